From an optimization exercise on the open Yosys and OpenROAD flow, aimed at small area, a short achievable clock period and few clock cycles per item; shortcuts taken in it are not production practice. Where RTL was checked, it was by simulation tests only, not by an equivalence proof against the original. The runs stand in the order in which they began. Some may have run side by side, so a run need not build on the results above it, and the first need not be the original design. Not every run is shown, and edits may drop behaviour that the tests do not exercise. Only the layout flow was run in runs 2 to 9, 11 and 12; the RTL was not checked for function there. No activity file was given, so power comes from the tool's default toggle rates.

===== flow/design.v =====
module tone_planner (
    input  wire        clk,
    input  wire        rst,
    input  wire        in_valid,
    output wire        in_ready,
    input  wire        in_is_note,
    input  wire [7:0]  in_note,
    input  wire [15:0] in_freq,
    input  wire [15:0] in_dur,
    input  wire [7:0]  in_vol,
    output wire        out_valid,
    input  wire        out_ready,
    output reg  [15:0] out_freq,
    output reg         out_pre,
    output reg  [15:0] out_top,
    output reg  [15:0] out_duty,
    output reg  [15:0] out_timeout,
    output reg         out_fault
);
    localparam [2:0] S_IDLE  = 3'd0,
                     S_NOTE  = 3'd1,
                     S_PREP  = 3'd2,
                     S_DIV1  = 3'd3,
                     S_MUL   = 3'd4,
                     S_DIV2  = 3'd5,
                     S_DONE  = 3'd6;
    reg [2:0] state;
    reg        r_is_note;
    reg [7:0]  r_note;
    reg [15:0] r_freq;
    reg [15:0] r_dur;
    reg [7:0]  r_vol;
    reg [15:0] fw_eff;
    reg [3:0]  vol_eff;
    reg [14:0] f_div;      
    reg [13:0] f_hz;       
    reg [31:0] div_q;      
    reg [16:0] div_r;      
    reg [15:0] div_d;      
    reg [5:0]  div_cnt;
    assign in_ready  = (state == S_IDLE);
    assign out_valid = (state == S_DONE);
    function [9:0] note_table;
        input [3:0] k;
        begin
            case (k)
                4'd0:  note_table = 10'd412;
                4'd1:  note_table = 10'd437;
                4'd2:  note_table = 10'd462;
                4'd3:  note_table = 10'd490;
                4'd4:  note_table = 10'd519;
                4'd5:  note_table = 10'd550;
                4'd6:  note_table = 10'd583;
                4'd7:  note_table = 10'd617;
                4'd8:  note_table = 10'd654;
                4'd9:  note_table = 10'd693;
                4'd10: note_table = 10'd734;
                default: note_table = 10'd778;
            endcase
        end
    endfunction
    wire [7:0]  n_cl   = (r_note < 8'd16) ? 8'd16 : (r_note > 8'd111) ? 8'd111 : r_note;
    wire [6:0]  n_off  = n_cl - 8'd16;
    wire [2:0]  n_oct  = n_off / 7'd12;
    wire [3:0]  n_pc   = n_off % 7'd12;
    wire [9:0]  n_base = note_table(n_pc);
    wire [15:0] n_x    = {6'd0, n_base} << n_oct;
    wire [15:0] n_hz   = (n_x + 16'd5) / 16'd10;
    wire [15:0] n_top  = ({n_base, 6'd0} + 16'd2) / 16'd5;
    wire [15:0] n_freq = (n_oct == 3'd7) ? n_top :
                         (n_oct >= 3'd2) ? n_hz  : {1'b1, n_x[14:0]};
    wire        silent = r_is_note && ((r_note == 8'd255) || (r_vol == 8'd0));
    wire        tenths = fw_eff[15];
    wire [14:0] f_raw  = fw_eff[14:0];
    wire [14:0] f_lo   = tenths ? 15'd400 : 15'd40;
    wire [14:0] f_cl   = (f_raw < f_lo) ? f_lo :
                         (!tenths && f_raw > 15'd10000) ? 15'd10000 : f_raw;
    wire        div8   = tenths ? (f_cl <= 15'd2000) : (f_cl <= 15'd200);
    wire [26:0] rate   = div8 ? (tenths ? 27'd10000000 : 27'd1000000)
                              : (tenths ? 27'd80000000 : 27'd8000000);
    wire [26:0] num    = rate + {13'd0, f_cl[14:1]};
    wire [15:0] hz_t   = ({1'b0, f_cl} + 16'd5) / 16'd10;
    wire [13:0] hz     = tenths ? hz_t[13:0] : f_cl[13:0];
    wire [29:0] dur_hz = r_dur * f_hz;
    wire [16:0] div_sh  = {div_r[15:0], div_q[31]};
    wire [16:0] div_sub = div_sh - {1'b0, div_d};
    wire        div_ge  = !div_sub[16];
    always @(posedge clk) begin
        if (rst) begin
            state     <= S_IDLE;
            out_freq  <= 16'd0;
            out_pre   <= 1'b0;
            out_top   <= 16'd0;
            out_duty  <= 16'd0;
            out_timeout <= 16'd0;
            out_fault <= 1'b0;
        end else begin
            case (state)
                S_IDLE: begin
                    if (in_valid) begin
                        r_is_note <= in_is_note;
                        r_note    <= in_note;
                        r_freq    <= in_freq;
                        r_dur     <= in_dur;
                        r_vol     <= in_vol;
                        state     <= S_NOTE;
                    end
                end
                S_NOTE: begin
                    if (silent) begin
                        fw_eff  <= 16'd1000;
                        vol_eff <= 4'd0;
                    end else begin
                        fw_eff  <= r_is_note ? n_freq : r_freq;
                        vol_eff <= (r_vol > 8'd15) ? 4'd15 : r_vol[3:0];
                    end
                    state <= S_PREP;
                end
                S_PREP: begin
                    out_freq  <= {tenths, f_cl};
                    out_pre   <= div8;
                    out_fault <= 1'b0;
                    f_div     <= f_cl;
                    f_hz      <= hz;
                    div_q     <= {5'd0, num};
                    div_r     <= 17'd0;
                    div_d     <= {1'b0, f_cl};
                    div_cnt   <= 6'd0;
                    state     <= S_DIV1;
                end
                S_DIV1: begin
                    div_q   <= {div_q[30:0], div_ge};
                    div_r   <= div_ge ? div_sub : div_sh;
                    div_cnt <= div_cnt + 6'd1;
                    if (div_cnt == 6'd31) begin
                        out_top  <= {div_q[14:0], div_ge};
                        out_duty <= {div_q[14:0], div_ge} >> (5'd16 - {1'b0, vol_eff});
                        state    <= S_MUL;
                    end
                end
                S_MUL: begin
                    if (f_hz == 14'd1000) begin
                        out_timeout <= r_dur;
                        state       <= S_DONE;
                    end else if (dur_hz >= 30'd65536000) begin
                        out_fault <= 1'b1;
                        state     <= S_DONE;
                    end else begin
                        div_q   <= {2'd0, dur_hz};
                        div_r   <= 17'd0;
                        div_d   <= 16'd1000;
                        div_cnt <= 6'd0;
                        state   <= S_DIV2;
                    end
                end
                S_DIV2: begin
                    div_q   <= {div_q[30:0], div_ge};
                    div_r   <= div_ge ? div_sub : div_sh;
                    div_cnt <= div_cnt + 6'd1;
                    if (div_cnt == 6'd31) begin
                        out_timeout <= {div_q[14:0], div_ge};
                        state       <= S_DONE;
                    end
                end
                S_DONE: begin
                    if (out_ready)
                        state <= S_IDLE;
                end
                default: state <= S_IDLE;
            endcase
        end
    end
endmodule

===== flow/run.sh =====
#!/bin/bash
# synth_recipe.tcl (not shown) runs the flow's synth.tcl, then flattens the netlist and writes it again
# the make line also repeats each setting of config.mk as NAME=value (left out here)
make -C /OpenROAD-flow-scripts/flow DESIGN_CONFIG=/design/flow/config.mk WORK_HOME=/design/flow/orfs CLKGATE_MAP_FILE= SYNTH_SCRIPT=/design/flow/synth_recipe.tcl finish

===== flow/config.mk =====
export PLATFORM = sky130hd
export DESIGN_NAME = tone_planner
export DESIGN_NICKNAME = tone_planner
export VERILOG_FILES = /design/flow/design.v
export SDC_FILE = /design/flow/constraint.sdc
export NUM_CORES = 4
export LEC_CHECK = 0
export CAP_MARGIN = 20
export CORE_MARGIN = 2
export CORE_UTILIZATION = 40
export SLEW_MARGIN = 20

===== flow/constraint.sdc =====
create_clock -name core_clock -period 12.0 [get_ports {clk}]
set_input_delay 2.4000 -clock core_clock [delete_from_list [all_inputs] [get_ports {clk}]]
set_output_delay 2.4000 -clock core_clock [all_outputs]
set_load 0.01 [all_outputs]

==> flow_summary_export.csv, run 1 <==
group,metric,value,unit
worst_setup_path,cp.required,12.29,ns
placement,placed_area,27400,sq um
placement,place_hpwl,58.0,mm
route,drcViolationCount,0,
synth,synth_edf_count,152,
clock_network,clock_latency,0.59,ns
worst_setup_path,cp-start-kind,"flip-flop",
synth,synth_ff_type,"edfxtp_1",
clock_network,clk_pin_slew,0.06,ns
worst_setup_path,rrSetupSlack,0.60,ns
layout,final_common_cell,"nand2_1",
route,vias,23000,
worst_setup_path,crit_buf_inv,5,
floorplanning,die_area,65500,sq um
worst_setup_path,reg2reg_to,"fw_eff[1]",
timing,period_needed,11.40,ns
clock_network,postCtsHoldBufs,0,
timing,min_period_over_period,95.0,%
worst_setup_path,crit_top_cell,"ha_1",
placement,dp.cells,3813,
grt,grt.total_usage,23.0,%
synth,synth_area,25400,sq um
worst_setup_path,cp_slowest_cell,"edfxtp_1",
grt,grt_pass1_wl,123,mm
timing,setup_viol_count_final,0,
layout,area_growth,12.0,%
synth,synth_area_leaders,"edfxtp_1, fa_1, ha_1",
layout,finalNetCount,3377,
route,post_drt_wl_per_cell,20.0,um
layout,mostFrequentLayoutCells,"nand2_1, inv_1, nor2_1, fa_1",
clock_network,clock_sinks,221,
layout,utilization,45.2,%
clock_network,clk_path_buf_depth,3,
timing,slew_headroom,28.3,%
worst_setup_path,cp-startpoint,"r_note[4]",
timing,fin_skew,0.0268,ns
worst_setup_path,critPathKind,"reg2reg",
route,drt_wl_total,77.5,mm
worst_setup_path,worst_r2r_path_depth,47,
placement,gp_congestion,0.917,
synth,ys_types,131,
floorplanning,ios,121,
synth,yosysSeqAreaShare,23.4,%
synth,synth_cells,2965,
worst_setup_path,crit_family,"simple AND/OR/NAND/NOR gates",
floorplanning,initial_core_util,40.3,%
worst_setup_path,cp.arrival,11.69,ns
worst_hold_path,min-delay-start,"out_top[2]",
layout,layout.cells.non_filler,3880,
synth,yosysWarnings,1,
floorplanning,coreArea,63000,sq um
route,drtIter0Drc,1548,
timing,report.final.hold_viol_count,0,
clock_network,cts_root_buf,"clkbuf_16",
status,outcome,"complete, no violations",
worst_setup_path,crit_end,"fw_eff[1]",
floorplanning,row_count,92,
timing,worst_pin_slew,1.07,ns
run,maxCapViolCount,0,
grt,gr-total-overflow,0,
clock_network,htree_levels,1,
clock_network,cts_buffers,29,
worst_setup_path,r2r_start,"r_note[4]",
layout,diodes,0,
synth,synth_top_area_share,18.0,%
layout,fill_cells,6155,
layout,multiInputGateArea,17800,sq um
placement,io_buffers,120,
timing,max_freq,87.7,MHz
grt,grt_max_degree,77,
synth,synth_top_area_cell,"edfxtp_1",
route,viasPerCell,5.92,
worst_hold_path,min_path_type,"reg2reg",
timing,slew_viol_final,0,
route,antenna_left,0,
synth,async_flop_share,0,%
layout,final_layout_size_suffix_gt1_share,8.37,%
clock_network,cts_tree,"built",
worst_setup_path,critPathMaxStageDelay,0.47,ns
worst_setup_path,crit_fanout,17,
route,first_pass_iters,6,
layout,seqCellArea,5950,sq um
grt,grt_pass1_vias,22400,
floorplanning,die_w,256,um
worst_setup_path,endpoint_kind,"flip-flop",
synth,synth_seq_cells,221,
floorplanning,die-height,256,um
grt,antenna_found_initial,0,
worst_setup_path,cp.depth,47,
layout,fin_area,28400,sq um
synth,synth_area_per_cell,8.57,sq um
==> flip-flops by register name (all words and copies together) (netlist names), 16 cells and up <==
| register | count |
|---|---|
| out_duty | 16 |
| r_freq | 16 |
| out_freq | 16 |
| r_dur | 16 |
| out_timeout | 16 |
| fw_eff | 16 |
| div_q | 32 |
| div_r | 16 |
| out_top | 16 |
==> cell families (layout without fill, tap and decap cells) <==
family	count (synthesis)	in the layout	share of synthesized area, %
compound gates	783	783	22.8
xor+xnor	98	98	3.49
fa+ha+maj	319	319	20.6
buf+inv	432	501	6.81
flops	221	221	23.4
mux	66	66	3.01
simple gates	1046	1046	19.9
==> cells in the mapped netlist, types with 28 or more instances <==
| cell | count |
|---|---|
| nand3_1 | 68 |
| nor2_1 | 226 |
| o21ai_0 | 123 |
| nor3_1 | 74 |
| a22oi_1 | 38 |
| nor4_1 | 29 |
| a211oi_1 | 32 |
| mux2i_1 | 49 |
| xnor2_1 | 63 |
| and2_1 | 104 |
| clkbuf_1 | 133 |
| inv_1 | 252 |
| a311oi_1 | 28 |
| edfxtp_1 | 152 |
| a21oi_1 | 153 |
| fa_1 | 167 |
| a21o_1 | 36 |
| ha_1 | 146 |
| xor2_1 | 33 |
| dfxtp_1 | 69 |
| nand2_1 | 385 |
==> metal layers <==
| layer | share of wire (%) | global-route usage (%) |
|---|---|---|
| met5 | 0 | 0 |
| met4 | 3.2 | 7.33 |
| met3 | 5.3 | 2.56 |
| met2 | 48 | 39.9 |
| met1 | 43 | 30.0 |
==> worst min-delay path by stage <==
stage / endpoint / slack [ns] / depth (start not counted)
5_1_grt: out_freq[12] / 0.47 / 2
3_5_place_dp: out_top[5] / 0.45 / 2
4_1_cts: out_top[5] / 0.45 / 2
3_3_place_gp: out_top[15] / 0.45 / 2
2_1_floorplan: out_freq[11] / 0.48 / 2
6_report: out_top[2] / 0.46 / 2
==> what timing repair did <==
action                     in CTS  in global routing
setup buffers                   0                 13
resized for setup               0                  7
setup endpoints to repair       0                  2
==> area by class of cell <==
class                      count  share of cell area [%]
clock buffer                  38                    2.87
clock inverter                16                   0.409
inverter                     260                    3.46
tap                          846                    3.72
sequential                   221                    20.9
multi-input combinational   2312                    62.7
timing repair buffer         187                    5.97
==> tightest hold or removal path, delay by kind of cell, from the launching register on <==
kind | cells | cell delay (ns)
AND/OR/NAND/NOR | 1 | 0.05
flip-flops | 1 | 0.31
AO/OA/AOI/OAI | 1 | 0.05
==> through the flow <==
step | TNS (ns) | hold slack [ns] | setup slack, ns
floorplan | 0 | 0.481 | 0.986
global placement | 0 | 0.445 | 0.634
detailed placement | 0 | 0.447 | 0.268
CTS | 0 | 0.455 | 0.229
global route | -0.0441 | 0.469 | -0.0441
finish | 0 | 0.455 | 0.602
Testbench counts, summed over its fixed seeds: cycles 220,800, items 3,200.
Power of run 1 is left out: the tool's default activity adds up to more than one toggle a clock period on the data nets, which glitch-free logic cannot reach.
==> inputs of run 2 (changes only) <==
==> flow/design.v (replaced) <==
module tone_planner (
    input  wire        clk,
    input  wire        rst,
    input  wire        in_valid,
    output wire        in_ready,
    input  wire        in_is_note,
    input  wire [7:0]  in_note,
    input  wire [15:0] in_freq,
    input  wire [15:0] in_dur,
    input  wire [7:0]  in_vol,
    output wire        out_valid,
    input  wire        out_ready,
    output wire [15:0] out_freq,
    output wire        out_pre,
    output wire [15:0] out_top,
    output wire [15:0] out_duty,
    output wire [15:0] out_timeout,
    output wire        out_fault
);
    wire en;
    reg  [17:0] v;
    assign out_valid = v[17];
    assign en = !v[17] || out_ready;
    reg        sk_full;
    reg        sk_isn, sk_sil;
    reg [15:0] sk_x, sk_d;
    reg [3:0]  sk_vol;
    assign in_ready = !sk_full;
    wire       i_sil = in_is_note && (in_note == 8'd255 || in_vol == 8'd0);
    wire [3:0] i_vol = i_sil ? 4'd0 : (in_vol > 8'd15) ? 4'd15 : in_vol[3:0];
    wire [15:0] i_x  = in_is_note ? {8'd0, in_note} : in_freq;
    wire       a_in_v   = sk_full || in_valid;
    wire       a_in_isn = sk_full ? sk_isn : in_is_note;
    wire       a_in_sil = sk_full ? sk_sil : i_sil;
    wire [15:0] a_in_x  = sk_full ? sk_x : i_x;
    wire [15:0] a_in_d  = sk_full ? sk_d : in_dur;
    wire [3:0] a_in_vol = sk_full ? sk_vol : i_vol;
    always @(posedge clk) begin
        if (rst) sk_full <= 1'b0;
        else if (en) sk_full <= 1'b0;
        else if (in_valid && !sk_full) sk_full <= 1'b1;
        if (!en && !sk_full) begin
            sk_isn <= in_is_note; sk_sil <= i_sil; sk_x <= i_x;
            sk_d <= in_dur; sk_vol <= i_vol;
        end
    end
    always @(posedge clk) begin
        if (rst) v <= 0;
        else if (en) v <= {v[16:0], a_in_v};
    end
    reg        s0_isn, s0_sil;
    reg [15:0] s0_x, s0_d;
    reg [3:0]  s0_vol;
    always @(posedge clk) if (en) begin
        s0_isn <= a_in_isn; s0_sil <= a_in_sil; s0_x <= a_in_x;
        s0_d <= a_in_d; s0_vol <= a_in_vol;
    end
    wire [7:0] n_cl = (s0_x[7:0] < 8'd16) ? 8'd16 : (s0_x[7:0] > 8'd111) ? 8'd111 : s0_x[7:0];
    reg [15:0] n_fw;
    always @* begin
        case (n_cl[6:0])
            7'd16: n_fw = 16'd33180;
            7'd17: n_fw = 16'd33205;
            7'd18: n_fw = 16'd33230;
            7'd19: n_fw = 16'd33258;
            7'd20: n_fw = 16'd33287;
            7'd21: n_fw = 16'd33318;
            7'd22: n_fw = 16'd33351;
            7'd23: n_fw = 16'd33385;
            7'd24: n_fw = 16'd33422;
            7'd25: n_fw = 16'd33461;
            7'd26: n_fw = 16'd33502;
            7'd27: n_fw = 16'd33546;
            7'd28: n_fw = 16'd33592;
            7'd29: n_fw = 16'd33642;
            7'd30: n_fw = 16'd33692;
            7'd31: n_fw = 16'd33748;
            7'd32: n_fw = 16'd33806;
            7'd33: n_fw = 16'd33868;
            7'd34: n_fw = 16'd33934;
            7'd35: n_fw = 16'd34002;
            7'd36: n_fw = 16'd34076;
            7'd37: n_fw = 16'd34154;
            7'd38: n_fw = 16'd34236;
            7'd39: n_fw = 16'd34324;
            7'd40: n_fw = 16'd165;
            7'd41: n_fw = 16'd175;
            7'd42: n_fw = 16'd185;
            7'd43: n_fw = 16'd196;
            7'd44: n_fw = 16'd208;
            7'd45: n_fw = 16'd220;
            7'd46: n_fw = 16'd233;
            7'd47: n_fw = 16'd247;
            7'd48: n_fw = 16'd262;
            7'd49: n_fw = 16'd277;
            7'd50: n_fw = 16'd294;
            7'd51: n_fw = 16'd311;
            7'd52: n_fw = 16'd330;
            7'd53: n_fw = 16'd350;
            7'd54: n_fw = 16'd370;
            7'd55: n_fw = 16'd392;
            7'd56: n_fw = 16'd415;
            7'd57: n_fw = 16'd440;
            7'd58: n_fw = 16'd466;
            7'd59: n_fw = 16'd494;
            7'd60: n_fw = 16'd523;
            7'd61: n_fw = 16'd554;
            7'd62: n_fw = 16'd587;
            7'd63: n_fw = 16'd622;
            7'd64: n_fw = 16'd659;
            7'd65: n_fw = 16'd699;
            7'd66: n_fw = 16'd739;
            7'd67: n_fw = 16'd784;
            7'd68: n_fw = 16'd830;
            7'd69: n_fw = 16'd880;
            7'd70: n_fw = 16'd933;
            7'd71: n_fw = 16'd987;
            7'd72: n_fw = 16'd1046;
            7'd73: n_fw = 16'd1109;
            7'd74: n_fw = 16'd1174;
            7'd75: n_fw = 16'd1245;
            7'd76: n_fw = 16'd1318;
            7'd77: n_fw = 16'd1398;
            7'd78: n_fw = 16'd1478;
            7'd79: n_fw = 16'd1568;
            7'd80: n_fw = 16'd1661;
            7'd81: n_fw = 16'd1760;
            7'd82: n_fw = 16'd1866;
            7'd83: n_fw = 16'd1974;
            7'd84: n_fw = 16'd2093;
            7'd85: n_fw = 16'd2218;
            7'd86: n_fw = 16'd2349;
            7'd87: n_fw = 16'd2490;
            7'd88: n_fw = 16'd2637;
            7'd89: n_fw = 16'd2797;
            7'd90: n_fw = 16'd2957;
            7'd91: n_fw = 16'd3136;
            7'd92: n_fw = 16'd3322;
            7'd93: n_fw = 16'd3520;
            7'd94: n_fw = 16'd3731;
            7'd95: n_fw = 16'd3949;
            7'd96: n_fw = 16'd4186;
            7'd97: n_fw = 16'd4435;
            7'd98: n_fw = 16'd4698;
            7'd99: n_fw = 16'd4979;
            7'd100: n_fw = 16'd5274;
            7'd101: n_fw = 16'd5594;
            7'd102: n_fw = 16'd5914;
            7'd103: n_fw = 16'd6272;
            7'd104: n_fw = 16'd6643;
            7'd105: n_fw = 16'd7040;
            7'd106: n_fw = 16'd7462;
            7'd107: n_fw = 16'd7898;
            7'd108: n_fw = 16'd8371;
            7'd109: n_fw = 16'd8870;
            7'd110: n_fw = 16'd9395;
            7'd111: n_fw = 16'd9958;
            default: n_fw = 16'd0;
        endcase
    end
    wire [15:0] fw   = s0_sil ? 16'd1000 : s0_isn ? n_fw : s0_x;
    wire        t1   = fw[15];
    wire [14:0] fr   = fw[14:0];
    wire [14:0] f1   = t1 ? ((fr < 15'd400) ? 15'd400 : fr)
                          : ((fr < 15'd40) ? 15'd40 : (fr > 15'd10000) ? 15'd10000 : fr);
    wire        p1   = t1 ? (f1 <= 15'd2000) : (f1 <= 15'd200);
    wire [14:0] r1_in = p1 ? (t1 ? 15'd152 : 15'd15) : (t1 ? 15'd1220 : 15'd122);
    wire [15:0] r15_sh = {r1_in, (p1 && t1) || (!p1 && t1)};
    wire [16:0] r15_sub = {1'b0, r15_sh} - {2'b0, f1};
    wire        q15 = !r15_sub[16];
    wire [14:0] r15 = q15 ? r15_sub[14:0] : r15_sh[14:0];
    reg [14:0] s1_f, s1_r; reg s1_t, s1_p; reg [15:0] s1_d; reg [3:0] s1_vol;
    reg [0:0] s1_q;
    always @(posedge clk) if (en) begin
        s1_f <= f1; s1_t <= t1; s1_p <= p1; s1_d <= s0_d; s1_vol <= s0_vol; s1_r <= r15;
        s1_q <= {q15};
    end
    wire [15:0] r14_sh = {s1_r, (s1_p && !s1_t)};
    wire [16:0] r14_sub = {1'b0, r14_sh} - {2'b0, s1_f};
    wire        q14 = !r14_sub[16];
    wire [14:0] r14 = q14 ? r14_sub[14:0] : r14_sh[14:0];
    reg [14:0] s2_f, s2_r; reg s2_t, s2_p; reg [3:0] s2_vol;
    reg [1:0] s2_q;
    wire [15:0] fh_x = {1'b0, s1_f} + 16'd5;
    wire [31:0] fh_m = fh_x * 32'd26215;
    wire [13:0] fhz = s1_t ? fh_m[31:18] : s1_f[13:0];
    reg [15:0] s2_d; reg [13:0] s2_fhz;
    always @(posedge clk) if (en) begin
        s2_f <= s1_f; s2_t <= s1_t; s2_p <= s1_p; s2_vol <= s1_vol;
        s2_r <= r14; s2_q <= {s1_q, q14};
        s2_d <= s1_d; s2_fhz <= fhz;
    end
    wire [15:0] r13_sh = {s2_r, (!s2_p && s2_t)};
    wire [16:0] r13_sub = {1'b0, r13_sh} - {2'b0, s2_f};
    wire        q13 = !r13_sub[16];
    wire [14:0] r13 = q13 ? r13_sub[14:0] : r13_sh[14:0];
    reg [14:0] s3_f, s3_r; reg s3_t, s3_p; reg [3:0] s3_vol;
    reg [2:0] s3_q;
    wire [29:0] pm = s2_d * s2_fhz;
    reg s3_fault; reg [22:0] s3_pp;
    always @(posedge clk) if (en) begin
        s3_f <= s2_f; s3_t <= s2_t; s3_p <= s2_p; s3_vol <= s2_vol;
        s3_r <= r13; s3_q <= {s2_q, q13};
        s3_fault <= (pm >= 30'd65536000); s3_pp <= pm[25:3];
    end
    wire [15:0] r12_sh = {s3_r, (s3_p && s3_t) || (!s3_p && s3_t) || (!s3_p && !s3_t)};
    wire [16:0] r12_sub = {1'b0, r12_sh} - {2'b0, s3_f};
    wire        q12 = !r12_sub[16];
    wire [14:0] r12 = q12 ? r12_sub[14:0] : r12_sh[14:0];
    reg [14:0] s4_f, s4_r; reg s4_t, s4_p; reg [3:0] s4_vol;
    reg [3:0] s4_q;
    wire [46:0] tm = s3_pp * 47'd8589935;
    reg s4_fault; reg [15:0] s4_to;
    always @(posedge clk) if (en) begin
        s4_f <= s3_f; s4_t <= s3_t; s4_p <= s3_p; s4_vol <= s3_vol;
        s4_r <= r12; s4_q <= {s3_q, q12};
        s4_fault <= s3_fault; s4_to <= tm[45:30];
    end
    wire [15:0] r11_sh = {s4_r, 1'b0};
    wire [16:0] r11_sub = {1'b0, r11_sh} - {2'b0, s4_f};
    wire        q11 = !r11_sub[16];
    wire [14:0] r11 = q11 ? r11_sub[14:0] : r11_sh[14:0];
    reg [14:0] s5_f, s5_r; reg s5_t, s5_p; reg [3:0] s5_vol;
    reg [4:0] s5_q;
    reg s5_fault; reg [15:0] s5_to;
    always @(posedge clk) if (en) begin
        s5_f <= s4_f; s5_t <= s4_t; s5_p <= s4_p; s5_vol <= s4_vol;
        s5_r <= r11; s5_q <= {s4_q, q11};
        s5_fault <= s4_fault; s5_to <= s4_to;
    end
    wire [15:0] r10_sh = {s5_r, (s5_p && s5_t) || (!s5_p && s5_t)};
    wire [16:0] r10_sub = {1'b0, r10_sh} - {2'b0, s5_f};
    wire        q10 = !r10_sub[16];
    wire [14:0] r10 = q10 ? r10_sub[14:0] : r10_sh[14:0];
    reg [14:0] s6_f, s6_r; reg s6_t, s6_p; reg [3:0] s6_vol;
    reg [5:0] s6_q;
    reg s6_fault; reg [15:0] s6_to;
    always @(posedge clk) if (en) begin
        s6_f <= s5_f; s6_t <= s5_t; s6_p <= s5_p; s6_vol <= s5_vol;
        s6_r <= r10; s6_q <= {s5_q, q10};
        s6_fault <= s5_fault; s6_to <= s5_to;
    end
    wire [15:0] r9_sh = {s6_r, (s6_p && s6_t) || (s6_p && !s6_t) || (!s6_p && !s6_t)};
    wire [16:0] r9_sub = {1'b0, r9_sh} - {2'b0, s6_f};
    wire        q9 = !r9_sub[16];
    wire [14:0] r9 = q9 ? r9_sub[14:0] : r9_sh[14:0];
    reg [14:0] s7_f, s7_r; reg s7_t, s7_p; reg [3:0] s7_vol;
    reg [6:0] s7_q;
    reg s7_fault; reg [15:0] s7_to;
    always @(posedge clk) if (en) begin
        s7_f <= s6_f; s7_t <= s6_t; s7_p <= s6_p; s7_vol <= s6_vol;
        s7_r <= r9; s7_q <= {s6_q, q9};
        s7_fault <= s6_fault; s7_to <= s6_to;
    end
    wire [15:0] r8_sh = {s7_r, 1'b0};
    wire [16:0] r8_sub = {1'b0, r8_sh} - {2'b0, s7_f};
    wire        q8 = !r8_sub[16];
    wire [14:0] r8 = q8 ? r8_sub[14:0] : r8_sh[14:0];
    reg [14:0] s8_f, s8_r; reg s8_t, s8_p; reg [3:0] s8_vol;
    reg [7:0] s8_q;
    reg s8_fault; reg [15:0] s8_to;
    always @(posedge clk) if (en) begin
        s8_f <= s7_f; s8_t <= s7_t; s8_p <= s7_p; s8_vol <= s7_vol;
        s8_r <= r8; s8_q <= {s7_q, q8};
        s8_fault <= s7_fault; s8_to <= s7_to;
    end
    wire [15:0] r7_sh = {s8_r, (s8_p && s8_t)};
    wire [16:0] r7_sub = {1'b0, r7_sh} - {2'b0, s8_f};
    wire        q7 = !r7_sub[16];
    wire [14:0] r7 = q7 ? r7_sub[14:0] : r7_sh[14:0];
    reg [14:0] s9_f, s9_r; reg s9_t, s9_p; reg [3:0] s9_vol;
    reg [8:0] s9_q;
    reg s9_fault; reg [15:0] s9_to;
    always @(posedge clk) if (en) begin
        s9_f <= s8_f; s9_t <= s8_t; s9_p <= s8_p; s9_vol <= s8_vol;
        s9_r <= r7; s9_q <= {s8_q, q7};
        s9_fault <= s8_fault; s9_to <= s8_to;
    end
    wire [15:0] r6_sh = {s9_r, (s9_p && !s9_t)};
    wire [16:0] r6_sub = {1'b0, r6_sh} - {2'b0, s9_f};
    wire        q6 = !r6_sub[16];
    wire [14:0] r6 = q6 ? r6_sub[14:0] : r6_sh[14:0];
    reg [14:0] s10_f, s10_r; reg s10_t, s10_p; reg [3:0] s10_vol;
    reg [9:0] s10_q;
    reg s10_fault; reg [15:0] s10_to;
    always @(posedge clk) if (en) begin
        s10_f <= s9_f; s10_t <= s9_t; s10_p <= s9_p; s10_vol <= s9_vol;
        s10_r <= r6; s10_q <= {s9_q, q6};
        s10_fault <= s9_fault; s10_to <= s9_to;
    end
    wire [15:0] r5_sh = {s10_r, 1'b0};
    wire [16:0] r5_sub = {1'b0, r5_sh} - {2'b0, s10_f};
    wire        q5 = !r5_sub[16];
    wire [14:0] r5 = q5 ? r5_sub[14:0] : r5_sh[14:0];
    reg [14:0] s11_f, s11_r; reg s11_t, s11_p; reg [3:0] s11_vol;
    reg [10:0] s11_q;
    reg s11_fault; reg [15:0] s11_to;
    always @(posedge clk) if (en) begin
        s11_f <= s10_f; s11_t <= s10_t; s11_p <= s10_p; s11_vol <= s10_vol;
        s11_r <= r5; s11_q <= {s10_q, q5};
        s11_fault <= s10_fault; s11_to <= s10_to;
    end
    wire [15:0] r4_sh = {s11_r, 1'b0};
    wire [16:0] r4_sub = {1'b0, r4_sh} - {2'b0, s11_f};
    wire        q4 = !r4_sub[16];
    wire [14:0] r4 = q4 ? r4_sub[14:0] : r4_sh[14:0];
    reg [14:0] s12_f, s12_r; reg s12_t, s12_p; reg [3:0] s12_vol;
    reg [11:0] s12_q;
    reg s12_fault; reg [15:0] s12_to;
    always @(posedge clk) if (en) begin
        s12_f <= s11_f; s12_t <= s11_t; s12_p <= s11_p; s12_vol <= s11_vol;
        s12_r <= r4; s12_q <= {s11_q, q4};
        s12_fault <= s11_fault; s12_to <= s11_to;
    end
    wire [15:0] r3_sh = {s12_r, 1'b0};
    wire [16:0] r3_sub = {1'b0, r3_sh} - {2'b0, s12_f};
    wire        q3 = !r3_sub[16];
    wire [14:0] r3 = q3 ? r3_sub[14:0] : r3_sh[14:0];
    reg [14:0] s13_f, s13_r; reg s13_t, s13_p; reg [3:0] s13_vol;
    reg [12:0] s13_q;
    reg s13_fault; reg [15:0] s13_to;
    always @(posedge clk) if (en) begin
        s13_f <= s12_f; s13_t <= s12_t; s13_p <= s12_p; s13_vol <= s12_vol;
        s13_r <= r3; s13_q <= {s12_q, q3};
        s13_fault <= s12_fault; s13_to <= s12_to;
    end
    wire [15:0] r2_sh = {s13_r, 1'b0};
    wire [16:0] r2_sub = {1'b0, r2_sh} - {2'b0, s13_f};
    wire        q2 = !r2_sub[16];
    wire [14:0] r2 = q2 ? r2_sub[14:0] : r2_sh[14:0];
    reg [14:0] s14_f, s14_r; reg s14_t, s14_p; reg [3:0] s14_vol;
    reg [13:0] s14_q;
    reg s14_fault; reg [15:0] s14_to;
    always @(posedge clk) if (en) begin
        s14_f <= s13_f; s14_t <= s13_t; s14_p <= s13_p; s14_vol <= s13_vol;
        s14_r <= r2; s14_q <= {s13_q, q2};
        s14_fault <= s13_fault; s14_to <= s13_to;
    end
    wire [15:0] r1_sh = {s14_r, 1'b0};
    wire [16:0] r1_sub = {1'b0, r1_sh} - {2'b0, s14_f};
    wire        q1 = !r1_sub[16];
    wire [14:0] r1 = q1 ? r1_sub[14:0] : r1_sh[14:0];
    reg [14:0] s15_f, s15_r; reg s15_t, s15_p; reg [3:0] s15_vol;
    reg [14:0] s15_q;
    reg s15_fault; reg [15:0] s15_to;
    always @(posedge clk) if (en) begin
        s15_f <= s14_f; s15_t <= s14_t; s15_p <= s14_p; s15_vol <= s14_vol;
        s15_r <= r1; s15_q <= {s14_q, q1};
        s15_fault <= s14_fault; s15_to <= s14_to;
    end
    wire [15:0] r0_sh = {s15_r, 1'b0};
    wire [16:0] r0_sub = {1'b0, r0_sh} - {2'b0, s15_f};
    wire        q0 = !r0_sub[16];
    wire [14:0] r0 = q0 ? r0_sub[14:0] : r0_sh[14:0];
    reg [14:0] s16_f, s16_r; reg s16_t, s16_p; reg [3:0] s16_vol;
    reg [15:0] s16_q;
    reg s16_fault; reg [15:0] s16_to;
    always @(posedge clk) if (en) begin
        s16_f <= s15_f; s16_t <= s15_t; s16_p <= s15_p; s16_vol <= s15_vol;
        s16_r <= r0; s16_q <= {s15_q, q0};
        s16_fault <= s15_fault; s16_to <= s15_to;
    end
    wire [16:0] rd_cmp = {1'b0, s16_r, 1'b0} - {2'b0, s16_f} - {16'd0, s16_f[0]};
    wire [15:0] top = s16_q + {15'd0, !rd_cmp[16]};
    wire [4:0]  dsh = 5'd16 - {1'b0, s16_vol};
    wire [15:0] duty = top >> dsh;
    reg [15:0] o_freq, o_top, o_duty, o_to; reg o_pre, o_fault;
    always @(posedge clk) if (en) begin
        o_freq <= {s16_t, s16_f}; o_pre <= s16_p; o_top <= top; o_duty <= duty;
        o_to <= s16_to; o_fault <= s16_fault;
    end
    assign out_freq = o_freq; assign out_pre = o_pre; assign out_top = o_top;
    assign out_duty = o_duty; assign out_timeout = o_to; assign out_fault = o_fault;
endmodule
==> run 2 against run 1 <==
Against the previous run:
- fmax is 39% higher
- design area grew to 2.8 times the previous value
- synthesized cell count is 97% higher
- setup slack better by 3.2 ns
- first-iteration DRC count is 37% higher
- non-clock buffer count is 25 lower
- highest routed layer unchanged
- critical path depth is 18 lower
- clock-buffer cell count is 124 higher
- die area grew to 2.8 times the previous value
- still clean on timing, DRC and antenna
- routed wire length is 73% higher
- via count is 83% higher
- cell count is 120% higher
==> flow_summary_export.csv, run 2 <==
group,metric,value,unit
synth,synth_top_area_cell,"edfxtp_1",
timing,finalSetupTns,0,ns
synth,yosys.area_share.xor_xnor,2.20,%
synth,synth_comb_area_leader,"adder cells",
timing,report.final.hold_viol_count,0,
worst_hold_path,holdPathEnd,"s16_fault",
route,drtIter0Drc,2122,
worst_setup_path,cp.arrival,8.70,ns
floorplanning,die_area,181000,sq um
grt,antenna_found_initial,2,
clock_network,clk_path_buf_depth,3,
placement,place_hpwl,99.7,mm
worst_setup_path,r2r_start,"s0_x[7]",
layout,mostFrequentLayoutCells,"edfxtp_1, inv_1, ha_1, nand2_1, fa_1",
synth,synth_top_area_share,48.4,%
worst_setup_path,cp_slowest_cell,"ha_1",
layout,largest_reg_flops,23,
synth,synth_edf_count,1145,
timing,rsz0062_at_grt,"no",
clock_network,post_cts_buffers,0,
route,vias,42000,
route,post_drt_wl_per_cell,15.9,um
run,maxCapViolCount,0,
worst_setup_path,endpoint_kind,"flip-flop",
worst_hold_path,min-delay-start,"s15_fault",
route,route.met3.wl,4.95,mm
route,highest_layer,"met4",
worst_setup_path,crit_fanout,33,
clock_network,htree_levels,4,
clock_network,cts_buffers,132,
placement,io_buffers,120,
layout,area_growth,11.5,%
grt,gr-total-overflow,0,
route,drcViolationCount,0,
clock_network,cts_tree,"built",
grt,grt_pass1_vias,43700,
timing,worst_pin_slew,1.14,ns
layout,reg_top3,"s3_pp x23, v x18",
timing,holdWs,0.396,ns
clock_network,clock_latency,0.76,ns
synth,synth_area_leaders,"edfxtp_1, ha_1, fa_1",
route,wirelength_met1,58.9,mm
synth,synth_commonest_cells,"edfxtp_1, inv_1, ha_1, nand2_1, fa_1",
grt,grt.total_usage,15.1,%
synth,async_flop_share,0,%
timing,min_period_over_period,68.3,%
synth,yosysSeqAreaShare,48.9,%
worst_setup_path,critPathKind,"reg2reg",
floorplanning,row_count,154,
clock_network,cts_root_buf,"clkbuf_16",
worst_setup_path,reg2reg_to,"s1_r[1]",
status,outcome,"complete, no violations",
layout,finalNetCount,7208,
timing,setup_viol_count_final,0,
worst_setup_path,worst_r2r_path_depth,29,
worst_hold_path,min_path_type,"reg2reg",
route,drt_wl_total,134,mm
worst_hold_path,hold_depth,0,
placement,gp_congestion,0.869,
timing,period_needed,8.20,ns
synth,yosysWarnings,1,
synth,synth_ff_type,"edfxtp_1",
clock_network,clock_sinks,1164,
synth,ys_types,104,
clock_network,clk_pin_slew,0.06,ns
floorplanning,die_w,425,um
floorplanning,coreArea,176000,sq um
worst_setup_path,crit_top_cell,"inv_1",
timing,max_freq,122,MHz
worst_setup_path,critPathMaxStageDelay,0.71,ns
synth,synth_area,71000,sq um
worst_setup_path,cp-start-kind,"flip-flop",
worst_setup_path,cp.required,12.50,ns
synth,synth_area_per_cell,12.1,sq um
synth,yosys.area_share.simple,7.78,%
clock_network,postCtsHoldBufs,0,
synth,synth_cells,5852,
timing,fin_skew,0.0446,ns
layout,final_layout_size_suffix_gt1_share,6.16,%
synth,synth_seq_cells,1164,
route,antenna_left,0,
layout,utilization,44.9,%
synth,synthAdderAreaFrac,24.4,%
floorplanning,initial_core_util,40.3,%
synth,synth_compound_area_share,8.95,%
grt,grt_pass1_wl,221,mm
layout,top_register,"s3_pp",
clock_network,ctsResizeCount,0,
floorplanning,die-height,425,um
synth,post-synth-top-count-cell,"edfxtp_1",
route,viasPerCell,4.96,
timing,slew_headroom,23.1,%
synth,synth.area.mux_share,1.75,%
layout,final_common_cell,"edfxtp_1",
floorplanning,ios,121,
grt,grt_max_degree,207,
route,wl_met2,67.0,mm
route,first_pass_iters,5,
worst_setup_path,rrSetupSlack,3.80,ns
timing,slew_viol_final,0,
-- run 2: cell count changes in the layout (fill, tap and decap cells not counted), moves of 62 or more --
cell,before,now
ha_1,146,719
mux2_2,9,73
a21boi_0,10,101
o21ai_0,123,255
edfxtp_1,152,1145
nor2_1,225,287
o31ai_1,20,102
inv_1,252,965
fa_1,167,417
clkbuf_16,30,133
nand2_1,385,500
-- run 2: layout make-up --
cell class,count,area [sq um]
Timing Repair Buffer,162,1570
Tap cell,2340,2930
Clock buffer,162,3440
Fill cell,16100,97100
Antenna cell,3,7.51
Multi-Input combinational cell,3588,32100
Sequential cell,1164,34800
Clock inverter,74,649
Inverter,971,3650
-- run 2: logic make-up (layout without fill, tap and decap cells) --
family                   count (synthesis)  in the layout
buffers and inverters                 1100           1369
AO/OA/AOI/OAI                          955            955
multiplexers                           114            114
flip-flops                            1164           1164
XOR/XNOR                               178            178
other                                    1              4
adder cells (fa/ha/maj)               1137           1137
AND/OR/NAND/NOR                       1203           1203
-- run 2: worst max path at each step --
| stage | to | depth (start not counted) | slack (ns) | startpoint |
|---|---|---|---|---|
| 2_1_floorplan | sk_d[0] | 5 | 1.17 | out_ready |
| 3_3_place_gp | s1_r[1] | 29 | 4.14 | s0_x[7] |
| 3_5_place_dp | s1_r[1] | 29 | 3.94 | s0_x[7] |
| 4_1_cts | s1_r[1] | 30 | 3.91 | s0_x[4] |
| 5_1_grt | s1_r[1] | 28 | 3.20 | s0_x[4] |
| 6_report | s1_r[1] | 29 | 3.80 | s0_x[7] |
-- run 2: per-layer routing --
layer / global-route usage (%) / up-vias
met3: 2.50 / 221
met4: 4.54 / 0
li1: - / 20600
met5: 0 / -
met2: 26.7 / 684
met1: 18.8 / 20600
-- run 2: critical path, delay by kind of cell, from the launching register on --
family	cells	cell delay, ns
AO/OA/AOI/OAI	17	4.32
adder cells (fa/ha/maj)	3	1.29
buffers and inverters	6	1.25
flip-flops	1	0.32
multiplexers	1	0.38
AND/OR/NAND/NOR	2	0.37
-- run 2: through the flow --
stage | worst slack, ns | area (sq um) | instances
2_1_floorplan | 1.17 | 71000 | 5852
3_3_place_gp | 4.14 | 75000 | 8224
3_5_place_dp | 3.94 | 75000 | 8224
4_1_cts | 3.91 | 79100 | 8460
5_1_grt | 3.20 | 79200 | 8462
6_report | 3.80 | 79200 | 8464
Power of run 2 is left out for the same reason.
==> inputs of run 3 (changes only) <==
--- a/flow/design.v
+++ b/flow/design.v
@@ -20,5 +20,5 @@
     wire en;
-    reg  [17:0] v;
-    assign out_valid = v[17];
-    assign en = !v[17] || out_ready;
+    reg  [10:0] v;
+    assign out_valid = v[10];
+    assign en = !v[10] || out_ready;
     reg        sk_full;
@@ -48,3 +48,3 @@
         if (rst) v <= 0;
-        else if (en) v <= {v[16:0], a_in_v};
+        else if (en) v <= {v[9:0], a_in_v};
     end
@@ -181,4 +181,8 @@
     wire [14:0] r14 = q14 ? r14_sub[14:0] : r14_sh[14:0];
+    wire [15:0] r13_sh = {r14, (!s1_p && s1_t)};
+    wire [16:0] r13_sub = {1'b0, r13_sh} - {2'b0, s1_f};
+    wire        q13 = !r13_sub[16];
+    wire [14:0] r13 = q13 ? r13_sub[14:0] : r13_sh[14:0];
     reg [14:0] s2_f, s2_r; reg s2_t, s2_p; reg [3:0] s2_vol;
-    reg [1:0] s2_q;
+    reg [2:0] s2_q;
     wire [15:0] fh_x = {1'b0, s1_f} + 16'd5;
@@ -189,11 +193,15 @@
         s2_f <= s1_f; s2_t <= s1_t; s2_p <= s1_p; s2_vol <= s1_vol;
-        s2_r <= r14; s2_q <= {s1_q, q14};
+        s2_r <= r13; s2_q <= {s1_q, q14, q13};
         s2_d <= s1_d; s2_fhz <= fhz;
     end
-    wire [15:0] r13_sh = {s2_r, (!s2_p && s2_t)};
-    wire [16:0] r13_sub = {1'b0, r13_sh} - {2'b0, s2_f};
-    wire        q13 = !r13_sub[16];
-    wire [14:0] r13 = q13 ? r13_sub[14:0] : r13_sh[14:0];
+    wire [15:0] r12_sh = {s2_r, (s2_p && s2_t) || (!s2_p && s2_t) || (!s2_p && !s2_t)};
+    wire [16:0] r12_sub = {1'b0, r12_sh} - {2'b0, s2_f};
+    wire        q12 = !r12_sub[16];
+    wire [14:0] r12 = q12 ? r12_sub[14:0] : r12_sh[14:0];
+    wire [15:0] r11_sh = {r12, 1'b0};
+    wire [16:0] r11_sub = {1'b0, r11_sh} - {2'b0, s2_f};
+    wire        q11 = !r11_sub[16];
+    wire [14:0] r11 = q11 ? r11_sub[14:0] : r11_sh[14:0];
     reg [14:0] s3_f, s3_r; reg s3_t, s3_p; reg [3:0] s3_vol;
-    reg [2:0] s3_q;
+    reg [4:0] s3_q;
     wire [29:0] pm = s2_d * s2_fhz;
@@ -202,11 +210,15 @@
         s3_f <= s2_f; s3_t <= s2_t; s3_p <= s2_p; s3_vol <= s2_vol;
-        s3_r <= r13; s3_q <= {s2_q, q13};
+        s3_r <= r11; s3_q <= {s2_q, q12, q11};
         s3_fault <= (pm >= 30'd65536000); s3_pp <= pm[25:3];
     end
-    wire [15:0] r12_sh = {s3_r, (s3_p && s3_t) || (!s3_p && s3_t) || (!s3_p && !s3_t)};
-    wire [16:0] r12_sub = {1'b0, r12_sh} - {2'b0, s3_f};
-    wire        q12 = !r12_sub[16];
-    wire [14:0] r12 = q12 ? r12_sub[14:0] : r12_sh[14:0];
+    wire [15:0] r10_sh = {s3_r, (s3_p && s3_t) || (!s3_p && s3_t)};
+    wire [16:0] r10_sub = {1'b0, r10_sh} - {2'b0, s3_f};
+    wire        q10 = !r10_sub[16];
+    wire [14:0] r10 = q10 ? r10_sub[14:0] : r10_sh[14:0];
+    wire [15:0] r9_sh = {r10, (s3_p && s3_t) || (s3_p && !s3_t) || (!s3_p && !s3_t)};
+    wire [16:0] r9_sub = {1'b0, r9_sh} - {2'b0, s3_f};
+    wire        q9 = !r9_sub[16];
+    wire [14:0] r9 = q9 ? r9_sub[14:0] : r9_sh[14:0];
     reg [14:0] s4_f, s4_r; reg s4_t, s4_p; reg [3:0] s4_vol;
-    reg [3:0] s4_q;
+    reg [6:0] s4_q;
     wire [46:0] tm = s3_pp * 47'd8589935;
@@ -215,11 +227,15 @@
         s4_f <= s3_f; s4_t <= s3_t; s4_p <= s3_p; s4_vol <= s3_vol;
-        s4_r <= r12; s4_q <= {s3_q, q12};
+        s4_r <= r9; s4_q <= {s3_q, q10, q9};
         s4_fault <= s3_fault; s4_to <= tm[45:30];
     end
-    wire [15:0] r11_sh = {s4_r, 1'b0};
-    wire [16:0] r11_sub = {1'b0, r11_sh} - {2'b0, s4_f};
-    wire        q11 = !r11_sub[16];
-    wire [14:0] r11 = q11 ? r11_sub[14:0] : r11_sh[14:0];
+    wire [15:0] r8_sh = {s4_r, 1'b0};
+    wire [16:0] r8_sub = {1'b0, r8_sh} - {2'b0, s4_f};
+    wire        q8 = !r8_sub[16];
+    wire [14:0] r8 = q8 ? r8_sub[14:0] : r8_sh[14:0];
+    wire [15:0] r7_sh = {r8, (s4_p && s4_t)};
+    wire [16:0] r7_sub = {1'b0, r7_sh} - {2'b0, s4_f};
+    wire        q7 = !r7_sub[16];
+    wire [14:0] r7 = q7 ? r7_sub[14:0] : r7_sh[14:0];
     reg [14:0] s5_f, s5_r; reg s5_t, s5_p; reg [3:0] s5_vol;
-    reg [4:0] s5_q;
+    reg [8:0] s5_q;
     reg s5_fault; reg [15:0] s5_to;
@@ -227,11 +243,15 @@
         s5_f <= s4_f; s5_t <= s4_t; s5_p <= s4_p; s5_vol <= s4_vol;
-        s5_r <= r11; s5_q <= {s4_q, q11};
+        s5_r <= r7; s5_q <= {s4_q, q8, q7};
         s5_fault <= s4_fault; s5_to <= s4_to;
     end
-    wire [15:0] r10_sh = {s5_r, (s5_p && s5_t) || (!s5_p && s5_t)};
-    wire [16:0] r10_sub = {1'b0, r10_sh} - {2'b0, s5_f};
-    wire        q10 = !r10_sub[16];
-    wire [14:0] r10 = q10 ? r10_sub[14:0] : r10_sh[14:0];
+    wire [15:0] r6_sh = {s5_r, (s5_p && !s5_t)};
+    wire [16:0] r6_sub = {1'b0, r6_sh} - {2'b0, s5_f};
+    wire        q6 = !r6_sub[16];
+    wire [14:0] r6 = q6 ? r6_sub[14:0] : r6_sh[14:0];
+    wire [15:0] r5_sh = {r6, 1'b0};
+    wire [16:0] r5_sub = {1'b0, r5_sh} - {2'b0, s5_f};
+    wire        q5 = !r5_sub[16];
+    wire [14:0] r5 = q5 ? r5_sub[14:0] : r5_sh[14:0];
     reg [14:0] s6_f, s6_r; reg s6_t, s6_p; reg [3:0] s6_vol;
-    reg [5:0] s6_q;
+    reg [10:0] s6_q;
     reg s6_fault; reg [15:0] s6_to;
@@ -239,11 +259,15 @@
         s6_f <= s5_f; s6_t <= s5_t; s6_p <= s5_p; s6_vol <= s5_vol;
-        s6_r <= r10; s6_q <= {s5_q, q10};
+        s6_r <= r5; s6_q <= {s5_q, q6, q5};
         s6_fault <= s5_fault; s6_to <= s5_to;
     end
-    wire [15:0] r9_sh = {s6_r, (s6_p && s6_t) || (s6_p && !s6_t) || (!s6_p && !s6_t)};
-    wire [16:0] r9_sub = {1'b0, r9_sh} - {2'b0, s6_f};
-    wire        q9 = !r9_sub[16];
-    wire [14:0] r9 = q9 ? r9_sub[14:0] : r9_sh[14:0];
+    wire [15:0] r4_sh = {s6_r, 1'b0};
+    wire [16:0] r4_sub = {1'b0, r4_sh} - {2'b0, s6_f};
+    wire        q4 = !r4_sub[16];
+    wire [14:0] r4 = q4 ? r4_sub[14:0] : r4_sh[14:0];
+    wire [15:0] r3_sh = {r4, 1'b0};
+    wire [16:0] r3_sub = {1'b0, r3_sh} - {2'b0, s6_f};
+    wire        q3 = !r3_sub[16];
+    wire [14:0] r3 = q3 ? r3_sub[14:0] : r3_sh[14:0];
     reg [14:0] s7_f, s7_r; reg s7_t, s7_p; reg [3:0] s7_vol;
-    reg [6:0] s7_q;
+    reg [12:0] s7_q;
     reg s7_fault; reg [15:0] s7_to;
@@ -251,11 +275,15 @@
         s7_f <= s6_f; s7_t <= s6_t; s7_p <= s6_p; s7_vol <= s6_vol;
-        s7_r <= r9; s7_q <= {s6_q, q9};
+        s7_r <= r3; s7_q <= {s6_q, q4, q3};
         s7_fault <= s6_fault; s7_to <= s6_to;
     end
-    wire [15:0] r8_sh = {s7_r, 1'b0};
-    wire [16:0] r8_sub = {1'b0, r8_sh} - {2'b0, s7_f};
-    wire        q8 = !r8_sub[16];
-    wire [14:0] r8 = q8 ? r8_sub[14:0] : r8_sh[14:0];
+    wire [15:0] r2_sh = {s7_r, 1'b0};
+    wire [16:0] r2_sub = {1'b0, r2_sh} - {2'b0, s7_f};
+    wire        q2 = !r2_sub[16];
+    wire [14:0] r2 = q2 ? r2_sub[14:0] : r2_sh[14:0];
+    wire [15:0] r1_sh = {r2, 1'b0};
+    wire [16:0] r1_sub = {1'b0, r1_sh} - {2'b0, s7_f};
+    wire        q1 = !r1_sub[16];
+    wire [14:0] r1 = q1 ? r1_sub[14:0] : r1_sh[14:0];
     reg [14:0] s8_f, s8_r; reg s8_t, s8_p; reg [3:0] s8_vol;
-    reg [7:0] s8_q;
+    reg [14:0] s8_q;
     reg s8_fault; reg [15:0] s8_to;
@@ -263,11 +291,11 @@
         s8_f <= s7_f; s8_t <= s7_t; s8_p <= s7_p; s8_vol <= s7_vol;
-        s8_r <= r8; s8_q <= {s7_q, q8};
+        s8_r <= r1; s8_q <= {s7_q, q2, q1};
         s8_fault <= s7_fault; s8_to <= s7_to;
     end
-    wire [15:0] r7_sh = {s8_r, (s8_p && s8_t)};
-    wire [16:0] r7_sub = {1'b0, r7_sh} - {2'b0, s8_f};
-    wire        q7 = !r7_sub[16];
-    wire [14:0] r7 = q7 ? r7_sub[14:0] : r7_sh[14:0];
+    wire [15:0] r0_sh = {s8_r, 1'b0};
+    wire [16:0] r0_sub = {1'b0, r0_sh} - {2'b0, s8_f};
+    wire        q0 = !r0_sub[16];
+    wire [14:0] r0 = q0 ? r0_sub[14:0] : r0_sh[14:0];
     reg [14:0] s9_f, s9_r; reg s9_t, s9_p; reg [3:0] s9_vol;
-    reg [8:0] s9_q;
+    reg [15:0] s9_q;
     reg s9_fault; reg [15:0] s9_to;
@@ -275,92 +303,8 @@
         s9_f <= s8_f; s9_t <= s8_t; s9_p <= s8_p; s9_vol <= s8_vol;
-        s9_r <= r7; s9_q <= {s8_q, q7};
+        s9_r <= r0; s9_q <= {s8_q, q0};
         s9_fault <= s8_fault; s9_to <= s8_to;
     end
-    wire [15:0] r6_sh = {s9_r, (s9_p && !s9_t)};
-    wire [16:0] r6_sub = {1'b0, r6_sh} - {2'b0, s9_f};
-    wire        q6 = !r6_sub[16];
-    wire [14:0] r6 = q6 ? r6_sub[14:0] : r6_sh[14:0];
-    reg [14:0] s10_f, s10_r; reg s10_t, s10_p; reg [3:0] s10_vol;
-    reg [9:0] s10_q;
-    reg s10_fault; reg [15:0] s10_to;
-    always @(posedge clk) if (en) begin
-        s10_f <= s9_f; s10_t <= s9_t; s10_p <= s9_p; s10_vol <= s9_vol;
-        s10_r <= r6; s10_q <= {s9_q, q6};
-        s10_fault <= s9_fault; s10_to <= s9_to;
-    end
-    wire [15:0] r5_sh = {s10_r, 1'b0};
-    wire [16:0] r5_sub = {1'b0, r5_sh} - {2'b0, s10_f};
-    wire        q5 = !r5_sub[16];
-    wire [14:0] r5 = q5 ? r5_sub[14:0] : r5_sh[14:0];
-    reg [14:0] s11_f, s11_r; reg s11_t, s11_p; reg [3:0] s11_vol;
-    reg [10:0] s11_q;
-    reg s11_fault; reg [15:0] s11_to;
-    always @(posedge clk) if (en) begin
-        s11_f <= s10_f; s11_t <= s10_t; s11_p <= s10_p; s11_vol <= s10_vol;
-        s11_r <= r5; s11_q <= {s10_q, q5};
-        s11_fault <= s10_fault; s11_to <= s10_to;
-    end
-    wire [15:0] r4_sh = {s11_r, 1'b0};
-    wire [16:0] r4_sub = {1'b0, r4_sh} - {2'b0, s11_f};
-    wire        q4 = !r4_sub[16];
-    wire [14:0] r4 = q4 ? r4_sub[14:0] : r4_sh[14:0];
-    reg [14:0] s12_f, s12_r; reg s12_t, s12_p; reg [3:0] s12_vol;
-    reg [11:0] s12_q;
-    reg s12_fault; reg [15:0] s12_to;
-    always @(posedge clk) if (en) begin
-        s12_f <= s11_f; s12_t <= s11_t; s12_p <= s11_p; s12_vol <= s11_vol;
-        s12_r <= r4; s12_q <= {s11_q, q4};
-        s12_fault <= s11_fault; s12_to <= s11_to;
-    end
-    wire [15:0] r3_sh = {s12_r, 1'b0};
-    wire [16:0] r3_sub = {1'b0, r3_sh} - {2'b0, s12_f};
-    wire        q3 = !r3_sub[16];
-    wire [14:0] r3 = q3 ? r3_sub[14:0] : r3_sh[14:0];
-    reg [14:0] s13_f, s13_r; reg s13_t, s13_p; reg [3:0] s13_vol;
-    reg [12:0] s13_q;
-    reg s13_fault; reg [15:0] s13_to;
-    always @(posedge clk) if (en) begin
-        s13_f <= s12_f; s13_t <= s12_t; s13_p <= s12_p; s13_vol <= s12_vol;
-        s13_r <= r3; s13_q <= {s12_q, q3};
-        s13_fault <= s12_fault; s13_to <= s12_to;
-    end
-    wire [15:0] r2_sh = {s13_r, 1'b0};
-    wire [16:0] r2_sub = {1'b0, r2_sh} - {2'b0, s13_f};
-    wire        q2 = !r2_sub[16];
-    wire [14:0] r2 = q2 ? r2_sub[14:0] : r2_sh[14:0];
-    reg [14:0] s14_f, s14_r; reg s14_t, s14_p; reg [3:0] s14_vol;
-    reg [13:0] s14_q;
-    reg s14_fault; reg [15:0] s14_to;
-    always @(posedge clk) if (en) begin
-        s14_f <= s13_f; s14_t <= s13_t; s14_p <= s13_p; s14_vol <= s13_vol;
-        s14_r <= r2; s14_q <= {s13_q, q2};
-        s14_fault <= s13_fault; s14_to <= s13_to;
-    end
-    wire [15:0] r1_sh = {s14_r, 1'b0};
-    wire [16:0] r1_sub = {1'b0, r1_sh} - {2'b0, s14_f};
-    wire        q1 = !r1_sub[16];
-    wire [14:0] r1 = q1 ? r1_sub[14:0] : r1_sh[14:0];
-    reg [14:0] s15_f, s15_r; reg s15_t, s15_p; reg [3:0] s15_vol;
-    reg [14:0] s15_q;
-    reg s15_fault; reg [15:0] s15_to;
-    always @(posedge clk) if (en) begin
-        s15_f <= s14_f; s15_t <= s14_t; s15_p <= s14_p; s15_vol <= s14_vol;
-        s15_r <= r1; s15_q <= {s14_q, q1};
-        s15_fault <= s14_fault; s15_to <= s14_to;
-    end
-    wire [15:0] r0_sh = {s15_r, 1'b0};
-    wire [16:0] r0_sub = {1'b0, r0_sh} - {2'b0, s15_f};
-    wire        q0 = !r0_sub[16];
-    wire [14:0] r0 = q0 ? r0_sub[14:0] : r0_sh[14:0];
-    reg [14:0] s16_f, s16_r; reg s16_t, s16_p; reg [3:0] s16_vol;
-    reg [15:0] s16_q;
-    reg s16_fault; reg [15:0] s16_to;
-    always @(posedge clk) if (en) begin
-        s16_f <= s15_f; s16_t <= s15_t; s16_p <= s15_p; s16_vol <= s15_vol;
-        s16_r <= r0; s16_q <= {s15_q, q0};
-        s16_fault <= s15_fault; s16_to <= s15_to;
-    end
-    wire [16:0] rd_cmp = {1'b0, s16_r, 1'b0} - {2'b0, s16_f} - {16'd0, s16_f[0]};
-    wire [15:0] top = s16_q + {15'd0, !rd_cmp[16]};
-    wire [4:0]  dsh = 5'd16 - {1'b0, s16_vol};
+    wire [16:0] rd_cmp = {1'b0, s9_r, 1'b0} - {2'b0, s9_f} - {16'd0, s9_f[0]};
+    wire [15:0] top = s9_q + {15'd0, !rd_cmp[16]};
+    wire [4:0]  dsh = 5'd16 - {1'b0, s9_vol};
     wire [15:0] duty = top >> dsh;
@@ -368,4 +312,4 @@
     always @(posedge clk) if (en) begin
-        o_freq <= {s16_t, s16_f}; o_pre <= s16_p; o_top <= top; o_duty <= duty;
-        o_to <= s16_to; o_fault <= s16_fault;
+        o_freq <= {s9_t, s9_f}; o_pre <= s9_p; o_top <= top; o_duty <= duty;
+        o_to <= s9_to; o_fault <= s9_fault;
     end
==> run 3 against run 2 <==
Against the previous run:
- area after synthesis shrank 17%
- cell count shrank 11%
- fmax shrank 5.8%
==> flow_summary_export.csv, run 3 <==
group,metric,value,unit
clock_network,clock_latency,0.72,ns
synth,yosysSeqAreaShare,36.8,%
clock_network,clk_path_buf_depth,3,
worst_setup_path,reg2reg_to,"s2_r[8]",
clock_network,htree_levels,3,
floorplanning,die-height,389,um
timing,rsz0062_at_grt,"no",
worst_setup_path,rrSetupSlack,3.29,ns
grt,grt_pass1_wl,203,mm
worst_setup_path,crit_top_cell,"o21ai_0",
synth,post-synth-top-count-cell,"inv_1",
synth,synth_top_area_share,36.4,%
synth,synth_cells,5392,
timing,min_period_over_period,72.6,%
layout,largest_reg_flops,23,
clock_network,clk_pin_slew,0.06,ns
placement,place_hpwl,95.0,mm
route,highest_layer,"met4",
timing,slew_viol_final,0,
clock_network,post_cts_buffers,0,
worst_hold_path,hold_depth,0,
worst_setup_path,r2r_start,"s1_t",
route,post_drt_wl_per_cell,16.3,um
floorplanning,die_w,389,um
grt,grt_pass1_vias,39900,
status,outcome,"complete, no violations",
layout,finalNetCount,6698,
layout,area_growth,10.8,%
route,antenna_left,0,
synth,synth_ff_type,"edfxtp_1",
synth,synth_commonest_cells,"inv_1, ha_1, edfxtp_1, fa_1, nand2_1",
worst_setup_path,critPathKind,"reg2reg",
route,first_pass_iters,5,
worst_setup_path,crit_fanout,27,
run,maxCapViolCount,0,
timing,worst_pin_slew,1.08,ns
grt,antenna_found_initial,0,
synth,yosysWarnings,1,
floorplanning,initial_core_util,40.2,%
timing,max_freq,115,MHz
synth,synth_area_leaders,"edfxtp_1, ha_1, fa_1",
grt,gr-total-overflow,0,
route,drcViolationCount,0,
floorplanning,row_count,141,
synth,ys_types,114,
synth,async_flop_share,0,%
worst_setup_path,worst_r2r_path_depth,30,
layout,mostFrequentLayoutCells,"inv_1, ha_1, edfxtp_1, fa_1, nand2_1",
route,viasPerCell,5.08,
route,drt_wl_total,122,mm
route,route.met3.wl,4.20,mm
worst_setup_path,cp_slowest_cell,"edfxtp_1",
clock_network,cts_root_buf,"clkbuf_16",
floorplanning,die_area,151000,sq um
synth,synth_seq_cells,730,
placement,gp_congestion,0.885,
worst_hold_path,min_path_type,"reg2reg",
timing,report.final.hold_viol_count,0,
timing,fin_skew,0.0678,ns
clock_network,clock_sinks,730,
floorplanning,ios,121,
clock_network,cts_buffers,86,
clock_network,postCtsHoldBufs,0,
layout,final_layout_size_suffix_gt1_share,7.74,%
synth,synth_area,59200,sq um
layout,diodes,0,
timing,slew_headroom,27.5,%
route,wirelength_met1,56.6,mm
clock_network,cts_tree,"built",
clock_network,ctsResizeCount,0,
worst_setup_path,critPathMaxStageDelay,0.94,ns
timing,setup_viol_count_final,0,
layout,top_register,"s3_pp",
synth,synth_edf_count,718,
floorplanning,coreArea,147000,sq um
worst_setup_path,cp-start-kind,"flip-flop",
grt,grt_max_degree,182,
placement,io_buffers,120,
grt,grt.total_usage,16.4,%
timing,period_needed,8.71,ns
layout,final_common_cell,"inv_1",
timing,finalSetupTns,0,ns
route,drtIter0Drc,1907,
worst_hold_path,holdPathEnd,"s6_q[8]",
synth,synth_top_area_cell,"edfxtp_1",
route,wl_met2,58.5,mm
route,vias,38100,
worst_hold_path,min-delay-start,"s5_q[6]",
worst_setup_path,endpoint_kind,"flip-flop",
worst_setup_path,cp.required,12.41,ns
worst_setup_path,cp.arrival,9.12,ns
synth,synth_area_per_cell,11.0,sq um
==> run 3: changes by cell type after synthesis, sizes merged, moves of 19 or more <==
cell	change
edfxtp	-427
nand2	-119
mux2	+112
o31ai	-83
inv	-76
a21oi	+51
o21ai	-49
a211oi	+24
a21boi	-22
xnor2	+19
==> run 3: how the worst max path moves through the flow <==
stage,startpoint,endpoint,slack [ns],cells past startpoint
after global routing,s1_t,s2_r[10],2.37,30
after detailed placement,s1_t,s2_r[10],3.43,30
after floorplan,out_ready,sk_d[0],1.33,4
after global placement,s1_t,s2_r[2],3.37,30
after CTS,s1_t,s2_r[10],3.33,30
final,s1_t,s2_r[8],3.29,30
==> run 3: logic make-up (layout without fill, tap and decap cells) <==
| group | Yosys count | in the layout | share of synthesized area [%] |
|---|---|---|---|
| buffers and inverters | 1016 | 1203 | 6.71 |
| xor gates and xnor gates | 196 | 196 | 2.90 |
| muxes | 240 | 240 | 4.47 |
| adders and majority gates | 1134 | 1134 | 29.2 |
| DFF | 730 | 730 | 36.8 |
| and+or+nand+nor | 1170 | 1170 | 9.59 |
| other | 1 | 1 | 0.00633 |
| AOI/OAI and AO/OA | 905 | 905 | 10.3 |
==> run 3: final cells by class <==
| cell class | instances | area (sq um) |
|---|---|---|
| clock buffers | 92 | 2170 |
| inverters | 892 | 3360 |
| repair buffers | 155 | 1510 |
| flip-flops and latches | 730 | 21800 |
| well taps | 1930 | 2410 |
| fillers | 13600 | 81700 |
| clock inverters | 64 | 878 |
| multi-input cells | 3646 | 33500 |
==> run 3: worst max-delay path: cells and delay by family, from the launching register on <==
kind / cells / cell delay [ns]
compound gates: 20 / 4.37
fa+ha+maj: 3 / 1.00
buf+inv: 2 / 0.35
flops: 1 / 0.94
mux: 2 / 0.82
simple gates: 3 / 0.91
==> run 3: layer usage <==
| metal | vias up | track usage (%) |
|---|---|---|
| li1 | 18900 | - |
| met1 | 18500 | 21.5 |
| met2 | 569 | 28.1 |
| met3 | 163 | 2.21 |
| met4 | 0 | 4.88 |
| met5 | - | 0 |
==> run 3: through the flow <==
step / worst slack [ns] / util [%] / hold WS (ns) / area, sq um / std cells
6_report: 3.29 / 44.5 / 0.355 / 65600 / 7509
5_1_grt: 2.37 / 44.5 / 0.370 / 65600 / 7509
4_1_cts: 3.33 / 44.5 / 0.342 / 65600 / 7509
3_5_place_dp: 3.43 / 42.5 / 0.405 / 62500 / 7353
3_3_place_gp: 3.37 / 42.4 / 0.402 / 62500 / 7353
2_1_floorplan: 1.33 / - / 0.400 / 59200 / 5392
Power of run 3 is left out for the same reason.
==> run 4: too many edits to list; what changed since run 3 <==
flow/design.v: 318 -> 1252 lines; modules unchanged: 0
  tone_planner: edited, 318 -> 1252 lines, shown in part
==> module tone_planner, changes in run 4, first 45 of 1289 lines <==
@@ -20,5 +20,5 @@
     wire en;
-    reg  [10:0] v;
-    assign out_valid = v[10];
-    assign en = !v[10] || out_ready;
+    reg  [18:0] v;
+    assign out_valid = v[18];
+    assign en = !v[18] || out_ready;
     reg        sk_full;
@@ -31,8 +31,2 @@
     wire [15:0] i_x  = in_is_note ? {8'd0, in_note} : in_freq;
-    wire       a_in_v   = sk_full || in_valid;
-    wire       a_in_isn = sk_full ? sk_isn : in_is_note;
-    wire       a_in_sil = sk_full ? sk_sil : i_sil;
-    wire [15:0] a_in_x  = sk_full ? sk_x : i_x;
-    wire [15:0] a_in_d  = sk_full ? sk_d : in_dur;
-    wire [3:0] a_in_vol = sk_full ? sk_vol : i_vol;
     always @(posedge clk) begin
@@ -40,3 +34,3 @@
         else if (en) sk_full <= 1'b0;
-        else if (in_valid && !sk_full) sk_full <= 1'b1;
+        else if (in_valid) sk_full <= 1'b1;
         if (!en && !sk_full) begin
@@ -48,3 +42,3 @@
         if (rst) v <= 0;
-        else if (en) v <= {v[9:0], a_in_v};
+        else if (en) v <= {v[17:0], sk_full || in_valid};
     end
@@ -54,4 +48,7 @@
     always @(posedge clk) if (en) begin
-        s0_isn <= a_in_isn; s0_sil <= a_in_sil; s0_x <= a_in_x;
-        s0_d <= a_in_d; s0_vol <= a_in_vol;
+        s0_isn <= sk_full ? sk_isn : in_is_note;
+        s0_sil <= sk_full ? sk_sil : i_sil;
+        s0_x   <= sk_full ? sk_x : i_x;
+        s0_d   <= sk_full ? sk_d : in_dur;
+        s0_vol <= sk_full ? sk_vol : i_vol;
     end
@@ -160,159 +157,1096 @@
     end
-    wire [15:0] fw   = s0_sil ? 16'd1000 : s0_isn ? n_fw : s0_x;
-    wire        t1   = fw[15];
-    wire [14:0] fr   = fw[14:0];
-    wire [14:0] f1   = t1 ? ((fr < 15'd400) ? 15'd400 : fr)
-                          : ((fr < 15'd40) ? 15'd40 : (fr > 15'd10000) ? 15'd10000 : fr);
==> run 4 against run 3 <==
Against the previous run:
- still clean on timing, DRC and antenna
- fmax shrank 10%
- worst hold slack better by 0.045 ns
- sequential share of layout area increased by 16 points
- critical endpoint is now s2_hr[1]
==> flow_summary_export.csv, run 4 <==
group,metric,value,unit
worst_setup_path,cp.required,12.52,ns
worst_setup_path,endpoint_kind,"flip-flop",
synth,synth_area_per_cell,12.0,sq um
synth,async_flop_share,0,%
placement,io_buffers,120,
timing,period_needed,9.68,ns
synth,ys_types,114,
worst_setup_path,reg2reg_to,"s2_hr[1]",
timing,slew_headroom,20.2,%
grt,busiest_layer,"met2",
synth,synth_seq_cells,1246,
grt,grt_pass1_vias,42100,
worst_setup_path,crit_fanout,17,
synth,synth_area,66400,sq um
layout,diodes,0,
grt,use_met2,27.5,%
layout,fill_cells,14900,
worst_hold_path,min-delay-start,"s8_vol[2]",
layout,finalNetCount,6287,
clock_network,ctsResizeCount,0,
layout,area_growth,12.9,%
clock_network,clk_pin_slew,0.06,ns
clock_network,postCtsHoldBufs,0,
worst_setup_path,critPathMaxStageDelay,0.49,ns
route,vias,40900,
clock_network,clk_path_buf_depth,3,
timing,finalSetupTns,0,ns
route,viasPerCell,5.11,
floorplanning,row_count,149,
synth,synth_top_area_cell,"edfxtp_1",
timing,worst_pin_slew,1.19,ns
synth,synth_ff_type,"edfxtp_1",
grt,antenna_found_initial,0,
route,post_drt_wl_per_cell,15.9,um
clock_network,htree_levels,4,
floorplanning,ios,121,
clock_network,clock_latency,0.78,ns
route,drcViolationCount,0,
clock_network,cts_root_buf,"clkbuf_16",
route,antenna_left,0,
synth,synth_top_area_share,55.5,%
worst_hold_path,hold_depth,0,
timing,rsz0062_at_grt,"no",
run,maxCapViolCount,0,
worst_hold_path,holdPathEnd,"s9_vol[2]",
worst_setup_path,cp_slowest_cell,"edfxtp_1",
grt,use_met3,2.51,%
floorplanning,die-height,411,um
synth,synth_edf_count,1226,
route,first_pass_iters,6,
layout,seqCellArea,37200,sq um
grt,grtUsageMet1,17.3,%
layout,final_common_cell,"edfxtp_1",
layout,final_layout_size_suffix_gt1_share,8.05,%
timing,fin_skew,0.0382,ns
worst_setup_path,crit_top_cell,"ha_1",
route,drt_wl_total,127,mm
worst_setup_path,rrSetupSlack,2.32,ns
worst_setup_path,worst_r2r_path_depth,41,
grt,grt_max_degree,200,
timing,min_period_over_period,80.7,%
synth,synth_cells,5528,
floorplanning,die_area,169000,sq um
grt,gr-total-overflow,0,
clock_network,cts_tree,"built",
floorplanning,coreArea,165000,sq um
synth,synth_area_leaders,"edfxtp_1, ha_1, fa_1",
status,outcome,"complete, no violations",
layout,multiInputGateArea,26000,sq um
placement,place_hpwl,91.2,mm
clock_network,post_cts_buffers,0,
worst_setup_path,cp-start-kind,"flip-flop",
grt,grt_pass1_wl,210,mm
clock_network,cts_buffers,139,
placement,gp_congestion,0.861,
worst_setup_path,r2r_start,"s1_f[1]",
synth,post-synth-top-count-cell,"edfxtp_1",
timing,slew_viol_final,0,
timing,report.final.hold_viol_count,0,
floorplanning,initial_core_util,40.3,%
clock_network,clock_sinks,1246,
route,drtIter0Drc,2285,
synth,synth_commonest_cells,"edfxtp_1, inv_1, nor2_1, nand2_1, ha_1",
worst_setup_path,critPathKind,"reg2reg",
synth,yosysSeqAreaShare,56.1,%
grt,grt.total_usage,15.2,%
timing,max_freq,103,MHz
layout,top_register,"v",
worst_hold_path,min_path_type,"reg2reg",
worst_setup_path,cp.arrival,10.20,ns
layout,largest_reg_flops,19,
timing,setup_viol_count_final,0,
floorplanning,die_w,411,um
synth,yosysWarnings,1,
layout,mostFrequentLayoutCells,"edfxtp_1, inv_1, nor2_1, nand2_1, ha_1",
[run 4: cell count changes after synthesis, sizes merged, moves of 92 or more]
cell	before	now
nor2	300	423
inv	892	732
edfxtp	718	1226
ha	719	346
o21ai	221	320
nand3	38	130
fa	415	184
a21boi	82	177
[run 4: stage by stage]
stage | hold WS, ns | instances | worst slack (ns) | area, sq um | util, %
after floorplan | 0.400 | 5529 | 0.607 | 66400 | -
after global placement | 0.401 | 7751 | 2.34 | 70200 | 42.6
after detailed placement | 0.405 | 7751 | 2.48 | 70300 | 42.6
after CTS | 0.398 | 7999 | 2.41 | 74900 | 45.4
after global routing | 0.401 | 8000 | 1.49 | 74900 | 45.5
final | 0.400 | 8000 | 2.32 | 74900 | 45.5
[run 4: worst max-delay path by stage]
stage	slack (ns)	start	cells past startpoint	to
CTS	2.41	s1_f[1]	41	s2_hr[1]
detailed placement	2.48	s1_f[1]	41	s2_hr[1]
finish	2.32	s1_f[1]	41	s2_hr[1]
global route	1.49	s1_f[1]	41	s2_hr[1]
floorplan	0.61	out_ready	5	sk_d[0]
global placement	2.34	s1_f[1]	41	s2_hr[1]
[run 4: routing by layer]
| layer | vias up | wire (um) |
|---|---|---|
| li1 | 20100 | - |
| met1 | 19700 | 52100 |
| met2 | 743 | 65300 |
| met3 | 309 | 4670 |
| met4 | 0 | 5270 |
| met5 | - | 0 |
[run 4: kinds of logic after synthesis]
group                      after synthesis  synth area share [%]
AOI/OAI and AO/OA                     1078                  11.1
adders and majority gates              530                  12.1
buffers and inverters                  861                  4.90
other                                    1               0.00565
muxes                                  218                  3.63
xor gates and xnor gates               127                  1.68
and+or+nand+nor                       1467                  10.6
DFF                                   1246                  56.1
[run 4: cell type report]
cell class | instances | share of cell area, %
clock buffers | 165 | 4.77
clock inverters | 83 | 1.40
inverters | 736 | 3.70
multi-input cells | 3422 | 34.7
flip-flops and latches | 1246 | 49.7
well taps | 2189 | 3.66
repair buffers | 159 | 2.06
[run 4: worst max-delay path: cells and delay by family, from the launching register on]
kind	cells	cell delay [ns]
buf+inv	5	0.79
fa+ha+maj	7	2.24
simple gates	6	0.66
flops	1	0.49
xor+xnor	2	0.34
compound gates	21	4.88
Power of run 4 is not shown: the default activity estimate is doubtful for this run.
==> inputs of run 5 (changes only) <==
==> flow/design.v (replaced) <==
module tone_planner (
    input  wire        clk,
    input  wire        rst,
    input  wire        in_valid,
    output wire        in_ready,
    input  wire        in_is_note,
    input  wire [7:0]  in_note,
    input  wire [15:0] in_freq,
    input  wire [15:0] in_dur,
    input  wire [7:0]  in_vol,
    output wire        out_valid,
    input  wire        out_ready,
    output wire [15:0] out_freq,
    output wire        out_pre,
    output wire [15:0] out_top,
    output wire [15:0] out_duty,
    output wire [15:0] out_timeout,
    output wire        out_fault
);
    wire en;
    reg  [10:0] v;
    assign out_valid = v[10];
    assign en = !v[10] || out_ready;
    reg        sk_full;
    reg        sk_isn, sk_sil;
    reg [15:0] sk_x, sk_d;
    reg [3:0]  sk_vol;
    assign in_ready = !sk_full;
    wire       i_sil = in_is_note && (in_note == 8'd255 || in_vol == 8'd0);
    wire [3:0] i_vol = i_sil ? 4'd0 : (in_vol > 8'd15) ? 4'd15 : in_vol[3:0];
    wire [15:0] i_x  = in_is_note ? {8'd0, in_note} : in_freq;
    always @(posedge clk) begin
        if (rst) sk_full <= 1'b0;
        else if (en) sk_full <= 1'b0;
        else if (in_valid) sk_full <= 1'b1;
        if (!en && !sk_full) begin
            sk_isn <= in_is_note; sk_sil <= i_sil; sk_x <= i_x;
            sk_d <= in_dur; sk_vol <= i_vol;
        end
    end
    always @(posedge clk) begin
        if (rst) v <= 0;
        else if (en) v <= {v[9:0], sk_full || in_valid};
    end
    reg        s0_isn, s0_sil;
    reg [15:0] s0_x, s0_d;
    reg [3:0]  s0_vol;
    always @(posedge clk) if (en) begin
        s0_isn <= sk_full ? sk_isn : in_is_note;
        s0_sil <= sk_full ? sk_sil : i_sil;
        s0_x   <= sk_full ? sk_x : i_x;
        s0_d   <= sk_full ? sk_d : in_dur;
        s0_vol <= sk_full ? sk_vol : i_vol;
    end
    wire [7:0] n_cl = (s0_x[7:0] < 8'd16) ? 8'd16 : (s0_x[7:0] > 8'd111) ? 8'd111 : s0_x[7:0];
    reg [15:0] n_fw;
    always @* begin
        case (n_cl[6:0])
            7'd16: n_fw = 16'd33180;
            7'd17: n_fw = 16'd33205;
            7'd18: n_fw = 16'd33230;
            7'd19: n_fw = 16'd33258;
            7'd20: n_fw = 16'd33287;
            7'd21: n_fw = 16'd33318;
            7'd22: n_fw = 16'd33351;
            7'd23: n_fw = 16'd33385;
            7'd24: n_fw = 16'd33422;
            7'd25: n_fw = 16'd33461;
            7'd26: n_fw = 16'd33502;
            7'd27: n_fw = 16'd33546;
            7'd28: n_fw = 16'd33592;
            7'd29: n_fw = 16'd33642;
            7'd30: n_fw = 16'd33692;
            7'd31: n_fw = 16'd33748;
            7'd32: n_fw = 16'd33806;
            7'd33: n_fw = 16'd33868;
            7'd34: n_fw = 16'd33934;
            7'd35: n_fw = 16'd34002;
            7'd36: n_fw = 16'd34076;
            7'd37: n_fw = 16'd34154;
            7'd38: n_fw = 16'd34236;
            7'd39: n_fw = 16'd34324;
            7'd40: n_fw = 16'd165;
            7'd41: n_fw = 16'd175;
            7'd42: n_fw = 16'd185;
            7'd43: n_fw = 16'd196;
            7'd44: n_fw = 16'd208;
            7'd45: n_fw = 16'd220;
            7'd46: n_fw = 16'd233;
            7'd47: n_fw = 16'd247;
            7'd48: n_fw = 16'd262;
            7'd49: n_fw = 16'd277;
            7'd50: n_fw = 16'd294;
            7'd51: n_fw = 16'd311;
            7'd52: n_fw = 16'd330;
            7'd53: n_fw = 16'd350;
            7'd54: n_fw = 16'd370;
            7'd55: n_fw = 16'd392;
            7'd56: n_fw = 16'd415;
            7'd57: n_fw = 16'd440;
            7'd58: n_fw = 16'd466;
            7'd59: n_fw = 16'd494;
            7'd60: n_fw = 16'd523;
            7'd61: n_fw = 16'd554;
            7'd62: n_fw = 16'd587;
            7'd63: n_fw = 16'd622;
            7'd64: n_fw = 16'd659;
            7'd65: n_fw = 16'd699;
            7'd66: n_fw = 16'd739;
            7'd67: n_fw = 16'd784;
            7'd68: n_fw = 16'd830;
            7'd69: n_fw = 16'd880;
            7'd70: n_fw = 16'd933;
            7'd71: n_fw = 16'd987;
            7'd72: n_fw = 16'd1046;
            7'd73: n_fw = 16'd1109;
            7'd74: n_fw = 16'd1174;
            7'd75: n_fw = 16'd1245;
            7'd76: n_fw = 16'd1318;
            7'd77: n_fw = 16'd1398;
            7'd78: n_fw = 16'd1478;
            7'd79: n_fw = 16'd1568;
            7'd80: n_fw = 16'd1661;
            7'd81: n_fw = 16'd1760;
            7'd82: n_fw = 16'd1866;
            7'd83: n_fw = 16'd1974;
            7'd84: n_fw = 16'd2093;
            7'd85: n_fw = 16'd2218;
            7'd86: n_fw = 16'd2349;
            7'd87: n_fw = 16'd2490;
            7'd88: n_fw = 16'd2637;
            7'd89: n_fw = 16'd2797;
            7'd90: n_fw = 16'd2957;
            7'd91: n_fw = 16'd3136;
            7'd92: n_fw = 16'd3322;
            7'd93: n_fw = 16'd3520;
            7'd94: n_fw = 16'd3731;
            7'd95: n_fw = 16'd3949;
            7'd96: n_fw = 16'd4186;
            7'd97: n_fw = 16'd4435;
            7'd98: n_fw = 16'd4698;
            7'd99: n_fw = 16'd4979;
            7'd100: n_fw = 16'd5274;
            7'd101: n_fw = 16'd5594;
            7'd102: n_fw = 16'd5914;
            7'd103: n_fw = 16'd6272;
            7'd104: n_fw = 16'd6643;
            7'd105: n_fw = 16'd7040;
            7'd106: n_fw = 16'd7462;
            7'd107: n_fw = 16'd7898;
            7'd108: n_fw = 16'd8371;
            7'd109: n_fw = 16'd8870;
            7'd110: n_fw = 16'd9395;
            7'd111: n_fw = 16'd9958;
            default: n_fw = 16'd0;
        endcase
    end
    wire [15:0] fw = s0_sil ? 16'd1000 : s0_isn ? n_fw : s0_x;
    wire [14:0] fr = fw[14:0];
    wire [14:0] f1 = fw[15] ? ((fr < 15'd400) ? 15'd400 : fr)
                        : ((fr < 15'd40) ? 15'd40 : (fr > 15'd10000) ? 15'd10000 : fr);
    wire        p1 = fw[15] ? (f1 <= 15'd2000) : (f1 <= 15'd200);
    reg [14:0] s1_f;
    reg s1_t;
    reg s1_p;
    reg [3:0] s1_vol;
    reg [15:0] s1_d;
    reg [14:0] s1_r;
    always @(posedge clk) if (en) begin
        s1_f <= f1;
        s1_t <= fw[15];
        s1_p <= p1;
        s1_vol <= s0_vol;
        s1_d <= s0_d;
        s1_r <= p1 ? (fw[15] ? 15'd152 : 15'd15) : (fw[15] ? 15'd1220 : 15'd122);
    end
    wire [15:0] m15_sh = {s1_r, ((s1_p && s1_t) || (!s1_p && s1_t))};
    wire [16:0] m15_df = {1'b0, m15_sh} - {2'b0, s1_f};
    wire        m15_q = !m15_df[16];
    wire [14:0] m15_r = m15_q ? m15_df[14:0] : m15_sh[14:0];
    wire [15:0] m14_sh = {m15_r, ((s1_p && !s1_t))};
    wire [16:0] m14_df = {1'b0, m14_sh} - {2'b0, s1_f};
    wire        m14_q = !m14_df[16];
    wire [14:0] m14_r = m14_q ? m14_df[14:0] : m14_sh[14:0];
    wire [15:0] hx2 = {1'b0, s1_f} + 16'd5;
    wire [11:0] hsx2_0 = hx2[11:0];
    wire [4:0] h11_sh = {hx2[15:12], hsx2_0[11]};
    wire       h11_q = (h11_sh >= 5'd10);
    wire [3:0] h11_r = h11_q ? (h11_sh[3:0] - 4'd10) : h11_sh[3:0];
    wire [4:0] h10_sh = {h11_r, hsx2_0[10]};
    wire       h10_q = (h10_sh >= 5'd10);
    wire [3:0] h10_r = h10_q ? (h10_sh[3:0] - 4'd10) : h10_sh[3:0];
    wire [4:0] h9_sh = {h10_r, hsx2_0[9]};
    wire       h9_q = (h9_sh >= 5'd10);
    wire [3:0] h9_r = h9_q ? (h9_sh[3:0] - 4'd10) : h9_sh[3:0];
    wire [4:0] h8_sh = {h9_r, hsx2_0[8]};
    wire       h8_q = (h8_sh >= 5'd10);
    wire [3:0] h8_r = h8_q ? (h8_sh[3:0] - 4'd10) : h8_sh[3:0];
    wire [4:0] h7_sh = {h8_r, hsx2_0[7]};
    wire       h7_q = (h7_sh >= 5'd10);
    wire [3:0] h7_r = h7_q ? (h7_sh[3:0] - 4'd10) : h7_sh[3:0];
    wire [4:0] h6_sh = {h7_r, hsx2_0[6]};
    wire       h6_q = (h6_sh >= 5'd10);
    wire [3:0] h6_r = h6_q ? (h6_sh[3:0] - 4'd10) : h6_sh[3:0];
    wire [4:0] h5_sh = {h6_r, hsx2_0[5]};
    wire       h5_q = (h5_sh >= 5'd10);
    wire [3:0] h5_r = h5_q ? (h5_sh[3:0] - 4'd10) : h5_sh[3:0];
    wire [4:0] h4_sh = {h5_r, hsx2_0[4]};
    wire       h4_q = (h4_sh >= 5'd10);
    wire [3:0] h4_r = h4_q ? (h4_sh[3:0] - 4'd10) : h4_sh[3:0];
    wire [4:0] h3_sh = {h4_r, hsx2_0[3]};
    wire       h3_q = (h3_sh >= 5'd10);
    wire [3:0] h3_r = h3_q ? (h3_sh[3:0] - 4'd10) : h3_sh[3:0];
    wire [4:0] h2_sh = {h3_r, hsx2_0[2]};
    wire       h2_q = (h2_sh >= 5'd10);
    wire [3:0] h2_r = h2_q ? (h2_sh[3:0] - 4'd10) : h2_sh[3:0];
    wire [4:0] h1_sh = {h2_r, hsx2_0[1]};
    wire       h1_q = (h1_sh >= 5'd10);
    wire [3:0] h1_r = h1_q ? (h1_sh[3:0] - 4'd10) : h1_sh[3:0];
    wire [4:0] h0_sh = {h1_r, hsx2_0[0]};
    wire       h0_q = (h0_sh >= 5'd10);
    wire [3:0] h0_r = h0_q ? (h0_sh[3:0] - 4'd10) : h0_sh[3:0];
    wire [11:0] hsx2_1 = {h11_q, h10_q, h9_q, h8_q, h7_q, h6_q, h5_q, h4_q, h3_q, h2_q, h1_q, h0_q};
    wire [13:0] fhz2 = s1_t ? {2'b0, hsx2_1} : s1_f[13:0];
    reg [14:0] s2_f;
    reg s2_t;
    reg s2_p;
    reg [3:0] s2_vol;
    reg [15:0] s2_d;
    reg [14:0] s2_r;
    reg [1:0] s2_q;
    reg [13:0] s2_g;
    always @(posedge clk) if (en) begin
        s2_f <= s1_f;
        s2_t <= s1_t;
        s2_p <= s1_p;
        s2_vol <= s1_vol;
        s2_d <= s1_d;
        s2_r <= m14_r;
        s2_q <= {m15_q, m14_q};
        s2_g <= fhz2;
    end
    wire [15:0] m13_sh = {s2_r, ((!s2_p && s2_t))};
    wire [16:0] m13_df = {1'b0, m13_sh} - {2'b0, s2_f};
    wire        m13_q = !m13_df[16];
    wire [14:0] m13_r = m13_q ? m13_df[14:0] : m13_sh[14:0];
    wire [15:0] m12_sh = {m13_r, ((s2_p && s2_t) || (!s2_p && s2_t) || (!s2_p && !s2_t))};
    wire [16:0] m12_df = {1'b0, m12_sh} - {2'b0, s2_f};
    wire        m12_q = !m12_df[16];
    wire [14:0] m12_r = m12_q ? m12_df[14:0] : m12_sh[14:0];
    wire [15:0] md3 = s2_d;
    wire mu3_pp0_0 = md3[0] & s2_g[0];
    wire mu3_pp0_1 = md3[1] & s2_g[0];
    wire mu3_pp0_2 = md3[2] & s2_g[0];
    wire mu3_pp0_3 = md3[3] & s2_g[0];
    wire mu3_pp0_4 = md3[4] & s2_g[0];
    wire mu3_pp0_5 = md3[5] & s2_g[0];
    wire mu3_pp0_6 = md3[6] & s2_g[0];
    wire mu3_pp0_7 = md3[7] & s2_g[0];
    wire mu3_pp0_8 = md3[8] & s2_g[0];
    wire mu3_pp0_9 = md3[9] & s2_g[0];
    wire mu3_pp0_10 = md3[10] & s2_g[0];
    wire mu3_pp0_11 = md3[11] & s2_g[0];
    wire mu3_pp0_12 = md3[12] & s2_g[0];
    wire mu3_pp0_13 = md3[13] & s2_g[0];
    wire mu3_pp0_14 = md3[14] & s2_g[0];
    wire mu3_pp0_15 = md3[15] & s2_g[0];
    wire mu3_pp1_0 = md3[0] & s2_g[1];
    wire mu3_pp1_1 = md3[1] & s2_g[1];
    wire mu3_pp1_2 = md3[2] & s2_g[1];
    wire mu3_pp1_3 = md3[3] & s2_g[1];
    wire mu3_pp1_4 = md3[4] & s2_g[1];
    wire mu3_pp1_5 = md3[5] & s2_g[1];
    wire mu3_pp1_6 = md3[6] & s2_g[1];
    wire mu3_pp1_7 = md3[7] & s2_g[1];
    wire mu3_pp1_8 = md3[8] & s2_g[1];
    wire mu3_pp1_9 = md3[9] & s2_g[1];
    wire mu3_pp1_10 = md3[10] & s2_g[1];
    wire mu3_pp1_11 = md3[11] & s2_g[1];
    wire mu3_pp1_12 = md3[12] & s2_g[1];
    wire mu3_pp1_13 = md3[13] & s2_g[1];
    wire mu3_pp1_14 = md3[14] & s2_g[1];
    wire mu3_pp1_15 = md3[15] & s2_g[1];
    wire mu3_pp2_0 = md3[0] & s2_g[2];
    wire mu3_pp2_1 = md3[1] & s2_g[2];
    wire mu3_pp2_2 = md3[2] & s2_g[2];
    wire mu3_pp2_3 = md3[3] & s2_g[2];
    wire mu3_pp2_4 = md3[4] & s2_g[2];
    wire mu3_pp2_5 = md3[5] & s2_g[2];
    wire mu3_pp2_6 = md3[6] & s2_g[2];
    wire mu3_pp2_7 = md3[7] & s2_g[2];
    wire mu3_pp2_8 = md3[8] & s2_g[2];
    wire mu3_pp2_9 = md3[9] & s2_g[2];
    wire mu3_pp2_10 = md3[10] & s2_g[2];
    wire mu3_pp2_11 = md3[11] & s2_g[2];
    wire mu3_pp2_12 = md3[12] & s2_g[2];
    wire mu3_pp2_13 = md3[13] & s2_g[2];
    wire mu3_pp2_14 = md3[14] & s2_g[2];
    wire mu3_pp2_15 = md3[15] & s2_g[2];
    wire mu3_pp3_0 = md3[0] & s2_g[3];
    wire mu3_pp3_1 = md3[1] & s2_g[3];
    wire mu3_pp3_2 = md3[2] & s2_g[3];
    wire mu3_pp3_3 = md3[3] & s2_g[3];
    wire mu3_pp3_4 = md3[4] & s2_g[3];
    wire mu3_pp3_5 = md3[5] & s2_g[3];
    wire mu3_pp3_6 = md3[6] & s2_g[3];
    wire mu3_pp3_7 = md3[7] & s2_g[3];
    wire mu3_pp3_8 = md3[8] & s2_g[3];
    wire mu3_pp3_9 = md3[9] & s2_g[3];
    wire mu3_pp3_10 = md3[10] & s2_g[3];
    wire mu3_pp3_11 = md3[11] & s2_g[3];
    wire mu3_pp3_12 = md3[12] & s2_g[3];
    wire mu3_pp3_13 = md3[13] & s2_g[3];
    wire mu3_pp3_14 = md3[14] & s2_g[3];
    wire mu3_pp3_15 = md3[15] & s2_g[3];
    wire mu3_pp4_0 = md3[0] & s2_g[4];
    wire mu3_pp4_1 = md3[1] & s2_g[4];
    wire mu3_pp4_2 = md3[2] & s2_g[4];
    wire mu3_pp4_3 = md3[3] & s2_g[4];
    wire mu3_pp4_4 = md3[4] & s2_g[4];
    wire mu3_pp4_5 = md3[5] & s2_g[4];
    wire mu3_pp4_6 = md3[6] & s2_g[4];
    wire mu3_pp4_7 = md3[7] & s2_g[4];
    wire mu3_pp4_8 = md3[8] & s2_g[4];
    wire mu3_pp4_9 = md3[9] & s2_g[4];
    wire mu3_pp4_10 = md3[10] & s2_g[4];
    wire mu3_pp4_11 = md3[11] & s2_g[4];
    wire mu3_pp4_12 = md3[12] & s2_g[4];
    wire mu3_pp4_13 = md3[13] & s2_g[4];
    wire mu3_pp4_14 = md3[14] & s2_g[4];
    wire mu3_pp4_15 = md3[15] & s2_g[4];
    wire mu3_pp5_0 = md3[0] & s2_g[5];
    wire mu3_pp5_1 = md3[1] & s2_g[5];
    wire mu3_pp5_2 = md3[2] & s2_g[5];
    wire mu3_pp5_3 = md3[3] & s2_g[5];
    wire mu3_pp5_4 = md3[4] & s2_g[5];
    wire mu3_pp5_5 = md3[5] & s2_g[5];
    wire mu3_pp5_6 = md3[6] & s2_g[5];
    wire mu3_pp5_7 = md3[7] & s2_g[5];
    wire mu3_pp5_8 = md3[8] & s2_g[5];
    wire mu3_pp5_9 = md3[9] & s2_g[5];
    wire mu3_pp5_10 = md3[10] & s2_g[5];
    wire mu3_pp5_11 = md3[11] & s2_g[5];
    wire mu3_pp5_12 = md3[12] & s2_g[5];
    wire mu3_pp5_13 = md3[13] & s2_g[5];
    wire mu3_pp5_14 = md3[14] & s2_g[5];
    wire mu3_pp5_15 = md3[15] & s2_g[5];
    wire mu3_pp6_0 = md3[0] & s2_g[6];
    wire mu3_pp6_1 = md3[1] & s2_g[6];
    wire mu3_pp6_2 = md3[2] & s2_g[6];
    wire mu3_pp6_3 = md3[3] & s2_g[6];
    wire mu3_pp6_4 = md3[4] & s2_g[6];
    wire mu3_pp6_5 = md3[5] & s2_g[6];
    wire mu3_pp6_6 = md3[6] & s2_g[6];
    wire mu3_pp6_7 = md3[7] & s2_g[6];
    wire mu3_pp6_8 = md3[8] & s2_g[6];
    wire mu3_pp6_9 = md3[9] & s2_g[6];
    wire mu3_pp6_10 = md3[10] & s2_g[6];
    wire mu3_pp6_11 = md3[11] & s2_g[6];
    wire mu3_pp6_12 = md3[12] & s2_g[6];
    wire mu3_pp6_13 = md3[13] & s2_g[6];
    wire mu3_pp6_14 = md3[14] & s2_g[6];
    wire mu3_pp6_15 = md3[15] & s2_g[6];
    wire mu3_pp7_0 = md3[0] & s2_g[7];
    wire mu3_pp7_1 = md3[1] & s2_g[7];
    wire mu3_pp7_2 = md3[2] & s2_g[7];
    wire mu3_pp7_3 = md3[3] & s2_g[7];
    wire mu3_pp7_4 = md3[4] & s2_g[7];
    wire mu3_pp7_5 = md3[5] & s2_g[7];
    wire mu3_pp7_6 = md3[6] & s2_g[7];
    wire mu3_pp7_7 = md3[7] & s2_g[7];
    wire mu3_pp7_8 = md3[8] & s2_g[7];
    wire mu3_pp7_9 = md3[9] & s2_g[7];
    wire mu3_pp7_10 = md3[10] & s2_g[7];
    wire mu3_pp7_11 = md3[11] & s2_g[7];
    wire mu3_pp7_12 = md3[12] & s2_g[7];
    wire mu3_pp7_13 = md3[13] & s2_g[7];
    wire mu3_pp7_14 = md3[14] & s2_g[7];
    wire mu3_pp7_15 = md3[15] & s2_g[7];
    wire mu3_pp8_0 = md3[0] & s2_g[8];
    wire mu3_pp8_1 = md3[1] & s2_g[8];
    wire mu3_pp8_2 = md3[2] & s2_g[8];
    wire mu3_pp8_3 = md3[3] & s2_g[8];
    wire mu3_pp8_4 = md3[4] & s2_g[8];
    wire mu3_pp8_5 = md3[5] & s2_g[8];
    wire mu3_pp8_6 = md3[6] & s2_g[8];
    wire mu3_pp8_7 = md3[7] & s2_g[8];
    wire mu3_pp8_8 = md3[8] & s2_g[8];
    wire mu3_pp8_9 = md3[9] & s2_g[8];
    wire mu3_pp8_10 = md3[10] & s2_g[8];
    wire mu3_pp8_11 = md3[11] & s2_g[8];
    wire mu3_pp8_12 = md3[12] & s2_g[8];
    wire mu3_pp8_13 = md3[13] & s2_g[8];
    wire mu3_pp8_14 = md3[14] & s2_g[8];
    wire mu3_pp8_15 = md3[15] & s2_g[8];
    wire mu3_pp9_0 = md3[0] & s2_g[9];
    wire mu3_pp9_1 = md3[1] & s2_g[9];
    wire mu3_pp9_2 = md3[2] & s2_g[9];
    wire mu3_pp9_3 = md3[3] & s2_g[9];
    wire mu3_pp9_4 = md3[4] & s2_g[9];
    wire mu3_pp9_5 = md3[5] & s2_g[9];
    wire mu3_pp9_6 = md3[6] & s2_g[9];
    wire mu3_pp9_7 = md3[7] & s2_g[9];
    wire mu3_pp9_8 = md3[8] & s2_g[9];
    wire mu3_pp9_9 = md3[9] & s2_g[9];
    wire mu3_pp9_10 = md3[10] & s2_g[9];
    wire mu3_pp9_11 = md3[11] & s2_g[9];
    wire mu3_pp9_12 = md3[12] & s2_g[9];
    wire mu3_pp9_13 = md3[13] & s2_g[9];
    wire mu3_pp9_14 = md3[14] & s2_g[9];
    wire mu3_pp9_15 = md3[15] & s2_g[9];
    wire mu3_pp10_0 = md3[0] & s2_g[10];
    wire mu3_pp10_1 = md3[1] & s2_g[10];
    wire mu3_pp10_2 = md3[2] & s2_g[10];
    wire mu3_pp10_3 = md3[3] & s2_g[10];
    wire mu3_pp10_4 = md3[4] & s2_g[10];
    wire mu3_pp10_5 = md3[5] & s2_g[10];
    wire mu3_pp10_6 = md3[6] & s2_g[10];
    wire mu3_pp10_7 = md3[7] & s2_g[10];
    wire mu3_pp10_8 = md3[8] & s2_g[10];
    wire mu3_pp10_9 = md3[9] & s2_g[10];
    wire mu3_pp10_10 = md3[10] & s2_g[10];
    wire mu3_pp10_11 = md3[11] & s2_g[10];
    wire mu3_pp10_12 = md3[12] & s2_g[10];
    wire mu3_pp10_13 = md3[13] & s2_g[10];
    wire mu3_pp10_14 = md3[14] & s2_g[10];
    wire mu3_pp10_15 = md3[15] & s2_g[10];
    wire mu3_pp11_0 = md3[0] & s2_g[11];
    wire mu3_pp11_1 = md3[1] & s2_g[11];
    wire mu3_pp11_2 = md3[2] & s2_g[11];
    wire mu3_pp11_3 = md3[3] & s2_g[11];
    wire mu3_pp11_4 = md3[4] & s2_g[11];
    wire mu3_pp11_5 = md3[5] & s2_g[11];
    wire mu3_pp11_6 = md3[6] & s2_g[11];
    wire mu3_pp11_7 = md3[7] & s2_g[11];
    wire mu3_pp11_8 = md3[8] & s2_g[11];
    wire mu3_pp11_9 = md3[9] & s2_g[11];
    wire mu3_pp11_10 = md3[10] & s2_g[11];
    wire mu3_pp11_11 = md3[11] & s2_g[11];
    wire mu3_pp11_12 = md3[12] & s2_g[11];
    wire mu3_pp11_13 = md3[13] & s2_g[11];
    wire mu3_pp11_14 = md3[14] & s2_g[11];
    wire mu3_pp11_15 = md3[15] & s2_g[11];
    wire mu3_pp12_0 = md3[0] & s2_g[12];
    wire mu3_pp12_1 = md3[1] & s2_g[12];
    wire mu3_pp12_2 = md3[2] & s2_g[12];
    wire mu3_pp12_3 = md3[3] & s2_g[12];
    wire mu3_pp12_4 = md3[4] & s2_g[12];
    wire mu3_pp12_5 = md3[5] & s2_g[12];
    wire mu3_pp12_6 = md3[6] & s2_g[12];
    wire mu3_pp12_7 = md3[7] & s2_g[12];
    wire mu3_pp12_8 = md3[8] & s2_g[12];
    wire mu3_pp12_9 = md3[9] & s2_g[12];
    wire mu3_pp12_10 = md3[10] & s2_g[12];
    wire mu3_pp12_11 = md3[11] & s2_g[12];
    wire mu3_pp12_12 = md3[12] & s2_g[12];
    wire mu3_pp12_13 = md3[13] & s2_g[12];
    wire mu3_pp12_14 = md3[14] & s2_g[12];
    wire mu3_pp12_15 = md3[15] & s2_g[12];
    wire mu3_pp13_0 = md3[0] & s2_g[13];
    wire mu3_pp13_1 = md3[1] & s2_g[13];
    wire mu3_pp13_2 = md3[2] & s2_g[13];
    wire mu3_pp13_3 = md3[3] & s2_g[13];
    wire mu3_pp13_4 = md3[4] & s2_g[13];
    wire mu3_pp13_5 = md3[5] & s2_g[13];
    wire mu3_pp13_6 = md3[6] & s2_g[13];
    wire mu3_pp13_7 = md3[7] & s2_g[13];
    wire mu3_pp13_8 = md3[8] & s2_g[13];
    wire mu3_pp13_9 = md3[9] & s2_g[13];
    wire mu3_pp13_10 = md3[10] & s2_g[13];
    wire mu3_pp13_11 = md3[11] & s2_g[13];
    wire mu3_pp13_12 = md3[12] & s2_g[13];
    wire mu3_pp13_13 = md3[13] & s2_g[13];
    wire mu3_pp13_14 = md3[14] & s2_g[13];
    wire mu3_pp13_15 = md3[15] & s2_g[13];
    wire mu3_s0 = mu3_pp0_13 ^ mu3_pp1_12;
    wire mu3_c0 = mu3_pp0_13 & mu3_pp1_12;
    wire mu3_s1 = mu3_pp0_14 ^ mu3_pp1_13 ^ mu3_pp2_12;
    wire mu3_c1 = (mu3_pp0_14 & mu3_pp1_13) | (mu3_pp0_14 & mu3_pp2_12) | (mu3_pp1_13 & mu3_pp2_12);
    wire mu3_s2 = mu3_pp0_15 ^ mu3_pp1_14 ^ mu3_pp2_13;
    wire mu3_c2 = (mu3_pp0_15 & mu3_pp1_14) | (mu3_pp0_15 & mu3_pp2_13) | (mu3_pp1_14 & mu3_pp2_13);
    wire mu3_s3 = mu3_pp1_15 ^ mu3_pp2_14;
    wire mu3_c3 = mu3_pp1_15 & mu3_pp2_14;
    wire mu3_s4 = mu3_pp0_9 ^ mu3_pp1_8;
    wire mu3_c4 = mu3_pp0_9 & mu3_pp1_8;
    wire mu3_s5 = mu3_pp0_10 ^ mu3_pp1_9 ^ mu3_pp2_8;
    wire mu3_c5 = (mu3_pp0_10 & mu3_pp1_9) | (mu3_pp0_10 & mu3_pp2_8) | (mu3_pp1_9 & mu3_pp2_8);
    wire mu3_s6 = mu3_pp3_7 ^ mu3_pp4_6;
    wire mu3_c6 = mu3_pp3_7 & mu3_pp4_6;
    wire mu3_s7 = mu3_pp0_11 ^ mu3_pp1_10 ^ mu3_pp2_9;
    wire mu3_c7 = (mu3_pp0_11 & mu3_pp1_10) | (mu3_pp0_11 & mu3_pp2_9) | (mu3_pp1_10 & mu3_pp2_9);
    wire mu3_s8 = mu3_pp3_8 ^ mu3_pp4_7 ^ mu3_pp5_6;
    wire mu3_c8 = (mu3_pp3_8 & mu3_pp4_7) | (mu3_pp3_8 & mu3_pp5_6) | (mu3_pp4_7 & mu3_pp5_6);
    wire mu3_s9 = mu3_pp6_5 ^ mu3_pp7_4;
    wire mu3_c9 = mu3_pp6_5 & mu3_pp7_4;
    wire mu3_s10 = mu3_pp0_12 ^ mu3_pp1_11 ^ mu3_pp2_10;
    wire mu3_c10 = (mu3_pp0_12 & mu3_pp1_11) | (mu3_pp0_12 & mu3_pp2_10) | (mu3_pp1_11 & mu3_pp2_10);
    wire mu3_s11 = mu3_pp3_9 ^ mu3_pp4_8 ^ mu3_pp5_7;
    wire mu3_c11 = (mu3_pp3_9 & mu3_pp4_8) | (mu3_pp3_9 & mu3_pp5_7) | (mu3_pp4_8 & mu3_pp5_7);
    wire mu3_s12 = mu3_pp6_6 ^ mu3_pp7_5 ^ mu3_pp8_4;
    wire mu3_c12 = (mu3_pp6_6 & mu3_pp7_5) | (mu3_pp6_6 & mu3_pp8_4) | (mu3_pp7_5 & mu3_pp8_4);
    wire mu3_s13 = mu3_pp9_3 ^ mu3_pp10_2;
    wire mu3_c13 = mu3_pp9_3 & mu3_pp10_2;
    wire mu3_s14 = mu3_s0 ^ mu3_pp2_11 ^ mu3_pp3_10;
    wire mu3_c14 = (mu3_s0 & mu3_pp2_11) | (mu3_s0 & mu3_pp3_10) | (mu3_pp2_11 & mu3_pp3_10);
    wire mu3_s15 = mu3_pp4_9 ^ mu3_pp5_8 ^ mu3_pp6_7;
    wire mu3_c15 = (mu3_pp4_9 & mu3_pp5_8) | (mu3_pp4_9 & mu3_pp6_7) | (mu3_pp5_8 & mu3_pp6_7);
    wire mu3_s16 = mu3_pp7_6 ^ mu3_pp8_5 ^ mu3_pp9_4;
    wire mu3_c16 = (mu3_pp7_6 & mu3_pp8_5) | (mu3_pp7_6 & mu3_pp9_4) | (mu3_pp8_5 & mu3_pp9_4);
    wire mu3_s17 = mu3_pp10_3 ^ mu3_pp11_2 ^ mu3_pp12_1;
    wire mu3_c17 = (mu3_pp10_3 & mu3_pp11_2) | (mu3_pp10_3 & mu3_pp12_1) | (mu3_pp11_2 & mu3_pp12_1);
    wire mu3_s18 = mu3_c0 ^ mu3_s1 ^ mu3_pp3_11;
    wire mu3_c18 = (mu3_c0 & mu3_s1) | (mu3_c0 & mu3_pp3_11) | (mu3_s1 & mu3_pp3_11);
    wire mu3_s19 = mu3_pp4_10 ^ mu3_pp5_9 ^ mu3_pp6_8;
    wire mu3_c19 = (mu3_pp4_10 & mu3_pp5_9) | (mu3_pp4_10 & mu3_pp6_8) | (mu3_pp5_9 & mu3_pp6_8);
    wire mu3_s20 = mu3_pp7_7 ^ mu3_pp8_6 ^ mu3_pp9_5;
    wire mu3_c20 = (mu3_pp7_7 & mu3_pp8_6) | (mu3_pp7_7 & mu3_pp9_5) | (mu3_pp8_6 & mu3_pp9_5);
    wire mu3_s21 = mu3_pp10_4 ^ mu3_pp11_3 ^ mu3_pp12_2;
    wire mu3_c21 = (mu3_pp10_4 & mu3_pp11_3) | (mu3_pp10_4 & mu3_pp12_2) | (mu3_pp11_3 & mu3_pp12_2);
    wire mu3_s22 = mu3_c1 ^ mu3_s2 ^ mu3_pp3_12;
    wire mu3_c22 = (mu3_c1 & mu3_s2) | (mu3_c1 & mu3_pp3_12) | (mu3_s2 & mu3_pp3_12);
    wire mu3_s23 = mu3_pp4_11 ^ mu3_pp5_10 ^ mu3_pp6_9;
    wire mu3_c23 = (mu3_pp4_11 & mu3_pp5_10) | (mu3_pp4_11 & mu3_pp6_9) | (mu3_pp5_10 & mu3_pp6_9);
    wire mu3_s24 = mu3_pp7_8 ^ mu3_pp8_7 ^ mu3_pp9_6;
    wire mu3_c24 = (mu3_pp7_8 & mu3_pp8_7) | (mu3_pp7_8 & mu3_pp9_6) | (mu3_pp8_7 & mu3_pp9_6);
    wire mu3_s25 = mu3_pp10_5 ^ mu3_pp11_4 ^ mu3_pp12_3;
    wire mu3_c25 = (mu3_pp10_5 & mu3_pp11_4) | (mu3_pp10_5 & mu3_pp12_3) | (mu3_pp11_4 & mu3_pp12_3);
    wire mu3_s26 = mu3_c2 ^ mu3_s3 ^ mu3_pp3_13;
    wire mu3_c26 = (mu3_c2 & mu3_s3) | (mu3_c2 & mu3_pp3_13) | (mu3_s3 & mu3_pp3_13);
    wire mu3_s27 = mu3_pp4_12 ^ mu3_pp5_11 ^ mu3_pp6_10;
    wire mu3_c27 = (mu3_pp4_12 & mu3_pp5_11) | (mu3_pp4_12 & mu3_pp6_10) | (mu3_pp5_11 & mu3_pp6_10);
    wire mu3_s28 = mu3_pp7_9 ^ mu3_pp8_8 ^ mu3_pp9_7;
    wire mu3_c28 = (mu3_pp7_9 & mu3_pp8_8) | (mu3_pp7_9 & mu3_pp9_7) | (mu3_pp8_8 & mu3_pp9_7);
    wire mu3_s29 = mu3_pp10_6 ^ mu3_pp11_5 ^ mu3_pp12_4;
    wire mu3_c29 = (mu3_pp10_6 & mu3_pp11_5) | (mu3_pp10_6 & mu3_pp12_4) | (mu3_pp11_5 & mu3_pp12_4);
    wire mu3_s30 = mu3_c3 ^ mu3_pp2_15 ^ mu3_pp3_14;
    wire mu3_c30 = (mu3_c3 & mu3_pp2_15) | (mu3_c3 & mu3_pp3_14) | (mu3_pp2_15 & mu3_pp3_14);
    wire mu3_s31 = mu3_pp4_13 ^ mu3_pp5_12 ^ mu3_pp6_11;
    wire mu3_c31 = (mu3_pp4_13 & mu3_pp5_12) | (mu3_pp4_13 & mu3_pp6_11) | (mu3_pp5_12 & mu3_pp6_11);
    wire mu3_s32 = mu3_pp7_10 ^ mu3_pp8_9 ^ mu3_pp9_8;
    wire mu3_c32 = (mu3_pp7_10 & mu3_pp8_9) | (mu3_pp7_10 & mu3_pp9_8) | (mu3_pp8_9 & mu3_pp9_8);
    wire mu3_s33 = mu3_pp10_7 ^ mu3_pp11_6 ^ mu3_pp12_5;
    wire mu3_c33 = (mu3_pp10_7 & mu3_pp11_6) | (mu3_pp10_7 & mu3_pp12_5) | (mu3_pp11_6 & mu3_pp12_5);
    wire mu3_s34 = mu3_pp3_15 ^ mu3_pp4_14 ^ mu3_pp5_13;
    wire mu3_c34 = (mu3_pp3_15 & mu3_pp4_14) | (mu3_pp3_15 & mu3_pp5_13) | (mu3_pp4_14 & mu3_pp5_13);
    wire mu3_s35 = mu3_pp6_12 ^ mu3_pp7_11 ^ mu3_pp8_10;
    wire mu3_c35 = (mu3_pp6_12 & mu3_pp7_11) | (mu3_pp6_12 & mu3_pp8_10) | (mu3_pp7_11 & mu3_pp8_10);
    wire mu3_s36 = mu3_pp9_9 ^ mu3_pp10_8 ^ mu3_pp11_7;
    wire mu3_c36 = (mu3_pp9_9 & mu3_pp10_8) | (mu3_pp9_9 & mu3_pp11_7) | (mu3_pp10_8 & mu3_pp11_7);
    wire mu3_s37 = mu3_pp4_15 ^ mu3_pp5_14 ^ mu3_pp6_13;
    wire mu3_c37 = (mu3_pp4_15 & mu3_pp5_14) | (mu3_pp4_15 & mu3_pp6_13) | (mu3_pp5_14 & mu3_pp6_13);
    wire mu3_s38 = mu3_pp7_12 ^ mu3_pp8_11 ^ mu3_pp9_10;
    wire mu3_c38 = (mu3_pp7_12 & mu3_pp8_11) | (mu3_pp7_12 & mu3_pp9_10) | (mu3_pp8_11 & mu3_pp9_10);
    wire mu3_s39 = mu3_pp5_15 ^ mu3_pp6_14 ^ mu3_pp7_13;
    wire mu3_c39 = (mu3_pp5_15 & mu3_pp6_14) | (mu3_pp5_15 & mu3_pp7_13) | (mu3_pp6_14 & mu3_pp7_13);
    wire mu3_s40 = mu3_pp0_6 ^ mu3_pp1_5;
    wire mu3_c40 = mu3_pp0_6 & mu3_pp1_5;
    wire mu3_s41 = mu3_pp0_7 ^ mu3_pp1_6 ^ mu3_pp2_5;
    wire mu3_c41 = (mu3_pp0_7 & mu3_pp1_6) | (mu3_pp0_7 & mu3_pp2_5) | (mu3_pp1_6 & mu3_pp2_5);
    wire mu3_s42 = mu3_pp3_4 ^ mu3_pp4_3;
    wire mu3_c42 = mu3_pp3_4 & mu3_pp4_3;
    wire mu3_s43 = mu3_pp0_8 ^ mu3_pp1_7 ^ mu3_pp2_6;
    wire mu3_c43 = (mu3_pp0_8 & mu3_pp1_7) | (mu3_pp0_8 & mu3_pp2_6) | (mu3_pp1_7 & mu3_pp2_6);
    wire mu3_s44 = mu3_pp3_5 ^ mu3_pp4_4 ^ mu3_pp5_3;
    wire mu3_c44 = (mu3_pp3_5 & mu3_pp4_4) | (mu3_pp3_5 & mu3_pp5_3) | (mu3_pp4_4 & mu3_pp5_3);
    wire mu3_s45 = mu3_pp6_2 ^ mu3_pp7_1;
    wire mu3_c45 = mu3_pp6_2 & mu3_pp7_1;
    wire mu3_s46 = mu3_s4 ^ mu3_pp2_7 ^ mu3_pp3_6;
    wire mu3_c46 = (mu3_s4 & mu3_pp2_7) | (mu3_s4 & mu3_pp3_6) | (mu3_pp2_7 & mu3_pp3_6);
    wire mu3_s47 = mu3_pp4_5 ^ mu3_pp5_4 ^ mu3_pp6_3;
    wire mu3_c47 = (mu3_pp4_5 & mu3_pp5_4) | (mu3_pp4_5 & mu3_pp6_3) | (mu3_pp5_4 & mu3_pp6_3);
    wire mu3_s48 = mu3_pp7_2 ^ mu3_pp8_1 ^ mu3_pp9_0;
    wire mu3_c48 = (mu3_pp7_2 & mu3_pp8_1) | (mu3_pp7_2 & mu3_pp9_0) | (mu3_pp8_1 & mu3_pp9_0);
    wire mu3_s49 = mu3_c4 ^ mu3_s5 ^ mu3_s6;
    wire mu3_c49 = (mu3_c4 & mu3_s5) | (mu3_c4 & mu3_s6) | (mu3_s5 & mu3_s6);
    wire mu3_s50 = mu3_pp5_5 ^ mu3_pp6_4 ^ mu3_pp7_3;
    wire mu3_c50 = (mu3_pp5_5 & mu3_pp6_4) | (mu3_pp5_5 & mu3_pp7_3) | (mu3_pp6_4 & mu3_pp7_3);
    wire mu3_s51 = mu3_pp8_2 ^ mu3_pp9_1 ^ mu3_pp10_0;
    wire mu3_c51 = (mu3_pp8_2 & mu3_pp9_1) | (mu3_pp8_2 & mu3_pp10_0) | (mu3_pp9_1 & mu3_pp10_0);
    wire mu3_s52 = mu3_c5 ^ mu3_c6 ^ mu3_s7;
    wire mu3_c52 = (mu3_c5 & mu3_c6) | (mu3_c5 & mu3_s7) | (mu3_c6 & mu3_s7);
    wire mu3_s53 = mu3_s8 ^ mu3_s9 ^ mu3_pp8_3;
    wire mu3_c53 = (mu3_s8 & mu3_s9) | (mu3_s8 & mu3_pp8_3) | (mu3_s9 & mu3_pp8_3);
    wire mu3_s54 = mu3_pp9_2 ^ mu3_pp10_1 ^ mu3_pp11_0;
    wire mu3_c54 = (mu3_pp9_2 & mu3_pp10_1) | (mu3_pp9_2 & mu3_pp11_0) | (mu3_pp10_1 & mu3_pp11_0);
    wire mu3_s55 = mu3_c7 ^ mu3_c8 ^ mu3_c9;
    wire mu3_c55 = (mu3_c7 & mu3_c8) | (mu3_c7 & mu3_c9) | (mu3_c8 & mu3_c9);
    wire mu3_s56 = mu3_s10 ^ mu3_s11 ^ mu3_s12;
    wire mu3_c56 = (mu3_s10 & mu3_s11) | (mu3_s10 & mu3_s12) | (mu3_s11 & mu3_s12);
    wire mu3_s57 = mu3_s13 ^ mu3_pp11_1 ^ mu3_pp12_0;
    wire mu3_c57 = (mu3_s13 & mu3_pp11_1) | (mu3_s13 & mu3_pp12_0) | (mu3_pp11_1 & mu3_pp12_0);
    wire mu3_s58 = mu3_c10 ^ mu3_c11 ^ mu3_c12;
    wire mu3_c58 = (mu3_c10 & mu3_c11) | (mu3_c10 & mu3_c12) | (mu3_c11 & mu3_c12);
    wire mu3_s59 = mu3_c13 ^ mu3_s14 ^ mu3_s15;
    wire mu3_c59 = (mu3_c13 & mu3_s14) | (mu3_c13 & mu3_s15) | (mu3_s14 & mu3_s15);
    wire mu3_s60 = mu3_s16 ^ mu3_s17 ^ mu3_pp13_0;
    wire mu3_c60 = (mu3_s16 & mu3_s17) | (mu3_s16 & mu3_pp13_0) | (mu3_s17 & mu3_pp13_0);
    wire mu3_s61 = mu3_c14 ^ mu3_c15 ^ mu3_c16;
    wire mu3_c61 = (mu3_c14 & mu3_c15) | (mu3_c14 & mu3_c16) | (mu3_c15 & mu3_c16);
    wire mu3_s62 = mu3_c17 ^ mu3_s18 ^ mu3_s19;
    wire mu3_c62 = (mu3_c17 & mu3_s18) | (mu3_c17 & mu3_s19) | (mu3_s18 & mu3_s19);
    wire mu3_s63 = mu3_s20 ^ mu3_s21 ^ mu3_pp13_1;
    wire mu3_c63 = (mu3_s20 & mu3_s21) | (mu3_s20 & mu3_pp13_1) | (mu3_s21 & mu3_pp13_1);
    wire mu3_s64 = mu3_c18 ^ mu3_c19 ^ mu3_c20;
    wire mu3_c64 = (mu3_c18 & mu3_c19) | (mu3_c18 & mu3_c20) | (mu3_c19 & mu3_c20);
    wire mu3_s65 = mu3_c21 ^ mu3_s22 ^ mu3_s23;
    wire mu3_c65 = (mu3_c21 & mu3_s22) | (mu3_c21 & mu3_s23) | (mu3_s22 & mu3_s23);
    wire mu3_s66 = mu3_s24 ^ mu3_s25 ^ mu3_pp13_2;
    wire mu3_c66 = (mu3_s24 & mu3_s25) | (mu3_s24 & mu3_pp13_2) | (mu3_s25 & mu3_pp13_2);
    wire mu3_s67 = mu3_c22 ^ mu3_c23 ^ mu3_c24;
    wire mu3_c67 = (mu3_c22 & mu3_c23) | (mu3_c22 & mu3_c24) | (mu3_c23 & mu3_c24);
    wire mu3_s68 = mu3_c25 ^ mu3_s26 ^ mu3_s27;
    wire mu3_c68 = (mu3_c25 & mu3_s26) | (mu3_c25 & mu3_s27) | (mu3_s26 & mu3_s27);
    wire mu3_s69 = mu3_s28 ^ mu3_s29 ^ mu3_pp13_3;
    wire mu3_c69 = (mu3_s28 & mu3_s29) | (mu3_s28 & mu3_pp13_3) | (mu3_s29 & mu3_pp13_3);
    wire mu3_s70 = mu3_c26 ^ mu3_c27 ^ mu3_c28;
    wire mu3_c70 = (mu3_c26 & mu3_c27) | (mu3_c26 & mu3_c28) | (mu3_c27 & mu3_c28);
    wire mu3_s71 = mu3_c29 ^ mu3_s30 ^ mu3_s31;
    wire mu3_c71 = (mu3_c29 & mu3_s30) | (mu3_c29 & mu3_s31) | (mu3_s30 & mu3_s31);
    wire mu3_s72 = mu3_s32 ^ mu3_s33 ^ mu3_pp13_4;
    wire mu3_c72 = (mu3_s32 & mu3_s33) | (mu3_s32 & mu3_pp13_4) | (mu3_s33 & mu3_pp13_4);
    wire mu3_s73 = mu3_c30 ^ mu3_c31 ^ mu3_c32;
    wire mu3_c73 = (mu3_c30 & mu3_c31) | (mu3_c30 & mu3_c32) | (mu3_c31 & mu3_c32);
    wire mu3_s74 = mu3_c33 ^ mu3_s34 ^ mu3_s35;
    wire mu3_c74 = (mu3_c33 & mu3_s34) | (mu3_c33 & mu3_s35) | (mu3_s34 & mu3_s35);
    wire mu3_s75 = mu3_s36 ^ mu3_pp12_6 ^ mu3_pp13_5;
    wire mu3_c75 = (mu3_s36 & mu3_pp12_6) | (mu3_s36 & mu3_pp13_5) | (mu3_pp12_6 & mu3_pp13_5);
    wire mu3_s76 = mu3_c34 ^ mu3_c35 ^ mu3_c36;
    wire mu3_c76 = (mu3_c34 & mu3_c35) | (mu3_c34 & mu3_c36) | (mu3_c35 & mu3_c36);
    wire mu3_s77 = mu3_s37 ^ mu3_s38 ^ mu3_pp10_9;
    wire mu3_c77 = (mu3_s37 & mu3_s38) | (mu3_s37 & mu3_pp10_9) | (mu3_s38 & mu3_pp10_9);
    wire mu3_s78 = mu3_pp11_8 ^ mu3_pp12_7 ^ mu3_pp13_6;
    wire mu3_c78 = (mu3_pp11_8 & mu3_pp12_7) | (mu3_pp11_8 & mu3_pp13_6) | (mu3_pp12_7 & mu3_pp13_6);
    wire mu3_s79 = mu3_c37 ^ mu3_c38 ^ mu3_s39;
    wire mu3_c79 = (mu3_c37 & mu3_c38) | (mu3_c37 & mu3_s39) | (mu3_c38 & mu3_s39);
    wire mu3_s80 = mu3_pp8_12 ^ mu3_pp9_11 ^ mu3_pp10_10;
    wire mu3_c80 = (mu3_pp8_12 & mu3_pp9_11) | (mu3_pp8_12 & mu3_pp10_10) | (mu3_pp9_11 & mu3_pp10_10);
    wire mu3_s81 = mu3_pp11_9 ^ mu3_pp12_8 ^ mu3_pp13_7;
    wire mu3_c81 = (mu3_pp11_9 & mu3_pp12_8) | (mu3_pp11_9 & mu3_pp13_7) | (mu3_pp12_8 & mu3_pp13_7);
    wire mu3_s82 = mu3_c39 ^ mu3_pp6_15 ^ mu3_pp7_14;
    wire mu3_c82 = (mu3_c39 & mu3_pp6_15) | (mu3_c39 & mu3_pp7_14) | (mu3_pp6_15 & mu3_pp7_14);
    wire mu3_s83 = mu3_pp8_13 ^ mu3_pp9_12 ^ mu3_pp10_11;
    wire mu3_c83 = (mu3_pp8_13 & mu3_pp9_12) | (mu3_pp8_13 & mu3_pp10_11) | (mu3_pp9_12 & mu3_pp10_11);
    wire mu3_s84 = mu3_pp11_10 ^ mu3_pp12_9 ^ mu3_pp13_8;
    wire mu3_c84 = (mu3_pp11_10 & mu3_pp12_9) | (mu3_pp11_10 & mu3_pp13_8) | (mu3_pp12_9 & mu3_pp13_8);
    wire mu3_s85 = mu3_pp7_15 ^ mu3_pp8_14 ^ mu3_pp9_13;
    wire mu3_c85 = (mu3_pp7_15 & mu3_pp8_14) | (mu3_pp7_15 & mu3_pp9_13) | (mu3_pp8_14 & mu3_pp9_13);
    wire mu3_s86 = mu3_pp10_12 ^ mu3_pp11_11 ^ mu3_pp12_10;
    wire mu3_c86 = (mu3_pp10_12 & mu3_pp11_11) | (mu3_pp10_12 & mu3_pp12_10) | (mu3_pp11_11 & mu3_pp12_10);
    wire mu3_s87 = mu3_pp8_15 ^ mu3_pp9_14 ^ mu3_pp10_13;
    wire mu3_c87 = (mu3_pp8_15 & mu3_pp9_14) | (mu3_pp8_15 & mu3_pp10_13) | (mu3_pp9_14 & mu3_pp10_13);
    wire mu3_s88 = mu3_pp0_4 ^ mu3_pp1_3;
    wire mu3_c88 = mu3_pp0_4 & mu3_pp1_3;
    wire mu3_s89 = mu3_pp0_5 ^ mu3_pp1_4 ^ mu3_pp2_3;
    wire mu3_c89 = (mu3_pp0_5 & mu3_pp1_4) | (mu3_pp0_5 & mu3_pp2_3) | (mu3_pp1_4 & mu3_pp2_3);
    wire mu3_s90 = mu3_pp3_2 ^ mu3_pp4_1;
    wire mu3_c90 = mu3_pp3_2 & mu3_pp4_1;
    wire mu3_s91 = mu3_s40 ^ mu3_pp2_4 ^ mu3_pp3_3;
    wire mu3_c91 = (mu3_s40 & mu3_pp2_4) | (mu3_s40 & mu3_pp3_3) | (mu3_pp2_4 & mu3_pp3_3);
    wire mu3_s92 = mu3_pp4_2 ^ mu3_pp5_1 ^ mu3_pp6_0;
    wire mu3_c92 = (mu3_pp4_2 & mu3_pp5_1) | (mu3_pp4_2 & mu3_pp6_0) | (mu3_pp5_1 & mu3_pp6_0);
    wire mu3_s93 = mu3_c40 ^ mu3_s41 ^ mu3_s42;
    wire mu3_c93 = (mu3_c40 & mu3_s41) | (mu3_c40 & mu3_s42) | (mu3_s41 & mu3_s42);
    wire mu3_s94 = mu3_pp5_2 ^ mu3_pp6_1 ^ mu3_pp7_0;
    wire mu3_c94 = (mu3_pp5_2 & mu3_pp6_1) | (mu3_pp5_2 & mu3_pp7_0) | (mu3_pp6_1 & mu3_pp7_0);
    wire mu3_s95 = mu3_c41 ^ mu3_c42 ^ mu3_s43;
    wire mu3_c95 = (mu3_c41 & mu3_c42) | (mu3_c41 & mu3_s43) | (mu3_c42 & mu3_s43);
    wire mu3_s96 = mu3_s44 ^ mu3_s45 ^ mu3_pp8_0;
    wire mu3_c96 = (mu3_s44 & mu3_s45) | (mu3_s44 & mu3_pp8_0) | (mu3_s45 & mu3_pp8_0);
    wire mu3_s97 = mu3_c43 ^ mu3_c44 ^ mu3_c45;
    wire mu3_c97 = (mu3_c43 & mu3_c44) | (mu3_c43 & mu3_c45) | (mu3_c44 & mu3_c45);
    wire mu3_s98 = mu3_s46 ^ mu3_s47 ^ mu3_s48;
    wire mu3_c98 = (mu3_s46 & mu3_s47) | (mu3_s46 & mu3_s48) | (mu3_s47 & mu3_s48);
    wire mu3_s99 = mu3_c46 ^ mu3_c47 ^ mu3_c48;
    wire mu3_c99 = (mu3_c46 & mu3_c47) | (mu3_c46 & mu3_c48) | (mu3_c47 & mu3_c48);
    wire mu3_s100 = mu3_s49 ^ mu3_s50 ^ mu3_s51;
    wire mu3_c100 = (mu3_s49 & mu3_s50) | (mu3_s49 & mu3_s51) | (mu3_s50 & mu3_s51);
    wire mu3_s101 = mu3_c49 ^ mu3_c50 ^ mu3_c51;
    wire mu3_c101 = (mu3_c49 & mu3_c50) | (mu3_c49 & mu3_c51) | (mu3_c50 & mu3_c51);
    wire mu3_s102 = mu3_s52 ^ mu3_s53 ^ mu3_s54;
    wire mu3_c102 = (mu3_s52 & mu3_s53) | (mu3_s52 & mu3_s54) | (mu3_s53 & mu3_s54);
    wire mu3_s103 = mu3_c52 ^ mu3_c53 ^ mu3_c54;
    wire mu3_c103 = (mu3_c52 & mu3_c53) | (mu3_c52 & mu3_c54) | (mu3_c53 & mu3_c54);
    wire mu3_s104 = mu3_s55 ^ mu3_s56 ^ mu3_s57;
    wire mu3_c104 = (mu3_s55 & mu3_s56) | (mu3_s55 & mu3_s57) | (mu3_s56 & mu3_s57);
    wire mu3_s105 = mu3_c55 ^ mu3_c56 ^ mu3_c57;
    wire mu3_c105 = (mu3_c55 & mu3_c56) | (mu3_c55 & mu3_c57) | (mu3_c56 & mu3_c57);
    wire mu3_s106 = mu3_s58 ^ mu3_s59 ^ mu3_s60;
    wire mu3_c106 = (mu3_s58 & mu3_s59) | (mu3_s58 & mu3_s60) | (mu3_s59 & mu3_s60);
    wire mu3_s107 = mu3_c58 ^ mu3_c59 ^ mu3_c60;
    wire mu3_c107 = (mu3_c58 & mu3_c59) | (mu3_c58 & mu3_c60) | (mu3_c59 & mu3_c60);
    wire mu3_s108 = mu3_s61 ^ mu3_s62 ^ mu3_s63;
    wire mu3_c108 = (mu3_s61 & mu3_s62) | (mu3_s61 & mu3_s63) | (mu3_s62 & mu3_s63);
    wire mu3_s109 = mu3_c61 ^ mu3_c62 ^ mu3_c63;
    wire mu3_c109 = (mu3_c61 & mu3_c62) | (mu3_c61 & mu3_c63) | (mu3_c62 & mu3_c63);
    wire mu3_s110 = mu3_s64 ^ mu3_s65 ^ mu3_s66;
    wire mu3_c110 = (mu3_s64 & mu3_s65) | (mu3_s64 & mu3_s66) | (mu3_s65 & mu3_s66);
    wire mu3_s111 = mu3_c64 ^ mu3_c65 ^ mu3_c66;
    wire mu3_c111 = (mu3_c64 & mu3_c65) | (mu3_c64 & mu3_c66) | (mu3_c65 & mu3_c66);
    wire mu3_s112 = mu3_s67 ^ mu3_s68 ^ mu3_s69;
    wire mu3_c112 = (mu3_s67 & mu3_s68) | (mu3_s67 & mu3_s69) | (mu3_s68 & mu3_s69);
    wire mu3_s113 = mu3_c67 ^ mu3_c68 ^ mu3_c69;
    wire mu3_c113 = (mu3_c67 & mu3_c68) | (mu3_c67 & mu3_c69) | (mu3_c68 & mu3_c69);
    wire mu3_s114 = mu3_s70 ^ mu3_s71 ^ mu3_s72;
    wire mu3_c114 = (mu3_s70 & mu3_s71) | (mu3_s70 & mu3_s72) | (mu3_s71 & mu3_s72);
    wire mu3_s115 = mu3_c70 ^ mu3_c71 ^ mu3_c72;
    wire mu3_c115 = (mu3_c70 & mu3_c71) | (mu3_c70 & mu3_c72) | (mu3_c71 & mu3_c72);
    wire mu3_s116 = mu3_s73 ^ mu3_s74 ^ mu3_s75;
    wire mu3_c116 = (mu3_s73 & mu3_s74) | (mu3_s73 & mu3_s75) | (mu3_s74 & mu3_s75);
    wire mu3_s117 = mu3_c73 ^ mu3_c74 ^ mu3_c75;
    wire mu3_c117 = (mu3_c73 & mu3_c74) | (mu3_c73 & mu3_c75) | (mu3_c74 & mu3_c75);
    wire mu3_s118 = mu3_s76 ^ mu3_s77 ^ mu3_s78;
    wire mu3_c118 = (mu3_s76 & mu3_s77) | (mu3_s76 & mu3_s78) | (mu3_s77 & mu3_s78);
    wire mu3_s119 = mu3_c76 ^ mu3_c77 ^ mu3_c78;
    wire mu3_c119 = (mu3_c76 & mu3_c77) | (mu3_c76 & mu3_c78) | (mu3_c77 & mu3_c78);
    wire mu3_s120 = mu3_s79 ^ mu3_s80 ^ mu3_s81;
    wire mu3_c120 = (mu3_s79 & mu3_s80) | (mu3_s79 & mu3_s81) | (mu3_s80 & mu3_s81);
    wire mu3_s121 = mu3_c79 ^ mu3_c80 ^ mu3_c81;
    wire mu3_c121 = (mu3_c79 & mu3_c80) | (mu3_c79 & mu3_c81) | (mu3_c80 & mu3_c81);
    wire mu3_s122 = mu3_s82 ^ mu3_s83 ^ mu3_s84;
    wire mu3_c122 = (mu3_s82 & mu3_s83) | (mu3_s82 & mu3_s84) | (mu3_s83 & mu3_s84);
    wire mu3_s123 = mu3_c82 ^ mu3_c83 ^ mu3_c84;
    wire mu3_c123 = (mu3_c82 & mu3_c83) | (mu3_c82 & mu3_c84) | (mu3_c83 & mu3_c84);
    wire mu3_s124 = mu3_s85 ^ mu3_s86 ^ mu3_pp13_9;
    wire mu3_c124 = (mu3_s85 & mu3_s86) | (mu3_s85 & mu3_pp13_9) | (mu3_s86 & mu3_pp13_9);
    wire mu3_s125 = mu3_c85 ^ mu3_c86 ^ mu3_s87;
    wire mu3_c125 = (mu3_c85 & mu3_c86) | (mu3_c85 & mu3_s87) | (mu3_c86 & mu3_s87);
    wire mu3_s126 = mu3_pp11_12 ^ mu3_pp12_11 ^ mu3_pp13_10;
    wire mu3_c126 = (mu3_pp11_12 & mu3_pp12_11) | (mu3_pp11_12 & mu3_pp13_10) | (mu3_pp12_11 & mu3_pp13_10);
    wire mu3_s127 = mu3_c87 ^ mu3_pp9_15 ^ mu3_pp10_14;
    wire mu3_c127 = (mu3_c87 & mu3_pp9_15) | (mu3_c87 & mu3_pp10_14) | (mu3_pp9_15 & mu3_pp10_14);
    wire mu3_s128 = mu3_pp11_13 ^ mu3_pp12_12 ^ mu3_pp13_11;
    wire mu3_c128 = (mu3_pp11_13 & mu3_pp12_12) | (mu3_pp11_13 & mu3_pp13_11) | (mu3_pp12_12 & mu3_pp13_11);
    wire mu3_s129 = mu3_pp10_15 ^ mu3_pp11_14 ^ mu3_pp12_13;
    wire mu3_c129 = (mu3_pp10_15 & mu3_pp11_14) | (mu3_pp10_15 & mu3_pp12_13) | (mu3_pp11_14 & mu3_pp12_13);
    wire mu3_s130 = mu3_pp0_3 ^ mu3_pp1_2;
    wire mu3_c130 = mu3_pp0_3 & mu3_pp1_2;
    wire mu3_s131 = mu3_s88 ^ mu3_pp2_2 ^ mu3_pp3_1;
    wire mu3_c131 = (mu3_s88 & mu3_pp2_2) | (mu3_s88 & mu3_pp3_1) | (mu3_pp2_2 & mu3_pp3_1);
    wire mu3_s132 = mu3_c88 ^ mu3_s89 ^ mu3_s90;
    wire mu3_c132 = (mu3_c88 & mu3_s89) | (mu3_c88 & mu3_s90) | (mu3_s89 & mu3_s90);
    wire mu3_s133 = mu3_c89 ^ mu3_c90 ^ mu3_s91;
    wire mu3_c133 = (mu3_c89 & mu3_c90) | (mu3_c89 & mu3_s91) | (mu3_c90 & mu3_s91);
    wire mu3_s134 = mu3_c91 ^ mu3_c92 ^ mu3_s93;
    wire mu3_c134 = (mu3_c91 & mu3_c92) | (mu3_c91 & mu3_s93) | (mu3_c92 & mu3_s93);
    wire mu3_s135 = mu3_c93 ^ mu3_c94 ^ mu3_s95;
    wire mu3_c135 = (mu3_c93 & mu3_c94) | (mu3_c93 & mu3_s95) | (mu3_c94 & mu3_s95);
    wire mu3_s136 = mu3_c95 ^ mu3_c96 ^ mu3_s97;
    wire mu3_c136 = (mu3_c95 & mu3_c96) | (mu3_c95 & mu3_s97) | (mu3_c96 & mu3_s97);
    wire mu3_s137 = mu3_c97 ^ mu3_c98 ^ mu3_s99;
    wire mu3_c137 = (mu3_c97 & mu3_c98) | (mu3_c97 & mu3_s99) | (mu3_c98 & mu3_s99);
    wire mu3_s138 = mu3_c99 ^ mu3_c100 ^ mu3_s101;
    wire mu3_c138 = (mu3_c99 & mu3_c100) | (mu3_c99 & mu3_s101) | (mu3_c100 & mu3_s101);
    wire mu3_s139 = mu3_c101 ^ mu3_c102 ^ mu3_s103;
    wire mu3_c139 = (mu3_c101 & mu3_c102) | (mu3_c101 & mu3_s103) | (mu3_c102 & mu3_s103);
    wire mu3_s140 = mu3_c103 ^ mu3_c104 ^ mu3_s105;
    wire mu3_c140 = (mu3_c103 & mu3_c104) | (mu3_c103 & mu3_s105) | (mu3_c104 & mu3_s105);
    wire mu3_s141 = mu3_c105 ^ mu3_c106 ^ mu3_s107;
    wire mu3_c141 = (mu3_c105 & mu3_c106) | (mu3_c105 & mu3_s107) | (mu3_c106 & mu3_s107);
    wire mu3_s142 = mu3_c107 ^ mu3_c108 ^ mu3_s109;
    wire mu3_c142 = (mu3_c107 & mu3_c108) | (mu3_c107 & mu3_s109) | (mu3_c108 & mu3_s109);
    wire mu3_s143 = mu3_c109 ^ mu3_c110 ^ mu3_s111;
    wire mu3_c143 = (mu3_c109 & mu3_c110) | (mu3_c109 & mu3_s111) | (mu3_c110 & mu3_s111);
    wire mu3_s144 = mu3_c111 ^ mu3_c112 ^ mu3_s113;
    wire mu3_c144 = (mu3_c111 & mu3_c112) | (mu3_c111 & mu3_s113) | (mu3_c112 & mu3_s113);
    wire mu3_s145 = mu3_c113 ^ mu3_c114 ^ mu3_s115;
    wire mu3_c145 = (mu3_c113 & mu3_c114) | (mu3_c113 & mu3_s115) | (mu3_c114 & mu3_s115);
    wire mu3_s146 = mu3_c115 ^ mu3_c116 ^ mu3_s117;
    wire mu3_c146 = (mu3_c115 & mu3_c116) | (mu3_c115 & mu3_s117) | (mu3_c116 & mu3_s117);
    wire mu3_s147 = mu3_c117 ^ mu3_c118 ^ mu3_s119;
    wire mu3_c147 = (mu3_c117 & mu3_c118) | (mu3_c117 & mu3_s119) | (mu3_c118 & mu3_s119);
    wire mu3_s148 = mu3_c119 ^ mu3_c120 ^ mu3_s121;
    wire mu3_c148 = (mu3_c119 & mu3_c120) | (mu3_c119 & mu3_s121) | (mu3_c120 & mu3_s121);
    wire mu3_s149 = mu3_c121 ^ mu3_c122 ^ mu3_s123;
    wire mu3_c149 = (mu3_c121 & mu3_c122) | (mu3_c121 & mu3_s123) | (mu3_c122 & mu3_s123);
    wire mu3_s150 = mu3_c123 ^ mu3_c124 ^ mu3_s125;
    wire mu3_c150 = (mu3_c123 & mu3_c124) | (mu3_c123 & mu3_s125) | (mu3_c124 & mu3_s125);
    wire mu3_s151 = mu3_c125 ^ mu3_c126 ^ mu3_s127;
    wire mu3_c151 = (mu3_c125 & mu3_c126) | (mu3_c125 & mu3_s127) | (mu3_c126 & mu3_s127);
    wire mu3_s152 = mu3_c127 ^ mu3_c128 ^ mu3_s129;
    wire mu3_c152 = (mu3_c127 & mu3_c128) | (mu3_c127 & mu3_s129) | (mu3_c128 & mu3_s129);
    wire mu3_s153 = mu3_c129 ^ mu3_pp11_15 ^ mu3_pp12_14;
    wire mu3_c153 = (mu3_c129 & mu3_pp11_15) | (mu3_c129 & mu3_pp12_14) | (mu3_pp11_15 & mu3_pp12_14);
    wire mu3_s154 = mu3_pp0_2 ^ mu3_pp1_1;
    wire mu3_c154 = mu3_pp0_2 & mu3_pp1_1;
    wire mu3_s155 = mu3_s130 ^ mu3_pp2_1 ^ mu3_pp3_0;
    wire mu3_c155 = (mu3_s130 & mu3_pp2_1) | (mu3_s130 & mu3_pp3_0) | (mu3_pp2_1 & mu3_pp3_0);
    wire mu3_s156 = mu3_c130 ^ mu3_s131 ^ mu3_pp4_0;
    wire mu3_c156 = (mu3_c130 & mu3_s131) | (mu3_c130 & mu3_pp4_0) | (mu3_s131 & mu3_pp4_0);
    wire mu3_s157 = mu3_c131 ^ mu3_s132 ^ mu3_pp5_0;
    wire mu3_c157 = (mu3_c131 & mu3_s132) | (mu3_c131 & mu3_pp5_0) | (mu3_s132 & mu3_pp5_0);
    wire mu3_s158 = mu3_c132 ^ mu3_s133 ^ mu3_s92;
    wire mu3_c158 = (mu3_c132 & mu3_s133) | (mu3_c132 & mu3_s92) | (mu3_s133 & mu3_s92);
    wire mu3_s159 = mu3_c133 ^ mu3_s134 ^ mu3_s94;
    wire mu3_c159 = (mu3_c133 & mu3_s134) | (mu3_c133 & mu3_s94) | (mu3_s134 & mu3_s94);
    wire mu3_s160 = mu3_c134 ^ mu3_s135 ^ mu3_s96;
    wire mu3_c160 = (mu3_c134 & mu3_s135) | (mu3_c134 & mu3_s96) | (mu3_s135 & mu3_s96);
    wire mu3_s161 = mu3_c135 ^ mu3_s136 ^ mu3_s98;
    wire mu3_c161 = (mu3_c135 & mu3_s136) | (mu3_c135 & mu3_s98) | (mu3_s136 & mu3_s98);
    wire mu3_s162 = mu3_c136 ^ mu3_s137 ^ mu3_s100;
    wire mu3_c162 = (mu3_c136 & mu3_s137) | (mu3_c136 & mu3_s100) | (mu3_s137 & mu3_s100);
    wire mu3_s163 = mu3_c137 ^ mu3_s138 ^ mu3_s102;
    wire mu3_c163 = (mu3_c137 & mu3_s138) | (mu3_c137 & mu3_s102) | (mu3_s138 & mu3_s102);
    wire mu3_s164 = mu3_c138 ^ mu3_s139 ^ mu3_s104;
    wire mu3_c164 = (mu3_c138 & mu3_s139) | (mu3_c138 & mu3_s104) | (mu3_s139 & mu3_s104);
    wire mu3_s165 = mu3_c139 ^ mu3_s140 ^ mu3_s106;
    wire mu3_c165 = (mu3_c139 & mu3_s140) | (mu3_c139 & mu3_s106) | (mu3_s140 & mu3_s106);
    wire mu3_s166 = mu3_c140 ^ mu3_s141 ^ mu3_s108;
    wire mu3_c166 = (mu3_c140 & mu3_s141) | (mu3_c140 & mu3_s108) | (mu3_s141 & mu3_s108);
    wire mu3_s167 = mu3_c141 ^ mu3_s142 ^ mu3_s110;
    wire mu3_c167 = (mu3_c141 & mu3_s142) | (mu3_c141 & mu3_s110) | (mu3_s142 & mu3_s110);
    wire mu3_s168 = mu3_c142 ^ mu3_s143 ^ mu3_s112;
    wire mu3_c168 = (mu3_c142 & mu3_s143) | (mu3_c142 & mu3_s112) | (mu3_s143 & mu3_s112);
    wire mu3_s169 = mu3_c143 ^ mu3_s144 ^ mu3_s114;
    wire mu3_c169 = (mu3_c143 & mu3_s144) | (mu3_c143 & mu3_s114) | (mu3_s144 & mu3_s114);
    wire mu3_s170 = mu3_c144 ^ mu3_s145 ^ mu3_s116;
    wire mu3_c170 = (mu3_c144 & mu3_s145) | (mu3_c144 & mu3_s116) | (mu3_s145 & mu3_s116);
    wire mu3_s171 = mu3_c145 ^ mu3_s146 ^ mu3_s118;
    wire mu3_c171 = (mu3_c145 & mu3_s146) | (mu3_c145 & mu3_s118) | (mu3_s146 & mu3_s118);
    wire mu3_s172 = mu3_c146 ^ mu3_s147 ^ mu3_s120;
    wire mu3_c172 = (mu3_c146 & mu3_s147) | (mu3_c146 & mu3_s120) | (mu3_s147 & mu3_s120);
    wire mu3_s173 = mu3_c147 ^ mu3_s148 ^ mu3_s122;
    wire mu3_c173 = (mu3_c147 & mu3_s148) | (mu3_c147 & mu3_s122) | (mu3_s148 & mu3_s122);
    wire mu3_s174 = mu3_c148 ^ mu3_s149 ^ mu3_s124;
    wire mu3_c174 = (mu3_c148 & mu3_s149) | (mu3_c148 & mu3_s124) | (mu3_s149 & mu3_s124);
    wire mu3_s175 = mu3_c149 ^ mu3_s150 ^ mu3_s126;
    wire mu3_c175 = (mu3_c149 & mu3_s150) | (mu3_c149 & mu3_s126) | (mu3_s150 & mu3_s126);
    wire mu3_s176 = mu3_c150 ^ mu3_s151 ^ mu3_s128;
    wire mu3_c176 = (mu3_c150 & mu3_s151) | (mu3_c150 & mu3_s128) | (mu3_s151 & mu3_s128);
    wire mu3_s177 = mu3_c151 ^ mu3_s152 ^ mu3_pp13_12;
    wire mu3_c177 = (mu3_c151 & mu3_s152) | (mu3_c151 & mu3_pp13_12) | (mu3_s152 & mu3_pp13_12);
    wire mu3_s178 = mu3_c152 ^ mu3_s153 ^ mu3_pp13_13;
    wire mu3_c178 = (mu3_c152 & mu3_s153) | (mu3_c152 & mu3_pp13_13) | (mu3_s153 & mu3_pp13_13);
    wire mu3_s179 = mu3_c153 ^ mu3_pp12_15 ^ mu3_pp13_14;
    wire mu3_c179 = (mu3_c153 & mu3_pp12_15) | (mu3_c153 & mu3_pp13_14) | (mu3_pp12_15 & mu3_pp13_14);
    wire [29:0] mu3_r0 = {1'b0, mu3_c179, mu3_c178, mu3_c177, mu3_c176, mu3_c175, mu3_c174, mu3_c173, mu3_c172, mu3_c171, mu3_c170, mu3_c169, mu3_c168, mu3_c167, mu3_c166, mu3_c165, mu3_c164, mu3_c163, mu3_c162, mu3_c161, mu3_c160, mu3_c159, mu3_c158, mu3_c157, mu3_c156, mu3_c155, mu3_c154, mu3_s154, mu3_pp0_1, mu3_pp0_0};
    wire [29:0] mu3_r1 = {1'b0, mu3_pp13_15, mu3_s179, mu3_s178, mu3_s177, mu3_s176, mu3_s175, mu3_s174, mu3_s173, mu3_s172, mu3_s171, mu3_s170, mu3_s169, mu3_s168, mu3_s167, mu3_s166, mu3_s165, mu3_s164, mu3_s163, mu3_s162, mu3_s161, mu3_s160, mu3_s159, mu3_s158, mu3_s157, mu3_s156, mu3_s155, mu3_pp2_0, mu3_pp1_0, 1'b0};
    wire [29:0] pm3 = mu3_r0 + mu3_r1;
    wire pf3 = (pm3 >= 30'd65536000);
    reg [14:0] s3_f;
    reg s3_t;
    reg s3_p;
    reg [3:0] s3_vol;
    reg [14:0] s3_r;
    reg [3:0] s3_q;
    reg s3_flt;
    reg [15:0] s3_tq;
    reg [6:0] s3_tr;
    always @(posedge clk) if (en) begin
        s3_f <= s2_f;
        s3_t <= s2_t;
        s3_p <= s2_p;
        s3_vol <= s2_vol;
        s3_r <= m12_r;
        s3_q <= {{s2_q, m13_q}, m12_q};
        s3_flt <= pf3;
        s3_tq <= pm3[18:3];
        s3_tr <= pm3[25:19];
    end
    wire [15:0] m11_sh = {s3_r, 1'b0};
    wire [16:0] m11_df = {1'b0, m11_sh} - {2'b0, s3_f};
    wire        m11_q = !m11_df[16];
    wire [14:0] m11_r = m11_q ? m11_df[14:0] : m11_sh[14:0];
    wire [15:0] m10_sh = {m11_r, ((s3_p && s3_t) || (!s3_p && s3_t))};
    wire [16:0] m10_df = {1'b0, m10_sh} - {2'b0, s3_f};
    wire        m10_q = !m10_df[16];
    wire [14:0] m10_r = m10_q ? m10_df[14:0] : m10_sh[14:0];
    wire [15:0] tsx4_0 = s3_tq;
    wire [7:0] t15_sh = {s3_tr, tsx4_0[15]};
    wire       t15_q = (t15_sh >= 8'd125);
    wire [6:0] t15_r = t15_q ? (t15_sh[6:0] - 7'd125) : t15_sh[6:0];
    wire [7:0] t14_sh = {t15_r, tsx4_0[14]};
    wire       t14_q = (t14_sh >= 8'd125);
    wire [6:0] t14_r = t14_q ? (t14_sh[6:0] - 7'd125) : t14_sh[6:0];
    wire [7:0] t13_sh = {t14_r, tsx4_0[13]};
    wire       t13_q = (t13_sh >= 8'd125);
    wire [6:0] t13_r = t13_q ? (t13_sh[6:0] - 7'd125) : t13_sh[6:0];
    wire [7:0] t12_sh = {t13_r, tsx4_0[12]};
    wire       t12_q = (t12_sh >= 8'd125);
    wire [6:0] t12_r = t12_q ? (t12_sh[6:0] - 7'd125) : t12_sh[6:0];
    wire [7:0] t11_sh = {t12_r, tsx4_0[11]};
    wire       t11_q = (t11_sh >= 8'd125);
    wire [6:0] t11_r = t11_q ? (t11_sh[6:0] - 7'd125) : t11_sh[6:0];
    wire [7:0] t10_sh = {t11_r, tsx4_0[10]};
    wire       t10_q = (t10_sh >= 8'd125);
    wire [6:0] t10_r = t10_q ? (t10_sh[6:0] - 7'd125) : t10_sh[6:0];
    wire [7:0] t9_sh = {t10_r, tsx4_0[9]};
    wire       t9_q = (t9_sh >= 8'd125);
    wire [6:0] t9_r = t9_q ? (t9_sh[6:0] - 7'd125) : t9_sh[6:0];
    wire [7:0] t8_sh = {t9_r, tsx4_0[8]};
    wire       t8_q = (t8_sh >= 8'd125);
    wire [6:0] t8_r = t8_q ? (t8_sh[6:0] - 7'd125) : t8_sh[6:0];
    wire [15:0] tsx4_1 = {t15_q, t14_q, t13_q, t12_q, t11_q, t10_q, t9_q, t8_q, tsx4_0[7:0]};
    reg [14:0] s4_f;
    reg s4_t;
    reg s4_p;
    reg [3:0] s4_vol;
    reg [14:0] s4_r;
    reg [5:0] s4_q;
    reg s4_flt;
    reg [15:0] s4_tq;
    reg [6:0] s4_tr;
    always @(posedge clk) if (en) begin
        s4_f <= s3_f;
        s4_t <= s3_t;
        s4_p <= s3_p;
        s4_vol <= s3_vol;
        s4_r <= m10_r;
        s4_q <= {{s3_q, m11_q}, m10_q};
        s4_flt <= s3_flt;
        s4_tq <= tsx4_1;
        s4_tr <= t8_r;
    end
    wire [15:0] m9_sh = {s4_r, ((s4_p && s4_t) || (s4_p && !s4_t) || (!s4_p && !s4_t))};
    wire [16:0] m9_df = {1'b0, m9_sh} - {2'b0, s4_f};
    wire        m9_q = !m9_df[16];
    wire [14:0] m9_r = m9_q ? m9_df[14:0] : m9_sh[14:0];
    wire [15:0] m8_sh = {m9_r, 1'b0};
    wire [16:0] m8_df = {1'b0, m8_sh} - {2'b0, s4_f};
    wire        m8_q = !m8_df[16];
    wire [14:0] m8_r = m8_q ? m8_df[14:0] : m8_sh[14:0];
    wire [15:0] tsx5_0 = s4_tq;
    wire [7:0] t7_sh = {s4_tr, tsx5_0[7]};
    wire       t7_q = (t7_sh >= 8'd125);
    wire [6:0] t7_r = t7_q ? (t7_sh[6:0] - 7'd125) : t7_sh[6:0];
    wire [7:0] t6_sh = {t7_r, tsx5_0[6]};
    wire       t6_q = (t6_sh >= 8'd125);
    wire [6:0] t6_r = t6_q ? (t6_sh[6:0] - 7'd125) : t6_sh[6:0];
    wire [7:0] t5_sh = {t6_r, tsx5_0[5]};
    wire       t5_q = (t5_sh >= 8'd125);
    wire [6:0] t5_r = t5_q ? (t5_sh[6:0] - 7'd125) : t5_sh[6:0];
    wire [7:0] t4_sh = {t5_r, tsx5_0[4]};
    wire       t4_q = (t4_sh >= 8'd125);
    wire [6:0] t4_r = t4_q ? (t4_sh[6:0] - 7'd125) : t4_sh[6:0];
    wire [7:0] t3_sh = {t4_r, tsx5_0[3]};
    wire       t3_q = (t3_sh >= 8'd125);
    wire [6:0] t3_r = t3_q ? (t3_sh[6:0] - 7'd125) : t3_sh[6:0];
    wire [7:0] t2_sh = {t3_r, tsx5_0[2]};
    wire       t2_q = (t2_sh >= 8'd125);
    wire [6:0] t2_r = t2_q ? (t2_sh[6:0] - 7'd125) : t2_sh[6:0];
    wire [7:0] t1_sh = {t2_r, tsx5_0[1]};
    wire       t1_q = (t1_sh >= 8'd125);
    wire [6:0] t1_r = t1_q ? (t1_sh[6:0] - 7'd125) : t1_sh[6:0];
    wire [7:0] t0_sh = {t1_r, tsx5_0[0]};
    wire       t0_q = (t0_sh >= 8'd125);
    wire [6:0] t0_r = t0_q ? (t0_sh[6:0] - 7'd125) : t0_sh[6:0];
    wire [15:0] tsx5_1 = {tsx5_0[15:8], t7_q, t6_q, t5_q, t4_q, t3_q, t2_q, t1_q, t0_q};
    reg [14:0] s5_f;
    reg s5_t;
    reg s5_p;
    reg [3:0] s5_vol;
    reg [14:0] s5_r;
    reg [7:0] s5_q;
    reg s5_flt;
    reg [15:0] s5_tq;
    always @(posedge clk) if (en) begin
        s5_f <= s4_f;
        s5_t <= s4_t;
        s5_p <= s4_p;
        s5_vol <= s4_vol;
        s5_r <= m8_r;
        s5_q <= {{s4_q, m9_q}, m8_q};
        s5_flt <= s4_flt;
        s5_tq <= tsx5_1;
    end
    wire [15:0] m7_sh = {s5_r, ((s5_p && s5_t))};
    wire [16:0] m7_df = {1'b0, m7_sh} - {2'b0, s5_f};
    wire        m7_q = !m7_df[16];
    wire [14:0] m7_r = m7_q ? m7_df[14:0] : m7_sh[14:0];
    wire [15:0] m6_sh = {m7_r, ((s5_p && !s5_t))};
    wire [16:0] m6_df = {1'b0, m6_sh} - {2'b0, s5_f};
    wire        m6_q = !m6_df[16];
    wire [14:0] m6_r = m6_q ? m6_df[14:0] : m6_sh[14:0];
    reg [14:0] s6_f;
    reg s6_t;
    reg s6_p;
    reg [3:0] s6_vol;
    reg [14:0] s6_r;
    reg [9:0] s6_q;
    reg s6_flt;
    reg [15:0] s6_tq;
    always @(posedge clk) if (en) begin
        s6_f <= s5_f;
        s6_t <= s5_t;
        s6_p <= s5_p;
        s6_vol <= s5_vol;
        s6_r <= m6_r;
        s6_q <= {{s5_q, m7_q}, m6_q};
        s6_flt <= s5_flt;
        s6_tq <= s5_tq;
    end
    wire [15:0] m5_sh = {s6_r, 1'b0};
    wire [16:0] m5_df = {1'b0, m5_sh} - {2'b0, s6_f};
    wire        m5_q = !m5_df[16];
    wire [14:0] m5_r = m5_q ? m5_df[14:0] : m5_sh[14:0];
    wire [15:0] m4_sh = {m5_r, 1'b0};
    wire [16:0] m4_df = {1'b0, m4_sh} - {2'b0, s6_f};
    wire        m4_q = !m4_df[16];
    wire [14:0] m4_r = m4_q ? m4_df[14:0] : m4_sh[14:0];
    reg [14:0] s7_f;
    reg s7_t;
    reg s7_p;
    reg [3:0] s7_vol;
    reg [14:0] s7_r;
    reg [11:0] s7_q;
    reg s7_flt;
    reg [15:0] s7_tq;
    always @(posedge clk) if (en) begin
        s7_f <= s6_f;
        s7_t <= s6_t;
        s7_p <= s6_p;
        s7_vol <= s6_vol;
        s7_r <= m4_r;
        s7_q <= {{s6_q, m5_q}, m4_q};
        s7_flt <= s6_flt;
        s7_tq <= s6_tq;
    end
    wire [15:0] m3_sh = {s7_r, 1'b0};
    wire [16:0] m3_df = {1'b0, m3_sh} - {2'b0, s7_f};
    wire        m3_q = !m3_df[16];
    wire [14:0] m3_r = m3_q ? m3_df[14:0] : m3_sh[14:0];
    wire [15:0] m2_sh = {m3_r, 1'b0};
    wire [16:0] m2_df = {1'b0, m2_sh} - {2'b0, s7_f};
    wire        m2_q = !m2_df[16];
    wire [14:0] m2_r = m2_q ? m2_df[14:0] : m2_sh[14:0];
    reg [14:0] s8_f;
    reg s8_t;
    reg s8_p;
    reg [3:0] s8_vol;
    reg [14:0] s8_r;
    reg [13:0] s8_q;
    reg s8_flt;
    reg [15:0] s8_tq;
    always @(posedge clk) if (en) begin
        s8_f <= s7_f;
        s8_t <= s7_t;
        s8_p <= s7_p;
        s8_vol <= s7_vol;
        s8_r <= m2_r;
        s8_q <= {{s7_q, m3_q}, m2_q};
        s8_flt <= s7_flt;
        s8_tq <= s7_tq;
    end
    wire [15:0] m1_sh = {s8_r, 1'b0};
    wire [16:0] m1_df = {1'b0, m1_sh} - {2'b0, s8_f};
    wire        m1_q = !m1_df[16];
    wire [14:0] m1_r = m1_q ? m1_df[14:0] : m1_sh[14:0];
    wire [15:0] m0_sh = {m1_r, 1'b0};
    wire [16:0] m0_df = {1'b0, m0_sh} - {2'b0, s8_f};
    wire        m0_q = !m0_df[16];
    wire [14:0] m0_r = m0_q ? m0_df[14:0] : m0_sh[14:0];
    reg [14:0] s9_f;
    reg s9_t;
    reg s9_p;
    reg [3:0] s9_vol;
    reg [14:0] s9_r;
    reg [15:0] s9_q;
    reg s9_flt;
    reg [15:0] s9_tq;
    always @(posedge clk) if (en) begin
        s9_f <= s8_f;
        s9_t <= s8_t;
        s9_p <= s8_p;
        s9_vol <= s8_vol;
        s9_r <= m0_r;
        s9_q <= {{s8_q, m1_q}, m0_q};
        s9_flt <= s8_flt;
        s9_tq <= s8_tq;
    end
    wire [16:0] rd_df = {1'b0, s9_r, 1'b0} - {2'b0, s9_f} - {16'd0, s9_f[0]};
    wire [15:0] top = s9_q + {15'd0, !rd_df[16]};
    wire [4:0]  dsh = 5'd16 - {1'b0, s9_vol};
    wire [15:0] duty = top >> dsh;
    reg [14:0] s10_f;
    reg s10_t;
    reg s10_p;
    reg s10_flt;
    reg [15:0] s10_tq;
    reg [15:0] s10_top;
    reg [15:0] s10_duty;
    always @(posedge clk) if (en) begin
        s10_f <= s9_f;
        s10_t <= s9_t;
        s10_p <= s9_p;
        s10_flt <= s9_flt;
        s10_tq <= s9_tq;
        s10_top <= top;
        s10_duty <= duty;
    end
    assign out_freq = {s10_t, s10_f};
    assign out_pre = s10_p;
    assign out_top = s10_top;
    assign out_duty = s10_duty;
    assign out_timeout = s10_tq;
    assign out_fault = s10_flt;
endmodule
==> run 5 against run 4 <==
Against the previous run:
- still clean
- first-iteration DRC count is 20% lower
- non-clock buffer count rose by 42
- clock skew decreased by 0.0051 ns
- highest routed layer unchanged
- critical path type unchanged
- area after synthesis fell by 24%
- critical path depth grew 17
- register-to-register slack lost 1.7 ns
- global-route usage increased by 0.91 points
- sequential share of layout area shrank 12 points
==> flow_summary_export.csv, run 5 <==
group,metric,value,unit
status,outcome,"complete, no violations",
placement,place_ws,-0.126,ns
layout,multiInputGateArea,26500,sq um
clock_network,clk_path_buf_depth,3,
grt,gr-total-overflow,0,
grt,grt.total_usage,16.1,%
layout,seqCellArea,21600,sq um
worst_setup_path,critPathKind,"reg2reg",
floorplanning,die_w,358,um
worst_setup_path,cp_slowest_cell,"or4_4",
route,antenna_left,0,
timing,period_needed,11.40,ns
route,post_drt_wl_per_cell,15.6,um
layout,finalNetCount,5474,
timing,setup_viol_count_final,0,
synth,synth_top_area_cell,"edfxtp_1",
worst_setup_path,cp.arrival,11.82,ns
route,vias,34700,
route,drtIter0Drc,1834,
worst_setup_path,critPathMaxStageDelay,0.55,ns
clock_network,clk_pin_slew,0.07,ns
timing,worst_pin_slew,1.04,ns
worst_setup_path,cp-start-kind,"flip-flop",
clock_network,cts_buffers,85,
synth,synth_edf_count,710,
floorplanning,coreArea,124000,sq um
timing,max_freq,87.7,MHz
worst_setup_path,endpoint_kind,"flip-flop",
timing,fin_skew,0.0332,ns
worst_hold_path,min_path_type,"reg2reg",
layout,mostFrequentLayoutCells,"edfxtp_1, inv_1, nor2_1, nand2_1, ha_1",
worst_setup_path,crit_top_cell,"ha_2",
timing,slew_viol_final,0,
synth,synth_commonest_cells,"edfxtp_1, inv_1, nor2_1, ha_1, nand2_1",
layout,area_growth,13.2,%
timing,rsz0062_at_grt,"yes",
clock_network,htree_levels,3,
synth,synth_area_per_cell,10.6,sq um
placement,io_buffers,120,
floorplanning,die-height,358,um
run,maxCapViolCount,0,
layout,fill_cells,11400,
clock_network,postCtsHoldBufs,0,
synth,ys_types,116,
floorplanning,row_count,129,
route,drt_wl_total,103,mm
floorplanning,ios,121,
worst_setup_path,crit_fanout,7,
grt,grt_pass1_vias,34500,
route,viasPerCell,5.25,
timing,slew_headroom,30.6,%
synth,async_flop_share,0,%
clock_network,clock_sinks,722,
grt,antenna_found_initial,0,
worst_setup_path,cp.required,12.41,ns
floorplanning,die_area,128000,sq um
grt,grt_pass1_wl,171,mm
synth,yosysSeqAreaShare,42.9,%
layout,final_layout_size_suffix_gt1_share,9.95,%
clock_network,cts_root_buf,"clkbuf_16",
synth,synth_top_area_share,42.5,%
placement,gp_congestion,0.869,
synth,synth_seq_cells,722,
synth,yosysWarnings,1,
synth,post-synth-top-count-cell,"edfxtp_1",
placement,place_hpwl,75.1,mm
timing,report.final.hold_viol_count,0,
synth,synth_area,50200,sq um
floorplanning,initial_core_util,40.4,%
timing,fin_ws,0.598,ns
route,drcViolationCount,0,
synth,synth_cells,4751,
grt,grt_max_degree,192,
clock_network,clock_latency,0.69,ns
synth,synth_area_leaders,"edfxtp_1, ha_1, fa_1",
timing,min_period_over_period,95.0,%
clock_network,cts_tree,"built",
route,first_pass_iters,6,
synth,synth_ff_type,"edfxtp_1",
layout,final_common_cell,"edfxtp_1",
## run 5: changes by cell type in the layout (fill, tap and decap cells not counted), sizes merged, moves of 62 or more
cell    change
xnor2      +62
inv       -261
a21o       +63
o21ai      -62
nor2       -67
a21oi     +112
edfxtp    -516
a21boi    -166
and2       +95
nand2      -64
nand2b     +67
nand3      -79
clkbuf     -72
## run 5: cell type report
| type | count | share of cell area, % |
|---|---|---|
| antenna | 2 | 0.00881 |
| multi-input combinational | 3405 | 46.7 |
| clock buffer | 93 | 3.85 |
| clock inverter | 63 | 1.48 |
| sequential | 722 | 38.0 |
| inverter | 479 | 3.18 |
| tap | 1637 | 3.61 |
| timing repair buffer | 201 | 3.26 |
## run 5: repair_timing
item / CTS / global route
pin swaps: 0 / 15
endpoints found under the setup margin: 2 / 11
setup buffers: 0 / 20
gates cloned: 0 / 0
gates resized for setup: 3 / 38
## run 5: final timing paths
kind / from / endpoint / slack [ns] / depth (start not counted)
min: s5_vol[3] / s6_vol[3] / 0.39 / 0
max: s1_f[4] / s2_g[1] / 0.60 / 58
min reg2reg: s5_vol[3] / s6_vol[3] / 0.39 / 0
max reg2reg: s1_f[4] / s2_g[1] / 0.60 / 58
## run 5: per-stage QoR
step | area, sq um | instances | TNS (ns) | utilization (%) | hold slack (ns)
2_1_floorplan | 50200 | 4751 | 0 | - | 0.400
3_3_place_gp | 53400 | 6423 | 0 | 43.0 | 0.400
3_5_place_dp | 53400 | 6423 | -0.198 | 43.0 | 0.405
4_1_cts | 56400 | 6579 | 0 | 45.5 | 0.377
5_1_grt | 56800 | 6600 | -0.303 | 45.8 | 0.396
6_report | 56800 | 6602 | 0 | 45.8 | 0.390
## run 5: cell families after synthesis
family	after synthesis	synth area share, %
compound gates	1040	13.8
xor+xnor	222	3.89
fa+ha+maj	528	15.9
buf+inv	624	4.73
flops	722	42.9
mux	226	4.93
other cells	1	0.00747
simple gates	1388	13.8
## run 5: layer usage
layer / GRT usage, % / share of wire, % / up-vias
li1: - / - / 17200
met5: 0 / 0 / -
met4: 4.49 / 2.5 / 0
met3: 2.61 / 3.9 / 151
met2: 27.7 / 48 / 657
met1: 20.9 / 45 / 16600
## run 5: critical path: cells and delay by family (launching register included)
kind            cells  cell delay [ns]
simple gates       18             4.02
compound gates     23             3.59
fa+ha+maj          10             2.15
flops               1             0.47
xor+xnor            3             0.40
mux                 1             0.27
buf+inv             3             0.20
Power of run 5 is left out: the tool's default activity adds up to more than one toggle a clock period on the data nets, which glitch-free logic cannot reach.
==> run 6: too many edits to list; what changed since run 5 <==
flow/design.v: 1096 -> 1351 lines; modules unchanged: 0
  tone_planner: edited, 1096 -> 1351 lines, shown in part
==> module tone_planner, changes in run 6, first 48 of 2267 lines <==
@@ -19,26 +19,12 @@
 );
-    wire en;
+    reg        sk_full;             
+    reg        o_v;                 
+    wire       up = !sk_full;
+    wire       o_en = !o_v || out_ready;
     reg  [10:0] v;
-    assign out_valid = v[10];
-    assign en = !v[10] || out_ready;
-    reg        sk_full;
-    reg        sk_isn, sk_sil;
-    reg [15:0] sk_x, sk_d;
-    reg [3:0]  sk_vol;
-    assign in_ready = !sk_full;
-    wire       i_sil = in_is_note && (in_note == 8'd255 || in_vol == 8'd0);
-    wire [3:0] i_vol = i_sil ? 4'd0 : (in_vol > 8'd15) ? 4'd15 : in_vol[3:0];
-    wire [15:0] i_x  = in_is_note ? {8'd0, in_note} : in_freq;
-    always @(posedge clk) begin
-        if (rst) sk_full <= 1'b0;
-        else if (en) sk_full <= 1'b0;
-        else if (in_valid) sk_full <= 1'b1;
-        if (!en && !sk_full) begin
-            sk_isn <= in_is_note; sk_sil <= i_sil; sk_x <= i_x;
-            sk_d <= in_dur; sk_vol <= i_vol;
-        end
-    end
+    assign in_ready  = up;
+    assign out_valid = o_v;
     always @(posedge clk) begin
         if (rst) v <= 0;
-        else if (en) v <= {v[9:0], sk_full || in_valid};
+        else if (up) v <= {v[9:0], in_valid};
     end
@@ -47,117 +33,278 @@
     reg [3:0]  s0_vol;
-    always @(posedge clk) if (en) begin
-        s0_isn <= sk_full ? sk_isn : in_is_note;
-        s0_sil <= sk_full ? sk_sil : i_sil;
-        s0_x   <= sk_full ? sk_x : i_x;
-        s0_d   <= sk_full ? sk_d : in_dur;
-        s0_vol <= sk_full ? sk_vol : i_vol;
+    wire       i_sil = in_is_note && (in_note == 8'd255 || in_vol == 8'd0);
+    always @(posedge clk) if (up) begin
+        s0_isn <= in_is_note;
+        s0_sil <= i_sil;
+        s0_x   <= in_is_note ? {8'd0, in_note} : in_freq;
+        s0_d   <= in_dur;
==> run 6 against run 5 <==
Against the previous run:
- still clean on timing, DRC and antenna
- cell count is 26% higher
- setup slack better by 5.9 ns
- core utilization is 0.79 points lower
- highest routed layer unchanged
- die area is 28% higher
- first-iteration DRC count is 37% higher
- area after synthesis is 29% higher
- sequential share of layout area is 3.7 points higher
- critical endpoint is now n_tfp[9]
==> flow_summary_export.csv, run 6 <==
group,metric,value,unit
worst_hold_path,min-delay-start,"s6_tq[1]",
worst_setup_path,critPathKind,"in2reg",
route,vias,43600,
synth,ys_types,104,
floorplanning,ios,121,
synth,synth_area_per_cell,10.9,sq um
worst_setup_path,cp-startpoint,"in_is_note",
floorplanning,die-height,406,um
worst_hold_path,min_path_type,"reg2reg",
synth,synth.area.mux_share,3.17,%
route,drcViolationCount,0,
floorplanning,die_area,165000,sq um
worst_setup_path,r2r_start,"s3_t",
timing,fin_skew,0.0455,ns
worst_setup_path,worst_r2r_path_depth,15,
clock_network,cts_tree,"built",
synth,synth_edf_count,976,
synth,synth_compound_area_share,13.5,%
synth,yosysSeqAreaShare,46.5,%
timing,setup_viol_count_final,0,
clock_network,ctsResizeCount,0,
synth,synth_ff_type,"edfxtp_1",
run,maxCapViolCount,0,
placement,gp_congestion,0.867,
clock_network,clk_pin_slew,0.06,ns
layout,area_growth,11.7,%
grt,grt.total_usage,17.3,%
synth,synth_top_area_cell,"edfxtp_1",
route,first_pass_iters,6,
timing,finalSetupTns,0,ns
synth,synth_area,64600,sq um
placement,place_hpwl,105,mm
timing,slew_headroom,32.4,%
synth,yosysWarnings,1,
worst_setup_path,endpoint_kind,"flip-flop",
synth,async_flop_share,0,%
placement,io_buffers,120,
timing,report.final.hold_viol_count,0,
floorplanning,coreArea,160000,sq um
timing,min_period_over_period,45.9,%
timing,rsz0062_at_grt,"no",
worst_setup_path,cp-start-kind,"input port",
clock_network,cts_root_buf,"clkbuf_16",
floorplanning,row_count,147,
synth,synth_comb_area_leader,"adder cells",
grt,grt_max_degree,122,
timing,period_needed,5.51,ns
worst_hold_path,hold_depth,0,
clock_network,clock_sinks,1011,
clock_network,htree_levels,3,
timing,slew_viol_final,0,
worst_setup_path,crit_fanout,18,
layout,final_layout_size_suffix_gt1_share,6.14,%
layout,mostFrequentLayoutCells,"edfxtp_1, inv_1, ha_1, nand2_1, nor2_1",
route,viasPerCell,5.23,
synth,synth_seq_cells,1011,
clock_network,post_cts_buffers,0,
grt,gr-total-overflow,0,
grt,antenna_found_initial,1,
status,outcome,"complete, no violations",
timing,worst_pin_slew,1.01,ns
grt,grt_pass1_wl,231,mm
clock_network,clk_path_buf_depth,3,
timing,max_freq,182,MHz
synth,synthAdderAreaFrac,16.7,%
layout,reg_top3,"s5_pa x29, s5_pb x29",
route,drtIter0Drc,2519,
floorplanning,initial_core_util,40.3,%
clock_network,postCtsHoldBufs,0,
synth,synth_commonest_cells,"edfxtp_1, inv_1, ha_1, nand2_1, nor2_1",
worst_setup_path,cp.required,12.61,ns
grt,grt_pass1_vias,44500,
synth,yosys.area_share.xor_xnor,3.59,%
route,antenna_left,0,
layout,final_common_cell,"edfxtp_1",
synth,synth_top_area_share,45.4,%
layout,diodes,0,
clock_network,cts_buffers,116,
synth,synth_area_leaders,"edfxtp_1, ha_1, fa_1",
route,drt_wl_total,142,mm
route,post_drt_wl_per_cell,17.0,um
synth,yosys.area_share.simple,11.5,%
synth,synth_cells,5952,
worst_setup_path,cp.arrival,6.12,ns
clock_network,clock_latency,0.75,ns
synth,post-synth-top-count-cell,"edfxtp_1",
floorplanning,die_w,406,um
layout,finalNetCount,6874,
## run 6: cell count changes after synthesis, moves of 51 or more
cell and change:
nand2_1 +89, nand2b_1 -51, mux2i_1 +61, inv_1 +256, a21oi_1 +100, ha_1 +196, edfxtp_1 +266, o21ai_0 +75
mux2_2 -98, and2_1 -67
## run 6: critical path, cell delays in order
cell and delay, ns:
clkdlybuf4s50_1 0.85, mux2_2 0.30, mux2i_1 0.07, buf_4 0.20, inv_1 0.24, ha_1 0.59
inv_1 0.32, ha_1 0.31, nand2_1 0.07, o21ai_0 0.15, a21oi_1 0.21, nor2_1 0.05
o311a_1 0.34
## run 6: cells by family (layout without fill, tap and decap cells)
logic type | Yosys count | after routing
and+or+nand+nor | 1525 | 1525
xor gates and xnor gates | 263 | 263
adders and majority gates | 741 | 741
DFF | 1011 | 1011
muxes | 191 | 191
other | 1 | 1
buffers and inverters | 887 | 1111
AOI/OAI and AO/OA | 1333 | 1333
## run 6: area by class of cell
type	count	area, sq um
fill	15000	88300
multi-input combinational	4054	31300
sequential	1011	30000
clock buffer	153	3090
inverter	726	2730
tap	2160	2700
timing repair buffer	171	1600
clock inverter	61	673
## run 6: path summary, 6_finish.rpt
check / end / slack, ns
hold reg to reg: s7_tq[5] / 0.39
hold / removal: s7_tq[5] / 0.39
setup / recovery: n_tfp[9] / 6.49
setup reg to reg: s4_r[2] / 6.95
## run 6: routing by layer
layer | share of wire, % | global-route usage, % | vias up
li1 | - | - | 21600
met1 | 45 | 22.3 | 21000
met2 | 48 | 30.0 | 733
met3 | 3.4 | 2.32 | 241
met4 | 3.0 | 5.39 | 0
met5 | 0 | 0 | -
## run 6: stage by stage
stage	std cells	cell area (sq um)	worst slack [ns]	hold WS (ns)	util [%]
floorplan	5952	64600	2.74	0.386	-
global placement	8122	68400	5.67	0.392	42.6
detailed placement	8122	68400	5.73	0.395	42.6
CTS	8336	72100	6.52	0.380	45.0
global route	8336	72100	6.21	0.392	45.0
finish	8336	72100	6.49	0.390	45.0
Power of run 6 is not shown: the default activity estimate is doubtful for this run.
==> inputs of run 7 (changes only) <==
--- a/flow/design.v
+++ b/flow/design.v
@@ -23,3 +23,3 @@
     wire       o_en = !o_v || out_ready;
-    reg  [10:0] v;
+    reg  [18:0] v;
     assign in_ready  = up;
@@ -28,3 +28,3 @@
         if (rst) v <= 0;
-        else if (up) v <= {v[9:0], in_valid};
+        else if (up) v <= {v[17:0], in_valid};
     end
@@ -327,3 +327,2 @@
     wire [14:0] a1_r = a1_q ? a1_d[14:0] : a1_y[14:0];
-    wire [16:0] f3_2 = {2'b0, s1_f} + {1'b0, s1_f, 1'b0};
     wire [5:0] h2_y = {{1'b0, s1_f[14:12]}, s1_f[11], s1_f[10]};
@@ -428,3 +427,2 @@
     reg [14:0] s2_r;
-    reg [16:0] s2_f3;
     reg s2_q;
@@ -439,3 +437,2 @@
         s2_r <= a1_r;
-        s2_f3 <= f3_2;
         s2_q <= a1_q;
@@ -444,9 +441,6 @@
     end
-    wire [16:0] b4_y = {s2_r, ((s2_p && !s2_t)), ((!s2_p && s2_t))};
-    wire [17:0] b4_d1 = {1'b0, b4_y} - {3'b0, s2_f};
-    wire [17:0] b4_d2 = {1'b0, b4_y} - {2'b0, s2_f, 1'b0};
-    wire [17:0] b4_d3 = {1'b0, b4_y} - {1'b0, s2_f3};
-    wire b4_g1 = !b4_d1[17], b4_g2 = !b4_d2[17], b4_g3 = !b4_d3[17];
-    wire [14:0] b4_r = b4_g3 ? b4_d3[14:0] : b4_g2 ? b4_d2[14:0] : b4_g1 ? b4_d1[14:0] : b4_y[14:0];
-    wire [1:0] b4_q = {b4_g2, b4_g3 | (b4_g1 & !b4_g2)};
+    wire [15:0] a4_y = {s2_r, ((s2_p && !s2_t))};
+    wire [16:0] a4_d = {1'b0, a4_y} - {2'b0, s2_f};
+    wire        a4_q = !a4_d[16];
+    wire [14:0] a4_r = a4_q ? a4_d[14:0] : a4_y[14:0];
     wire [5:0] h5_y = {s2_hr, s2_f[7], s2_f[6]};
@@ -551,4 +545,3 @@
     reg [14:0] s3_r;
-    reg [16:0] s3_f3;
-    reg [2:0] s3_q;
+    reg [1:0] s3_q;
     reg [3:0] s3_hr;
@@ -561,5 +554,4 @@
         s3_d <= s2_d;
-        s3_r <= b4_r;
-        s3_f3 <= s2_f3;
-        s3_q <= {s2_q, b4_q};
+        s3_r <= a4_r;
+        s3_q <= {s2_q, a4_q};
         s3_hr <= h6_r;
@@ -567,9 +559,6 @@
     end
-    wire [16:0] b7_y = {s3_r, ((s3_p && s3_t) || (!s3_p && s3_t) || (!s3_p && !s3_t)), 1'b0};
-    wire [17:0] b7_d1 = {1'b0, b7_y} - {3'b0, s3_f};
-    wire [17:0] b7_d2 = {1'b0, b7_y} - {2'b0, s3_f, 1'b0};
-    wire [17:0] b7_d3 = {1'b0, b7_y} - {1'b0, s3_f3};
-    wire b7_g1 = !b7_d1[17], b7_g2 = !b7_d2[17], b7_g3 = !b7_d3[17];
-    wire [14:0] b7_r = b7_g3 ? b7_d3[14:0] : b7_g2 ? b7_d2[14:0] : b7_g1 ? b7_d1[14:0] : b7_y[14:0];
-    wire [1:0] b7_q = {b7_g2, b7_g3 | (b7_g1 & !b7_g2)};
+    wire [15:0] a7_y = {s3_r, ((!s3_p && s3_t))};
+    wire [16:0] a7_d = {1'b0, a7_y} - {2'b0, s3_f};
+    wire        a7_q = !a7_d[16];
+    wire [14:0] a7_r = a7_q ? a7_d[14:0] : a7_y[14:0];
     wire [5:0] h8_y = {s3_hr, s3_f[3], s3_f[2]};
@@ -676,4 +665,3 @@
     reg [14:0] s4_r;
-    reg [16:0] s4_f3;
-    reg [4:0] s4_q;
+    reg [2:0] s4_q;
     reg [13:0] s4_g;
@@ -686,5 +674,4 @@
         s4_d <= s3_d;
-        s4_r <= b7_r;
-        s4_f3 <= s3_f3;
-        s4_q <= {s3_q, b7_q};
+        s4_r <= a7_r;
+        s4_q <= {s3_q, a7_q};
         s4_g <= g4;
@@ -692,9 +679,6 @@
     end
-    wire [16:0] b10_y = {s4_r, ((s4_p && s4_t) || (!s4_p && s4_t)), ((s4_p && s4_t) || (s4_p && !s4_t) || (!s4_p && !s4_t))};
-    wire [17:0] b10_d1 = {1'b0, b10_y} - {3'b0, s4_f};
-    wire [17:0] b10_d2 = {1'b0, b10_y} - {2'b0, s4_f, 1'b0};
-    wire [17:0] b10_d3 = {1'b0, b10_y} - {1'b0, s4_f3};
-    wire b10_g1 = !b10_d1[17], b10_g2 = !b10_d2[17], b10_g3 = !b10_d3[17];
-    wire [14:0] b10_r = b10_g3 ? b10_d3[14:0] : b10_g2 ? b10_d2[14:0] : b10_g1 ? b10_d1[14:0] : b10_y[14:0];
-    wire [1:0] b10_q = {b10_g2, b10_g3 | (b10_g1 & !b10_g2)};
+    wire [15:0] a10_y = {s4_r, ((s4_p && s4_t) || (!s4_p && s4_t) || (!s4_p && !s4_t))};
+    wire [16:0] a10_d = {1'b0, a10_y} - {2'b0, s4_f};
+    wire        a10_q = !a10_d[16];
+    wire [14:0] a10_r = a10_q ? a10_d[14:0] : a10_y[14:0];
     wire [15:0] m11_d = s4_d; wire [13:0] m11_g = s4_g; wire m11_i = s4_gi;
@@ -1097,4 +1081,3 @@
     reg [14:0] s5_r;
-    reg [16:0] s5_f3;
-    reg [6:0] s5_q;
+    reg [3:0] s5_q;
     reg [29:0] s5_pa;
@@ -1106,5 +1089,4 @@
         s5_vol <= s4_vol;
-        s5_r <= b10_r;
-        s5_f3 <= s4_f3;
-        s5_q <= {s4_q, b10_q};
+        s5_r <= a10_r;
+        s5_q <= {s4_q, a10_q};
         s5_pa <= m11_a;
@@ -1112,18 +1094,7 @@
     end
-    wire [16:0] b12_y = {s5_r, 1'b0, ((s5_p && s5_t))};
-    wire [17:0] b12_d1 = {1'b0, b12_y} - {3'b0, s5_f};
-    wire [17:0] b12_d2 = {1'b0, b12_y} - {2'b0, s5_f, 1'b0};
-    wire [17:0] b12_d3 = {1'b0, b12_y} - {1'b0, s5_f3};
-    wire b12_g1 = !b12_d1[17], b12_g2 = !b12_d2[17], b12_g3 = !b12_d3[17];
-    wire [14:0] b12_r = b12_g3 ? b12_d3[14:0] : b12_g2 ? b12_d2[14:0] : b12_g1 ? b12_d1[14:0] : b12_y[14:0];
-    wire [1:0] b12_q = {b12_g2, b12_g3 | (b12_g1 & !b12_g2)};
+    wire [15:0] a12_y = {s5_r, 1'b0};
+    wire [16:0] a12_d = {1'b0, a12_y} - {2'b0, s5_f};
+    wire        a12_q = !a12_d[16];
+    wire [14:0] a12_r = a12_q ? a12_d[14:0] : a12_y[14:0];
     wire [29:0] m13_p = s5_pa + s5_pb;
-    wire [29:0] p14 = m13_p;
-    wire p14_flt = (p14[29:19] >= 11'd125);
-    wire [15:0] p14_x = p14[18:3];
-    wire [8:0] e15_y = {p14[25:19], p14_x[15], p14_x[14]};
-    wire e15_g1 = (e15_y >= 9'd125), e15_g2 = (e15_y >= 9'd250), e15_g3 = (e15_y >= 9'd375);
-    wire [8:0] e15_s = e15_g3 ? e15_y - 9'd375 : e15_g2 ? e15_y - 9'd250 : e15_g1 ? e15_y - 9'd125 : e15_y;
-    wire [6:0] e15_r = e15_s[6:0];
-    wire [1:0] e15_q = {e15_g2, e15_g3 | (e15_g1 & !e15_g2)};
     reg [14:0] s6_f;
@@ -1133,8 +1104,4 @@
     reg [14:0] s6_r;
-    reg [16:0] s6_f3;
-    reg [8:0] s6_q;
-    reg s6_flt;
-    reg [6:0] s6_tr;
-    reg [13:0] s6_tx;
-    reg [1:0] s6_tq;
+    reg [4:0] s6_q;
+    reg [29:0] s6_pm;
     always @(posedge clk) if (up) begin
@@ -1144,27 +1111,19 @@
         s6_vol <= s5_vol;
-        s6_r <= b12_r;
-        s6_f3 <= s5_f3;
-        s6_q <= {s5_q, b12_q};
-        s6_flt <= p14_flt;
-        s6_tr <= e15_r;
-        s6_tx <= p14_x[13:0];
-        s6_tq <= e15_q;
-    end
-    wire [16:0] b16_y = {s6_r, ((s6_p && !s6_t)), 1'b0};
-    wire [17:0] b16_d1 = {1'b0, b16_y} - {3'b0, s6_f};
-    wire [17:0] b16_d2 = {1'b0, b16_y} - {2'b0, s6_f, 1'b0};
-    wire [17:0] b16_d3 = {1'b0, b16_y} - {1'b0, s6_f3};
-    wire b16_g1 = !b16_d1[17], b16_g2 = !b16_d2[17], b16_g3 = !b16_d3[17];
-    wire [14:0] b16_r = b16_g3 ? b16_d3[14:0] : b16_g2 ? b16_d2[14:0] : b16_g1 ? b16_d1[14:0] : b16_y[14:0];
-    wire [1:0] b16_q = {b16_g2, b16_g3 | (b16_g1 & !b16_g2)};
-    wire [8:0] e17_y = {s6_tr, s6_tx[13], s6_tx[12]};
-    wire e17_g1 = (e17_y >= 9'd125), e17_g2 = (e17_y >= 9'd250), e17_g3 = (e17_y >= 9'd375);
-    wire [8:0] e17_s = e17_g3 ? e17_y - 9'd375 : e17_g2 ? e17_y - 9'd250 : e17_g1 ? e17_y - 9'd125 : e17_y;
-    wire [6:0] e17_r = e17_s[6:0];
-    wire [1:0] e17_q = {e17_g2, e17_g3 | (e17_g1 & !e17_g2)};
-    wire [8:0] e18_y = {e17_r, s6_tx[11], s6_tx[10]};
-    wire e18_g1 = (e18_y >= 9'd125), e18_g2 = (e18_y >= 9'd250), e18_g3 = (e18_y >= 9'd375);
-    wire [8:0] e18_s = e18_g3 ? e18_y - 9'd375 : e18_g2 ? e18_y - 9'd250 : e18_g1 ? e18_y - 9'd125 : e18_y;
-    wire [6:0] e18_r = e18_s[6:0];
-    wire [1:0] e18_q = {e18_g2, e18_g3 | (e18_g1 & !e18_g2)};
+        s6_r <= a12_r;
+        s6_q <= {s5_q, a12_q};
+        s6_pm <= m13_p;
+    end
+    wire [15:0] a14_y = {s6_r, ((s6_p && s6_t) || (!s6_p && s6_t))};
+    wire [16:0] a14_d = {1'b0, a14_y} - {2'b0, s6_f};
+    wire        a14_q = !a14_d[16];
+    wire [14:0] a14_r = a14_q ? a14_d[14:0] : a14_y[14:0];
+    wire [29:0] p15 = s6_pm;
+    wire p15_flt = (p15[29:19] >= 11'd125);
+    wire [15:0] p15_x = p15[18:3];
+    wire [7:0] e16_y = {p15[25:19], p15_x[15]};
+    wire       e16_q = (e16_y >= 8'd125);
+    wire [6:0] e16_r = e16_q ? (e16_y[6:0] - 7'd125) : e16_y[6:0];
+    wire [7:0] e17_y = {e16_r, p15_x[14]};
+    wire       e17_q = (e17_y >= 8'd125);
+    wire [6:0] e17_r = e17_q ? (e17_y[6:0] - 7'd125) : e17_y[6:0];
     reg [14:0] s7_f;
@@ -1174,8 +1133,7 @@
     reg [14:0] s7_r;
-    reg [16:0] s7_f3;
-    reg [10:0] s7_q;
+    reg [5:0] s7_q;
     reg s7_flt;
     reg [6:0] s7_tr;
-    reg [9:0] s7_tx;
-    reg [5:0] s7_tq;
+    reg [13:0] s7_tx;
+    reg [1:0] s7_tq;
     always @(posedge clk) if (up) begin
@@ -1185,27 +1143,19 @@
         s7_vol <= s6_vol;
-        s7_r <= b16_r;
-        s7_f3 <= s6_f3;
-        s7_q <= {s6_q, b16_q};
-        s7_flt <= s6_flt;
-        s7_tr <= e18_r;
-        s7_tx <= s6_tx[9:0];
-        s7_tq <= {{s6_tq, e17_q}, e18_q};
-    end
-    wire [16:0] b19_y = {s7_r, 1'b0, 1'b0};
-    wire [17:0] b19_d1 = {1'b0, b19_y} - {3'b0, s7_f};
-    wire [17:0] b19_d2 = {1'b0, b19_y} - {2'b0, s7_f, 1'b0};
-    wire [17:0] b19_d3 = {1'b0, b19_y} - {1'b0, s7_f3};
-    wire b19_g1 = !b19_d1[17], b19_g2 = !b19_d2[17], b19_g3 = !b19_d3[17];
-    wire [14:0] b19_r = b19_g3 ? b19_d3[14:0] : b19_g2 ? b19_d2[14:0] : b19_g1 ? b19_d1[14:0] : b19_y[14:0];
-    wire [1:0] b19_q = {b19_g2, b19_g3 | (b19_g1 & !b19_g2)};
-    wire [8:0] e20_y = {s7_tr, s7_tx[9], s7_tx[8]};
-    wire e20_g1 = (e20_y >= 9'd125), e20_g2 = (e20_y >= 9'd250), e20_g3 = (e20_y >= 9'd375);
-    wire [8:0] e20_s = e20_g3 ? e20_y - 9'd375 : e20_g2 ? e20_y - 9'd250 : e20_g1 ? e20_y - 9'd125 : e20_y;
-    wire [6:0] e20_r = e20_s[6:0];
-    wire [1:0] e20_q = {e20_g2, e20_g3 | (e20_g1 & !e20_g2)};
-    wire [8:0] e21_y = {e20_r, s7_tx[7], s7_tx[6]};
-    wire e21_g1 = (e21_y >= 9'd125), e21_g2 = (e21_y >= 9'd250), e21_g3 = (e21_y >= 9'd375);
-    wire [8:0] e21_s = e21_g3 ? e21_y - 9'd375 : e21_g2 ? e21_y - 9'd250 : e21_g1 ? e21_y - 9'd125 : e21_y;
-    wire [6:0] e21_r = e21_s[6:0];
-    wire [1:0] e21_q = {e21_g2, e21_g3 | (e21_g1 & !e21_g2)};
+        s7_r <= a14_r;
+        s7_q <= {s6_q, a14_q};
+        s7_flt <= p15_flt;
+        s7_tr <= e17_r;
+        s7_tx <= p15_x[13:0];
+        s7_tq <= {e16_q, e17_q};
+    end
+    wire [15:0] a18_y = {s7_r, ((s7_p && s7_t) || (s7_p && !s7_t) || (!s7_p && !s7_t))};
+    wire [16:0] a18_d = {1'b0, a18_y} - {2'b0, s7_f};
+    wire        a18_q = !a18_d[16];
+    wire [14:0] a18_r = a18_q ? a18_d[14:0] : a18_y[14:0];
+    wire [7:0] e19_y = {s7_tr, s7_tx[13]};
+    wire       e19_q = (e19_y >= 8'd125);
+    wire [6:0] e19_r = e19_q ? (e19_y[6:0] - 7'd125) : e19_y[6:0];
+    wire [7:0] e20_y = {e19_r, s7_tx[12]};
+    wire       e20_q = (e20_y >= 8'd125);
+    wire [6:0] e20_r = e20_q ? (e20_y[6:0] - 7'd125) : e20_y[6:0];
     reg [14:0] s8_f;
@@ -1215,8 +1165,7 @@
     reg [14:0] s8_r;
-    reg [16:0] s8_f3;
-    reg [12:0] s8_q;
+    reg [6:0] s8_q;
     reg s8_flt;
     reg [6:0] s8_tr;
-    reg [5:0] s8_tx;
-    reg [9:0] s8_tq;
+    reg [11:0] s8_tx;
+    reg [3:0] s8_tq;
     always @(posedge clk) if (up) begin
@@ -1226,27 +1175,19 @@
         s8_vol <= s7_vol;
-        s8_r <= b19_r;
-        s8_f3 <= s7_f3;
-        s8_q <= {s7_q, b19_q};
+        s8_r <= a18_r;
+        s8_q <= {s7_q, a18_q};
         s8_flt <= s7_flt;
-        s8_tr <= e21_r;
-        s8_tx <= s7_tx[5:0];
-        s8_tq <= {{s7_tq, e20_q}, e21_q};
-    end
-    wire [16:0] b22_y = {s8_r, 1'b0, 1'b0};
-    wire [17:0] b22_d1 = {1'b0, b22_y} - {3'b0, s8_f};
-    wire [17:0] b22_d2 = {1'b0, b22_y} - {2'b0, s8_f, 1'b0};
-    wire [17:0] b22_d3 = {1'b0, b22_y} - {1'b0, s8_f3};
-    wire b22_g1 = !b22_d1[17], b22_g2 = !b22_d2[17], b22_g3 = !b22_d3[17];
-    wire [14:0] b22_r = b22_g3 ? b22_d3[14:0] : b22_g2 ? b22_d2[14:0] : b22_g1 ? b22_d1[14:0] : b22_y[14:0];
-    wire [1:0] b22_q = {b22_g2, b22_g3 | (b22_g1 & !b22_g2)};
-    wire [8:0] e23_y = {s8_tr, s8_tx[5], s8_tx[4]};
-    wire e23_g1 = (e23_y >= 9'd125), e23_g2 = (e23_y >= 9'd250), e23_g3 = (e23_y >= 9'd375);
-    wire [8:0] e23_s = e23_g3 ? e23_y - 9'd375 : e23_g2 ? e23_y - 9'd250 : e23_g1 ? e23_y - 9'd125 : e23_y;
-    wire [6:0] e23_r = e23_s[6:0];
-    wire [1:0] e23_q = {e23_g2, e23_g3 | (e23_g1 & !e23_g2)};
-    wire [8:0] e24_y = {e23_r, s8_tx[3], s8_tx[2]};
-    wire e24_g1 = (e24_y >= 9'd125), e24_g2 = (e24_y >= 9'd250), e24_g3 = (e24_y >= 9'd375);
-    wire [8:0] e24_s = e24_g3 ? e24_y - 9'd375 : e24_g2 ? e24_y - 9'd250 : e24_g1 ? e24_y - 9'd125 : e24_y;
-    wire [6:0] e24_r = e24_s[6:0];
-    wire [1:0] e24_q = {e24_g2, e24_g3 | (e24_g1 & !e24_g2)};
+        s8_tr <= e20_r;
+        s8_tx <= s7_tx[11:0];
+        s8_tq <= {{s7_tq, e19_q}, e20_q};
+    end
+    wire [15:0] a21_y = {s8_r, 1'b0};
+    wire [16:0] a21_d = {1'b0, a21_y} - {2'b0, s8_f};
+    wire        a21_q = !a21_d[16];
+    wire [14:0] a21_r = a21_q ? a21_d[14:0] : a21_y[14:0];
+    wire [7:0] e22_y = {s8_tr, s8_tx[11]};
+    wire       e22_q = (e22_y >= 8'd125);
+    wire [6:0] e22_r = e22_q ? (e22_y[6:0] - 7'd125) : e22_y[6:0];
+    wire [7:0] e23_y = {e22_r, s8_tx[10]};
+    wire       e23_q = (e23_y >= 8'd125);
+    wire [6:0] e23_r = e23_q ? (e23_y[6:0] - 7'd125) : e23_y[6:0];
     reg [14:0] s9_f;
@@ -1256,8 +1197,7 @@
     reg [14:0] s9_r;
-    reg [16:0] s9_f3;
-    reg [14:0] s9_q;
+    reg [7:0] s9_q;
     reg s9_flt;
     reg [6:0] s9_tr;
-    reg [1:0] s9_tx;
-    reg [13:0] s9_tq;
+    reg [9:0] s9_tx;
+    reg [5:0] s9_tq;
     always @(posedge clk) if (up) begin
@@ -1267,22 +1207,19 @@
         s9_vol <= s8_vol;
-        s9_r <= b22_r;
-        s9_f3 <= s8_f3;
-        s9_q <= {s8_q, b22_q};
+        s9_r <= a21_r;
+        s9_q <= {s8_q, a21_q};
         s9_flt <= s8_flt;
-        s9_tr <= e24_r;
-        s9_tx <= s8_tx[1:0];
-        s9_tq <= {{s8_tq, e23_q}, e24_q};
-    end
-    wire [16:0] b25_y = {s9_r, 1'b0, 1'b0};
-    wire [17:0] b25_d1 = {1'b0, b25_y} - {3'b0, s9_f} - {17'd0, s9_f[0]};
-    wire [17:0] b25_d2 = {1'b0, b25_y} - {2'b0, s9_f, 1'b0};
-    wire [17:0] b25_d3 = {1'b0, b25_y} - {1'b0, s9_f3} - {17'd0, s9_f[0]};
-    wire b25_g1 = !b25_d1[17], b25_g2 = !b25_d2[17], b25_g3 = !b25_d3[17];
-    wire b25_q0 = b25_g2;
-    wire b25_rb = b25_g2 ? b25_g3 : b25_g1;
-    wire [8:0] e26_y = {s9_tr, s9_tx[1], s9_tx[0]};
-    wire e26_g1 = (e26_y >= 9'd125), e26_g2 = (e26_y >= 9'd250), e26_g3 = (e26_y >= 9'd375);
-    wire [8:0] e26_s = e26_g3 ? e26_y - 9'd375 : e26_g2 ? e26_y - 9'd250 : e26_g1 ? e26_y - 9'd125 : e26_y;
-    wire [6:0] e26_r = e26_s[6:0];
-    wire [1:0] e26_q = {e26_g2, e26_g3 | (e26_g1 & !e26_g2)};
+        s9_tr <= e23_r;
+        s9_tx <= s8_tx[9:0];
+        s9_tq <= {{s8_tq, e22_q}, e23_q};
+    end
+    wire [15:0] a24_y = {s9_r, ((s9_p && s9_t))};
+    wire [16:0] a24_d = {1'b0, a24_y} - {2'b0, s9_f};
+    wire        a24_q = !a24_d[16];
+    wire [14:0] a24_r = a24_q ? a24_d[14:0] : a24_y[14:0];
+    wire [7:0] e25_y = {s9_tr, s9_tx[9]};
+    wire       e25_q = (e25_y >= 8'd125);
+    wire [6:0] e25_r = e25_q ? (e25_y[6:0] - 7'd125) : e25_y[6:0];
+    wire [7:0] e26_y = {e25_r, s9_tx[8]};
+    wire       e26_q = (e26_y >= 8'd125);
+    wire [6:0] e26_r = e26_q ? (e26_y[6:0] - 7'd125) : e26_y[6:0];
     reg [14:0] s10_f;
@@ -1291,6 +1228,8 @@
     reg [3:0] s10_vol;
-    reg [15:0] s10_q;
+    reg [14:0] s10_r;
+    reg [8:0] s10_q;
     reg s10_flt;
-    reg [15:0] s10_tq;
-    reg s10_c;
+    reg [6:0] s10_tr;
+    reg [7:0] s10_tx;
+    reg [7:0] s10_tq;
     always @(posedge clk) if (up) begin
@@ -1300,6 +1239,217 @@
         s10_vol <= s9_vol;
-        s10_q <= {s9_q, b25_q0};
+        s10_r <= a24_r;
+        s10_q <= {s9_q, a24_q};
         s10_flt <= s9_flt;
-        s10_tq <= {s9_tq, e26_q};
-        s10_c <= b25_rb;
+        s10_tr <= e26_r;
+        s10_tx <= s9_tx[7:0];
+        s10_tq <= {{s9_tq, e25_q}, e26_q};
+    end
+    wire [15:0] a27_y = {s10_r, ((s10_p && !s10_t))};
+    wire [16:0] a27_d = {1'b0, a27_y} - {2'b0, s10_f};
+    wire        a27_q = !a27_d[16];
+    wire [14:0] a27_r = a27_q ? a27_d[14:0] : a27_y[14:0];
+    wire [7:0] e28_y = {s10_tr, s10_tx[7]};
+    wire       e28_q = (e28_y >= 8'd125);
+    wire [6:0] e28_r = e28_q ? (e28_y[6:0] - 7'd125) : e28_y[6:0];
+    wire [7:0] e29_y = {e28_r, s10_tx[6]};
+    wire       e29_q = (e29_y >= 8'd125);
+    wire [6:0] e29_r = e29_q ? (e29_y[6:0] - 7'd125) : e29_y[6:0];
+    reg [14:0] s11_f;
+    reg s11_t;
+    reg s11_p;
+    reg [3:0] s11_vol;
+    reg [14:0] s11_r;
+    reg [9:0] s11_q;
+    reg s11_flt;
+    reg [6:0] s11_tr;
+    reg [5:0] s11_tx;
+    reg [9:0] s11_tq;
+    always @(posedge clk) if (up) begin
+        s11_f <= s10_f;
+        s11_t <= s10_t;
+        s11_p <= s10_p;
+        s11_vol <= s10_vol;
+        s11_r <= a27_r;
+        s11_q <= {s10_q, a27_q};
+        s11_flt <= s10_flt;
+        s11_tr <= e29_r;
+        s11_tx <= s10_tx[5:0];
+        s11_tq <= {{s10_tq, e28_q}, e29_q};
+    end
+    wire [15:0] a30_y = {s11_r, 1'b0};
+    wire [16:0] a30_d = {1'b0, a30_y} - {2'b0, s11_f};
+    wire        a30_q = !a30_d[16];
+    wire [14:0] a30_r = a30_q ? a30_d[14:0] : a30_y[14:0];
+    wire [7:0] e31_y = {s11_tr, s11_tx[5]};
+    wire       e31_q = (e31_y >= 8'd125);
+    wire [6:0] e31_r = e31_q ? (e31_y[6:0] - 7'd125) : e31_y[6:0];
+    wire [7:0] e32_y = {e31_r, s11_tx[4]};
+    wire       e32_q = (e32_y >= 8'd125);
+    wire [6:0] e32_r = e32_q ? (e32_y[6:0] - 7'd125) : e32_y[6:0];
+    reg [14:0] s12_f;
+    reg s12_t;
+    reg s12_p;
+    reg [3:0] s12_vol;
+    reg [14:0] s12_r;
+    reg [10:0] s12_q;
+    reg s12_flt;
+    reg [6:0] s12_tr;
+    reg [3:0] s12_tx;
+    reg [11:0] s12_tq;
+    always @(posedge clk) if (up) begin
+        s12_f <= s11_f;
+        s12_t <= s11_t;
+        s12_p <= s11_p;
+        s12_vol <= s11_vol;
+        s12_r <= a30_r;
+        s12_q <= {s11_q, a30_q};
+        s12_flt <= s11_flt;
+        s12_tr <= e32_r;
+        s12_tx <= s11_tx[3:0];
+        s12_tq <= {{s11_tq, e31_q}, e32_q};
+    end
+    wire [15:0] a33_y = {s12_r, 1'b0};
+    wire [16:0] a33_d = {1'b0, a33_y} - {2'b0, s12_f};
+    wire        a33_q = !a33_d[16];
+    wire [14:0] a33_r = a33_q ? a33_d[14:0] : a33_y[14:0];
+    wire [7:0] e34_y = {s12_tr, s12_tx[3]};
+    wire       e34_q = (e34_y >= 8'd125);
+    wire [6:0] e34_r = e34_q ? (e34_y[6:0] - 7'd125) : e34_y[6:0];
+    wire [7:0] e35_y = {e34_r, s12_tx[2]};
+    wire       e35_q = (e35_y >= 8'd125);
+    wire [6:0] e35_r = e35_q ? (e35_y[6:0] - 7'd125) : e35_y[6:0];
+    reg [14:0] s13_f;
+    reg s13_t;
+    reg s13_p;
+    reg [3:0] s13_vol;
+    reg [14:0] s13_r;
+    reg [11:0] s13_q;
+    reg s13_flt;
+    reg [6:0] s13_tr;
+    reg [1:0] s13_tx;
+    reg [13:0] s13_tq;
+    always @(posedge clk) if (up) begin
+        s13_f <= s12_f;
+        s13_t <= s12_t;
+        s13_p <= s12_p;
+        s13_vol <= s12_vol;
+        s13_r <= a33_r;
+        s13_q <= {s12_q, a33_q};
+        s13_flt <= s12_flt;
+        s13_tr <= e35_r;
+        s13_tx <= s12_tx[1:0];
+        s13_tq <= {{s12_tq, e34_q}, e35_q};
+    end
+    wire [15:0] a36_y = {s13_r, 1'b0};
+    wire [16:0] a36_d = {1'b0, a36_y} - {2'b0, s13_f};
+    wire        a36_q = !a36_d[16];
+    wire [14:0] a36_r = a36_q ? a36_d[14:0] : a36_y[14:0];
+    wire [7:0] e37_y = {s13_tr, s13_tx[1]};
+    wire       e37_q = (e37_y >= 8'd125);
+    wire [6:0] e37_r = e37_q ? (e37_y[6:0] - 7'd125) : e37_y[6:0];
+    wire [7:0] e38_y = {e37_r, s13_tx[0]};
+    wire       e38_q = (e38_y >= 8'd125);
+    wire [6:0] e38_r = e38_q ? (e38_y[6:0] - 7'd125) : e38_y[6:0];
+    reg [14:0] s14_f;
+    reg s14_t;
+    reg s14_p;
+    reg [3:0] s14_vol;
+    reg [14:0] s14_r;
+    reg [12:0] s14_q;
+    reg s14_flt;
+    reg [15:0] s14_tq;
+    always @(posedge clk) if (up) begin
+        s14_f <= s13_f;
+        s14_t <= s13_t;
+        s14_p <= s13_p;
+        s14_vol <= s13_vol;
+        s14_r <= a36_r;
+        s14_q <= {s13_q, a36_q};
+        s14_flt <= s13_flt;
+        s14_tq <= {{s13_tq, e37_q}, e38_q};
+    end
+    wire [15:0] a39_y = {s14_r, 1'b0};
+    wire [16:0] a39_d = {1'b0, a39_y} - {2'b0, s14_f};
+    wire        a39_q = !a39_d[16];
+    wire [14:0] a39_r = a39_q ? a39_d[14:0] : a39_y[14:0];
+    reg [14:0] s15_f;
+    reg s15_t;
+    reg s15_p;
+    reg [3:0] s15_vol;
+    reg [14:0] s15_r;
+    reg [13:0] s15_q;
+    reg s15_flt;
+    reg [15:0] s15_tq;
+    always @(posedge clk) if (up) begin
+        s15_f <= s14_f;
+        s15_t <= s14_t;
+        s15_p <= s14_p;
+        s15_vol <= s14_vol;
+        s15_r <= a39_r;
+        s15_q <= {s14_q, a39_q};
+        s15_flt <= s14_flt;
+        s15_tq <= s14_tq;
+    end
+    wire [15:0] a40_y = {s15_r, 1'b0};
+    wire [16:0] a40_d = {1'b0, a40_y} - {2'b0, s15_f};
+    wire        a40_q = !a40_d[16];
+    wire [14:0] a40_r = a40_q ? a40_d[14:0] : a40_y[14:0];
+    reg [14:0] s16_f;
+    reg s16_t;
+    reg s16_p;
+    reg [3:0] s16_vol;
+    reg [14:0] s16_r;
+    reg [14:0] s16_q;
+    reg s16_flt;
+    reg [15:0] s16_tq;
+    always @(posedge clk) if (up) begin
+        s16_f <= s15_f;
+        s16_t <= s15_t;
+        s16_p <= s15_p;
+        s16_vol <= s15_vol;
+        s16_r <= a40_r;
+        s16_q <= {s15_q, a40_q};
+        s16_flt <= s15_flt;
+        s16_tq <= s15_tq;
+    end
+    wire [15:0] a41_y = {s16_r, 1'b0};
+    wire [16:0] a41_d = {1'b0, a41_y} - {2'b0, s16_f};
+    wire        a41_q = !a41_d[16];
+    wire [14:0] a41_r = a41_q ? a41_d[14:0] : a41_y[14:0];
+    reg [14:0] s17_f;
+    reg s17_t;
+    reg s17_p;
+    reg [3:0] s17_vol;
+    reg [14:0] s17_r;
+    reg [15:0] s17_q;
+    reg s17_flt;
+    reg [15:0] s17_tq;
+    always @(posedge clk) if (up) begin
+        s17_f <= s16_f;
+        s17_t <= s16_t;
+        s17_p <= s16_p;
+        s17_vol <= s16_vol;
+        s17_r <= a41_r;
+        s17_q <= {s16_q, a41_q};
+        s17_flt <= s16_flt;
+        s17_tq <= s16_tq;
+    end
+    wire [16:0] c42_d = {1'b0, s17_r, 1'b0} - {2'b0, s17_f} - {16'd0, s17_f[0]};
+    reg [14:0] s18_f;
+    reg s18_t;
+    reg s18_p;
+    reg [3:0] s18_vol;
+    reg [15:0] s18_q;
+    reg s18_flt;
+    reg [15:0] s18_tq;
+    reg s18_c;
+    always @(posedge clk) if (up) begin
+        s18_f <= s17_f;
+        s18_t <= s17_t;
+        s18_p <= s17_p;
+        s18_vol <= s17_vol;
+        s18_q <= s17_q;
+        s18_flt <= s17_flt;
+        s18_tq <= s17_tq;
+        s18_c <= !c42_d[16];
     end
@@ -1316,22 +1466,22 @@
         else if (sk_full) sk_full <= !o_en;
-        else sk_full <= !o_en && v[10];
+        else sk_full <= !o_en && v[18];
         if (!sk_full && !o_en) begin
-            k_f <= s10_f;
-            k_t <= s10_t;
-            k_p <= s10_p;
-            k_vol <= s10_vol;
-            k_q <= s10_q;
-            k_flt <= s10_flt;
-            k_tq <= s10_tq;
-            k_c <= s10_c;
+            k_f <= s18_f;
+            k_t <= s18_t;
+            k_p <= s18_p;
+            k_vol <= s18_vol;
+            k_q <= s18_q;
+            k_flt <= s18_flt;
+            k_tq <= s18_tq;
+            k_c <= s18_c;
         end
     end
-    wire [14:0] x_f = sk_full ? k_f : s10_f;
-    wire x_t = sk_full ? k_t : s10_t;
-    wire x_p = sk_full ? k_p : s10_p;
-    wire [3:0] x_vol = sk_full ? k_vol : s10_vol;
-    wire [15:0] x_q = sk_full ? k_q : s10_q;
-    wire x_flt = sk_full ? k_flt : s10_flt;
-    wire [15:0] x_tq = sk_full ? k_tq : s10_tq;
-    wire x_c = sk_full ? k_c : s10_c;
+    wire [14:0] x_f = sk_full ? k_f : s18_f;
+    wire x_t = sk_full ? k_t : s18_t;
+    wire x_p = sk_full ? k_p : s18_p;
+    wire [3:0] x_vol = sk_full ? k_vol : s18_vol;
+    wire [15:0] x_q = sk_full ? k_q : s18_q;
+    wire x_flt = sk_full ? k_flt : s18_flt;
+    wire [15:0] x_tq = sk_full ? k_tq : s18_tq;
+    wire x_c = sk_full ? k_c : s18_c;
     wire [15:0] top = x_q + {15'd0, x_c};
@@ -1342,3 +1492,3 @@
         if (rst) o_v <= 1'b0;
-        else if (o_en) o_v <= sk_full || v[10];
+        else if (o_en) o_v <= sk_full || v[18];
         if (o_en) begin
==> run 7 against run 6 <==
Against the previous run:
- via count is 7.3% lower
- critical path type unchanged
- synthesized cell count shrank 7.7%
- register-to-register slack improved by 0.51 ns
==> flow_summary_export.csv, run 7 <==
group,metric,value,unit
worst_setup_path,rrSetupSlack,7.46,ns
route,antenna_left,0,
worst_setup_path,endpoint_kind,"flip-flop",
synth,post-synth-top-count-cell,"edfxtp_1",
worst_hold_path,min-delay-start,"s3_d[14]",
power_and_ir_drop,finalPower,0.0198,W
timing,max_freq,181,MHz
synth,yosysWarnings,1,
clock_network,htree_levels,4,
floorplanning,ios,121,
synth,synth_edf_count,1375,
timing,min_period_over_period,46.2,%
worst_setup_path,cp.required,12.70,ns
synth,synth_ff_type,"edfxtp_1",
placement,gp_congestion,0.816,
clock_network,clock_sinks,1418,
synth,synth_area,70300,sq um
timing,finalSetupTns,0,ns
clock_network,post_cts_buffers,0,
grt,grt_pass1_wl,210,mm
clock_network,clk_pin_slew,0.06,ns
route,drcViolationCount,0,
synth,synth_area_leaders,"edfxtp_1, ha_1, fa_1",
worst_setup_path,critPathMaxStageDelay,0.87,ns
route,post_drt_wl_per_cell,15.7,um
worst_setup_path,r2r_start,"sk_full",
route,vias,40400,
synth,ys_types,90,
worst_hold_path,min_path_type,"reg2reg",
route,drtIter0Drc,2441,
synth,synth_commonest_cells,"edfxtp_1, inv_1, nand2_1, o21ai_0, ha_1",
grt,grt_max_degree,182,
power_and_ir_drop,p_leak,30.8,nW
layout,final_layout_size_suffix_gt1_share,6.32,%
timing,period_needed,5.54,ns
timing,slew_viol_final,0,
layout,area_growth,12.5,%
route,drt_wl_total,127,mm
clock_network,clk_path_buf_depth,3,
grt,antenna_found_initial,0,
route,first_pass_iters,5,
placement,io_buffers,120,
synth,synth_top_area_share,58.7,%
timing,setup_viol_count_final,0,
layout,reg_top3,"s5_pa x29, s5_pb x29, s6_pm x27",
synth,async_flop_share,0,%
clock_network,cts_tree,"built",
timing,slew_headroom,32.5,%
synth,synth_seq_cells,1418,
floorplanning,die_w,423,um
power_and_ir_drop,ir_drop,0.118,mV
worst_setup_path,crit_path_cell_trace,"clkdlybuf4s50_1 > mux2_2 > mux2i_2 > buf_4 > inv_1 > ha_1 > clkinv_1 > nor2_1 > nor3_1 > a21oi_1 > nand2_1 > a32oi_1 > a311oi_1 > o21ai_0",
clock_network,clock_latency,0.79,ns
worst_setup_path,cp-startpoint,"in_is_note",
layout,mostFrequentLayoutCells,"edfxtp_1, inv_1, nand2_1, o21ai_0, ha_1",
synth,synth_cells,5491,
floorplanning,initial_core_util,40.4,%
worst_setup_path,crit_fanout,18,
run,maxCapViolCount,0,
worst_setup_path,cp-start-kind,"input port",
floorplanning,die-height,423,um
clock_network,postCtsHoldBufs,0,
worst_setup_path,cp_slowest_cell,"clkdlybuf4s50_1",
grt,grt_pass1_vias,41400,
power_and_ir_drop,power_density,250,nW/um^2
timing,rsz0062_at_grt,"no",
floorplanning,coreArea,174000,sq um
worst_setup_path,critPathKind,"in2reg",
timing,worst_pin_slew,0.984,ns
status,outcome,"complete, no violations",
synth,yosysSeqAreaShare,59.9,%
clock_network,ctsResizeCount,0,
placement,place_hpwl,88.0,mm
worst_setup_path,cp.arrival,6.24,ns
timing,fin_skew,0.0486,ns
worst_setup_path,crit_buf_inv,4,
grt,gr-total-overflow,0,
synth,synth_area_per_cell,12.8,sq um
grt,grt.total_usage,14.3,%
floorplanning,row_count,153,
timing,report.final.hold_viol_count,0,
layout,final_common_cell,"edfxtp_1",
floorplanning,die_area,179000,sq um
route,viasPerCell,4.98,
synth,synth_top_area_cell,"edfxtp_1",
layout,finalNetCount,6275,
worst_setup_path,crit_family,"buffers and inverters",
clock_network,cts_buffers,154,
clock_network,cts_root_buf,"clkbuf_16",
## run 7: cells by family after synthesis
family / synth area share (%)
DFF: 59.9
and+or+nand+nor: 9.14
AOI/OAI and AO/OA: 9.03
buffers and inverters: 3.99
adders and majority gates: 12.2
xor gates and xnor gates: 3.29
muxes: 2.47
other: 0.00533
## run 7: final timing paths
path | to | depth (start not counted)
hold reg to reg | s4_d[14] | 0
setup reg to reg | s18_f[8] | 5
setup / recovery | n_tfp[3] | 14
hold / removal | s4_d[14] | 0
## run 7: routing by layer
layer / track usage (%) / wire (um)
met2: 25.1 / 63800
met3: 2.30 / 4480
met1: 17.9 / 55800
met4: 4.76 / 3090
met5: 0 / 0
## run 7: layout make-up
class	count	area, sq um
timing repair buffer	151	1460
inverter	591	2230
clock buffer	190	4050
antenna	2	5.00
fill	15500	95100
multi-input combinational	3341	25400
sequential	1418	42200
clock inverter	88	876
tap	2325	2910
## run 7: worst register-to-register path, stage by stage (launching register included)
cell,delay [ns]
dfxtp_4,0.53
inv_8,0.48
buf_4,0.67
buf_4,0.67
buf_4,0.85
buf_4,0.94
## run 7: report_power, final
group / total [W] / leakage [nW] / internal [W] / switching, W
clock network: 0.00458 / 2.38 / 0.00264 / 0.00194
logic: 0.00683 / 13.6 / 0.00303 / 0.00380
registers: 0.00835 / 14.8 / 0.00761 / 0.000740
## run 7: through the flow
stage               std cells  hold slack, ns  utilization [%]  setup slack, ns  instance area [sq um]
finish                   8106           0.403             45.4             6.46                  79100
global route             8104           0.403             45.4             6.16                  79100
CTS                      8104           0.395             45.4             6.46                  79100
global placement         7826           0.391             42.6             5.51                  74200
detailed placement       7826           0.396             42.6             5.62                  74200
floorplan                5492           0.386                -            0.139                  70400
==> inputs of run 8 (changes only) <==
--- a/flow/design.v
+++ b/flow/design.v
@@ -19,8 +19,9 @@
 );
-    reg        sk_full;             
+    reg        sk_empty;            
     reg        o_v;                 
-    wire       up = !sk_full;
+    wire       sk_full = !sk_empty;
+    wire       up = sk_empty;
     wire       o_en = !o_v || out_ready;
-    reg  [18:0] v;
-    assign in_ready  = up;
+    reg  [10:0] v;
+    assign in_ready  = sk_empty;
     assign out_valid = o_v;
@@ -28,3 +29,3 @@
         if (rst) v <= 0;
-        else if (up) v <= {v[17:0], in_valid};
+        else if (up) v <= {v[9:0], in_valid};
     end
@@ -41,261 +42,103 @@
     end
+    wire [7:0] n_cl = (s0_x[7:0] < 8'd16) ? 8'd16 : (s0_x[7:0] > 8'd111) ? 8'd111 : s0_x[7:0];
     reg [16:0] n_tfp;
     always @* begin
-        case (s0_x[7:0])
-            8'd0: n_tfp = {1'b1, 15'd412, 1'b1};
-            8'd1: n_tfp = {1'b1, 15'd412, 1'b1};
-            8'd2: n_tfp = {1'b1, 15'd412, 1'b1};
-            8'd3: n_tfp = {1'b1, 15'd412, 1'b1};
-            8'd4: n_tfp = {1'b1, 15'd412, 1'b1};
-            8'd5: n_tfp = {1'b1, 15'd412, 1'b1};
-            8'd6: n_tfp = {1'b1, 15'd412, 1'b1};
-            8'd7: n_tfp = {1'b1, 15'd412, 1'b1};
-            8'd8: n_tfp = {1'b1, 15'd412, 1'b1};
-            8'd9: n_tfp = {1'b1, 15'd412, 1'b1};
-            8'd10: n_tfp = {1'b1, 15'd412, 1'b1};
-            8'd11: n_tfp = {1'b1, 15'd412, 1'b1};
-            8'd12: n_tfp = {1'b1, 15'd412, 1'b1};
-            8'd13: n_tfp = {1'b1, 15'd412, 1'b1};
-            8'd14: n_tfp = {1'b1, 15'd412, 1'b1};
-            8'd15: n_tfp = {1'b1, 15'd412, 1'b1};
-            8'd16: n_tfp = {1'b1, 15'd412, 1'b1};
-            8'd17: n_tfp = {1'b1, 15'd437, 1'b1};
-            8'd18: n_tfp = {1'b1, 15'd462, 1'b1};
-            8'd19: n_tfp = {1'b1, 15'd490, 1'b1};
-            8'd20: n_tfp = {1'b1, 15'd519, 1'b1};
-            8'd21: n_tfp = {1'b1, 15'd550, 1'b1};
-            8'd22: n_tfp = {1'b1, 15'd583, 1'b1};
-            8'd23: n_tfp = {1'b1, 15'd617, 1'b1};
-            8'd24: n_tfp = {1'b1, 15'd654, 1'b1};
-            8'd25: n_tfp = {1'b1, 15'd693, 1'b1};
-            8'd26: n_tfp = {1'b1, 15'd734, 1'b1};
-            8'd27: n_tfp = {1'b1, 15'd778, 1'b1};
-            8'd28: n_tfp = {1'b1, 15'd824, 1'b1};
-            8'd29: n_tfp = {1'b1, 15'd874, 1'b1};
-            8'd30: n_tfp = {1'b1, 15'd924, 1'b1};
-            8'd31: n_tfp = {1'b1, 15'd980, 1'b1};
-            8'd32: n_tfp = {1'b1, 15'd1038, 1'b1};
-            8'd33: n_tfp = {1'b1, 15'd1100, 1'b1};
-            8'd34: n_tfp = {1'b1, 15'd1166, 1'b1};
-            8'd35: n_tfp = {1'b1, 15'd1234, 1'b1};
-            8'd36: n_tfp = {1'b1, 15'd1308, 1'b1};
-            8'd37: n_tfp = {1'b1, 15'd1386, 1'b1};
-            8'd38: n_tfp = {1'b1, 15'd1468, 1'b1};
-            8'd39: n_tfp = {1'b1, 15'd1556, 1'b1};
-            8'd40: n_tfp = {1'b0, 15'd165, 1'b1};
-            8'd41: n_tfp = {1'b0, 15'd175, 1'b1};
-            8'd42: n_tfp = {1'b0, 15'd185, 1'b1};
-            8'd43: n_tfp = {1'b0, 15'd196, 1'b1};
-            8'd44: n_tfp = {1'b0, 15'd208, 1'b0};
-            8'd45: n_tfp = {1'b0, 15'd220, 1'b0};
-            8'd46: n_tfp = {1'b0, 15'd233, 1'b0};
-            8'd47: n_tfp = {1'b0, 15'd247, 1'b0};
-            8'd48: n_tfp = {1'b0, 15'd262, 1'b0};
-            8'd49: n_tfp = {1'b0, 15'd277, 1'b0};
-            8'd50: n_tfp = {1'b0, 15'd294, 1'b0};
-            8'd51: n_tfp = {1'b0, 15'd311, 1'b0};
-            8'd52: n_tfp = {1'b0, 15'd330, 1'b0};
-            8'd53: n_tfp = {1'b0, 15'd350, 1'b0};
-            8'd54: n_tfp = {1'b0, 15'd370, 1'b0};
-            8'd55: n_tfp = {1'b0, 15'd392, 1'b0};
-            8'd56: n_tfp = {1'b0, 15'd415, 1'b0};
-            8'd57: n_tfp = {1'b0, 15'd440, 1'b0};
-            8'd58: n_tfp = {1'b0, 15'd466, 1'b0};
-            8'd59: n_tfp = {1'b0, 15'd494, 1'b0};
-            8'd60: n_tfp = {1'b0, 15'd523, 1'b0};
-            8'd61: n_tfp = {1'b0, 15'd554, 1'b0};
-            8'd62: n_tfp = {1'b0, 15'd587, 1'b0};
-            8'd63: n_tfp = {1'b0, 15'd622, 1'b0};
-            8'd64: n_tfp = {1'b0, 15'd659, 1'b0};
-            8'd65: n_tfp = {1'b0, 15'd699, 1'b0};
-            8'd66: n_tfp = {1'b0, 15'd739, 1'b0};
-            8'd67: n_tfp = {1'b0, 15'd784, 1'b0};
-            8'd68: n_tfp = {1'b0, 15'd830, 1'b0};
-            8'd69: n_tfp = {1'b0, 15'd880, 1'b0};
-            8'd70: n_tfp = {1'b0, 15'd933, 1'b0};
-            8'd71: n_tfp = {1'b0, 15'd987, 1'b0};
-            8'd72: n_tfp = {1'b0, 15'd1046, 1'b0};
-            8'd73: n_tfp = {1'b0, 15'd1109, 1'b0};
-            8'd74: n_tfp = {1'b0, 15'd1174, 1'b0};
-            8'd75: n_tfp = {1'b0, 15'd1245, 1'b0};
-            8'd76: n_tfp = {1'b0, 15'd1318, 1'b0};
-            8'd77: n_tfp = {1'b0, 15'd1398, 1'b0};
-            8'd78: n_tfp = {1'b0, 15'd1478, 1'b0};
-            8'd79: n_tfp = {1'b0, 15'd1568, 1'b0};
-            8'd80: n_tfp = {1'b0, 15'd1661, 1'b0};
-            8'd81: n_tfp = {1'b0, 15'd1760, 1'b0};
-            8'd82: n_tfp = {1'b0, 15'd1866, 1'b0};
-            8'd83: n_tfp = {1'b0, 15'd1974, 1'b0};
-            8'd84: n_tfp = {1'b0, 15'd2093, 1'b0};
-            8'd85: n_tfp = {1'b0, 15'd2218, 1'b0};
-            8'd86: n_tfp = {1'b0, 15'd2349, 1'b0};
-            8'd87: n_tfp = {1'b0, 15'd2490, 1'b0};
-            8'd88: n_tfp = {1'b0, 15'd2637, 1'b0};
-            8'd89: n_tfp = {1'b0, 15'd2797, 1'b0};
-            8'd90: n_tfp = {1'b0, 15'd2957, 1'b0};
-            8'd91: n_tfp = {1'b0, 15'd3136, 1'b0};
-            8'd92: n_tfp = {1'b0, 15'd3322, 1'b0};
-            8'd93: n_tfp = {1'b0, 15'd3520, 1'b0};
-            8'd94: n_tfp = {1'b0, 15'd3731, 1'b0};
-            8'd95: n_tfp = {1'b0, 15'd3949, 1'b0};
-            8'd96: n_tfp = {1'b0, 15'd4186, 1'b0};
-            8'd97: n_tfp = {1'b0, 15'd4435, 1'b0};
-            8'd98: n_tfp = {1'b0, 15'd4698, 1'b0};
-            8'd99: n_tfp = {1'b0, 15'd4979, 1'b0};
-            8'd100: n_tfp = {1'b0, 15'd5274, 1'b0};
-            8'd101: n_tfp = {1'b0, 15'd5594, 1'b0};
-            8'd102: n_tfp = {1'b0, 15'd5914, 1'b0};
-            8'd103: n_tfp = {1'b0, 15'd6272, 1'b0};
-            8'd104: n_tfp = {1'b0, 15'd6643, 1'b0};
-            8'd105: n_tfp = {1'b0, 15'd7040, 1'b0};
-            8'd106: n_tfp = {1'b0, 15'd7462, 1'b0};
-            8'd107: n_tfp = {1'b0, 15'd7898, 1'b0};
-            8'd108: n_tfp = {1'b0, 15'd8371, 1'b0};
-            8'd109: n_tfp = {1'b0, 15'd8870, 1'b0};
-            8'd110: n_tfp = {1'b0, 15'd9395, 1'b0};
-            8'd111: n_tfp = {1'b0, 15'd9958, 1'b0};
-            8'd112: n_tfp = {1'b0, 15'd9958, 1'b0};
-            8'd113: n_tfp = {1'b0, 15'd9958, 1'b0};
-            8'd114: n_tfp = {1'b0, 15'd9958, 1'b0};
-            8'd115: n_tfp = {1'b0, 15'd9958, 1'b0};
-            8'd116: n_tfp = {1'b0, 15'd9958, 1'b0};
-            8'd117: n_tfp = {1'b0, 15'd9958, 1'b0};
-            8'd118: n_tfp = {1'b0, 15'd9958, 1'b0};
-            8'd119: n_tfp = {1'b0, 15'd9958, 1'b0};
-            8'd120: n_tfp = {1'b0, 15'd9958, 1'b0};
-            8'd121: n_tfp = {1'b0, 15'd9958, 1'b0};
-            8'd122: n_tfp = {1'b0, 15'd9958, 1'b0};
-            8'd123: n_tfp = {1'b0, 15'd9958, 1'b0};
-            8'd124: n_tfp = {1'b0, 15'd9958, 1'b0};
-            8'd125: n_tfp = {1'b0, 15'd9958, 1'b0};
-            8'd126: n_tfp = {1'b0, 15'd9958, 1'b0};
-            8'd127: n_tfp = {1'b0, 15'd9958, 1'b0};
-            8'd128: n_tfp = {1'b0, 15'd9958, 1'b0};
-            8'd129: n_tfp = {1'b0, 15'd9958, 1'b0};
-            8'd130: n_tfp = {1'b0, 15'd9958, 1'b0};
-            8'd131: n_tfp = {1'b0, 15'd9958, 1'b0};
-            8'd132: n_tfp = {1'b0, 15'd9958, 1'b0};
-            8'd133: n_tfp = {1'b0, 15'd9958, 1'b0};
-            8'd134: n_tfp = {1'b0, 15'd9958, 1'b0};
-            8'd135: n_tfp = {1'b0, 15'd9958, 1'b0};
-            8'd136: n_tfp = {1'b0, 15'd9958, 1'b0};
-            8'd137: n_tfp = {1'b0, 15'd9958, 1'b0};
-            8'd138: n_tfp = {1'b0, 15'd9958, 1'b0};
-            8'd139: n_tfp = {1'b0, 15'd9958, 1'b0};
-            8'd140: n_tfp = {1'b0, 15'd9958, 1'b0};
-            8'd141: n_tfp = {1'b0, 15'd9958, 1'b0};
-            8'd142: n_tfp = {1'b0, 15'd9958, 1'b0};
-            8'd143: n_tfp = {1'b0, 15'd9958, 1'b0};
-            8'd144: n_tfp = {1'b0, 15'd9958, 1'b0};
-            8'd145: n_tfp = {1'b0, 15'd9958, 1'b0};
-            8'd146: n_tfp = {1'b0, 15'd9958, 1'b0};
-            8'd147: n_tfp = {1'b0, 15'd9958, 1'b0};
-            8'd148: n_tfp = {1'b0, 15'd9958, 1'b0};
-            8'd149: n_tfp = {1'b0, 15'd9958, 1'b0};
-            8'd150: n_tfp = {1'b0, 15'd9958, 1'b0};
-            8'd151: n_tfp = {1'b0, 15'd9958, 1'b0};
-            8'd152: n_tfp = {1'b0, 15'd9958, 1'b0};
-            8'd153: n_tfp = {1'b0, 15'd9958, 1'b0};
-            8'd154: n_tfp = {1'b0, 15'd9958, 1'b0};
-            8'd155: n_tfp = {1'b0, 15'd9958, 1'b0};
-            8'd156: n_tfp = {1'b0, 15'd9958, 1'b0};
-            8'd157: n_tfp = {1'b0, 15'd9958, 1'b0};
-            8'd158: n_tfp = {1'b0, 15'd9958, 1'b0};
-            8'd159: n_tfp = {1'b0, 15'd9958, 1'b0};
-            8'd160: n_tfp = {1'b0, 15'd9958, 1'b0};
-            8'd161: n_tfp = {1'b0, 15'd9958, 1'b0};
-            8'd162: n_tfp = {1'b0, 15'd9958, 1'b0};
-            8'd163: n_tfp = {1'b0, 15'd9958, 1'b0};
-            8'd164: n_tfp = {1'b0, 15'd9958, 1'b0};
-            8'd165: n_tfp = {1'b0, 15'd9958, 1'b0};
-            8'd166: n_tfp = {1'b0, 15'd9958, 1'b0};
-            8'd167: n_tfp = {1'b0, 15'd9958, 1'b0};
-            8'd168: n_tfp = {1'b0, 15'd9958, 1'b0};
-            8'd169: n_tfp = {1'b0, 15'd9958, 1'b0};
-            8'd170: n_tfp = {1'b0, 15'd9958, 1'b0};
-            8'd171: n_tfp = {1'b0, 15'd9958, 1'b0};
-            8'd172: n_tfp = {1'b0, 15'd9958, 1'b0};
-            8'd173: n_tfp = {1'b0, 15'd9958, 1'b0};
-            8'd174: n_tfp = {1'b0, 15'd9958, 1'b0};
-            8'd175: n_tfp = {1'b0, 15'd9958, 1'b0};
-            8'd176: n_tfp = {1'b0, 15'd9958, 1'b0};
-            8'd177: n_tfp = {1'b0, 15'd9958, 1'b0};
-            8'd178: n_tfp = {1'b0, 15'd9958, 1'b0};
-            8'd179: n_tfp = {1'b0, 15'd9958, 1'b0};
-            8'd180: n_tfp = {1'b0, 15'd9958, 1'b0};
-            8'd181: n_tfp = {1'b0, 15'd9958, 1'b0};
-            8'd182: n_tfp = {1'b0, 15'd9958, 1'b0};
-            8'd183: n_tfp = {1'b0, 15'd9958, 1'b0};
-            8'd184: n_tfp = {1'b0, 15'd9958, 1'b0};
-            8'd185: n_tfp = {1'b0, 15'd9958, 1'b0};
-            8'd186: n_tfp = {1'b0, 15'd9958, 1'b0};
-            8'd187: n_tfp = {1'b0, 15'd9958, 1'b0};
-            8'd188: n_tfp = {1'b0, 15'd9958, 1'b0};
-            8'd189: n_tfp = {1'b0, 15'd9958, 1'b0};
-            8'd190: n_tfp = {1'b0, 15'd9958, 1'b0};
-            8'd191: n_tfp = {1'b0, 15'd9958, 1'b0};
-            8'd192: n_tfp = {1'b0, 15'd9958, 1'b0};
-            8'd193: n_tfp = {1'b0, 15'd9958, 1'b0};
-            8'd194: n_tfp = {1'b0, 15'd9958, 1'b0};
-            8'd195: n_tfp = {1'b0, 15'd9958, 1'b0};
-            8'd196: n_tfp = {1'b0, 15'd9958, 1'b0};
-            8'd197: n_tfp = {1'b0, 15'd9958, 1'b0};
-            8'd198: n_tfp = {1'b0, 15'd9958, 1'b0};
-            8'd199: n_tfp = {1'b0, 15'd9958, 1'b0};
-            8'd200: n_tfp = {1'b0, 15'd9958, 1'b0};
-            8'd201: n_tfp = {1'b0, 15'd9958, 1'b0};
-            8'd202: n_tfp = {1'b0, 15'd9958, 1'b0};
-            8'd203: n_tfp = {1'b0, 15'd9958, 1'b0};
-            8'd204: n_tfp = {1'b0, 15'd9958, 1'b0};
-            8'd205: n_tfp = {1'b0, 15'd9958, 1'b0};
-            8'd206: n_tfp = {1'b0, 15'd9958, 1'b0};
-            8'd207: n_tfp = {1'b0, 15'd9958, 1'b0};
-            8'd208: n_tfp = {1'b0, 15'd9958, 1'b0};
-            8'd209: n_tfp = {1'b0, 15'd9958, 1'b0};
-            8'd210: n_tfp = {1'b0, 15'd9958, 1'b0};
-            8'd211: n_tfp = {1'b0, 15'd9958, 1'b0};
-            8'd212: n_tfp = {1'b0, 15'd9958, 1'b0};
-            8'd213: n_tfp = {1'b0, 15'd9958, 1'b0};
-            8'd214: n_tfp = {1'b0, 15'd9958, 1'b0};
-            8'd215: n_tfp = {1'b0, 15'd9958, 1'b0};
-            8'd216: n_tfp = {1'b0, 15'd9958, 1'b0};
-            8'd217: n_tfp = {1'b0, 15'd9958, 1'b0};
-            8'd218: n_tfp = {1'b0, 15'd9958, 1'b0};
-            8'd219: n_tfp = {1'b0, 15'd9958, 1'b0};
-            8'd220: n_tfp = {1'b0, 15'd9958, 1'b0};
-            8'd221: n_tfp = {1'b0, 15'd9958, 1'b0};
-            8'd222: n_tfp = {1'b0, 15'd9958, 1'b0};
-            8'd223: n_tfp = {1'b0, 15'd9958, 1'b0};
-            8'd224: n_tfp = {1'b0, 15'd9958, 1'b0};
-            8'd225: n_tfp = {1'b0, 15'd9958, 1'b0};
-            8'd226: n_tfp = {1'b0, 15'd9958, 1'b0};
-            8'd227: n_tfp = {1'b0, 15'd9958, 1'b0};
-            8'd228: n_tfp = {1'b0, 15'd9958, 1'b0};
-            8'd229: n_tfp = {1'b0, 15'd9958, 1'b0};
-            8'd230: n_tfp = {1'b0, 15'd9958, 1'b0};
-            8'd231: n_tfp = {1'b0, 15'd9958, 1'b0};
-            8'd232: n_tfp = {1'b0, 15'd9958, 1'b0};
-            8'd233: n_tfp = {1'b0, 15'd9958, 1'b0};
-            8'd234: n_tfp = {1'b0, 15'd9958, 1'b0};
-            8'd235: n_tfp = {1'b0, 15'd9958, 1'b0};
-            8'd236: n_tfp = {1'b0, 15'd9958, 1'b0};
-            8'd237: n_tfp = {1'b0, 15'd9958, 1'b0};
-            8'd238: n_tfp = {1'b0, 15'd9958, 1'b0};
-            8'd239: n_tfp = {1'b0, 15'd9958, 1'b0};
-            8'd240: n_tfp = {1'b0, 15'd9958, 1'b0};
-            8'd241: n_tfp = {1'b0, 15'd9958, 1'b0};
-            8'd242: n_tfp = {1'b0, 15'd9958, 1'b0};
-            8'd243: n_tfp = {1'b0, 15'd9958, 1'b0};
-            8'd244: n_tfp = {1'b0, 15'd9958, 1'b0};
-            8'd245: n_tfp = {1'b0, 15'd9958, 1'b0};
-            8'd246: n_tfp = {1'b0, 15'd9958, 1'b0};
-            8'd247: n_tfp = {1'b0, 15'd9958, 1'b0};
-            8'd248: n_tfp = {1'b0, 15'd9958, 1'b0};
-            8'd249: n_tfp = {1'b0, 15'd9958, 1'b0};
-            8'd250: n_tfp = {1'b0, 15'd9958, 1'b0};
-            8'd251: n_tfp = {1'b0, 15'd9958, 1'b0};
-            8'd252: n_tfp = {1'b0, 15'd9958, 1'b0};
-            8'd253: n_tfp = {1'b0, 15'd9958, 1'b0};
-            8'd254: n_tfp = {1'b0, 15'd9958, 1'b0};
-            8'd255: n_tfp = {1'b0, 15'd9958, 1'b0};
+        case (n_cl[6:0])
+            7'd16: n_tfp = {1'b1, 15'd412, 1'b1};
+            7'd17: n_tfp = {1'b1, 15'd437, 1'b1};
+            7'd18: n_tfp = {1'b1, 15'd462, 1'b1};
+            7'd19: n_tfp = {1'b1, 15'd490, 1'b1};
+            7'd20: n_tfp = {1'b1, 15'd519, 1'b1};
+            7'd21: n_tfp = {1'b1, 15'd550, 1'b1};
+            7'd22: n_tfp = {1'b1, 15'd583, 1'b1};
+            7'd23: n_tfp = {1'b1, 15'd617, 1'b1};
+            7'd24: n_tfp = {1'b1, 15'd654, 1'b1};
+            7'd25: n_tfp = {1'b1, 15'd693, 1'b1};
+            7'd26: n_tfp = {1'b1, 15'd734, 1'b1};
+            7'd27: n_tfp = {1'b1, 15'd778, 1'b1};
+            7'd28: n_tfp = {1'b1, 15'd824, 1'b1};
+            7'd29: n_tfp = {1'b1, 15'd874, 1'b1};
+            7'd30: n_tfp = {1'b1, 15'd924, 1'b1};
+            7'd31: n_tfp = {1'b1, 15'd980, 1'b1};
+            7'd32: n_tfp = {1'b1, 15'd1038, 1'b1};
+            7'd33: n_tfp = {1'b1, 15'd1100, 1'b1};
+            7'd34: n_tfp = {1'b1, 15'd1166, 1'b1};
+            7'd35: n_tfp = {1'b1, 15'd1234, 1'b1};
+            7'd36: n_tfp = {1'b1, 15'd1308, 1'b1};
+            7'd37: n_tfp = {1'b1, 15'd1386, 1'b1};
+            7'd38: n_tfp = {1'b1, 15'd1468, 1'b1};
+            7'd39: n_tfp = {1'b1, 15'd1556, 1'b1};
+            7'd40: n_tfp = {1'b0, 15'd165, 1'b1};
+            7'd41: n_tfp = {1'b0, 15'd175, 1'b1};
+            7'd42: n_tfp = {1'b0, 15'd185, 1'b1};
+            7'd43: n_tfp = {1'b0, 15'd196, 1'b1};
+            7'd44: n_tfp = {1'b0, 15'd208, 1'b0};
+            7'd45: n_tfp = {1'b0, 15'd220, 1'b0};
+            7'd46: n_tfp = {1'b0, 15'd233, 1'b0};
+            7'd47: n_tfp = {1'b0, 15'd247, 1'b0};
+            7'd48: n_tfp = {1'b0, 15'd262, 1'b0};
+            7'd49: n_tfp = {1'b0, 15'd277, 1'b0};
+            7'd50: n_tfp = {1'b0, 15'd294, 1'b0};
+            7'd51: n_tfp = {1'b0, 15'd311, 1'b0};
+            7'd52: n_tfp = {1'b0, 15'd330, 1'b0};
+            7'd53: n_tfp = {1'b0, 15'd350, 1'b0};
+            7'd54: n_tfp = {1'b0, 15'd370, 1'b0};
+            7'd55: n_tfp = {1'b0, 15'd392, 1'b0};
+            7'd56: n_tfp = {1'b0, 15'd415, 1'b0};
+            7'd57: n_tfp = {1'b0, 15'd440, 1'b0};
+            7'd58: n_tfp = {1'b0, 15'd466, 1'b0};
+            7'd59: n_tfp = {1'b0, 15'd494, 1'b0};
+            7'd60: n_tfp = {1'b0, 15'd523, 1'b0};
+            7'd61: n_tfp = {1'b0, 15'd554, 1'b0};
+            7'd62: n_tfp = {1'b0, 15'd587, 1'b0};
+            7'd63: n_tfp = {1'b0, 15'd622, 1'b0};
+            7'd64: n_tfp = {1'b0, 15'd659, 1'b0};
+            7'd65: n_tfp = {1'b0, 15'd699, 1'b0};
+            7'd66: n_tfp = {1'b0, 15'd739, 1'b0};
+            7'd67: n_tfp = {1'b0, 15'd784, 1'b0};
+            7'd68: n_tfp = {1'b0, 15'd830, 1'b0};
+            7'd69: n_tfp = {1'b0, 15'd880, 1'b0};
+            7'd70: n_tfp = {1'b0, 15'd933, 1'b0};
+            7'd71: n_tfp = {1'b0, 15'd987, 1'b0};
+            7'd72: n_tfp = {1'b0, 15'd1046, 1'b0};
+            7'd73: n_tfp = {1'b0, 15'd1109, 1'b0};
+            7'd74: n_tfp = {1'b0, 15'd1174, 1'b0};
+            7'd75: n_tfp = {1'b0, 15'd1245, 1'b0};
+            7'd76: n_tfp = {1'b0, 15'd1318, 1'b0};
+            7'd77: n_tfp = {1'b0, 15'd1398, 1'b0};
+            7'd78: n_tfp = {1'b0, 15'd1478, 1'b0};
+            7'd79: n_tfp = {1'b0, 15'd1568, 1'b0};
+            7'd80: n_tfp = {1'b0, 15'd1661, 1'b0};
+            7'd81: n_tfp = {1'b0, 15'd1760, 1'b0};
+            7'd82: n_tfp = {1'b0, 15'd1866, 1'b0};
+            7'd83: n_tfp = {1'b0, 15'd1974, 1'b0};
+            7'd84: n_tfp = {1'b0, 15'd2093, 1'b0};
+            7'd85: n_tfp = {1'b0, 15'd2218, 1'b0};
+            7'd86: n_tfp = {1'b0, 15'd2349, 1'b0};
+            7'd87: n_tfp = {1'b0, 15'd2490, 1'b0};
+            7'd88: n_tfp = {1'b0, 15'd2637, 1'b0};
+            7'd89: n_tfp = {1'b0, 15'd2797, 1'b0};
+            7'd90: n_tfp = {1'b0, 15'd2957, 1'b0};
+            7'd91: n_tfp = {1'b0, 15'd3136, 1'b0};
+            7'd92: n_tfp = {1'b0, 15'd3322, 1'b0};
+            7'd93: n_tfp = {1'b0, 15'd3520, 1'b0};
+            7'd94: n_tfp = {1'b0, 15'd3731, 1'b0};
+            7'd95: n_tfp = {1'b0, 15'd3949, 1'b0};
+            7'd96: n_tfp = {1'b0, 15'd4186, 1'b0};
+            7'd97: n_tfp = {1'b0, 15'd4435, 1'b0};
+            7'd98: n_tfp = {1'b0, 15'd4698, 1'b0};
+            7'd99: n_tfp = {1'b0, 15'd4979, 1'b0};
+            7'd100: n_tfp = {1'b0, 15'd5274, 1'b0};
+            7'd101: n_tfp = {1'b0, 15'd5594, 1'b0};
+            7'd102: n_tfp = {1'b0, 15'd5914, 1'b0};
+            7'd103: n_tfp = {1'b0, 15'd6272, 1'b0};
+            7'd104: n_tfp = {1'b0, 15'd6643, 1'b0};
+            7'd105: n_tfp = {1'b0, 15'd7040, 1'b0};
+            7'd106: n_tfp = {1'b0, 15'd7462, 1'b0};
+            7'd107: n_tfp = {1'b0, 15'd7898, 1'b0};
+            7'd108: n_tfp = {1'b0, 15'd8371, 1'b0};
+            7'd109: n_tfp = {1'b0, 15'd8870, 1'b0};
+            7'd110: n_tfp = {1'b0, 15'd9395, 1'b0};
+            7'd111: n_tfp = {1'b0, 15'd9958, 1'b0};
+            default: n_tfp = 17'd0;
         endcase
@@ -327,2 +170,3 @@
     wire [14:0] a1_r = a1_q ? a1_d[14:0] : a1_y[14:0];
+    wire [16:0] f3_2 = {2'b0, s1_f} + {1'b0, s1_f, 1'b0};
     wire [5:0] h2_y = {{1'b0, s1_f[14:12]}, s1_f[11], s1_f[10]};
@@ -427,2 +271,3 @@
     reg [14:0] s2_r;
+    reg [16:0] s2_f3;
     reg s2_q;
@@ -437,2 +282,3 @@
         s2_r <= a1_r;
+        s2_f3 <= f3_2;
         s2_q <= a1_q;
@@ -441,6 +287,9 @@
     end
-    wire [15:0] a4_y = {s2_r, ((s2_p && !s2_t))};
-    wire [16:0] a4_d = {1'b0, a4_y} - {2'b0, s2_f};
-    wire        a4_q = !a4_d[16];
-    wire [14:0] a4_r = a4_q ? a4_d[14:0] : a4_y[14:0];
+    wire [16:0] b4_y = {s2_r, ((s2_p && !s2_t)), ((!s2_p && s2_t))};
+    wire [17:0] b4_d1 = {1'b0, b4_y} - {3'b0, s2_f};
+    wire [17:0] b4_d2 = {1'b0, b4_y} - {2'b0, s2_f, 1'b0};
+    wire [17:0] b4_d3 = {1'b0, b4_y} - {1'b0, s2_f3};
+    wire b4_g1 = !b4_d1[17], b4_g2 = !b4_d2[17], b4_g3 = !b4_d3[17];
+    wire [14:0] b4_r = b4_g3 ? b4_d3[14:0] : b4_g2 ? b4_d2[14:0] : b4_g1 ? b4_d1[14:0] : b4_y[14:0];
+    wire [1:0] b4_q = {b4_g2, b4_g3 | (b4_g1 & !b4_g2)};
     wire [5:0] h5_y = {s2_hr, s2_f[7], s2_f[6]};
@@ -545,3 +394,4 @@
     reg [14:0] s3_r;
-    reg [1:0] s3_q;
+    reg [16:0] s3_f3;
+    reg [2:0] s3_q;
     reg [3:0] s3_hr;
@@ -554,4 +404,5 @@
         s3_d <= s2_d;
-        s3_r <= a4_r;
-        s3_q <= {s2_q, a4_q};
+        s3_r <= b4_r;
+        s3_f3 <= s2_f3;
+        s3_q <= {s2_q, b4_q};
         s3_hr <= h6_r;
@@ -559,6 +410,9 @@
     end
-    wire [15:0] a7_y = {s3_r, ((!s3_p && s3_t))};
-    wire [16:0] a7_d = {1'b0, a7_y} - {2'b0, s3_f};
-    wire        a7_q = !a7_d[16];
-    wire [14:0] a7_r = a7_q ? a7_d[14:0] : a7_y[14:0];
+    wire [16:0] b7_y = {s3_r, ((s3_p && s3_t) || (!s3_p && s3_t) || (!s3_p && !s3_t)), 1'b0};
+    wire [17:0] b7_d1 = {1'b0, b7_y} - {3'b0, s3_f};
+    wire [17:0] b7_d2 = {1'b0, b7_y} - {2'b0, s3_f, 1'b0};
+    wire [17:0] b7_d3 = {1'b0, b7_y} - {1'b0, s3_f3};
+    wire b7_g1 = !b7_d1[17], b7_g2 = !b7_d2[17], b7_g3 = !b7_d3[17];
+    wire [14:0] b7_r = b7_g3 ? b7_d3[14:0] : b7_g2 ? b7_d2[14:0] : b7_g1 ? b7_d1[14:0] : b7_y[14:0];
+    wire [1:0] b7_q = {b7_g2, b7_g3 | (b7_g1 & !b7_g2)};
     wire [5:0] h8_y = {s3_hr, s3_f[3], s3_f[2]};
@@ -665,3 +519,4 @@
     reg [14:0] s4_r;
-    reg [2:0] s4_q;
+    reg [16:0] s4_f3;
+    reg [4:0] s4_q;
     reg [13:0] s4_g;
@@ -674,4 +529,5 @@
         s4_d <= s3_d;
-        s4_r <= a7_r;
-        s4_q <= {s3_q, a7_q};
+        s4_r <= b7_r;
+        s4_f3 <= s3_f3;
+        s4_q <= {s3_q, b7_q};
         s4_g <= g4;
@@ -679,6 +535,9 @@
     end
-    wire [15:0] a10_y = {s4_r, ((s4_p && s4_t) || (!s4_p && s4_t) || (!s4_p && !s4_t))};
-    wire [16:0] a10_d = {1'b0, a10_y} - {2'b0, s4_f};
-    wire        a10_q = !a10_d[16];
-    wire [14:0] a10_r = a10_q ? a10_d[14:0] : a10_y[14:0];
+    wire [16:0] b10_y = {s4_r, ((s4_p && s4_t) || (!s4_p && s4_t)), ((s4_p && s4_t) || (s4_p && !s4_t) || (!s4_p && !s4_t))};
+    wire [17:0] b10_d1 = {1'b0, b10_y} - {3'b0, s4_f};
+    wire [17:0] b10_d2 = {1'b0, b10_y} - {2'b0, s4_f, 1'b0};
+    wire [17:0] b10_d3 = {1'b0, b10_y} - {1'b0, s4_f3};
+    wire b10_g1 = !b10_d1[17], b10_g2 = !b10_d2[17], b10_g3 = !b10_d3[17];
+    wire [14:0] b10_r = b10_g3 ? b10_d3[14:0] : b10_g2 ? b10_d2[14:0] : b10_g1 ? b10_d1[14:0] : b10_y[14:0];
+    wire [1:0] b10_q = {b10_g2, b10_g3 | (b10_g1 & !b10_g2)};
     wire [15:0] m11_d = s4_d; wire [13:0] m11_g = s4_g; wire m11_i = s4_gi;
@@ -1081,3 +940,4 @@
     reg [14:0] s5_r;
-    reg [3:0] s5_q;
+    reg [16:0] s5_f3;
+    reg [6:0] s5_q;
     reg [29:0] s5_pa;
@@ -1089,4 +949,5 @@
         s5_vol <= s4_vol;
-        s5_r <= a10_r;
-        s5_q <= {s4_q, a10_q};
+        s5_r <= b10_r;
+        s5_f3 <= s4_f3;
+        s5_q <= {s4_q, b10_q};
         s5_pa <= m11_a;
@@ -1094,7 +955,18 @@
     end
-    wire [15:0] a12_y = {s5_r, 1'b0};
-    wire [16:0] a12_d = {1'b0, a12_y} - {2'b0, s5_f};
-    wire        a12_q = !a12_d[16];
-    wire [14:0] a12_r = a12_q ? a12_d[14:0] : a12_y[14:0];
+    wire [16:0] b12_y = {s5_r, 1'b0, ((s5_p && s5_t))};
+    wire [17:0] b12_d1 = {1'b0, b12_y} - {3'b0, s5_f};
+    wire [17:0] b12_d2 = {1'b0, b12_y} - {2'b0, s5_f, 1'b0};
+    wire [17:0] b12_d3 = {1'b0, b12_y} - {1'b0, s5_f3};
+    wire b12_g1 = !b12_d1[17], b12_g2 = !b12_d2[17], b12_g3 = !b12_d3[17];
+    wire [14:0] b12_r = b12_g3 ? b12_d3[14:0] : b12_g2 ? b12_d2[14:0] : b12_g1 ? b12_d1[14:0] : b12_y[14:0];
+    wire [1:0] b12_q = {b12_g2, b12_g3 | (b12_g1 & !b12_g2)};
     wire [29:0] m13_p = s5_pa + s5_pb;
+    wire [29:0] p14 = m13_p;
+    wire p14_flt = (p14[29:19] >= 11'd125);
+    wire [15:0] p14_x = p14[18:3];
+    wire [8:0] e15_y = {p14[25:19], p14_x[15], p14_x[14]};
+    wire e15_g1 = (e15_y >= 9'd125), e15_g2 = (e15_y >= 9'd250), e15_g3 = (e15_y >= 9'd375);
+    wire [8:0] e15_s = e15_g3 ? e15_y - 9'd375 : e15_g2 ? e15_y - 9'd250 : e15_g1 ? e15_y - 9'd125 : e15_y;
+    wire [6:0] e15_r = e15_s[6:0];
+    wire [1:0] e15_q = {e15_g2, e15_g3 | (e15_g1 & !e15_g2)};
     reg [14:0] s6_f;
@@ -1104,4 +976,8 @@
     reg [14:0] s6_r;
-    reg [4:0] s6_q;
-    reg [29:0] s6_pm;
+    reg [16:0] s6_f3;
+    reg [8:0] s6_q;
+    reg s6_flt;
+    reg [6:0] s6_tr;
+    reg [13:0] s6_tx;
+    reg [1:0] s6_tq;
     always @(posedge clk) if (up) begin
@@ -1111,19 +987,27 @@
         s6_vol <= s5_vol;
-        s6_r <= a12_r;
-        s6_q <= {s5_q, a12_q};
-        s6_pm <= m13_p;
-    end
-    wire [15:0] a14_y = {s6_r, ((s6_p && s6_t) || (!s6_p && s6_t))};
-    wire [16:0] a14_d = {1'b0, a14_y} - {2'b0, s6_f};
-    wire        a14_q = !a14_d[16];
-    wire [14:0] a14_r = a14_q ? a14_d[14:0] : a14_y[14:0];
-    wire [29:0] p15 = s6_pm;
-    wire p15_flt = (p15[29:19] >= 11'd125);
-    wire [15:0] p15_x = p15[18:3];
-    wire [7:0] e16_y = {p15[25:19], p15_x[15]};
-    wire       e16_q = (e16_y >= 8'd125);
-    wire [6:0] e16_r = e16_q ? (e16_y[6:0] - 7'd125) : e16_y[6:0];
-    wire [7:0] e17_y = {e16_r, p15_x[14]};
-    wire       e17_q = (e17_y >= 8'd125);
-    wire [6:0] e17_r = e17_q ? (e17_y[6:0] - 7'd125) : e17_y[6:0];
+        s6_r <= b12_r;
+        s6_f3 <= s5_f3;
+        s6_q <= {s5_q, b12_q};
+        s6_flt <= p14_flt;
+        s6_tr <= e15_r;
+        s6_tx <= p14_x[13:0];
+        s6_tq <= e15_q;
+    end
+    wire [16:0] b16_y = {s6_r, ((s6_p && !s6_t)), 1'b0};
+    wire [17:0] b16_d1 = {1'b0, b16_y} - {3'b0, s6_f};
+    wire [17:0] b16_d2 = {1'b0, b16_y} - {2'b0, s6_f, 1'b0};
+    wire [17:0] b16_d3 = {1'b0, b16_y} - {1'b0, s6_f3};
+    wire b16_g1 = !b16_d1[17], b16_g2 = !b16_d2[17], b16_g3 = !b16_d3[17];
+    wire [14:0] b16_r = b16_g3 ? b16_d3[14:0] : b16_g2 ? b16_d2[14:0] : b16_g1 ? b16_d1[14:0] : b16_y[14:0];
+    wire [1:0] b16_q = {b16_g2, b16_g3 | (b16_g1 & !b16_g2)};
+    wire [8:0] e17_y = {s6_tr, s6_tx[13], s6_tx[12]};
+    wire e17_g1 = (e17_y >= 9'd125), e17_g2 = (e17_y >= 9'd250), e17_g3 = (e17_y >= 9'd375);
+    wire [8:0] e17_s = e17_g3 ? e17_y - 9'd375 : e17_g2 ? e17_y - 9'd250 : e17_g1 ? e17_y - 9'd125 : e17_y;
+    wire [6:0] e17_r = e17_s[6:0];
+    wire [1:0] e17_q = {e17_g2, e17_g3 | (e17_g1 & !e17_g2)};
+    wire [8:0] e18_y = {e17_r, s6_tx[11], s6_tx[10]};
+    wire e18_g1 = (e18_y >= 9'd125), e18_g2 = (e18_y >= 9'd250), e18_g3 = (e18_y >= 9'd375);
+    wire [8:0] e18_s = e18_g3 ? e18_y - 9'd375 : e18_g2 ? e18_y - 9'd250 : e18_g1 ? e18_y - 9'd125 : e18_y;
+    wire [6:0] e18_r = e18_s[6:0];
+    wire [1:0] e18_q = {e18_g2, e18_g3 | (e18_g1 & !e18_g2)};
     reg [14:0] s7_f;
@@ -1133,7 +1017,8 @@
     reg [14:0] s7_r;
-    reg [5:0] s7_q;
+    reg [16:0] s7_f3;
+    reg [10:0] s7_q;
     reg s7_flt;
     reg [6:0] s7_tr;
-    reg [13:0] s7_tx;
-    reg [1:0] s7_tq;
+    reg [9:0] s7_tx;
+    reg [5:0] s7_tq;
     always @(posedge clk) if (up) begin
@@ -1143,19 +1028,27 @@
         s7_vol <= s6_vol;
-        s7_r <= a14_r;
-        s7_q <= {s6_q, a14_q};
-        s7_flt <= p15_flt;
-        s7_tr <= e17_r;
-        s7_tx <= p15_x[13:0];
-        s7_tq <= {e16_q, e17_q};
-    end
-    wire [15:0] a18_y = {s7_r, ((s7_p && s7_t) || (s7_p && !s7_t) || (!s7_p && !s7_t))};
-    wire [16:0] a18_d = {1'b0, a18_y} - {2'b0, s7_f};
-    wire        a18_q = !a18_d[16];
-    wire [14:0] a18_r = a18_q ? a18_d[14:0] : a18_y[14:0];
-    wire [7:0] e19_y = {s7_tr, s7_tx[13]};
-    wire       e19_q = (e19_y >= 8'd125);
-    wire [6:0] e19_r = e19_q ? (e19_y[6:0] - 7'd125) : e19_y[6:0];
-    wire [7:0] e20_y = {e19_r, s7_tx[12]};
-    wire       e20_q = (e20_y >= 8'd125);
-    wire [6:0] e20_r = e20_q ? (e20_y[6:0] - 7'd125) : e20_y[6:0];
+        s7_r <= b16_r;
+        s7_f3 <= s6_f3;
+        s7_q <= {s6_q, b16_q};
+        s7_flt <= s6_flt;
+        s7_tr <= e18_r;
+        s7_tx <= s6_tx[9:0];
+        s7_tq <= {{s6_tq, e17_q}, e18_q};
+    end
+    wire [16:0] b19_y = {s7_r, 1'b0, 1'b0};
+    wire [17:0] b19_d1 = {1'b0, b19_y} - {3'b0, s7_f};
+    wire [17:0] b19_d2 = {1'b0, b19_y} - {2'b0, s7_f, 1'b0};
+    wire [17:0] b19_d3 = {1'b0, b19_y} - {1'b0, s7_f3};
+    wire b19_g1 = !b19_d1[17], b19_g2 = !b19_d2[17], b19_g3 = !b19_d3[17];
+    wire [14:0] b19_r = b19_g3 ? b19_d3[14:0] : b19_g2 ? b19_d2[14:0] : b19_g1 ? b19_d1[14:0] : b19_y[14:0];
+    wire [1:0] b19_q = {b19_g2, b19_g3 | (b19_g1 & !b19_g2)};
+    wire [8:0] e20_y = {s7_tr, s7_tx[9], s7_tx[8]};
+    wire e20_g1 = (e20_y >= 9'd125), e20_g2 = (e20_y >= 9'd250), e20_g3 = (e20_y >= 9'd375);
+    wire [8:0] e20_s = e20_g3 ? e20_y - 9'd375 : e20_g2 ? e20_y - 9'd250 : e20_g1 ? e20_y - 9'd125 : e20_y;
+    wire [6:0] e20_r = e20_s[6:0];
+    wire [1:0] e20_q = {e20_g2, e20_g3 | (e20_g1 & !e20_g2)};
+    wire [8:0] e21_y = {e20_r, s7_tx[7], s7_tx[6]};
+    wire e21_g1 = (e21_y >= 9'd125), e21_g2 = (e21_y >= 9'd250), e21_g3 = (e21_y >= 9'd375);
+    wire [8:0] e21_s = e21_g3 ? e21_y - 9'd375 : e21_g2 ? e21_y - 9'd250 : e21_g1 ? e21_y - 9'd125 : e21_y;
+    wire [6:0] e21_r = e21_s[6:0];
+    wire [1:0] e21_q = {e21_g2, e21_g3 | (e21_g1 & !e21_g2)};
     reg [14:0] s8_f;
@@ -1165,7 +1058,8 @@
     reg [14:0] s8_r;
-    reg [6:0] s8_q;
+    reg [16:0] s8_f3;
+    reg [12:0] s8_q;
     reg s8_flt;
     reg [6:0] s8_tr;
-    reg [11:0] s8_tx;
-    reg [3:0] s8_tq;
+    reg [5:0] s8_tx;
+    reg [9:0] s8_tq;
     always @(posedge clk) if (up) begin
@@ -1175,19 +1069,27 @@
         s8_vol <= s7_vol;
-        s8_r <= a18_r;
-        s8_q <= {s7_q, a18_q};
+        s8_r <= b19_r;
+        s8_f3 <= s7_f3;
+        s8_q <= {s7_q, b19_q};
         s8_flt <= s7_flt;
-        s8_tr <= e20_r;
-        s8_tx <= s7_tx[11:0];
-        s8_tq <= {{s7_tq, e19_q}, e20_q};
-    end
-    wire [15:0] a21_y = {s8_r, 1'b0};
-    wire [16:0] a21_d = {1'b0, a21_y} - {2'b0, s8_f};
-    wire        a21_q = !a21_d[16];
-    wire [14:0] a21_r = a21_q ? a21_d[14:0] : a21_y[14:0];
-    wire [7:0] e22_y = {s8_tr, s8_tx[11]};
-    wire       e22_q = (e22_y >= 8'd125);
-    wire [6:0] e22_r = e22_q ? (e22_y[6:0] - 7'd125) : e22_y[6:0];
-    wire [7:0] e23_y = {e22_r, s8_tx[10]};
-    wire       e23_q = (e23_y >= 8'd125);
-    wire [6:0] e23_r = e23_q ? (e23_y[6:0] - 7'd125) : e23_y[6:0];
+        s8_tr <= e21_r;
+        s8_tx <= s7_tx[5:0];
+        s8_tq <= {{s7_tq, e20_q}, e21_q};
+    end
+    wire [16:0] b22_y = {s8_r, 1'b0, 1'b0};
+    wire [17:0] b22_d1 = {1'b0, b22_y} - {3'b0, s8_f};
+    wire [17:0] b22_d2 = {1'b0, b22_y} - {2'b0, s8_f, 1'b0};
+    wire [17:0] b22_d3 = {1'b0, b22_y} - {1'b0, s8_f3};
+    wire b22_g1 = !b22_d1[17], b22_g2 = !b22_d2[17], b22_g3 = !b22_d3[17];
+    wire [14:0] b22_r = b22_g3 ? b22_d3[14:0] : b22_g2 ? b22_d2[14:0] : b22_g1 ? b22_d1[14:0] : b22_y[14:0];
+    wire [1:0] b22_q = {b22_g2, b22_g3 | (b22_g1 & !b22_g2)};
+    wire [8:0] e23_y = {s8_tr, s8_tx[5], s8_tx[4]};
+    wire e23_g1 = (e23_y >= 9'd125), e23_g2 = (e23_y >= 9'd250), e23_g3 = (e23_y >= 9'd375);
+    wire [8:0] e23_s = e23_g3 ? e23_y - 9'd375 : e23_g2 ? e23_y - 9'd250 : e23_g1 ? e23_y - 9'd125 : e23_y;
+    wire [6:0] e23_r = e23_s[6:0];
+    wire [1:0] e23_q = {e23_g2, e23_g3 | (e23_g1 & !e23_g2)};
+    wire [8:0] e24_y = {e23_r, s8_tx[3], s8_tx[2]};
+    wire e24_g1 = (e24_y >= 9'd125), e24_g2 = (e24_y >= 9'd250), e24_g3 = (e24_y >= 9'd375);
+    wire [8:0] e24_s = e24_g3 ? e24_y - 9'd375 : e24_g2 ? e24_y - 9'd250 : e24_g1 ? e24_y - 9'd125 : e24_y;
+    wire [6:0] e24_r = e24_s[6:0];
+    wire [1:0] e24_q = {e24_g2, e24_g3 | (e24_g1 & !e24_g2)};
     reg [14:0] s9_f;
@@ -1197,7 +1099,8 @@
     reg [14:0] s9_r;
-    reg [7:0] s9_q;
+    reg [16:0] s9_f3;
+    reg [14:0] s9_q;
     reg s9_flt;
     reg [6:0] s9_tr;
-    reg [9:0] s9_tx;
-    reg [5:0] s9_tq;
+    reg [1:0] s9_tx;
+    reg [13:0] s9_tq;
     always @(posedge clk) if (up) begin
@@ -1207,19 +1110,22 @@
         s9_vol <= s8_vol;
-        s9_r <= a21_r;
-        s9_q <= {s8_q, a21_q};
+        s9_r <= b22_r;
+        s9_f3 <= s8_f3;
+        s9_q <= {s8_q, b22_q};
         s9_flt <= s8_flt;
-        s9_tr <= e23_r;
-        s9_tx <= s8_tx[9:0];
-        s9_tq <= {{s8_tq, e22_q}, e23_q};
-    end
-    wire [15:0] a24_y = {s9_r, ((s9_p && s9_t))};
-    wire [16:0] a24_d = {1'b0, a24_y} - {2'b0, s9_f};
-    wire        a24_q = !a24_d[16];
-    wire [14:0] a24_r = a24_q ? a24_d[14:0] : a24_y[14:0];
-    wire [7:0] e25_y = {s9_tr, s9_tx[9]};
-    wire       e25_q = (e25_y >= 8'd125);
-    wire [6:0] e25_r = e25_q ? (e25_y[6:0] - 7'd125) : e25_y[6:0];
-    wire [7:0] e26_y = {e25_r, s9_tx[8]};
-    wire       e26_q = (e26_y >= 8'd125);
-    wire [6:0] e26_r = e26_q ? (e26_y[6:0] - 7'd125) : e26_y[6:0];
+        s9_tr <= e24_r;
+        s9_tx <= s8_tx[1:0];
+        s9_tq <= {{s8_tq, e23_q}, e24_q};
+    end
+    wire [16:0] b25_y = {s9_r, 1'b0, 1'b0};
+    wire [17:0] b25_d1 = {1'b0, b25_y} - {3'b0, s9_f} - {17'd0, s9_f[0]};
+    wire [17:0] b25_d2 = {1'b0, b25_y} - {2'b0, s9_f, 1'b0};
+    wire [17:0] b25_d3 = {1'b0, b25_y} - {1'b0, s9_f3} - {17'd0, s9_f[0]};
+    wire b25_g1 = !b25_d1[17], b25_g2 = !b25_d2[17], b25_g3 = !b25_d3[17];
+    wire b25_q0 = b25_g2;
+    wire b25_rb = b25_g2 ? b25_g3 : b25_g1;
+    wire [8:0] e26_y = {s9_tr, s9_tx[1], s9_tx[0]};
+    wire e26_g1 = (e26_y >= 9'd125), e26_g2 = (e26_y >= 9'd250), e26_g3 = (e26_y >= 9'd375);
+    wire [8:0] e26_s = e26_g3 ? e26_y - 9'd375 : e26_g2 ? e26_y - 9'd250 : e26_g1 ? e26_y - 9'd125 : e26_y;
+    wire [6:0] e26_r = e26_s[6:0];
+    wire [1:0] e26_q = {e26_g2, e26_g3 | (e26_g1 & !e26_g2)};
     reg [14:0] s10_f;
@@ -1228,8 +1134,6 @@
     reg [3:0] s10_vol;
-    reg [14:0] s10_r;
-    reg [8:0] s10_q;
+    reg [15:0] s10_q;
     reg s10_flt;
-    reg [6:0] s10_tr;
-    reg [7:0] s10_tx;
-    reg [7:0] s10_tq;
+    reg [15:0] s10_tq;
+    reg s10_c;
     always @(posedge clk) if (up) begin
@@ -1239,217 +1143,6 @@
         s10_vol <= s9_vol;
-        s10_r <= a24_r;
-        s10_q <= {s9_q, a24_q};
+        s10_q <= {s9_q, b25_q0};
         s10_flt <= s9_flt;
-        s10_tr <= e26_r;
-        s10_tx <= s9_tx[7:0];
-        s10_tq <= {{s9_tq, e25_q}, e26_q};
-    end
-    wire [15:0] a27_y = {s10_r, ((s10_p && !s10_t))};
-    wire [16:0] a27_d = {1'b0, a27_y} - {2'b0, s10_f};
-    wire        a27_q = !a27_d[16];
-    wire [14:0] a27_r = a27_q ? a27_d[14:0] : a27_y[14:0];
-    wire [7:0] e28_y = {s10_tr, s10_tx[7]};
-    wire       e28_q = (e28_y >= 8'd125);
-    wire [6:0] e28_r = e28_q ? (e28_y[6:0] - 7'd125) : e28_y[6:0];
-    wire [7:0] e29_y = {e28_r, s10_tx[6]};
-    wire       e29_q = (e29_y >= 8'd125);
-    wire [6:0] e29_r = e29_q ? (e29_y[6:0] - 7'd125) : e29_y[6:0];
-    reg [14:0] s11_f;
-    reg s11_t;
-    reg s11_p;
-    reg [3:0] s11_vol;
-    reg [14:0] s11_r;
-    reg [9:0] s11_q;
-    reg s11_flt;
-    reg [6:0] s11_tr;
-    reg [5:0] s11_tx;
-    reg [9:0] s11_tq;
-    always @(posedge clk) if (up) begin
-        s11_f <= s10_f;
-        s11_t <= s10_t;
-        s11_p <= s10_p;
-        s11_vol <= s10_vol;
-        s11_r <= a27_r;
-        s11_q <= {s10_q, a27_q};
-        s11_flt <= s10_flt;
-        s11_tr <= e29_r;
-        s11_tx <= s10_tx[5:0];
-        s11_tq <= {{s10_tq, e28_q}, e29_q};
-    end
-    wire [15:0] a30_y = {s11_r, 1'b0};
-    wire [16:0] a30_d = {1'b0, a30_y} - {2'b0, s11_f};
-    wire        a30_q = !a30_d[16];
-    wire [14:0] a30_r = a30_q ? a30_d[14:0] : a30_y[14:0];
-    wire [7:0] e31_y = {s11_tr, s11_tx[5]};
-    wire       e31_q = (e31_y >= 8'd125);
-    wire [6:0] e31_r = e31_q ? (e31_y[6:0] - 7'd125) : e31_y[6:0];
-    wire [7:0] e32_y = {e31_r, s11_tx[4]};
-    wire       e32_q = (e32_y >= 8'd125);
-    wire [6:0] e32_r = e32_q ? (e32_y[6:0] - 7'd125) : e32_y[6:0];
-    reg [14:0] s12_f;
-    reg s12_t;
-    reg s12_p;
-    reg [3:0] s12_vol;
-    reg [14:0] s12_r;
-    reg [10:0] s12_q;
-    reg s12_flt;
-    reg [6:0] s12_tr;
-    reg [3:0] s12_tx;
-    reg [11:0] s12_tq;
-    always @(posedge clk) if (up) begin
-        s12_f <= s11_f;
-        s12_t <= s11_t;
-        s12_p <= s11_p;
-        s12_vol <= s11_vol;
-        s12_r <= a30_r;
-        s12_q <= {s11_q, a30_q};
-        s12_flt <= s11_flt;
-        s12_tr <= e32_r;
-        s12_tx <= s11_tx[3:0];
-        s12_tq <= {{s11_tq, e31_q}, e32_q};
-    end
-    wire [15:0] a33_y = {s12_r, 1'b0};
-    wire [16:0] a33_d = {1'b0, a33_y} - {2'b0, s12_f};
-    wire        a33_q = !a33_d[16];
-    wire [14:0] a33_r = a33_q ? a33_d[14:0] : a33_y[14:0];
-    wire [7:0] e34_y = {s12_tr, s12_tx[3]};
-    wire       e34_q = (e34_y >= 8'd125);
-    wire [6:0] e34_r = e34_q ? (e34_y[6:0] - 7'd125) : e34_y[6:0];
-    wire [7:0] e35_y = {e34_r, s12_tx[2]};
-    wire       e35_q = (e35_y >= 8'd125);
-    wire [6:0] e35_r = e35_q ? (e35_y[6:0] - 7'd125) : e35_y[6:0];
-    reg [14:0] s13_f;
-    reg s13_t;
-    reg s13_p;
-    reg [3:0] s13_vol;
-    reg [14:0] s13_r;
-    reg [11:0] s13_q;
-    reg s13_flt;
-    reg [6:0] s13_tr;
-    reg [1:0] s13_tx;
-    reg [13:0] s13_tq;
-    always @(posedge clk) if (up) begin
-        s13_f <= s12_f;
-        s13_t <= s12_t;
-        s13_p <= s12_p;
-        s13_vol <= s12_vol;
-        s13_r <= a33_r;
-        s13_q <= {s12_q, a33_q};
-        s13_flt <= s12_flt;
-        s13_tr <= e35_r;
-        s13_tx <= s12_tx[1:0];
-        s13_tq <= {{s12_tq, e34_q}, e35_q};
-    end
-    wire [15:0] a36_y = {s13_r, 1'b0};
-    wire [16:0] a36_d = {1'b0, a36_y} - {2'b0, s13_f};
-    wire        a36_q = !a36_d[16];
-    wire [14:0] a36_r = a36_q ? a36_d[14:0] : a36_y[14:0];
-    wire [7:0] e37_y = {s13_tr, s13_tx[1]};
-    wire       e37_q = (e37_y >= 8'd125);
-    wire [6:0] e37_r = e37_q ? (e37_y[6:0] - 7'd125) : e37_y[6:0];
-    wire [7:0] e38_y = {e37_r, s13_tx[0]};
-    wire       e38_q = (e38_y >= 8'd125);
-    wire [6:0] e38_r = e38_q ? (e38_y[6:0] - 7'd125) : e38_y[6:0];
-    reg [14:0] s14_f;
-    reg s14_t;
-    reg s14_p;
-    reg [3:0] s14_vol;
-    reg [14:0] s14_r;
-    reg [12:0] s14_q;
-    reg s14_flt;
-    reg [15:0] s14_tq;
-    always @(posedge clk) if (up) begin
-        s14_f <= s13_f;
-        s14_t <= s13_t;
-        s14_p <= s13_p;
-        s14_vol <= s13_vol;
-        s14_r <= a36_r;
-        s14_q <= {s13_q, a36_q};
-        s14_flt <= s13_flt;
-        s14_tq <= {{s13_tq, e37_q}, e38_q};
-    end
-    wire [15:0] a39_y = {s14_r, 1'b0};
-    wire [16:0] a39_d = {1'b0, a39_y} - {2'b0, s14_f};
-    wire        a39_q = !a39_d[16];
-    wire [14:0] a39_r = a39_q ? a39_d[14:0] : a39_y[14:0];
-    reg [14:0] s15_f;
-    reg s15_t;
-    reg s15_p;
-    reg [3:0] s15_vol;
-    reg [14:0] s15_r;
-    reg [13:0] s15_q;
-    reg s15_flt;
-    reg [15:0] s15_tq;
-    always @(posedge clk) if (up) begin
-        s15_f <= s14_f;
-        s15_t <= s14_t;
-        s15_p <= s14_p;
-        s15_vol <= s14_vol;
-        s15_r <= a39_r;
-        s15_q <= {s14_q, a39_q};
-        s15_flt <= s14_flt;
-        s15_tq <= s14_tq;
-    end
-    wire [15:0] a40_y = {s15_r, 1'b0};
-    wire [16:0] a40_d = {1'b0, a40_y} - {2'b0, s15_f};
-    wire        a40_q = !a40_d[16];
-    wire [14:0] a40_r = a40_q ? a40_d[14:0] : a40_y[14:0];
-    reg [14:0] s16_f;
-    reg s16_t;
-    reg s16_p;
-    reg [3:0] s16_vol;
-    reg [14:0] s16_r;
-    reg [14:0] s16_q;
-    reg s16_flt;
-    reg [15:0] s16_tq;
-    always @(posedge clk) if (up) begin
-        s16_f <= s15_f;
-        s16_t <= s15_t;
-        s16_p <= s15_p;
-        s16_vol <= s15_vol;
-        s16_r <= a40_r;
-        s16_q <= {s15_q, a40_q};
-        s16_flt <= s15_flt;
-        s16_tq <= s15_tq;
-    end
-    wire [15:0] a41_y = {s16_r, 1'b0};
-    wire [16:0] a41_d = {1'b0, a41_y} - {2'b0, s16_f};
-    wire        a41_q = !a41_d[16];
-    wire [14:0] a41_r = a41_q ? a41_d[14:0] : a41_y[14:0];
-    reg [14:0] s17_f;
-    reg s17_t;
-    reg s17_p;
-    reg [3:0] s17_vol;
-    reg [14:0] s17_r;
-    reg [15:0] s17_q;
-    reg s17_flt;
-    reg [15:0] s17_tq;
-    always @(posedge clk) if (up) begin
-        s17_f <= s16_f;
-        s17_t <= s16_t;
-        s17_p <= s16_p;
-        s17_vol <= s16_vol;
-        s17_r <= a41_r;
-        s17_q <= {s16_q, a41_q};
-        s17_flt <= s16_flt;
-        s17_tq <= s16_tq;
-    end
-    wire [16:0] c42_d = {1'b0, s17_r, 1'b0} - {2'b0, s17_f} - {16'd0, s17_f[0]};
-    reg [14:0] s18_f;
-    reg s18_t;
-    reg s18_p;
-    reg [3:0] s18_vol;
-    reg [15:0] s18_q;
-    reg s18_flt;
-    reg [15:0] s18_tq;
-    reg s18_c;
-    always @(posedge clk) if (up) begin
-        s18_f <= s17_f;
-        s18_t <= s17_t;
-        s18_p <= s17_p;
-        s18_vol <= s17_vol;
-        s18_q <= s17_q;
-        s18_flt <= s17_flt;
-        s18_tq <= s17_tq;
-        s18_c <= !c42_d[16];
+        s10_tq <= {s9_tq, e26_q};
+        s10_c <= b25_rb;
     end
@@ -1464,24 +1157,24 @@
     always @(posedge clk) begin
-        if (rst) sk_full <= 1'b0;
-        else if (sk_full) sk_full <= !o_en;
-        else sk_full <= !o_en && v[18];
+        if (rst) sk_empty <= 1'b1;
+        else if (!sk_empty) sk_empty <= o_en;
+        else sk_empty <= o_en || !v[10];
         if (!sk_full && !o_en) begin
-            k_f <= s18_f;
-            k_t <= s18_t;
-            k_p <= s18_p;
-            k_vol <= s18_vol;
-            k_q <= s18_q;
-            k_flt <= s18_flt;
-            k_tq <= s18_tq;
-            k_c <= s18_c;
+            k_f <= s10_f;
+            k_t <= s10_t;
+            k_p <= s10_p;
+            k_vol <= s10_vol;
+            k_q <= s10_q;
+            k_flt <= s10_flt;
+            k_tq <= s10_tq;
+            k_c <= s10_c;
         end
     end
-    wire [14:0] x_f = sk_full ? k_f : s18_f;
-    wire x_t = sk_full ? k_t : s18_t;
-    wire x_p = sk_full ? k_p : s18_p;
-    wire [3:0] x_vol = sk_full ? k_vol : s18_vol;
-    wire [15:0] x_q = sk_full ? k_q : s18_q;
-    wire x_flt = sk_full ? k_flt : s18_flt;
-    wire [15:0] x_tq = sk_full ? k_tq : s18_tq;
-    wire x_c = sk_full ? k_c : s18_c;
+    wire [14:0] x_f = sk_full ? k_f : s10_f;
+    wire x_t = sk_full ? k_t : s10_t;
+    wire x_p = sk_full ? k_p : s10_p;
+    wire [3:0] x_vol = sk_full ? k_vol : s10_vol;
+    wire [15:0] x_q = sk_full ? k_q : s10_q;
+    wire x_flt = sk_full ? k_flt : s10_flt;
+    wire [15:0] x_tq = sk_full ? k_tq : s10_tq;
+    wire x_c = sk_full ? k_c : s10_c;
     wire [15:0] top = x_q + {15'd0, x_c};
@@ -1492,3 +1185,3 @@
         if (rst) o_v <= 1'b0;
-        else if (o_en) o_v <= sk_full || v[18];
+        else if (o_en) o_v <= sk_full || v[10];
         if (o_en) begin
--- a/flow/config.mk
+++ b/flow/config.mk
@@ -9,3 +9,4 @@
 export CORE_MARGIN = 2
-export CORE_UTILIZATION = 40
+export CORE_UTILIZATION = 65
+export PLACE_DENSITY = 0.75
 export SLEW_MARGIN = 20
==> run 8 against run 7 <==
Against the previous run:
- fmax shrank 5.6%
- non-clock buffer count grew 7
- core utilization grew 27 points
- largest cell class is now multi-input gates
- register-to-register slack lost 0.57 ns
- area after synthesis shrank 7.9%
- still clean on timing, DRC and antenna
- die area shrank 43%
==> flow_summary_export.csv, run 8 <==
group,metric,value,unit
timing,worst_pin_slew,1.06,ns
route,viasPerCell,5.98,
floorplanning,coreArea,98600,sq um
clock_network,postCtsHoldBufs,0,
clock_network,cts_buffers,102,
worst_setup_path,cp_slowest_cell,"dfxtp_4",
floorplanning,die-height,320,um
worst_setup_path,cp.arrival,3.47,ns
synth,synth_area,64800,sq um
clock_network,clk_pin_slew,0.06,ns
synth,post-synth-top-count-cell,"edfxtp_1",
worst_setup_path,crit_fanout,51,
worst_setup_path,crit_path_cell_trace,"buf_4 > buf_4 > clkdlybuf4s50_1",
route,drt_wl_total,140,mm
layout,mostFrequentLayoutCells,"edfxtp_1, inv_1, ha_1, nand2_1, nor2_1",
timing,min_period_over_period,48.9,%
synth,yosysWarnings,1,
layout,diodes,0,
clock_network,cts_root_buf,"clkbuf_16",
worst_setup_path,crit_buf_inv,3,
floorplanning,ios,121,
floorplanning,die_area,102000,sq um
synth,synth_seq_cells,995,
grt,grt_pass1_wl,226,mm
timing,report.final.hold_viol_count,0,
grt,grt_max_degree,176,
worst_setup_path,critPathMaxStageDelay,0.78,ns
worst_setup_path,endpoint_kind,"output pin",
synth,synth_top_area_share,45.2,%
route,post_drt_wl_per_cell,18.7,um
timing,slew_viol_final,0,
timing,fin_skew,0.0308,ns
layout,final_layout_size_suffix_gt1_share,6.10,%
floorplanning,initial_core_util,65.7,%
timing,rsz0062_at_grt,"no",
layout,finalNetCount,6885,
layout,reg_top3,"s5_pa x29, s5_pb x29",
worst_hold_path,min_path_type,"reg2reg",
timing,max_freq,170,MHz
placement,gp_congestion,0.913,
floorplanning,die_w,320,um
layout,area_growth,9.46,%
grt,gr-total-overflow,0,
timing,finalSetupTns,0,ns
floorplanning,row_count,115,
synth,async_flop_share,0,%
synth,synth_top_area_cell,"edfxtp_1",
route,drcViolationCount,0,
layout,final_common_cell,"edfxtp_1",
layout,fill_cells,6988,
synth,ys_types,114,
route,first_pass_iters,6,
worst_setup_path,crit_family,"buffers and inverters",
timing,period_needed,5.87,ns
clock_network,clk_path_buf_depth,3,
grt,grt.total_usage,27.4,%
synth,synth_cells,5992,
route,antenna_left,0,
worst_setup_path,critPathKind,"reg2out",
route,drtIter0Drc,3355,
grt,grt_pass1_vias,44200,
clock_network,cts_tree,"built",
synth,synth_commonest_cells,"edfxtp_1, inv_1, ha_1, nand2_1, nor2_1",
run,maxCapViolCount,0,
worst_setup_path,crit_top_cell,"buf_4",
synth,synth_area_leaders,"edfxtp_1, ha_1, fa_1",
clock_network,post_cts_buffers,0,
grt,antenna_found_initial,0,
synth,synth_area_per_cell,10.8,sq um
timing,setup_viol_count_final,0,
timing,slew_headroom,27.7,%
worst_setup_path,cp-start-kind,"flip-flop",
worst_setup_path,cp.required,9.60,ns
clock_network,clock_sinks,995,
route,vias,44600,
placement,io_buffers,120,
placement,place_hpwl,105,mm
synth,synth_ff_type,"edfxtp_1",
clock_network,clock_latency,0.70,ns
synth,yosysSeqAreaShare,45.8,%
clock_network,ctsResizeCount,0,
synth,synth_edf_count,976,
worst_setup_path,rrSetupSlack,6.89,ns
clock_network,htree_levels,3,
status,outcome,"complete, no violations",
## run 8: changes by cell type after synthesis, sizes merged, moves of 31 or more
cell / before / now
a211oi: 34 / 65
a21o: 26 / 85
a21oi: 222 / 362
edfxtp: 1375 / 976
ha: 367 / 540
inv: 590 / 694
nand2: 500 / 415
nor2: 265 / 412
nor3: 54 / 103
o21ai: 377 / 316
or2: 3 / 41
## run 8: final timing paths
check                                from   endpoint  depth (start not counted)
worst min register to register  s5_vol[2]  s6_vol[2]                          0
worst max register to register   sk_empty  o_duty[4]                         10
worst min-delay path            s5_vol[2]  s6_vol[2]                          0
worst max-delay path             sk_empty   in_ready                          3
## run 8: worst reg2reg max path, cell delays in order (launching register included)
cell	delay [ns]
dfxtp_4	0.78
buf_4	0.68
buf_4	0.67
mux2_2	0.49
clkinv_1	0.44
ha_1	0.99
mux2_2	0.43
nand2_1	0.06
o21ai_0	0.09
a21oi_1	0.17
nor2_1	0.06
## run 8: area by class of cell
| class | instances | area (sq um) | area share [%] |
|---|---|---|---|
| multi-input combinational | 4141 | 31900 | 45.0 |
| sequential | 995 | 29700 | 41.9 |
| clock buffer | 120 | 2740 | 3.86 |
| inverter | 695 | 2610 | 3.68 |
| tap | 1287 | 1610 | 2.27 |
| timing repair buffer | 158 | 1530 | 2.15 |
| clock inverter | 68 | 838 | 1.18 |
## run 8: kinds of logic after synthesis
family	after synthesis	synth area share (%)
buffers and inverters	856	5.04
other	1	0.00579
AO/OA/AOI/OAI	1372	14.0
XOR/XNOR	298	4.05
multiplexers	180	2.95
flip-flops	995	45.8
adder cells (fa/ha/maj)	741	16.6
AND/OR/NAND/NOR	1549	11.6
## run 8: metal layers
metal	global-route usage (%)	routed length, um
met2	48.6	69900
met3	3.38	6640
met5	0	0
met1	34.3	58300
met4	10.3	4910
## run 8: per-stage QoR
stage	utilization, %	hold slack, ns	setup WS [ns]	cell area, sq um	instances
after CTS	71.9	0.405	6.11	70900	7464
after global routing	72.0	0.408	5.96	70900	7464
after global placement	68.3	0.389	6.87	67300	7276
after floorplan	-	0.386	1.36	64800	5992
final	72.0	0.405	6.13	70900	7464
after detailed placement	68.3	0.393	6.86	67300	7276
Power of run 8 is not shown: the default activity estimate is doubtful for this run.
==> inputs of run 9 (changes only) <==
--- a/flow/config.mk
+++ b/flow/config.mk
@@ -9,4 +9,3 @@
 export CORE_MARGIN = 2
-export CORE_UTILIZATION = 65
-export PLACE_DENSITY = 0.75
+export CORE_UTILIZATION = 40
 export SLEW_MARGIN = 20
==> run 9 against run 8 <==
Against the previous run:
- still clean
- global-route usage is 10 points lower
- fmax is 11% higher
- first-iteration DRC count is 22% lower
- register-to-register slack better by 0.54 ns
- cell count is 12% higher
- area after synthesis stayed put
- non-clock buffer count is 4 higher
- critical path type unchanged
- highest routed layer unchanged
==> flow_summary_export.csv, run 9 <==
group,metric,value,unit
route,antenna_left,0,
route,drt_wl_total,142,mm
route,viasPerCell,5.25,
placement,place_hpwl,107,mm
route,vias,43900,
worst_hold_path,hold_depth,0,
floorplanning,ios,121,
grt,grt.total_usage,17.2,%
worst_setup_path,reg2reg_to,"o_duty[0]",
floorplanning,row_count,147,
grt,grt_pass1_wl,230,mm
synth,synth_cells,5992,
run,maxCapViolCount,0,
grt,gr-total-overflow,0,
layout,seqCellArea,29700,sq um
clock_network,clock_sinks,995,
synth,async_flop_share,0,%
clock_network,ctsResizeCount,0,
worst_setup_path,worst_r2r_path_depth,15,
synth,synth_area,64800,sq um
grt,grt_pass1_vias,43900,
worst_setup_path,r2r_start,"sk_empty",
clock_network,clk_path_buf_depth,3,
synth,ys_types,114,
layout,area_growth,11.2,%
timing,max_freq,190,MHz
timing,min_period_over_period,43.9,%
placement,gp_congestion,0.872,
clock_network,clk_pin_slew,0.06,ns
timing,slew_headroom,29.3,%
timing,finalSetupTns,0,ns
route,drcViolationCount,0,
route,post_drt_wl_per_cell,17.0,um
worst_setup_path,cp-startpoint,"sk_empty",
synth,synth_top_area_cell,"edfxtp_1",
placement,io_buffers,120,
clock_network,postCtsHoldBufs,0,
route,drtIter0Drc,2623,
worst_setup_path,cp.arrival,2.87,ns
clock_network,cts_tree,"built",
worst_hold_path,min-delay-start,"h2_q[1]",
clock_network,cts_buffers,112,
timing,setup_viol_count_final,0,
worst_hold_path,min_path_type,"reg2reg",
timing,report.final.hold_viol_count,0,
synth,yosysSeqAreaShare,45.8,%
floorplanning,die_w,406,um
worst_setup_path,endpoint_kind,"output pin",
grt,antenna_found_initial,4,
status,outcome,"complete, no violations",
clock_network,post_cts_buffers,0,
synth,synth_area_leaders,"edfxtp_1, ha_1, fa_1",
route,first_pass_iters,6,
worst_setup_path,rrSetupSlack,7.43,ns
synth,synth_top_area_share,45.2,%
grt,grt_max_degree,161,
floorplanning,coreArea,161000,sq um
worst_setup_path,crit_fanout,73,
worst_hold_path,holdPathEnd,"s2_hq[3]",
timing,fin_skew,0.0421,ns
floorplanning,die_area,165000,sq um
clock_network,htree_levels,3,
layout,fill_cells,15000,
synth,yosysWarnings,1,
layout,reg_top3,"s5_pa x29, s5_pb x29",
timing,period_needed,5.27,ns
layout,multiInputGateArea,31900,sq um
timing,worst_pin_slew,1.05,ns
synth,post-synth-top-count-cell,"edfxtp_1",
synth,synth_area_per_cell,10.8,sq um
synth,synth_commonest_cells,"edfxtp_1, inv_1, ha_1, nand2_1, nor2_1",
timing,rsz0062_at_grt,"no",
floorplanning,initial_core_util,40.3,%
timing,slew_viol_final,0,
clock_network,clock_latency,0.73,ns
layout,final_layout_size_suffix_gt1_share,6.20,%
layout,mostFrequentLayoutCells,"edfxtp_1, inv_1, ha_1, nand2_1, nor2_1",
worst_setup_path,cp-start-kind,"flip-flop",
worst_setup_path,critPathKind,"reg2out",
layout,finalNetCount,6899,
synth,synth_seq_cells,995,
clock_network,cts_root_buf,"clkbuf_16",
worst_setup_path,cp.required,9.60,ns
synth,synth_edf_count,976,
floorplanning,die-height,406,um
layout,final_common_cell,"edfxtp_1",
synth,synth_ff_type,"edfxtp_1",
run 9: worst max-delay path, cell delays in order (launching register included):
cell	delay (ns)
dfxtp_4	0.62
buf_4	0.75
clkdlybuf4s50_1	0.69
run 9: worst max-delay path by stage:
stage | end | slack, ns
floorplan | o_duty[1] | 1.36
global placement | k_flt | 7.21
detailed placement | k_tq[14] | 7.18
CTS | in_ready | 6.64
global route | in_ready | 6.59
finish | in_ready | 6.73
run 9: metrics by stage:
step,cell area (sq um),instances,utilization [%],setup slack [ns],hold WS (ns)
final,72000,8358,44.8,6.73,0.404
after CTS,72000,8355,44.8,6.64,0.400
after global routing,72000,8356,44.8,6.59,0.407
after detailed placement,68400,8153,42.6,7.18,0.389
after floorplan,64800,5992,-,1.36,0.386
after global placement,68400,8153,42.6,7.21,0.390
run 9: kinds of logic (layout without fill, tap and decap cells):
family          after synthesis  count (layout)  synth area share, %
other cells                   1               4              0.00579
compound gates             1372            1372                 14.0
buf+inv                     856            1059                 5.04
flops                       995             995                 45.8
xor+xnor                    298             298                 4.05
simple gates               1549            1549                 11.6
fa+ha+maj                   741             741                 16.6
mux                         180             180                 2.95
run 9: cell type report:
class / instances / area share [%]
multi-input combinational: 4141 / 44.3
sequential: 995 / 41.2
clock buffer: 137 / 4.02
tap: 2160 / 3.75
inverter: 695 / 3.62
timing repair buffer: 162 / 2.14
clock inverter: 65 / 0.938
antenna: 3 / 0.0104
run 9: layer usage:
layer  GRT usage [%]  vias to the layer above  wire [um]
li1                -                    21700          -
met1            22.0                    21100      63100
met2            30.0                      817      69300
met3            2.00                      239       5260
met4            6.35                        0       4670
met5               0                        -          0
Power of run 9 is not shown: the default activity estimate is doubtful for this run.
==> inputs of run 10 (changes only) <==
--- a/flow/design.v
+++ b/flow/design.v
@@ -25,3 +25,5 @@
     reg  [10:0] v;
-    assign in_ready  = sk_empty;
+    reg        ir;                  
+    reg        sel;                 
+    assign in_ready  = ir;
     assign out_valid = o_v;
@@ -172,95 +174,11 @@
     wire [5:0] h2_y = {{1'b0, s1_f[14:12]}, s1_f[11], s1_f[10]};
-    reg [1:0] h2_q; reg [3:0] h2_r;
-    always @* begin
-        case (h2_y)
-            6'd0: begin h2_q = 2'd0; h2_r = 4'd0; end
-            6'd1: begin h2_q = 2'd0; h2_r = 4'd1; end
-            6'd2: begin h2_q = 2'd0; h2_r = 4'd2; end
-            6'd3: begin h2_q = 2'd0; h2_r = 4'd3; end
-            6'd4: begin h2_q = 2'd0; h2_r = 4'd4; end
-            6'd5: begin h2_q = 2'd0; h2_r = 4'd5; end
-            6'd6: begin h2_q = 2'd0; h2_r = 4'd6; end
-            6'd7: begin h2_q = 2'd0; h2_r = 4'd7; end
-            6'd8: begin h2_q = 2'd0; h2_r = 4'd8; end
-            6'd9: begin h2_q = 2'd0; h2_r = 4'd9; end
-            6'd10: begin h2_q = 2'd1; h2_r = 4'd0; end
-            6'd11: begin h2_q = 2'd1; h2_r = 4'd1; end
-            6'd12: begin h2_q = 2'd1; h2_r = 4'd2; end
-            6'd13: begin h2_q = 2'd1; h2_r = 4'd3; end
-            6'd14: begin h2_q = 2'd1; h2_r = 4'd4; end
-            6'd15: begin h2_q = 2'd1; h2_r = 4'd5; end
-            6'd16: begin h2_q = 2'd1; h2_r = 4'd6; end
-            6'd17: begin h2_q = 2'd1; h2_r = 4'd7; end
-            6'd18: begin h2_q = 2'd1; h2_r = 4'd8; end
-            6'd19: begin h2_q = 2'd1; h2_r = 4'd9; end
-            6'd20: begin h2_q = 2'd2; h2_r = 4'd0; end
-            6'd21: begin h2_q = 2'd2; h2_r = 4'd1; end
-            6'd22: begin h2_q = 2'd2; h2_r = 4'd2; end
-            6'd23: begin h2_q = 2'd2; h2_r = 4'd3; end
-            6'd24: begin h2_q = 2'd2; h2_r = 4'd4; end
-            6'd25: begin h2_q = 2'd2; h2_r = 4'd5; end
-            6'd26: begin h2_q = 2'd2; h2_r = 4'd6; end
-            6'd27: begin h2_q = 2'd2; h2_r = 4'd7; end
-            6'd28: begin h2_q = 2'd2; h2_r = 4'd8; end
-            6'd29: begin h2_q = 2'd2; h2_r = 4'd9; end
-            6'd30: begin h2_q = 2'd3; h2_r = 4'd0; end
-            6'd31: begin h2_q = 2'd3; h2_r = 4'd1; end
-            6'd32: begin h2_q = 2'd3; h2_r = 4'd2; end
-            6'd33: begin h2_q = 2'd3; h2_r = 4'd3; end
-            6'd34: begin h2_q = 2'd3; h2_r = 4'd4; end
-            6'd35: begin h2_q = 2'd3; h2_r = 4'd5; end
-            6'd36: begin h2_q = 2'd3; h2_r = 4'd6; end
-            6'd37: begin h2_q = 2'd3; h2_r = 4'd7; end
-            6'd38: begin h2_q = 2'd3; h2_r = 4'd8; end
-            6'd39: begin h2_q = 2'd3; h2_r = 4'd9; end
-            default: begin h2_q = 2'd0; h2_r = 4'd0; end
-        endcase
-    end
+    wire h2_g1 = (h2_y >= 6'd10), h2_g2 = (h2_y >= 6'd20), h2_g3 = (h2_y >= 6'd30);
+    wire [5:0] h2_s = h2_g3 ? h2_y - 6'd30 : h2_g2 ? h2_y - 6'd20 : h2_g1 ? h2_y - 6'd10 : h2_y;
+    wire [3:0] h2_r = h2_s[3:0];
+    wire [1:0] h2_q = {h2_g2, h2_g3 | (h2_g1 & !h2_g2)};
     wire [5:0] h3_y = {h2_r, s1_f[9], s1_f[8]};
-    reg [1:0] h3_q; reg [3:0] h3_r;
-    always @* begin
-        case (h3_y)
-            6'd0: begin h3_q = 2'd0; h3_r = 4'd0; end
-            6'd1: begin h3_q = 2'd0; h3_r = 4'd1; end
-            6'd2: begin h3_q = 2'd0; h3_r = 4'd2; end
-            6'd3: begin h3_q = 2'd0; h3_r = 4'd3; end
-            6'd4: begin h3_q = 2'd0; h3_r = 4'd4; end
-            6'd5: begin h3_q = 2'd0; h3_r = 4'd5; end
-            6'd6: begin h3_q = 2'd0; h3_r = 4'd6; end
-            6'd7: begin h3_q = 2'd0; h3_r = 4'd7; end
-            6'd8: begin h3_q = 2'd0; h3_r = 4'd8; end
-            6'd9: begin h3_q = 2'd0; h3_r = 4'd9; end
-            6'd10: begin h3_q = 2'd1; h3_r = 4'd0; end
-            6'd11: begin h3_q = 2'd1; h3_r = 4'd1; end
-            6'd12: begin h3_q = 2'd1; h3_r = 4'd2; end
-            6'd13: begin h3_q = 2'd1; h3_r = 4'd3; end
-            6'd14: begin h3_q = 2'd1; h3_r = 4'd4; end
-            6'd15: begin h3_q = 2'd1; h3_r = 4'd5; end
-            6'd16: begin h3_q = 2'd1; h3_r = 4'd6; end
-            6'd17: begin h3_q = 2'd1; h3_r = 4'd7; end
-            6'd18: begin h3_q = 2'd1; h3_r = 4'd8; end
-            6'd19: begin h3_q = 2'd1; h3_r = 4'd9; end
-            6'd20: begin h3_q = 2'd2; h3_r = 4'd0; end
-            6'd21: begin h3_q = 2'd2; h3_r = 4'd1; end
-            6'd22: begin h3_q = 2'd2; h3_r = 4'd2; end
-            6'd23: begin h3_q = 2'd2; h3_r = 4'd3; end
-            6'd24: begin h3_q = 2'd2; h3_r = 4'd4; end
-            6'd25: begin h3_q = 2'd2; h3_r = 4'd5; end
-            6'd26: begin h3_q = 2'd2; h3_r = 4'd6; end
-            6'd27: begin h3_q = 2'd2; h3_r = 4'd7; end
-            6'd28: begin h3_q = 2'd2; h3_r = 4'd8; end
-            6'd29: begin h3_q = 2'd2; h3_r = 4'd9; end
-            6'd30: begin h3_q = 2'd3; h3_r = 4'd0; end
-            6'd31: begin h3_q = 2'd3; h3_r = 4'd1; end
-            6'd32: begin h3_q = 2'd3; h3_r = 4'd2; end
-            6'd33: begin h3_q = 2'd3; h3_r = 4'd3; end
-            6'd34: begin h3_q = 2'd3; h3_r = 4'd4; end
-            6'd35: begin h3_q = 2'd3; h3_r = 4'd5; end
-            6'd36: begin h3_q = 2'd3; h3_r = 4'd6; end
-            6'd37: begin h3_q = 2'd3; h3_r = 4'd7; end
-            6'd38: begin h3_q = 2'd3; h3_r = 4'd8; end
-            6'd39: begin h3_q = 2'd3; h3_r = 4'd9; end
-            default: begin h3_q = 2'd0; h3_r = 4'd0; end
-        endcase
-    end
+    wire h3_g1 = (h3_y >= 6'd10), h3_g2 = (h3_y >= 6'd20), h3_g3 = (h3_y >= 6'd30);
+    wire [5:0] h3_s = h3_g3 ? h3_y - 6'd30 : h3_g2 ? h3_y - 6'd20 : h3_g1 ? h3_y - 6'd10 : h3_y;
+    wire [3:0] h3_r = h3_s[3:0];
+    wire [1:0] h3_q = {h3_g2, h3_g3 | (h3_g1 & !h3_g2)};
     reg [14:0] s2_f;
@@ -295,95 +213,11 @@
     wire [5:0] h5_y = {s2_hr, s2_f[7], s2_f[6]};
-    reg [1:0] h5_q; reg [3:0] h5_r;
-    always @* begin
-        case (h5_y)
-            6'd0: begin h5_q = 2'd0; h5_r = 4'd0; end
-            6'd1: begin h5_q = 2'd0; h5_r = 4'd1; end
-            6'd2: begin h5_q = 2'd0; h5_r = 4'd2; end
-            6'd3: begin h5_q = 2'd0; h5_r = 4'd3; end
-            6'd4: begin h5_q = 2'd0; h5_r = 4'd4; end
-            6'd5: begin h5_q = 2'd0; h5_r = 4'd5; end
-            6'd6: begin h5_q = 2'd0; h5_r = 4'd6; end
-            6'd7: begin h5_q = 2'd0; h5_r = 4'd7; end
-            6'd8: begin h5_q = 2'd0; h5_r = 4'd8; end
-            6'd9: begin h5_q = 2'd0; h5_r = 4'd9; end
-            6'd10: begin h5_q = 2'd1; h5_r = 4'd0; end
-            6'd11: begin h5_q = 2'd1; h5_r = 4'd1; end
-            6'd12: begin h5_q = 2'd1; h5_r = 4'd2; end
-            6'd13: begin h5_q = 2'd1; h5_r = 4'd3; end
-            6'd14: begin h5_q = 2'd1; h5_r = 4'd4; end
-            6'd15: begin h5_q = 2'd1; h5_r = 4'd5; end
-            6'd16: begin h5_q = 2'd1; h5_r = 4'd6; end
-            6'd17: begin h5_q = 2'd1; h5_r = 4'd7; end
-            6'd18: begin h5_q = 2'd1; h5_r = 4'd8; end
-            6'd19: begin h5_q = 2'd1; h5_r = 4'd9; end
-            6'd20: begin h5_q = 2'd2; h5_r = 4'd0; end
-            6'd21: begin h5_q = 2'd2; h5_r = 4'd1; end
-            6'd22: begin h5_q = 2'd2; h5_r = 4'd2; end
-            6'd23: begin h5_q = 2'd2; h5_r = 4'd3; end
-            6'd24: begin h5_q = 2'd2; h5_r = 4'd4; end
-            6'd25: begin h5_q = 2'd2; h5_r = 4'd5; end
-            6'd26: begin h5_q = 2'd2; h5_r = 4'd6; end
-            6'd27: begin h5_q = 2'd2; h5_r = 4'd7; end
-            6'd28: begin h5_q = 2'd2; h5_r = 4'd8; end
-            6'd29: begin h5_q = 2'd2; h5_r = 4'd9; end
-            6'd30: begin h5_q = 2'd3; h5_r = 4'd0; end
-            6'd31: begin h5_q = 2'd3; h5_r = 4'd1; end
-            6'd32: begin h5_q = 2'd3; h5_r = 4'd2; end
-            6'd33: begin h5_q = 2'd3; h5_r = 4'd3; end
-            6'd34: begin h5_q = 2'd3; h5_r = 4'd4; end
-            6'd35: begin h5_q = 2'd3; h5_r = 4'd5; end
-            6'd36: begin h5_q = 2'd3; h5_r = 4'd6; end
-            6'd37: begin h5_q = 2'd3; h5_r = 4'd7; end
-            6'd38: begin h5_q = 2'd3; h5_r = 4'd8; end
-            6'd39: begin h5_q = 2'd3; h5_r = 4'd9; end
-            default: begin h5_q = 2'd0; h5_r = 4'd0; end
-        endcase
-    end
+    wire h5_g1 = (h5_y >= 6'd10), h5_g2 = (h5_y >= 6'd20), h5_g3 = (h5_y >= 6'd30);
+    wire [5:0] h5_s = h5_g3 ? h5_y - 6'd30 : h5_g2 ? h5_y - 6'd20 : h5_g1 ? h5_y - 6'd10 : h5_y;
+    wire [3:0] h5_r = h5_s[3:0];
+    wire [1:0] h5_q = {h5_g2, h5_g3 | (h5_g1 & !h5_g2)};
     wire [5:0] h6_y = {h5_r, s2_f[5], s2_f[4]};
-    reg [1:0] h6_q; reg [3:0] h6_r;
-    always @* begin
-        case (h6_y)
-            6'd0: begin h6_q = 2'd0; h6_r = 4'd0; end
-            6'd1: begin h6_q = 2'd0; h6_r = 4'd1; end
-            6'd2: begin h6_q = 2'd0; h6_r = 4'd2; end
-            6'd3: begin h6_q = 2'd0; h6_r = 4'd3; end
-            6'd4: begin h6_q = 2'd0; h6_r = 4'd4; end
-            6'd5: begin h6_q = 2'd0; h6_r = 4'd5; end
-            6'd6: begin h6_q = 2'd0; h6_r = 4'd6; end
-            6'd7: begin h6_q = 2'd0; h6_r = 4'd7; end
-            6'd8: begin h6_q = 2'd0; h6_r = 4'd8; end
-            6'd9: begin h6_q = 2'd0; h6_r = 4'd9; end
-            6'd10: begin h6_q = 2'd1; h6_r = 4'd0; end
-            6'd11: begin h6_q = 2'd1; h6_r = 4'd1; end
-            6'd12: begin h6_q = 2'd1; h6_r = 4'd2; end
-            6'd13: begin h6_q = 2'd1; h6_r = 4'd3; end
-            6'd14: begin h6_q = 2'd1; h6_r = 4'd4; end
-            6'd15: begin h6_q = 2'd1; h6_r = 4'd5; end
-            6'd16: begin h6_q = 2'd1; h6_r = 4'd6; end
-            6'd17: begin h6_q = 2'd1; h6_r = 4'd7; end
-            6'd18: begin h6_q = 2'd1; h6_r = 4'd8; end
-            6'd19: begin h6_q = 2'd1; h6_r = 4'd9; end
-            6'd20: begin h6_q = 2'd2; h6_r = 4'd0; end
-            6'd21: begin h6_q = 2'd2; h6_r = 4'd1; end
-            6'd22: begin h6_q = 2'd2; h6_r = 4'd2; end
-            6'd23: begin h6_q = 2'd2; h6_r = 4'd3; end
-            6'd24: begin h6_q = 2'd2; h6_r = 4'd4; end
-            6'd25: begin h6_q = 2'd2; h6_r = 4'd5; end
-            6'd26: begin h6_q = 2'd2; h6_r = 4'd6; end
-            6'd27: begin h6_q = 2'd2; h6_r = 4'd7; end
-            6'd28: begin h6_q = 2'd2; h6_r = 4'd8; end
-            6'd29: begin h6_q = 2'd2; h6_r = 4'd9; end
-            6'd30: begin h6_q = 2'd3; h6_r = 4'd0; end
-            6'd31: begin h6_q = 2'd3; h6_r = 4'd1; end
-            6'd32: begin h6_q = 2'd3; h6_r = 4'd2; end
-            6'd33: begin h6_q = 2'd3; h6_r = 4'd3; end
-            6'd34: begin h6_q = 2'd3; h6_r = 4'd4; end
-            6'd35: begin h6_q = 2'd3; h6_r = 4'd5; end
-            6'd36: begin h6_q = 2'd3; h6_r = 4'd6; end
-            6'd37: begin h6_q = 2'd3; h6_r = 4'd7; end
-            6'd38: begin h6_q = 2'd3; h6_r = 4'd8; end
-            6'd39: begin h6_q = 2'd3; h6_r = 4'd9; end
-            default: begin h6_q = 2'd0; h6_r = 4'd0; end
-        endcase
-    end
+    wire h6_g1 = (h6_y >= 6'd10), h6_g2 = (h6_y >= 6'd20), h6_g3 = (h6_y >= 6'd30);
+    wire [5:0] h6_s = h6_g3 ? h6_y - 6'd30 : h6_g2 ? h6_y - 6'd20 : h6_g1 ? h6_y - 6'd10 : h6_y;
+    wire [3:0] h6_r = h6_s[3:0];
+    wire [1:0] h6_q = {h6_g2, h6_g3 | (h6_g1 & !h6_g2)};
     reg [14:0] s3_f;
@@ -418,95 +252,11 @@
     wire [5:0] h8_y = {s3_hr, s3_f[3], s3_f[2]};
-    reg [1:0] h8_q; reg [3:0] h8_r;
-    always @* begin
-        case (h8_y)
-            6'd0: begin h8_q = 2'd0; h8_r = 4'd0; end
-            6'd1: begin h8_q = 2'd0; h8_r = 4'd1; end
-            6'd2: begin h8_q = 2'd0; h8_r = 4'd2; end
-            6'd3: begin h8_q = 2'd0; h8_r = 4'd3; end
-            6'd4: begin h8_q = 2'd0; h8_r = 4'd4; end
-            6'd5: begin h8_q = 2'd0; h8_r = 4'd5; end
-            6'd6: begin h8_q = 2'd0; h8_r = 4'd6; end
-            6'd7: begin h8_q = 2'd0; h8_r = 4'd7; end
-            6'd8: begin h8_q = 2'd0; h8_r = 4'd8; end
-            6'd9: begin h8_q = 2'd0; h8_r = 4'd9; end
-            6'd10: begin h8_q = 2'd1; h8_r = 4'd0; end
-            6'd11: begin h8_q = 2'd1; h8_r = 4'd1; end
-            6'd12: begin h8_q = 2'd1; h8_r = 4'd2; end
-            6'd13: begin h8_q = 2'd1; h8_r = 4'd3; end
-            6'd14: begin h8_q = 2'd1; h8_r = 4'd4; end
-            6'd15: begin h8_q = 2'd1; h8_r = 4'd5; end
-            6'd16: begin h8_q = 2'd1; h8_r = 4'd6; end
-            6'd17: begin h8_q = 2'd1; h8_r = 4'd7; end
-            6'd18: begin h8_q = 2'd1; h8_r = 4'd8; end
-            6'd19: begin h8_q = 2'd1; h8_r = 4'd9; end
-            6'd20: begin h8_q = 2'd2; h8_r = 4'd0; end
-            6'd21: begin h8_q = 2'd2; h8_r = 4'd1; end
-            6'd22: begin h8_q = 2'd2; h8_r = 4'd2; end
-            6'd23: begin h8_q = 2'd2; h8_r = 4'd3; end
-            6'd24: begin h8_q = 2'd2; h8_r = 4'd4; end
-            6'd25: begin h8_q = 2'd2; h8_r = 4'd5; end
-            6'd26: begin h8_q = 2'd2; h8_r = 4'd6; end
-            6'd27: begin h8_q = 2'd2; h8_r = 4'd7; end
-            6'd28: begin h8_q = 2'd2; h8_r = 4'd8; end
-            6'd29: begin h8_q = 2'd2; h8_r = 4'd9; end
-            6'd30: begin h8_q = 2'd3; h8_r = 4'd0; end
-            6'd31: begin h8_q = 2'd3; h8_r = 4'd1; end
-            6'd32: begin h8_q = 2'd3; h8_r = 4'd2; end
-            6'd33: begin h8_q = 2'd3; h8_r = 4'd3; end
-            6'd34: begin h8_q = 2'd3; h8_r = 4'd4; end
-            6'd35: begin h8_q = 2'd3; h8_r = 4'd5; end
-            6'd36: begin h8_q = 2'd3; h8_r = 4'd6; end
-            6'd37: begin h8_q = 2'd3; h8_r = 4'd7; end
-            6'd38: begin h8_q = 2'd3; h8_r = 4'd8; end
-            6'd39: begin h8_q = 2'd3; h8_r = 4'd9; end
-            default: begin h8_q = 2'd0; h8_r = 4'd0; end
-        endcase
-    end
+    wire h8_g1 = (h8_y >= 6'd10), h8_g2 = (h8_y >= 6'd20), h8_g3 = (h8_y >= 6'd30);
+    wire [5:0] h8_s = h8_g3 ? h8_y - 6'd30 : h8_g2 ? h8_y - 6'd20 : h8_g1 ? h8_y - 6'd10 : h8_y;
+    wire [3:0] h8_r = h8_s[3:0];
+    wire [1:0] h8_q = {h8_g2, h8_g3 | (h8_g1 & !h8_g2)};
     wire [5:0] h9_y = {h8_r, s3_f[1], s3_f[0]};
-    reg [1:0] h9_q; reg [3:0] h9_r;
-    always @* begin
-        case (h9_y)
-            6'd0: begin h9_q = 2'd0; h9_r = 4'd0; end
-            6'd1: begin h9_q = 2'd0; h9_r = 4'd1; end
-            6'd2: begin h9_q = 2'd0; h9_r = 4'd2; end
-            6'd3: begin h9_q = 2'd0; h9_r = 4'd3; end
-            6'd4: begin h9_q = 2'd0; h9_r = 4'd4; end
-            6'd5: begin h9_q = 2'd0; h9_r = 4'd5; end
-            6'd6: begin h9_q = 2'd0; h9_r = 4'd6; end
-            6'd7: begin h9_q = 2'd0; h9_r = 4'd7; end
-            6'd8: begin h9_q = 2'd0; h9_r = 4'd8; end
-            6'd9: begin h9_q = 2'd0; h9_r = 4'd9; end
-            6'd10: begin h9_q = 2'd1; h9_r = 4'd0; end
-            6'd11: begin h9_q = 2'd1; h9_r = 4'd1; end
-            6'd12: begin h9_q = 2'd1; h9_r = 4'd2; end
-            6'd13: begin h9_q = 2'd1; h9_r = 4'd3; end
-            6'd14: begin h9_q = 2'd1; h9_r = 4'd4; end
-            6'd15: begin h9_q = 2'd1; h9_r = 4'd5; end
-            6'd16: begin h9_q = 2'd1; h9_r = 4'd6; end
-            6'd17: begin h9_q = 2'd1; h9_r = 4'd7; end
-            6'd18: begin h9_q = 2'd1; h9_r = 4'd8; end
-            6'd19: begin h9_q = 2'd1; h9_r = 4'd9; end
-            6'd20: begin h9_q = 2'd2; h9_r = 4'd0; end
-            6'd21: begin h9_q = 2'd2; h9_r = 4'd1; end
-            6'd22: begin h9_q = 2'd2; h9_r = 4'd2; end
-            6'd23: begin h9_q = 2'd2; h9_r = 4'd3; end
-            6'd24: begin h9_q = 2'd2; h9_r = 4'd4; end
-            6'd25: begin h9_q = 2'd2; h9_r = 4'd5; end
-            6'd26: begin h9_q = 2'd2; h9_r = 4'd6; end
-            6'd27: begin h9_q = 2'd2; h9_r = 4'd7; end
-            6'd28: begin h9_q = 2'd2; h9_r = 4'd8; end
-            6'd29: begin h9_q = 2'd2; h9_r = 4'd9; end
-            6'd30: begin h9_q = 2'd3; h9_r = 4'd0; end
-            6'd31: begin h9_q = 2'd3; h9_r = 4'd1; end
-            6'd32: begin h9_q = 2'd3; h9_r = 4'd2; end
-            6'd33: begin h9_q = 2'd3; h9_r = 4'd3; end
-            6'd34: begin h9_q = 2'd3; h9_r = 4'd4; end
-            6'd35: begin h9_q = 2'd3; h9_r = 4'd5; end
-            6'd36: begin h9_q = 2'd3; h9_r = 4'd6; end
-            6'd37: begin h9_q = 2'd3; h9_r = 4'd7; end
-            6'd38: begin h9_q = 2'd3; h9_r = 4'd8; end
-            6'd39: begin h9_q = 2'd3; h9_r = 4'd9; end
-            default: begin h9_q = 2'd0; h9_r = 4'd0; end
-        endcase
-    end
+    wire h9_g1 = (h9_y >= 6'd10), h9_g2 = (h9_y >= 6'd20), h9_g3 = (h9_y >= 6'd30);
+    wire [5:0] h9_s = h9_g3 ? h9_y - 6'd30 : h9_g2 ? h9_y - 6'd20 : h9_g1 ? h9_y - 6'd10 : h9_y;
+    wire [3:0] h9_r = h9_s[3:0];
+    wire [1:0] h9_q = {h9_g2, h9_g3 | (h9_g1 & !h9_g2)};
     wire [13:0] g4 = s3_t ? {2'b0, {{s3_hq, h8_q}, h9_q}} : s3_f[13:0];
@@ -1157,2 +907,4 @@
     always @(posedge clk) begin
+        ir  <= rst || o_en || (ir && !v[10]);
+        sel <= rst || o_en || (sel && !v[10]);
         if (rst) sk_empty <= 1'b1;
@@ -1171,10 +923,10 @@
     end
-    wire [14:0] x_f = sk_full ? k_f : s10_f;
-    wire x_t = sk_full ? k_t : s10_t;
-    wire x_p = sk_full ? k_p : s10_p;
-    wire [3:0] x_vol = sk_full ? k_vol : s10_vol;
-    wire [15:0] x_q = sk_full ? k_q : s10_q;
-    wire x_flt = sk_full ? k_flt : s10_flt;
-    wire [15:0] x_tq = sk_full ? k_tq : s10_tq;
-    wire x_c = sk_full ? k_c : s10_c;
+    wire [14:0] x_f = sel ? s10_f : k_f;
+    wire x_t = sel ? s10_t : k_t;
+    wire x_p = sel ? s10_p : k_p;
+    wire [3:0] x_vol = sel ? s10_vol : k_vol;
+    wire [15:0] x_q = sel ? s10_q : k_q;
+    wire x_flt = sel ? s10_flt : k_flt;
+    wire [15:0] x_tq = sel ? s10_tq : k_tq;
+    wire x_c = sel ? s10_c : k_c;
     wire [15:0] top = x_q + {15'd0, x_c};
==> run 10 against run 9 <==
Against the previous run:
- still clean on timing, DRC and antenna
- core utilization about the same
- register-to-register slack improved by 0.03 ns
- die area fell by 1.9%
- routed wire length shrank 2.4%
- first-iteration DRC count shrank 3.1%
- sequential cell count shrank 6
- via count fell by 2.3%
- critical path depth up 11
==> flow_summary_export.csv, run 10 <==
group,metric,value,unit
worst_hold_path,min_path_type,"reg2reg",
synth,synth_area_leaders,"edfxtp_1, ha_1, fa_1",
layout,utilization,44.8,%
route,drt_wl_total,139,mm
floorplanning,die-height,403,um
synth,synth_cells,5859,
route,post_drt_wl_per_cell,17.0,um
layout,mostFrequentLayoutCells,"edfxtp_1, inv_1, ha_1, nand2_1, nor2_1",
synth,synth_area_per_cell,10.8,sq um
worst_setup_path,crit_path_cell_trace,"ha_1 > a211o_2 > o221ai_1 > o31ai_1 > xnor2_1 > ha_1 > nand2_1 > nand3_1 > nand3_1 > a21oi_1 > inv_1 > and3_1 > a221o_2",
layout,seqCellArea,29600,sq um
worst_setup_path,cp.arrival,5.01,ns
clock_network,clk_pin_slew,0.06,ns
status,outcome,"complete, no violations",
timing,rsz0062_at_grt,"no",
synth,post-synth-top-count-cell,"edfxtp_1",
synth,async_flop_share,0,%
clock_network,cts_tree,"built",
synth,synth_ff_type,"edfxtp_1",
timing,period_needed,4.54,ns
grt,grt_max_degree,171,
timing,slew_viol_final,0,
floorplanning,die_w,403,um
worst_setup_path,cp_slowest_cell,"xnor2_1",
synth,ys_types,104,
route,drtIter0Drc,2542,
floorplanning,coreArea,158000,sq um
synth,yosys.area_share.xor_xnor,3.89,%
timing,max_freq,220,MHz
layout,diodes,0,
timing,report.final.hold_viol_count,0,
timing,min_period_over_period,37.8,%
synth,synth_top_area_cell,"edfxtp_1",
worst_setup_path,endpoint_kind,"flip-flop",
layout,final_common_cell,"edfxtp_1",
clock_network,clk_path_buf_depth,3,
run,maxCapViolCount,0,
worst_setup_path,cp-start-kind,"flip-flop",
grt,gr-total-overflow,0,
floorplanning,die_area,162000,sq um
layout,multiInputGateArea,30700,sq um
floorplanning,initial_core_util,40.2,%
timing,setup_viol_count_final,0,
clock_network,htree_levels,3,
worst_setup_path,critPathMaxStageDelay,0.61,ns
synth,synth.area.mux_share,2.23,%
clock_network,cts_root_buf,"clkbuf_16",
worst_setup_path,rrSetupSlack,7.46,ns
clock_network,ctsResizeCount,0,
route,drcViolationCount,0,
placement,io_buffers,120,
synth,synth_commonest_cells,"edfxtp_1, inv_1, ha_1, nand2_1, nor2_1",
timing,slew_headroom,31.0,%
floorplanning,ios,121,
route,vias,42800,
synth,yosysWarnings,1,
synth,synth_edf_count,974,
layout,fill_cells,14700,
grt,grt.total_usage,17.1,%
timing,worst_pin_slew,1.01,ns
grt,antenna_found_initial,0,
placement,place_hpwl,104,mm
synth,yosysSeqAreaShare,46.5,%
grt,grt_pass1_wl,227,mm
layout,reg_top3,"s5_pa x29, s5_pb x29, s3_f3 x17",
synth,yosys.area_share.simple,11.5,%
worst_setup_path,critPathKind,"reg2reg",
layout,area_growth,11.5,%
floorplanning,row_count,146,
synth,synth_compound_area_share,13.6,%
grt,grt_pass1_vias,43400,
clock_network,cts_buffers,112,
worst_setup_path,crit_family,"compound AO/OA/AOI/OAI gates",
worst_setup_path,cp.required,12.47,ns
timing,finalSetupTns,0,ns
synth,synth_top_area_share,46.0,%
clock_network,clock_latency,0.73,ns
synth,synth_seq_cells,989,
synth,synth_comb_area_leader,"adder cells",
worst_setup_path,crit_buf_inv,1,
clock_network,post_cts_buffers,0,
synth,synthAdderAreaFrac,17.0,%
route,antenna_left,0,
placement,gp_congestion,0.901,
clock_network,clock_sinks,989,
timing,fin_skew,0.0274,ns
synth,synth_area,63500,sq um
layout,finalNetCount,6790,
clock_network,postCtsHoldBufs,0,
route,viasPerCell,5.25,
layout,final_layout_size_suffix_gt1_share,5.49,%
route,first_pass_iters,6,
worst_setup_path,crit_fanout,8,
## run 10: cells by family (layout without fill, tap and decap cells)
| group | after synthesis | after routing |
|---|---|---|
| compound gates | 1336 | 1336 |
| xor+xnor | 282 | 282 |
| fa+ha+maj | 746 | 746 |
| buf+inv | 881 | 1106 |
| flops | 989 | 989 |
| mux | 135 | 135 |
| other cells | 1 | 1 |
| simple gates | 1489 | 1489 |
## run 10: stage by stage
| stage | hold slack, ns | setup slack, ns | cells | area, sq um |
|---|---|---|---|---|
| floorplan | 0.400 | 2.34 | 5859 | 63500 |
| global placement | 0.400 | 6.94 | 7947 | 67100 |
| detailed placement | 0.405 | 7.47 | 7948 | 67100 |
| CTS | 0.408 | 7.44 | 8155 | 70800 |
| global route | 0.418 | 6.82 | 8156 | 70800 |
| finish | 0.409 | 7.46 | 8156 | 70800 |
## run 10: area by class of cell
type,instances,share of cell area (%)
multi-input cells,3989,43.4
flip-flops and latches,989,41.7
clock buffers,135,4.17
inverters,741,3.93
well taps,2072,3.66
repair buffers,158,2.14
clock inverters,72,0.997
## run 10: path summary, 6_finish.rpt
check,from,endpoint,cells past startpoint
hold / removal,s8_q[3],s9_q[5],0
setup / recovery,s7_tx[9],s8_tr[1],13
setup reg to reg,s7_tx[9],s8_tr[1],13
hold reg to reg,s8_q[3],s9_q[5],0
## run 10: layer usage
metal / track usage [%] / share of wire, %
met1: 22.8 / 46
met2: 29.0 / 48
met3: 2.47 / 3.7
met4: 5.05 / 2.6
met5: 0 / 0
Testbench counts for the RTL of run 10, summed over its fixed seeds: cycles 3,296, items 3,200.
Power of run 10 is not shown: the default activity estimate is doubtful for this run.
==> run 11: too many edits to list; what changed since run 10 <==
flow/design.v: 946 -> 936 lines; modules unchanged: 0
  tone_planner: edited, 946 -> 936 lines, shown in part
==> module tone_planner as of run 11, first 50 of 936 lines <==
module tone_planner (
    input  wire        clk,
    input  wire        rst,
    input  wire        in_valid,
    output wire        in_ready,
    input  wire        in_is_note,
    input  wire [7:0]  in_note,
    input  wire [15:0] in_freq,
    input  wire [15:0] in_dur,
    input  wire [7:0]  in_vol,
    output wire        out_valid,
    input  wire        out_ready,
    output wire [15:0] out_freq,
    output wire        out_pre,
    output wire [15:0] out_top,
    output wire [15:0] out_duty,
    output wire [15:0] out_timeout,
    output wire        out_fault
);
    reg        sk_empty;            
    reg        o_v;                 
    wire       sk_full = !sk_empty;
    wire       up = sk_empty;
    wire       o_en = !o_v || out_ready;
    reg  [9:0] v;
    reg        ir;                  
    reg        sel;                 
    assign in_ready  = ir;
    assign out_valid = o_v;
    always @(posedge clk) begin
        if (rst) v <= 0;
        else if (up) v <= {v[8:0], in_valid};
    end
    reg        s0_isn, s0_sil;
    reg [15:0] s0_x, s0_d;
    reg [3:0]  s0_vol;
    wire       i_sil = in_is_note && (in_note == 8'd255 || in_vol == 8'd0);
    always @(posedge clk) if (up) begin
        s0_isn <= in_is_note;
        s0_sil <= i_sil;
        s0_x   <= in_is_note ? {8'd0, in_note} : in_freq;
        s0_d   <= in_dur;
        s0_vol <= i_sil ? 4'd0 : (in_vol > 8'd15) ? 4'd15 : in_vol[3:0];
    end
    wire [7:0] n_cl = (s0_x[7:0] < 8'd16) ? 8'd16 : (s0_x[7:0] > 8'd111) ? 8'd111 : s0_x[7:0];
    reg [57:0] n_tb;
    always @* begin
        case (n_cl[6:0])
            7'd16: n_tb = {1'b1, 15'd412, 1'b1, 17'd1236, 1'b0, 15'd305, 4'd1, 4'd0};
            7'd17: n_tb = {1'b1, 15'd437, 1'b1, 17'd1311, 1'b0, 15'd305, 4'd1, 4'd0};
==> run 11 against run 10 <==
Against the previous run:
- the flow now stops in synthesis (1_2_yosys)
==> flow_summary_export.csv, run 11 <==
group,metric,value,unit
status,outcome,"stopped before the end",
synth,yosysWarnings,1,
status,stop_error,"ERROR: TCL interpreter returned an error: Source files actually used in the design:",
status,stop_stage,"synthesis (1_2_yosys)",
==> inputs of run 12 (changes only) <==
--- a/flow/config.mk
+++ b/flow/config.mk
@@ -11 +11,2 @@
 export SLEW_MARGIN = 20
+export SYNTH_MEMORY_MAX_BITS = 16384
==> run 12 against run 11 <==
Against the previous run:
- now clean on timing, DRC and antenna
==> flow_summary_export.csv, run 12 <==
group,metric,value,unit
worst_setup_path,cp-start-kind,"flip-flop",
power_and_ir_drop,ir_drop,0.131,mV
synth,yosysWarnings,1,
placement,io_buffers,120,
clock_network,clock_latency,0.73,ns
worst_setup_path,critPathKind,"reg2reg",
worst_setup_path,crit_family,"simple AND/OR/NAND/NOR gates",
placement,place_ws,6.39,ns
timing,worst_pin_slew,1.03,ns
power_and_ir_drop,intPower,0.0116,W
layout,layout.cells.non_filler,8429,
worst_hold_path,min-delay-start,"s1_d[5]",
layout,final_layout_size_suffix_gt1_share,5.79,%
floorplanning,die_area,164000,sq um
synth,post-synth-top-count-cell,"edfxtp_1",
power_and_ir_drop,swShare,41.2,%
timing,slew_viol_final,0,
route,drt_wl_total,156,mm
worst_setup_path,cp_slowest_cell,"nor2_1",
synth,synth_commonest_cells,"edfxtp_1, inv_1, ha_1, nand2_1, nor2_1",
clock_network,clk_pin_slew,0.06,ns
worst_setup_path,cp.arrival,6.17,ns
synth,yosysSeqAreaShare,44.0,%
power_and_ir_drop,p_leak,29.6,nW
worst_setup_path,cp-startpoint,"s0_x[4]",
synth,synth_top_area_cell,"edfxtp_1",
timing,max_freq,175,MHz
clock_network,postCtsHoldBufs,0,
synth,synth_area,64200,sq um
grt,gr-total-overflow,0,
floorplanning,initial_core_util,40.1,%
floorplanning,ios,121,
timing,report.final.hold_viol_count,0,
layout,final_common_cell,"edfxtp_1",
clock_network,htree_levels,3,
timing,min_period_over_period,47.6,%
power_and_ir_drop,p_sw,0.00813,W
route,first_pass_iters,6,
synth,synth_top_area_share,43.6,%
clock_network,ctsResizeCount,0,
clock_network,cts_tree,"built",
floorplanning,coreArea,160000,sq um
placement,placed_area,67900,sq um
timing,finalSetupTns,0,ns
power_and_ir_drop,finalPower,0.0198,W
power_and_ir_drop,p_comb_share,53.3,%
timing,fin_skew,0.0551,ns
worst_setup_path,endpoint_kind,"flip-flop",
route,antenna_left,0,
layout,area_growth,11.2,%
route,viasPerCell,5.38,
synth,synth_cells,6158,
worst_setup_path,crit_path_cell_trace,"clkinv_1 > ha_1 > and4_1 > nor2_1 > o21ai_1 > buf_4 > inv_1 > ha_1 > inv_1 > ha_1 > a21oi_1 > nor2_1 > a21o_1 > o21ai_0 > o21ai_0 > o21ai_0 > a21oi_1 > or2_2",
placement,gp_congestion,0.887,
clock_network,clk_path_buf_depth,3,
worst_setup_path,crit_buf_inv,4,
synth,ys_types,86,
worst_setup_path,r2r_start,"s0_x[4]",
power_and_ir_drop,power_density,277,nW/um^2
placement,dp.cells,8233,
grt,grt_pass1_vias,45800,
layout,finalNetCount,7090,
grt,grt.total_usage,19.0,%
route,post_drt_wl_per_cell,18.5,um
timing,setup_viol_count_final,0,
grt,grt_max_degree,189,
clock_network,post_cts_buffers,0,
synth,synth_area_leaders,"edfxtp_1, ha_1, fa_1",
floorplanning,row_count,147,
power_and_ir_drop,clock_power_share,16.5,%
grt,grt_pass1_wl,249,mm
worst_setup_path,crit_fanout,13,
synth,synth_area_per_cell,10.4,sq um
layout,mostFrequentLayoutCells,"edfxtp_1, inv_1, ha_1, nand2_1, nor2_1",
layout,reg_top3,"s4_pa x29, s4_pb x29, s2_f3 x17",
timing,rsz0062_at_grt,"no",
timing,period_needed,5.71,ns
synth,synth_ff_type,"edfxtp_1",
run,maxCapViolCount,0,
worst_setup_path,critPathMaxStageDelay,0.77,ns
timing,fin_ws,6.29,ns
floorplanning,die-height,405,um
floorplanning,die_w,405,um
route,drcViolationCount,0,
timing,slew_headroom,31.6,%
placement,place_hpwl,116,mm
synth,synth_edf_count,932,
worst_hold_path,min_path_type,"reg2reg",
clock_network,cts_buffers,103,
layout,fin_area,71400,sq um
clock_network,cts_root_buf,"clkbuf_16",
synth,synth_seq_cells,946,
grt,antenna_found_initial,2,
route,drtIter0Drc,3051,
status,outcome,"complete, no violations",
clock_network,clock_sinks,946,
worst_setup_path,cp.required,12.47,ns
power_and_ir_drop,power_frac_seq,30.2,%
route,vias,45400,
synth,async_flop_share,0,%
## run 12: area by class of cell
| class | count | area, sq um |
|---|---|---|
| Fill cell | 14900 | 88600 |
| Timing Repair Buffer | 174 | 1660 |
| Multi-Input combinational cell | 4272 | 32500 |
| Antenna cell | 1 | 2.50 |
| Sequential cell | 946 | 28300 |
| Clock buffer | 114 | 2620 |
| Inverter | 755 | 2830 |
| Clock inverter | 81 | 908 |
| Tap cell | 2086 | 2610 |
## run 12: path summary, 6_finish.rpt
kind,to,slack (ns),cells past startpoint
min reg2reg,s2_d[5],0.41,0
max reg2reg,s1_f3[5],6.29,18
max,s1_f3[5],6.29,18
min,s2_d[5],0.41,0
## run 12: cells by family after synthesis
family                   after synthesis  synth area share [%]
multiplexers                         130                  2.15
buffers and inverters                940                  5.50
AO/OA/AOI/OAI                       1527                  15.3
adder cells (fa/ha/maj)              785                  17.6
flip-flops                           946                  44.0
XOR/XNOR                             280                  3.82
AND/OR/NAND/NOR                     1550                  11.6
## run 12: power groups by stage
stage	sequential, W	combinational, W	clock, W
2_1_floorplan	0.00565	0.00809	0
3_3_place_gp	0.00602	0.0102	0
3_5_place_dp	0.00603	0.0105	0
4_1_cts	0.00597	0.0105	0.00338
5_1_grt	0.00609	0.0120	0.00349
6_report	0.00596	0.0105	0.00327
## run 12: worst register-to-register path: stages, from the launching register on
cell and delay, ns:
edfxtp_1 0.54, clkinv_1 0.42, ha_1 0.34, and4_1 0.25
nor2_1 0.77, o21ai_1 0.13, buf_4 0.25, inv_1 0.21
ha_1 0.66, inv_1 0.15, ha_1 0.33, a21oi_1 0.37
nor2_1 0.10, a21o_1 0.19, o21ai_0 0.14, o21ai_0 0.08
o21ai_0 0.15, a21oi_1 0.08, or2_2 0.29
## run 12: per-stage QoR
| stage | util, % | hold slack, ns |
|---|---|---|
| floorplan | - | 0.400 |
| global placement | 42.4 | 0.401 |
| detailed placement | 42.4 | 0.405 |
| CTS | 44.6 | 0.406 |
| global route | 44.6 | 0.410 |
| finish | 44.6 | 0.413 |
## run 12: metal layers
metal  vias up  GRT usage (%)  wire, um
met5         -              0         0
met1     21900           24.1     68100
met3       287           2.48      6460
met4         0           6.93      5700
met2      1008           33.1     75500
li1      22200              -         -

[re-timing with driven ports]
No port has a modelled driver above. Below, the same layouts with a new extraction and two added sets of constraints. Step 1, drivers: a clkbuf_16 drives clk and a buf_2 each remaining input, both assumed. Step 2 times the ports against the registers' clock, not the clock port: input delays grow and output delays shrink by t, the midpoint of the rising clock arrivals with the driver on. Three values: ideal ports, drivers, drivers and shift; two values: the first two.
run | shift t [ns] | setup slack, ns | latest minus earliest clock arrival (ns) | slew at the worst register clock pin (ns) | cell pins on the clock port's net
run 1 | 0.643 | 0.602 / 0.602 / 0.602 | 0.031 / 0.031 | 0.07 / 0.07 | 1
run 2 | 0.819 | 3.800 / 3.800 / 3.800 | 0.046 / 0.046 | 0.06 / 0.06 | 1
run 3 | 0.753 | 3.291 / 3.291 / 3.291 | 0.082 / 0.082 | 0.07 / 0.07 | 1
run 4 | 0.845 | 2.321 / 2.321 / 2.321 | 0.055 / 0.055 | 0.06 / 0.06 | 1
run 5 | 0.743 | 0.598 / 0.598 / 0.598 | 0.039 / 0.038 | 0.07 / 0.07 | 1
run 6 | 0.808 | 6.491 / 6.544 / 5.736 | 0.047 / 0.048 | 0.07 / 0.07 | 1
run 7 | 0.838 | 6.460 / 6.510 / 5.673 | 0.052 / 0.051 | 0.06 / 0.06 | 1
run 8 | 0.758 | 6.130 / 6.054 / 6.812 | 0.035 / 0.035 | 0.07 / 0.07 | 1
run 9 | 0.797 | 6.729 / 6.644 / 7.276 | 0.045 / 0.045 | 0.07 / 0.07 | 1
run 10 | 0.789 | 7.459 / 7.459 / 7.459 | 0.031 / 0.032 | 0.06 / 0.06 | 1
run 12 | 0.780 | 6.294 / 6.294 / 6.294 | 0.062 / 0.062 | 0.07 / 0.07 | 1
After both steps every run listed still meets setup and hold. The setup slack of run 7, which loses most, moves by +0.050 ns with the drivers and by -0.787 ns with both steps.
